Context: an optimization exercise on an open-source flow, tuned for small area, a short achievable clock period and few clock cycles per item. The choices shown serve that exercise and are no tape-out recipe. RTL that was checked went through simulation tests only; none was proved equivalent to the original. The runs stand in the order in which they began. Some may have run side by side, so a run need not build on the results above it, and the first need not be the original design. The series may have gaps, and a smaller design here may also do less where the tests do not look. Only the layout flow was run in runs 2, 6 to 9, 11 to 16 and 19; the RTL was not checked for function there. In runs 14 to 26 the design's own scripts or RTL, not TritonCTS, make the clock network. The flow treats the clock pin as an ideal source. Dropping or thinning the clock tree relies on that and would not hold on a real chip.

--- flow/design.v ---
module uac_rx (
    input  wire        clk,
    input  wire        rst,           
    input  wire        in_valid,
    output wire        in_ready,
    input  wire [15:0] in_sample,     
    output reg         frame_done,
    output reg         det,
    output reg         ev_valid,
    output reg  [11:0] ev_word
);
    localparam integer N            = 1024;
    localparam integer Q            = 14;
    localparam integer PRESHIFT     = 4;
    localparam integer POWER_SHR    = 15;
    localparam integer MAG_SHL      = 6;
    localparam integer THRESH       = 100;
    localparam signed [15:0] COEFF_SYNC    = -16'sd27684;   
    localparam signed [15:0] COEFF_PAYLOAD = -16'sd25330;   
    localparam [1:0] EXPECT_ONE  = 2'd0;
    localparam [1:0] EXPECT_ZERO = 2'd1;
    localparam [1:0] LOCKED      = 2'd2;
    localparam [1:0] FAILED      = 2'd3;
    localparam [3:0] EV_BYTE      = 4'h1;
    localparam [3:0] EV_SYNC_LOST = 4'h2;
    localparam [3:0] EV_TX_ENDED  = 4'h3;
    localparam [1:0] ST_RUN = 2'd0;    
    localparam [1:0] ST_POW = 2'd1;    
    localparam [1:0] ST_DEC = 2'd2;    
    reg  [1:0]  st;
    reg  [9:0]  idx;
    reg  signed [31:0] s1, s2;
    reg  [4:0]  win;
    reg  [2:0]  frame_cnt;
    reg         transfer_active;
    reg  [1:0]  phase;
    reg  [7:0]  pending;
    reg  [2:0]  bits_in_byte;
    reg         raw;
    assign in_ready = (st == ST_RUN);
    wire take = in_valid && in_ready;
    wire signed [15:0] coeff  = (phase == LOCKED) ? COEFF_PAYLOAD : COEFF_SYNC;
    wire signed [31:0] scaled = $signed({{16{in_sample[15]}}, in_sample}) >>> PRESHIFT;
    wire signed [47:0] s1c    = s1 * coeff;
    wire signed [33:0] s1c_q  = s1c >>> Q;
    wire signed [31:0] s_new  = scaled + s1c_q[31:0] - s2;
    wire signed [63:0] power  = s1 * s1 + s2 * s2 - s1c_q * s2;
    wire signed [63:0] mag    = (power >>> POWER_SHR) <<< MAG_SHL;
    wire               raw_c  = (mag >= THRESH);
    wire [4:0]  win_n = {win[3:0], raw};
    wire [2:0]  vsum  = win_n[0] + win_n[1] + win_n[2] + win_n[3] + win_n[4];
    wire        bit_v = (vsum > 3'd2);
    reg  [1:0]  phase1;
    reg         sync_lost;
    reg  [7:0]  pend_n;
    reg  [2:0]  bib_n;
    always @* begin
        phase1    = phase;
        sync_lost = 1'b0;
        if (phase != LOCKED) begin
            if (phase == EXPECT_ONE && vsum == 3'd5)
                phase1 = EXPECT_ZERO;
            else if (phase == EXPECT_ZERO && vsum == 3'd0)
                phase1 = EXPECT_ONE;
            else if (phase != FAILED) begin
                phase1    = FAILED;
                sync_lost = 1'b1;
            end
        end
        pend_n = {pending[6:0], bit_v};
        bib_n  = bits_in_byte + 3'd1;
    end
    always @(posedge clk) begin
        frame_done <= 1'b0;
        ev_valid   <= 1'b0;
        if (rst) begin
            st              <= ST_RUN;
            idx             <= 10'd0;
            s1              <= 32'sd0;
            s2              <= 32'sd0;
            win             <= 5'd0;
            frame_cnt       <= 3'd0;
            transfer_active <= 1'b0;
            phase           <= EXPECT_ONE;
            pending         <= 8'd0;
            bits_in_byte    <= 3'd0;
            raw             <= 1'b0;
            det             <= 1'b0;
            ev_word         <= 12'd0;
        end else begin
            case (st)
                ST_RUN: if (take) begin
                    s2  <= s1;
                    s1  <= s_new;
                    idx <= idx + 10'd1;
                    if (idx == N - 1)
                        st <= ST_POW;
                end
                ST_POW: begin
                    raw <= raw_c;
                    st  <= ST_DEC;
                end
                default: begin   
                    s1         <= 32'sd0;
                    s2         <= 32'sd0;
                    st         <= ST_RUN;
                    frame_done <= 1'b1;
                    det        <= raw;
                    ev_word    <= 12'd0;
                    win        <= win_n;
                    if (!transfer_active) begin
                        if (raw) begin
                            transfer_active <= 1'b1;
                            frame_cnt       <= 3'd1;
                        end
                    end else if (frame_cnt != 3'd4) begin
                        frame_cnt <= frame_cnt + 3'd1;
                    end else begin
                        frame_cnt <= 3'd0;
                        phase     <= phase1;
                        if (sync_lost) begin
                            ev_valid <= 1'b1;
                            ev_word  <= {EV_SYNC_LOST, 8'h00};
                        end
                        pending      <= pend_n;
                        bits_in_byte <= bib_n;
                        if (bib_n == 3'd0) begin
                            pending <= 8'd0;
                            if (pend_n == 8'd0) begin
                                ev_valid        <= 1'b1;
                                ev_word         <= {EV_TX_ENDED, 8'h00};
                                phase           <= EXPECT_ONE;
                                transfer_active <= 1'b0;
                                bits_in_byte    <= 3'd0;
                            end else if (phase1 == EXPECT_ONE) begin
                                phase <= LOCKED;
                            end else if (phase1 == LOCKED) begin
                                ev_valid <= 1'b1;
                                ev_word  <= {EV_BYTE, pend_n};
                            end
                        end
                    end
                end
            endcase
        end
    end
endmodule
--- flow/run.sh ---
#!/bin/bash
# synth_recipe.tcl (not shown) runs the flow's synth.tcl, then flattens the netlist and writes it again
# the make line also repeats each setting of config.mk as NAME=value (left out here)
make -C /OpenROAD-flow-scripts/flow DESIGN_CONFIG=/design/flow/config.mk WORK_HOME=/design/flow/orfs CLKGATE_MAP_FILE= SYNTH_SCRIPT=/design/flow/synth_recipe.tcl finish
--- flow/config.mk ---
export PLATFORM = sky130hd
export DESIGN_NAME = uac_rx
export DESIGN_NICKNAME = uac_rx
export VERILOG_FILES = /design/flow/design.v
export SDC_FILE = /design/flow/constraint.sdc
export NUM_CORES = 4
export LEC_CHECK = 0
export CAP_MARGIN = 20
export CORE_MARGIN = 2
export CORE_UTILIZATION = 40
export SLEW_MARGIN = 20
--- flow/constraint.sdc ---
create_clock -name core_clock -period 24.0 [get_ports {clk}]
set_input_delay 4.8000 -clock core_clock [delete_from_list [all_inputs] [get_ports {clk}]]
set_output_delay 4.8000 -clock core_clock [all_outputs]
set_load 0.01 [all_outputs]
==> run notes, run 1 <==
Cell count after synthesis = 12.7k
Slew headroom = 20.2%
Crit share post-route = 86.4%
GPL Wtd Cong = 0.993
Setup violators final = 0
Final Skew = 0.0352 ns
Largest net degree at the start of global routing = 78
DRT iter0 DRCs = 5,262
Setup_tns = 0 ns
Tmin final = 20.73 ns
Yosys top cell area share = 62.0%
Status = finished clean
Via Count = 81.6k
H-tree Lvls = 3
# port buffers = 28
Die Span Y = 556 um
Clock Pin Slew Worst Setup and Hold Paths = 0.10 ns
Global-route wire length before repair = 559,000 um
Share of layout cells above drive strength 1 = 3.07%
Sum of buffers and inverters on the critical path = 12
Crit path launch type = flip-flop
Final Hold Vio Count = 0
CP Data Arrival Time = 21.02 ns
CP endpoint kind = flip-flop
Skew-Pair Late Insertion Delay = 0.43 ns
Post-CTS Setup Bufs = 0
Hold_buf cts = 0
Total GRT Usage = 24.3%
Total wire length after detailed routing = 357,000 um
Post-synth EDFFs = 0
Commonest cells in the netlist = inv_1 (4,045), fa_1 (3,775), nand2_1 (1,487), ha_1 (804), nor2_1 (657)
Cell Rows = 202
Num Clock Sinks = 109
Starting Density = 40.2%
Post-layout net count = 17.0k
Most common cell in the netlist = inv_1
Yosys cell types = 88
FF+latch count, synth = 109
Crit-path most repeated cell = fa_1
WP data required = 24.29 ns
Maxcap violations = 0
TritonCTS clock tree = done
Slowest CP cell = nand2b_1
Warnings from Yosys = 1
FFs w/ async S/R, synth = 0%
Worst path top cell family by delay = adder cells
CTS Buf Count = 9
IO Pins = 35
Sequential fraction of the synthesis area = 1.79%
Grt ovf = 0
Slew @ Worst Pin = 1.19 ns
Largest cells by area after synthesis = fa_1 (62%), inv_1 (12%), ha_1 (8.3%)
Root Buffer = clkbuf_16
Yosys top cell by area = fa_1
Dominant synthesized flop cell = dfxtp_1
HP Class = flip-flop to flip-flop
Clk buf depth = 2
RSZ-0062 raised after global routing = no
DR pass1 iterations = 7
Slew Limit Fails = 0
Core Area = 0.303 mm2
Area growth, synth to finish = 4.56%
DIE AREA = 0.309 mm2
DP HPWL = 294,000 um
Synth Cell Area = 0.122 mm2
Number of global-route vias before repair = 90.8k
Antenna violations before repair = 3
Post-DR vias/cell = 4.97
Detailed-route wire length per cell = 21.8 um
DRT antenna net count = 0
Chip Width = 556 um
CP max stage delay = 0.90 ns
FMAX = 48.2 MHz
WS Path Type = flip-flop to flip-flop
Crit path max fanout = 29
Post-CTS sizing = 0
Mean post-synth cell area = 9.60 um2
DRC = 0
-- sequential cells by signal, indices dropped and copies added, names as in the netlist --
register,count
ev_valid,1
pending,7
raw,1
frame_done,1
st,2
transfer_active,1
ev_word,10
s2,32
s1,32
win,4
idx,10
phase,2
bits_in_byte,3
frame_cnt,3
-- final timing paths --
kind | from | endpoint | slack (ns) | cells after the start
worst max register to register | phase[0]$_SDFFE_PP0P_ | raw$_SDFFE_PP0P_ | 3.27 | 57
worst max-delay path | phase[0]$_SDFFE_PP0P_ | raw$_SDFFE_PP0P_ | 3.27 | 57
worst min-delay path | bits_in_byte[1]$_SDFFE_PP0P_ | bits_in_byte[1]$_SDFFE_PP0P_ | 0.46 | 2
worst min register to register | bits_in_byte[1]$_SDFFE_PP0P_ | bits_in_byte[1]$_SDFFE_PP0P_ | 0.46 | 2
-- metrics by stage --
| step | utilization (%) | setup slack (ns) | hold slack (ns) | std cells | instance area (um2) |
|---|---|---|---|---|---|
| after floorplan | - | 6.15 | 0.436 | 12700 | 122000 |
| after global placement | 41.9 | 3.68 | 0.444 | 16400 | 127000 |
| after detailed placement | 41.9 | 3.64 | 0.453 | 16400 | 127000 |
| after CTS | 42.0 | 3.59 | 0.467 | 16400 | 127000 |
| after global routing | 42.0 | 2.67 | 0.479 | 16400 | 127000 |
| final | 42.0 | 3.27 | 0.464 | 16400 | 127000 |
-- cell families after synthesis --
logic type	Yosys count	share of synthesized area (%)
xor+xnor	188	1.35
flops	109	1.79
buf+inv	4576	14.1
compound gates	505	2.83
fa+ha+maj	4579	70.3
simple gates	2714	9.50
other cells	1	0.00308
mux	16	0.138
-- area by class of cell --
type	instances	area, um2
tap	3978	4980
timing repair buffer	216	1720
antenna	4	10.0
fill	29600	176000
sequential	109	2230
clock buffer	9	225
multi-input combinational	8004	103000
clock inverter	7	101
inverter	4073	15300
-- metal layers --
| layer | track usage (%) | wire length (um) |
|---|---|---|
| met3 | 3.81 | 24500 |
| met1 | 31.6 | 142000 |
| met4 | 8.85 | 16000 |
| met2 | 41.1 | 175000 |
| met5 | 0 | 23 |
-- cells in the final DEF (no fill, tap or decap), types with 69 or more instances in the layout --
master | synthesis | routed
inv_1 | 4045 | 4038
o21ai_0 | 70 | 70
dfxtp_1 | 109 | 69
and2_1 | 269 | 268
fa_1 | 3775 | 3775
xnor2_1 | 143 | 126
ha_1 | 804 | 803
a21oi_1 | 135 | 132
nand2_1 | 1487 | 1487
buf_4 | 4 | 186
nor2_1 | 657 | 652
-- worst min-delay path, stage by stage, from the launching register on --
cell     delay [ns]
dfxtp_1        0.32
nand2_1        0.05
a21oi_1        0.05
Testbench counts, summed over its fixed seeds: cycles 2,462,408, frames 2,400.
Power of run 1 is left out: the tool's default activity adds up to more than one toggle a clock period on the data nets, which glitch-free logic cannot reach.
==> run 2, diff against run 1 <==
==> flow/design.v (replaced) <==
module uac_rx (
    input  wire        clk,
    input  wire        rst,           
    input  wire        in_valid,
    output wire        in_ready,
    input  wire [15:0] in_sample,     
    output reg         frame_done,
    output wire        det,
    output reg         ev_valid,
    output wire [11:0] ev_word
);
    localparam [1:0] EXPECT_ONE  = 2'd0;
    localparam [1:0] EXPECT_ZERO = 2'd1;
    localparam [1:0] LOCKED      = 2'd2;
    localparam [1:0] FAILED      = 2'd3;
    reg         rdy;
    reg  [15:0] xr;           
    reg         vr;           
    reg         lastv;        
    reg  [9:0]  idx;          
    assign in_ready = rdy;
    wire take = in_valid & rdy;
    reg  [22:0] s1, s2;
    reg  [1:0]  phase;
    wire        L  = (phase == LOCKED);
    wire [11:0] xs = xr[15:4];
    wire fs1;
    wire fc2;
    assign fs1 = (L ? s1[1] : s1[2]) ^ (L ? s1[10] : s1[4]) ^ (L ? ~s1[5] : ~s1[9]);
    assign fc2 = ((L ? s1[1] : s1[2]) & (L ? s1[10] : s1[4])) | ((L ? ~s1[5] : ~s1[9]) & ((L ? s1[1] : s1[2]) ^ (L ? s1[10] : s1[4])));
    wire fs3;
    wire fc4;
    assign fs3 = ~s1[0] ^ (L ? s1[2] : s1[3]) ^ (L ? s1[11] : s1[5]);
    assign fc4 = (~s1[0] & (L ? s1[2] : s1[3])) | ((L ? s1[11] : s1[5]) & (~s1[0] ^ (L ? s1[2] : s1[3])));
    wire fs5;
    wire fc6;
    assign fs5 = (L ? ~s1[6] : ~s1[10]) ^ (L ? ~s1[7] : ~s1[13]) ^ (L & ~s1[14]);
    assign fc6 = ((L ? ~s1[6] : ~s1[10]) & (L ? ~s1[7] : ~s1[13])) | ((L & ~s1[14]) & ((L ? ~s1[6] : ~s1[10]) ^ (L ? ~s1[7] : ~s1[13])));
    wire fs7;
    wire fc8;
    assign fs7 = ~s1[1] ^ (L ? s1[3] : s1[4]) ^ (L ? s1[12] : s1[6]);
    assign fc8 = (~s1[1] & (L ? s1[3] : s1[4])) | ((L ? s1[12] : s1[6]) & (~s1[1] ^ (L ? s1[3] : s1[4])));
    wire fs9;
    wire fc10;
    assign fs9 = (L ? ~s1[7] : ~s1[11]) ^ (L ? ~s1[8] : ~s1[14]) ^ (L & ~s1[15]);
    assign fc10 = ((L ? ~s1[7] : ~s1[11]) & (L ? ~s1[8] : ~s1[14])) | ((L & ~s1[15]) & ((L ? ~s1[7] : ~s1[11]) ^ (L ? ~s1[8] : ~s1[14])));
    wire fs11;
    wire fc12;
    assign fs11 = ~s1[2] ^ (L ? s1[4] : s1[5]) ^ (L ? s1[13] : s1[7]);
    assign fc12 = (~s1[2] & (L ? s1[4] : s1[5])) | ((L ? s1[13] : s1[7]) & (~s1[2] ^ (L ? s1[4] : s1[5])));
    wire fs13;
    wire fc14;
    assign fs13 = (L ? ~s1[8] : ~s1[12]) ^ (L ? ~s1[9] : ~s1[15]) ^ (L & ~s1[16]);
    assign fc14 = ((L ? ~s1[8] : ~s1[12]) & (L ? ~s1[9] : ~s1[15])) | ((L & ~s1[16]) & ((L ? ~s1[8] : ~s1[12]) ^ (L ? ~s1[9] : ~s1[15])));
    wire fs15;
    wire fc16;
    assign fs15 = ~s1[3] ^ (L ? s1[5] : s1[6]) ^ (L ? s1[14] : s1[8]);
    assign fc16 = (~s1[3] & (L ? s1[5] : s1[6])) | ((L ? s1[14] : s1[8]) & (~s1[3] ^ (L ? s1[5] : s1[6])));
    wire fs17;
    wire fc18;
    assign fs17 = (L ? ~s1[9] : ~s1[13]) ^ (L ? ~s1[10] : ~s1[16]) ^ (L & ~s1[17]);
    assign fc18 = ((L ? ~s1[9] : ~s1[13]) & (L ? ~s1[10] : ~s1[16])) | ((L & ~s1[17]) & ((L ? ~s1[9] : ~s1[13]) ^ (L ? ~s1[10] : ~s1[16])));
    wire fs19;
    wire fc20;
    assign fs19 = ~s1[4] ^ (L ? s1[6] : s1[7]) ^ (L ? s1[15] : s1[9]);
    assign fc20 = (~s1[4] & (L ? s1[6] : s1[7])) | ((L ? s1[15] : s1[9]) & (~s1[4] ^ (L ? s1[6] : s1[7])));
    wire fs21;
    wire fc22;
    assign fs21 = (L ? ~s1[10] : ~s1[14]) ^ (L ? ~s1[11] : ~s1[17]) ^ (L & ~s1[18]);
    assign fc22 = ((L ? ~s1[10] : ~s1[14]) & (L ? ~s1[11] : ~s1[17])) | ((L & ~s1[18]) & ((L ? ~s1[10] : ~s1[14]) ^ (L ? ~s1[11] : ~s1[17])));
    wire fs23;
    wire fc24;
    assign fs23 = ~s1[5] ^ (L ? s1[7] : s1[8]) ^ (L ? s1[16] : s1[10]);
    assign fc24 = (~s1[5] & (L ? s1[7] : s1[8])) | ((L ? s1[16] : s1[10]) & (~s1[5] ^ (L ? s1[7] : s1[8])));
    wire fs25;
    wire fc26;
    assign fs25 = (L ? ~s1[11] : ~s1[15]) ^ (L ? ~s1[12] : ~s1[18]) ^ (L & ~s1[19]);
    assign fc26 = ((L ? ~s1[11] : ~s1[15]) & (L ? ~s1[12] : ~s1[18])) | ((L & ~s1[19]) & ((L ? ~s1[11] : ~s1[15]) ^ (L ? ~s1[12] : ~s1[18])));
    wire fs27;
    wire fc28;
    assign fs27 = ~s1[6] ^ (L ? s1[8] : s1[9]) ^ (L ? s1[17] : s1[11]);
    assign fc28 = (~s1[6] & (L ? s1[8] : s1[9])) | ((L ? s1[17] : s1[11]) & (~s1[6] ^ (L ? s1[8] : s1[9])));
    wire fs29;
    wire fc30;
    assign fs29 = (L ? ~s1[12] : ~s1[16]) ^ (L ? ~s1[13] : ~s1[19]) ^ (L & ~s1[20]);
    assign fc30 = ((L ? ~s1[12] : ~s1[16]) & (L ? ~s1[13] : ~s1[19])) | ((L & ~s1[20]) & ((L ? ~s1[12] : ~s1[16]) ^ (L ? ~s1[13] : ~s1[19])));
    wire fs31;
    wire fc32;
    assign fs31 = ~s1[7] ^ (L ? s1[9] : s1[10]) ^ (L ? s1[18] : s1[12]);
    assign fc32 = (~s1[7] & (L ? s1[9] : s1[10])) | ((L ? s1[18] : s1[12]) & (~s1[7] ^ (L ? s1[9] : s1[10])));
    wire fs33;
    wire fc34;
    assign fs33 = (L ? ~s1[13] : ~s1[17]) ^ (L ? ~s1[14] : ~s1[20]) ^ (L & ~s1[21]);
    assign fc34 = ((L ? ~s1[13] : ~s1[17]) & (L ? ~s1[14] : ~s1[20])) | ((L & ~s1[21]) & ((L ? ~s1[13] : ~s1[17]) ^ (L ? ~s1[14] : ~s1[20])));
    wire fs35;
    wire fc36;
    assign fs35 = ~s1[8] ^ (L ? s1[10] : s1[11]) ^ (L ? s1[19] : s1[13]);
    assign fc36 = (~s1[8] & (L ? s1[10] : s1[11])) | ((L ? s1[19] : s1[13]) & (~s1[8] ^ (L ? s1[10] : s1[11])));
    wire fs37;
    wire fc38;
    assign fs37 = (L ? ~s1[14] : ~s1[18]) ^ (L ? ~s1[15] : ~s1[21]) ^ (L & s1[22]);
    assign fc38 = ((L ? ~s1[14] : ~s1[18]) & (L ? ~s1[15] : ~s1[21])) | ((L & s1[22]) & ((L ? ~s1[14] : ~s1[18]) ^ (L ? ~s1[15] : ~s1[21])));
    wire hs39;
    wire hc40;
    assign hs39 = xs[9] ^ ~s2[9];
    assign hc40 = xs[9] & ~s2[9];
    wire fs41;
    wire fc42;
    assign fs41 = ~s1[9] ^ (L ? s1[11] : s1[12]) ^ (L ? s1[20] : s1[14]);
    assign fc42 = (~s1[9] & (L ? s1[11] : s1[12])) | ((L ? s1[20] : s1[14]) & (~s1[9] ^ (L ? s1[11] : s1[12])));
    wire fs43;
    wire fc44;
    assign fs43 = (L ? ~s1[15] : ~s1[19]) ^ (L ? ~s1[16] : s1[22]) ^ xs[10];
    assign fc44 = ((L ? ~s1[15] : ~s1[19]) & (L ? ~s1[16] : s1[22])) | (xs[10] & ((L ? ~s1[15] : ~s1[19]) ^ (L ? ~s1[16] : s1[22])));
    wire hs45;
    wire hc46;
    assign hs45 = ~s2[10] ^ 1'b1;
    assign hc46 = ~s2[10] & 1'b1;
    wire fs47;
    wire fc48;
    assign fs47 = ~s1[10] ^ (L ? s1[12] : s1[13]) ^ (L ? s1[21] : s1[15]);
    assign fc48 = (~s1[10] & (L ? s1[12] : s1[13])) | ((L ? s1[21] : s1[15]) & (~s1[10] ^ (L ? s1[12] : s1[13])));
    wire fs49;
    wire fc50;
    assign fs49 = (L ? ~s1[16] : ~s1[20]) ^ (L & ~s1[17]) ^ ~xs[11];
    assign fc50 = ((L ? ~s1[16] : ~s1[20]) & (L & ~s1[17])) | (~xs[11] & ((L ? ~s1[16] : ~s1[20]) ^ (L & ~s1[17])));
    wire fs51;
    wire fc52;
    assign fs51 = ~s1[11] ^ (L ? s1[13] : s1[14]) ^ (L ? ~s1[22] : s1[16]);
    assign fc52 = (~s1[11] & (L ? s1[13] : s1[14])) | ((L ? ~s1[22] : s1[16]) & (~s1[11] ^ (L ? s1[13] : s1[14])));
    wire hs53;
    wire hc54;
    assign hs53 = (L ? ~s1[17] : ~s1[21]) ^ (L & ~s1[18]);
    assign hc54 = (L ? ~s1[17] : ~s1[21]) & (L & ~s1[18]);
    wire fs55;
    wire fc56;
    assign fs55 = ~s1[12] ^ (L ? s1[14] : s1[15]) ^ (~L & s1[17]);
    assign fc56 = (~s1[12] & (L ? s1[14] : s1[15])) | ((~L & s1[17]) & (~s1[12] ^ (L ? s1[14] : s1[15])));
    wire hs57;
    wire hc58;
    assign hs57 = (L ? ~s1[18] : s1[22]) ^ (L & ~s1[19]);
    assign hc58 = (L ? ~s1[18] : s1[22]) & (L & ~s1[19]);
    wire fs59;
    wire fc60;
    assign fs59 = ~s1[13] ^ (L ? s1[15] : s1[16]) ^ (~L & s1[18]);
    assign fc60 = (~s1[13] & (L ? s1[15] : s1[16])) | ((~L & s1[18]) & (~s1[13] ^ (L ? s1[15] : s1[16])));
    wire hs61;
    wire hc62;
    assign hs61 = (L & ~s1[19]) ^ (L & ~s1[20]);
    assign hc62 = (L & ~s1[19]) & (L & ~s1[20]);
    wire fs63;
    wire fc64;
    assign fs63 = ~s1[14] ^ (L ? s1[16] : s1[17]) ^ (~L & s1[19]);
    assign fc64 = (~s1[14] & (L ? s1[16] : s1[17])) | ((~L & s1[19]) & (~s1[14] ^ (L ? s1[16] : s1[17])));
    wire hs65;
    wire hc66;
    assign hs65 = (L & ~s1[20]) ^ (L & ~s1[21]);
    assign hc66 = (L & ~s1[20]) & (L & ~s1[21]);
    wire fs67;
    wire fc68;
    assign fs67 = ~s1[15] ^ (L ? s1[17] : s1[18]) ^ (~L & s1[20]);
    assign fc68 = (~s1[15] & (L ? s1[17] : s1[18])) | ((~L & s1[20]) & (~s1[15] ^ (L ? s1[17] : s1[18])));
    wire hs69;
    wire hc70;
    assign hs69 = (L & ~s1[21]) ^ (L & s1[22]);
    assign hc70 = (L & ~s1[21]) & (L & s1[22]);
    wire fs71;
    wire fc72;
    assign fs71 = ~s1[16] ^ (L ? s1[18] : s1[19]) ^ (~L & s1[21]);
    assign fc72 = (~s1[16] & (L ? s1[18] : s1[19])) | ((~L & s1[21]) & (~s1[16] ^ (L ? s1[18] : s1[19])));
    wire hs73;
    wire hc74;
    assign hs73 = (L & s1[1]) ^ (~L & ~s1[0]);
    assign hc74 = (L & s1[1]) & (~L & ~s1[0]);
    wire hs75;
    wire hc76;
    assign hs75 = (L & s1[2]) ^ (~L & ~s1[1]);
    assign hc76 = (L & s1[2]) & (~L & ~s1[1]);
    wire hs77;
    wire hc78;
    assign hs77 = (L & s1[3]) ^ (~L & ~s1[2]);
    assign hc78 = (L & s1[3]) & (~L & ~s1[2]);
    wire fs79;
    wire fc80;
    assign fs79 = (L & s1[4]) ^ (~L & ~s1[3]) ^ (L ? ~s1[0] : ~s1[6]);
    assign fc80 = ((L & s1[4]) & (~L & ~s1[3])) | ((L ? ~s1[0] : ~s1[6]) & ((L & s1[4]) ^ (~L & ~s1[3])));
    wire fs81;
    wire fc82;
    assign fs81 = (L & s1[5]) ^ (L ? ~s1[0] : ~s1[4]) ^ (L ? ~s1[1] : ~s1[7]);
    assign fc82 = ((L & s1[5]) & (L ? ~s1[0] : ~s1[4])) | ((L ? ~s1[1] : ~s1[7]) & ((L & s1[5]) ^ (L ? ~s1[0] : ~s1[4])));
    wire hs83;
    wire hc84;
    assign hs83 = (L ? s1[6] : s1[0]) ^ (L ? ~s1[1] : ~s1[5]);
    assign hc84 = (L ? s1[6] : s1[0]) & (L ? ~s1[1] : ~s1[5]);
    wire hs85;
    wire hc86;
    assign hs85 = (L ? s1[7] : s1[1]) ^ (L ? ~s1[2] : ~s1[6]);
    assign hc86 = (L ? s1[7] : s1[1]) & (L ? ~s1[2] : ~s1[6]);
    wire fs87;
    wire fc88;
    assign fs87 = (~L & s1[0]) ^ (L ? s1[8] : s1[2]) ^ (L ? ~s1[3] : ~s1[7]);
    assign fc88 = ((~L & s1[0]) & (L ? s1[8] : s1[2])) | ((L ? ~s1[3] : ~s1[7]) & ((~L & s1[0]) ^ (L ? s1[8] : s1[2])));
    wire fs89;
    wire fc90;
    assign fs89 = (L ? s1[0] : s1[1]) ^ (L ? s1[9] : s1[3]) ^ (L ? ~s1[4] : ~s1[8]);
    assign fc90 = ((L ? s1[0] : s1[1]) & (L ? s1[9] : s1[3])) | ((L ? ~s1[4] : ~s1[8]) & ((L ? s1[0] : s1[1]) ^ (L ? s1[9] : s1[3])));
    wire fs91;
    wire fc92;
    assign fs91 = fs1 ^ (L ? ~s1[6] : ~s1[12]) ^ (L & ~s1[13]);
    assign fc92 = (fs1 & (L ? ~s1[6] : ~s1[12])) | ((L & ~s1[13]) & (fs1 ^ (L ? ~s1[6] : ~s1[12])));
    wire hs93;
    wire hc94;
    assign hs93 = xs[0] ^ ~s2[0];
    assign hc94 = xs[0] & ~s2[0];
    wire fs95;
    wire fc96;
    assign fs95 = fs3 ^ fs5 ^ xs[1];
    assign fc96 = (fs3 & fs5) | (xs[1] & (fs3 ^ fs5));
    wire fs97;
    wire fc98;
    assign fs97 = ~s2[1] ^ 1'b1 ^ fc2;
    assign fc98 = (~s2[1] & 1'b1) | (fc2 & (~s2[1] ^ 1'b1));
    wire fs99;
    wire fc100;
    assign fs99 = fs7 ^ fs9 ^ xs[2];
    assign fc100 = (fs7 & fs9) | (xs[2] & (fs7 ^ fs9));
    wire fs101;
    wire fc102;
    assign fs101 = ~s2[2] ^ fc4 ^ fc6;
    assign fc102 = (~s2[2] & fc4) | (fc6 & (~s2[2] ^ fc4));
    wire fs103;
    wire fc104;
    assign fs103 = fs11 ^ fs13 ^ xs[3];
    assign fc104 = (fs11 & fs13) | (xs[3] & (fs11 ^ fs13));
    wire fs105;
    wire fc106;
    assign fs105 = ~s2[3] ^ fc8 ^ fc10;
    assign fc106 = (~s2[3] & fc8) | (fc10 & (~s2[3] ^ fc8));
    wire fs107;
    wire fc108;
    assign fs107 = fs15 ^ fs17 ^ xs[4];
    assign fc108 = (fs15 & fs17) | (xs[4] & (fs15 ^ fs17));
    wire fs109;
    wire fc110;
    assign fs109 = ~s2[4] ^ fc12 ^ fc14;
    assign fc110 = (~s2[4] & fc12) | (fc14 & (~s2[4] ^ fc12));
    wire fs111;
    wire fc112;
    assign fs111 = fs19 ^ fs21 ^ xs[5];
    assign fc112 = (fs19 & fs21) | (xs[5] & (fs19 ^ fs21));
    wire fs113;
    wire fc114;
    assign fs113 = ~s2[5] ^ fc16 ^ fc18;
    assign fc114 = (~s2[5] & fc16) | (fc18 & (~s2[5] ^ fc16));
    wire fs115;
    wire fc116;
    assign fs115 = fs23 ^ fs25 ^ xs[6];
    assign fc116 = (fs23 & fs25) | (xs[6] & (fs23 ^ fs25));
    wire fs117;
    wire fc118;
    assign fs117 = ~s2[6] ^ fc20 ^ fc22;
    assign fc118 = (~s2[6] & fc20) | (fc22 & (~s2[6] ^ fc20));
    wire fs119;
    wire fc120;
    assign fs119 = fs27 ^ fs29 ^ xs[7];
    assign fc120 = (fs27 & fs29) | (xs[7] & (fs27 ^ fs29));
    wire fs121;
    wire fc122;
    assign fs121 = ~s2[7] ^ fc24 ^ fc26;
    assign fc122 = (~s2[7] & fc24) | (fc26 & (~s2[7] ^ fc24));
    wire fs123;
    wire fc124;
    assign fs123 = fs31 ^ fs33 ^ xs[8];
    assign fc124 = (fs31 & fs33) | (xs[8] & (fs31 ^ fs33));
    wire fs125;
    wire fc126;
    assign fs125 = ~s2[8] ^ fc28 ^ fc30;
    assign fc126 = (~s2[8] & fc28) | (fc30 & (~s2[8] ^ fc28));
    wire fs127;
    wire fc128;
    assign fs127 = fs35 ^ fs37 ^ hs39;
    assign fc128 = (fs35 & fs37) | (hs39 & (fs35 ^ fs37));
    wire fs129;
    wire fc130;
    assign fs129 = L ^ fc32 ^ fc34;
    assign fc130 = (L & fc32) | (fc34 & (L ^ fc32));
    wire fs131;
    wire fc132;
    assign fs131 = fs41 ^ fs43 ^ hs45;
    assign fc132 = (fs41 & fs43) | (hs45 & (fs41 ^ fs43));
    wire fs133;
    wire fc134;
    assign fs133 = fc36 ^ fc38 ^ hc40;
    assign fc134 = (fc36 & fc38) | (hc40 & (fc36 ^ fc38));
    wire fs135;
    wire fc136;
    assign fs135 = fs47 ^ fs49 ^ ~s2[11];
    assign fc136 = (fs47 & fs49) | (~s2[11] & (fs47 ^ fs49));
    wire fs137;
    wire fc138;
    assign fs137 = fc42 ^ fc44 ^ hc46;
    assign fc138 = (fc42 & fc44) | (hc46 & (fc42 ^ fc44));
    wire fs139;
    wire fc140;
    assign fs139 = fs51 ^ hs53 ^ ~s2[12];
    assign fc140 = (fs51 & hs53) | (~s2[12] & (fs51 ^ hs53));
    wire fs141;
    wire fc142;
    assign fs141 = ~L ^ fc48 ^ fc50;
    assign fc142 = (~L & fc48) | (fc50 & (~L ^ fc48));
    wire fs143;
    wire fc144;
    assign fs143 = fs55 ^ hs57 ^ ~s2[13];
    assign fc144 = (fs55 & hs57) | (~s2[13] & (fs55 ^ hs57));
    wire fs145;
    wire fc146;
    assign fs145 = L ^ fc52 ^ hc54;
    assign fc146 = (L & fc52) | (hc54 & (L ^ fc52));
    wire fs147;
    wire fc148;
    assign fs147 = fs59 ^ hs61 ^ ~s2[14];
    assign fc148 = (fs59 & hs61) | (~s2[14] & (fs59 ^ hs61));
    wire fs149;
    wire fc150;
    assign fs149 = 1'b1 ^ fc56 ^ hc58;
    assign fc150 = (1'b1 & fc56) | (hc58 & (1'b1 ^ fc56));
    wire fs151;
    wire fc152;
    assign fs151 = fs63 ^ hs65 ^ ~s2[15];
    assign fc152 = (fs63 & hs65) | (~s2[15] & (fs63 ^ hs65));
    wire fs153;
    wire fc154;
    assign fs153 = 1'b1 ^ fc60 ^ hc62;
    assign fc154 = (1'b1 & fc60) | (hc62 & (1'b1 ^ fc60));
    wire fs155;
    wire fc156;
    assign fs155 = fs67 ^ hs69 ^ ~s2[16];
    assign fc156 = (fs67 & hs69) | (~s2[16] & (fs67 ^ hs69));
    wire fs157;
    wire fc158;
    assign fs157 = ~L ^ fc64 ^ hc66;
    assign fc158 = (~L & fc64) | (hc66 & (~L ^ fc64));
    wire fs159;
    wire fc160;
    assign fs159 = fs71 ^ (L & s1[22]) ^ ~s2[17];
    assign fc160 = (fs71 & (L & s1[22])) | (~s2[17] & (fs71 ^ (L & s1[22])));
    wire fs161;
    wire fc162;
    assign fs161 = ~L ^ fc68 ^ hc70;
    assign fc162 = (~L & fc68) | (hc70 & (~L ^ fc68));
    wire fs163;
    wire fc164;
    assign fs163 = ~s1[17] ^ (L ? s1[19] : s1[20]) ^ (~L & ~s1[22]);
    assign fc164 = (~s1[17] & (L ? s1[19] : s1[20])) | ((~L & ~s1[22]) & (~s1[17] ^ (L ? s1[19] : s1[20])));
    wire fs165;
    wire fc166;
    assign fs165 = ~s2[18] ^ L ^ fc72;
    assign fc166 = (~s2[18] & L) | (fc72 & (~s2[18] ^ L));
    wire fs167;
    wire fc168;
    assign fs167 = ~s1[18] ^ (L ? s1[20] : s1[21]) ^ ~s2[19];
    assign fc168 = (~s1[18] & (L ? s1[20] : s1[21])) | (~s2[19] & (~s1[18] ^ (L ? s1[20] : s1[21])));
    wire hs169;
    wire hc170;
    assign hs169 = ~s1[19] ^ (L ? s1[21] : ~s1[22]);
    assign hc170 = ~s1[19] & (L ? s1[21] : ~s1[22]);
    wire hs171;
    wire hc172;
    assign hs171 = ~s1[20] ^ (L & ~s1[22]);
    assign hc172 = ~s1[20] & (L & ~s1[22]);
    wire hs173;
    wire hc174;
    assign hs173 = hs73 ^ (~L & ~s1[3]);
    assign hc174 = hs73 & (~L & ~s1[3]);
    wire fs175;
    wire fc176;
    assign fs175 = hs75 ^ (~L & ~s1[4]) ^ (L & ~s1[5]);
    assign fc176 = (hs75 & (~L & ~s1[4])) | ((L & ~s1[5]) & (hs75 ^ (~L & ~s1[4])));
    wire fs177;
    wire fc178;
    assign fs177 = hs77 ^ (~L & ~s1[5]) ^ (L & ~s1[6]);
    assign fc178 = (hs77 & (~L & ~s1[5])) | ((L & ~s1[6]) & (hs77 ^ (~L & ~s1[5])));
    wire fs179;
    wire fc180;
    assign fs179 = fs79 ^ (L & ~s1[7]) ^ L;
    assign fc180 = (fs79 & (L & ~s1[7])) | (L & (fs79 ^ (L & ~s1[7])));
    wire fs181;
    wire fc182;
    assign fs181 = fs81 ^ (L & ~s1[8]) ^ L;
    assign fc182 = (fs81 & (L & ~s1[8])) | (L & (fs81 ^ (L & ~s1[8])));
    wire fs183;
    wire fc184;
    assign fs183 = hs83 ^ (L ? ~s1[2] : ~s1[8]) ^ (L & ~s1[9]);
    assign fc184 = (hs83 & (L ? ~s1[2] : ~s1[8])) | ((L & ~s1[9]) & (hs83 ^ (L ? ~s1[2] : ~s1[8])));
    wire fs185;
    wire fc186;
    assign fs185 = hs85 ^ (L ? ~s1[3] : ~s1[9]) ^ (L & ~s1[10]);
    assign fc186 = (hs85 & (L ? ~s1[3] : ~s1[9])) | ((L & ~s1[10]) & (hs85 ^ (L ? ~s1[3] : ~s1[9])));
    wire fs187;
    wire fc188;
    assign fs187 = fs87 ^ (L ? ~s1[4] : ~s1[10]) ^ (L & ~s1[11]);
    assign fc188 = (fs87 & (L ? ~s1[4] : ~s1[10])) | ((L & ~s1[11]) & (fs87 ^ (L ? ~s1[4] : ~s1[10])));
    wire fs189;
    wire fc190;
    assign fs189 = fs89 ^ (L ? ~s1[5] : ~s1[11]) ^ (L & ~s1[12]);
    assign fc190 = (fs89 & (L ? ~s1[5] : ~s1[11])) | ((L & ~s1[12]) & (fs89 ^ (L ? ~s1[5] : ~s1[11])));
    wire fs191;
    wire fc192;
    assign fs191 = fs91 ^ hs93 ^ 1'b1;
    assign fc192 = (fs91 & hs93) | (1'b1 & (fs91 ^ hs93));
    wire fs193;
    wire fc194;
    assign fs193 = fs95 ^ fs97 ^ fc92;
    assign fc194 = (fs95 & fs97) | (fc92 & (fs95 ^ fs97));
    wire fs195;
    wire fc196;
    assign fs195 = fs99 ^ fs101 ^ fc96;
    assign fc196 = (fs99 & fs101) | (fc96 & (fs99 ^ fs101));
    wire fs197;
    wire fc198;
    assign fs197 = fs103 ^ fs105 ^ fc100;
    assign fc198 = (fs103 & fs105) | (fc100 & (fs103 ^ fs105));
    wire fs199;
    wire fc200;
    assign fs199 = fs107 ^ fs109 ^ fc104;
    assign fc200 = (fs107 & fs109) | (fc104 & (fs107 ^ fs109));
    wire fs201;
    wire fc202;
    assign fs201 = fs111 ^ fs113 ^ fc108;
    assign fc202 = (fs111 & fs113) | (fc108 & (fs111 ^ fs113));
    wire fs203;
    wire fc204;
    assign fs203 = fs115 ^ fs117 ^ fc112;
    assign fc204 = (fs115 & fs117) | (fc112 & (fs115 ^ fs117));
    wire fs205;
    wire fc206;
    assign fs205 = fs119 ^ fs121 ^ fc116;
    assign fc206 = (fs119 & fs121) | (fc116 & (fs119 ^ fs121));
    wire fs207;
    wire fc208;
    assign fs207 = fs123 ^ fs125 ^ fc120;
    assign fc208 = (fs123 & fs125) | (fc120 & (fs123 ^ fs125));
    wire fs209;
    wire fc210;
    assign fs209 = fs127 ^ fs129 ^ fc124;
    assign fc210 = (fs127 & fs129) | (fc124 & (fs127 ^ fs129));
    wire fs211;
    wire fc212;
    assign fs211 = fs131 ^ fs133 ^ fc128;
    assign fc212 = (fs131 & fs133) | (fc128 & (fs131 ^ fs133));
    wire fs213;
    wire fc214;
    assign fs213 = fs135 ^ fs137 ^ fc132;
    assign fc214 = (fs135 & fs137) | (fc132 & (fs135 ^ fs137));
    wire fs215;
    wire fc216;
    assign fs215 = fs139 ^ fs141 ^ fc136;
    assign fc216 = (fs139 & fs141) | (fc136 & (fs139 ^ fs141));
    wire fs217;
    wire fc218;
    assign fs217 = fs143 ^ fs145 ^ fc140;
    assign fc218 = (fs143 & fs145) | (fc140 & (fs143 ^ fs145));
    wire fs219;
    wire fc220;
    assign fs219 = fs147 ^ fs149 ^ fc144;
    assign fc220 = (fs147 & fs149) | (fc144 & (fs147 ^ fs149));
    wire fs221;
    wire fc222;
    assign fs221 = fs151 ^ fs153 ^ fc148;
    assign fc222 = (fs151 & fs153) | (fc148 & (fs151 ^ fs153));
    wire fs223;
    wire fc224;
    assign fs223 = fs155 ^ fs157 ^ fc152;
    assign fc224 = (fs155 & fs157) | (fc152 & (fs155 ^ fs157));
    wire fs225;
    wire fc226;
    assign fs225 = fs159 ^ fs161 ^ fc156;
    assign fc226 = (fs159 & fs161) | (fc156 & (fs159 ^ fs161));
    wire fs227;
    wire fc228;
    assign fs227 = fs163 ^ fs165 ^ fc160;
    assign fc228 = (fs163 & fs165) | (fc160 & (fs163 ^ fs165));
    wire fs229;
    wire fc230;
    assign fs229 = fs167 ^ 1'b1 ^ fc164;
    assign fc230 = (fs167 & 1'b1) | (fc164 & (fs167 ^ 1'b1));
    wire fs231;
    wire fc232;
    assign fs231 = hs169 ^ ~s2[20] ^ L;
    assign fc232 = (hs169 & ~s2[20]) | (L & (hs169 ^ ~s2[20]));
    wire fs233;
    wire fc234;
    assign fs233 = hs171 ^ ~s2[21] ^ ~L;
    assign fc234 = (hs171 & ~s2[21]) | (~L & (hs171 ^ ~s2[21]));
    wire hs235;
    wire hc236;
    assign hs235 = ~s1[21] ^ s2[22];
    assign hc236 = ~s1[21] & s2[22];
    wire hs237;
    wire hc238;
    assign hs237 = (~L & ~s1[0]) ^ (L & ~s1[1]);
    assign hc238 = (~L & ~s1[0]) & (L & ~s1[1]);
    wire hs239;
    wire hc240;
    assign hs239 = (~L & ~s1[1]) ^ (L & ~s1[2]);
    assign hc240 = (~L & ~s1[1]) & (L & ~s1[2]);
    wire fs241;
    wire fc242;
    assign fs241 = (L & s1[0]) ^ (~L & ~s1[2]) ^ (L & ~s1[3]);
    assign fc242 = ((L & s1[0]) & (~L & ~s1[2])) | ((L & ~s1[3]) & ((L & s1[0]) ^ (~L & ~s1[2])));
    wire fs243;
    wire fc244;
    assign fs243 = hs173 ^ (L & ~s1[4]) ^ ~L;
    assign fc244 = (hs173 & (L & ~s1[4])) | (~L & (hs173 ^ (L & ~s1[4])));
    wire fs245;
    wire fc246;
    assign fs245 = fs175 ^ hc74 ^ hc174;
    assign fc246 = (fs175 & hc74) | (hc174 & (fs175 ^ hc74));
    wire fs247;
    wire fc248;
    assign fs247 = fs177 ^ hc76 ^ fc176;
    assign fc248 = (fs177 & hc76) | (fc176 & (fs177 ^ hc76));
    wire fs249;
    wire fc250;
    assign fs249 = fs179 ^ hc78 ^ fc178;
    assign fc250 = (fs179 & hc78) | (fc178 & (fs179 ^ hc78));
    wire fs251;
    wire fc252;
    assign fs251 = fs181 ^ fc80 ^ fc180;
    assign fc252 = (fs181 & fc80) | (fc180 & (fs181 ^ fc80));
    wire fs253;
    wire fc254;
    assign fs253 = fs183 ^ fc82 ^ fc182;
    assign fc254 = (fs183 & fc82) | (fc182 & (fs183 ^ fc82));
    wire fs255;
    wire fc256;
    assign fs255 = fs185 ^ hc84 ^ fc184;
    assign fc256 = (fs185 & hc84) | (fc184 & (fs185 ^ hc84));
    wire fs257;
    wire fc258;
    assign fs257 = fs187 ^ hc86 ^ fc186;
    assign fc258 = (fs187 & hc86) | (fc186 & (fs187 ^ hc86));
    wire fs259;
    wire fc260;
    assign fs259 = fs189 ^ fc88 ^ fc188;
    assign fc260 = (fs189 & fc88) | (fc188 & (fs189 ^ fc88));
    wire fs261;
    wire fc262;
    assign fs261 = fs191 ^ fc90 ^ fc190;
    assign fc262 = (fs191 & fc90) | (fc190 & (fs191 ^ fc90));
    wire fs263;
    wire fc264;
    assign fs263 = fs193 ^ hc94 ^ fc192;
    assign fc264 = (fs193 & hc94) | (fc192 & (fs193 ^ hc94));
    wire fs265;
    wire fc266;
    assign fs265 = fs195 ^ fc98 ^ fc194;
    assign fc266 = (fs195 & fc98) | (fc194 & (fs195 ^ fc98));
    wire fs267;
    wire fc268;
    assign fs267 = fs197 ^ fc102 ^ fc196;
    assign fc268 = (fs197 & fc102) | (fc196 & (fs197 ^ fc102));
    wire fs269;
    wire fc270;
    assign fs269 = fs199 ^ fc106 ^ fc198;
    assign fc270 = (fs199 & fc106) | (fc198 & (fs199 ^ fc106));
    wire fs271;
    wire fc272;
    assign fs271 = fs201 ^ fc110 ^ fc200;
    assign fc272 = (fs201 & fc110) | (fc200 & (fs201 ^ fc110));
    wire fs273;
    wire fc274;
    assign fs273 = fs203 ^ fc114 ^ fc202;
    assign fc274 = (fs203 & fc114) | (fc202 & (fs203 ^ fc114));
    wire fs275;
    wire fc276;
    assign fs275 = fs205 ^ fc118 ^ fc204;
    assign fc276 = (fs205 & fc118) | (fc204 & (fs205 ^ fc118));
    wire fs277;
    wire fc278;
    assign fs277 = fs207 ^ fc122 ^ fc206;
    assign fc278 = (fs207 & fc122) | (fc206 & (fs207 ^ fc122));
    wire fs279;
    wire fc280;
    assign fs279 = fs209 ^ fc126 ^ fc208;
    assign fc280 = (fs209 & fc126) | (fc208 & (fs209 ^ fc126));
    wire fs281;
    wire fc282;
    assign fs281 = fs211 ^ fc130 ^ fc210;
    assign fc282 = (fs211 & fc130) | (fc210 & (fs211 ^ fc130));
    wire fs283;
    wire fc284;
    assign fs283 = fs213 ^ fc134 ^ fc212;
    assign fc284 = (fs213 & fc134) | (fc212 & (fs213 ^ fc134));
    wire fs285;
    wire fc286;
    assign fs285 = fs215 ^ fc138 ^ fc214;
    assign fc286 = (fs215 & fc138) | (fc214 & (fs215 ^ fc138));
    wire fs287;
    wire fc288;
    assign fs287 = fs217 ^ fc142 ^ fc216;
    assign fc288 = (fs217 & fc142) | (fc216 & (fs217 ^ fc142));
    wire fs289;
    wire fc290;
    assign fs289 = fs219 ^ fc146 ^ fc218;
    assign fc290 = (fs219 & fc146) | (fc218 & (fs219 ^ fc146));
    wire fs291;
    wire fc292;
    assign fs291 = fs221 ^ fc150 ^ fc220;
    assign fc292 = (fs221 & fc150) | (fc220 & (fs221 ^ fc150));
    wire fs293;
    wire fc294;
    assign fs293 = fs223 ^ fc154 ^ fc222;
    assign fc294 = (fs223 & fc154) | (fc222 & (fs223 ^ fc154));
    wire fs295;
    wire fc296;
    assign fs295 = fs225 ^ fc158 ^ fc224;
    assign fc296 = (fs225 & fc158) | (fc224 & (fs225 ^ fc158));
    wire fs297;
    wire fc298;
    assign fs297 = fs227 ^ fc162 ^ fc226;
    assign fc298 = (fs227 & fc162) | (fc226 & (fs227 ^ fc162));
    wire fs299;
    wire fc300;
    assign fs299 = fs229 ^ fc166 ^ fc228;
    assign fc300 = (fs229 & fc166) | (fc228 & (fs229 ^ fc166));
    wire fs301;
    wire fc302;
    assign fs301 = fs231 ^ fc168 ^ fc230;
    assign fc302 = (fs231 & fc168) | (fc230 & (fs231 ^ fc168));
    wire fs303;
    wire fc304;
    assign fs303 = fs233 ^ hc170 ^ fc232;
    assign fc304 = (fs233 & hc170) | (fc232 & (fs233 ^ hc170));
    wire fs305;
    wire fc306;
    assign fs305 = hs235 ^ hc172 ^ fc234;
    assign fc306 = (hs235 & hc172) | (fc234 & (hs235 ^ hc172));
    wire [36:0] dp_a = {fs305, fs303, fs301, fs299, fs297, fs295, fs293, fs291, fs289, fs287, fs285, fs283, fs281, fs279, fs277, fs275, fs273, fs271, fs269, fs267, fs265, fs263, fs261, fs259, fs257, fs255, fs253, fs251, fs249, fs247, fs245, fs243, fs241, hs239, hs237, (L & ~s1[0]), 1'b0};
    wire [36:0] dp_b = {fc304, fc302, fc300, fc298, fc296, fc294, fc292, fc290, fc288, fc286, fc284, fc282, fc280, fc278, fc276, fc274, fc272, fc270, fc268, fc266, fc264, fc262, fc260, fc258, fc256, fc254, fc252, fc250, fc248, fc246, fc244, fc242, hc240, hc238, ~L, L, 1'b0};
    wire [36:0] dp_sum = dp_a + dp_b;
    wire [22:0] s_new = dp_sum[36:14];
    reg         pw;           
    reg         ps;           
    reg  [12:0] acc;
    wire hi1  = ~((&s1[22:10]) | ~(|s1[22:10]));
    wire hi2  = ~((&s2[22:10]) | ~(|s2[22:10]));
    wire big  = hi1 | hi2;
    wire lo1  = (&s1[22:7]) | ~(|s1[22:7]);
    wire lo2  = (&s2[22:7]) | ~(|s2[22:7]);
    wire tiny = lo1 & lo2;
    wire [3:0]  j   = idx[3:0];
    wire        b1  = s1[j];
    wire        b2  = s2[j];
    wire        neg = (j == 4'd10);
    wire [13:0] t1  = b1 ? {{3{s1[10]}}, s1[10:0]} : 14'd0;
    wire [13:0] t2  = b2 ? {xr[12], xr[12:0]} : 14'd0;
    wire [13:0] an  = {acc[12], acc} + (t1 ^ {14{neg}}) + (t2 ^ {14{~neg}}) + 14'd1;
    wire        fin = (pw & ~ps & (big | tiny)) | (ps & neg);
    wire        det_v = big | (~tiny & ~an[13] & (|an[12:6]));    
    reg  [4:0]  win;
    reg  [2:0]  frame_cnt;
    reg         transfer_active;
    reg  [7:0]  pending;
    reg  [2:0]  bits_in_byte;
    reg  [1:0]  ev_kind;
    reg         dec;          
    reg         det_r;
    assign det     = win[0];
    assign ev_word = {2'b00, ev_kind, pending & {8{~ev_kind[1]}}};
    wire [4:0]  win_n = {win[3:0], det_r};
    wire [2:0]  vsum  = win_n[0] + win_n[1] + win_n[2] + win_n[3] + win_n[4];
    wire        bit_v = (vsum > 3'd2);
    reg  [1:0]  phase1;
    reg         sync_lost;
    wire [7:0]  pend_n = {pending[6:0], bit_v};
    wire [2:0]  bib_n  = bits_in_byte + 3'd1;
    always @* begin
        phase1    = phase;
        sync_lost = 1'b0;
        if (phase != LOCKED) begin
            if (phase == EXPECT_ONE && vsum == 3'd5)
                phase1 = EXPECT_ZERO;
            else if (phase == EXPECT_ZERO && vsum == 3'd0)
                phase1 = EXPECT_ONE;
            else if (phase != FAILED) begin
                phase1    = FAILED;
                sync_lost = 1'b1;
            end
        end
    end
    always @(posedge clk) begin
        if (take)
            xr <= in_sample;
        else if (ps)
            xr <= xr;
        else if (pw)
            xr <= {3'b000, s_new[12:0]};
        else
            xr <= 16'd0;
        vr <= take & ~rst;
        frame_done <= 1'b0;
        ev_valid   <= 1'b0;
        dec        <= 1'b0;
        det_r      <= det_v;
        if (rst) begin
            rdy   <= 1'b1;
            lastv <= 1'b0;
            idx   <= 10'd0;
            s1    <= 23'd0;
            s2    <= 23'd0;
            pw    <= 1'b0;
            ps    <= 1'b0;
            acc   <= 13'd0;
            win             <= 5'd0;
            frame_cnt       <= 3'd0;
            transfer_active <= 1'b0;
            phase           <= EXPECT_ONE;
            pending         <= 8'd0;
            bits_in_byte    <= 3'd0;
        end else begin
            lastv <= take & (&idx);
            if (take | ps)
                idx <= idx + 10'd1;
            if (take & (&idx))
                rdy <= 1'b0;
            if (vr) begin
                s2 <= s1;
                s1 <= s_new;
            end
            if (lastv)
                pw <= 1'b1;
            if (pw & ~ps & ~(big | tiny))
                ps <= 1'b1;
            if (ps)
                acc <= an[13:1];
            if (fin) begin
                pw  <= 1'b0;
                ps  <= 1'b0;
                idx <= 10'd0;
                acc <= 13'd0;
                s1  <= 23'd0;
                s2  <= 23'd0;
                rdy <= 1'b1;
                dec <= 1'b1;
            end
            if (dec) begin
                frame_done <= 1'b1;
                win        <= win_n;
                if (!transfer_active) begin
                    if (det_r) begin
                        transfer_active <= 1'b1;
                        frame_cnt       <= 3'd1;
                    end
                end else if (frame_cnt != 3'd4) begin
                    frame_cnt <= frame_cnt + 3'd1;
                end else begin
                    frame_cnt <= 3'd0;
                    phase     <= phase1;
                    if (sync_lost) begin
                        ev_valid <= 1'b1;
                        ev_kind  <= 2'd2;
                    end
                    pending      <= pend_n;
                    bits_in_byte <= bib_n;
                    if (bib_n == 3'd0) begin
                        if (pend_n == 8'd0) begin
                            ev_valid        <= 1'b1;
                            ev_kind         <= 2'd3;
                            phase           <= EXPECT_ONE;
                            transfer_active <= 1'b0;
                            bits_in_byte    <= 3'd0;
                        end else if (phase1 == EXPECT_ONE) begin
                            phase <= LOCKED;
                        end else if (phase1 == LOCKED) begin
                            ev_valid <= 1'b1;
                            ev_kind  <= 2'd1;
                        end
                    end
                end
            end
        end
    end
endmodule
==> run 2 against run 1 <==
Global-route usage shrank 3.0 points. Final area decreased by 89%. Routed wire length down 90%. Critical path type unchanged. Worst hold slack lost 0.011 ns. Count of clock-buffer cells in the layout increased by 10. Critical endpoint is now s1[22]$_SDFFE_PP0P_. Die area down 89%. Sequential share of layout area up 17 points. Highest routed layer is now met4. Still clean. Cell count shrank 89%. Core utilization up 2.3 points. Via count is 88% lower. Largest cell class unchanged. Non-clock buffer count shrank 176.
==> run notes, run 2 <==
Status = finished clean
Skew-Pair Late Insertion Delay = 0.43 ns
Grt ovf = 0
Yosys top cell area share = 21.5%
Commonest cells in the netlist = inv_1 (254), nand2_1 (148), fa_1 (134), nor2_1 (133), a21oi_1 (101)
Chip Width = 181 um
Antenna Cells = 0
Crit path max fanout = 89
Core Area = 0.0307 mm2
DR pass1 iterations = 7
Slew Limit Fails = 0
WP data required = 24.32 ns
IO Pins = 35
Detailed-route wire length per cell = 18.3 um
Slew @ Worst Pin = 0.932 ns
Starting Density = 40.7%
Yosys top cell by area = fa_1
Slowest CP cell = a2111oi_0
Maxcap violations = 0
M1 GR Usage = 28.4%
Warnings from Yosys = 1
H-tree Lvls = 4
DRT antenna net count = 0
Reg2reg start = phase[1]$_SDFFE_PP0P_
Post-layout net count = 1,704
CTS Buf Count = 17
Final Skew = 0.0179 ns
Sum of buffers and inverters on the critical path = 3
Antenna violations before repair = 0
Post-synth EDFFs = 18
Number of global-route vias before repair = 10.2k
Root Buffer = clkbuf_16
Crit-path most repeated cell = fa_1
Via Count = 10.2k
Final Hold Vio Count = 0
HP Class = flip-flop to flip-flop
CP endpoint kind = flip-flop
WS Path Type = flip-flop to flip-flop
Clk buf depth = 2
Register area = 0.00252 mm2
CP max stage delay = 0.80 ns
Cell Rows = 64
Dominant synthesized flop cell = dfxtp_1
DRC = 0
# fillers = 3,109
CP Data Arrival Time = 7.25 ns
Share of layout cells above drive strength 1 = 3.84%
Tmin final = 6.93 ns
Setup violators final = 0
Largest cells by area after synthesis = fa_1 (21%), dfxtp_1 (16%), ha_1 (8.0%)
DIE AREA = 0.0326 mm2
Most common cell in the netlist = inv_1
Hold_buf cts = 0
Post-CTS Setup Bufs = 0
GPL Wtd Cong = 0.906
Met2 Use GR = 35.4%
Grt met3 use = 3.52%
Top Registers = s1: 23 flops, s2: 23 flops, xr: 16 flops
CP Launch Point = phase[1]$_SDFFE_PP0P_
Global-route wire length before repair = 55,100 um
Clock Pin Slew Worst Setup and Hold Paths = 0.06 ns
Commonest cells after routing, fill and taps aside = inv_1 (254), nand2_1 (148), fa_1 (134)
Sequential fraction of the synthesis area = 20.2%
Total GRT Usage = 21.4%
Slew headroom = 37.8%
CP cell instances = nor2b_4 -> buf_4 -> nor2_1 -> a21oi_1 -> fa_1 -> fa_1 -> inv_1 -> fa_1 -> fa_1 -> inv_1 -> ha_1 -> a2111oi_0 -> o2111ai_1 -> nand3_1 -> o211ai_1 -> o2111ai_1 -> a21oi_1 -> o31a_1
RSZ-0062 raised after global routing = no
Hold Path Origin = lastv$_SDFF_PP0_
Largest net degree at the start of global routing = 90
Mean post-synth cell area = 8.38 um2
DRT iter0 DRCs = 686
Crit share post-route = 28.9%
Synth Cell Area = 0.0125 mm2
Commonest non-fill, non-tap cell in the layout = inv_1
FFs w/ async S/R, synth = 0%
Area growth, synth to finish = 8.99%
FMAX = 144 MHz
Area of the multi-input gates = 0.00867 mm2
Post-CTS sizing = 0
Setup_tns = 0 ns
Die Span Y = 181 um
Cell count after synthesis = 1,489
Num Clock Sinks = 117
Crit path launch type = flip-flop
DP HPWL = 26,400 um
# port buffers = 32
Worst path top cell family by delay = compound AO/OA/AOI/OAI gates
Total wire length after detailed routing = 34,400 um
TritonCTS clock tree = done
Yosys cell types = 78
FF+latch count, synth = 117
GRT busiest layer = met2
Post-DR vias/cell = 5.42
run 2: worst paths after layout:
check                   endpoint  slack [ns]  depth (start not counted)
max          s1[22]$_SDFFE_PP0P_       17.07                         18
min              pw$_SDFFE_PP0P_        0.45                          2
max reg2reg  s1[22]$_SDFFE_PP0P_       17.07                         18
min reg2reg      pw$_SDFFE_PP0P_        0.45                          2
run 2: cell families after synthesis:
kind of cell,Yosys count,synth area share [%]
XOR/XNOR,64,4.49
buffers and inverters,339,10.5
adder cells (fa/ha/maj),214,29.5
other,2,0.0602
AND/OR/NAND/NOR,436,16.2
flip-flops,117,20.2
AO/OA/AOI/OAI,260,13.4
multiplexers,57,5.64
run 2: per-layer routing:
layer / wire (um) / part of all wire [%]
met1: 14900 / 43
met2: 16400 / 48
met3: 2160 / 6.3
met4: 947 / 2.8
met5: 0 / 0
run 2: per-stage QoR:
stage	area, um2	instances	util, %	setup WS, ns	hold slack, ns
4_1_cts	13600	1880	44.3	17.22	0.456
5_1_grt	13600	1880	44.3	16.71	0.472
2_1_floorplan	12500	1494	-	18.11	0.411
3_5_place_dp	13000	1848	42.5	17.00	0.430
6_report	13600	1880	44.3	17.07	0.453
3_3_place_gp	13000	1848	42.5	17.06	0.415
run 2: area by class of cell:
type / instances / area share [%]
Inverter: 257 / 7.09
Tap cell: 396 / 3.64
Sequential cell: 117 / 18.6
Timing Repair Buffer: 40 / 2.80
Multi-Input combinational cell: 1038 / 63.8
Clock buffer: 19 / 3.26
Clock inverter: 13 / 0.901
run 2: worst min-delay path, stage by stage (launching register included):
cell and delay [ns]:
dfxtp_1 0.31, nor2_1 0.04, nor2_1 0.07
Power of run 2 is left out for the same reason.
==> run 3, diff against run 2 <==
==> flow/design.v (replaced) <==
module uac_rx (
    input  wire        clk,
    input  wire        rst,           
    input  wire        in_valid,
    output wire        in_ready,
    input  wire [15:0] in_sample,     
    output reg         frame_done,
    output wire        det,
    output reg         ev_valid,
    output wire [11:0] ev_word
);
    localparam [1:0] EXPECT_ONE  = 2'd0;
    localparam [1:0] EXPECT_ZERO = 2'd1;
    localparam [1:0] LOCKED      = 2'd2;
    localparam [1:0] FAILED      = 2'd3;
    reg         rdy;
    reg  [15:0] xr;           
    reg         vr;           
    reg         lastv;        
    reg  [9:0]  idx;          
    reg         clr;          
    reg         rr;           
    assign in_ready = rdy;
    wire take = in_valid & rdy;
    reg  [22:0] s1, s2;
    reg  [1:0]  phase;
    reg         lk, lkn, lkd, lkdn;
    wire [11:0] xs = xr[15:4];
    wire fs1;
    wire fc2;
    assign fs1 = 1'b1 ^ xs[0] ^ ~s2[0];
    assign fc2 = (1'b1 & xs[0]) | (~s2[0] & (1'b1 ^ xs[0]));
    wire fs3;
    wire fc4;
    assign fs3 = 1'b1 ^ ~s1[0] ^ xs[1];
    assign fc4 = (1'b1 & ~s1[0]) | (xs[1] & (1'b1 ^ ~s1[0]));
    wire fs5;
    wire fc6;
    assign fs5 = ~s2[1] ^ (lk ? s1[2] : s1[3]) ^ (lkn ? s1[5] : s1[11]);
    assign fc6 = (~s2[1] & (lk ? s1[2] : s1[3])) | ((lkn ? s1[5] : s1[11]) & (~s2[1] ^ (lk ? s1[2] : s1[3])));
    wire fs7;
    wire fc8;
    assign fs7 = ~s1[1] ^ xs[2] ^ ~s2[2];
    assign fc8 = (~s1[1] & xs[2]) | (~s2[2] & (~s1[1] ^ xs[2]));
    wire fs9;
    wire fc10;
    assign fs9 = (lk ? s1[3] : s1[4]) ^ (lkn ? s1[6] : s1[12]) ^ (lkd ? ~s1[7] : ~s1[11]);
    assign fc10 = ((lk ? s1[3] : s1[4]) & (lkn ? s1[6] : s1[12])) | ((lkd ? ~s1[7] : ~s1[11]) & ((lk ? s1[3] : s1[4]) ^ (lkn ? s1[6] : s1[12])));
    wire fs11;
    wire fc12;
    assign fs11 = ~s1[2] ^ xs[3] ^ ~s2[3];
    assign fc12 = (~s1[2] & xs[3]) | (~s2[3] & (~s1[2] ^ xs[3]));
    wire fs13;
    wire fc14;
    assign fs13 = (lk ? s1[4] : s1[5]) ^ (lkn ? s1[7] : s1[13]) ^ (lkd ? ~s1[8] : ~s1[12]);
    assign fc14 = ((lk ? s1[4] : s1[5]) & (lkn ? s1[7] : s1[13])) | ((lkd ? ~s1[8] : ~s1[12]) & ((lk ? s1[4] : s1[5]) ^ (lkn ? s1[7] : s1[13])));
    wire fs15;
    wire fc16;
    assign fs15 = ~s1[3] ^ xs[4] ^ ~s2[4];
    assign fc16 = (~s1[3] & xs[4]) | (~s2[4] & (~s1[3] ^ xs[4]));
    wire fs17;
    wire fc18;
    assign fs17 = (lk ? s1[5] : s1[6]) ^ (lkn ? s1[8] : s1[14]) ^ (lkd ? ~s1[9] : ~s1[13]);
    assign fc18 = ((lk ? s1[5] : s1[6]) & (lkn ? s1[8] : s1[14])) | ((lkd ? ~s1[9] : ~s1[13]) & ((lk ? s1[5] : s1[6]) ^ (lkn ? s1[8] : s1[14])));
    wire fs19;
    wire fc20;
    assign fs19 = ~s1[4] ^ xs[5] ^ ~s2[5];
    assign fc20 = (~s1[4] & xs[5]) | (~s2[5] & (~s1[4] ^ xs[5]));
    wire fs21;
    wire fc22;
    assign fs21 = (lk ? s1[6] : s1[7]) ^ (lkn ? s1[9] : s1[15]) ^ (lkd ? ~s1[10] : ~s1[14]);
    assign fc22 = ((lk ? s1[6] : s1[7]) & (lkn ? s1[9] : s1[15])) | ((lkd ? ~s1[10] : ~s1[14]) & ((lk ? s1[6] : s1[7]) ^ (lkn ? s1[9] : s1[15])));
    wire fs23;
    wire fc24;
    assign fs23 = ~s1[5] ^ xs[6] ^ ~s2[6];
    assign fc24 = (~s1[5] & xs[6]) | (~s2[6] & (~s1[5] ^ xs[6]));
    wire fs25;
    wire fc26;
    assign fs25 = (lk ? s1[7] : s1[8]) ^ (lkn ? s1[10] : s1[16]) ^ (lkd ? ~s1[11] : ~s1[15]);
    assign fc26 = ((lk ? s1[7] : s1[8]) & (lkn ? s1[10] : s1[16])) | ((lkd ? ~s1[11] : ~s1[15]) & ((lk ? s1[7] : s1[8]) ^ (lkn ? s1[10] : s1[16])));
    wire fs27;
    wire fc28;
    assign fs27 = ~s1[6] ^ xs[7] ^ ~s2[7];
    assign fc28 = (~s1[6] & xs[7]) | (~s2[7] & (~s1[6] ^ xs[7]));
    wire fs29;
    wire fc30;
    assign fs29 = (lk ? s1[8] : s1[9]) ^ (lkn ? s1[11] : s1[17]) ^ (lkd ? ~s1[12] : ~s1[16]);
    assign fc30 = ((lk ? s1[8] : s1[9]) & (lkn ? s1[11] : s1[17])) | ((lkd ? ~s1[12] : ~s1[16]) & ((lk ? s1[8] : s1[9]) ^ (lkn ? s1[11] : s1[17])));
    wire fs31;
    wire fc32;
    assign fs31 = ~s1[7] ^ xs[8] ^ ~s2[8];
    assign fc32 = (~s1[7] & xs[8]) | (~s2[8] & (~s1[7] ^ xs[8]));
    wire fs33;
    wire fc34;
    assign fs33 = (lk ? s1[9] : s1[10]) ^ (lkn ? s1[12] : s1[18]) ^ (lkd ? ~s1[13] : ~s1[17]);
    assign fc34 = ((lk ? s1[9] : s1[10]) & (lkn ? s1[12] : s1[18])) | ((lkd ? ~s1[13] : ~s1[17]) & ((lk ? s1[9] : s1[10]) ^ (lkn ? s1[12] : s1[18])));
    wire fs35;
    wire fc36;
    assign fs35 = lk ^ ~s1[8] ^ xs[9];
    assign fc36 = (lk & ~s1[8]) | (xs[9] & (lk ^ ~s1[8]));
    wire fs37;
    wire fc38;
    assign fs37 = ~s2[9] ^ (lk ? s1[10] : s1[11]) ^ (lkn ? s1[13] : s1[19]);
    assign fc38 = (~s2[9] & (lk ? s1[10] : s1[11])) | ((lkn ? s1[13] : s1[19]) & (~s2[9] ^ (lk ? s1[10] : s1[11])));
    wire hs39;
    wire hc40;
    assign hs39 = (lkd ? ~s1[14] : ~s1[18]) ^ (lkdn ? ~s1[21] : ~s1[15]);
    assign hc40 = (lkd ? ~s1[14] : ~s1[18]) & (lkdn ? ~s1[21] : ~s1[15]);
    wire fs41;
    wire fc42;
    assign fs41 = 1'b1 ^ ~s1[9] ^ xs[10];
    assign fc42 = (1'b1 & ~s1[9]) | (xs[10] & (1'b1 ^ ~s1[9]));
    wire fs43;
    wire fc44;
    assign fs43 = ~s2[10] ^ (lk ? s1[11] : s1[12]) ^ (lkn ? s1[14] : s1[20]);
    assign fc44 = (~s2[10] & (lk ? s1[11] : s1[12])) | ((lkn ? s1[14] : s1[20]) & (~s2[10] ^ (lk ? s1[11] : s1[12])));
    wire hs45;
    wire hc46;
    assign hs45 = (lkd ? ~s1[15] : ~s1[19]) ^ (lkdn ? s1[22] : ~s1[16]);
    assign hc46 = (lkd ? ~s1[15] : ~s1[19]) & (lkdn ? s1[22] : ~s1[16]);
    wire fs47;
    wire fc48;
    assign fs47 = ~s1[10] ^ ~xs[11] ^ ~s2[11];
    assign fc48 = (~s1[10] & ~xs[11]) | (~s2[11] & (~s1[10] ^ ~xs[11]));
    wire fs49;
    wire fc50;
    assign fs49 = (lk ? s1[12] : s1[13]) ^ (lkn ? s1[15] : s1[21]) ^ (lkd ? ~s1[16] : ~s1[20]);
    assign fc50 = ((lk ? s1[12] : s1[13]) & (lkn ? s1[15] : s1[21])) | ((lkd ? ~s1[16] : ~s1[20]) & ((lk ? s1[12] : s1[13]) ^ (lkn ? s1[15] : s1[21])));
    wire fs51;
    wire fc52;
    assign fs51 = lkn ^ ~s1[11] ^ ~s2[12];
    assign fc52 = (lkn & ~s1[11]) | (~s2[12] & (lkn ^ ~s1[11]));
    wire hs53;
    wire hc54;
    assign hs53 = (lk ? s1[13] : s1[14]) ^ (lkn ? s1[16] : ~s1[22]);
    assign hc54 = (lk ? s1[13] : s1[14]) & (lkn ? s1[16] : ~s1[22]);
    wire fs55;
    wire fc56;
    assign fs55 = lk ^ ~s1[12] ^ ~s2[13];
    assign fc56 = (lk & ~s1[12]) | (~s2[13] & (lk ^ ~s1[12]));
    wire hs57;
    wire hc58;
    assign hs57 = (lk ? s1[14] : s1[15]) ^ (lkn & s1[17]);
    assign hc58 = (lk ? s1[14] : s1[15]) & (lkn & s1[17]);
    wire fs59;
    wire fc60;
    assign fs59 = 1'b1 ^ ~s1[13] ^ ~s2[14];
    assign fc60 = (1'b1 & ~s1[13]) | (~s2[14] & (1'b1 ^ ~s1[13]));
    wire hs61;
    wire hc62;
    assign hs61 = (lk ? s1[15] : s1[16]) ^ (lkn & s1[18]);
    assign hc62 = (lk ? s1[15] : s1[16]) & (lkn & s1[18]);
    wire fs63;
    wire fc64;
    assign fs63 = 1'b1 ^ ~s1[14] ^ ~s2[15];
    assign fc64 = (1'b1 & ~s1[14]) | (~s2[15] & (1'b1 ^ ~s1[14]));
    wire hs65;
    wire hc66;
    assign hs65 = (lk ? s1[16] : s1[17]) ^ (lkn & s1[19]);
    assign hc66 = (lk ? s1[16] : s1[17]) & (lkn & s1[19]);
    wire fs67;
    wire fc68;
    assign fs67 = lkn ^ ~s1[15] ^ ~s2[16];
    assign fc68 = (lkn & ~s1[15]) | (~s2[16] & (lkn ^ ~s1[15]));
    wire hs69;
    wire hc70;
    assign hs69 = (lk ? s1[17] : s1[18]) ^ (lkn & s1[20]);
    assign hc70 = (lk ? s1[17] : s1[18]) & (lkn & s1[20]);
    wire fs71;
    wire fc72;
    assign fs71 = lkn ^ ~s1[16] ^ ~s2[17];
    assign fc72 = (lkn & ~s1[16]) | (~s2[17] & (lkn ^ ~s1[16]));
    wire hs73;
    wire hc74;
    assign hs73 = lkn ^ (~lkn & s1[1]);
    assign hc74 = lkn & (~lkn & s1[1]);
    wire hs75;
    wire hc76;
    assign hs75 = (~lkn & s1[2]) ^ (~lkd & ~s1[1]);
    assign hc76 = (~lkn & s1[2]) & (~lkd & ~s1[1]);
    wire hs77;
    wire hc78;
    assign hs77 = (~lkn & s1[3]) ^ (~lkd & ~s1[2]);
    assign hc78 = (~lkn & s1[3]) & (~lkd & ~s1[2]);
    wire fs79;
    wire fc80;
    assign fs79 = lk ^ (~lkn & s1[4]) ^ (~lkd & ~s1[3]);
    assign fc80 = (lk & (~lkn & s1[4])) | ((~lkd & ~s1[3]) & (lk ^ (~lkn & s1[4])));
    wire fs81;
    wire fc82;
    assign fs81 = lk ^ (~lkn & s1[5]) ^ (lkd ? ~s1[0] : ~s1[4]);
    assign fc82 = (lk & (~lkn & s1[5])) | ((lkd ? ~s1[0] : ~s1[4]) & (lk ^ (~lkn & s1[5])));
    wire hs83;
    wire hc84;
    assign hs83 = (lkn ? s1[0] : s1[6]) ^ (lkd ? ~s1[1] : ~s1[5]);
    assign hc84 = (lkn ? s1[0] : s1[6]) & (lkd ? ~s1[1] : ~s1[5]);
    wire hs85;
    wire hc86;
    assign hs85 = (lkn ? s1[1] : s1[7]) ^ (lkd ? ~s1[2] : ~s1[6]);
    assign hc86 = (lkn ? s1[1] : s1[7]) & (lkd ? ~s1[2] : ~s1[6]);
    wire fs87;
    wire fc88;
    assign fs87 = (~lk & s1[0]) ^ (lkn ? s1[2] : s1[8]) ^ (lkd ? ~s1[3] : ~s1[7]);
    assign fc88 = ((~lk & s1[0]) & (lkn ? s1[2] : s1[8])) | ((lkd ? ~s1[3] : ~s1[7]) & ((~lk & s1[0]) ^ (lkn ? s1[2] : s1[8])));
    wire fs89;
    wire fc90;
    assign fs89 = (lk ? s1[0] : s1[1]) ^ (lkn ? s1[3] : s1[9]) ^ (lkd ? ~s1[4] : ~s1[8]);
    assign fc90 = ((lk ? s1[0] : s1[1]) & (lkn ? s1[3] : s1[9])) | ((lkd ? ~s1[4] : ~s1[8]) & ((lk ? s1[0] : s1[1]) ^ (lkn ? s1[3] : s1[9])));
    wire fs91;
    wire fc92;
    assign fs91 = fs1 ^ (lk ? s1[1] : s1[2]) ^ (lkn ? s1[4] : s1[10]);
    assign fc92 = (fs1 & (lk ? s1[1] : s1[2])) | ((lkn ? s1[4] : s1[10]) & (fs1 ^ (lk ? s1[1] : s1[2])));
    wire hs93;
    wire hc94;
    assign hs93 = (lkd ? ~s1[5] : ~s1[9]) ^ (lkdn ? ~s1[12] : ~s1[6]);
    assign hc94 = (lkd ? ~s1[5] : ~s1[9]) & (lkdn ? ~s1[12] : ~s1[6]);
    wire fs95;
    wire fc96;
    assign fs95 = fc2 ^ fs3 ^ (lkd ? ~s1[6] : ~s1[10]);
    assign fc96 = (fc2 & fs3) | ((lkd ? ~s1[6] : ~s1[10]) & (fc2 ^ fs3));
    wire fs97;
    wire fc98;
    assign fs97 = (lkdn ? ~s1[13] : ~s1[7]) ^ (lk & ~s1[14]) ^ fs5;
    assign fc98 = ((lkdn ? ~s1[13] : ~s1[7]) & (lk & ~s1[14])) | (fs5 & ((lkdn ? ~s1[13] : ~s1[7]) ^ (lk & ~s1[14])));
    wire fs99;
    wire fc100;
    assign fs99 = fc4 ^ fs7 ^ (lkdn ? ~s1[14] : ~s1[8]);
    assign fc100 = (fc4 & fs7) | ((lkdn ? ~s1[14] : ~s1[8]) & (fc4 ^ fs7));
    wire fs101;
    wire fc102;
    assign fs101 = (lk & ~s1[15]) ^ fc6 ^ fs9;
    assign fc102 = ((lk & ~s1[15]) & fc6) | (fs9 & ((lk & ~s1[15]) ^ fc6));
    wire fs103;
    wire fc104;
    assign fs103 = fc8 ^ fs11 ^ (lkdn ? ~s1[15] : ~s1[9]);
    assign fc104 = (fc8 & fs11) | ((lkdn ? ~s1[15] : ~s1[9]) & (fc8 ^ fs11));
    wire fs105;
    wire fc106;
    assign fs105 = (lk & ~s1[16]) ^ fc10 ^ fs13;
    assign fc106 = ((lk & ~s1[16]) & fc10) | (fs13 & ((lk & ~s1[16]) ^ fc10));
    wire fs107;
    wire fc108;
    assign fs107 = fc12 ^ fs15 ^ (lkdn ? ~s1[16] : ~s1[10]);
    assign fc108 = (fc12 & fs15) | ((lkdn ? ~s1[16] : ~s1[10]) & (fc12 ^ fs15));
    wire fs109;
    wire fc110;
    assign fs109 = (lk & ~s1[17]) ^ fc14 ^ fs17;
    assign fc110 = ((lk & ~s1[17]) & fc14) | (fs17 & ((lk & ~s1[17]) ^ fc14));
    wire fs111;
    wire fc112;
    assign fs111 = fc16 ^ fs19 ^ (lkdn ? ~s1[17] : ~s1[11]);
    assign fc112 = (fc16 & fs19) | ((lkdn ? ~s1[17] : ~s1[11]) & (fc16 ^ fs19));
    wire fs113;
    wire fc114;
    assign fs113 = (lk & ~s1[18]) ^ fc18 ^ fs21;
    assign fc114 = ((lk & ~s1[18]) & fc18) | (fs21 & ((lk & ~s1[18]) ^ fc18));
    wire fs115;
    wire fc116;
    assign fs115 = fc20 ^ fs23 ^ (lkdn ? ~s1[18] : ~s1[12]);
    assign fc116 = (fc20 & fs23) | ((lkdn ? ~s1[18] : ~s1[12]) & (fc20 ^ fs23));
    wire fs117;
    wire fc118;
    assign fs117 = (lk & ~s1[19]) ^ fc22 ^ fs25;
    assign fc118 = ((lk & ~s1[19]) & fc22) | (fs25 & ((lk & ~s1[19]) ^ fc22));
    wire fs119;
    wire fc120;
    assign fs119 = fc24 ^ fs27 ^ (lkdn ? ~s1[19] : ~s1[13]);
    assign fc120 = (fc24 & fs27) | ((lkdn ? ~s1[19] : ~s1[13]) & (fc24 ^ fs27));
    wire fs121;
    wire fc122;
    assign fs121 = (lk & ~s1[20]) ^ fc26 ^ fs29;
    assign fc122 = ((lk & ~s1[20]) & fc26) | (fs29 & ((lk & ~s1[20]) ^ fc26));
    wire fs123;
    wire fc124;
    assign fs123 = fc28 ^ fs31 ^ (lkdn ? ~s1[20] : ~s1[14]);
    assign fc124 = (fc28 & fs31) | ((lkdn ? ~s1[20] : ~s1[14]) & (fc28 ^ fs31));
    wire fs125;
    wire fc126;
    assign fs125 = (lk & ~s1[21]) ^ fc30 ^ fs33;
    assign fc126 = ((lk & ~s1[21]) & fc30) | (fs33 & ((lk & ~s1[21]) ^ fc30));
    wire fs127;
    wire fc128;
    assign fs127 = fc32 ^ fs35 ^ (lk & s1[22]);
    assign fc128 = (fc32 & fs35) | ((lk & s1[22]) & (fc32 ^ fs35));
    wire fs129;
    wire fc130;
    assign fs129 = hs39 ^ fc34 ^ fs37;
    assign fc130 = (hs39 & fc34) | (fs37 & (hs39 ^ fc34));
    wire fs131;
    wire fc132;
    assign fs131 = fc36 ^ fs41 ^ hc40;
    assign fc132 = (fc36 & fs41) | (hc40 & (fc36 ^ fs41));
    wire fs133;
    wire fc134;
    assign fs133 = hs45 ^ fc38 ^ fs43;
    assign fc134 = (hs45 & fc38) | (fs43 & (hs45 ^ fc38));
    wire fs135;
    wire fc136;
    assign fs135 = fc42 ^ fs47 ^ (~lkdn & ~s1[17]);
    assign fc136 = (fc42 & fs47) | ((~lkdn & ~s1[17]) & (fc42 ^ fs47));
    wire fs137;
    wire fc138;
    assign fs137 = hc46 ^ fc44 ^ fs49;
    assign fc138 = (hc46 & fc44) | (fs49 & (hc46 ^ fc44));
    wire fs139;
    wire fc140;
    assign fs139 = fc48 ^ fs51 ^ (lkd ? ~s1[17] : ~s1[21]);
    assign fc140 = (fc48 & fs51) | ((lkd ? ~s1[17] : ~s1[21]) & (fc48 ^ fs51));
    wire fs141;
    wire fc142;
    assign fs141 = (~lkdn & ~s1[18]) ^ hs53 ^ fc50;
    assign fc142 = ((~lkdn & ~s1[18]) & hs53) | (fc50 & ((~lkdn & ~s1[18]) ^ hs53));
    wire fs143;
    wire fc144;
    assign fs143 = fc52 ^ fs55 ^ (lkd ? ~s1[18] : s1[22]);
    assign fc144 = (fc52 & fs55) | ((lkd ? ~s1[18] : s1[22]) & (fc52 ^ fs55));
    wire fs145;
    wire fc146;
    assign fs145 = (~lkdn & ~s1[19]) ^ hc54 ^ hs57;
    assign fc146 = ((~lkdn & ~s1[19]) & hc54) | (hs57 & ((~lkdn & ~s1[19]) ^ hc54));
    wire fs147;
    wire fc148;
    assign fs147 = fc56 ^ fs59 ^ (lkd & ~s1[19]);
    assign fc148 = (fc56 & fs59) | ((lkd & ~s1[19]) & (fc56 ^ fs59));
    wire fs149;
    wire fc150;
    assign fs149 = (~lkdn & ~s1[20]) ^ hc58 ^ hs61;
    assign fc150 = ((~lkdn & ~s1[20]) & hc58) | (hs61 & ((~lkdn & ~s1[20]) ^ hc58));
    wire fs151;
    wire fc152;
    assign fs151 = fc60 ^ fs63 ^ (lkd & ~s1[20]);
    assign fc152 = (fc60 & fs63) | ((lkd & ~s1[20]) & (fc60 ^ fs63));
    wire fs153;
    wire fc154;
    assign fs153 = (~lkdn & ~s1[21]) ^ hc62 ^ hs65;
    assign fc154 = ((~lkdn & ~s1[21]) & hc62) | (hs65 & ((~lkdn & ~s1[21]) ^ hc62));
    wire fs155;
    wire fc156;
    assign fs155 = fc64 ^ fs67 ^ (lkd & ~s1[21]);
    assign fc156 = (fc64 & fs67) | ((lkd & ~s1[21]) & (fc64 ^ fs67));
    wire fs157;
    wire fc158;
    assign fs157 = (~lkdn & s1[22]) ^ hc66 ^ hs69;
    assign fc158 = ((~lkdn & s1[22]) & hc66) | (hs69 & ((~lkdn & s1[22]) ^ hc66));
    wire fs159;
    wire fc160;
    assign fs159 = fc68 ^ fs71 ^ (lk ? s1[18] : s1[19]);
    assign fc160 = (fc68 & fs71) | ((lk ? s1[18] : s1[19]) & (fc68 ^ fs71));
    wire fs161;
    wire fc162;
    assign fs161 = (lkn & s1[21]) ^ (lkd & s1[22]) ^ hc70;
    assign fc162 = ((lkn & s1[21]) & (lkd & s1[22])) | (hc70 & ((lkn & s1[21]) ^ (lkd & s1[22])));
    wire fs163;
    wire fc164;
    assign fs163 = lk ^ ~s1[17] ^ ~s2[18];
    assign fc164 = (lk & ~s1[17]) | (~s2[18] & (lk ^ ~s1[17]));
    wire fs165;
    wire fc166;
    assign fs165 = fc72 ^ (lk ? s1[19] : s1[20]) ^ (lkn & ~s1[22]);
    assign fc166 = (fc72 & (lk ? s1[19] : s1[20])) | ((lkn & ~s1[22]) & (fc72 ^ (lk ? s1[19] : s1[20])));
    wire fs167;
    wire fc168;
    assign fs167 = 1'b1 ^ ~s1[18] ^ ~s2[19];
    assign fc168 = (1'b1 & ~s1[18]) | (~s2[19] & (1'b1 ^ ~s1[18]));
    wire hs169;
    wire hc170;
    assign hs169 = lk ^ ~s1[19];
    assign hc170 = lk & ~s1[19];
    wire hs171;
    wire hc172;
    assign hs171 = lkn ^ ~s1[20];
    assign hc172 = lkn & ~s1[20];
    wire hs173;
    wire hc174;
    assign hs173 = (~lkd & ~s1[0]) ^ (lkdn & ~s1[3]);
    assign hc174 = (~lkd & ~s1[0]) & (lkdn & ~s1[3]);
    wire fs175;
    wire fc176;
    assign fs175 = (lkdn & ~s1[4]) ^ (lk & ~s1[5]) ^ hc74;
    assign fc176 = ((lkdn & ~s1[4]) & (lk & ~s1[5])) | (hc74 & ((lkdn & ~s1[4]) ^ (lk & ~s1[5])));
    wire fs177;
    wire fc178;
    assign fs177 = (lkdn & ~s1[5]) ^ (lk & ~s1[6]) ^ hc76;
    assign fc178 = ((lkdn & ~s1[5]) & (lk & ~s1[6])) | (hc76 & ((lkdn & ~s1[5]) ^ (lk & ~s1[6])));
    wire fs179;
    wire fc180;
    assign fs179 = (lkdn ? ~s1[6] : ~s1[0]) ^ (lk & ~s1[7]) ^ hc78;
    assign fc180 = ((lkdn ? ~s1[6] : ~s1[0]) & (lk & ~s1[7])) | (hc78 & ((lkdn ? ~s1[6] : ~s1[0]) ^ (lk & ~s1[7])));
    wire fs181;
    wire fc182;
    assign fs181 = (lkdn ? ~s1[7] : ~s1[1]) ^ (lk & ~s1[8]) ^ fc80;
    assign fc182 = ((lkdn ? ~s1[7] : ~s1[1]) & (lk & ~s1[8])) | (fc80 & ((lkdn ? ~s1[7] : ~s1[1]) ^ (lk & ~s1[8])));
    wire fs183;
    wire fc184;
    assign fs183 = (lkdn ? ~s1[8] : ~s1[2]) ^ (lk & ~s1[9]) ^ hs83;
    assign fc184 = ((lkdn ? ~s1[8] : ~s1[2]) & (lk & ~s1[9])) | (hs83 & ((lkdn ? ~s1[8] : ~s1[2]) ^ (lk & ~s1[9])));
    wire fs185;
    wire fc186;
    assign fs185 = (lkdn ? ~s1[9] : ~s1[3]) ^ (lk & ~s1[10]) ^ hc84;
    assign fc186 = ((lkdn ? ~s1[9] : ~s1[3]) & (lk & ~s1[10])) | (hc84 & ((lkdn ? ~s1[9] : ~s1[3]) ^ (lk & ~s1[10])));
    wire fs187;
    wire fc188;
    assign fs187 = (lkdn ? ~s1[10] : ~s1[4]) ^ (lk & ~s1[11]) ^ hc86;
    assign fc188 = ((lkdn ? ~s1[10] : ~s1[4]) & (lk & ~s1[11])) | (hc86 & ((lkdn ? ~s1[10] : ~s1[4]) ^ (lk & ~s1[11])));
    wire fs189;
    wire fc190;
    assign fs189 = (lkdn ? ~s1[11] : ~s1[5]) ^ (lk & ~s1[12]) ^ fc88;
    assign fc190 = ((lkdn ? ~s1[11] : ~s1[5]) & (lk & ~s1[12])) | (fc88 & ((lkdn ? ~s1[11] : ~s1[5]) ^ (lk & ~s1[12])));
    wire fs191;
    wire fc192;
    assign fs191 = (lk & ~s1[13]) ^ hs93 ^ fc90;
    assign fc192 = ((lk & ~s1[13]) & hs93) | (fc90 & ((lk & ~s1[13]) ^ hs93));
    wire fs193;
    wire fc194;
    assign fs193 = hc94 ^ fc92 ^ fs95;
    assign fc194 = (hc94 & fc92) | (fs95 & (hc94 ^ fc92));
    wire fs195;
    wire fc196;
    assign fs195 = fc96 ^ fs99 ^ fc98;
    assign fc196 = (fc96 & fs99) | (fc98 & (fc96 ^ fs99));
    wire fs197;
    wire fc198;
    assign fs197 = fc100 ^ fs103 ^ fc102;
    assign fc198 = (fc100 & fs103) | (fc102 & (fc100 ^ fs103));
    wire fs199;
    wire fc200;
    assign fs199 = fc104 ^ fs107 ^ fc106;
    assign fc200 = (fc104 & fs107) | (fc106 & (fc104 ^ fs107));
    wire fs201;
    wire fc202;
    assign fs201 = fc108 ^ fs111 ^ fc110;
    assign fc202 = (fc108 & fs111) | (fc110 & (fc108 ^ fs111));
    wire fs203;
    wire fc204;
    assign fs203 = fc112 ^ fs115 ^ fc114;
    assign fc204 = (fc112 & fs115) | (fc114 & (fc112 ^ fs115));
    wire fs205;
    wire fc206;
    assign fs205 = fc116 ^ fs119 ^ fc118;
    assign fc206 = (fc116 & fs119) | (fc118 & (fc116 ^ fs119));
    wire fs207;
    wire fc208;
    assign fs207 = fc120 ^ fs123 ^ fc122;
    assign fc208 = (fc120 & fs123) | (fc122 & (fc120 ^ fs123));
    wire fs209;
    wire fc210;
    assign fs209 = fc124 ^ fs127 ^ fc126;
    assign fc210 = (fc124 & fs127) | (fc126 & (fc124 ^ fs127));
    wire fs211;
    wire fc212;
    assign fs211 = fc128 ^ fs131 ^ fc130;
    assign fc212 = (fc128 & fs131) | (fc130 & (fc128 ^ fs131));
    wire fs213;
    wire fc214;
    assign fs213 = fs135 ^ fc132 ^ fc134;
    assign fc214 = (fs135 & fc132) | (fc134 & (fs135 ^ fc132));
    wire fs215;
    wire fc216;
    assign fs215 = fc136 ^ fs139 ^ fs141;
    assign fc216 = (fc136 & fs139) | (fs141 & (fc136 ^ fs139));
    wire fs217;
    wire fc218;
    assign fs217 = fc140 ^ fs143 ^ fs145;
    assign fc218 = (fc140 & fs143) | (fs145 & (fc140 ^ fs143));
    wire fs219;
    wire fc220;
    assign fs219 = fc144 ^ fs147 ^ fc146;
    assign fc220 = (fc144 & fs147) | (fc146 & (fc144 ^ fs147));
    wire fs221;
    wire fc222;
    assign fs221 = fc148 ^ fs151 ^ fc150;
    assign fc222 = (fc148 & fs151) | (fc150 & (fc148 ^ fs151));
    wire fs223;
    wire fc224;
    assign fs223 = fc152 ^ fs155 ^ fc154;
    assign fc224 = (fc152 & fs155) | (fc154 & (fc152 ^ fs155));
    wire fs225;
    wire fc226;
    assign fs225 = fc156 ^ fs159 ^ fs161;
    assign fc226 = (fc156 & fs159) | (fs161 & (fc156 ^ fs159));
    wire fs227;
    wire fc228;
    assign fs227 = fs163 ^ fc160 ^ fs165;
    assign fc228 = (fs163 & fc160) | (fs165 & (fs163 ^ fc160));
    wire fs229;
    wire fc230;
    assign fs229 = fc164 ^ fs167 ^ (lk ? s1[20] : s1[21]);
    assign fc230 = (fc164 & fs167) | ((lk ? s1[20] : s1[21]) & (fc164 ^ fs167));
    wire fs231;
    wire fc232;
    assign fs231 = ~s2[20] ^ hs169 ^ fc168;
    assign fc232 = (~s2[20] & hs169) | (fc168 & (~s2[20] ^ hs169));
    wire fs233;
    wire fc234;
    assign fs233 = ~s2[21] ^ hc170 ^ hs171;
    assign fc234 = (~s2[21] & hc170) | (hs171 & (~s2[21] ^ hc170));
    wire hs235;
    wire hc236;
    assign hs235 = ~s1[21] ^ s2[22];
    assign hc236 = ~s1[21] & s2[22];
    wire hs237;
    wire hc238;
    assign hs237 = lkn ^ (lkdn & ~s1[0]);
    assign hc238 = lkn & (lkdn & ~s1[0]);
    wire hs239;
    wire hc240;
    assign hs239 = (lkdn & ~s1[1]) ^ (lk & ~s1[2]);
    assign hc240 = (lkdn & ~s1[1]) & (lk & ~s1[2]);
    wire fs241;
    wire fc242;
    assign fs241 = (~lkn & s1[0]) ^ (lkdn & ~s1[2]) ^ (lk & ~s1[3]);
    assign fc242 = ((~lkn & s1[0]) & (lkdn & ~s1[2])) | ((lk & ~s1[3]) & ((~lkn & s1[0]) ^ (lkdn & ~s1[2])));
    wire fs243;
    wire fc244;
    assign fs243 = (lk & ~s1[4]) ^ hs173 ^ hs73;
    assign fc244 = ((lk & ~s1[4]) & hs173) | (hs73 & ((lk & ~s1[4]) ^ hs173));
    wire fs245;
    wire fc246;
    assign fs245 = hc174 ^ hs75 ^ fs175;
    assign fc246 = (hc174 & hs75) | (fs175 & (hc174 ^ hs75));
    wire fs247;
    wire fc248;
    assign fs247 = hs77 ^ fc176 ^ fs177;
    assign fc248 = (hs77 & fc176) | (fs177 & (hs77 ^ fc176));
    wire fs249;
    wire fc250;
    assign fs249 = fs79 ^ fc178 ^ fs179;
    assign fc250 = (fs79 & fc178) | (fs179 & (fs79 ^ fc178));
    wire fs251;
    wire fc252;
    assign fs251 = fs81 ^ fc180 ^ fs181;
    assign fc252 = (fs81 & fc180) | (fs181 & (fs81 ^ fc180));
    wire fs253;
    wire fc254;
    assign fs253 = fc82 ^ fs183 ^ fc182;
    assign fc254 = (fc82 & fs183) | (fc182 & (fc82 ^ fs183));
    wire fs255;
    wire fc256;
    assign fs255 = hs85 ^ fs185 ^ fc184;
    assign fc256 = (hs85 & fs185) | (fc184 & (hs85 ^ fs185));
    wire fs257;
    wire fc258;
    assign fs257 = fs87 ^ fc186 ^ fs187;
    assign fc258 = (fs87 & fc186) | (fs187 & (fs87 ^ fc186));
    wire fs259;
    wire fc260;
    assign fs259 = fs89 ^ fc188 ^ fs189;
    assign fc260 = (fs89 & fc188) | (fs189 & (fs89 ^ fc188));
    wire fs261;
    wire fc262;
    assign fs261 = fs91 ^ fc190 ^ fs191;
    assign fc262 = (fs91 & fc190) | (fs191 & (fs91 ^ fc190));
    wire fs263;
    wire fc264;
    assign fs263 = fc192 ^ fs193 ^ fs97;
    assign fc264 = (fc192 & fs193) | (fs97 & (fc192 ^ fs193));
    wire fs265;
    wire fc266;
    assign fs265 = fc194 ^ fs101 ^ fs195;
    assign fc266 = (fc194 & fs101) | (fs195 & (fc194 ^ fs101));
    wire fs267;
    wire fc268;
    assign fs267 = fs105 ^ fc196 ^ fs197;
    assign fc268 = (fs105 & fc196) | (fs197 & (fs105 ^ fc196));
    wire fs269;
    wire fc270;
    assign fs269 = fs109 ^ fc198 ^ fs199;
    assign fc270 = (fs109 & fc198) | (fs199 & (fs109 ^ fc198));
    wire fs271;
    wire fc272;
    assign fs271 = fs113 ^ fc200 ^ fs201;
    assign fc272 = (fs113 & fc200) | (fs201 & (fs113 ^ fc200));
    wire fs273;
    wire fc274;
    assign fs273 = fs117 ^ fc202 ^ fs203;
    assign fc274 = (fs117 & fc202) | (fs203 & (fs117 ^ fc202));
    wire fs275;
    wire fc276;
    assign fs275 = fs121 ^ fc204 ^ fs205;
    assign fc276 = (fs121 & fc204) | (fs205 & (fs121 ^ fc204));
    wire fs277;
    wire fc278;
    assign fs277 = fs125 ^ fc206 ^ fs207;
    assign fc278 = (fs125 & fc206) | (fs207 & (fs125 ^ fc206));
    wire fs279;
    wire fc280;
    assign fs279 = fs129 ^ fc208 ^ fs209;
    assign fc280 = (fs129 & fc208) | (fs209 & (fs129 ^ fc208));
    wire fs281;
    wire fc282;
    assign fs281 = fs133 ^ fc210 ^ fs211;
    assign fc282 = (fs133 & fc210) | (fs211 & (fs133 ^ fc210));
    wire fs283;
    wire fc284;
    assign fs283 = fs137 ^ fc212 ^ fs213;
    assign fc284 = (fs137 & fc212) | (fs213 & (fs137 ^ fc212));
    wire fs285;
    wire fc286;
    assign fs285 = fc138 ^ fc214 ^ fs215;
    assign fc286 = (fc138 & fc214) | (fs215 & (fc138 ^ fc214));
    wire fs287;
    wire fc288;
    assign fs287 = fc142 ^ fs217 ^ fc216;
    assign fc288 = (fc142 & fs217) | (fc216 & (fc142 ^ fs217));
    wire fs289;
    wire fc290;
    assign fs289 = fs149 ^ fc218 ^ fs219;
    assign fc290 = (fs149 & fc218) | (fs219 & (fs149 ^ fc218));
    wire fs291;
    wire fc292;
    assign fs291 = fs153 ^ fc220 ^ fs221;
    assign fc292 = (fs153 & fc220) | (fs221 & (fs153 ^ fc220));
    wire fs293;
    wire fc294;
    assign fs293 = fs157 ^ fc222 ^ fs223;
    assign fc294 = (fs157 & fc222) | (fs223 & (fs157 ^ fc222));
    wire fs295;
    wire fc296;
    assign fs295 = fc158 ^ fc224 ^ fs225;
    assign fc296 = (fc158 & fc224) | (fs225 & (fc158 ^ fc224));
    wire fs297;
    wire fc298;
    assign fs297 = fc162 ^ fs227 ^ fc226;
    assign fc298 = (fc162 & fs227) | (fc226 & (fc162 ^ fs227));
    wire fs299;
    wire fc300;
    assign fs299 = fc166 ^ fs229 ^ fc228;
    assign fc300 = (fc166 & fs229) | (fc228 & (fc166 ^ fs229));
    wire fs301;
    wire fc302;
    assign fs301 = fs231 ^ (lk ? s1[21] : ~s1[22]) ^ fc230;
    assign fc302 = (fs231 & (lk ? s1[21] : ~s1[22])) | (fc230 & (fs231 ^ (lk ? s1[21] : ~s1[22])));
    wire fs303;
    wire fc304;
    assign fs303 = fs233 ^ fc232 ^ (lk & ~s1[22]);
    assign fc304 = (fs233 & fc232) | ((lk & ~s1[22]) & (fs233 ^ fc232));
    wire fs305;
    wire fc306;
    assign fs305 = hc172 ^ hs235 ^ fc234;
    assign fc306 = (hc172 & hs235) | (fc234 & (hc172 ^ hs235));
    wire [36:0] dp_a = {fs305, fs303, fs301, fs299, fc296, fc294, fc292, fc290, fs289, fc286, fc284, fc282, fc280, fc278, fc276, fc274, fc272, fc270, fc268, fc266, fc264, fc262, fc260, fc258, fc256, fs255, fc252, fc250, fc248, fc246, fc244, fc242, hc240, hc238, (lk & ~s1[1]), lk, 1'b0};
    wire [36:0] dp_b = {fc304, fc302, fc300, fc298, fs297, fs295, fs293, fs291, fc288, fs287, fs285, fs283, fs281, fs279, fs277, fs275, fs273, fs271, fs269, fs267, fs265, fs263, fs261, fs259, fs257, fc254, fs253, fs251, fs249, fs247, fs245, fs243, fs241, hs239, hs237, (lk & ~s1[0]), 1'b0};
    wire [36:0] dp_sum = dp_a + dp_b;
    wire [22:0] s_new = dp_sum[36:14];
    reg         pw;           
    reg         ps;           
    reg  [12:0] acc;
    wire hi1  = ~((&s1[22:10]) | ~(|s1[22:10]));
    wire hi2  = ~((&s2[22:10]) | ~(|s2[22:10]));
    wire big  = hi1 | hi2;
    wire lo1  = (&s1[22:7]) | ~(|s1[22:7]);
    wire lo2  = (&s2[22:7]) | ~(|s2[22:7]);
    wire tiny = lo1 & lo2;
    wire [3:0]  j   = idx[3:0];
    wire        b1  = s1[j];
    wire        b2  = s2[j];
    wire        neg = (j == 4'd10);
    wire [13:0] t1  = b1 ? {{3{s1[10]}}, s1[10:0]} : 14'd0;
    wire [13:0] t2  = b2 ? {xr[12], xr[12:0]} : 14'd0;
    wire [13:0] an  = {acc[12], acc} + (t1 ^ {14{neg}}) + (t2 ^ {14{~neg}}) + 14'd1;
    wire        fin = (pw & ~ps & (big | tiny)) | (ps & (j == 4'd11));
    wire        det_v = big | (~tiny & ~acc[12] & (|acc[11:5]));    
    reg  [4:0]  win;
    reg  [2:0]  frame_cnt;
    reg         transfer_active;
    reg  [7:0]  pending;
    reg  [2:0]  bits_in_byte;
    reg  [1:0]  ev_kind;
    assign det     = win[0];
    assign ev_word = {2'b00, ev_kind, pending & {8{~ev_kind[1]}}};
    wire [4:0]  win_n = {win[3:0], det_v};
    wire [2:0]  vsum  = win_n[0] + win_n[1] + win_n[2] + win_n[3] + win_n[4];
    wire        bit_v = (vsum > 3'd2);
    reg  [1:0]  phase1;
    reg         sync_lost;
    wire [7:0]  pend_n = {pending[6:0], bit_v};
    wire [2:0]  bib_n  = bits_in_byte + 3'd1;
    always @* begin
        phase1    = phase;
        sync_lost = 1'b0;
        if (phase != LOCKED) begin
            if (phase == EXPECT_ONE && vsum == 3'd5)
                phase1 = EXPECT_ZERO;
            else if (phase == EXPECT_ZERO && vsum == 3'd0)
                phase1 = EXPECT_ONE;
            else if (phase != FAILED) begin
                phase1    = FAILED;
                sync_lost = 1'b1;
            end
        end
    end
    reg  [1:0]  phase2;
    always @* begin
        phase2 = phase;
        if (transfer_active && frame_cnt == 3'd4) begin
            phase2 = phase1;
            if (bib_n == 3'd0) begin
                if (pend_n == 8'd0)
                    phase2 = EXPECT_ONE;
                else if (phase1 == EXPECT_ONE)
                    phase2 = LOCKED;
            end
        end
    end
    wire last = vr ? (idx == 10'd1022) : (&idx);
    always @(posedge clk) begin
        if (take)
            xr <= in_sample;
        else if (ps)
            xr <= xr;
        else if (pw)
            xr <= {3'b000, s_new[12:0]};
        else
            xr <= 16'd0;
        clr  <= rst | fin;
        rr   <= rst;
        lkd  <= (phase == LOCKED);
        lkdn <= (phase != LOCKED);
        frame_done <= 1'b0;
        ev_valid   <= 1'b0;
        vr         <= take & ~rst;
        lastv      <= take & last & ~rst;
        if (rst) begin
            rdy   <= 1'b1;
            idx   <= 10'd0;
            pw    <= 1'b0;
            ps    <= 1'b0;
            phase <= EXPECT_ONE;
        end else begin
            if (vr | ps)
                idx <= idx + 10'd1;
            if (take & last)
                rdy <= 1'b0;
            if (lastv)
                pw <= 1'b1;
            if (pw & ~ps & ~(big | tiny))
                ps <= 1'b1;
            if (fin) begin
                pw    <= 1'b0;
                ps    <= 1'b0;
                idx   <= 10'd0;
                rdy   <= 1'b1;
                phase <= phase2;
                frame_done <= 1'b1;
                if (transfer_active && frame_cnt == 3'd4) begin
                    if (sync_lost) begin
                        ev_valid <= 1'b1;
                        ev_kind  <= 2'd2;
                    end
                    if (bib_n == 3'd0) begin
                        if (pend_n == 8'd0) begin
                            ev_valid <= 1'b1;
                            ev_kind  <= 2'd3;
                        end else if (phase1 == LOCKED) begin
                            ev_valid <= 1'b1;
                            ev_kind  <= 2'd1;
                        end
                    end
                end
            end
        end
        if (clr) begin
            s1  <= 23'd0;
            s2  <= 23'd0;
            acc <= 13'd0;
        end else begin
            if (vr) begin
                s2 <= s1;
                s1 <= s_new;
            end
            if (ps)
                acc <= an[13:1];
        end
        if (rr) begin
            win             <= 5'd0;
            frame_cnt       <= 3'd0;
            transfer_active <= 1'b0;
            lk              <= 1'b0;
            lkn             <= 1'b1;
            pending         <= 8'd0;
            bits_in_byte    <= 3'd0;
        end else if (fin) begin
            win <= win_n;
            lk  <= (phase2 == LOCKED);
            lkn <= (phase2 != LOCKED);
            if (!transfer_active) begin
                if (det_v) begin
                    transfer_active <= 1'b1;
                    frame_cnt       <= 3'd1;
                end
            end else if (frame_cnt != 3'd4) begin
                frame_cnt <= frame_cnt + 3'd1;
            end else begin
                frame_cnt    <= 3'd0;
                pending      <= pend_n;
                bits_in_byte <= bib_n;
                if (bib_n == 3'd0 && pend_n == 8'd0) begin
                    transfer_active <= 1'b0;
                    bits_in_byte    <= 3'd0;
                end
            end
        end
    end
endmodule
==> run 3 against run 2 <==
Still clean on timing, DRC and antenna. Worst hold slack better by 0.0080 ns. Global-route usage is 0.96 points lower. Non-clock buffer count is 4 higher. Die area is 0.11% lower. Clock skew is 0.0015 ns lower. Routed wire length is 7.1% lower. Critical path depth is 16 lower. Synthesized area is 0.11% lower. Register-to-register slack better by 1.0 ns. Highest routed layer unchanged.
==> run notes, run 3 <==
Setup_tns = 0 ns
Detailed-route wire length per cell = 18.1 um
CP cell instances = nor2b_1 -> clkdlybuf4s50_1
Slowest CP cell = clkdlybuf4s50_1
Sum of buffers and inverters on the critical path = 1
Largest cells by area after synthesis = fa_1 (23%), dfxtp_1 (17%), ha_1 (8.2%)
Commonest cells after routing, fill and taps aside = inv_1 (174), fa_1 (142), nand2_1 (124)
Sequential fraction of the synthesis area = 20.9%
CTS Buf Count = 17
DRT iter0 DRCs = 703
Top Registers = s1: 23 flops, s2: 23 flops, xr: 16 flops
Grt ovf = 0
RSZ-0062 raised after global routing = no
DIE AREA = 0.0326 mm2
Final Skew = 0.0165 ns
CP Data Arrival Time = 1.70 ns
Skew-Pair Late Insertion Delay = 0.43 ns
Register area = 0.00261 mm2
FFs w/ async S/R, synth = 0%
Most common cell in the netlist = inv_1
Simple-gate area share of the yosys netlist = 15.2%
Global-route wire length before repair = 52,900 um
Post-synthesis mux area share = 10.0%
Num Clock Sinks = 121
Dominant synthesized flop cell = dfxtp_1
Slew headroom = 39.1%
Largest net degree at the start of global routing = 67
Post-synthesis adder-cell area fraction = 31.0%
Largest family of logic cells by synthesized area = adder cells
Clk buf depth = 2
Warnings from Yosys = 1
DP HPWL = 23,200 um
Number of global-route vias before repair = 9,803
Hold Path Origin = pending[7]$_SDFFE_PP0P_
CP endpoint kind = primary output
Commonest non-fill, non-tap cell in the layout = inv_1
Core Area = 0.0307 mm2
Crit path launch type = flip-flop
Worst path top cell family by delay = buffers and inverters
Crit share post-route = 27.1%
DRC = 0
Setup violators final = 0
Post-DR vias/cell = 5.38
Post-synth EDFFs = 18
Post-synthesis xor/xnor area fraction = 4.36%
FF+latch count, synth = 121
GPL Wtd Cong = 0.856
IO Pins = 35
Total GRT Usage = 20.4%
Antenna violations before repair = 0
Tmin final = 6.50 ns
Yosys cell types = 67
Maxcap violations = 0
Total wire length after detailed routing = 32,000 um
DRT antenna net count = 0
Share of layout cells above drive strength 1 = 5.17%
Mean post-synth cell area = 9.08 um2
# fillers = 3,000
Post-CTS Setup Bufs = 0
Die Span Y = 181 um
H-tree Lvls = 4
Commonest cells in the netlist = inv_1 (174), fa_1 (142), nand2_1 (124), nor2_1 (111), dfxtp_1 (103)
Post-layout net count = 1,602
Slew Limit Fails = 0
Cell Rows = 64
Status = finished clean
Area of the multi-input gates = 0.00887 mm2
Post-CTS sizing = 0
Post-synthesis compound-gate area fraction = 10.4%
Via Count = 9,506
Crit path max fanout = 10
Area growth, synth to finish = 8.90%
DR pass1 iterations = 7
Synth Cell Area = 0.0125 mm2
# port buffers = 32
WS Path Type = flip-flop to primary output
Hold_buf cts = 0
Cell count after synthesis = 1,373
TritonCTS clock tree = done
Yosys top cell area share = 22.8%
WP data required = 19.20 ns
Root Buffer = clkbuf_16
Clock Pin Slew Worst Setup and Hold Paths = 0.06 ns
Chip Width = 181 um
CP Launch Point = ev_kind[1]$_DFFE_PP_
FMAX = 154 MHz
HP Class = flip-flop to flip-flop
Slew @ Worst Pin = 0.912 ns
Yosys top cell by area = fa_1
Antenna Cells = 0
Reg2reg start = s1[8]$_SDFFE_PP0P_
Starting Density = 40.6%
Final Hold Vio Count = 0
CP max stage delay = 0.56 ns
run 3: changes by cell type after synthesis, sizes merged, moves of 10 or more:
| cell | previous run | this run |
|---|---|---|
| a22o | 2 | 13 |
| nand3 | 27 | 16 |
| nor2 | 133 | 112 |
| a21oi | 101 | 64 |
| mux2 | 2 | 12 |
| mux2i | 47 | 87 |
| nor2b | 14 | 38 |
| inv | 256 | 174 |
| nand2 | 148 | 124 |
run 3: worst register-to-register path: stages (launching register included):
cell and delay [ns]:
dfxtp_1 0.71, inv_1 0.29, o21ai_0 0.33, fa_1 0.48, fa_1 0.40, fa_1 0.51
fa_1 0.43, ha_1 0.38, nand2_1 0.08, o21ai_0 0.43, o2111ai_1 0.19, a21oi_1 0.25
o21ai_1 0.22, o21ai_0 0.46, a21oi_1 0.13, or4_1 0.50
run 3: logic make-up after synthesis:
group / count (synthesis)
xor+xnor: 62
mux: 108
simple gates: 398
fa+ha+maj: 224
buf+inv: 253
other cells: 1
compound gates: 206
flops: 121
run 3: metrics by stage:
step / cell area [um2] / setup WS, ns / util, % / hold WS, ns / std cells
after floorplan: 12500 / 18.18 / - / 0.411 / 1375
after global placement: 13000 / 17.27 / 42.5 / 0.428 / 1736
after detailed placement: 13000 / 17.24 / 42.5 / 0.448 / 1736
after CTS: 13600 / 17.48 / 44.3 / 0.462 / 1768
after global routing: 13600 / 17.39 / 44.3 / 0.496 / 1768
final: 13600 / 17.50 / 44.3 / 0.461 / 1768
run 3: path summary, 6_finish.rpt:
kind                             end  slack [ns]  cells past startpoint
max                       ev_word[5]       17.50                      2
max reg2reg      s1[22]$_SDFFE_PP0P_       18.07                     15
min          pending[7]$_SDFFE_PP0P_        0.46                      2
min reg2reg  pending[7]$_SDFFE_PP0P_        0.46                      2
run 3: final cells by class:
type	count	share of cell area (%)
clock buffer	19	3.26
clock inverter	13	0.710
sequential	121	19.2
timing repair buffer	44	3.02
multi-input combinational	1001	65.3
inverter	174	4.81
tap	396	3.65
run 3: routing by layer:
layer,part of all wire (%),track usage (%)
met1,46,28.0
met2,48,34.1
met3,5.1,3.35
met4,1.1,4.03
met5,0,0
Testbench counts for the RTL of run 3, summed over its fixed seeds: cycles 2,464,256, frames 2,400.
Power of run 3 is not shown: the default activity estimate is doubtful for this run.
==> run 4, diff against run 3 <==
--- a/flow/design.v
+++ b/flow/design.v
@@ -16,5 +16,4 @@
     reg         rdy;
-    reg  [15:0] xr;           
+    reg  [15:3] xr;           
     reg         vr;           
-    reg         lastv;        
     reg  [9:0]  idx;          
@@ -34,12 +33,12 @@
     wire fc4;
-    assign fs3 = 1'b1 ^ ~s1[0] ^ xs[1];
-    assign fc4 = (1'b1 & ~s1[0]) | (xs[1] & (1'b1 ^ ~s1[0]));
+    assign fs3 = 1'b0 ^ s1[0] ^ s2[1];
+    assign fc4 = (1'b0 & s1[0]) | (s2[1] & (1'b0 ^ s1[0]));
     wire fs5;
     wire fc6;
-    assign fs5 = ~s2[1] ^ (lk ? s1[2] : s1[3]) ^ (lkn ? s1[5] : s1[11]);
-    assign fc6 = (~s2[1] & (lk ? s1[2] : s1[3])) | ((lkn ? s1[5] : s1[11]) & (~s2[1] ^ (lk ? s1[2] : s1[3])));
+    assign fs5 = xs[1] ^ (lk ? s1[2] : s1[3]) ^ (lkn ? s1[5] : s1[11]);
+    assign fc6 = (xs[1] & (lk ? s1[2] : s1[3])) | ((lkn ? s1[5] : s1[11]) & (xs[1] ^ (lk ? s1[2] : s1[3])));
     wire fs7;
     wire fc8;
-    assign fs7 = ~s1[1] ^ xs[2] ^ ~s2[2];
-    assign fc8 = (~s1[1] & xs[2]) | (~s2[2] & (~s1[1] ^ xs[2]));
+    assign fs7 = s1[1] ^ ~xs[2] ^ s2[2];
+    assign fc8 = (s1[1] & ~xs[2]) | (s2[2] & (s1[1] ^ ~xs[2]));
     wire fs9;
@@ -50,4 +49,4 @@
     wire fc12;
-    assign fs11 = ~s1[2] ^ xs[3] ^ ~s2[3];
-    assign fc12 = (~s1[2] & xs[3]) | (~s2[3] & (~s1[2] ^ xs[3]));
+    assign fs11 = s1[2] ^ ~xs[3] ^ s2[3];
+    assign fc12 = (s1[2] & ~xs[3]) | (s2[3] & (s1[2] ^ ~xs[3]));
     wire fs13;
@@ -58,4 +57,4 @@
     wire fc16;
-    assign fs15 = ~s1[3] ^ xs[4] ^ ~s2[4];
-    assign fc16 = (~s1[3] & xs[4]) | (~s2[4] & (~s1[3] ^ xs[4]));
+    assign fs15 = s1[3] ^ ~xs[4] ^ s2[4];
+    assign fc16 = (s1[3] & ~xs[4]) | (s2[4] & (s1[3] ^ ~xs[4]));
     wire fs17;
@@ -66,4 +65,4 @@
     wire fc20;
-    assign fs19 = ~s1[4] ^ xs[5] ^ ~s2[5];
-    assign fc20 = (~s1[4] & xs[5]) | (~s2[5] & (~s1[4] ^ xs[5]));
+    assign fs19 = s1[4] ^ ~xs[5] ^ s2[5];
+    assign fc20 = (s1[4] & ~xs[5]) | (s2[5] & (s1[4] ^ ~xs[5]));
     wire fs21;
@@ -74,4 +73,4 @@
     wire fc24;
-    assign fs23 = ~s1[5] ^ xs[6] ^ ~s2[6];
-    assign fc24 = (~s1[5] & xs[6]) | (~s2[6] & (~s1[5] ^ xs[6]));
+    assign fs23 = s1[5] ^ ~xs[6] ^ s2[6];
+    assign fc24 = (s1[5] & ~xs[6]) | (s2[6] & (s1[5] ^ ~xs[6]));
     wire fs25;
@@ -82,4 +81,4 @@
     wire fc28;
-    assign fs27 = ~s1[6] ^ xs[7] ^ ~s2[7];
-    assign fc28 = (~s1[6] & xs[7]) | (~s2[7] & (~s1[6] ^ xs[7]));
+    assign fs27 = s1[6] ^ ~xs[7] ^ s2[7];
+    assign fc28 = (s1[6] & ~xs[7]) | (s2[7] & (s1[6] ^ ~xs[7]));
     wire fs29;
@@ -90,4 +89,4 @@
     wire fc32;
-    assign fs31 = ~s1[7] ^ xs[8] ^ ~s2[8];
-    assign fc32 = (~s1[7] & xs[8]) | (~s2[8] & (~s1[7] ^ xs[8]));
+    assign fs31 = s1[7] ^ ~xs[8] ^ s2[8];
+    assign fc32 = (s1[7] & ~xs[8]) | (s2[8] & (s1[7] ^ ~xs[8]));
     wire fs33;
@@ -98,8 +97,8 @@
     wire fc36;
-    assign fs35 = lk ^ ~s1[8] ^ xs[9];
-    assign fc36 = (lk & ~s1[8]) | (xs[9] & (lk ^ ~s1[8]));
+    assign fs35 = lkn ^ s1[8] ^ s2[9];
+    assign fc36 = (lkn & s1[8]) | (s2[9] & (lkn ^ s1[8]));
     wire fs37;
     wire fc38;
-    assign fs37 = ~s2[9] ^ (lk ? s1[10] : s1[11]) ^ (lkn ? s1[13] : s1[19]);
-    assign fc38 = (~s2[9] & (lk ? s1[10] : s1[11])) | ((lkn ? s1[13] : s1[19]) & (~s2[9] ^ (lk ? s1[10] : s1[11])));
+    assign fs37 = xs[9] ^ (lk ? s1[10] : s1[11]) ^ (lkn ? s1[13] : s1[19]);
+    assign fc38 = (xs[9] & (lk ? s1[10] : s1[11])) | ((lkn ? s1[13] : s1[19]) & (xs[9] ^ (lk ? s1[10] : s1[11])));
     wire hs39;
@@ -110,8 +109,8 @@
     wire fc42;
-    assign fs41 = 1'b1 ^ ~s1[9] ^ xs[10];
-    assign fc42 = (1'b1 & ~s1[9]) | (xs[10] & (1'b1 ^ ~s1[9]));
+    assign fs41 = 1'b0 ^ s1[9] ^ s2[10];
+    assign fc42 = (1'b0 & s1[9]) | (s2[10] & (1'b0 ^ s1[9]));
     wire fs43;
     wire fc44;
-    assign fs43 = ~s2[10] ^ (lk ? s1[11] : s1[12]) ^ (lkn ? s1[14] : s1[20]);
-    assign fc44 = (~s2[10] & (lk ? s1[11] : s1[12])) | ((lkn ? s1[14] : s1[20]) & (~s2[10] ^ (lk ? s1[11] : s1[12])));
+    assign fs43 = xs[10] ^ (lk ? s1[11] : s1[12]) ^ (lkn ? s1[14] : s1[20]);
+    assign fc44 = (xs[10] & (lk ? s1[11] : s1[12])) | ((lkn ? s1[14] : s1[20]) & (xs[10] ^ (lk ? s1[11] : s1[12])));
     wire hs45;
@@ -122,4 +121,4 @@
     wire fc48;
-    assign fs47 = ~s1[10] ^ ~xs[11] ^ ~s2[11];
-    assign fc48 = (~s1[10] & ~xs[11]) | (~s2[11] & (~s1[10] ^ ~xs[11]));
+    assign fs47 = s1[10] ^ xs[11] ^ s2[11];
+    assign fc48 = (s1[10] & xs[11]) | (s2[11] & (s1[10] ^ xs[11]));
     wire fs49;
@@ -130,4 +129,4 @@
     wire fc52;
-    assign fs51 = lkn ^ ~s1[11] ^ ~s2[12];
-    assign fc52 = (lkn & ~s1[11]) | (~s2[12] & (lkn ^ ~s1[11]));
+    assign fs51 = lk ^ s1[11] ^ s2[12];
+    assign fc52 = (lk & s1[11]) | (s2[12] & (lk ^ s1[11]));
     wire hs53;
@@ -138,4 +137,4 @@
     wire fc56;
-    assign fs55 = lk ^ ~s1[12] ^ ~s2[13];
-    assign fc56 = (lk & ~s1[12]) | (~s2[13] & (lk ^ ~s1[12]));
+    assign fs55 = lkn ^ s1[12] ^ s2[13];
+    assign fc56 = (lkn & s1[12]) | (s2[13] & (lkn ^ s1[12]));
     wire hs57;
@@ -146,4 +145,4 @@
     wire fc60;
-    assign fs59 = 1'b1 ^ ~s1[13] ^ ~s2[14];
-    assign fc60 = (1'b1 & ~s1[13]) | (~s2[14] & (1'b1 ^ ~s1[13]));
+    assign fs59 = 1'b0 ^ s1[13] ^ s2[14];
+    assign fc60 = (1'b0 & s1[13]) | (s2[14] & (1'b0 ^ s1[13]));
     wire hs61;
@@ -154,4 +153,4 @@
     wire fc64;
-    assign fs63 = 1'b1 ^ ~s1[14] ^ ~s2[15];
-    assign fc64 = (1'b1 & ~s1[14]) | (~s2[15] & (1'b1 ^ ~s1[14]));
+    assign fs63 = 1'b0 ^ s1[14] ^ s2[15];
+    assign fc64 = (1'b0 & s1[14]) | (s2[15] & (1'b0 ^ s1[14]));
     wire hs65;
@@ -162,4 +161,4 @@
     wire fc68;
-    assign fs67 = lkn ^ ~s1[15] ^ ~s2[16];
-    assign fc68 = (lkn & ~s1[15]) | (~s2[16] & (lkn ^ ~s1[15]));
+    assign fs67 = lk ^ s1[15] ^ s2[16];
+    assign fc68 = (lk & s1[15]) | (s2[16] & (lk ^ s1[15]));
     wire hs69;
@@ -170,4 +169,4 @@
     wire fc72;
-    assign fs71 = lkn ^ ~s1[16] ^ ~s2[17];
-    assign fc72 = (lkn & ~s1[16]) | (~s2[17] & (lkn ^ ~s1[16]));
+    assign fs71 = lk ^ s1[16] ^ s2[17];
+    assign fc72 = (lk & s1[16]) | (s2[17] & (lk ^ s1[16]));
     wire hs73;
@@ -218,12 +217,12 @@
     wire fc96;
-    assign fs95 = fc2 ^ fs3 ^ (lkd ? ~s1[6] : ~s1[10]);
-    assign fc96 = (fc2 & fs3) | ((lkd ? ~s1[6] : ~s1[10]) & (fc2 ^ fs3));
+    assign fs95 = fc2 ^ (lkd ? ~s1[6] : ~s1[10]) ^ (lkdn ? ~s1[13] : ~s1[7]);
+    assign fc96 = (fc2 & (lkd ? ~s1[6] : ~s1[10])) | ((lkdn ? ~s1[13] : ~s1[7]) & (fc2 ^ (lkd ? ~s1[6] : ~s1[10])));
     wire fs97;
     wire fc98;
-    assign fs97 = (lkdn ? ~s1[13] : ~s1[7]) ^ (lk & ~s1[14]) ^ fs5;
-    assign fc98 = ((lkdn ? ~s1[13] : ~s1[7]) & (lk & ~s1[14])) | (fs5 & ((lkdn ? ~s1[13] : ~s1[7]) ^ (lk & ~s1[14])));
+    assign fs97 = ~fs3 ^ (lk & ~s1[14]) ^ fs5;
+    assign fc98 = (~fs3 & (lk & ~s1[14])) | (fs5 & (~fs3 ^ (lk & ~s1[14])));
     wire fs99;
     wire fc100;
-    assign fs99 = fc4 ^ fs7 ^ (lkdn ? ~s1[14] : ~s1[8]);
-    assign fc100 = (fc4 & fs7) | ((lkdn ? ~s1[14] : ~s1[8]) & (fc4 ^ fs7));
+    assign fs99 = fc4 ^ fs7 ^ (lkdn ? s1[14] : s1[8]);
+    assign fc100 = (fc4 & fs7) | ((lkdn ? s1[14] : s1[8]) & (fc4 ^ fs7));
     wire fs101;
@@ -234,4 +233,4 @@
     wire fc104;
-    assign fs103 = fc8 ^ fs11 ^ (lkdn ? ~s1[15] : ~s1[9]);
-    assign fc104 = (fc8 & fs11) | ((lkdn ? ~s1[15] : ~s1[9]) & (fc8 ^ fs11));
+    assign fs103 = fc8 ^ fs11 ^ (lkdn ? s1[15] : s1[9]);
+    assign fc104 = (fc8 & fs11) | ((lkdn ? s1[15] : s1[9]) & (fc8 ^ fs11));
     wire fs105;
@@ -242,4 +241,4 @@
     wire fc108;
-    assign fs107 = fc12 ^ fs15 ^ (lkdn ? ~s1[16] : ~s1[10]);
-    assign fc108 = (fc12 & fs15) | ((lkdn ? ~s1[16] : ~s1[10]) & (fc12 ^ fs15));
+    assign fs107 = fc12 ^ fs15 ^ (lkdn ? s1[16] : s1[10]);
+    assign fc108 = (fc12 & fs15) | ((lkdn ? s1[16] : s1[10]) & (fc12 ^ fs15));
     wire fs109;
@@ -250,4 +249,4 @@
     wire fc112;
-    assign fs111 = fc16 ^ fs19 ^ (lkdn ? ~s1[17] : ~s1[11]);
-    assign fc112 = (fc16 & fs19) | ((lkdn ? ~s1[17] : ~s1[11]) & (fc16 ^ fs19));
+    assign fs111 = fc16 ^ fs19 ^ (lkdn ? s1[17] : s1[11]);
+    assign fc112 = (fc16 & fs19) | ((lkdn ? s1[17] : s1[11]) & (fc16 ^ fs19));
     wire fs113;
@@ -258,4 +257,4 @@
     wire fc116;
-    assign fs115 = fc20 ^ fs23 ^ (lkdn ? ~s1[18] : ~s1[12]);
-    assign fc116 = (fc20 & fs23) | ((lkdn ? ~s1[18] : ~s1[12]) & (fc20 ^ fs23));
+    assign fs115 = fc20 ^ fs23 ^ (lkdn ? s1[18] : s1[12]);
+    assign fc116 = (fc20 & fs23) | ((lkdn ? s1[18] : s1[12]) & (fc20 ^ fs23));
     wire fs117;
@@ -266,4 +265,4 @@
     wire fc120;
-    assign fs119 = fc24 ^ fs27 ^ (lkdn ? ~s1[19] : ~s1[13]);
-    assign fc120 = (fc24 & fs27) | ((lkdn ? ~s1[19] : ~s1[13]) & (fc24 ^ fs27));
+    assign fs119 = fc24 ^ fs27 ^ (lkdn ? s1[19] : s1[13]);
+    assign fc120 = (fc24 & fs27) | ((lkdn ? s1[19] : s1[13]) & (fc24 ^ fs27));
     wire fs121;
@@ -274,4 +273,4 @@
     wire fc124;
-    assign fs123 = fc28 ^ fs31 ^ (lkdn ? ~s1[20] : ~s1[14]);
-    assign fc124 = (fc28 & fs31) | ((lkdn ? ~s1[20] : ~s1[14]) & (fc28 ^ fs31));
+    assign fs123 = fc28 ^ fs31 ^ (lkdn ? s1[20] : s1[14]);
+    assign fc124 = (fc28 & fs31) | ((lkdn ? s1[20] : s1[14]) & (fc28 ^ fs31));
     wire fs125;
@@ -282,4 +281,4 @@
     wire fc128;
-    assign fs127 = fc32 ^ fs35 ^ (lk & s1[22]);
-    assign fc128 = (fc32 & fs35) | ((lk & s1[22]) & (fc32 ^ fs35));
+    assign fs127 = fc32 ^ fs35 ^ (~lk | ~s1[22]);
+    assign fc128 = (fc32 & fs35) | ((~lk | ~s1[22]) & (fc32 ^ fs35));
     wire fs129;
@@ -290,12 +289,12 @@
     wire fc132;
-    assign fs131 = fc36 ^ fs41 ^ hc40;
-    assign fc132 = (fc36 & fs41) | (hc40 & (fc36 ^ fs41));
+    assign fs131 = fc36 ^ fs41 ^ ~hs45;
+    assign fc132 = (fc36 & fs41) | (~hs45 & (fc36 ^ fs41));
     wire fs133;
     wire fc134;
-    assign fs133 = hs45 ^ fc38 ^ fs43;
-    assign fc134 = (hs45 & fc38) | (fs43 & (hs45 ^ fc38));
+    assign fs133 = hc40 ^ fc38 ^ fs43;
+    assign fc134 = (hc40 & fc38) | (fs43 & (hc40 ^ fc38));
     wire fs135;
     wire fc136;
-    assign fs135 = fc42 ^ fs47 ^ (~lkdn & ~s1[17]);
-    assign fc136 = (fc42 & fs47) | ((~lkdn & ~s1[17]) & (fc42 ^ fs47));
+    assign fs135 = fc42 ^ fs47 ^ (lkdn | s1[17]);
+    assign fc136 = (fc42 & fs47) | ((lkdn | s1[17]) & (fc42 ^ fs47));
     wire fs137;
@@ -306,4 +305,4 @@
     wire fc140;
-    assign fs139 = fc48 ^ fs51 ^ (lkd ? ~s1[17] : ~s1[21]);
-    assign fc140 = (fc48 & fs51) | ((lkd ? ~s1[17] : ~s1[21]) & (fc48 ^ fs51));
+    assign fs139 = fc48 ^ fs51 ^ (lkd ? s1[17] : s1[21]);
+    assign fc140 = (fc48 & fs51) | ((lkd ? s1[17] : s1[21]) & (fc48 ^ fs51));
     wire fs141;
@@ -314,36 +313,36 @@
     wire fc144;
-    assign fs143 = fc52 ^ fs55 ^ (lkd ? ~s1[18] : s1[22]);
-    assign fc144 = (fc52 & fs55) | ((lkd ? ~s1[18] : s1[22]) & (fc52 ^ fs55));
+    assign fs143 = fc52 ^ fs55 ^ (lkd ? s1[18] : ~s1[22]);
+    assign fc144 = (fc52 & fs55) | ((lkd ? s1[18] : ~s1[22]) & (fc52 ^ fs55));
     wire fs145;
     wire fc146;
-    assign fs145 = (~lkdn & ~s1[19]) ^ hc54 ^ hs57;
-    assign fc146 = ((~lkdn & ~s1[19]) & hc54) | (hs57 & ((~lkdn & ~s1[19]) ^ hc54));
+    assign fs145 = (~lkdn & ~s1[19]) ^ hs57 ^ hc54;
+    assign fc146 = ((~lkdn & ~s1[19]) & hs57) | (hc54 & ((~lkdn & ~s1[19]) ^ hs57));
     wire fs147;
     wire fc148;
-    assign fs147 = fc56 ^ fs59 ^ (lkd & ~s1[19]);
-    assign fc148 = (fc56 & fs59) | ((lkd & ~s1[19]) & (fc56 ^ fs59));
+    assign fs147 = fc56 ^ fs59 ^ (~lkd | s1[19]);
+    assign fc148 = (fc56 & fs59) | ((~lkd | s1[19]) & (fc56 ^ fs59));
     wire fs149;
     wire fc150;
-    assign fs149 = (~lkdn & ~s1[20]) ^ hc58 ^ hs61;
-    assign fc150 = ((~lkdn & ~s1[20]) & hc58) | (hs61 & ((~lkdn & ~s1[20]) ^ hc58));
+    assign fs149 = (~lkdn & ~s1[20]) ^ hs61 ^ hc58;
+    assign fc150 = ((~lkdn & ~s1[20]) & hs61) | (hc58 & ((~lkdn & ~s1[20]) ^ hs61));
     wire fs151;
     wire fc152;
-    assign fs151 = fc60 ^ fs63 ^ (lkd & ~s1[20]);
-    assign fc152 = (fc60 & fs63) | ((lkd & ~s1[20]) & (fc60 ^ fs63));
+    assign fs151 = fc60 ^ fs63 ^ (~lkd | s1[20]);
+    assign fc152 = (fc60 & fs63) | ((~lkd | s1[20]) & (fc60 ^ fs63));
     wire fs153;
     wire fc154;
-    assign fs153 = (~lkdn & ~s1[21]) ^ hc62 ^ hs65;
-    assign fc154 = ((~lkdn & ~s1[21]) & hc62) | (hs65 & ((~lkdn & ~s1[21]) ^ hc62));
+    assign fs153 = (~lkdn & ~s1[21]) ^ hs65 ^ hc62;
+    assign fc154 = ((~lkdn & ~s1[21]) & hs65) | (hc62 & ((~lkdn & ~s1[21]) ^ hs65));
     wire fs155;
     wire fc156;
-    assign fs155 = fc64 ^ fs67 ^ (lkd & ~s1[21]);
-    assign fc156 = (fc64 & fs67) | ((lkd & ~s1[21]) & (fc64 ^ fs67));
+    assign fs155 = fc64 ^ fs67 ^ (~lkd | s1[21]);
+    assign fc156 = (fc64 & fs67) | ((~lkd | s1[21]) & (fc64 ^ fs67));
     wire fs157;
     wire fc158;
-    assign fs157 = (~lkdn & s1[22]) ^ hc66 ^ hs69;
-    assign fc158 = ((~lkdn & s1[22]) & hc66) | (hs69 & ((~lkdn & s1[22]) ^ hc66));
+    assign fs157 = (~lkdn & s1[22]) ^ hs69 ^ hc66;
+    assign fc158 = ((~lkdn & s1[22]) & hs69) | (hc66 & ((~lkdn & s1[22]) ^ hs69));
     wire fs159;
     wire fc160;
-    assign fs159 = fc68 ^ fs71 ^ (lk ? s1[18] : s1[19]);
-    assign fc160 = (fc68 & fs71) | ((lk ? s1[18] : s1[19]) & (fc68 ^ fs71));
+    assign fs159 = fc68 ^ fs71 ^ (lk ? ~s1[18] : ~s1[19]);
+    assign fc160 = (fc68 & fs71) | ((lk ? ~s1[18] : ~s1[19]) & (fc68 ^ fs71));
     wire fs161;
@@ -354,20 +353,20 @@
     wire fc164;
-    assign fs163 = lk ^ ~s1[17] ^ ~s2[18];
-    assign fc164 = (lk & ~s1[17]) | (~s2[18] & (lk ^ ~s1[17]));
+    assign fs163 = lkn ^ s1[17] ^ s2[18];
+    assign fc164 = (lkn & s1[17]) | (s2[18] & (lkn ^ s1[17]));
     wire fs165;
     wire fc166;
-    assign fs165 = fc72 ^ (lk ? s1[19] : s1[20]) ^ (lkn & ~s1[22]);
-    assign fc166 = (fc72 & (lk ? s1[19] : s1[20])) | ((lkn & ~s1[22]) & (fc72 ^ (lk ? s1[19] : s1[20])));
+    assign fs165 = fc72 ^ (lk ? ~s1[19] : ~s1[20]) ^ (~lkn | s1[22]);
+    assign fc166 = (fc72 & (lk ? ~s1[19] : ~s1[20])) | ((~lkn | s1[22]) & (fc72 ^ (lk ? ~s1[19] : ~s1[20])));
     wire fs167;
     wire fc168;
-    assign fs167 = 1'b1 ^ ~s1[18] ^ ~s2[19];
-    assign fc168 = (1'b1 & ~s1[18]) | (~s2[19] & (1'b1 ^ ~s1[18]));
+    assign fs167 = 1'b0 ^ s1[18] ^ s2[19];
+    assign fc168 = (1'b0 & s1[18]) | (s2[19] & (1'b0 ^ s1[18]));
     wire hs169;
     wire hc170;
-    assign hs169 = lk ^ ~s1[19];
-    assign hc170 = lk & ~s1[19];
+    assign hs169 = lkn ^ s1[19];
+    assign hc170 = lkn | s1[19];
     wire hs171;
     wire hc172;
-    assign hs171 = lkn ^ ~s1[20];
-    assign hc172 = lkn & ~s1[20];
+    assign hs171 = lk ^ s1[20];
+    assign hc172 = lk | s1[20];
     wire hs173;
@@ -378,8 +377,8 @@
     wire fc176;
-    assign fs175 = (lkdn & ~s1[4]) ^ (lk & ~s1[5]) ^ hc74;
-    assign fc176 = ((lkdn & ~s1[4]) & (lk & ~s1[5])) | (hc74 & ((lkdn & ~s1[4]) ^ (lk & ~s1[5])));
+    assign fs175 = (lkdn & ~s1[4]) ^ (lk & ~s1[5]) ^ hs75;
+    assign fc176 = ((lkdn & ~s1[4]) & (lk & ~s1[5])) | (hs75 & ((lkdn & ~s1[4]) ^ (lk & ~s1[5])));
     wire fs177;
     wire fc178;
-    assign fs177 = (lkdn & ~s1[5]) ^ (lk & ~s1[6]) ^ hc76;
-    assign fc178 = ((lkdn & ~s1[5]) & (lk & ~s1[6])) | (hc76 & ((lkdn & ~s1[5]) ^ (lk & ~s1[6])));
+    assign fs177 = (lkdn & ~s1[5]) ^ (lk & ~s1[6]) ^ hs77;
+    assign fc178 = ((lkdn & ~s1[5]) & (lk & ~s1[6])) | (hs77 & ((lkdn & ~s1[5]) ^ (lk & ~s1[6])));
     wire fs179;
@@ -398,4 +397,4 @@
     wire fc186;
-    assign fs185 = (lkdn ? ~s1[9] : ~s1[3]) ^ (lk & ~s1[10]) ^ hc84;
-    assign fc186 = ((lkdn ? ~s1[9] : ~s1[3]) & (lk & ~s1[10])) | (hc84 & ((lkdn ? ~s1[9] : ~s1[3]) ^ (lk & ~s1[10])));
+    assign fs185 = (lkdn ? ~s1[9] : ~s1[3]) ^ (lk & ~s1[10]) ^ hs85;
+    assign fc186 = ((lkdn ? ~s1[9] : ~s1[3]) & (lk & ~s1[10])) | (hs85 & ((lkdn ? ~s1[9] : ~s1[3]) ^ (lk & ~s1[10])));
     wire fs187;
@@ -418,64 +417,64 @@
     wire fc196;
-    assign fs195 = fc96 ^ fs99 ^ fc98;
-    assign fc196 = (fc96 & fs99) | (fc98 & (fc96 ^ fs99));
+    assign fs195 = fc96 ^ ~fs99 ^ fc98;
+    assign fc196 = (fc96 & ~fs99) | (fc98 & (fc96 ^ ~fs99));
     wire fs197;
     wire fc198;
-    assign fs197 = fc100 ^ fs103 ^ fc102;
-    assign fc198 = (fc100 & fs103) | (fc102 & (fc100 ^ fs103));
+    assign fs197 = fc100 ^ fs103 ^ ~fc102;
+    assign fc198 = (fc100 & fs103) | (~fc102 & (fc100 ^ fs103));
     wire fs199;
     wire fc200;
-    assign fs199 = fc104 ^ fs107 ^ fc106;
-    assign fc200 = (fc104 & fs107) | (fc106 & (fc104 ^ fs107));
+    assign fs199 = fc104 ^ fs107 ^ ~fc106;
+    assign fc200 = (fc104 & fs107) | (~fc106 & (fc104 ^ fs107));
     wire fs201;
     wire fc202;
-    assign fs201 = fc108 ^ fs111 ^ fc110;
-    assign fc202 = (fc108 & fs111) | (fc110 & (fc108 ^ fs111));
+    assign fs201 = fc108 ^ fs111 ^ ~fc110;
+    assign fc202 = (fc108 & fs111) | (~fc110 & (fc108 ^ fs111));
     wire fs203;
     wire fc204;
-    assign fs203 = fc112 ^ fs115 ^ fc114;
-    assign fc204 = (fc112 & fs115) | (fc114 & (fc112 ^ fs115));
+    assign fs203 = fc112 ^ fs115 ^ ~fc114;
+    assign fc204 = (fc112 & fs115) | (~fc114 & (fc112 ^ fs115));
     wire fs205;
     wire fc206;
-    assign fs205 = fc116 ^ fs119 ^ fc118;
-    assign fc206 = (fc116 & fs119) | (fc118 & (fc116 ^ fs119));
+    assign fs205 = fc116 ^ fs119 ^ ~fc118;
+    assign fc206 = (fc116 & fs119) | (~fc118 & (fc116 ^ fs119));
     wire fs207;
     wire fc208;
-    assign fs207 = fc120 ^ fs123 ^ fc122;
-    assign fc208 = (fc120 & fs123) | (fc122 & (fc120 ^ fs123));
+    assign fs207 = fc120 ^ fs123 ^ ~fc122;
+    assign fc208 = (fc120 & fs123) | (~fc122 & (fc120 ^ fs123));
     wire fs209;
     wire fc210;
-    assign fs209 = fc124 ^ fs127 ^ fc126;
-    assign fc210 = (fc124 & fs127) | (fc126 & (fc124 ^ fs127));
+    assign fs209 = fc124 ^ fs127 ^ ~fc126;
+    assign fc210 = (fc124 & fs127) | (~fc126 & (fc124 ^ fs127));
     wire fs211;
     wire fc212;
-    assign fs211 = fc128 ^ fs131 ^ fc130;
-    assign fc212 = (fc128 & fs131) | (fc130 & (fc128 ^ fs131));
+    assign fs211 = fc128 ^ fs131 ^ ~fc130;
+    assign fc212 = (fc128 & fs131) | (~fc130 & (fc128 ^ fs131));
     wire fs213;
     wire fc214;
-    assign fs213 = fs135 ^ fc132 ^ fc134;
-    assign fc214 = (fs135 & fc132) | (fc134 & (fs135 ^ fc132));
+    assign fs213 = fs135 ^ fc132 ^ ~fc134;
+    assign fc214 = (fs135 & fc132) | (~fc134 & (fs135 ^ fc132));
     wire fs215;
     wire fc216;
-    assign fs215 = fc136 ^ fs139 ^ fs141;
-    assign fc216 = (fc136 & fs139) | (fs141 & (fc136 ^ fs139));
+    assign fs215 = fc136 ^ fs139 ^ ~fs141;
+    assign fc216 = (fc136 & fs139) | (~fs141 & (fc136 ^ fs139));
     wire fs217;
     wire fc218;
-    assign fs217 = fc140 ^ fs143 ^ fs145;
-    assign fc218 = (fc140 & fs143) | (fs145 & (fc140 ^ fs143));
+    assign fs217 = fc140 ^ fs143 ^ ~fs145;
+    assign fc218 = (fc140 & fs143) | (~fs145 & (fc140 ^ fs143));
     wire fs219;
     wire fc220;
-    assign fs219 = fc144 ^ fs147 ^ fc146;
-    assign fc220 = (fc144 & fs147) | (fc146 & (fc144 ^ fs147));
+    assign fs219 = fc144 ^ fs147 ^ ~fc146;
+    assign fc220 = (fc144 & fs147) | (~fc146 & (fc144 ^ fs147));
     wire fs221;
     wire fc222;
-    assign fs221 = fc148 ^ fs151 ^ fc150;
-    assign fc222 = (fc148 & fs151) | (fc150 & (fc148 ^ fs151));
+    assign fs221 = fc148 ^ fs151 ^ ~fc150;
+    assign fc222 = (fc148 & fs151) | (~fc150 & (fc148 ^ fs151));
     wire fs223;
     wire fc224;
-    assign fs223 = fc152 ^ fs155 ^ fc154;
-    assign fc224 = (fc152 & fs155) | (fc154 & (fc152 ^ fs155));
+    assign fs223 = fc152 ^ fs155 ^ ~fc154;
+    assign fc224 = (fc152 & fs155) | (~fc154 & (fc152 ^ fs155));
     wire fs225;
     wire fc226;
-    assign fs225 = fc156 ^ fs159 ^ fs161;
-    assign fc226 = (fc156 & fs159) | (fs161 & (fc156 ^ fs159));
+    assign fs225 = fc156 ^ fs159 ^ ~fc158;
+    assign fc226 = (fc156 & fs159) | (~fc158 & (fc156 ^ fs159));
     wire fs227;
@@ -486,12 +485,12 @@
     wire fc230;
-    assign fs229 = fc164 ^ fs167 ^ (lk ? s1[20] : s1[21]);
-    assign fc230 = (fc164 & fs167) | ((lk ? s1[20] : s1[21]) & (fc164 ^ fs167));
+    assign fs229 = fc164 ^ fs167 ^ (lk ? ~s1[20] : ~s1[21]);
+    assign fc230 = (fc164 & fs167) | ((lk ? ~s1[20] : ~s1[21]) & (fc164 ^ fs167));
     wire fs231;
     wire fc232;
-    assign fs231 = ~s2[20] ^ hs169 ^ fc168;
-    assign fc232 = (~s2[20] & hs169) | (fc168 & (~s2[20] ^ hs169));
+    assign fs231 = s2[20] ^ ~hs169 ^ fc168;
+    assign fc232 = (s2[20] & ~hs169) | (fc168 & (s2[20] ^ ~hs169));
     wire fs233;
     wire fc234;
-    assign fs233 = ~s2[21] ^ hc170 ^ hs171;
-    assign fc234 = (~s2[21] & hc170) | (hs171 & (~s2[21] ^ hc170));
+    assign fs233 = s2[21] ^ ~hs171 ^ hc170;
+    assign fc234 = (s2[21] & ~hs171) | (hc170 & (s2[21] ^ ~hs171));
     wire hs235;
@@ -518,8 +517,8 @@
     wire fc246;
-    assign fs245 = hc174 ^ hs75 ^ fs175;
-    assign fc246 = (hc174 & hs75) | (fs175 & (hc174 ^ hs75));
+    assign fs245 = hc74 ^ hc174 ^ fs175;
+    assign fc246 = (hc74 & hc174) | (fs175 & (hc74 ^ hc174));
     wire fs247;
     wire fc248;
-    assign fs247 = hs77 ^ fc176 ^ fs177;
-    assign fc248 = (hs77 & fc176) | (fs177 & (hs77 ^ fc176));
+    assign fs247 = hc76 ^ fc176 ^ fs177;
+    assign fc248 = (hc76 & fc176) | (fs177 & (hc76 ^ fc176));
     wire fs249;
@@ -538,4 +537,4 @@
     wire fc256;
-    assign fs255 = hs85 ^ fs185 ^ fc184;
-    assign fc256 = (hs85 & fs185) | (fc184 & (hs85 ^ fs185));
+    assign fs255 = hc84 ^ fc184 ^ fs185;
+    assign fc256 = (hc84 & fc184) | (fs185 & (hc84 ^ fc184));
     wire fs257;
@@ -562,64 +561,64 @@
     wire fc268;
-    assign fs267 = fs105 ^ fc196 ^ fs197;
-    assign fc268 = (fs105 & fc196) | (fs197 & (fs105 ^ fc196));
+    assign fs267 = fs105 ^ fc196 ^ ~fs197;
+    assign fc268 = (fs105 & fc196) | (~fs197 & (fs105 ^ fc196));
     wire fs269;
     wire fc270;
-    assign fs269 = fs109 ^ fc198 ^ fs199;
-    assign fc270 = (fs109 & fc198) | (fs199 & (fs109 ^ fc198));
+    assign fs269 = ~fs109 ^ fc198 ^ fs199;
+    assign fc270 = (~fs109 & fc198) | (fs199 & (~fs109 ^ fc198));
     wire fs271;
     wire fc272;
-    assign fs271 = fs113 ^ fc200 ^ fs201;
-    assign fc272 = (fs113 & fc200) | (fs201 & (fs113 ^ fc200));
+    assign fs271 = ~fs113 ^ fc200 ^ fs201;
+    assign fc272 = (~fs113 & fc200) | (fs201 & (~fs113 ^ fc200));
     wire fs273;
     wire fc274;
-    assign fs273 = fs117 ^ fc202 ^ fs203;
-    assign fc274 = (fs117 & fc202) | (fs203 & (fs117 ^ fc202));
+    assign fs273 = ~fs117 ^ fc202 ^ fs203;
+    assign fc274 = (~fs117 & fc202) | (fs203 & (~fs117 ^ fc202));
     wire fs275;
     wire fc276;
-    assign fs275 = fs121 ^ fc204 ^ fs205;
-    assign fc276 = (fs121 & fc204) | (fs205 & (fs121 ^ fc204));
+    assign fs275 = ~fs121 ^ fc204 ^ fs205;
+    assign fc276 = (~fs121 & fc204) | (fs205 & (~fs121 ^ fc204));
     wire fs277;
     wire fc278;
-    assign fs277 = fs125 ^ fc206 ^ fs207;
-    assign fc278 = (fs125 & fc206) | (fs207 & (fs125 ^ fc206));
+    assign fs277 = ~fs125 ^ fc206 ^ fs207;
+    assign fc278 = (~fs125 & fc206) | (fs207 & (~fs125 ^ fc206));
     wire fs279;
     wire fc280;
-    assign fs279 = fs129 ^ fc208 ^ fs209;
-    assign fc280 = (fs129 & fc208) | (fs209 & (fs129 ^ fc208));
+    assign fs279 = ~fs129 ^ fc208 ^ fs209;
+    assign fc280 = (~fs129 & fc208) | (fs209 & (~fs129 ^ fc208));
     wire fs281;
     wire fc282;
-    assign fs281 = fs133 ^ fc210 ^ fs211;
-    assign fc282 = (fs133 & fc210) | (fs211 & (fs133 ^ fc210));
+    assign fs281 = ~fs133 ^ fc210 ^ fs211;
+    assign fc282 = (~fs133 & fc210) | (fs211 & (~fs133 ^ fc210));
     wire fs283;
     wire fc284;
-    assign fs283 = fs137 ^ fc212 ^ fs213;
-    assign fc284 = (fs137 & fc212) | (fs213 & (fs137 ^ fc212));
+    assign fs283 = ~fs137 ^ fc212 ^ fs213;
+    assign fc284 = (~fs137 & fc212) | (fs213 & (~fs137 ^ fc212));
     wire fs285;
     wire fc286;
-    assign fs285 = fc138 ^ fc214 ^ fs215;
-    assign fc286 = (fc138 & fc214) | (fs215 & (fc138 ^ fc214));
+    assign fs285 = ~fc138 ^ fc214 ^ fs215;
+    assign fc286 = (~fc138 & fc214) | (fs215 & (~fc138 ^ fc214));
     wire fs287;
     wire fc288;
-    assign fs287 = fc142 ^ fs217 ^ fc216;
-    assign fc288 = (fc142 & fs217) | (fc216 & (fc142 ^ fs217));
+    assign fs287 = ~fc142 ^ fs217 ^ fc216;
+    assign fc288 = (~fc142 & fs217) | (fc216 & (~fc142 ^ fs217));
     wire fs289;
     wire fc290;
-    assign fs289 = fs149 ^ fc218 ^ fs219;
-    assign fc290 = (fs149 & fc218) | (fs219 & (fs149 ^ fc218));
+    assign fs289 = ~fs149 ^ fs219 ^ fc218;
+    assign fc290 = (~fs149 & fs219) | (fc218 & (~fs149 ^ fs219));
     wire fs291;
     wire fc292;
-    assign fs291 = fs153 ^ fc220 ^ fs221;
-    assign fc292 = (fs153 & fc220) | (fs221 & (fs153 ^ fc220));
+    assign fs291 = ~fs153 ^ fc220 ^ fs221;
+    assign fc292 = (~fs153 & fc220) | (fs221 & (~fs153 ^ fc220));
     wire fs293;
     wire fc294;
-    assign fs293 = fs157 ^ fc222 ^ fs223;
-    assign fc294 = (fs157 & fc222) | (fs223 & (fs157 ^ fc222));
+    assign fs293 = ~fs157 ^ fc222 ^ fs223;
+    assign fc294 = (~fs157 & fc222) | (fs223 & (~fs157 ^ fc222));
     wire fs295;
     wire fc296;
-    assign fs295 = fc158 ^ fc224 ^ fs225;
-    assign fc296 = (fc158 & fc224) | (fs225 & (fc158 ^ fc224));
+    assign fs295 = ~fs161 ^ fc224 ^ fs225;
+    assign fc296 = (~fs161 & fc224) | (fs225 & (~fs161 ^ fc224));
     wire fs297;
     wire fc298;
-    assign fs297 = fc162 ^ fs227 ^ fc226;
-    assign fc298 = (fc162 & fs227) | (fc226 & (fc162 ^ fs227));
+    assign fs297 = ~fc162 ^ fs227 ^ fc226;
+    assign fc298 = (~fc162 & fs227) | (fc226 & (~fc162 ^ fs227));
     wire fs299;
@@ -630,14 +629,14 @@
     wire fc302;
-    assign fs301 = fs231 ^ (lk ? s1[21] : ~s1[22]) ^ fc230;
-    assign fc302 = (fs231 & (lk ? s1[21] : ~s1[22])) | (fc230 & (fs231 ^ (lk ? s1[21] : ~s1[22])));
+    assign fs301 = (lk ? ~s1[21] : s1[22]) ^ fs231 ^ fc230;
+    assign fc302 = ((lk ? ~s1[21] : s1[22]) & fs231) | (fc230 & ((lk ? ~s1[21] : s1[22]) ^ fs231));
     wire fs303;
     wire fc304;
-    assign fs303 = fs233 ^ fc232 ^ (lk & ~s1[22]);
-    assign fc304 = (fs233 & fc232) | ((lk & ~s1[22]) & (fs233 ^ fc232));
+    assign fs303 = fs233 ^ (~lk | s1[22]) ^ fc232;
+    assign fc304 = (fs233 & (~lk | s1[22])) | (fc232 & (fs233 ^ (~lk | s1[22])));
     wire fs305;
     wire fc306;
-    assign fs305 = hc172 ^ hs235 ^ fc234;
-    assign fc306 = (hc172 & hs235) | (fc234 & (hc172 ^ hs235));
-    wire [36:0] dp_a = {fs305, fs303, fs301, fs299, fc296, fc294, fc292, fc290, fs289, fc286, fc284, fc282, fc280, fc278, fc276, fc274, fc272, fc270, fc268, fc266, fc264, fc262, fc260, fc258, fc256, fs255, fc252, fc250, fc248, fc246, fc244, fc242, hc240, hc238, (lk & ~s1[1]), lk, 1'b0};
-    wire [36:0] dp_b = {fc304, fc302, fc300, fc298, fs297, fs295, fs293, fs291, fc288, fs287, fs285, fs283, fs281, fs279, fs277, fs275, fs273, fs271, fs269, fs267, fs265, fs263, fs261, fs259, fs257, fc254, fs253, fs251, fs249, fs247, fs245, fs243, fs241, hs239, hs237, (lk & ~s1[0]), 1'b0};
+    assign fs305 = ~hs235 ^ hc172 ^ fc234;
+    assign fc306 = (~hs235 & hc172) | (fc234 & (~hs235 ^ hc172));
+    wire [36:0] dp_a = {~fs305, ~fs303, ~fs301, ~fs299, ~fs297, ~fs295, ~fs293, ~fs291, ~fs289, ~fs287, ~fs285, ~fs283, ~fs281, ~fs279, ~fs277, ~fs275, ~fs273, ~fs271, ~fs269, fs267, fs265, fs263, fs261, fs259, fs257, fs255, fs253, fs251, fs249, fs247, fs245, fs243, fs241, hs239, hs237, (lk & ~s1[0]), 1'b0};
+    wire [36:0] dp_b = {~fc304, ~fc302, ~fc300, ~fc298, ~fc296, ~fc294, ~fc292, ~fc290, ~fc288, ~fc286, ~fc284, ~fc282, ~fc280, ~fc278, ~fc276, ~fc274, ~fc272, ~fc270, fc268, fc266, fc264, fc262, fc260, fc258, fc256, fc254, fc252, fc250, fc248, fc246, fc244, fc242, hc240, hc238, (lk & ~s1[1]), lk, 1'b0};
     wire [36:0] dp_sum = dp_a + dp_b;
@@ -658,3 +657,3 @@
     wire [13:0] t1  = b1 ? {{3{s1[10]}}, s1[10:0]} : 14'd0;
-    wire [13:0] t2  = b2 ? {xr[12], xr[12:0]} : 14'd0;
+    wire [13:0] t2  = b2 ? {xr[15], xr[15:3]} : 14'd0;
     wire [13:0] an  = {acc[12], acc} + (t1 ^ {14{neg}}) + (t2 ^ {14{~neg}}) + 14'd1;
@@ -667,5 +666,6 @@
     reg  [2:0]  bits_in_byte;
-    reg  [1:0]  ev_kind;
+    reg  [1:0]  ev_kind;      
+    reg  [7:0]  ev_data;
     assign det     = win[0];
-    assign ev_word = {2'b00, ev_kind, pending & {8{~ev_kind[1]}}};
+    assign ev_word = {2'b00, ev_kind, ev_data};
     wire [4:0]  win_n = {win[3:0], det_v};
@@ -706,4 +706,4 @@
     always @(posedge clk) begin
-        if (take)
-            xr <= in_sample;
+        if (rdy)
+            xr <= in_sample[15:3];
         else if (ps)
@@ -711,6 +711,8 @@
         else if (pw)
-            xr <= {3'b000, s_new[12:0]};
+            xr <= s_new[12:0];
         else
-            xr <= 16'd0;
+            xr <= 13'd0;
         clr  <= rst | fin;
+        ev_data <= sync_lost ? 8'h00 : pend_n;
+        ev_kind <= (bib_n == 3'd0 && pend_n == 8'd0) ? 2'd3 : sync_lost ? 2'd2 : 2'd1;
         rr   <= rst;
@@ -721,3 +723,2 @@
         vr         <= take & ~rst;
-        lastv      <= take & last & ~rst;
         if (rst) begin
@@ -731,5 +732,5 @@
                 idx <= idx + 10'd1;
-            if (take & last)
+            if (in_valid & last)
                 rdy <= 1'b0;
-            if (lastv)
+            if (vr & (&idx))
                 pw <= 1'b1;
@@ -744,17 +745,5 @@
                 frame_done <= 1'b1;
-                if (transfer_active && frame_cnt == 3'd4) begin
-                    if (sync_lost) begin
-                        ev_valid <= 1'b1;
-                        ev_kind  <= 2'd2;
-                    end
-                    if (bib_n == 3'd0) begin
-                        if (pend_n == 8'd0) begin
-                            ev_valid <= 1'b1;
-                            ev_kind  <= 2'd3;
-                        end else if (phase1 == LOCKED) begin
-                            ev_valid <= 1'b1;
-                            ev_kind  <= 2'd1;
-                        end
-                    end
-                end
+                if (transfer_active && frame_cnt == 3'd4 &&
+                    (sync_lost || (bib_n == 3'd0 && (pend_n == 8'd0 || phase1 == LOCKED))))
+                    ev_valid <= 1'b1;
             end
==> run 4 against run 3 <==
Still clean. Critical path depth is 15 higher. Worst hold slack gained 0.0089 ns. Via count increased by 3.2%. Highest routed layer unchanged.
==> run notes, run 4 <==
Hold slack = 0.470 ns
CP max stage delay = 0.59 ns
RSZ-0062 raised after global routing = no
Cell total after placement = 1,767
Yosys top cell area share = 22.6%
WHS Path Cells = 2
Clk buf depth = 2
Pre-CTS setup slack = 17.82 ns
Worst reg2reg path depth = 17
Via Count = 9,812
Die Span Y = 181 um
Chip Width = 181 um
Total GRT Usage = 21.3%
Mean post-synth cell area = 8.91 um2
Commonest cells after routing, fill and taps aside = inv_1 (196), fa_1 (142), nand2_1 (133)
Post-layout net count = 1,635
Starting Density = 40.8%
Crit path launch type = flip-flop
Slowest CP cell = o21ai_0
Setup violators final = 0
Crit path max fanout = 52
WP data required = 24.33 ns
DP HPWL = 24,100 um
Post-CTS sizing = 0
Yosys top cell by area = fa_1
Post-CTS Setup Bufs = 0
Maxcap violations = 0
Largest family of logic cells by synthesized area = adder cells
Detailed-route wire length per cell = 18.6 um
Slew Limit Fails = 0
DR pass1 iterations = 5
DIE AREA = 0.0328 mm2
Tmin final = 6.25 ns
Largest cells by area after synthesis = fa_1 (23%), dfxtp_1 (18%), ha_1 (8.4%)
Post-DR vias/cell = 5.45
Cell count after synthesis = 1,409
Final Hold Vio Count = 0
Skew-Pair Late Insertion Delay = 0.44 ns
Post-synth EDFFs = 13
Sequential fraction of the synthesis area = 20.8%
CTS Buf Count = 17
Antenna Cells = 0
HP Class = flip-flop to flip-flop
IO Pins = 35
Root Buffer = clkbuf_16
Post-synthesis mux area share = 8.88%
Top Registers = s1: 23 flops, s2: 23 flops
Non-filler cells, final = 1,799
Final setup margin = 17.76 ns
Commonest non-fill, non-tap cell in the layout = inv_1
FFs w/ async S/R, synth = 0%
Core Area = 0.0307 mm2
WS Path Type = flip-flop to flip-flop
Status = finished clean
Total wire length after detailed routing = 33,400 um
Hold_buf cts = 0
DRT antenna net count = 0
Slew headroom = 23.0%
Cell Rows = 64
# port buffers = 29
Number of global-route vias before repair = 10.1k
DRC = 0
Slew @ Worst Pin = 1.15 ns
Antenna violations before repair = 0
Yosys cell types = 71
Commonest cells in the netlist = inv_1 (196), fa_1 (142), nand2_1 (133), dfxtp_1 (111), nor2_1 (103)
Clock Pin Slew Worst Setup and Hold Paths = 0.07 ns
Dominant synthesized flop cell = dfxtp_1
Worst path top cell family by delay = adder cells
Num Clock Sinks = 124
Post-synthesis compound-gate area fraction = 12.2%
GPL Wtd Cong = 0.862
FF+latch count, synth = 124
Largest net degree at the start of global routing = 53
Post-synthesis adder-cell area fraction = 31.0%
Warnings from Yosys = 1
Setup_tns = 0 ns
H-tree Lvls = 4
Final Skew = 0.0146 ns
FMAX = 160 MHz
Worst path depth = 17
Grt ovf = 0
Simple-gate area share of the yosys netlist = 15.0%
Most common cell in the netlist = inv_1
Synth Cell Area = 0.0126 mm2
Crit-path most repeated cell = fa_1
TritonCTS clock tree = done
Area growth, synth to finish = 9.28%
DRT iter0 DRCs = 646
Share of layout cells above drive strength 1 = 6.77%
# fillers = 3,016
CP Data Arrival Time = 6.58 ns
CP endpoint kind = flip-flop
Sum of buffers and inverters on the critical path = 3
Crit share post-route = 26.0%
Post-synthesis xor/xnor area fraction = 3.35%
CP cell instances = buf_4 -> mux2_2 -> fa_1 -> inv_1 -> fa_1 -> fa_1 -> inv_1 -> fa_1 -> ha_1 -> nand4_1 -> nor3_1 -> nand4_1 -> o21ai_0 -> a21oi_1 -> a211oi_1 -> o21ai_0 -> a32o_1
Global-route wire length before repair = 54,900 um
==> run 4: cell types whose count changed in the layout (fill, tap and decap cells not counted), moves of 9 or more <==
cell	delta
nand3_1	+10
nor2b_1	-17
mux2i_1	-20
o21ai_0	+9
xnor2_1	-14
nand2_1	+9
inv_1	+22
==> run 4: path summary, 6_finish.rpt <==
kind	slack, ns	endpoint	from
max	17.76	s1[20]$_SDFFE_PP0P_	lk$_SDFFE_PP0P_
min reg2reg	0.47	pending[6]$_SDFFE_PP0P_	pending[6]$_SDFFE_PP0P_
max reg2reg	17.76	s1[20]$_SDFFE_PP0P_	lk$_SDFFE_PP0P_
min	0.47	pending[6]$_SDFFE_PP0P_	pending[6]$_SDFFE_PP0P_
==> run 4: stage by stage <==
stage,area (um2),utilization [%]
floorplan,12600,-
global placement,13100,42.6
detailed placement,13100,42.6
CTS,13700,44.6
global route,13700,44.6
finish,13700,44.6
==> run 4: metal layers <==
metal	part of all wire (%)	track usage [%]
met1	45	28.8
met2	47	35.4
met3	6.5	3.97
met4	1.5	4.78
met5	0	0
==> run 4: cell families after synthesis <==
group                    count (synthesis)
AO/OA/AOI/OAI                          235
XOR/XNOR                                48
adder cells (fa/ha/maj)                226
buffers and inverters                  280
flip-flops                             124
multiplexers                            96
other                                    1
AND/OR/NAND/NOR                        399
==> run 4: cell type report <==
class,count,area [um2],share of cell area (%)
Timing Repair Buffer,41,380,2.77
Inverter,199,747,5.44
Sequential cell,124,2620,19.1
Clock buffer,18,450,3.28
Clock inverter,14,171,1.25
Tap cell,396,495,3.61
Multi-Input combinational cell,1007,8860,64.6
==> run 4: worst min-delay path: stages (launching register included) <==
cell	delay (ns)
dfxtp_1	0.32
nand2_1	0.05
a21oi_1	0.05
Testbench counts for the RTL of run 4, summed over its fixed seeds: cycles 2,464,256, frames 2,400.
Power of run 4 is not shown: the default activity estimate is doubtful for this run.
==> run 5, diff against run 4 <==
==> flow/flow/run.sh (new file) <==
#!/bin/bash
# The standard layout, with the port buffers made from buf_4 cells instead of
# the default buffer choice (a slow delay buffer).
set -euo pipefail
export BUFFER_PORTS_ARGS="-buffer_cell sky130_fd_sc_hd__buf_4"
bash standard.sh > standard.log 2>&1
==> flow/standard.sh (new file) <==
#!/bin/bash
# synth_recipe.tcl (not shown) runs the flow's synth.tcl, then flattens the netlist and writes it again
# the make line also repeats each setting of config.mk as NAME=value (left out here)
make -C /OpenROAD-flow-scripts/flow DESIGN_CONFIG=/design/flow/config.mk WORK_HOME=/design/flow/orfs CLKGATE_MAP_FILE= SYNTH_SCRIPT=/design/flow/synth_recipe.tcl "${@:-finish}"
removed: flow/run.sh
==> run 5 against run 4 <==
Synthesized area unchanged. Via count down 0.29%. Worst hold slack better by 0.0056 ns. Global-route usage fell by 0.37 points. Count of clock-buffer cells in the layout decreased by 1. Register-to-register slack got worse by 0.23 ns. Core utilization shrank 0.42 points. Critical endpoint unchanged. Largest cell class unchanged. Highest routed layer unchanged.
==> run notes, run 5 <==
Commonest cells after routing, fill and taps aside = inv_1 (196), fa_1 (142), nand2_1 (133)
DRC = 0
Reg2reg start = lk$_SDFFE_PP0P_
Post-synth EDFFs = 13
DP HPWL = 24,000 um
GPL Wtd Cong = 0.865
CP endpoint kind = flip-flop
Largest cells by area after synthesis = fa_1 (23%), dfxtp_1 (18%), ha_1 (8.4%)
Detailed-route wire length per cell = 18.4 um
Tmin final = 6.47 ns
# port buffers = 29
Commonest non-fill, non-tap cell in the layout = inv_1
FFs w/ async S/R, synth = 0%
Max layer used = met4
IO Pins = 35
RSZ-0062 raised after global routing = no
Grt ovf = 0
Yosys top cell by area = fa_1
Sequential fraction of the synthesis area = 20.8%
FF+latch count, synth = 124
Hold_buf cts = 0
Chip Width = 181 um
Clk buf depth = 2
Total GRT Usage = 20.9%
Root Buffer = clkbuf_16
CP Launch Point = lk$_SDFFE_PP0P_
Warnings from Yosys = 1
Top Registers = s1: 23 flops, s2: 23 flops
Total wire length after detailed routing = 33,000 um
WP data required = 24.33 ns
Synth Cell Area = 0.0126 mm2
Slew @ Worst Pin = 1.14 ns
CP Data Arrival Time = 6.80 ns
DRT antenna net count = 0
Via Count = 9,784
Core Area = 0.0307 mm2
Maxcap violations = 0
DIE AREA = 0.0328 mm2
Share of layout cells above drive strength 1 = 8.77%
DRT iter0 DRCs = 668
Setup violators final = 0
Final Skew = 0.0163 ns
Post-layout net count = 1,634
Most common cell in the netlist = inv_1
Starting Density = 40.8%
Sum of buffers and inverters on the critical path = 3
WS Path Type = flip-flop to flip-flop
Yosys top cell area share = 22.6%
Reg-to-reg setup timing slack = 17.53 ns
Dominant synthesized flop cell = dfxtp_1
Crit path max fanout = 27
HP Class = flip-flop to flip-flop
Mean post-synth cell area = 8.91 um2
H-tree Lvls = 4
FMAX = 154 MHz
Skew-Pair Late Insertion Delay = 0.44 ns
Worst reg2reg path depth = 17
Post-CTS sizing = 0
# fillers = 3,037
TritonCTS clock tree = done
WL met2 = 15,300 um
Worst R2R End = s1[20]$_SDFFE_PP0P_
Post-CTS Setup Bufs = 0
Die Span Y = 181 um
Final Hold Vio Count = 0
Clock Pin Slew Worst Setup and Hold Paths = 0.07 ns
Worst path top cell family by delay = adder cells
DR pass1 iterations = 5
Final Util = 44.2%
Largest net degree at the start of global routing = 48
Status = finished clean
Area growth, synth to finish = 8.25%
Global-route wire length before repair = 53,700 um
Cell Rows = 64
Register area = 0.00262 mm2
Cell count after synthesis = 1,409
Met3 WL post-DR = 2000 um
Number of global-route vias before repair = 9,891
Slowest CP cell = dfxtp_2
Antenna violations before repair = 0
Slew Limit Fails = 0
Setup_tns = 0 ns
CTS Buf Count = 17
M1 WL = 15,100 um
Worst path depth = 17
CP max stage delay = 0.73 ns
Crit-path most repeated cell = fa_1
Antenna Cells = 0
Crit share post-route = 27.0%
Yosys cell types = 71
Commonest cells in the netlist = inv_1 (196), fa_1 (142), nand2_1 (133), dfxtp_1 (111), nor2_1 (103)
Slew headroom = 23.7%
Crit path launch type = flip-flop
Area of the multi-input gates = 0.00886 mm2
CP cell instances = buf_4 -> mux2_2 -> fa_1 -> inv_1 -> fa_1 -> fa_1 -> inv_1 -> fa_1 -> ha_1 -> nand4_1 -> nor3_1 -> nand4_1 -> o21ai_0 -> a21oi_1 -> a211oi_1 -> o21ai_0 -> a32o_1
Post-DR vias/cell = 5.44
Num Clock Sinks = 124
Critical Path Sink = s1[20]$_SDFFE_PP0P_
-- run 5: worst min-delay path by stage --
stage	startpoint	endpoint	slack [ns]	cells past startpoint
5_1_grt	pending[5]$_SDFFE_PP0P_	pending[6]$_SDFFE_PP0P_	0.51	2
3_5_place_dp	pending[6]$_SDFFE_PP0P_	pending[6]$_SDFFE_PP0P_	0.46	2
2_1_floorplan	phase[1]$_SDFFE_PP0P_	lkdn$_DFF_P_	0.44	1
3_3_place_gp	pending[6]$_SDFFE_PP0P_	pending[6]$_SDFFE_PP0P_	0.45	2
6_report	win[3]$_SDFFE_PP0P_	win[3]$_SDFFE_PP0P_	0.48	2
4_1_cts	pending[4]$_SDFFE_PP0P_	pending[5]$_SDFFE_PP0P_	0.48	2
-- run 5: cell families after synthesis --
kind of cell             after synthesis  synth area share (%)
AO/OA/AOI/OAI                        235                  12.2
XOR/XNOR                              48                  3.35
adder cells (fa/ha/maj)              226                  31.0
buffers and inverters                280                  8.69
flip-flops                           124                  20.8
multiplexers                          96                  8.88
other                                  1                0.0299
AND/OR/NAND/NOR                      399                  15.0
-- run 5: layout make-up --
| type | count | area share (%) |
|---|---|---|
| Clock buffer | 17 | 3.13 |
| Clock inverter | 15 | 1.09 |
| Inverter | 199 | 5.50 |
| Multi-Input combinational cell | 1007 | 65.2 |
| Sequential cell | 124 | 19.3 |
| Tap cell | 396 | 3.65 |
| Timing Repair Buffer | 40 | 2.21 |
-- run 5: worst register-to-register path: stages, from the launching register on --
cell and delay [ns]:
dfxtp_2 0.73, buf_4 0.46, mux2_2 0.41, fa_1 0.53, inv_1 0.06, fa_1 0.38, fa_1 0.49, inv_1 0.05
fa_1 0.45, ha_1 0.43, nand4_1 0.31, nor3_1 0.27, nand4_1 0.15, o21ai_0 0.60, a21oi_1 0.36, a211oi_1 0.32
o21ai_0 0.11, a32o_1 0.25
-- run 5: stage by stage --
| stage | cells | cell area, um2 | setup WS (ns) | hold WS (ns) |
|---|---|---|---|---|
| 5_1_grt | 1798 | 13600 | 17.14 | 0.510 |
| 6_report | 1798 | 13600 | 17.53 | 0.476 |
| 3_3_place_gp | 1766 | 13000 | 17.63 | 0.454 |
| 3_5_place_dp | 1766 | 13000 | 17.65 | 0.464 |
| 2_1_floorplan | 1411 | 12600 | 18.49 | 0.444 |
| 4_1_cts | 1798 | 13600 | 17.61 | 0.478 |
-- run 5: routing by layer --
layer  track usage, %  vias to the layer above
met2             34.2                      276
met5                0                        -
li1                 -                     4636
met1             28.4                     4828
met3             4.05                       44
met4             5.40                        0
Power of run 5 is not shown: the default activity estimate is doubtful for this run.
==> run 6, diff against run 5 <==
--- a/flow/design.v
+++ b/flow/design.v
@@ -645,3 +645,3 @@
     reg         ps;           
-    reg  [12:0] acc;
+    reg  [13:0] acc;
     wire hi1  = ~((&s1[22:10]) | ~(|s1[22:10]));
@@ -652,11 +652,10 @@
     wire tiny = lo1 & lo2;
-    wire [3:0]  j   = idx[3:0];
-    wire        b1  = s1[j];
-    wire        b2  = s2[j];
-    wire        neg = (j == 4'd10);
-    wire [13:0] t1  = b1 ? {{3{s1[10]}}, s1[10:0]} : 14'd0;
-    wire [13:0] t2  = b2 ? {xr[15], xr[15:3]} : 14'd0;
-    wire [13:0] an  = {acc[12], acc} + (t1 ^ {14{neg}}) + (t2 ^ {14{~neg}}) + 14'd1;
+    wire        sb  = idx[0];
+    wire [3:0]  j   = idx[4:1];
+    wire        bj  = sb ? s2[j] : s1[j];
+    wire [13:0] op  = ~bj ? 14'd0 : sb ? {xr[15], xr[15:3]} : {{3{s1[10]}}, s1[10:0]};
+    wire        sub = sb ^ (j == 4'd10);
+    wire [13:0] an  = acc + (op ^ {14{sub}}) + {13'd0, sub};
     wire        fin = (pw & ~ps & (big | tiny)) | (ps & (j == 4'd11));
-    wire        det_v = big | (~tiny & ~acc[12] & (|acc[11:5]));    
+    wire        det_v = big | (~tiny & ~acc[13] & (|acc[12:5]));    
     reg  [4:0]  win;
@@ -667,5 +666,5 @@
     reg  [1:0]  ev_kind;      
-    reg  [7:0]  ev_data;
+    reg         nz;           
     assign det     = win[0];
-    assign ev_word = {2'b00, ev_kind, ev_data};
+    assign ev_word = {2'b00, ev_kind, pending};
     wire [4:0]  win_n = {win[3:0], det_v};
@@ -677,2 +676,3 @@
     wire [2:0]  bib_n  = bits_in_byte + 3'd1;
+    wire        tx_end = (bib_n == 3'd0) & ~nz & ~bit_v;    
     always @* begin
@@ -697,3 +697,3 @@
             if (bib_n == 3'd0) begin
-                if (pend_n == 8'd0)
+                if (tx_end)
                     phase2 = EXPECT_ONE;
@@ -715,4 +715,3 @@
         clr  <= rst | fin;
-        ev_data <= sync_lost ? 8'h00 : pend_n;
-        ev_kind <= (bib_n == 3'd0 && pend_n == 8'd0) ? 2'd3 : sync_lost ? 2'd2 : 2'd1;
+        ev_kind <= tx_end ? 2'd3 : sync_lost ? 2'd2 : 2'd1;
         rr   <= rst;
@@ -746,3 +745,3 @@
                 if (transfer_active && frame_cnt == 3'd4 &&
-                    (sync_lost || (bib_n == 3'd0 && (pend_n == 8'd0 || phase1 == LOCKED))))
+                    (sync_lost || tx_end || (bib_n == 3'd0 && phase1 == LOCKED)))
                     ev_valid <= 1'b1;
@@ -760,3 +759,3 @@
             if (ps)
-                acc <= an[13:1];
+                acc <= sb ? {an[13], an[13:1]} : an;
         end
@@ -769,2 +768,3 @@
             pending         <= 8'd0;
+            nz              <= 1'b0;
             bits_in_byte    <= 3'd0;
@@ -783,5 +783,6 @@
                 frame_cnt    <= 3'd0;
-                pending      <= pend_n;
+                pending      <= sync_lost ? 8'd0 : pend_n;
+                nz           <= (bib_n != 3'd0) & (nz | bit_v);
                 bits_in_byte <= bib_n;
-                if (bib_n == 3'd0 && pend_n == 8'd0) begin
+                if (tx_end) begin
                     transfer_active <= 1'b0;
==> run 6 against run 5 <==
Sequential share of layout area shrank 0.41 points. Largest cell class unchanged. Critical endpoint is now in_ready. Flip-flop and latch count is 5 lower. Fmax increased by 0.71%. Synthesized cell count fell by 0.78%. Count of clock-buffer cells in the layout rose by 3. Register-to-register slack better by 0.35 ns. Cell count decreased by 0.50%. Synthesized area is 2.0% lower. Critical path type is now flip-flop to primary output. Non-clock buffer count is 3 higher. Routed wire length grew 3.3%. Global-route usage up 1.2 points. Still clean.
==> run notes, run 6 <==
Status = finished clean
Tmin final = 6.43 ns
Antenna violations before repair = 0
Largest net degree at the start of global routing = 67
WS Path Type = flip-flop to primary output
Setup violators final = 0
DIE AREA = 0.0322 mm2
Post-synth EDFFs = 13
Starting Density = 40.4%
Total GRT Usage = 22.2%
Detailed-route wire length per cell = 19.0 um
Final Hold Vio Count = 0
Clk buf depth = 2
Synth Cell Area = 0.0123 mm2
Total wire length after detailed routing = 34,100 um
Hold slack = 0.452 ns
Slew Limit Fails = 0
# port buffers = 29
Cell Rows = 64
Pre-CTS setup slack = 17.95 ns
# fillers = 2,978
Post-CTS Setup Bufs = 0
Commonest cells in the netlist = inv_1 (193), fa_1 (130), nand2_1 (118), nor2_1 (118), dfxtp_1 (106)
Setup_tns = 0 ns
Yosys top cell area share = 21.2%
Slowest CP cell = dfxtp_1
Final setup margin = 17.57 ns
FF+latch count, synth = 119
FFs w/ async S/R, synth = 0%
Crit share post-route = 26.8%
Die Span Y = 179 um
Worst path depth = 1
Global-route wire length before repair = 54,700 um
Worst path top cell family by delay = flip-flops
FMAX = 156 MHz
H-tree Lvls = 4
Warnings from Yosys = 1
CP cell instances = buf_4
Post-layout net count = 1,612
GPL Wtd Cong = 0.879
Sequential fraction of the synthesis area = 20.4%
Cell count after synthesis = 1,398
Reg2reg start = s1[12]$_SDFFE_PP0P_
Crit path launch type = flip-flop
DRC = 0
Num Clock Sinks = 119
CP Launch Point = rdy$_SDFFE_PP1P_
Most common cell in the netlist = inv_1
Area growth, synth to finish = 8.57%
Share of layout cells above drive strength 1 = 8.26%
Slew @ Worst Pin = 0.970 ns
Skew-Pair Late Insertion Delay = 0.45 ns
Largest cells by area after synthesis = fa_1 (21%), dfxtp_1 (17%), ha_1 (8.4%)
Grt ovf = 0
Reg-to-reg setup timing slack = 17.88 ns
Via Count = 9,829
Dominant synthesized flop cell = dfxtp_1
Final Util = 43.9%
DP HPWL = 24,200 um
Crit path max fanout = 21
Antenna Cells = 0
Sum of buffers and inverters on the critical path = 1
Commonest cells after routing, fill and taps aside = inv_1 (193), fa_1 (130), nor2_1 (118), nand2_1 (118), dfxtp_1 (103)
DR pass1 iterations = 5
CP max stage delay = 0.95 ns
Hold_buf cts = 0
Worst R2R End = s1[22]$_SDFFE_PP0P_
Maxcap violations = 0
CTS Buf Count = 17
Root Buffer = clkbuf_16
Final Skew = 0.0315 ns
Post-CTS sizing = 0
Top Registers = s1: 23 flops, s2: 23 flops, acc: 14 flops
HP Class = flip-flop to flip-flop
RSZ-0062 raised after global routing = no
Worst reg2reg path depth = 17
Yosys cell types = 72
DRT antenna net count = 0
Slew headroom = 35.3%
Clock Pin Slew Worst Setup and Hold Paths = 0.06 ns
Critical Path Sink = in_ready
CP Data Arrival Time = 1.63 ns
WP data required = 19.20 ns
Commonest non-fill, non-tap cell in the layout = inv_1
Core Area = 0.0304 mm2
Yosys top cell by area = fa_1
DRT iter0 DRCs = 629
Chip Width = 179 um
IO Pins = 35
Register area = 0.00252 mm2
CP endpoint kind = primary output
Number of global-route vias before repair = 9,870
TritonCTS clock tree = done
Area of the multi-input gates = 0.00873 mm2
Mean post-synth cell area = 8.80 um2
Post-DR vias/cell = 5.49
[run 6: area by class of cell]
class	instances	area share, %
clock buffer	20	3.27
multi-input combinational	1003	65.4
inverter	196	5.51
clock inverter	12	0.890
tap	396	3.71
timing repair buffer	43	2.42
sequential	119	18.8
[run 6: worst reg2reg max path, cell delays in order, from the launching register on]
cell      delay, ns
dfxtp_1        0.71
inv_1          0.40
o21ai_0        0.31
fa_1           0.47
fa_1           0.39
fa_1           0.49
inv_1          0.05
fa_1           0.43
ha_1           0.33
and2_1         0.21
a221o_1        0.33
a21oi_1        0.26
o21ai_0        0.13
a31oi_1        0.45
a211o_1        0.31
a311oi_1       0.16
or3_1          0.33
a311oi_1       0.27
[run 6: cells by family after synthesis]
logic type                 after synthesis  share of synthesized area [%]
buffers and inverters                  278                           8.68
adders and majority gates              213                           29.6
DFF                                    119                           20.4
and+or+nand+nor                        399                           15.3
AOI/OAI and AO/OA                      235                           12.7
muxes                                  108                           10.0
xor gates and xnor gates                45                           3.20
other                                    1                         0.0305
[run 6: stage by stage]
stage	instance area [um2]	cells
after floorplan	12300	1400
after global placement	12800	1757
after detailed placement	12800	1757
after CTS	13400	1789
after global routing	13400	1789
final	13400	1789
[run 6: worst min-delay path by stage]
| stage | start | endpoint | slack, ns | cells after the start |
|---|---|---|---|---|
| after floorplan | phase[1]$_SDFFE_PP0P_ | lkdn$_DFF_P_ | 0.43 | 1 |
| after global placement | pending[7]$_SDFFE_PP0P_ | pending[7]$_SDFFE_PP0P_ | 0.44 | 2 |
| after detailed placement | pending[7]$_SDFFE_PP0P_ | pending[7]$_SDFFE_PP0P_ | 0.45 | 2 |
| after CTS | pending[7]$_SDFFE_PP0P_ | pending[7]$_SDFFE_PP0P_ | 0.46 | 2 |
| after global routing | pending[7]$_SDFFE_PP0P_ | pending[7]$_SDFFE_PP0P_ | 0.50 | 2 |
| final | pending[7]$_SDFFE_PP0P_ | pending[7]$_SDFFE_PP0P_ | 0.45 | 2 |
[run 6: routing by layer]
layer	wire, um	part of all wire, %	global-route usage (%)	vias up
met3	1680	4.9	3.23	69
met1	15400	45	29.4	4838
li1	-	-	-	4649
met5	0	0	0	-
met2	16100	47	37.1	273
met4	905	2.7	7.36	0
Power of run 6 is not shown: the default activity estimate is doubtful for this run.
==> run 7, diff against run 6 <==
==> flow/flow/run.sh (replaced) <==
#!/bin/bash
# The standard layout, with the port buffers made from buf_4 cells instead of
# the default buffer choice (a slow delay buffer), and timing repair asked to
# leave 18.4 ns of setup slack (the constraints are unchanged).
set -euo pipefail
export BUFFER_PORTS_ARGS="-buffer_cell sky130_fd_sc_hd__buf_4"
export SETUP_SLACK_MARGIN=18.4
bash standard.sh > standard.log 2>&1
==> run 7 against run 6 <==
Still clean on timing, DRC and antenna. Via count increased by 0.57%. Fmax increased by 13%. Flip-flop and latch count unchanged. Clock skew decreased by 0.0024 ns. Sequential share of layout area decreased by 0.068 points.
==> run notes, run 7 <==
Status = finished clean
HP Class = flip-flop to flip-flop
Maxcap violations = 0
Dominant synthesized flop cell = dfxtp_1
DRT antenna net count = 0
FF+latch count, synth = 119
# port buffers = 29
Hold slack = 0.457 ns
Setup_tns = 0 ns
Top Registers = s1: 23 flops, s2: 23 flops, acc: 14 flops
Mean post-synth cell area = 8.80 um2
Final Hold Vio Count = 0
Placed instance area = 0.0128 mm2
Sequential fraction of the synthesis area = 20.4%
Register area = 0.00256 mm2
Root Buffer = clkbuf_16
RSZ-0062 raised after global routing = yes
Largest cells by area after synthesis = fa_1 (21%), dfxtp_1 (17%), ha_1 (8.4%)
Worst path depth = 1
FMAX = 175 MHz
Starting Density = 40.4%
Slowest CP cell = dfxtp_4
Core Area = 0.0304 mm2
Share of layout cells above drive strength 1 = 11.7%
Detailed-route wire length per cell = 19.1 um
DR pass1 iterations = 7
TritonCTS clock tree = done
WP data required = 19.20 ns
Total wire length after detailed routing = 34,400 um
CTS Buf Count = 17
Post-DR vias/cell = 5.49
Worst path top cell family by delay = flip-flops
Area growth, synth to finish = 10.8%
Slew headroom = 43.1%
Most common cell in the netlist = inv_1
Warnings from Yosys = 1
Yosys cell types = 72
Final Skew = 0.0291 ns
Antenna violations before repair = 0
Grt ovf = 0
Yosys top cell by area = fa_1
Worst reg2reg path depth = 19
CP Data Arrival Time = 0.90 ns
Area of the multi-input gates = 0.00877 mm2
Total GRT Usage = 22.3%
Setup violators final = 0
Skew-Pair Late Insertion Delay = 0.45 ns
CP endpoint kind = primary output
Sum of buffers and inverters on the critical path = 1
Global-route wire length before repair = 55,100 um
Die Span Y = 179 um
DIE AREA = 0.0322 mm2
GPL Wtd Cong = 0.879
Commonest cells after routing, fill and taps aside = inv_1 (190), fa_1 (130), nor2_1 (118), nand2_1 (118), ha_1 (83)
H-tree Lvls = 4
Commonest cells in the netlist = inv_1 (193), fa_1 (130), nand2_1 (118), nor2_1 (118), dfxtp_1 (106)
Clk buf depth = 2
Slew @ Worst Pin = 0.852 ns
CP cell instances = buf_6
Crit path max fanout = 2
DRT iter0 DRCs = 705
Chip Width = 179 um
Commonest non-fill, non-tap cell in the layout = inv_1
Synth Cell Area = 0.0123 mm2
Slew Limit Fails = 0
Cell Rows = 64
Number of global-route vias before repair = 9,925
IO Pins = 35
WS Path Type = flip-flop to primary output
Post-layout net count = 1,624
DP HPWL = 24,200 um
Num Clock Sinks = 119
Antenna Cells = 0
Largest net degree at the start of global routing = 67
Crit path launch type = flip-flop
CP max stage delay = 0.36 ns
Tmin final = 5.70 ns
Clock Pin Slew Worst Setup and Hold Paths = 0.06 ns
WHS Path Cells = 2
Final instance area = 0.0136 mm2
FFs w/ async S/R, synth = 0%
Final Util = 44.8%
Yosys top cell area share = 21.2%
Via Count = 9,885
Post-synth EDFFs = 13
DRC = 0
# fillers = 2,959
Crit share post-route = 23.8%
Cell count after synthesis = 1,398
==> run 7: cell counts after synthesis <==
Identical to the previous run, type by type.
==> run 7: cells by family (layout without fill, tap and decap cells) <==
| group | after synthesis | in the layout | synth area share, % |
|---|---|---|---|
| XOR/XNOR | 45 | 45 | 3.20 |
| other | 1 | 3 | 0.0305 |
| flip-flops | 119 | 119 | 20.4 |
| AND/OR/NAND/NOR | 399 | 399 | 15.3 |
| adder cells (fa/ha/maj) | 213 | 213 | 29.6 |
| AO/OA/AOI/OAI | 235 | 235 | 12.7 |
| multiplexers | 108 | 108 | 10.0 |
| buffers and inverters | 278 | 283 | 8.68 |
==> run 7: metrics by stage <==
step | cells | setup WS [ns]
global route | 1801 | 18.28
global placement | 1757 | 18.03
finish | 1801 | 18.30
floorplan | 1400 | 18.45
detailed placement | 1757 | 17.95
CTS | 1798 | 18.28
==> run 7: cell type report <==
cell class                      instances  area share, %
Multi-Input combinational cell       1003           64.4
Sequential cell                       119           18.8
Inverter                              196           5.48
Timing Repair Buffer                   55           3.66
Tap cell                              396           3.64
Clock buffer                           20           3.20
Clock inverter                         12          0.872
==> run 7: repair_timing <==
| item | CTS | global route |
|---|---|---|
| setup endpoints to repair | 29 | 24 |
| hold buffers | 0 | 0 |
| resized for setup | 46 | 19 |
| setup buffers | 9 | 3 |
==> run 7: worst paths after layout <==
path | from | end | slack (ns)
setup / recovery | win[0]$_SDFFE_PP0P_ | det | 18.30
hold / removal | pending[7]$_SDFFE_PP0P_ | pending[7]$_SDFFE_PP0P_ | 0.46
setup reg to reg | lk$_SDFFE_PP0P_ | s1[22]$_SDFFE_PP0P_ | 18.49
hold reg to reg | pending[7]$_SDFFE_PP0P_ | pending[7]$_SDFFE_PP0P_ | 0.46
==> run 7: layer usage <==
metal  part of all wire [%]  up-vias  track usage, %
met5                      0        -               0
met4                    2.7        0            7.49
met3                    5.0       58            3.52
met2                     48      273            37.3
met1                     45     4880            29.5
li1                       -     4674               -
Power of run 7 is not shown: the default activity estimate is doubtful for this run.
==> run 8, diff against run 7 <==
==> flow/flow/run.sh (replaced) <==
#!/bin/bash
# The standard layout, with the port buffers made from buf_2 cells instead of
# the default buffer choice (a slow delay buffer), and timing repair asked to
# leave 18.3 ns of setup slack (the constraints are unchanged).
set -euo pipefail
export BUFFER_PORTS_ARGS="-buffer_cell sky130_fd_sc_hd__buf_2"
export SETUP_SLACK_MARGIN=18.3
bash standard.sh > standard.log 2>&1
--- a/flow/config.mk
+++ b/flow/config.mk
@@ -9,3 +9,5 @@
 export CORE_MARGIN = 2
-export CORE_UTILIZATION = 40
+export CORE_UTILIZATION = 60
+export CTS_BUF_LIST = sky130_fd_sc_hd__clkbuf_8
+export CTS_CLUSTER_SIZE = 30
 export SLEW_MARGIN = 20
==> run 8 against run 7 <==
First-iteration DRC count is 21% lower. Worst hold slack better by 0.011 ns. Sequential share of layout area is 0.44 points higher. Fmax is 0.57% lower. Register-to-register slack worse by 0.02 ns. Synthesized area stayed put. Via count is 0.77% higher. Cell count is 6.9% lower. Critical path depth stayed put. Routed wire length is 4.9% lower. Critical path type unchanged.
==> run notes, run 8 <==
Grt ovf = 0
DRT antenna net count = 0
Num Clock Sinks = 119
Setup_tns = 0 ns
Slew Limit Fails = 0
Post-DR vias/cell = 5.94
# fillers = 1,742
GPL Wtd Cong = 0.881
IO Pins = 35
WS Path Type = flip-flop to primary output
DIE AREA = 0.0217 mm2
CTS Buf Count = 17
Slowest CP cell = dfxtp_4
DP HPWL = 23,300 um
Die Span Y = 147 um
Via Count = 9,961
# port buffers = 29
Yosys cell types = 72
Total wire length after detailed routing = 32,700 um
CP max stage delay = 0.35 ns
Area growth, synth to finish = 7.77%
TritonCTS clock tree = done
Root Buffer = clkbuf_8
Total GRT Usage = 31.3%
Clock Pin Slew Worst Setup and Hold Paths = 0.09 ns
CP endpoint kind = primary output
Cell count after synthesis = 1,398
Clk buf depth = 2
H-tree Lvls = 4
Mean post-synth cell area = 8.80 um2
FF+latch count, synth = 119
Post-layout net count = 1,626
Post-synth EDFFs = 13
Cell Rows = 52
Status = finished clean
Hold_buf cts = 0
CP cell instances = buf_6
Final Hold Vio Count = 0
Reg2reg start = s1[19]$_SDFFE_PP0P_
WP data required = 19.20 ns
Final Util = 65.7%
Maxcap violations = 0
DRC = 0
Slew headroom = 41.3%
HP Class = flip-flop to flip-flop
FMAX = 174 MHz
Hold slack = 0.469 ns
FFs w/ async S/R, synth = 0%
RSZ-0062 raised after global routing = yes
Yosys top cell by area = fa_1
Top Registers = s1: 23 flops, s2: 23 flops, acc: 14 flops
Final Skew = 0.0315 ns
Antenna violations before repair = 0
Tmin final = 5.74 ns
Worst path top cell family by delay = flip-flops
Most common cell in the netlist = inv_1
Commonest cells in the netlist = inv_1 (193), fa_1 (130), nand2_1 (118), nor2_1 (118), dfxtp_1 (106)
Chip Width = 147 um
Crit path launch type = flip-flop
Dominant synthesized flop cell = dfxtp_1
Largest cells by area after synthesis = fa_1 (21%), dfxtp_1 (17%), ha_1 (8.4%)
Skew-Pair Late Insertion Delay = 0.48 ns
Synth Cell Area = 0.0123 mm2
DR pass1 iterations = 8
Starting Density = 61.0%
Global-route wire length before repair = 52,700 um
Number of global-route vias before repair = 9,832
Share of layout cells above drive strength 1 = 11.4%
Sequential fraction of the synthesis area = 20.4%
Commonest non-fill, non-tap cell in the layout = inv_1
Setup violators final = 0
Detailed-route wire length per cell = 19.5 um
Warnings from Yosys = 1
Largest net degree at the start of global routing = 53
Sum of buffers and inverters on the critical path = 1
Hold Path Origin = pending[7]$_SDFFE_PP0P_
DRT iter0 DRCs = 556
CP Data Arrival Time = 0.94 ns
Core Area = 0.0202 mm2
Commonest cells after routing, fill and taps aside = inv_1 (192), fa_1 (130), nor2_1 (118), nand2_1 (118), ha_1 (83)
Crit path max fanout = 2
Yosys top cell area share = 21.2%
Slew @ Worst Pin = 0.874 ns
Antenna Cells = 0
Crit share post-route = 23.9%
CP Launch Point = win[0]$_SDFFE_PP0P_
==> run 8: changes by cell type in the layout (fill, tap and decap cells not counted), moves of 3 or more <==
cell,change
buf_4,-12
inv_8,+5
clkbuf_8,+17
clkbuf_1,-3
clkbuf_16,-17
buf_2,+18
buf_6,-4
dfxtp_1,+7
dfxtp_2,-6
clkinvlp_4,-4
==> run 8: metal layers <==
| metal | vias up | track usage, % | wire, um |
|---|---|---|---|
| li1 | 4676 | - | - |
| met1 | 4854 | 41.7 | 14100 |
| met2 | 358 | 50.7 | 15500 |
| met3 | 73 | 5.00 | 1910 |
| met4 | 0 | 13.5 | 1170 |
| met5 | - | 0 | 0 |
==> run 8: timing repair <==
item                       CTS  global route
setup endpoints to repair   27            26
cloned                       0             0
resized for setup           30            26
setup buffers                6             6
==> run 8: kinds of logic (layout without fill, tap and decap cells) <==
| logic type | Yosys count | count (layout) | share of synthesized area, % |
|---|---|---|---|
| other | 1 | 3 | 0.0305 |
| DFF | 119 | 119 | 20.4 |
| xor gates and xnor gates | 45 | 45 | 3.20 |
| and+or+nand+nor | 399 | 399 | 15.3 |
| muxes | 108 | 108 | 10.0 |
| adders and majority gates | 213 | 213 | 29.6 |
| buffers and inverters | 278 | 285 | 8.68 |
| AOI/OAI and AO/OA | 235 | 235 | 12.7 |
==> run 8: stage by stage <==
step,area [um2],cells,setup slack [ns]
after global placement,12600,1633,17.98
after detailed placement,12600,1633,17.90
after global routing,13300,1677,18.22
after CTS,13100,1671,18.24
after floorplan,12300,1400,18.45
final,13300,1677,18.26
==> run 8: area by class of cell <==
class | instances | area (um2) | share of cell area (%)
multi-input cells | 1003 | 8760 | 66.1
flip-flops and latches | 119 | 2550 | 19.2
inverters | 196 | 741 | 5.59
repair buffers | 57 | 454 | 3.43
well taps | 270 | 338 | 2.55
clock buffers | 17 | 234 | 1.77
clock inverters | 15 | 178 | 1.34
==> run 8: path summary, 6_finish.rpt <==
kind | depth (start not counted) | end | slack, ns
worst max register to register | 16 | s1[22]$_SDFFE_PP0P_ | 18.47
worst min register to register | 2 | pending[7]$_SDFFE_PP0P_ | 0.47
worst max-delay path | 1 | det | 18.26
worst min-delay path | 2 | pending[7]$_SDFFE_PP0P_ | 0.47
Power of run 8 is not shown: the default activity estimate is doubtful for this run.
==> run 9, diff against run 8 <==
--- a/flow/config.mk
+++ b/flow/config.mk
@@ -9,3 +9,3 @@
 export CORE_MARGIN = 2
-export CORE_UTILIZATION = 60
+export CORE_UTILIZATION = 40
 export CTS_BUF_LIST = sky130_fd_sc_hd__clkbuf_8
==> run 9 against run 8 <==
Clock skew grew 0.0013 ns. Global-route usage is 9.2 points lower. Worst hold slack gained 0.0088 ns. Critical path depth stayed put. Sequential share of layout area down 0.24 points. Core utilization decreased by 22 points. Final area rose by 1.4%.
==> run notes, run 9 <==
WL met2 = 16,300 um
Worst R2R End = s1[22]$_SDFFE_PP0P_
Starting Density = 40.4%
Status = finished clean
Post-layout net count = 1,626
Number of global-route vias before repair = 10.0k
Area growth, synth to finish = 9.28%
Share of layout cells above drive strength 1 = 11.4%
Detailed-route wire length per cell = 18.9 um
GPL Wtd Cong = 0.873
Tmin final = 5.73 ns
Final instance area = 0.0134 mm2
Worst reg2reg path depth = 17
Hold path endpoint = frame_cnt[1]$_SDFFE_PP0P_
Antenna Cells = 0
Sequential fraction of the synthesis area = 20.4%
Antenna violations before repair = 0
Slew headroom = 43.8%
Via Count = 9,869
Crit path max fanout = 2
Cell count after synthesis = 1,398
Largest net degree at the start of global routing = 52
Hold Path Origin = frame_cnt[1]$_SDFFE_PP0P_
CP max stage delay = 0.36 ns
Mean post-synth cell area = 8.80 um2
Warnings from Yosys = 1
Final Hold Vio Count = 0
WP data required = 19.20 ns
DRT iter0 DRCs = 703
Slew Limit Fails = 0
Most common cell in the netlist = inv_1
H-tree Lvls = 4
Commonest cells in the netlist = inv_1 (193), fa_1 (130), nand2_1 (118), nor2_1 (118), dfxtp_1 (106)
Chip Width = 179 um
TritonCTS clock tree = done
Skew-Pair Late Insertion Delay = 0.47 ns
DIE AREA = 0.0322 mm2
IO Pins = 35
Met3 WL post-DR = 1590 um
Slowest CP cell = dfxtp_4
# fillers = 3,027
DR pass1 iterations = 5
M1 WL = 15,300 um
CP endpoint kind = primary output
Yosys top cell by area = fa_1
Worst path top cell family by delay = flip-flops
Total GRT Usage = 22.1%
Non-filler cells, final = 1,803
Area of the multi-input gates = 0.00877 mm2
Commonest cells after routing, fill and taps aside = inv_1 (193), fa_1 (130), nor2_1 (118), nand2_1 (118), ha_1 (83)
Cell Rows = 64
Crit path launch type = flip-flop
Post-synth EDFFs = 13
Slew @ Worst Pin = 0.835 ns
Largest cells by area after synthesis = fa_1 (21%), dfxtp_1 (17%), ha_1 (8.4%)
WHS Path Cells = 2
Crit share post-route = 23.9%
FFs w/ async S/R, synth = 0%
Sum of buffers and inverters on the critical path = 1
Global-route wire length before repair = 54,700 um
Cell total after placement = 1,757
Yosys top cell area share = 21.2%
FF+latch count, synth = 119
Max layer used = met4
FMAX = 174 MHz
Total wire length after detailed routing = 34,100 um
DRT antenna net count = 0
Dominant synthesized flop cell = dfxtp_1
Setup_tns = 0 ns
Placed instance area = 0.0127 mm2
Grt ovf = 0
Die Span Y = 179 um
Num Clock Sinks = 119
Post-DR vias/cell = 5.47
Final Util = 44.2%
Clock Pin Slew Worst Setup and Hold Paths = 0.08 ns
# port buffers = 29
Clk buf depth = 2
DP HPWL = 24,200 um
Synth Cell Area = 0.0123 mm2
Maxcap violations = 0
HP Class = flip-flop to flip-flop
Register area = 0.00255 mm2
Root Buffer = clkbuf_8
Reg2reg start = lkd$_DFF_P_
Core Area = 0.0304 mm2
DRC = 0
CTS Buf Count = 17
Top Registers = s1: 23 flops, s2: 23 flops, acc: 14 flops
Yosys cell types = 72
RSZ-0062 raised after global routing = yes
WS Path Type = flip-flop to primary output
Final Skew = 0.0328 ns
Setup violators final = 0
Commonest non-fill, non-tap cell in the layout = inv_1
CP cell instances = buf_6
CP Data Arrival Time = 0.93 ns
Reg-to-reg setup timing slack = 18.45 ns
-- run 9: cell counts after synthesis --
No cell type changed its count.
-- run 9: cell families after synthesis --
group / synth area share (%)
adders and majority gates: 29.6
AOI/OAI and AO/OA: 12.7
other: 0.0305
xor gates and xnor gates: 3.20
and+or+nand+nor: 15.3
muxes: 10.0
DFF: 20.4
buffers and inverters: 8.68
-- run 9: worst min-delay path: cells and delay by family, from the launching register on --
family | cells | cell delay [ns]
flip-flops | 1 | 0.33
AO/OA/AOI/OAI | 1 | 0.05
AND/OR/NAND/NOR | 1 | 0.06
-- run 9: stage by stage --
stage	setup slack, ns	hold WS, ns
2_1_floorplan	18.45	0.429
3_3_place_gp	18.03	0.442
3_5_place_dp	17.98	0.444
4_1_cts	18.23	0.483
5_1_grt	18.21	0.507
6_report	18.27	0.477
-- run 9: layout make-up --
class / count / share of cell area (%)
tap: 396 / 3.69
multi-input combinational: 1003 / 65.2
sequential: 119 / 19.0
clock inverter: 15 / 1.42
inverter: 196 / 5.50
clock buffer: 17 / 1.74
timing repair buffer: 57 / 3.44
-- run 9: worst max-delay path by stage --
stage,depth (start not counted),endpoint,startpoint
global route,1,det,win[0]$_SDFFE_PP0P_
CTS,1,det,win[0]$_SDFFE_PP0P_
floorplan,4,idx[0]$_SDFFE_PP0P_,rst
detailed placement,17,s1[22]$_SDFFE_PP0P_,lk$_SDFFE_PP0P_
global placement,1,in_ready,rdy$_SDFFE_PP1P_
finish,1,det,win[0]$_SDFFE_PP0P_
-- run 9: what timing repair did --
item	CTS	global route
gates resized for setup	32	26
pin swaps	0	0
setup buffers	11	3
cloned	0	0
endpoints found under the setup margin	25	24
hold buffers	0	0
-- run 9: per-layer routing --
| metal | track usage (%) | vias to the layer above |
|---|---|---|
| met5 | 0 | - |
| li1 | - | 4660 |
| met4 | 7.19 | 0 |
| met1 | 29.7 | 4918 |
| met2 | 36.7 | 240 |
| met3 | 3.23 | 51 |
Power of run 9 is not shown: the default activity estimate is doubtful for this run.
==> run 10, diff against run 9 <==
--- a/flow/design.v
+++ b/flow/design.v
@@ -641,3 +641,185 @@
     wire [36:0] dp_b = {~fc304, ~fc302, ~fc300, ~fc298, ~fc296, ~fc294, ~fc292, ~fc290, ~fc288, ~fc286, ~fc284, ~fc282, ~fc280, ~fc278, ~fc276, ~fc274, ~fc272, ~fc270, fc268, fc266, fc264, fc262, fc260, fc258, fc256, fc254, fc252, fc250, fc248, fc246, fc244, fc242, hc240, hc238, (lk & ~s1[1]), lk, 1'b0};
-    wire [36:0] dp_sum = dp_a + dp_b;
+    wire [36:0] pg_g = dp_a & dp_b;
+    wire [36:0] pg_p = dp_a ^ dp_b;
+    wire cg1 = pg_g[1] | (pg_p[1] & pg_g[0]);
+    wire cp1 = pg_p[1] & pg_p[0];
+    wire cg2 = pg_g[3] | (pg_p[3] & pg_g[2]);
+    wire cp2 = pg_p[3] & pg_p[2];
+    wire cg3 = pg_g[5] | (pg_p[5] & pg_g[4]);
+    wire cp3 = pg_p[5] & pg_p[4];
+    wire cg4 = pg_g[7] | (pg_p[7] & pg_g[6]);
+    wire cp4 = pg_p[7] & pg_p[6];
+    wire cg5 = pg_g[9] | (pg_p[9] & pg_g[8]);
+    wire cp5 = pg_p[9] & pg_p[8];
+    wire cg6 = pg_g[11] | (pg_p[11] & pg_g[10]);
+    wire cp6 = pg_p[11] & pg_p[10];
+    wire cg7 = pg_g[13] | (pg_p[13] & pg_g[12]);
+    wire cp7 = pg_p[13] & pg_p[12];
+    wire cg8 = pg_g[15] | (pg_p[15] & pg_g[14]);
+    wire cp8 = pg_p[15] & pg_p[14];
+    wire cg9 = pg_g[17] | (pg_p[17] & pg_g[16]);
+    wire cp9 = pg_p[17] & pg_p[16];
+    wire cg10 = pg_g[19] | (pg_p[19] & pg_g[18]);
+    wire cp10 = pg_p[19] & pg_p[18];
+    wire cg11 = pg_g[21] | (pg_p[21] & pg_g[20]);
+    wire cp11 = pg_p[21] & pg_p[20];
+    wire cg12 = pg_g[23] | (pg_p[23] & pg_g[22]);
+    wire cp12 = pg_p[23] & pg_p[22];
+    wire cg13 = pg_g[25] | (pg_p[25] & pg_g[24]);
+    wire cp13 = pg_p[25] & pg_p[24];
+    wire cg14 = pg_g[27] | (pg_p[27] & pg_g[26]);
+    wire cp14 = pg_p[27] & pg_p[26];
+    wire cg15 = pg_g[29] | (pg_p[29] & pg_g[28]);
+    wire cp15 = pg_p[29] & pg_p[28];
+    wire cg16 = pg_g[31] | (pg_p[31] & pg_g[30]);
+    wire cp16 = pg_p[31] & pg_p[30];
+    wire cg17 = pg_g[33] | (pg_p[33] & pg_g[32]);
+    wire cp17 = pg_p[33] & pg_p[32];
+    wire cg18 = pg_g[35] | (pg_p[35] & pg_g[34]);
+    wire cp18 = pg_p[35] & pg_p[34];
+    wire cg19 = pg_g[2] | (pg_p[2] & cg1);
+    wire cp19 = pg_p[2] & cp1;
+    wire cg20 = cg2 | (cp2 & cg1);
+    wire cp20 = cp2 & cp1;
+    wire cg21 = pg_g[6] | (pg_p[6] & cg3);
+    wire cp21 = pg_p[6] & cp3;
+    wire cg22 = cg4 | (cp4 & cg3);
+    wire cp22 = cp4 & cp3;
+    wire cg23 = pg_g[10] | (pg_p[10] & cg5);
+    wire cp23 = pg_p[10] & cp5;
+    wire cg24 = cg6 | (cp6 & cg5);
+    wire cp24 = cp6 & cp5;
+    wire cg25 = pg_g[14] | (pg_p[14] & cg7);
+    wire cp25 = pg_p[14] & cp7;
+    wire cg26 = cg8 | (cp8 & cg7);
+    wire cp26 = cp8 & cp7;
+    wire cg27 = pg_g[18] | (pg_p[18] & cg9);
+    wire cp27 = pg_p[18] & cp9;
+    wire cg28 = cg10 | (cp10 & cg9);
+    wire cp28 = cp10 & cp9;
+    wire cg29 = pg_g[22] | (pg_p[22] & cg11);
+    wire cp29 = pg_p[22] & cp11;
+    wire cg30 = cg12 | (cp12 & cg11);
+    wire cp30 = cp12 & cp11;
+    wire cg31 = pg_g[26] | (pg_p[26] & cg13);
+    wire cp31 = pg_p[26] & cp13;
+    wire cg32 = cg14 | (cp14 & cg13);
+    wire cp32 = cp14 & cp13;
+    wire cg33 = pg_g[30] | (pg_p[30] & cg15);
+    wire cp33 = pg_p[30] & cp15;
+    wire cg34 = cg16 | (cp16 & cg15);
+    wire cp34 = cp16 & cp15;
+    wire cg35 = pg_g[34] | (pg_p[34] & cg17);
+    wire cp35 = pg_p[34] & cp17;
+    wire cg36 = cg18 | (cp18 & cg17);
+    wire cp36 = cp18 & cp17;
+    wire cg37 = pg_g[4] | (pg_p[4] & cg20);
+    wire cp37 = pg_p[4] & cp20;
+    wire cg38 = cg3 | (cp3 & cg20);
+    wire cp38 = cp3 & cp20;
+    wire cg39 = cg21 | (cp21 & cg20);
+    wire cp39 = cp21 & cp20;
+    wire cg40 = cg22 | (cp22 & cg20);
+    wire cp40 = cp22 & cp20;
+    wire cg41 = pg_g[12] | (pg_p[12] & cg24);
+    wire cp41 = pg_p[12] & cp24;
+    wire cg42 = cg7 | (cp7 & cg24);
+    wire cp42 = cp7 & cp24;
+    wire cg43 = cg25 | (cp25 & cg24);
+    wire cp43 = cp25 & cp24;
+    wire cg44 = cg26 | (cp26 & cg24);
+    wire cp44 = cp26 & cp24;
+    wire cg45 = pg_g[20] | (pg_p[20] & cg28);
+    wire cp45 = pg_p[20] & cp28;
+    wire cg46 = cg11 | (cp11 & cg28);
+    wire cp46 = cp11 & cp28;
+    wire cg47 = cg29 | (cp29 & cg28);
+    wire cp47 = cp29 & cp28;
+    wire cg48 = cg30 | (cp30 & cg28);
+    wire cp48 = cp30 & cp28;
+    wire cg49 = pg_g[28] | (pg_p[28] & cg32);
+    wire cp49 = pg_p[28] & cp32;
+    wire cg50 = cg15 | (cp15 & cg32);
+    wire cp50 = cp15 & cp32;
+    wire cg51 = cg33 | (cp33 & cg32);
+    wire cp51 = cp33 & cp32;
+    wire cg52 = cg34 | (cp34 & cg32);
+    wire cp52 = cp34 & cp32;
+    wire cg53 = pg_g[36] | (pg_p[36] & cg36);
+    wire cp53 = pg_p[36] & cp36;
+    wire cg54 = pg_g[8] | (pg_p[8] & cg40);
+    wire cp54 = pg_p[8] & cp40;
+    wire cg55 = cg5 | (cp5 & cg40);
+    wire cp55 = cp5 & cp40;
+    wire cg56 = cg23 | (cp23 & cg40);
+    wire cp56 = cp23 & cp40;
+    wire cg57 = cg24 | (cp24 & cg40);
+    wire cp57 = cp24 & cp40;
+    wire cg58 = cg41 | (cp41 & cg40);
+    wire cp58 = cp41 & cp40;
+    wire cg59 = cg42 | (cp42 & cg40);
+    wire cp59 = cp42 & cp40;
+    wire cg60 = cg43 | (cp43 & cg40);
+    wire cp60 = cp43 & cp40;
+    wire cg61 = cg44 | (cp44 & cg40);
+    wire cp61 = cp44 & cp40;
+    wire cg62 = pg_g[24] | (pg_p[24] & cg48);
+    wire cp62 = pg_p[24] & cp48;
+    wire cg63 = cg13 | (cp13 & cg48);
+    wire cp63 = cp13 & cp48;
+    wire cg64 = cg31 | (cp31 & cg48);
+    wire cp64 = cp31 & cp48;
+    wire cg65 = cg32 | (cp32 & cg48);
+    wire cp65 = cp32 & cp48;
+    wire cg66 = cg49 | (cp49 & cg48);
+    wire cp66 = cp49 & cp48;
+    wire cg67 = cg50 | (cp50 & cg48);
+    wire cp67 = cp50 & cp48;
+    wire cg68 = cg51 | (cp51 & cg48);
+    wire cp68 = cp51 & cp48;
+    wire cg69 = cg52 | (cp52 & cg48);
+    wire cp69 = cp52 & cp48;
+    wire cg70 = pg_g[16] | (pg_p[16] & cg61);
+    wire cp70 = pg_p[16] & cp61;
+    wire cg71 = cg9 | (cp9 & cg61);
+    wire cp71 = cp9 & cp61;
+    wire cg72 = cg27 | (cp27 & cg61);
+    wire cp72 = cp27 & cp61;
+    wire cg73 = cg28 | (cp28 & cg61);
+    wire cp73 = cp28 & cp61;
+    wire cg74 = cg45 | (cp45 & cg61);
+    wire cp74 = cp45 & cp61;
+    wire cg75 = cg46 | (cp46 & cg61);
+    wire cp75 = cp46 & cp61;
+    wire cg76 = cg47 | (cp47 & cg61);
+    wire cp76 = cp47 & cp61;
+    wire cg77 = cg48 | (cp48 & cg61);
+    wire cp77 = cp48 & cp61;
+    wire cg78 = cg62 | (cp62 & cg61);
+    wire cp78 = cp62 & cp61;
+    wire cg79 = cg63 | (cp63 & cg61);
+    wire cp79 = cp63 & cp61;
+    wire cg80 = cg64 | (cp64 & cg61);
+    wire cp80 = cp64 & cp61;
+    wire cg81 = cg65 | (cp65 & cg61);
+    wire cp81 = cp65 & cp61;
+    wire cg82 = cg66 | (cp66 & cg61);
+    wire cp82 = cp66 & cp61;
+    wire cg83 = cg67 | (cp67 & cg61);
+    wire cp83 = cp67 & cp61;
+    wire cg84 = cg68 | (cp68 & cg61);
+    wire cp84 = cp68 & cp61;
+    wire cg85 = cg69 | (cp69 & cg61);
+    wire cp85 = cp69 & cp61;
+    wire cg86 = pg_g[32] | (pg_p[32] & cg85);
+    wire cp86 = pg_p[32] & cp85;
+    wire cg87 = cg17 | (cp17 & cg85);
+    wire cp87 = cp17 & cp85;
+    wire cg88 = cg35 | (cp35 & cg85);
+    wire cp88 = cp35 & cp85;
+    wire cg89 = cg36 | (cp36 & cg85);
+    wire cp89 = cp36 & cp85;
+    wire cg90 = cg53 | (cp53 & cg85);
+    wire cp90 = cp53 & cp85;
+    wire [36:0] dp_sum = pg_p ^ {cg89, cg88, cg87, cg86, cg85, cg84, cg83, cg82, cg81, cg80, cg79, cg78, cg77, cg76, cg75, cg74, cg73, cg72, cg71, cg70, cg61, cg60, cg59, cg58, cg57, cg56, cg55, cg54, cg40, cg39, cg38, cg37, cg20, cg19, cg1, pg_g[0], 1'b0};
     wire [22:0] s_new = dp_sum[36:14];
==> flow/flow/run.sh (replaced) <==
#!/bin/bash
# The standard layout (standard.sh) with three changes to how it is made;
# the design, constraints and clock period are unchanged:
#  - synthesis skips Yosys's early generic ABC pass (SYNTH_ARGS=-noabc), so the
#    generated full-adder tree keeps its structure; registers are unchanged;
#  - port buffers are buf_2 cells instead of the default (a slow delay buffer);
#  - timing repair aims for 18.3 ns of setup slack instead of 0.
# Every tool's output is in standard.log and in orfs/logs.
set -euo pipefail
export SYNTH_ARGS="-noabc"
export BUFFER_PORTS_ARGS="-buffer_cell sky130_fd_sc_hd__buf_2"
export SETUP_SLACK_MARGIN=18.3
bash standard.sh > standard.log 2>&1
--- a/flow/config.mk
+++ b/flow/config.mk
@@ -11,3 +11,2 @@
 export CTS_BUF_LIST = sky130_fd_sc_hd__clkbuf_8
-export CTS_CLUSTER_SIZE = 30
 export SLEW_MARGIN = 20
==> run 10 against run 9 <==
Count of clock-buffer cells in the layout unchanged. Clock skew down 0.018 ns. Register-to-register slack better by 0.08 ns. Critical path depth unchanged. Largest cell class unchanged.
==> run notes, run 10 <==
Final Hold Vio Count = 0
Share of layout cells above drive strength 1 = 12.5%
DR pass1 iterations = 5
Non-filler cells, final = 1,652
Antenna violations before repair = 0
Slew headroom = 37.7%
Register area = 0.00255 mm2
Setup_tns = 0 ns
Total wire length after detailed routing = 30,300 um
Total GRT Usage = 20.6%
Warnings from Yosys = 1
GPL Wtd Cong = 0.863
Post-DR vias/cell = 5.44
Top Registers = s1: 23 flops, s2: 23 flops, acc: 14 flops
Yosys top cell area share = 22.8%
Mean post-synth cell area = 9.26 um2
Largest cells by area after synthesis = fa_1 (23%), dfxtp_1 (18%), ha_1 (9.1%)
Slew @ Worst Pin = 0.934 ns
Cell total after placement = 1,607
Crit path max fanout = 2
Commonest cells in the netlist = nor2_1 (148), fa_1 (133), inv_1 (109), dfxtp_1 (106), nand2_1 (94)
Setup violators final = 0
Cell count after synthesis = 1,259
Root Buffer = clkbuf_8
Dominant synthesized flop cell = dfxtp_1
Status = finished clean
Sum of buffers and inverters on the critical path = 1
Post-layout net count = 1,492
Die Span Y = 175 um
CP max stage delay = 0.35 ns
Skew-Pair Late Insertion Delay = 0.47 ns
Area growth, synth to finish = 9.25%
Grt ovf = 0
CP cell instances = buf_6
Via Count = 8,981
Post-synth EDFFs = 13
Most common cell in the netlist = nor2_1
CTS Buf Count = 17
H-tree Lvls = 4
Chip Width = 175 um
DIE AREA = 0.0305 mm2
Tmin final = 5.73 ns
RSZ-0062 raised after global routing = yes
Worst path top cell family by delay = flip-flops
Reg-to-reg setup timing slack = 18.53 ns
CP endpoint kind = primary output
FFs w/ async S/R, synth = 0%
DRC = 0
Starting Density = 40.6%
Crit share post-route = 23.9%
Cell Rows = 62
Commonest cells after routing, fill and taps aside = nor2_1 (148), fa_1 (133), inv_1 (110)
# fillers = 2,811
Sequential fraction of the synthesis area = 21.5%
Slew Limit Fails = 0
Crit path launch type = flip-flop
IO Pins = 35
CP Data Arrival Time = 0.93 ns
Clock Pin Slew Worst Setup and Hold Paths = 0.09 ns
Largest net degree at the start of global routing = 62
Clk buf depth = 2
Slowest CP cell = dfxtp_4
Area of the multi-input gates = 0.00842 mm2
DRT antenna net count = 0
FMAX = 175 MHz
FF+latch count, synth = 119
Number of global-route vias before repair = 9,143
Final Skew = 0.0151 ns
DP HPWL = 21,300 um
Synth Cell Area = 0.0117 mm2
Global-route wire length before repair = 49,500 um
Maxcap violations = 0
DRT iter0 DRCs = 578
Detailed-route wire length per cell = 18.3 um
Antenna Cells = 0
Core Area = 0.0287 mm2
HP Class = flip-flop to flip-flop
TritonCTS clock tree = done
WS Path Type = flip-flop to primary output
Yosys top cell by area = fa_1
Num Clock Sinks = 119
WP data required = 19.20 ns
# port buffers = 29
Commonest non-fill, non-tap cell in the layout = nor2_1
Yosys cell types = 65
-- run 10: cell types whose count changed after synthesis, moves of 8 or more --
cell      change
clkbuf_1     -11
nand2_1      -24
o21a_1        -8
inv_1        -84
mux2i_1      +11
nor2_1       +30
nor3_1       -16
o21ai_0       -8
-- run 10: per-stage QoR --
step                util [%]  worst slack [ns]  hold slack, ns  area, um2
detailed placement      42.0             18.12           0.445      12100
floorplan                  -             18.48           0.425      11700
global placement        42.0             18.14           0.444      12100
CTS                     44.0             18.23           0.463      12600
finish                  44.4             18.27           0.460      12700
global route            44.4             18.23           0.494      12700
-- run 10: final cells by class --
cell class	instances	area share [%]
Multi-Input combinational cell	951	66.1
Sequential cell	119	20.0
Tap cell	384	3.77
Timing Repair Buffer	56	3.73
Inverter	110	3.27
Clock buffer	17	1.84
Clock inverter	15	1.30
-- run 10: path summary, 6_finish.rpt --
check | from | end | cells past startpoint
max | win[0]$_SDFFE_PP0P_ | det | 1
min | pending[7]$_SDFFE_PP0P_ | pending[7]$_SDFFE_PP0P_ | 2
max reg2reg | lk$_SDFFE_PP0P_ | s1[18]$_SDFFE_PP0P_ | 17
min reg2reg | pending[7]$_SDFFE_PP0P_ | pending[7]$_SDFFE_PP0P_ | 2
-- run 10: cell families (layout without fill, tap and decap cells) --
family                   count (synthesis)  count (layout)  share of synthesized area, %
XOR/XNOR                                56              56                          4.40
flip-flops                             119             119                          21.5
AO/OA/AOI/OAI                          188             188                          10.2
AND/OR/NAND/NOR                        368             368                          14.5
multiplexers                           119             119                          10.9
other                                    1               2                        0.0322
adder cells (fa/ha/maj)                218             218                          32.0
buffers and inverters                  190             198                          6.41
-- run 10: per-layer routing --
| layer | routed length [um] | track usage [%] |
|---|---|---|
| met3 | 1400 | 3.18 |
| met2 | 14400 | 33.7 |
| met5 | 0 | 0 |
| met1 | 13900 | 28.6 |
| met4 | 606 | 5.17 |
-- run 10: worst register-to-register path, stage by stage (launching register included) --
cell	delay [ns]
dfxtp_2	0.45
buf_12	0.27
mux2_2	0.42
fa_1	0.51
fa_1	0.43
fa_1	0.57
fa_1	0.45
ha_1	0.35
a21oi_1	0.18
o21bai_1	0.11
a221oi_2	0.35
nor2b_1	0.09
a41oi_2	0.16
buf_4	0.17
nor2_1	0.05
a21oi_1	0.17
fa_1	0.45
a211oi_1	0.22
-- run 10: timing repair --
item,CTS,global route
hold buffers,0,0
gates resized for setup,28,23
endpoints found under the hold margin,0,0
setup buffers,8,3
cloned,0,1
setup endpoints to repair,19,24
Testbench counts for the RTL of run 10, summed over its fixed seeds: cycles 2,465,950, frames 2,400.
Power of run 10 is not shown: the default activity estimate is doubtful for this run.
==> run 11, diff against run 10 <==
==> flow/design.v (replaced) <==
module uac_rx (
    input  wire        clk,
    input  wire        rst,           
    input  wire        in_valid,
    output wire        in_ready,
    input  wire [15:0] in_sample,     
    output reg         frame_done,
    output wire        det,
    output reg         ev_valid,
    output wire [11:0] ev_word
);
    localparam [1:0] EXPECT_ONE  = 2'd0;
    localparam [1:0] EXPECT_ZERO = 2'd1;
    localparam [1:0] LOCKED      = 2'd2;
    localparam [1:0] FAILED      = 2'd3;
    reg         rdy;
    reg  [15:3] xr;           
    reg         vr;           
    reg  [9:0]  idx;          
    reg         clr;          
    reg         rr;           
    assign in_ready = rdy;
    wire take = in_valid & rdy;
    reg  [22:0] s1, s2;
    reg  [1:0]  phase;
    reg         lk, lkn, lkd, lkdn;
    wire fs1;
    wire fc2;
    assign fs1 = 1'b0 ^ xr[4] ^ s2[0];
    assign fc2 = (1'b0 & xr[4]) | (s2[0] & (1'b0 ^ xr[4]));
    wire fs3;
    wire fc4;
    assign fs3 = 1'b0 ^ s1[0] ^ xr[5];
    assign fc4 = (1'b0 & s1[0]) | (xr[5] & (1'b0 ^ s1[0]));
    wire fs5;
    wire fc6;
    assign fs5 = s2[1] ^ (lk ? ~s1[2] : ~s1[3]) ^ (lkn ? ~s1[5] : ~s1[11]);
    assign fc6 = (s2[1] & (lk ? ~s1[2] : ~s1[3])) | ((lkn ? ~s1[5] : ~s1[11]) & (s2[1] ^ (lk ? ~s1[2] : ~s1[3])));
    wire fs7;
    wire fc8;
    assign fs7 = s1[1] ^ xr[6] ^ s2[2];
    assign fc8 = (s1[1] & xr[6]) | (s2[2] & (s1[1] ^ xr[6]));
    wire fs9;
    wire fc10;
    assign fs9 = (lk ? ~s1[3] : ~s1[4]) ^ (lkn ? ~s1[6] : ~s1[12]) ^ (lkd ? s1[8] : s1[11]);
    assign fc10 = ((lk ? ~s1[3] : ~s1[4]) & (lkn ? ~s1[6] : ~s1[12])) | ((lkd ? s1[8] : s1[11]) & ((lk ? ~s1[3] : ~s1[4]) ^ (lkn ? ~s1[6] : ~s1[12])));
    wire fs11;
    wire fc12;
    assign fs11 = s1[2] ^ xr[7] ^ s2[3];
    assign fc12 = (s1[2] & xr[7]) | (s2[3] & (s1[2] ^ xr[7]));
    wire fs13;
    wire fc14;
    assign fs13 = (lk ? ~s1[4] : ~s1[5]) ^ (lkn ? ~s1[7] : ~s1[13]) ^ (lkd ? s1[9] : s1[12]);
    assign fc14 = ((lk ? ~s1[4] : ~s1[5]) & (lkn ? ~s1[7] : ~s1[13])) | ((lkd ? s1[9] : s1[12]) & ((lk ? ~s1[4] : ~s1[5]) ^ (lkn ? ~s1[7] : ~s1[13])));
    wire fs15;
    wire fc16;
    assign fs15 = s1[3] ^ xr[8] ^ s2[4];
    assign fc16 = (s1[3] & xr[8]) | (s2[4] & (s1[3] ^ xr[8]));
    wire fs17;
    wire fc18;
    assign fs17 = (lk ? ~s1[5] : ~s1[6]) ^ (lkn ? ~s1[8] : ~s1[14]) ^ (lkd ? s1[10] : s1[13]);
    assign fc18 = ((lk ? ~s1[5] : ~s1[6]) & (lkn ? ~s1[8] : ~s1[14])) | ((lkd ? s1[10] : s1[13]) & ((lk ? ~s1[5] : ~s1[6]) ^ (lkn ? ~s1[8] : ~s1[14])));
    wire fs19;
    wire fc20;
    assign fs19 = s1[4] ^ xr[9] ^ s2[5];
    assign fc20 = (s1[4] & xr[9]) | (s2[5] & (s1[4] ^ xr[9]));
    wire fs21;
    wire fc22;
    assign fs21 = (lk ? ~s1[6] : ~s1[7]) ^ (lkn ? ~s1[9] : ~s1[15]) ^ (lkd ? s1[11] : s1[14]);
    assign fc22 = ((lk ? ~s1[6] : ~s1[7]) & (lkn ? ~s1[9] : ~s1[15])) | ((lkd ? s1[11] : s1[14]) & ((lk ? ~s1[6] : ~s1[7]) ^ (lkn ? ~s1[9] : ~s1[15])));
    wire fs23;
    wire fc24;
    assign fs23 = s1[5] ^ xr[10] ^ s2[6];
    assign fc24 = (s1[5] & xr[10]) | (s2[6] & (s1[5] ^ xr[10]));
    wire fs25;
    wire fc26;
    assign fs25 = (lk ? ~s1[7] : ~s1[8]) ^ (lkn ? ~s1[10] : ~s1[16]) ^ (lkd ? s1[12] : s1[15]);
    assign fc26 = ((lk ? ~s1[7] : ~s1[8]) & (lkn ? ~s1[10] : ~s1[16])) | ((lkd ? s1[12] : s1[15]) & ((lk ? ~s1[7] : ~s1[8]) ^ (lkn ? ~s1[10] : ~s1[16])));
    wire fs27;
    wire fc28;
    assign fs27 = s1[6] ^ xr[11] ^ s2[7];
    assign fc28 = (s1[6] & xr[11]) | (s2[7] & (s1[6] ^ xr[11]));
    wire fs29;
    wire fc30;
    assign fs29 = (lk ? ~s1[8] : ~s1[9]) ^ (lkn ? ~s1[11] : ~s1[17]) ^ (lkd ? s1[13] : s1[16]);
    assign fc30 = ((lk ? ~s1[8] : ~s1[9]) & (lkn ? ~s1[11] : ~s1[17])) | ((lkd ? s1[13] : s1[16]) & ((lk ? ~s1[8] : ~s1[9]) ^ (lkn ? ~s1[11] : ~s1[17])));
    wire fs31;
    wire fc32;
    assign fs31 = s1[7] ^ xr[12] ^ s2[8];
    assign fc32 = (s1[7] & xr[12]) | (s2[8] & (s1[7] ^ xr[12]));
    wire fs33;
    wire fc34;
    assign fs33 = (lk ? ~s1[9] : ~s1[10]) ^ (lkn ? ~s1[12] : ~s1[18]) ^ (lkd ? s1[14] : s1[17]);
    assign fc34 = ((lk ? ~s1[9] : ~s1[10]) & (lkn ? ~s1[12] : ~s1[18])) | ((lkd ? s1[14] : s1[17]) & ((lk ? ~s1[9] : ~s1[10]) ^ (lkn ? ~s1[12] : ~s1[18])));
    wire fs35;
    wire fc36;
    assign fs35 = lkn ^ s1[8] ^ xr[13];
    assign fc36 = (lkn & s1[8]) | (xr[13] & (lkn ^ s1[8]));
    wire fs37;
    wire fc38;
    assign fs37 = s2[9] ^ (lk ? ~s1[10] : ~s1[11]) ^ (lkn ? ~s1[13] : ~s1[19]);
    assign fc38 = (s2[9] & (lk ? ~s1[10] : ~s1[11])) | ((lkn ? ~s1[13] : ~s1[19]) & (s2[9] ^ (lk ? ~s1[10] : ~s1[11])));
    wire hs39;
    wire hc40;
    assign hs39 = (lkd ? s1[15] : s1[18]) ^ (lkdn ? s1[21] : ~s1[22]);
    assign hc40 = (lkd ? s1[15] : s1[18]) | (lkdn ? s1[21] : ~s1[22]);
    wire fs41;
    wire fc42;
    assign fs41 = 1'b0 ^ s1[9] ^ xr[14];
    assign fc42 = (1'b0 & s1[9]) | (xr[14] & (1'b0 ^ s1[9]));
    wire fs43;
    wire fc44;
    assign fs43 = s2[10] ^ (lk ? ~s1[11] : ~s1[12]) ^ (lkn ? ~s1[14] : ~s1[20]);
    assign fc44 = (s2[10] & (lk ? ~s1[11] : ~s1[12])) | ((lkn ? ~s1[14] : ~s1[20]) & (s2[10] ^ (lk ? ~s1[11] : ~s1[12])));
    wire fs45;
    wire fc46;
    assign fs45 = (lkd ? s1[16] : s1[19]) ^ (~lkdn | ~s1[22]) ^ (~lk | s1[15]);
    assign fc46 = ((lkd ? s1[16] : s1[19]) & (~lkdn | ~s1[22])) | ((~lk | s1[15]) & ((lkd ? s1[16] : s1[19]) ^ (~lkdn | ~s1[22])));
    wire fs47;
    wire fc48;
    assign fs47 = s1[10] ^ ~xr[15] ^ s2[11];
    assign fc48 = (s1[10] & ~xr[15]) | (s2[11] & (s1[10] ^ ~xr[15]));
    wire fs49;
    wire fc50;
    assign fs49 = (lk ? ~s1[12] : ~s1[13]) ^ (lkn ? ~s1[15] : ~s1[21]) ^ (lkd ? s1[17] : s1[20]);
    assign fc50 = ((lk ? ~s1[12] : ~s1[13]) & (lkn ? ~s1[15] : ~s1[21])) | ((lkd ? s1[17] : s1[20]) & ((lk ? ~s1[12] : ~s1[13]) ^ (lkn ? ~s1[15] : ~s1[21])));
    wire fs51;
    wire fc52;
    assign fs51 = lk ^ s1[11] ^ s2[12];
    assign fc52 = (lk & s1[11]) | (s2[12] & (lk ^ s1[11]));
    wire hs53;
    wire hc54;
    assign hs53 = (lk ? ~s1[13] : ~s1[14]) ^ (lkn ? ~s1[16] : s1[22]);
    assign hc54 = (lk ? ~s1[13] : ~s1[14]) | (lkn ? ~s1[16] : s1[22]);
    wire fs55;
    wire fc56;
    assign fs55 = lkn ^ s1[12] ^ s2[13];
    assign fc56 = (lkn & s1[12]) | (s2[13] & (lkn ^ s1[12]));
    wire hs57;
    wire hc58;
    assign hs57 = (lk ? ~s1[14] : ~s1[15]) ^ (~lkn | ~s1[17]);
    assign hc58 = (lk ? ~s1[14] : ~s1[15]) | (~lkn | ~s1[17]);
    wire fs59;
    wire fc60;
    assign fs59 = 1'b0 ^ s1[13] ^ s2[14];
    assign fc60 = (1'b0 & s1[13]) | (s2[14] & (1'b0 ^ s1[13]));
    wire hs61;
    wire hc62;
    assign hs61 = (lk ? ~s1[15] : ~s1[16]) ^ (~lkn | ~s1[18]);
    assign hc62 = (lk ? ~s1[15] : ~s1[16]) | (~lkn | ~s1[18]);
    wire fs63;
    wire fc64;
    assign fs63 = 1'b0 ^ s1[14] ^ s2[15];
    assign fc64 = (1'b0 & s1[14]) | (s2[15] & (1'b0 ^ s1[14]));
    wire hs65;
    wire hc66;
    assign hs65 = (lk ? ~s1[16] : ~s1[17]) ^ (~lkn | ~s1[19]);
    assign hc66 = (lk ? ~s1[16] : ~s1[17]) | (~lkn | ~s1[19]);
    wire fs67;
    wire fc68;
    assign fs67 = lk ^ s1[15] ^ s2[16];
    assign fc68 = (lk & s1[15]) | (s2[16] & (lk ^ s1[15]));
    wire hs69;
    wire hc70;
    assign hs69 = (lk ? ~s1[17] : ~s1[18]) ^ (~lkn | ~s1[20]);
    assign hc70 = (lk ? ~s1[17] : ~s1[18]) | (~lkn | ~s1[20]);
    wire fs71;
    wire fc72;
    assign fs71 = lk ^ s1[16] ^ s2[17];
    assign fc72 = (lk & s1[16]) | (s2[17] & (lk ^ s1[16]));
    wire hs73;
    wire hc74;
    assign hs73 = lkn ^ (lkn | ~s1[5]);
    assign hc74 = lkn | (lkn | ~s1[5]);
    wire hs75;
    wire hc76;
    assign hs75 = (lkn ? ~s1[0] : ~s1[6]) ^ (lkd ? s1[2] : s1[5]);
    assign hc76 = (lkn ? ~s1[0] : ~s1[6]) | (lkd ? s1[2] : s1[5]);
    wire hs77;
    wire hc78;
    assign hs77 = (lkn ? ~s1[1] : ~s1[7]) ^ (lkd ? s1[3] : s1[6]);
    assign hc78 = (lkn ? ~s1[1] : ~s1[7]) | (lkd ? s1[3] : s1[6]);
    wire fs79;
    wire fc80;
    assign fs79 = (lk | ~s1[0]) ^ (lkn ? ~s1[2] : ~s1[8]) ^ (lkd ? s1[4] : s1[7]);
    assign fc80 = ((lk | ~s1[0]) & (lkn ? ~s1[2] : ~s1[8])) | ((lkd ? s1[4] : s1[7]) & ((lk | ~s1[0]) ^ (lkn ? ~s1[2] : ~s1[8])));
    wire fs81;
    wire fc82;
    assign fs81 = (lk ? ~s1[0] : ~s1[1]) ^ (lkn ? ~s1[3] : ~s1[9]) ^ (lkd ? s1[5] : s1[8]);
    assign fc82 = ((lk ? ~s1[0] : ~s1[1]) & (lkn ? ~s1[3] : ~s1[9])) | ((lkd ? s1[5] : s1[8]) & ((lk ? ~s1[0] : ~s1[1]) ^ (lkn ? ~s1[3] : ~s1[9])));
    wire fs83;
    wire fc84;
    assign fs83 = fs1 ^ (lk ? ~s1[1] : ~s1[2]) ^ (lkn ? ~s1[4] : ~s1[10]);
    assign fc84 = (fs1 & (lk ? ~s1[1] : ~s1[2])) | ((lkn ? ~s1[4] : ~s1[10]) & (fs1 ^ (lk ? ~s1[1] : ~s1[2])));
    wire hs85;
    wire hc86;
    assign hs85 = (lkd ? s1[6] : s1[9]) ^ (lkdn ? s1[12] : s1[13]);
    assign hc86 = (lkd ? s1[6] : s1[9]) | (lkdn ? s1[12] : s1[13]);
    wire fs87;
    wire fc88;
    assign fs87 = fc2 ^ fs3 ^ (lkd ? s1[7] : s1[10]);
    assign fc88 = (fc2 & fs3) | ((lkd ? s1[7] : s1[10]) & (fc2 ^ fs3));
    wire fs89;
    wire fc90;
    assign fs89 = (lkdn ? s1[13] : s1[14]) ^ (~lk | s1[6]) ^ fs5;
    assign fc90 = ((lkdn ? s1[13] : s1[14]) & (~lk | s1[6])) | (fs5 & ((lkdn ? s1[13] : s1[14]) ^ (~lk | s1[6])));
    wire fs91;
    wire fc92;
    assign fs91 = fc4 ^ fs7 ^ (lkdn ? s1[14] : s1[15]);
    assign fc92 = (fc4 & fs7) | ((lkdn ? s1[14] : s1[15]) & (fc4 ^ fs7));
    wire fs93;
    wire fc94;
    assign fs93 = (~lk | s1[7]) ^ fc6 ^ fs9;
    assign fc94 = ((~lk | s1[7]) & fc6) | (fs9 & ((~lk | s1[7]) ^ fc6));
    wire fs95;
    wire fc96;
    assign fs95 = fc8 ^ fs11 ^ (lkdn ? s1[15] : s1[16]);
    assign fc96 = (fc8 & fs11) | ((lkdn ? s1[15] : s1[16]) & (fc8 ^ fs11));
    wire fs97;
    wire fc98;
    assign fs97 = (~lk | s1[8]) ^ fc10 ^ fs13;
    assign fc98 = ((~lk | s1[8]) & fc10) | (fs13 & ((~lk | s1[8]) ^ fc10));
    wire fs99;
    wire fc100;
    assign fs99 = fc12 ^ fs15 ^ (lkdn ? s1[16] : s1[17]);
    assign fc100 = (fc12 & fs15) | ((lkdn ? s1[16] : s1[17]) & (fc12 ^ fs15));
    wire fs101;
    wire fc102;
    assign fs101 = (~lk | s1[9]) ^ fc14 ^ fs17;
    assign fc102 = ((~lk | s1[9]) & fc14) | (fs17 & ((~lk | s1[9]) ^ fc14));
    wire fs103;
    wire fc104;
    assign fs103 = fc16 ^ fs19 ^ (lkdn ? s1[17] : s1[18]);
    assign fc104 = (fc16 & fs19) | ((lkdn ? s1[17] : s1[18]) & (fc16 ^ fs19));
    wire fs105;
    wire fc106;
    assign fs105 = (~lk | s1[10]) ^ fc18 ^ fs21;
    assign fc106 = ((~lk | s1[10]) & fc18) | (fs21 & ((~lk | s1[10]) ^ fc18));
    wire fs107;
    wire fc108;
    assign fs107 = fc20 ^ fs23 ^ (lkdn ? s1[18] : s1[19]);
    assign fc108 = (fc20 & fs23) | ((lkdn ? s1[18] : s1[19]) & (fc20 ^ fs23));
    wire fs109;
    wire fc110;
    assign fs109 = (~lk | s1[11]) ^ fc22 ^ fs25;
    assign fc110 = ((~lk | s1[11]) & fc22) | (fs25 & ((~lk | s1[11]) ^ fc22));
    wire fs111;
    wire fc112;
    assign fs111 = fc24 ^ fs27 ^ (lkdn ? s1[19] : s1[20]);
    assign fc112 = (fc24 & fs27) | ((lkdn ? s1[19] : s1[20]) & (fc24 ^ fs27));
    wire fs113;
    wire fc114;
    assign fs113 = (~lk | s1[12]) ^ fc26 ^ fs29;
    assign fc114 = ((~lk | s1[12]) & fc26) | (fs29 & ((~lk | s1[12]) ^ fc26));
    wire fs115;
    wire fc116;
    assign fs115 = fc28 ^ fs31 ^ (lkdn ? s1[20] : s1[21]);
    assign fc116 = (fc28 & fs31) | ((lkdn ? s1[20] : s1[21]) & (fc28 ^ fs31));
    wire fs117;
    wire fc118;
    assign fs117 = (~lk | s1[13]) ^ fc30 ^ fs33;
    assign fc118 = ((~lk | s1[13]) & fc30) | (fs33 & ((~lk | s1[13]) ^ fc30));
    wire fs119;
    wire fc120;
    assign fs119 = fc32 ^ fs35 ^ (~lk | s1[14]);
    assign fc120 = (fc32 & fs35) | ((~lk | s1[14]) & (fc32 ^ fs35));
    wire fs121;
    wire fc122;
    assign fs121 = ~hs39 ^ fc34 ^ fs37;
    assign fc122 = (~hs39 & fc34) | (fs37 & (~hs39 ^ fc34));
    wire fs123;
    wire fc124;
    assign fs123 = fc36 ^ fs41 ^ hc40;
    assign fc124 = (fc36 & fs41) | (hc40 & (fc36 ^ fs41));
    wire fs125;
    wire fc126;
    assign fs125 = fc38 ^ fs43 ^ fs45;
    assign fc126 = (fc38 & fs43) | (fs45 & (fc38 ^ fs43));
    wire fs127;
    wire fc128;
    assign fs127 = fc42 ^ fs47 ^ (~lk | s1[16]);
    assign fc128 = (fc42 & fs47) | ((~lk | s1[16]) & (fc42 ^ fs47));
    wire fs129;
    wire fc130;
    assign fs129 = fc44 ^ fc46 ^ fs49;
    assign fc130 = (fc44 & fc46) | (fs49 & (fc44 ^ fc46));
    wire fs131;
    wire fc132;
    assign fs131 = fc48 ^ fs51 ^ (lkd ? s1[18] : s1[21]);
    assign fc132 = (fc48 & fs51) | ((lkd ? s1[18] : s1[21]) & (fc48 ^ fs51));
    wire fs133;
    wire fc134;
    assign fs133 = (~lk | s1[17]) ^ ~hs53 ^ fc50;
    assign fc134 = ((~lk | s1[17]) & ~hs53) | (fc50 & ((~lk | s1[17]) ^ ~hs53));
    wire fs135;
    wire fc136;
    assign fs135 = fc52 ^ fs55 ^ (lkd ? s1[19] : ~s1[22]);
    assign fc136 = (fc52 & fs55) | ((lkd ? s1[19] : ~s1[22]) & (fc52 ^ fs55));
    wire fs137;
    wire fc138;
    assign fs137 = (~lk | s1[18]) ^ ~hs57 ^ hc54;
    assign fc138 = ((~lk | s1[18]) & ~hs57) | (hc54 & ((~lk | s1[18]) ^ ~hs57));
    wire fs139;
    wire fc140;
    assign fs139 = fc56 ^ fs59 ^ (~lkd | s1[20]);
    assign fc140 = (fc56 & fs59) | ((~lkd | s1[20]) & (fc56 ^ fs59));
    wire fs141;
    wire fc142;
    assign fs141 = (~lk | s1[19]) ^ ~hs61 ^ hc58;
    assign fc142 = ((~lk | s1[19]) & ~hs61) | (hc58 & ((~lk | s1[19]) ^ ~hs61));
    wire fs143;
    wire fc144;
    assign fs143 = fc60 ^ fs63 ^ (~lkd | s1[21]);
    assign fc144 = (fc60 & fs63) | ((~lkd | s1[21]) & (fc60 ^ fs63));
    wire fs145;
    wire fc146;
    assign fs145 = (~lk | s1[20]) ^ ~hs65 ^ hc62;
    assign fc146 = ((~lk | s1[20]) & ~hs65) | (hc62 & ((~lk | s1[20]) ^ ~hs65));
    wire fs147;
    wire fc148;
    assign fs147 = fc64 ^ fs67 ^ (~lkd | ~s1[22]);
    assign fc148 = (fc64 & fs67) | ((~lkd | ~s1[22]) & (fc64 ^ fs67));
    wire fs149;
    wire fc150;
    assign fs149 = (~lk | s1[21]) ^ ~hs69 ^ hc66;
    assign fc150 = ((~lk | s1[21]) & ~hs69) | (hc66 & ((~lk | s1[21]) ^ ~hs69));
    wire fs151;
    wire fc152;
    assign fs151 = fc68 ^ fs71 ^ (lk ? ~s1[18] : ~s1[19]);
    assign fc152 = (fc68 & fs71) | ((lk ? ~s1[18] : ~s1[19]) & (fc68 ^ fs71));
    wire fs153;
    wire fc154;
    assign fs153 = (~lkn | ~s1[21]) ^ (~lk | ~s1[22]) ^ hc70;
    assign fc154 = ((~lkn | ~s1[21]) & (~lk | ~s1[22])) | (hc70 & ((~lkn | ~s1[21]) ^ (~lk | ~s1[22])));
    wire fs155;
    wire fc156;
    assign fs155 = lkn ^ s1[17] ^ s2[18];
    assign fc156 = (lkn & s1[17]) | (s2[18] & (lkn ^ s1[17]));
    wire fs157;
    wire fc158;
    assign fs157 = fc72 ^ (lk ? ~s1[19] : ~s1[20]) ^ (~lkn | s1[22]);
    assign fc158 = (fc72 & (lk ? ~s1[19] : ~s1[20])) | ((~lkn | s1[22]) & (fc72 ^ (lk ? ~s1[19] : ~s1[20])));
    wire fs159;
    wire fc160;
    assign fs159 = 1'b0 ^ s1[18] ^ s2[19];
    assign fc160 = (1'b0 & s1[18]) | (s2[19] & (1'b0 ^ s1[18]));
    wire hs161;
    wire hc162;
    assign hs161 = lkn ^ s1[19];
    assign hc162 = lkn | s1[19];
    wire hs163;
    wire hc164;
    assign hs163 = lk ^ s1[20];
    assign hc164 = lk | s1[20];
    wire hs165;
    wire hc166;
    assign hs165 = lk ^ (lkn | ~s1[1]);
    assign hc166 = lk | (lkn | ~s1[1]);
    wire hs167;
    wire hc168;
    assign hs167 = (lkn | ~s1[2]) ^ (lkd | s1[1]);
    assign hc168 = (lkn | ~s1[2]) | (lkd | s1[1]);
    wire hs169;
    wire hc170;
    assign hs169 = (lkn | ~s1[3]) ^ (lkd | s1[2]);
    assign hc170 = (lkn | ~s1[3]) | (lkd | s1[2]);
    wire fs171;
    wire fc172;
    assign fs171 = lkn ^ (lkn | ~s1[4]) ^ (lkd ? s1[0] : s1[3]);
    assign fc172 = (lkn & (lkn | ~s1[4])) | ((lkd ? s1[0] : s1[3]) & (lkn ^ (lkn | ~s1[4])));
    wire fs173;
    wire fc174;
    assign fs173 = (lkd ? s1[1] : s1[4]) ^ (lkdn ? s1[7] : s1[8]) ^ (~lk | s1[0]);
    assign fc174 = ((lkd ? s1[1] : s1[4]) & (lkdn ? s1[7] : s1[8])) | ((~lk | s1[0]) & ((lkd ? s1[1] : s1[4]) ^ (lkdn ? s1[7] : s1[8])));
    wire fs175;
    wire fc176;
    assign fs175 = (lkdn ? ~s1[8] : ~s1[9]) ^ (lk & ~s1[1]) ^ hs75;
    assign fc176 = ((lkdn ? ~s1[8] : ~s1[9]) & (lk & ~s1[1])) | (hs75 & ((lkdn ? ~s1[8] : ~s1[9]) ^ (lk & ~s1[1])));
    wire fs177;
    wire fc178;
    assign fs177 = (lkdn ? ~s1[9] : ~s1[10]) ^ (lk & ~s1[2]) ^ hs77;
    assign fc178 = ((lkdn ? ~s1[9] : ~s1[10]) & (lk & ~s1[2])) | (hs77 & ((lkdn ? ~s1[9] : ~s1[10]) ^ (lk & ~s1[2])));
    wire fs179;
    wire fc180;
    assign fs179 = (lkdn ? s1[10] : s1[11]) ^ (~lk | s1[3]) ^ hc78;
    assign fc180 = ((lkdn ? s1[10] : s1[11]) & (~lk | s1[3])) | (hc78 & ((lkdn ? s1[10] : s1[11]) ^ (~lk | s1[3])));
    wire fs181;
    wire fc182;
    assign fs181 = (lkdn ? s1[11] : s1[12]) ^ (~lk | s1[4]) ^ fc80;
    assign fc182 = ((lkdn ? s1[11] : s1[12]) & (~lk | s1[4])) | (fc80 & ((lkdn ? s1[11] : s1[12]) ^ (~lk | s1[4])));
    wire fs183;
    wire fc184;
    assign fs183 = (~lk | s1[5]) ^ fc82 ^ fs83;
    assign fc184 = ((~lk | s1[5]) & fc82) | (fs83 & ((~lk | s1[5]) ^ fc82));
    wire fs185;
    wire fc186;
    assign fs185 = hc86 ^ fc84 ^ fs87;
    assign fc186 = (hc86 & fc84) | (fs87 & (hc86 ^ fc84));
    wire fs187;
    wire fc188;
    assign fs187 = fc88 ^ fs91 ^ fc90;
    assign fc188 = (fc88 & fs91) | (fc90 & (fc88 ^ fs91));
    wire fs189;
    wire fc190;
    assign fs189 = fc92 ^ fs95 ^ fc94;
    assign fc190 = (fc92 & fs95) | (fc94 & (fc92 ^ fs95));
    wire fs191;
    wire fc192;
    assign fs191 = fc96 ^ fs99 ^ fc98;
    assign fc192 = (fc96 & fs99) | (fc98 & (fc96 ^ fs99));
    wire fs193;
    wire fc194;
    assign fs193 = fc100 ^ fs103 ^ fc102;
    assign fc194 = (fc100 & fs103) | (fc102 & (fc100 ^ fs103));
    wire fs195;
    wire fc196;
    assign fs195 = fc104 ^ fs107 ^ fc106;
    assign fc196 = (fc104 & fs107) | (fc106 & (fc104 ^ fs107));
    wire fs197;
    wire fc198;
    assign fs197 = fc108 ^ fs111 ^ fc110;
    assign fc198 = (fc108 & fs111) | (fc110 & (fc108 ^ fs111));
    wire fs199;
    wire fc200;
    assign fs199 = fc112 ^ fs115 ^ fc114;
    assign fc200 = (fc112 & fs115) | (fc114 & (fc112 ^ fs115));
    wire fs201;
    wire fc202;
    assign fs201 = fc116 ^ fs119 ^ fc118;
    assign fc202 = (fc116 & fs119) | (fc118 & (fc116 ^ fs119));
    wire fs203;
    wire fc204;
    assign fs203 = fc120 ^ fs123 ^ fc122;
    assign fc204 = (fc120 & fs123) | (fc122 & (fc120 ^ fs123));
    wire fs205;
    wire fc206;
    assign fs205 = fs127 ^ fc124 ^ fc126;
    assign fc206 = (fs127 & fc124) | (fc126 & (fs127 ^ fc124));
    wire fs207;
    wire fc208;
    assign fs207 = fc128 ^ fs131 ^ fs133;
    assign fc208 = (fc128 & fs131) | (fs133 & (fc128 ^ fs131));
    wire fs209;
    wire fc210;
    assign fs209 = fc132 ^ fs135 ^ fs137;
    assign fc210 = (fc132 & fs135) | (fs137 & (fc132 ^ fs135));
    wire fs211;
    wire fc212;
    assign fs211 = fc136 ^ fs139 ^ fc138;
    assign fc212 = (fc136 & fs139) | (fc138 & (fc136 ^ fs139));
    wire fs213;
    wire fc214;
    assign fs213 = fc140 ^ fs143 ^ fc142;
    assign fc214 = (fc140 & fs143) | (fc142 & (fc140 ^ fs143));
    wire fs215;
    wire fc216;
    assign fs215 = fc144 ^ fs147 ^ fc146;
    assign fc216 = (fc144 & fs147) | (fc146 & (fc144 ^ fs147));
    wire fs217;
    wire fc218;
    assign fs217 = fc148 ^ fs151 ^ fc150;
    assign fc218 = (fc148 & fs151) | (fc150 & (fc148 ^ fs151));
    wire fs219;
    wire fc220;
    assign fs219 = fs155 ^ fc152 ^ fs157;
    assign fc220 = (fs155 & fc152) | (fs157 & (fs155 ^ fc152));
    wire fs221;
    wire fc222;
    assign fs221 = fc156 ^ fs159 ^ (lk ? ~s1[20] : ~s1[21]);
    assign fc222 = (fc156 & fs159) | ((lk ? ~s1[20] : ~s1[21]) & (fc156 ^ fs159));
    wire fs223;
    wire fc224;
    assign fs223 = s2[20] ^ ~hs161 ^ fc160;
    assign fc224 = (s2[20] & ~hs161) | (fc160 & (s2[20] ^ ~hs161));
    wire fs225;
    wire fc226;
    assign fs225 = s2[21] ^ ~hs163 ^ hc162;
    assign fc226 = (s2[21] & ~hs163) | (hc162 & (s2[21] ^ ~hs163));
    wire hs227;
    wire hc228;
    assign hs227 = s1[21] ^ ~s2[22];
    assign hc228 = s1[21] | ~s2[22];
    wire hs229;
    wire hc230;
    assign hs229 = (lkd | s1[0]) ^ (lkdn ? s1[3] : s1[4]);
    assign hc230 = (lkd | s1[0]) | (lkdn ? s1[3] : s1[4]);
    wire fs231;
    wire fc232;
    assign fs231 = (lkdn ? s1[4] : s1[5]) ^ ~hs167 ^ hc166;
    assign fc232 = ((lkdn ? s1[4] : s1[5]) & ~hs167) | (hc166 & ((lkdn ? s1[4] : s1[5]) ^ ~hs167));
    wire fs233;
    wire fc234;
    assign fs233 = (lkdn ? s1[5] : s1[6]) ^ ~hs169 ^ hc168;
    assign fc234 = ((lkdn ? s1[5] : s1[6]) & ~hs169) | (hc168 & ((lkdn ? s1[5] : s1[6]) ^ ~hs169));
    wire fs235;
    wire fc236;
    assign fs235 = (lkdn ? s1[6] : s1[7]) ^ hc170 ^ fs171;
    assign fc236 = ((lkdn ? s1[6] : s1[7]) & hc170) | (fs171 & ((lkdn ? s1[6] : s1[7]) ^ hc170));
    wire fs237;
    wire fc238;
    assign fs237 = ~hs73 ^ fc172 ^ fs173;
    assign fc238 = (~hs73 & fc172) | (fs173 & (~hs73 ^ fc172));
    wire fs239;
    wire fc240;
    assign fs239 = hc74 ^ fc174 ^ ~fs175;
    assign fc240 = (hc74 & fc174) | (~fs175 & (hc74 ^ fc174));
    wire fs241;
    wire fc242;
    assign fs241 = ~hc76 ^ fc176 ^ fs177;
    assign fc242 = (~hc76 & fc176) | (fs177 & (~hc76 ^ fc176));
    wire fs243;
    wire fc244;
    assign fs243 = fs79 ^ ~fc178 ^ fs179;
    assign fc244 = (fs79 & ~fc178) | (fs179 & (fs79 ^ ~fc178));
    wire fs245;
    wire fc246;
    assign fs245 = fs81 ^ fc180 ^ fs181;
    assign fc246 = (fs81 & fc180) | (fs181 & (fs81 ^ fc180));
    wire fs247;
    wire fc248;
    assign fs247 = ~hs85 ^ fc182 ^ fs183;
    assign fc248 = (~hs85 & fc182) | (fs183 & (~hs85 ^ fc182));
    wire fs249;
    wire fc250;
    assign fs249 = fc184 ^ fs185 ^ fs89;
    assign fc250 = (fc184 & fs185) | (fs89 & (fc184 ^ fs185));
    wire fs251;
    wire fc252;
    assign fs251 = fc186 ^ fs93 ^ fs187;
    assign fc252 = (fc186 & fs93) | (fs187 & (fc186 ^ fs93));
    wire fs253;
    wire fc254;
    assign fs253 = fs97 ^ fc188 ^ fs189;
    assign fc254 = (fs97 & fc188) | (fs189 & (fs97 ^ fc188));
    wire fs255;
    wire fc256;
    assign fs255 = fs101 ^ fc190 ^ fs191;
    assign fc256 = (fs101 & fc190) | (fs191 & (fs101 ^ fc190));
    wire fs257;
    wire fc258;
    assign fs257 = fs105 ^ fc192 ^ fs193;
    assign fc258 = (fs105 & fc192) | (fs193 & (fs105 ^ fc192));
    wire fs259;
    wire fc260;
    assign fs259 = fs109 ^ fc194 ^ fs195;
    assign fc260 = (fs109 & fc194) | (fs195 & (fs109 ^ fc194));
    wire fs261;
    wire fc262;
    assign fs261 = fs113 ^ fc196 ^ fs197;
    assign fc262 = (fs113 & fc196) | (fs197 & (fs113 ^ fc196));
    wire fs263;
    wire fc264;
    assign fs263 = fs117 ^ fc198 ^ fs199;
    assign fc264 = (fs117 & fc198) | (fs199 & (fs117 ^ fc198));
    wire fs265;
    wire fc266;
    assign fs265 = fs121 ^ fc200 ^ fs201;
    assign fc266 = (fs121 & fc200) | (fs201 & (fs121 ^ fc200));
    wire fs267;
    wire fc268;
    assign fs267 = fs125 ^ fc202 ^ fs203;
    assign fc268 = (fs125 & fc202) | (fs203 & (fs125 ^ fc202));
    wire fs269;
    wire fc270;
    assign fs269 = fs129 ^ fc204 ^ fs205;
    assign fc270 = (fs129 & fc204) | (fs205 & (fs129 ^ fc204));
    wire fs271;
    wire fc272;
    assign fs271 = fc130 ^ fc206 ^ fs207;
    assign fc272 = (fc130 & fc206) | (fs207 & (fc130 ^ fc206));
    wire fs273;
    wire fc274;
    assign fs273 = fc134 ^ fs209 ^ fc208;
    assign fc274 = (fc134 & fs209) | (fc208 & (fc134 ^ fs209));
    wire fs275;
    wire fc276;
    assign fs275 = fs141 ^ fs211 ^ fc210;
    assign fc276 = (fs141 & fs211) | (fc210 & (fs141 ^ fs211));
    wire fs277;
    wire fc278;
    assign fs277 = fs145 ^ fc212 ^ fs213;
    assign fc278 = (fs145 & fc212) | (fs213 & (fs145 ^ fc212));
    wire fs279;
    wire fc280;
    assign fs279 = fs149 ^ fc214 ^ fs215;
    assign fc280 = (fs149 & fc214) | (fs215 & (fs149 ^ fc214));
    wire fs281;
    wire fc282;
    assign fs281 = fs153 ^ fc216 ^ fs217;
    assign fc282 = (fs153 & fc216) | (fs217 & (fs153 ^ fc216));
    wire fs283;
    wire fc284;
    assign fs283 = fc154 ^ fs219 ^ fc218;
    assign fc284 = (fc154 & fs219) | (fc218 & (fc154 ^ fs219));
    wire fs285;
    wire fc286;
    assign fs285 = fc158 ^ fs221 ^ fc220;
    assign fc286 = (fc158 & fs221) | (fc220 & (fc158 ^ fs221));
    wire fs287;
    wire fc288;
    assign fs287 = (lk ? ~s1[21] : s1[22]) ^ fs223 ^ fc222;
    assign fc288 = ((lk ? ~s1[21] : s1[22]) & fs223) | (fc222 & ((lk ? ~s1[21] : s1[22]) ^ fs223));
    wire fs289;
    wire fc290;
    assign fs289 = fs225 ^ (~lk | s1[22]) ^ fc224;
    assign fc290 = (fs225 & (~lk | s1[22])) | (fc224 & (fs225 ^ (~lk | s1[22])));
    wire fs291;
    wire fc292;
    assign fs291 = ~hs227 ^ hc164 ^ fc226;
    assign fc292 = (~hs227 & hc164) | (fc226 & (~hs227 ^ hc164));
    wire [36:0] dp_a = {fs291, fs289, fs287, fs285, fs283, fs281, fs279, fs277, fs275, fs273, fs271, fs269, fs267, fs265, fs263, fs261, fs259, fs257, fs255, fs253, fs251, fs249, fs247, fs245, fs243, ~fs241, fs239, fs237, fs235, fs233, fs231, ~hs229, (lkn | ~s1[0]), (lkdn ? s1[1] : s1[2]), (lkdn ? s1[0] : s1[1]), (lkdn | s1[0]), 1'b1};
    wire [36:0] dp_b = {fc290, fc288, fc286, fc284, fc282, fc280, fc278, fc276, fc274, fc272, fc270, fc268, fc266, fc264, fc262, fc260, fc258, fc256, fc254, fc252, fc250, fc248, fc246, fc244, ~fc242, fc240, fc238, fc236, fc234, fc232, hc230, ~hs165, (lkdn ? s1[2] : s1[3]), 1'b1, lk, lkn, 1'b1};
    wire [36:0] pg_g = dp_a & dp_b;
    wire [36:0] pg_p = dp_a ^ dp_b;
    wire cg1 = pg_g[1] | (pg_p[1] & pg_g[0]);
    wire cp1 = pg_p[1] & pg_p[0];
    wire cg2 = pg_g[3] | (pg_p[3] & pg_g[2]);
    wire cp2 = pg_p[3] & pg_p[2];
    wire cg3 = pg_g[5] | (pg_p[5] & pg_g[4]);
    wire cp3 = pg_p[5] & pg_p[4];
    wire cg4 = pg_g[7] | (pg_p[7] & pg_g[6]);
    wire cp4 = pg_p[7] & pg_p[6];
    wire cg5 = pg_g[9] | (pg_p[9] & pg_g[8]);
    wire cp5 = pg_p[9] & pg_p[8];
    wire cg6 = pg_g[11] | (pg_p[11] & pg_g[10]);
    wire cp6 = pg_p[11] & pg_p[10];
    wire cg7 = pg_g[13] | (pg_p[13] & pg_g[12]);
    wire cp7 = pg_p[13] & pg_p[12];
    wire cg8 = pg_g[15] | (pg_p[15] & pg_g[14]);
    wire cp8 = pg_p[15] & pg_p[14];
    wire cg9 = pg_g[17] | (pg_p[17] & pg_g[16]);
    wire cp9 = pg_p[17] & pg_p[16];
    wire cg10 = pg_g[19] | (pg_p[19] & pg_g[18]);
    wire cp10 = pg_p[19] & pg_p[18];
    wire cg11 = pg_g[21] | (pg_p[21] & pg_g[20]);
    wire cp11 = pg_p[21] & pg_p[20];
    wire cg12 = pg_g[23] | (pg_p[23] & pg_g[22]);
    wire cp12 = pg_p[23] & pg_p[22];
    wire cg13 = pg_g[25] | (pg_p[25] & pg_g[24]);
    wire cp13 = pg_p[25] & pg_p[24];
    wire cg14 = pg_g[27] | (pg_p[27] & pg_g[26]);
    wire cp14 = pg_p[27] & pg_p[26];
    wire cg15 = pg_g[29] | (pg_p[29] & pg_g[28]);
    wire cp15 = pg_p[29] & pg_p[28];
    wire cg16 = pg_g[31] | (pg_p[31] & pg_g[30]);
    wire cp16 = pg_p[31] & pg_p[30];
    wire cg17 = pg_g[33] | (pg_p[33] & pg_g[32]);
    wire cp17 = pg_p[33] & pg_p[32];
    wire cg18 = pg_g[35] | (pg_p[35] & pg_g[34]);
    wire cp18 = pg_p[35] & pg_p[34];
    wire cg19 = pg_g[2] | (pg_p[2] & cg1);
    wire cp19 = pg_p[2] & cp1;
    wire cg20 = cg2 | (cp2 & cg1);
    wire cp20 = cp2 & cp1;
    wire cg21 = pg_g[6] | (pg_p[6] & cg3);
    wire cp21 = pg_p[6] & cp3;
    wire cg22 = cg4 | (cp4 & cg3);
    wire cp22 = cp4 & cp3;
    wire cg23 = pg_g[10] | (pg_p[10] & cg5);
    wire cp23 = pg_p[10] & cp5;
    wire cg24 = cg6 | (cp6 & cg5);
    wire cp24 = cp6 & cp5;
    wire cg25 = pg_g[14] | (pg_p[14] & cg7);
    wire cp25 = pg_p[14] & cp7;
    wire cg26 = cg8 | (cp8 & cg7);
    wire cp26 = cp8 & cp7;
    wire cg27 = pg_g[18] | (pg_p[18] & cg9);
    wire cp27 = pg_p[18] & cp9;
    wire cg28 = cg10 | (cp10 & cg9);
    wire cp28 = cp10 & cp9;
    wire cg29 = pg_g[22] | (pg_p[22] & cg11);
    wire cp29 = pg_p[22] & cp11;
    wire cg30 = cg12 | (cp12 & cg11);
    wire cp30 = cp12 & cp11;
    wire cg31 = pg_g[26] | (pg_p[26] & cg13);
    wire cp31 = pg_p[26] & cp13;
    wire cg32 = cg14 | (cp14 & cg13);
    wire cp32 = cp14 & cp13;
    wire cg33 = pg_g[30] | (pg_p[30] & cg15);
    wire cp33 = pg_p[30] & cp15;
    wire cg34 = cg16 | (cp16 & cg15);
    wire cp34 = cp16 & cp15;
    wire cg35 = pg_g[34] | (pg_p[34] & cg17);
    wire cp35 = pg_p[34] & cp17;
    wire cg36 = cg18 | (cp18 & cg17);
    wire cp36 = cp18 & cp17;
    wire cg37 = pg_g[4] | (pg_p[4] & cg20);
    wire cp37 = pg_p[4] & cp20;
    wire cg38 = cg3 | (cp3 & cg20);
    wire cp38 = cp3 & cp20;
    wire cg39 = cg21 | (cp21 & cg20);
    wire cp39 = cp21 & cp20;
    wire cg40 = cg22 | (cp22 & cg20);
    wire cp40 = cp22 & cp20;
    wire cg41 = pg_g[12] | (pg_p[12] & cg24);
    wire cp41 = pg_p[12] & cp24;
    wire cg42 = cg7 | (cp7 & cg24);
    wire cp42 = cp7 & cp24;
    wire cg43 = cg25 | (cp25 & cg24);
    wire cp43 = cp25 & cp24;
    wire cg44 = cg26 | (cp26 & cg24);
    wire cp44 = cp26 & cp24;
    wire cg45 = pg_g[20] | (pg_p[20] & cg28);
    wire cp45 = pg_p[20] & cp28;
    wire cg46 = cg11 | (cp11 & cg28);
    wire cp46 = cp11 & cp28;
    wire cg47 = cg29 | (cp29 & cg28);
    wire cp47 = cp29 & cp28;
    wire cg48 = cg30 | (cp30 & cg28);
    wire cp48 = cp30 & cp28;
    wire cg49 = pg_g[28] | (pg_p[28] & cg32);
    wire cp49 = pg_p[28] & cp32;
    wire cg50 = cg15 | (cp15 & cg32);
    wire cp50 = cp15 & cp32;
    wire cg51 = cg33 | (cp33 & cg32);
    wire cp51 = cp33 & cp32;
    wire cg52 = cg34 | (cp34 & cg32);
    wire cp52 = cp34 & cp32;
    wire cg53 = pg_g[36] | (pg_p[36] & cg36);
    wire cp53 = pg_p[36] & cp36;
    wire cg54 = pg_g[8] | (pg_p[8] & cg40);
    wire cp54 = pg_p[8] & cp40;
    wire cg55 = cg5 | (cp5 & cg40);
    wire cp55 = cp5 & cp40;
    wire cg56 = cg23 | (cp23 & cg40);
    wire cp56 = cp23 & cp40;
    wire cg57 = cg24 | (cp24 & cg40);
    wire cp57 = cp24 & cp40;
    wire cg58 = cg41 | (cp41 & cg40);
    wire cp58 = cp41 & cp40;
    wire cg59 = cg42 | (cp42 & cg40);
    wire cp59 = cp42 & cp40;
    wire cg60 = cg43 | (cp43 & cg40);
    wire cp60 = cp43 & cp40;
    wire cg61 = cg44 | (cp44 & cg40);
    wire cp61 = cp44 & cp40;
    wire cg62 = pg_g[24] | (pg_p[24] & cg48);
    wire cp62 = pg_p[24] & cp48;
    wire cg63 = cg13 | (cp13 & cg48);
    wire cp63 = cp13 & cp48;
    wire cg64 = cg31 | (cp31 & cg48);
    wire cp64 = cp31 & cp48;
    wire cg65 = cg32 | (cp32 & cg48);
    wire cp65 = cp32 & cp48;
    wire cg66 = cg49 | (cp49 & cg48);
    wire cp66 = cp49 & cp48;
    wire cg67 = cg50 | (cp50 & cg48);
    wire cp67 = cp50 & cp48;
    wire cg68 = cg51 | (cp51 & cg48);
    wire cp68 = cp51 & cp48;
    wire cg69 = cg52 | (cp52 & cg48);
    wire cp69 = cp52 & cp48;
    wire cg70 = pg_g[16] | (pg_p[16] & cg61);
    wire cp70 = pg_p[16] & cp61;
    wire cg71 = cg9 | (cp9 & cg61);
    wire cp71 = cp9 & cp61;
    wire cg72 = cg27 | (cp27 & cg61);
    wire cp72 = cp27 & cp61;
    wire cg73 = cg28 | (cp28 & cg61);
    wire cp73 = cp28 & cp61;
    wire cg74 = cg45 | (cp45 & cg61);
    wire cp74 = cp45 & cp61;
    wire cg75 = cg46 | (cp46 & cg61);
    wire cp75 = cp46 & cp61;
    wire cg76 = cg47 | (cp47 & cg61);
    wire cp76 = cp47 & cp61;
    wire cg77 = cg48 | (cp48 & cg61);
    wire cp77 = cp48 & cp61;
    wire cg78 = cg62 | (cp62 & cg61);
    wire cp78 = cp62 & cp61;
    wire cg79 = cg63 | (cp63 & cg61);
    wire cp79 = cp63 & cp61;
    wire cg80 = cg64 | (cp64 & cg61);
    wire cp80 = cp64 & cp61;
    wire cg81 = cg65 | (cp65 & cg61);
    wire cp81 = cp65 & cp61;
    wire cg82 = cg66 | (cp66 & cg61);
    wire cp82 = cp66 & cp61;
    wire cg83 = cg67 | (cp67 & cg61);
    wire cp83 = cp67 & cp61;
    wire cg84 = cg68 | (cp68 & cg61);
    wire cp84 = cp68 & cp61;
    wire cg85 = cg69 | (cp69 & cg61);
    wire cp85 = cp69 & cp61;
    wire cg86 = pg_g[32] | (pg_p[32] & cg85);
    wire cp86 = pg_p[32] & cp85;
    wire cg87 = cg17 | (cp17 & cg85);
    wire cp87 = cp17 & cp85;
    wire cg88 = cg35 | (cp35 & cg85);
    wire cp88 = cp35 & cp85;
    wire cg89 = cg36 | (cp36 & cg85);
    wire cp89 = cp36 & cp85;
    wire cg90 = cg53 | (cp53 & cg85);
    wire cp90 = cp53 & cp85;
    wire cc91 = pg_g[0] | pg_p[0];
    wire cc92 = cg1 | cp1;
    wire cc93 = cg19 | cp19;
    wire cc94 = cg20 | cp20;
    wire cc95 = cg37 | cp37;
    wire cc96 = cg38 | cp38;
    wire cc97 = cg39 | cp39;
    wire cc98 = cg40 | cp40;
    wire cc99 = cg54 | cp54;
    wire cc100 = cg55 | cp55;
    wire cc101 = cg56 | cp56;
    wire cc102 = cg57 | cp57;
    wire cc103 = cg58 | cp58;
    wire cc104 = cg59 | cp59;
    wire cc105 = cg60 | cp60;
    wire cc106 = cg61 | cp61;
    wire cc107 = cg70 | cp70;
    wire cc108 = cg71 | cp71;
    wire cc109 = cg72 | cp72;
    wire cc110 = cg73 | cp73;
    wire cc111 = cg74 | cp74;
    wire cc112 = cg75 | cp75;
    wire cc113 = cg76 | cp76;
    wire cc114 = cg77 | cp77;
    wire cc115 = cg78 | cp78;
    wire cc116 = cg79 | cp79;
    wire cc117 = cg80 | cp80;
    wire cc118 = cg81 | cp81;
    wire cc119 = cg82 | cp82;
    wire cc120 = cg83 | cp83;
    wire cc121 = cg84 | cp84;
    wire cc122 = cg85 | cp85;
    wire cc123 = cg86 | cp86;
    wire cc124 = cg87 | cp87;
    wire cc125 = cg88 | cp88;
    wire cc126 = cg89 | cp89;
    wire [36:0] dp_sum = ~(pg_p ^ {cc126, cc125, cc124, cc123, cc122, cc121, cc120, cc119, cc118, cc117, cc116, cc115, cc114, cc113, cc112, cc111, cc110, cc109, cc108, cc107, cc106, cc105, cc104, cc103, cc102, cc101, cc100, cc99, cc98, cc97, cc96, cc95, cc94, cc93, cc92, cc91, 1'b1});
    wire [22:0] s_new = dp_sum[36:14];
    reg         pw;           
    reg         ps;           
    reg  [13:0] acc;
    wire hi1  = ~((&s1[22:10]) | ~(|s1[22:10]));
    wire hi2  = ~((&s2[22:10]) | ~(|s2[22:10]));
    wire big  = hi1 | hi2;
    wire lo1  = (&s1[22:7]) | ~(|s1[22:7]);
    wire lo2  = (&s2[22:7]) | ~(|s2[22:7]);
    wire tiny = lo1 & lo2;
    wire        sb  = idx[0];
    wire [3:0]  j   = idx[4:1];
    wire        bj  = sb ? s2[j] : s1[j];
    wire [13:0] op  = ~bj ? 14'd0 : sb ? ~{xr[15], xr[15:3]} : {{3{s1[10]}}, s1[10:0]};
    wire        sub = sb ^ (j == 4'd10);
    wire [13:0] an  = acc + (op ^ {14{sub}}) + {13'd0, sub};
    wire        fin = (pw & ~ps & (big | tiny)) | (ps & (j == 4'd11));
    wire        det_v = big | (~tiny & ~acc[13] & (|acc[12:5]));    
    reg  [4:0]  win;
    reg  [2:0]  frame_cnt;
    reg         transfer_active;
    reg  [7:0]  pending;
    reg  [2:0]  bits_in_byte;
    reg  [1:0]  ev_kind;      
    reg         nz;           
    assign det     = win[0];
    assign ev_word = {2'b00, ev_kind, pending};
    wire [4:0]  win_n = {win[3:0], det_v};
    wire [2:0]  vsum  = win_n[0] + win_n[1] + win_n[2] + win_n[3] + win_n[4];
    wire        bit_v = (vsum > 3'd2);
    reg  [1:0]  phase1;
    reg         sync_lost;
    wire [7:0]  pend_n = {pending[6:0], bit_v};
    wire [2:0]  bib_n  = bits_in_byte + 3'd1;
    wire        tx_end = (bib_n == 3'd0) & ~nz & ~bit_v;    
    always @* begin
        phase1    = phase;
        sync_lost = 1'b0;
        if (phase != LOCKED) begin
            if (phase == EXPECT_ONE && vsum == 3'd5)
                phase1 = EXPECT_ZERO;
            else if (phase == EXPECT_ZERO && vsum == 3'd0)
                phase1 = EXPECT_ONE;
            else if (phase != FAILED) begin
                phase1    = FAILED;
                sync_lost = 1'b1;
            end
        end
    end
    reg  [1:0]  phase2;
    always @* begin
        phase2 = phase;
        if (transfer_active && frame_cnt == 3'd4) begin
            phase2 = phase1;
            if (bib_n == 3'd0) begin
                if (tx_end)
                    phase2 = EXPECT_ONE;
                else if (phase1 == EXPECT_ONE)
                    phase2 = LOCKED;
            end
        end
    end
    wire last = vr ? (idx == 10'd1022) : (&idx);
    always @(posedge clk) begin
        if (rdy)
            xr <= ~in_sample[15:3];
        else if (ps)
            xr <= xr;
        else if (pw)
            xr <= ~s_new[12:0];
        else
            xr <= 13'h1fff;
        clr  <= rst | fin;
        ev_kind <= tx_end ? 2'd3 : sync_lost ? 2'd2 : 2'd1;
        rr   <= rst;
        lkd  <= (phase == LOCKED);
        lkdn <= (phase != LOCKED);
        frame_done <= 1'b0;
        ev_valid   <= 1'b0;
        vr         <= take & ~rst;
        if (rst) begin
            rdy   <= 1'b1;
            idx   <= 10'd0;
            pw    <= 1'b0;
            ps    <= 1'b0;
            phase <= EXPECT_ONE;
        end else begin
            if (vr | ps)
                idx <= idx + 10'd1;
            if (in_valid & last)
                rdy <= 1'b0;
            if (vr & (&idx))
                pw <= 1'b1;
            if (pw & ~ps & ~(big | tiny))
                ps <= 1'b1;
            if (fin) begin
                pw    <= 1'b0;
                ps    <= 1'b0;
                idx   <= 10'd0;
                rdy   <= 1'b1;
                phase <= phase2;
                frame_done <= 1'b1;
                if (transfer_active && frame_cnt == 3'd4 &&
                    (sync_lost || tx_end || (bib_n == 3'd0 && phase1 == LOCKED)))
                    ev_valid <= 1'b1;
            end
        end
        if (clr) begin
            s1  <= 23'd0;
            s2  <= 23'd0;
            acc <= 13'd0;
        end else begin
            if (vr) begin
                s2 <= s1;
                s1 <= s_new;
            end
            if (ps)
                acc <= sb ? {an[13], an[13:1]} : an;
        end
        if (rr) begin
            win             <= 5'd0;
            frame_cnt       <= 3'd0;
            transfer_active <= 1'b0;
            lk              <= 1'b0;
            lkn             <= 1'b1;
            pending         <= 8'd0;
            nz              <= 1'b0;
            bits_in_byte    <= 3'd0;
        end else if (fin) begin
            win <= win_n;
            lk  <= (phase2 == LOCKED);
            lkn <= (phase2 != LOCKED);
            if (!transfer_active) begin
                if (det_v) begin
                    transfer_active <= 1'b1;
                    frame_cnt       <= 3'd1;
                end
            end else if (frame_cnt != 3'd4) begin
                frame_cnt <= frame_cnt + 3'd1;
            end else begin
                frame_cnt    <= 3'd0;
                pending      <= sync_lost ? 8'd0 : pend_n;
                nz           <= (bib_n != 3'd0) & (nz | bit_v);
                bits_in_byte <= bib_n;
                if (tx_end) begin
                    transfer_active <= 1'b0;
                    bits_in_byte    <= 3'd0;
                end
            end
        end
    end
endmodule
--- a/flow/config.mk
+++ b/flow/config.mk
@@ -10,3 +10,5 @@
 export CORE_UTILIZATION = 40
-export CTS_BUF_LIST = sky130_fd_sc_hd__clkbuf_8
+export CTS_BUF_LIST = sky130_fd_sc_hd__clkbuf_16
+export CTS_CLUSTER_DIAMETER = 150
+export CTS_CLUSTER_SIZE = 30
 export SLEW_MARGIN = 20
==> run 11 against run 10 <==
Still clean. Register-to-register slack got worse by 0.10 ns. Die area is 1.0% lower. Critical path depth grew 1. Critical path type unchanged. Critical endpoint is now in_ready.
==> run notes, run 11 <==
Yosys cell types = 65
CP Data Arrival Time = 0.97 ns
Core Area = 0.0285 mm2
Yosys top cell area share = 22.2%
Warnings from Yosys = 1
Crit path max fanout = 2
HP Class = flip-flop to flip-flop
H-tree Lvls = 4
Reg2reg start = lkd$_DFF_P_
Status = finished clean
Root Buffer = clkbuf_16
Slew headroom = 37.7%
TritonCTS clock tree = done
Post-DR vias/cell = 5.48
DIE AREA = 0.0302 mm2
Number of global-route vias before repair = 9,077
Antenna violations before repair = 0
CP endpoint kind = primary output
Synth Cell Area = 0.0115 mm2
Tmin final = 5.77 ns
FMAX = 173 MHz
Chip Width = 174 um
Cell count after synthesis = 1,230
Commonest cells after routing, fill and taps aside = fa_1 (120), nor2_1 (113), nand2_1 (105)
Via Count = 8,984
Clk buf depth = 2
Sequential fraction of the synthesis area = 21.8%
Most common cell in the netlist = fa_1
Slew Limit Fails = 0
Setup violators final = 0
Skew-Pair Late Insertion Delay = 0.43 ns
Total wire length after detailed routing = 30,700 um
Final Skew = 0.00958 ns
M1 WL = 14,000 um
Worst reg2reg path depth = 19
Largest net degree at the start of global routing = 72
WHS Path Cells = 2
Hold_buf cts = 0
Clock Pin Slew Worst Setup and Hold Paths = 0.06 ns
Share of layout cells above drive strength 1 = 15.8%
Global-route wire length before repair = 49,900 um
WS Path Type = flip-flop to primary output
Area growth, synth to finish = 14.0%
Detailed-route wire length per cell = 18.8 um
GPL Wtd Cong = 0.928
Num Clock Sinks = 119
Met3 WL post-DR = 1710 um
Dominant synthesized flop cell = dfxtp_1
Post-layout net count = 1,471
DRC = 0
CP Launch Point = rdy$_SDFFE_PP1P_
Max layer used = met4
Maxcap violations = 0
Commonest non-fill, non-tap cell in the layout = fa_1
DP HPWL = 21,600 um
FFs w/ async S/R, synth = 0%
DR pass1 iterations = 6
IO Pins = 35
Grt ovf = 0
Final Hold Vio Count = 0
Crit share post-route = 24.1%
WL met2 = 14,300 um
Largest cells by area after synthesis = fa_1 (22%), dfxtp_1 (18%), ha_1 (8.9%)
Starting Density = 40.4%
Mean post-synth cell area = 9.38 um2
Hold Path Origin = pending[7]$_SDFFE_PP0P_
Setup_tns = 0 ns
DRT iter0 DRCs = 682
Post-synth EDFFs = 13
Cell Rows = 62
DRT antenna net count = 0
Yosys top cell by area = fa_1
WP data required = 19.20 ns
Total GRT Usage = 21.0%
Antenna Cells = 0
CTS Buf Count = 17
RSZ-0062 raised after global routing = yes
Commonest cells in the netlist = fa_1 (128), nor2_1 (113), dfxtp_1 (106), nand2_1 (105), mux2i_1 (90)
Crit path launch type = flip-flop
# port buffers = 29
Slew @ Worst Pin = 0.934 ns
Top Registers = s1: 23 flops, s2: 23 flops, acc: 14 flops
Die Span Y = 174 um
FF+latch count, synth = 119
-- run 11: changes by cell type in the layout (fill, tap and decap cells not counted), sizes merged, moves of 7 or more --
cell	previous run	this run
o211ai	3	12
nand2b	11	22
buf	55	72
o21ai	46	36
nand4	18	7
a21oi	57	50
a21o	11	18
nand2	94	105
nor2	148	113
xor2	17	6
a22o	11	1
inv	118	95
-- run 11: final timing paths --
kind,end,slack [ns]
worst max-delay path,in_ready,18.23
worst min-delay path,pending[7]$_SDFFE_PP0P_,0.46
worst max register to register,s1[19]$_SDFFE_PP0P_,18.43
worst min register to register,pending[7]$_SDFFE_PP0P_,0.46
-- run 11: layout make-up --
cell class	instances	area [um2]
Multi-Input combinational cell	940	8500
Clock buffer	18	450
Timing Repair Buffer	75	673
Inverter	89	334
Fill cell	2741	15400
Tap cell	384	480
Clock inverter	14	120
Sequential cell	119	2590
-- run 11: metal layers --
metal	GRT usage, %	vias up
li1	-	4247
met4	6.83	0
met3	4.23	43
met2	33.6	252
met5	0	-
met1	28.4	4442
-- run 11: stage by stage --
| stage | setup slack (ns) | instance area (um2) | std cells | hold slack (ns) | util [%] |
|---|---|---|---|---|---|
| 2_1_floorplan | 18.31 | 11600 | 1231 | 0.432 | - |
| 3_3_place_gp | 17.51 | 11900 | 1569 | 0.441 | 41.7 |
| 6_report | 18.23 | 13100 | 1639 | 0.463 | 46.1 |
| 5_1_grt | 18.20 | 13100 | 1639 | 0.481 | 46.1 |
| 3_5_place_dp | 17.38 | 11900 | 1569 | 0.452 | 41.7 |
| 4_1_cts | 18.21 | 12900 | 1624 | 0.455 | 45.2 |
-- run 11: timing repair --
| item | in CTS | in global routing |
|---|---|---|
| pin swaps | 10 | 18 |
| setup buffers | 20 | 15 |
| endpoints found under the setup margin | 23 | 24 |
| cloned | 3 | 0 |
| resized for setup | 60 | 30 |
-- run 11: worst max-delay path, cell delays in order, from the launching register on --
cell	delay [ns]
dfxtp_2	0.32
buf_12	0.12
buf_6	0.11
-- run 11: cells by family after synthesis --
family                     share of synthesized area [%]
DFF                                                 21.8
muxes                                               11.0
adders and majority gates                           31.1
AOI/OAI and AO/OA                                   12.2
other                                             0.0325
buffers and inverters                               5.72
xor gates and xnor gates                            4.13
and+or+nand+nor                                     14.1
Power of run 11 is not shown: default switching activity piles up to over one toggle a cycle in this logic, so the estimate is an artifact.
==> run 12, diff against run 11 <==
--- a/flow/design.v
+++ b/flow/design.v
@@ -846,3 +846,57 @@
     wire        sub = sb ^ (j == 4'd10);
-    wire [13:0] an  = acc + (op ^ {14{sub}}) + {13'd0, sub};
+    wire [13:0] pa_b = op ^ {14{sub}};
+    wire [13:0] pa_g = acc & pa_b;
+    wire [13:0] pa_p = acc ^ pa_b;
+    wire pa_c0 = pa_g[0] | (pa_p[0] & sub);
+    wire pa_g1 = pa_g[1] | (pa_p[1] & pa_c0);
+    wire pa_p1 = pa_p[1] & pa_p[0];
+    wire pa_g2 = pa_g[3] | (pa_p[3] & pa_g[2]);
+    wire pa_p2 = pa_p[3] & pa_p[2];
+    wire pa_g3 = pa_g[5] | (pa_p[5] & pa_g[4]);
+    wire pa_p3 = pa_p[5] & pa_p[4];
+    wire pa_g4 = pa_g[7] | (pa_p[7] & pa_g[6]);
+    wire pa_p4 = pa_p[7] & pa_p[6];
+    wire pa_g5 = pa_g[9] | (pa_p[9] & pa_g[8]);
+    wire pa_p5 = pa_p[9] & pa_p[8];
+    wire pa_g6 = pa_g[11] | (pa_p[11] & pa_g[10]);
+    wire pa_p6 = pa_p[11] & pa_p[10];
+    wire pa_g7 = pa_g[13] | (pa_p[13] & pa_g[12]);
+    wire pa_p7 = pa_p[13] & pa_p[12];
+    wire pa_g8 = pa_g[2] | (pa_p[2] & pa_g1);
+    wire pa_p8 = pa_p[2] & pa_p1;
+    wire pa_g9 = pa_g2 | (pa_p2 & pa_g1);
+    wire pa_p9 = pa_p2 & pa_p1;
+    wire pa_g10 = pa_g[6] | (pa_p[6] & pa_g3);
+    wire pa_p10 = pa_p[6] & pa_p3;
+    wire pa_g11 = pa_g4 | (pa_p4 & pa_g3);
+    wire pa_p11 = pa_p4 & pa_p3;
+    wire pa_g12 = pa_g[10] | (pa_p[10] & pa_g5);
+    wire pa_p12 = pa_p[10] & pa_p5;
+    wire pa_g13 = pa_g6 | (pa_p6 & pa_g5);
+    wire pa_p13 = pa_p6 & pa_p5;
+    wire pa_g14 = pa_g[4] | (pa_p[4] & pa_g9);
+    wire pa_p14 = pa_p[4] & pa_p9;
+    wire pa_g15 = pa_g3 | (pa_p3 & pa_g9);
+    wire pa_p15 = pa_p3 & pa_p9;
+    wire pa_g16 = pa_g10 | (pa_p10 & pa_g9);
+    wire pa_p16 = pa_p10 & pa_p9;
+    wire pa_g17 = pa_g11 | (pa_p11 & pa_g9);
+    wire pa_p17 = pa_p11 & pa_p9;
+    wire pa_g18 = pa_g[12] | (pa_p[12] & pa_g13);
+    wire pa_p18 = pa_p[12] & pa_p13;
+    wire pa_g19 = pa_g7 | (pa_p7 & pa_g13);
+    wire pa_p19 = pa_p7 & pa_p13;
+    wire pa_g20 = pa_g[8] | (pa_p[8] & pa_g17);
+    wire pa_p20 = pa_p[8] & pa_p17;
+    wire pa_g21 = pa_g5 | (pa_p5 & pa_g17);
+    wire pa_p21 = pa_p5 & pa_p17;
+    wire pa_g22 = pa_g12 | (pa_p12 & pa_g17);
+    wire pa_p22 = pa_p12 & pa_p17;
+    wire pa_g23 = pa_g13 | (pa_p13 & pa_g17);
+    wire pa_p23 = pa_p13 & pa_p17;
+    wire pa_g24 = pa_g18 | (pa_p18 & pa_g17);
+    wire pa_p24 = pa_p18 & pa_p17;
+    wire pa_g25 = pa_g19 | (pa_p19 & pa_g17);
+    wire pa_p25 = pa_p19 & pa_p17;
+    wire [13:0] an = pa_p ^ {pa_g24, pa_g23, pa_g22, pa_g21, pa_g20, pa_g17, pa_g16, pa_g15, pa_g14, pa_g9, pa_g8, pa_g1, pa_c0, sub};
     wire        fin = (pw & ~ps & (big | tiny)) | (ps & (j == 4'd11));
--- a/flow/config.mk
+++ b/flow/config.mk
@@ -10,5 +10,3 @@
 export CORE_UTILIZATION = 40
-export CTS_BUF_LIST = sky130_fd_sc_hd__clkbuf_16
-export CTS_CLUSTER_DIAMETER = 150
-export CTS_CLUSTER_SIZE = 30
+export CTS_BUF_LIST = sky130_fd_sc_hd__clkbuf_8
 export SLEW_MARGIN = 20
==> run 12 against run 11 <==
Flip-flop and latch count stayed put. Largest cell class unchanged. Sequential share of layout area increased by 0.59 points. Highest routed layer unchanged. Still clean. Critical path depth fell by 1. First-iteration DRC count shrank 25%.
==> run notes, run 12 <==
Warnings from Yosys = 1
Commonest cells after routing, fill and taps aside = fa_1 (131), nor2_1 (129), nand2_1 (92)
Global-route wire length before repair = 47,600 um
FF+latch count, synth = 119
IO Pins = 35
Largest net degree at the start of global routing = 63
Number of global-route vias before repair = 8,854
WP data required = 19.20 ns
Slew headroom = 33.9%
Cell Rows = 62
# port buffers = 29
Yosys top cell area share = 22.8%
Placed instance area = 0.0119 mm2
Crit path max fanout = 2
Post-layout net count = 1,434
Final Skew = 0.0173 ns
Chip Width = 173 um
Sum of buffers and inverters on the critical path = 1
HP Class = flip-flop to flip-flop
Setup_tns = 0 ns
TritonCTS clock tree = done
Antenna violations before repair = 0
Top Registers = s1: 23 flops, s2: 23 flops, acc: 14 flops
Synth Cell Area = 0.0115 mm2
Final Hold Vio Count = 0
Commonest non-fill, non-tap cell in the layout = fa_1
Crit share post-route = 23.9%
Antenna Cells = 0
Yosys top cell by area = fa_1
Yosys cell types = 70
CP cell instances = buf_6
Skew-Pair Late Insertion Delay = 0.47 ns
Total GRT Usage = 20.1%
Die Span Y = 173 um
Status = finished clean
Detailed-route wire length per cell = 18.0 um
Core Area = 0.0285 mm2
Slowest CP cell = dfxtp_4
Via Count = 8,601
Starting Density = 40.3%
Post-synth EDFFs = 13
Root Buffer = clkbuf_8
Share of layout cells above drive strength 1 = 13.0%
RSZ-0062 raised after global routing = yes
GPL Wtd Cong = 0.832
Crit path launch type = flip-flop
Clk buf depth = 2
Sequential fraction of the synthesis area = 21.9%
Final instance area = 0.0126 mm2
Post-DR vias/cell = 5.38
Commonest cells in the netlist = fa_1 (131), nor2_1 (129), dfxtp_1 (106), nand2_1 (92), inv_1 (88)
CP Data Arrival Time = 0.93 ns
Grt ovf = 0
DIE AREA = 0.0301 mm2
CTS Buf Count = 17
Simple-gate area share of the yosys netlist = 13.9%
Non-filler cells, final = 1,600
Largest family of logic cells by synthesized area = adder cells
DRT antenna net count = 0
Hold slack = 0.460 ns
DP HPWL = 20,300 um
DRT iter0 DRCs = 513
H-tree Lvls = 4
Maxcap violations = 0
CP max stage delay = 0.35 ns
Post-synthesis compound-gate area fraction = 11.5%
CP endpoint kind = primary output
FMAX = 175 MHz
Area growth, synth to finish = 9.28%
Post-synthesis mux area share = 10.9%
DRC = 0
Total wire length after detailed routing = 28,800 um
Post-synthesis adder-cell area fraction = 31.7%
Tmin final = 5.73 ns
Cell count after synthesis = 1,209
Setup violators final = 0
Worst path top cell family by delay = flip-flops
Post-synthesis xor/xnor area fraction = 4.33%
Dominant synthesized flop cell = dfxtp_1
Num Clock Sinks = 119
Hold_buf cts = 0
FFs w/ async S/R, synth = 0%
Cell total after placement = 1,555
Clock Pin Slew Worst Setup and Hold Paths = 0.08 ns
Most common cell in the netlist = fa_1
DR pass1 iterations = 5
Mean post-synth cell area = 9.50 um2
WS Path Type = flip-flop to primary output
Slew Limit Fails = 0
Slew @ Worst Pin = 0.983 ns
Largest cells by area after synthesis = fa_1 (23%), dfxtp_1 (18%), ha_1 (8.8%)
run 12: cell count changes after synthesis, sizes merged, moves of 5 or more:
cell,delta
a211oi,+16
nor2,+16
mux2i,-15
nand2,-13
o211ai,-9
clkbuf,-7
a21o,-6
nand3,-6
a21oi,+5
a311oi,-5
nor2b,-5
o221ai,-5
run 12: final timing paths:
kind / from / end / slack [ns] / cells past startpoint
worst max register to register: s1[12]$_SDFFE_PP0P_ / s1[19]$_SDFFE_PP0P_ / 18.54 / 16
worst max-delay path: win[0]$_SDFFE_PP0P_ / det / 18.27 / 1
worst min register to register: pending[7]$_SDFFE_PP0P_ / pending[7]$_SDFFE_PP0P_ / 0.46 / 2
worst min-delay path: pending[7]$_SDFFE_PP0P_ / pending[7]$_SDFFE_PP0P_ / 0.46 / 2
run 12: per-layer routing:
layer / routed length [um] / share of wire [%] / up-vias / track usage (%)
li1: - / - / 4115 / -
met1: 12900 / 45 / 4248 / 26.6
met2: 13900 / 48 / 198 / 33.4
met3: 1500 / 5.2 / 40 / 4.52
met4: 516 / 1.8 / 0 / 5.12
met5: 0 / 0 / - / 0
run 12: layout make-up:
cell class | instances | area (um2)
inverters | 90 | 342
flip-flops and latches | 119 | 2550
multi-input cells | 921 | 8330
well taps | 384 | 480
fillers | 2788 | 15900
repair buffers | 54 | 439
clock inverters | 12 | 138
clock buffers | 20 | 275
run 12: logic make-up (layout without fill, tap and decap cells):
| kind of cell | Yosys count | after routing |
|---|---|---|
| simple gates | 343 | 343 |
| other cells | 1 | 2 |
| mux | 110 | 110 |
| fa+ha+maj | 212 | 212 |
| compound gates | 201 | 201 |
| xor+xnor | 53 | 53 |
| buf+inv | 170 | 176 |
| flops | 119 | 119 |
run 12: timing repair:
| action | in CTS | in global routing |
|---|---|---|
| endpoints found under the hold margin | 0 | 0 |
| setup endpoints to repair | 19 | 26 |
| resized for setup | 26 | 23 |
| setup buffers | 4 | 9 |
run 12: stage by stage:
stage	setup WS [ns]	util, %
detailed placement	18.16	41.7
global route	18.22	44.1
floorplan	18.48	-
CTS	18.25	43.6
global placement	18.19	41.7
finish	18.27	44.1
Power of run 12 is left out for the same reason.
==> run 13, diff against run 12 <==
--- a/flow/flow/run.sh
+++ b/flow/flow/run.sh
@@ -6,3 +6,3 @@
 #  - port buffers are buf_2 cells instead of the default (a slow delay buffer);
-#  - timing repair aims for 18.3 ns of setup slack instead of 0.
+#  - timing repair aims for 18.2 ns of setup slack instead of 0.
 # Every tool's output is in standard.log and in orfs/logs.
@@ -11,3 +11,3 @@
 export BUFFER_PORTS_ARGS="-buffer_cell sky130_fd_sc_hd__buf_2"
-export SETUP_SLACK_MARGIN=18.3
+export SETUP_SLACK_MARGIN=18.2
 bash standard.sh > standard.log 2>&1
==> run 13 against run 12 <==
Global-route usage down 0.071 points. Routed wire length down 0.68%. Highest routed layer unchanged. Die area unchanged. Fmax down 0.32%. Worst hold slack worse by 0.0056 ns. Flip-flop and latch count unchanged. Critical endpoint unchanged. Critical path depth unchanged.
==> run notes, run 13 <==
Status = finished clean
WP data required = 19.20 ns
Post-synthesis mux area share = 10.9%
Area growth, synth to finish = 7.67%
Warnings from Yosys = 1
Largest family of logic cells by synthesized area = adder cells
Slowest CP cell = dfxtp_4
DRT antenna net count = 0
Root Buffer = clkbuf_8
Synth Cell Area = 0.0115 mm2
Global-route wire length before repair = 47,400 um
DP HPWL = 20,300 um
DR pass1 iterations = 5
Starting Density = 40.3%
Hold_buf cts = 0
Crit share post-route = 23.9%
Number of global-route vias before repair = 8,795
Core Area = 0.0285 mm2
Crit path launch type = flip-flop
Largest net degree at the start of global routing = 63
CP cell instances = buf_6
Commonest cells after routing, fill and taps aside = fa_1 (131), nor2_1 (129), nand2_1 (92)
H-tree Lvls = 4
CP Data Arrival Time = 0.95 ns
Antenna Cells = 0
DRT iter0 DRCs = 534
DIE AREA = 0.0301 mm2
Cell Rows = 62
HP Class = flip-flop to flip-flop
Largest cells by area after synthesis = fa_1 (23%), dfxtp_1 (18%), ha_1 (8.8%)
CP endpoint kind = primary output
Chip Width = 173 um
Post-synthesis compound-gate area fraction = 11.5%
Num Clock Sinks = 119
FMAX = 174 MHz
Simple-gate area share of the yosys netlist = 13.9%
Maxcap violations = 0
Grt ovf = 0
Slew @ Worst Pin = 0.968 ns
Sequential fraction of the synthesis area = 21.9%
Top Registers = s1: 23 flops, s2: 23 flops, acc: 14 flops
Setup_tns = 0 ns
Clk buf depth = 2
Post-layout net count = 1,423
Worst path top cell family by delay = flip-flops
Dominant synthesized flop cell = dfxtp_1
Final Skew = 0.0152 ns
Total wire length after detailed routing = 28,600 um
Die Span Y = 173 um
Post-synthesis xor/xnor area fraction = 4.33%
DRC = 0
Post-synth EDFFs = 13
Crit path max fanout = 4
CTS Buf Count = 17
Final Hold Vio Count = 0
Detailed-route wire length per cell = 18.0 um
Skew-Pair Late Insertion Delay = 0.47 ns
Placed instance area = 0.0119 mm2
Yosys cell types = 70
Commonest cells in the netlist = fa_1 (131), nor2_1 (129), dfxtp_1 (106), nand2_1 (92), inv_1 (88)
Setup violators final = 0
Commonest non-fill, non-tap cell in the layout = fa_1
Post-synthesis adder-cell area fraction = 31.7%
WS Path Type = flip-flop to primary output
Total GRT Usage = 20.0%
FFs w/ async S/R, synth = 0%
Via Count = 8,530
RSZ-0062 raised after global routing = no
Yosys top cell area share = 22.8%
Post-DR vias/cell = 5.37
Antenna violations before repair = 0
Slew Limit Fails = 0
# port buffers = 29
Share of layout cells above drive strength 1 = 11.5%
Final instance area = 0.0124 mm2
FF+latch count, synth = 119
Sum of buffers and inverters on the critical path = 1
Clock Pin Slew Worst Setup and Hold Paths = 0.08 ns
GPL Wtd Cong = 0.832
Slew headroom = 34.9%
Most common cell in the netlist = fa_1
Tmin final = 5.75 ns
Cell count after synthesis = 1,209
Mean post-synth cell area = 9.50 um2
TritonCTS clock tree = done
Final Util = 43.4%
IO Pins = 35
CP max stage delay = 0.36 ns
Yosys top cell by area = fa_1
==> run 13: cell counts after synthesis <==
Identical to the previous run, type by type.
==> run 13: worst reg2reg max path, cell delays in order (launching register included) <==
cell and delay [ns]:
dfxtp_4 0.51, buf_6 0.29, mux2i_1 0.29, fa_1 0.49, fa_1 0.44, fa_1 0.53
fa_1 0.41, ha_1 0.33, a21oi_1 0.23, o21ai_0 0.22, a22o_1 0.29, a21oi_1 0.16
nand2b_1 0.19, a211oi_2 0.38, mux2_2 0.37, nor4_1 0.24
==> run 13: cell type report <==
type,instances,area [um2]
fillers,2806,16100
multi-input cells,921,8320
flip-flops and latches,119,2540
well taps,384,480
inverters,90,342
repair buffers,43,277
clock buffers,20,275
clock inverters,12,138
==> run 13: timing repair <==
| action | in CTS | in global routing |
|---|---|---|
| setup buffers | 0 | 2 |
| endpoints found under the setup margin | 4 | 23 |
| gates resized for setup | 4 | 20 |
==> run 13: kinds of logic (layout without fill, tap and decap cells) <==
group,after synthesis,count (layout)
AO/OA/AOI/OAI,201,201
XOR/XNOR,53,53
adder cells (fa/ha/maj),212,212
buffers and inverters,170,165
flip-flops,119,119
multiplexers,110,110
other,1,2
AND/OR/NAND/NOR,343,343
==> run 13: per-stage QoR <==
step                hold WS (ns)  setup slack (ns)  std cells
finish                     0.454             18.25       1589
global route               0.472             18.20       1589
CTS                        0.457             18.21       1587
detailed placement         0.446             18.16       1555
global placement           0.441             18.19       1555
floorplan                  0.432             18.48       1210
==> run 13: routing by layer <==
| layer | global-route usage (%) | share of wire [%] | vias to the layer above |
|---|---|---|---|
| met5 | 0 | 0 | - |
| met4 | 5.12 | 1.7 | 0 |
| met3 | 4.45 | 5.8 | 43 |
| met2 | 33.2 | 48 | 215 |
| met1 | 26.7 | 45 | 4174 |
| li1 | - | - | 4098 |
==> run 13: path summary, 6_finish.rpt <==
path,startpoint,endpoint,slack [ns],cells past startpoint
hold reg to reg,pending[7]$_SDFFE_PP0P_,pending[7]$_SDFFE_PP0P_,0.45,2
setup / recovery,win[0]$_SDFFE_PP0P_,det,18.25,1
setup reg to reg,lkn$_SDFFE_PP1P_,s1[21]$_SDFFE_PP0P_,18.53,15
hold / removal,pending[7]$_SDFFE_PP0P_,pending[7]$_SDFFE_PP0P_,0.45,2
Power of run 13 is left out for the same reason.
==> run 14, diff against run 13 <==
==> flow/flow/run.sh (replaced) <==
#!/bin/bash
# The standard layout (standard.sh) with four changes to how it is made;
# the design, constraints and clock period are unchanged:
#  - synthesis skips Yosys's early generic ABC pass (SYNTH_ARGS=-noabc), so the
#    generated full-adder tree keeps its structure; registers are unchanged;
#  - port buffers are buf_2 cells instead of the default (a slow delay buffer);
#  - the clock tree is built by flow/man_cts.tcl (run as the CTS step's PRE
#    hook): the clock port drives four clkbuf_16, one per quarter of the
#    flip-flops, instead of TritonCTS's two-level tree;
#  - timing repair aims for 18.5 ns of setup slack instead of 0.
# Every tool's output is in standard.log and in orfs/logs.
set -euo pipefail
export SYNTH_ARGS="-noabc"
export BUFFER_PORTS_ARGS="-buffer_cell sky130_fd_sc_hd__buf_2"
export PRE_CTS_TCL="$PWD/flow/man_cts.tcl"
export SETUP_SLACK_MARGIN=18.5
bash standard.sh > standard.log 2>&1
==> flow/flow/man_cts.tcl (new file) <==
set NB 4
set buf_master [[ord::get_db] findMaster sky130_fd_sc_hd__clkbuf_16]
set block [ord::get_db_block]
set clk_net [$block findNet clk]
set sinks {}
foreach it [$clk_net getITerms] {
  set inst [$it getInst]
  set loc [$inst getLocation]
  lappend sinks [list $it [lindex $loc 0] [lindex $loc 1]]
}
puts "flow/man_cts.tcl: [llength $sinks] clock sinks"
set sx [lsort -integer -index 1 $sinks]
set n [llength $sx]
set h [expr {$n / 2}]
set groups {}
foreach half [list [lrange $sx 0 [expr {$h - 1}]] [lrange $sx $h end]] {
  set sy [lsort -integer -index 2 $half]
  set m [llength $sy]
  set k [expr {$NB / 2}]
  for {set g 0} {$g < $k} {incr g} {
    set a [expr {$g * $m / $k}]
    set b [expr {($g + 1) * $m / $k - 1}]
    lappend groups [lrange $sy $a $b]
  }
}
set gi 0
foreach grp $groups {
  set sxs 0
  set sys 0
  foreach s $grp {
    incr sxs [lindex $s 1]
    incr sys [lindex $s 2]
  }
  set cx [expr {$sxs / [llength $grp]}]
  set cy [expr {$sys / [llength $grp]}]
  set bi [odb::dbInst_create $block $buf_master "clkbuf_man_$gi"]
  $bi setLocation $cx $cy
  $bi setPlacementStatus PLACED
  set nn [odb::dbNet_create $block "clknet_man_$gi"]
  $nn setSigType CLOCK
  [$bi findITerm A] connect $clk_net
  [$bi findITerm X] connect $nn
  foreach s $grp {
    set it [lindex $s 0]
    $it disconnect
    $it connect $nn
  }
  puts "flow/man_cts.tcl: clkbuf_man_$gi at ($cx, $cy) drives [llength $grp] clock pins"
  incr gi
}
set_propagated_clock [all_clocks]
# the tree is built: make the flow's TritonCTS call a no-op
rename clock_tree_synthesis ""
proc clock_tree_synthesis { args } {
  puts "flow/man_cts.tcl: clock tree built by hand, TritonCTS skipped"
}
--- a/flow/config.mk
+++ b/flow/config.mk
@@ -10,3 +10,2 @@
 export CORE_UTILIZATION = 40
-export CTS_BUF_LIST = sky130_fd_sc_hd__clkbuf_8
 export SLEW_MARGIN = 20
==> run 14 against run 13 <==
Clock skew up 0.0021 ns. Highest routed layer unchanged. Critical path depth up 1. First-iteration DRC count down 1.1%. Core utilization down 0.40 points. Die area unchanged. Sequential share of layout area up 0.38 points. Cell count down 1.3%. Critical path type unchanged. Fmax up 3.4%. Register-to-register slack better by 0.22 ns. Still clean on timing, DRC and antenna. Global-route usage down 0.88 points. Flip-flop and latch count unchanged.
==> run notes, run 14 <==
Dominant synthesized flop cell = dfxtp_1
Clock Pin Slew Worst Setup and Hold Paths = 0.11 ns
Slew headroom = 36.4%
Warnings from Yosys = 1
Hold Path Origin = pending[1]$_SDFFE_PP0P_
Share of layout cells above drive strength 1 = 11.4%
Yosys top cell by area = fa_1
CP Data Arrival Time = 0.76 ns
Final Hold Vio Count = 0
Cell Rows = 62
Top Registers = s1: 23 flops, s2: 23 flops, acc: 14 flops
Status = finished clean
Commonest non-fill, non-tap cell in the layout = fa_1
Core Area = 0.0285 mm2
Post-DR vias/cell = 5.51
Post-synth EDFFs = 13
Mean post-synth cell area = 9.50 um2
Crit path max fanout = 2
Crit path launch type = flip-flop
Chip Width = 173 um
Area growth, synth to finish = 6.68%
WP data required = 19.20 ns
Setup_tns = 0 ns
Most common cell in the netlist = fa_1
Via Count = 8,641
CP endpoint kind = primary output
FFs w/ async S/R, synth = 0%
Post-layout net count = 1,417
Slew Limit Fails = 0
Setup violators final = 0
IO Pins = 35
Pre-CTS setup slack = 18.18 ns
Final setup margin = 18.44 ns
RSZ-0062 raised after global routing = yes
Synth Cell Area = 0.0115 mm2
Reg2reg start = lk$_SDFFE_PP0P_
Critical Path Sink = in_ready
Final Skew = 0.0173 ns
Antenna Cells = 0
Yosys top cell area share = 22.8%
CP Launch Point = rdy$_SDFFE_PP1P_
Yosys cell types = 70
Sequential fraction of the synthesis area = 21.9%
Largest net degree at the start of global routing = 63
Commonest cells after routing, fill and taps aside = fa_1 (131), nor2_1 (129), nand2_1 (92)
# fillers = 2,820
Maxcap violations = 0
Detailed-route wire length per cell = 18.5 um
Crit share post-route = 23.2%
Worst reg2reg path depth = 17
Antenna violations before repair = 0
DRT iter0 DRCs = 528
Largest cells by area after synthesis = fa_1 (23%), dfxtp_1 (18%), ha_1 (8.8%)
DIE AREA = 0.0301 mm2
GPL Wtd Cong = 0.835
Skew-Pair Late Insertion Delay = 0.19 ns
HP Class = flip-flop to flip-flop
DRT antenna net count = 0
Global-route wire length before repair = 47,000 um
DR pass1 iterations = 5
DRC = 0
Die Span Y = 173 um
FF+latch count, synth = 119
Reg-to-reg setup timing slack = 18.75 ns
Tmin final = 5.56 ns
Grt ovf = 0
FMAX = 180 MHz
Starting Density = 40.3%
Slew @ Worst Pin = 0.946 ns
Commonest cells in the netlist = fa_1 (131), nor2_1 (129), dfxtp_1 (106), nand2_1 (92), inv_1 (88)
Total wire length after detailed routing = 29,000 um
DP HPWL = 20,600 um
Cell count after synthesis = 1,209
Number of global-route vias before repair = 8,797
Worst R2R End = s1[19]$_SDFFE_PP0P_
WS Path Type = flip-flop to primary output
Total GRT Usage = 19.2%
Hold_buf cts = 0
# port buffers = 29
run 14: cell types whose count changed in the layout (fill, tap and decap cells not counted), sizes merged:
| cell | previous run | this run |
|---|---|---|
| bufinv | 2 | 0 |
| buf | 43 | 46 |
| bufbuf | 0 | 1 |
| inv | 95 | 88 |
| clkbuf | 20 | 7 |
| clkinvlp | 1 | 2 |
| clkinv | 4 | 0 |
run 14: worst max-delay path, cell delays in order (launching register included):
cell,delay [ns]
dfxtp_4,0.37
buf_12,0.12
buf_6,0.11
run 14: through the flow:
step                hold slack, ns  area (um2)  instances  util (%)
floorplan                    0.432       11500       1210         -
global placement             0.441       11900       1555      41.7
detailed placement           0.445       11900       1555      41.7
CTS                          0.467       12100       1562      42.4
global route                 0.494       12300       1568      43.0
finish                       0.464       12300       1568      43.0
run 14: logic make-up (layout without fill, tap and decap cells):
logic type,after synthesis,after routing,synth area share (%)
simple gates,343,343,13.9
fa+ha+maj,212,212,31.7
compound gates,201,201,11.5
buf+inv,170,144,5.83
flops,119,119,21.9
mux,110,110,10.9
xor+xnor,53,53,4.33
other cells,1,2,0.0327
run 14: worst min-delay path by stage:
stage	end	slack, ns	cells after the start
detailed placement	pending[7]$_SDFFE_PP0P_	0.45	2
CTS	pending[7]$_SDFFE_PP0P_	0.47	2
finish	pending[1]$_SDFFE_PP0P_	0.46	2
floorplan	nz$_SDFFE_PP0P_	0.43	1
global placement	pending[7]$_SDFFE_PP0P_	0.44	2
global route	pending[5]$_SDFFE_PP0P_	0.49	2
run 14: area by class of cell:
cell class | instances | area [um2] | area share [%]
well taps | 384 | 480 | 3.92
multi-input cells | 921 | 8340 | 68.1
plain buffers | 4 | 100 | 0.817
inverters | 90 | 345 | 2.82
repair buffers | 50 | 425 | 3.47
flip-flops and latches | 119 | 2560 | 20.9
run 14: routing by layer:
metal / GRT usage, % / part of all wire [%] / up-vias
met1: 26.5 / 45 / 4326
li1: - / - / 4074
met4: 2.61 / 1.5 / 0
met2: 33.8 / 49 / 211
met5: 0 / 0 / -
met3: 1.34 / 4.8 / 30
run 14: timing repair:
action                     4_1_cts  5_1_grt
resized for setup               12       46
cloned                           1        2
setup endpoints to repair        9       26
hold endpoints to repair         0        0
setup buffers                    2        4
pin swaps                        0        0
Power of run 14 is left out for the same reason.
==> run 15, diff against run 14 <==
--- a/flow/design.v
+++ b/flow/design.v
@@ -44,4 +44,4 @@
     wire fc10;
-    assign fs9 = (lk ? ~s1[3] : ~s1[4]) ^ (lkn ? ~s1[6] : ~s1[12]) ^ (lkd ? s1[8] : s1[11]);
-    assign fc10 = ((lk ? ~s1[3] : ~s1[4]) & (lkn ? ~s1[6] : ~s1[12])) | ((lkd ? s1[8] : s1[11]) & ((lk ? ~s1[3] : ~s1[4]) ^ (lkn ? ~s1[6] : ~s1[12])));
+    assign fs9 = (lk ? ~s1[3] : ~s1[4]) ^ (lkn ? ~s1[6] : ~s1[12]) ^ (lk ? s1[8] : s1[11]);
+    assign fc10 = ((lk ? ~s1[3] : ~s1[4]) & (lkn ? ~s1[6] : ~s1[12])) | ((lk ? s1[8] : s1[11]) & ((lk ? ~s1[3] : ~s1[4]) ^ (lkn ? ~s1[6] : ~s1[12])));
     wire fs11;
@@ -52,4 +52,4 @@
     wire fc14;
-    assign fs13 = (lk ? ~s1[4] : ~s1[5]) ^ (lkn ? ~s1[7] : ~s1[13]) ^ (lkd ? s1[9] : s1[12]);
-    assign fc14 = ((lk ? ~s1[4] : ~s1[5]) & (lkn ? ~s1[7] : ~s1[13])) | ((lkd ? s1[9] : s1[12]) & ((lk ? ~s1[4] : ~s1[5]) ^ (lkn ? ~s1[7] : ~s1[13])));
+    assign fs13 = (lk ? ~s1[4] : ~s1[5]) ^ (lkn ? ~s1[7] : ~s1[13]) ^ (lk ? s1[9] : s1[12]);
+    assign fc14 = ((lk ? ~s1[4] : ~s1[5]) & (lkn ? ~s1[7] : ~s1[13])) | ((lk ? s1[9] : s1[12]) & ((lk ? ~s1[4] : ~s1[5]) ^ (lkn ? ~s1[7] : ~s1[13])));
     wire fs15;
@@ -60,4 +60,4 @@
     wire fc18;
-    assign fs17 = (lk ? ~s1[5] : ~s1[6]) ^ (lkn ? ~s1[8] : ~s1[14]) ^ (lkd ? s1[10] : s1[13]);
-    assign fc18 = ((lk ? ~s1[5] : ~s1[6]) & (lkn ? ~s1[8] : ~s1[14])) | ((lkd ? s1[10] : s1[13]) & ((lk ? ~s1[5] : ~s1[6]) ^ (lkn ? ~s1[8] : ~s1[14])));
+    assign fs17 = (lk ? ~s1[5] : ~s1[6]) ^ (lkn ? ~s1[8] : ~s1[14]) ^ (lk ? s1[10] : s1[13]);
+    assign fc18 = ((lk ? ~s1[5] : ~s1[6]) & (lkn ? ~s1[8] : ~s1[14])) | ((lk ? s1[10] : s1[13]) & ((lk ? ~s1[5] : ~s1[6]) ^ (lkn ? ~s1[8] : ~s1[14])));
     wire fs19;
@@ -68,4 +68,4 @@
     wire fc22;
-    assign fs21 = (lk ? ~s1[6] : ~s1[7]) ^ (lkn ? ~s1[9] : ~s1[15]) ^ (lkd ? s1[11] : s1[14]);
-    assign fc22 = ((lk ? ~s1[6] : ~s1[7]) & (lkn ? ~s1[9] : ~s1[15])) | ((lkd ? s1[11] : s1[14]) & ((lk ? ~s1[6] : ~s1[7]) ^ (lkn ? ~s1[9] : ~s1[15])));
+    assign fs21 = (lk ? ~s1[6] : ~s1[7]) ^ (lkn ? ~s1[9] : ~s1[15]) ^ (lk ? s1[11] : s1[14]);
+    assign fc22 = ((lk ? ~s1[6] : ~s1[7]) & (lkn ? ~s1[9] : ~s1[15])) | ((lk ? s1[11] : s1[14]) & ((lk ? ~s1[6] : ~s1[7]) ^ (lkn ? ~s1[9] : ~s1[15])));
     wire fs23;
@@ -76,4 +76,4 @@
     wire fc26;
-    assign fs25 = (lk ? ~s1[7] : ~s1[8]) ^ (lkn ? ~s1[10] : ~s1[16]) ^ (lkd ? s1[12] : s1[15]);
-    assign fc26 = ((lk ? ~s1[7] : ~s1[8]) & (lkn ? ~s1[10] : ~s1[16])) | ((lkd ? s1[12] : s1[15]) & ((lk ? ~s1[7] : ~s1[8]) ^ (lkn ? ~s1[10] : ~s1[16])));
+    assign fs25 = (lk ? ~s1[7] : ~s1[8]) ^ (lkn ? ~s1[10] : ~s1[16]) ^ (lk ? s1[12] : s1[15]);
+    assign fc26 = ((lk ? ~s1[7] : ~s1[8]) & (lkn ? ~s1[10] : ~s1[16])) | ((lk ? s1[12] : s1[15]) & ((lk ? ~s1[7] : ~s1[8]) ^ (lkn ? ~s1[10] : ~s1[16])));
     wire fs27;
@@ -84,4 +84,4 @@
     wire fc30;
-    assign fs29 = (lk ? ~s1[8] : ~s1[9]) ^ (lkn ? ~s1[11] : ~s1[17]) ^ (lkd ? s1[13] : s1[16]);
-    assign fc30 = ((lk ? ~s1[8] : ~s1[9]) & (lkn ? ~s1[11] : ~s1[17])) | ((lkd ? s1[13] : s1[16]) & ((lk ? ~s1[8] : ~s1[9]) ^ (lkn ? ~s1[11] : ~s1[17])));
+    assign fs29 = (lk ? ~s1[8] : ~s1[9]) ^ (lkn ? ~s1[11] : ~s1[17]) ^ (lk ? s1[13] : s1[16]);
+    assign fc30 = ((lk ? ~s1[8] : ~s1[9]) & (lkn ? ~s1[11] : ~s1[17])) | ((lk ? s1[13] : s1[16]) & ((lk ? ~s1[8] : ~s1[9]) ^ (lkn ? ~s1[11] : ~s1[17])));
     wire fs31;
@@ -92,4 +92,4 @@
     wire fc34;
-    assign fs33 = (lk ? ~s1[9] : ~s1[10]) ^ (lkn ? ~s1[12] : ~s1[18]) ^ (lkd ? s1[14] : s1[17]);
-    assign fc34 = ((lk ? ~s1[9] : ~s1[10]) & (lkn ? ~s1[12] : ~s1[18])) | ((lkd ? s1[14] : s1[17]) & ((lk ? ~s1[9] : ~s1[10]) ^ (lkn ? ~s1[12] : ~s1[18])));
+    assign fs33 = (lk ? ~s1[9] : ~s1[10]) ^ (lkn ? ~s1[12] : ~s1[18]) ^ (lk ? s1[14] : s1[17]);
+    assign fc34 = ((lk ? ~s1[9] : ~s1[10]) & (lkn ? ~s1[12] : ~s1[18])) | ((lk ? s1[14] : s1[17]) & ((lk ? ~s1[9] : ~s1[10]) ^ (lkn ? ~s1[12] : ~s1[18])));
     wire fs35;
@@ -104,4 +104,4 @@
     wire hc40;
-    assign hs39 = (lkd ? s1[15] : s1[18]) ^ (lkdn ? s1[21] : ~s1[22]);
-    assign hc40 = (lkd ? s1[15] : s1[18]) | (lkdn ? s1[21] : ~s1[22]);
+    assign hs39 = (lk ? s1[15] : s1[18]) ^ (lkn ? s1[21] : ~s1[22]);
+    assign hc40 = (lk ? s1[15] : s1[18]) | (lkn ? s1[21] : ~s1[22]);
     wire fs41;
@@ -116,4 +116,4 @@
     wire fc46;
-    assign fs45 = (lkd ? s1[16] : s1[19]) ^ (~lkdn | ~s1[22]) ^ (~lk | s1[15]);
-    assign fc46 = ((lkd ? s1[16] : s1[19]) & (~lkdn | ~s1[22])) | ((~lk | s1[15]) & ((lkd ? s1[16] : s1[19]) ^ (~lkdn | ~s1[22])));
+    assign fs45 = (lk ? s1[16] : s1[19]) ^ (~lkn | ~s1[22]) ^ (~lk | s1[15]);
+    assign fc46 = ((lk ? s1[16] : s1[19]) & (~lkn | ~s1[22])) | ((~lk | s1[15]) & ((lk ? s1[16] : s1[19]) ^ (~lkn | ~s1[22])));
     wire fs47;
@@ -124,4 +124,4 @@
     wire fc50;
-    assign fs49 = (lk ? ~s1[12] : ~s1[13]) ^ (lkn ? ~s1[15] : ~s1[21]) ^ (lkd ? s1[17] : s1[20]);
-    assign fc50 = ((lk ? ~s1[12] : ~s1[13]) & (lkn ? ~s1[15] : ~s1[21])) | ((lkd ? s1[17] : s1[20]) & ((lk ? ~s1[12] : ~s1[13]) ^ (lkn ? ~s1[15] : ~s1[21])));
+    assign fs49 = (lk ? ~s1[12] : ~s1[13]) ^ (lkn ? ~s1[15] : ~s1[21]) ^ (lk ? s1[17] : s1[20]);
+    assign fc50 = ((lk ? ~s1[12] : ~s1[13]) & (lkn ? ~s1[15] : ~s1[21])) | ((lk ? s1[17] : s1[20]) & ((lk ? ~s1[12] : ~s1[13]) ^ (lkn ? ~s1[15] : ~s1[21])));
     wire fs51;
@@ -176,16 +176,16 @@
     wire hc76;
-    assign hs75 = (lkn ? ~s1[0] : ~s1[6]) ^ (lkd ? s1[2] : s1[5]);
-    assign hc76 = (lkn ? ~s1[0] : ~s1[6]) | (lkd ? s1[2] : s1[5]);
+    assign hs75 = (lkn ? ~s1[0] : ~s1[6]) ^ (lk ? s1[2] : s1[5]);
+    assign hc76 = (lkn ? ~s1[0] : ~s1[6]) | (lk ? s1[2] : s1[5]);
     wire hs77;
     wire hc78;
-    assign hs77 = (lkn ? ~s1[1] : ~s1[7]) ^ (lkd ? s1[3] : s1[6]);
-    assign hc78 = (lkn ? ~s1[1] : ~s1[7]) | (lkd ? s1[3] : s1[6]);
+    assign hs77 = (lkn ? ~s1[1] : ~s1[7]) ^ (lk ? s1[3] : s1[6]);
+    assign hc78 = (lkn ? ~s1[1] : ~s1[7]) | (lk ? s1[3] : s1[6]);
     wire fs79;
     wire fc80;
-    assign fs79 = (lk | ~s1[0]) ^ (lkn ? ~s1[2] : ~s1[8]) ^ (lkd ? s1[4] : s1[7]);
-    assign fc80 = ((lk | ~s1[0]) & (lkn ? ~s1[2] : ~s1[8])) | ((lkd ? s1[4] : s1[7]) & ((lk | ~s1[0]) ^ (lkn ? ~s1[2] : ~s1[8])));
+    assign fs79 = (lk | ~s1[0]) ^ (lkn ? ~s1[2] : ~s1[8]) ^ (lk ? s1[4] : s1[7]);
+    assign fc80 = ((lk | ~s1[0]) & (lkn ? ~s1[2] : ~s1[8])) | ((lk ? s1[4] : s1[7]) & ((lk | ~s1[0]) ^ (lkn ? ~s1[2] : ~s1[8])));
     wire fs81;
     wire fc82;
-    assign fs81 = (lk ? ~s1[0] : ~s1[1]) ^ (lkn ? ~s1[3] : ~s1[9]) ^ (lkd ? s1[5] : s1[8]);
-    assign fc82 = ((lk ? ~s1[0] : ~s1[1]) & (lkn ? ~s1[3] : ~s1[9])) | ((lkd ? s1[5] : s1[8]) & ((lk ? ~s1[0] : ~s1[1]) ^ (lkn ? ~s1[3] : ~s1[9])));
+    assign fs81 = (lk ? ~s1[0] : ~s1[1]) ^ (lkn ? ~s1[3] : ~s1[9]) ^ (lk ? s1[5] : s1[8]);
+    assign fc82 = ((lk ? ~s1[0] : ~s1[1]) & (lkn ? ~s1[3] : ~s1[9])) | ((lk ? s1[5] : s1[8]) & ((lk ? ~s1[0] : ~s1[1]) ^ (lkn ? ~s1[3] : ~s1[9])));
     wire fs83;
@@ -196,16 +196,16 @@
     wire hc86;
-    assign hs85 = (lkd ? s1[6] : s1[9]) ^ (lkdn ? s1[12] : s1[13]);
-    assign hc86 = (lkd ? s1[6] : s1[9]) | (lkdn ? s1[12] : s1[13]);
+    assign hs85 = (lk ? s1[6] : s1[9]) ^ (lkn ? s1[12] : s1[13]);
+    assign hc86 = (lk ? s1[6] : s1[9]) | (lkn ? s1[12] : s1[13]);
     wire fs87;
     wire fc88;
-    assign fs87 = fc2 ^ fs3 ^ (lkd ? s1[7] : s1[10]);
-    assign fc88 = (fc2 & fs3) | ((lkd ? s1[7] : s1[10]) & (fc2 ^ fs3));
+    assign fs87 = fc2 ^ fs3 ^ (lk ? s1[7] : s1[10]);
+    assign fc88 = (fc2 & fs3) | ((lk ? s1[7] : s1[10]) & (fc2 ^ fs3));
     wire fs89;
     wire fc90;
-    assign fs89 = (lkdn ? s1[13] : s1[14]) ^ (~lk | s1[6]) ^ fs5;
-    assign fc90 = ((lkdn ? s1[13] : s1[14]) & (~lk | s1[6])) | (fs5 & ((lkdn ? s1[13] : s1[14]) ^ (~lk | s1[6])));
+    assign fs89 = (lkn ? s1[13] : s1[14]) ^ (~lk | s1[6]) ^ fs5;
+    assign fc90 = ((lkn ? s1[13] : s1[14]) & (~lk | s1[6])) | (fs5 & ((lkn ? s1[13] : s1[14]) ^ (~lk | s1[6])));
     wire fs91;
     wire fc92;
-    assign fs91 = fc4 ^ fs7 ^ (lkdn ? s1[14] : s1[15]);
-    assign fc92 = (fc4 & fs7) | ((lkdn ? s1[14] : s1[15]) & (fc4 ^ fs7));
+    assign fs91 = fc4 ^ fs7 ^ (lkn ? s1[14] : s1[15]);
+    assign fc92 = (fc4 & fs7) | ((lkn ? s1[14] : s1[15]) & (fc4 ^ fs7));
     wire fs93;
@@ -216,4 +216,4 @@
     wire fc96;
-    assign fs95 = fc8 ^ fs11 ^ (lkdn ? s1[15] : s1[16]);
-    assign fc96 = (fc8 & fs11) | ((lkdn ? s1[15] : s1[16]) & (fc8 ^ fs11));
+    assign fs95 = fc8 ^ fs11 ^ (lkn ? s1[15] : s1[16]);
+    assign fc96 = (fc8 & fs11) | ((lkn ? s1[15] : s1[16]) & (fc8 ^ fs11));
     wire fs97;
@@ -224,4 +224,4 @@
     wire fc100;
-    assign fs99 = fc12 ^ fs15 ^ (lkdn ? s1[16] : s1[17]);
-    assign fc100 = (fc12 & fs15) | ((lkdn ? s1[16] : s1[17]) & (fc12 ^ fs15));
+    assign fs99 = fc12 ^ fs15 ^ (lkn ? s1[16] : s1[17]);
+    assign fc100 = (fc12 & fs15) | ((lkn ? s1[16] : s1[17]) & (fc12 ^ fs15));
     wire fs101;
@@ -232,4 +232,4 @@
     wire fc104;
-    assign fs103 = fc16 ^ fs19 ^ (lkdn ? s1[17] : s1[18]);
-    assign fc104 = (fc16 & fs19) | ((lkdn ? s1[17] : s1[18]) & (fc16 ^ fs19));
+    assign fs103 = fc16 ^ fs19 ^ (lkn ? s1[17] : s1[18]);
+    assign fc104 = (fc16 & fs19) | ((lkn ? s1[17] : s1[18]) & (fc16 ^ fs19));
     wire fs105;
@@ -240,4 +240,4 @@
     wire fc108;
-    assign fs107 = fc20 ^ fs23 ^ (lkdn ? s1[18] : s1[19]);
-    assign fc108 = (fc20 & fs23) | ((lkdn ? s1[18] : s1[19]) & (fc20 ^ fs23));
+    assign fs107 = fc20 ^ fs23 ^ (lkn ? s1[18] : s1[19]);
+    assign fc108 = (fc20 & fs23) | ((lkn ? s1[18] : s1[19]) & (fc20 ^ fs23));
     wire fs109;
@@ -248,4 +248,4 @@
     wire fc112;
-    assign fs111 = fc24 ^ fs27 ^ (lkdn ? s1[19] : s1[20]);
-    assign fc112 = (fc24 & fs27) | ((lkdn ? s1[19] : s1[20]) & (fc24 ^ fs27));
+    assign fs111 = fc24 ^ fs27 ^ (lkn ? s1[19] : s1[20]);
+    assign fc112 = (fc24 & fs27) | ((lkn ? s1[19] : s1[20]) & (fc24 ^ fs27));
     wire fs113;
@@ -256,4 +256,4 @@
     wire fc116;
-    assign fs115 = fc28 ^ fs31 ^ (lkdn ? s1[20] : s1[21]);
-    assign fc116 = (fc28 & fs31) | ((lkdn ? s1[20] : s1[21]) & (fc28 ^ fs31));
+    assign fs115 = fc28 ^ fs31 ^ (lkn ? s1[20] : s1[21]);
+    assign fc116 = (fc28 & fs31) | ((lkn ? s1[20] : s1[21]) & (fc28 ^ fs31));
     wire fs117;
@@ -288,4 +288,4 @@
     wire fc132;
-    assign fs131 = fc48 ^ fs51 ^ (lkd ? s1[18] : s1[21]);
-    assign fc132 = (fc48 & fs51) | ((lkd ? s1[18] : s1[21]) & (fc48 ^ fs51));
+    assign fs131 = fc48 ^ fs51 ^ (lk ? s1[18] : s1[21]);
+    assign fc132 = (fc48 & fs51) | ((lk ? s1[18] : s1[21]) & (fc48 ^ fs51));
     wire fs133;
@@ -296,4 +296,4 @@
     wire fc136;
-    assign fs135 = fc52 ^ fs55 ^ (lkd ? s1[19] : ~s1[22]);
-    assign fc136 = (fc52 & fs55) | ((lkd ? s1[19] : ~s1[22]) & (fc52 ^ fs55));
+    assign fs135 = fc52 ^ fs55 ^ (lk ? s1[19] : ~s1[22]);
+    assign fc136 = (fc52 & fs55) | ((lk ? s1[19] : ~s1[22]) & (fc52 ^ fs55));
     wire fs137;
@@ -304,4 +304,4 @@
     wire fc140;
-    assign fs139 = fc56 ^ fs59 ^ (~lkd | s1[20]);
-    assign fc140 = (fc56 & fs59) | ((~lkd | s1[20]) & (fc56 ^ fs59));
+    assign fs139 = fc56 ^ fs59 ^ (~lk | s1[20]);
+    assign fc140 = (fc56 & fs59) | ((~lk | s1[20]) & (fc56 ^ fs59));
     wire fs141;
@@ -312,4 +312,4 @@
     wire fc144;
-    assign fs143 = fc60 ^ fs63 ^ (~lkd | s1[21]);
-    assign fc144 = (fc60 & fs63) | ((~lkd | s1[21]) & (fc60 ^ fs63));
+    assign fs143 = fc60 ^ fs63 ^ (~lk | s1[21]);
+    assign fc144 = (fc60 & fs63) | ((~lk | s1[21]) & (fc60 ^ fs63));
     wire fs145;
@@ -320,4 +320,4 @@
     wire fc148;
-    assign fs147 = fc64 ^ fs67 ^ (~lkd | ~s1[22]);
-    assign fc148 = (fc64 & fs67) | ((~lkd | ~s1[22]) & (fc64 ^ fs67));
+    assign fs147 = fc64 ^ fs67 ^ (~lk | ~s1[22]);
+    assign fc148 = (fc64 & fs67) | ((~lk | ~s1[22]) & (fc64 ^ fs67));
     wire fs149;
@@ -360,32 +360,32 @@
     wire hc168;
-    assign hs167 = (lkn | ~s1[2]) ^ (lkd | s1[1]);
-    assign hc168 = (lkn | ~s1[2]) | (lkd | s1[1]);
+    assign hs167 = (lkn | ~s1[2]) ^ (lk | s1[1]);
+    assign hc168 = (lkn | ~s1[2]) | (lk | s1[1]);
     wire hs169;
     wire hc170;
-    assign hs169 = (lkn | ~s1[3]) ^ (lkd | s1[2]);
-    assign hc170 = (lkn | ~s1[3]) | (lkd | s1[2]);
+    assign hs169 = (lkn | ~s1[3]) ^ (lk | s1[2]);
+    assign hc170 = (lkn | ~s1[3]) | (lk | s1[2]);
     wire fs171;
     wire fc172;
-    assign fs171 = lkn ^ (lkn | ~s1[4]) ^ (lkd ? s1[0] : s1[3]);
-    assign fc172 = (lkn & (lkn | ~s1[4])) | ((lkd ? s1[0] : s1[3]) & (lkn ^ (lkn | ~s1[4])));
+    assign fs171 = lkn ^ (lkn | ~s1[4]) ^ (lk ? s1[0] : s1[3]);
+    assign fc172 = (lkn & (lkn | ~s1[4])) | ((lk ? s1[0] : s1[3]) & (lkn ^ (lkn | ~s1[4])));
     wire fs173;
     wire fc174;
-    assign fs173 = (lkd ? s1[1] : s1[4]) ^ (lkdn ? s1[7] : s1[8]) ^ (~lk | s1[0]);
-    assign fc174 = ((lkd ? s1[1] : s1[4]) & (lkdn ? s1[7] : s1[8])) | ((~lk | s1[0]) & ((lkd ? s1[1] : s1[4]) ^ (lkdn ? s1[7] : s1[8])));
+    assign fs173 = (lk ? s1[1] : s1[4]) ^ (lkn ? s1[7] : s1[8]) ^ (~lk | s1[0]);
+    assign fc174 = ((lk ? s1[1] : s1[4]) & (lkn ? s1[7] : s1[8])) | ((~lk | s1[0]) & ((lk ? s1[1] : s1[4]) ^ (lkn ? s1[7] : s1[8])));
     wire fs175;
     wire fc176;
-    assign fs175 = (lkdn ? ~s1[8] : ~s1[9]) ^ (lk & ~s1[1]) ^ hs75;
-    assign fc176 = ((lkdn ? ~s1[8] : ~s1[9]) & (lk & ~s1[1])) | (hs75 & ((lkdn ? ~s1[8] : ~s1[9]) ^ (lk & ~s1[1])));
+    assign fs175 = (lkn ? ~s1[8] : ~s1[9]) ^ (lk & ~s1[1]) ^ hs75;
+    assign fc176 = ((lkn ? ~s1[8] : ~s1[9]) & (lk & ~s1[1])) | (hs75 & ((lkn ? ~s1[8] : ~s1[9]) ^ (lk & ~s1[1])));
     wire fs177;
     wire fc178;
-    assign fs177 = (lkdn ? ~s1[9] : ~s1[10]) ^ (lk & ~s1[2]) ^ hs77;
-    assign fc178 = ((lkdn ? ~s1[9] : ~s1[10]) & (lk & ~s1[2])) | (hs77 & ((lkdn ? ~s1[9] : ~s1[10]) ^ (lk & ~s1[2])));
+    assign fs177 = (lkn ? ~s1[9] : ~s1[10]) ^ (lk & ~s1[2]) ^ hs77;
+    assign fc178 = ((lkn ? ~s1[9] : ~s1[10]) & (lk & ~s1[2])) | (hs77 & ((lkn ? ~s1[9] : ~s1[10]) ^ (lk & ~s1[2])));
     wire fs179;
     wire fc180;
-    assign fs179 = (lkdn ? s1[10] : s1[11]) ^ (~lk | s1[3]) ^ hc78;
-    assign fc180 = ((lkdn ? s1[10] : s1[11]) & (~lk | s1[3])) | (hc78 & ((lkdn ? s1[10] : s1[11]) ^ (~lk | s1[3])));
+    assign fs179 = (lkn ? s1[10] : s1[11]) ^ (~lk | s1[3]) ^ hc78;
+    assign fc180 = ((lkn ? s1[10] : s1[11]) & (~lk | s1[3])) | (hc78 & ((lkn ? s1[10] : s1[11]) ^ (~lk | s1[3])));
     wire fs181;
     wire fc182;
-    assign fs181 = (lkdn ? s1[11] : s1[12]) ^ (~lk | s1[4]) ^ fc80;
-    assign fc182 = ((lkdn ? s1[11] : s1[12]) & (~lk | s1[4])) | (fc80 & ((lkdn ? s1[11] : s1[12]) ^ (~lk | s1[4])));
+    assign fs181 = (lkn ? s1[11] : s1[12]) ^ (~lk | s1[4]) ^ fc80;
+    assign fc182 = ((lkn ? s1[11] : s1[12]) & (~lk | s1[4])) | (fc80 & ((lkn ? s1[11] : s1[12]) ^ (~lk | s1[4])));
     wire fs183;
@@ -484,16 +484,16 @@
     wire hc230;
-    assign hs229 = (lkd | s1[0]) ^ (lkdn ? s1[3] : s1[4]);
-    assign hc230 = (lkd | s1[0]) | (lkdn ? s1[3] : s1[4]);
+    assign hs229 = (lk | s1[0]) ^ (lkn ? s1[3] : s1[4]);
+    assign hc230 = (lk | s1[0]) | (lkn ? s1[3] : s1[4]);
     wire fs231;
     wire fc232;
-    assign fs231 = (lkdn ? s1[4] : s1[5]) ^ ~hs167 ^ hc166;
-    assign fc232 = ((lkdn ? s1[4] : s1[5]) & ~hs167) | (hc166 & ((lkdn ? s1[4] : s1[5]) ^ ~hs167));
+    assign fs231 = (lkn ? s1[4] : s1[5]) ^ ~hs167 ^ hc166;
+    assign fc232 = ((lkn ? s1[4] : s1[5]) & ~hs167) | (hc166 & ((lkn ? s1[4] : s1[5]) ^ ~hs167));
     wire fs233;
     wire fc234;
-    assign fs233 = (lkdn ? s1[5] : s1[6]) ^ ~hs169 ^ hc168;
-    assign fc234 = ((lkdn ? s1[5] : s1[6]) & ~hs169) | (hc168 & ((lkdn ? s1[5] : s1[6]) ^ ~hs169));
+    assign fs233 = (lkn ? s1[5] : s1[6]) ^ ~hs169 ^ hc168;
+    assign fc234 = ((lkn ? s1[5] : s1[6]) & ~hs169) | (hc168 & ((lkn ? s1[5] : s1[6]) ^ ~hs169));
     wire fs235;
     wire fc236;
-    assign fs235 = (lkdn ? s1[6] : s1[7]) ^ hc170 ^ fs171;
-    assign fc236 = ((lkdn ? s1[6] : s1[7]) & hc170) | (fs171 & ((lkdn ? s1[6] : s1[7]) ^ hc170));
+    assign fs235 = (lkn ? s1[6] : s1[7]) ^ hc170 ^ fs171;
+    assign fc236 = ((lkn ? s1[6] : s1[7]) & hc170) | (fs171 & ((lkn ? s1[6] : s1[7]) ^ hc170));
     wire fs237;
@@ -610,4 +610,4 @@
     assign fc292 = (~hs227 & hc164) | (fc226 & (~hs227 ^ hc164));
-    wire [36:0] dp_a = {fs291, fs289, fs287, fs285, fs283, fs281, fs279, fs277, fs275, fs273, fs271, fs269, fs267, fs265, fs263, fs261, fs259, fs257, fs255, fs253, fs251, fs249, fs247, fs245, fs243, ~fs241, fs239, fs237, fs235, fs233, fs231, ~hs229, (lkn | ~s1[0]), (lkdn ? s1[1] : s1[2]), (lkdn ? s1[0] : s1[1]), (lkdn | s1[0]), 1'b1};
-    wire [36:0] dp_b = {fc290, fc288, fc286, fc284, fc282, fc280, fc278, fc276, fc274, fc272, fc270, fc268, fc266, fc264, fc262, fc260, fc258, fc256, fc254, fc252, fc250, fc248, fc246, fc244, ~fc242, fc240, fc238, fc236, fc234, fc232, hc230, ~hs165, (lkdn ? s1[2] : s1[3]), 1'b1, lk, lkn, 1'b1};
+    wire [36:0] dp_a = {fs291, fs289, fs287, fs285, fs283, fs281, fs279, fs277, fs275, fs273, fs271, fs269, fs267, fs265, fs263, fs261, fs259, fs257, fs255, fs253, fs251, fs249, fs247, fs245, fs243, ~fs241, fs239, fs237, fs235, fs233, fs231, ~hs229, (lkn | ~s1[0]), (lkn ? s1[1] : s1[2]), (lkn ? s1[0] : s1[1]), (lkn | s1[0]), 1'b1};
+    wire [36:0] dp_b = {fc290, fc288, fc286, fc284, fc282, fc280, fc278, fc276, fc274, fc272, fc270, fc268, fc266, fc264, fc262, fc260, fc258, fc256, fc254, fc252, fc250, fc248, fc246, fc244, ~fc242, fc240, fc238, fc236, fc234, fc232, hc230, ~hs165, (lkn ? s1[2] : s1[3]), 1'b1, lk, lkn, 1'b1};
     wire [36:0] pg_g = dp_a & dp_b;
--- a/flow/flow/man_cts.tcl
+++ b/flow/flow/man_cts.tcl
@@ -1,2 +1 @@
-set NB 4
 set buf_master [[ord::get_db] findMaster sky130_fd_sc_hd__clkbuf_16]
@@ -7,4 +6,4 @@
   set inst [$it getInst]
-  set loc [$inst getLocation]
-  lappend sinks [list $it [lindex $loc 0] [lindex $loc 1]]
+  set box [$inst getBBox]
+  lappend sinks [list $it [expr {([$box xMin] + [$box xMax]) / 2}] [expr {([$box yMin] + [$box yMax]) / 2}]]
 }
@@ -18,8 +17,4 @@
   set m [llength $sy]
-  set k [expr {$NB / 2}]
-  for {set g 0} {$g < $k} {incr g} {
-    set a [expr {$g * $m / $k}]
-    set b [expr {($g + 1) * $m / $k - 1}]
-    lappend groups [lrange $sy $a $b]
-  }
+  set hm [expr {$m / 2}]
+  lappend groups [lrange $sy 0 [expr {$hm - 1}]] [lrange $sy $hm end]
 }
@@ -27,10 +22,12 @@
 foreach grp $groups {
-  set sxs 0
-  set sys 0
+  set x0 1e12; set x1 -1e12; set y0 1e12; set y1 -1e12
   foreach s $grp {
-    incr sxs [lindex $s 1]
-    incr sys [lindex $s 2]
+    set x [lindex $s 1]; set y [lindex $s 2]
+    if {$x < $x0} { set x0 $x }
+    if {$x > $x1} { set x1 $x }
+    if {$y < $y0} { set y0 $y }
+    if {$y > $y1} { set y1 $y }
   }
-  set cx [expr {$sxs / [llength $grp]}]
-  set cy [expr {$sys / [llength $grp]}]
+  set cx [expr {int(($x0 + $x1) / 2)}]
+  set cy [expr {int(($y0 + $y1) / 2)}]
   set bi [odb::dbInst_create $block $buf_master "clkbuf_man_$gi"]
--- a/flow/config.mk
+++ b/flow/config.mk
@@ -9,3 +9,3 @@
 export CORE_MARGIN = 2
-export CORE_UTILIZATION = 40
+export CORE_UTILIZATION = 55
 export SLEW_MARGIN = 20
==> run 15 against run 14 <==
Final area decreased by 3.0%. Core utilization rose by 16 points. Sequential share of layout area rose by 0.28 points. Setup slack improved by 0.0024 ns. Flip-flop and latch count decreased by 2. Register-to-register slack worse by 0.13 ns. Clock skew rose by 0.0012 ns. Global-route usage grew 7.0 points. Die area fell by 29%. Critical endpoint unchanged.
==> run notes, run 15 <==
CP Data Arrival Time = 0.76 ns
Cell Rows = 52
Maxcap violations = 0
Setup_tns = 0 ns
Antenna violations before repair = 0
Core Area = 0.0201 mm2
DRC = 0
Tmin final = 5.56 ns
Final instance area = 0.0119 mm2
Total GRT Usage = 26.2%
Post-synth EDFFs = 13
Post-DR vias/cell = 5.88
Status = finished clean
Dominant synthesized flop cell = dfxtp_1
Area growth, synth to finish = 6.22%
Crit share post-route = 23.2%
Total wire length after detailed routing = 28,000 um
Synth Cell Area = 0.0112 mm2
Via Count = 8,585
FFs w/ async S/R, synth = 0%
DRT iter0 DRCs = 540
Share of layout cells above drive strength 1 = 10.1%
Crit path launch type = flip-flop
Number of global-route vias before repair = 8,645
Yosys top cell by area = fa_1
Detailed-route wire length per cell = 19.2 um
FF+latch count, synth = 117
Grt ovf = 0
Global-route wire length before repair = 45,500 um
IO Pins = 35
Crit path max fanout = 2
WP data required = 19.20 ns
Yosys cell types = 62
GPL Wtd Cong = 0.874
Final Hold Vio Count = 0
Largest cells by area after synthesis = fa_1 (23%), dfxtp_1 (19%), ha_1 (9.1%)
DP HPWL = 20,300 um
Hold slack = 0.466 ns
Chip Width = 147 um
Skew-Pair Late Insertion Delay = 0.18 ns
CP max stage delay = 0.37 ns
Sequential fraction of the synthesis area = 22.1%
# fillers = 1,837
RSZ-0062 raised after global routing = yes
Mean post-synth cell area = 9.24 um2
CP cell instances = buf_12 -> buf_6
DR pass1 iterations = 5
Placed instance area = 0.0114 mm2
Antenna Cells = 0
Setup violators final = 0
DRT antenna net count = 0
Warnings from Yosys = 1
Commonest cells after routing, fill and taps aside = nor2_1 (140), fa_1 (131), nand2_1 (100)
Slew @ Worst Pin = 0.945 ns
FMAX = 180 MHz
HP Class = flip-flop to flip-flop
Yosys top cell area share = 23.4%
Largest net degree at the start of global routing = 67
Starting Density = 55.6%
Commonest non-fill, non-tap cell in the layout = nor2_1
Area of the multi-input gates = 0.00808 mm2
# port buffers = 29
Die Span Y = 147 um
Slew headroom = 36.4%
Most common cell in the netlist = nor2_1
Final Skew = 0.0185 ns
Slowest CP cell = dfxtp_4
CP endpoint kind = primary output
Clock Pin Slew Worst Setup and Hold Paths = 0.11 ns
Register area = 0.00252 mm2
Commonest cells in the netlist = nor2_1 (140), fa_1 (131), dfxtp_1 (104), nand2_1 (100), inv_1 (91)
DIE AREA = 0.0215 mm2
Slew Limit Fails = 0
Post-layout net count = 1,423
Cell count after synthesis = 1,210
WS Path Type = flip-flop to primary output
Top Registers = s1: 23 flops, s2: 23 flops, acc: 14 flops
-- run 15: changes by cell type after synthesis, sizes merged, moves of 5 or more --
cell and delta:
nor2 +11, xnor2 -8, o21ai +6, nand2b -5, mux2 -14, a21boi +7
clkbuf +6, buf -7, nand2 +8, mux2i -20, a21oi +13, a211oi -9
-- run 15: worst max-delay path, delay by kind of cell, from the launching register on --
family   cells  cell delay (ns)
flops        1             0.37
buf+inv      2             0.23
-- run 15: layout make-up --
| type | instances | area share [%] |
|---|---|---|
| Tap cell | 270 | 2.84 |
| Sequential cell | 117 | 21.2 |
| Buffer | 4 | 0.843 |
| Multi-Input combinational cell | 923 | 68.0 |
| Inverter | 92 | 2.97 |
| Timing Repair Buffer | 54 | 4.12 |
-- run 15: kinds of logic (layout without fill, tap and decap cells) --
kind of cell	count (synthesis)	count (layout)	synth area share (%)
simple gates	355	355	14.2
compound gates	229	229	13.1
fa+ha+maj	212	212	32.5
buf+inv	171	150	5.90
flops	117	117	22.1
mux	78	78	8.36
xor+xnor	47	47	3.75
other cells	1	2	0.0335
-- run 15: repair_timing --
| item | 4_1_cts | 5_1_grt |
|---|---|---|
| setup buffers | 7 | 3 |
| hold buffers | 0 | 0 |
| gates cloned | 1 | 4 |
| setup endpoints to repair | 16 | 23 |
| hold endpoints to repair | 0 | 0 |
| resized for setup | 24 | 26 |
-- run 15: path summary, 6_finish.rpt --
path	depth (start not counted)	slack, ns	start	end
max	2	18.44	rdy$_SDFFE_PP1P_	in_ready
min reg2reg	2	0.47	pending[2]$_SDFFE_PP0P_	pending[2]$_SDFFE_PP0P_
max reg2reg	18	18.62	lk$_SDFFE_PP0P_	s1[19]$_SDFFE_PP0P_
min	2	0.47	pending[2]$_SDFFE_PP0P_	pending[2]$_SDFFE_PP0P_
-- run 15: routing by layer --
layer / global-route usage, % / up-vias / routed length (um) / share of wire [%]
met5: 0 / - / 0 / 0
met4: 4.85 / 0 / 640 / 2.3
met3: 1.28 / 34 / 1060 / 3.8
met2: 45.2 / 163 / 13500 / 48
met1: 37.1 / 4309 / 12800 / 46
li1: - / 4079 / - / -
-- run 15: per-stage QoR --
| stage | std cells | util (%) | worst slack [ns] |
|---|---|---|---|
| 3_5_place_dp | 1441 | 56.9 | 18.13 |
| 5_1_grt | 1460 | 59.1 | 18.34 |
| 4_1_cts | 1453 | 58.2 | 18.44 |
| 2_1_floorplan | 1211 | - | 18.50 |
| 6_report | 1460 | 59.1 | 18.44 |
| 3_3_place_gp | 1440 | 56.9 | 18.13 |
Power of run 15 is left out for the same reason.
==> run 16, diff against run 15 <==
--- a/flow/flow/run.sh
+++ b/flow/flow/run.sh
@@ -8,4 +8,4 @@
 #    hook): the clock port drives four clkbuf_16, one per quarter of the
-#    flip-flops, instead of TritonCTS's two-level tree;
-#  - timing repair aims for 18.5 ns of setup slack instead of 0.
+#    flip-flops, each driving two clkbuf_16 leaves, instead of TritonCTS's tree;
+#  - timing repair aims for 18.4 ns of setup slack instead of 0.
 # Every tool's output is in standard.log and in orfs/logs.
@@ -15,3 +15,3 @@
 export PRE_CTS_TCL="$PWD/flow/man_cts.tcl"
-export SETUP_SLACK_MARGIN=18.5
+export SETUP_SLACK_MARGIN=18.4
 bash standard.sh > standard.log 2>&1
==> flow/flow/man_cts.tcl (replaced) <==
set buf_master [[ord::get_db] findMaster sky130_fd_sc_hd__clkbuf_16]
set block [ord::get_db_block]
set clk_net [$block findNet clk]
set sinks {}
foreach it [$clk_net getITerms] {
  set inst [$it getInst]
  set box [$inst getBBox]
  lappend sinks [list $it [expr {([$box xMin] + [$box xMax]) / 2}] [expr {([$box yMin] + [$box yMax]) / 2}]]
}
puts "flow/man_cts.tcl: [llength $sinks] clock sinks"
proc split2 { items idx } {
  set s [lsort -integer -index $idx $items]
  set h [expr {[llength $s] / 2}]
  return [list [lrange $s 0 [expr {$h - 1}]] [lrange $s $h end]]
}
proc bbox_center { items } {
  set x0 1e12; set x1 -1e12; set y0 1e12; set y1 -1e12
  foreach s $items {
    set x [lindex $s 1]; set y [lindex $s 2]
    if {$x < $x0} { set x0 $x }
    if {$x > $x1} { set x1 $x }
    if {$y < $y0} { set y0 $y }
    if {$y > $y1} { set y1 $y }
  }
  return [list [expr {int(($x0 + $x1) / 2)}] [expr {int(($y0 + $y1) / 2)}]]
}
proc add_buf { block master name net_in net_out_name xy } {
  set bi [odb::dbInst_create $block $master $name]
  $bi setLocation [lindex $xy 0] [lindex $xy 1]
  $bi setPlacementStatus PLACED
  set nn [odb::dbNet_create $block $net_out_name]
  $nn setSigType CLOCK
  [$bi findITerm A] connect $net_in
  [$bi findITerm X] connect $nn
  return $nn
}
set quarters {}
foreach half [split2 $sinks 1] {
  foreach q [split2 $half 2] { lappend quarters $q }
}
set qi 0
foreach q $quarters {
  set n1 [add_buf $block $buf_master "clkbuf_man_$qi" $clk_net "clknet_man_$qi" [bbox_center $q]]
  set li 0
  foreach leaf [split2 $q 1] {
    set n2 [add_buf $block $buf_master "clkbuf_man_${qi}_$li" $n1 "clknet_man_${qi}_$li" [bbox_center $leaf]]
    foreach s $leaf {
      set it [lindex $s 0]
      $it disconnect
      $it connect $n2
    }
    puts "flow/man_cts.tcl: clkbuf_man_${qi}_$li drives [llength $leaf] clock pins"
    incr li
  }
  incr qi
}
set_propagated_clock [all_clocks]
# the tree is built: make the flow's TritonCTS call a no-op
rename clock_tree_synthesis ""
proc clock_tree_synthesis { args } {
  puts "flow/man_cts.tcl: clock tree built by hand, TritonCTS skipped"
}
==> run 16 against run 15 <==
Global-route usage is essentially flat. Critical path depth is the same. Sequential share of layout area down 0.40 points. Still clean on timing, DRC and antenna. Routed wire length fell by 0.24%. Via count about the same. Synthesized area stayed put. Synthesized cell count unchanged. Flip-flop and latch count stayed put. Worst hold slack got worse by 0.010 ns. Register-to-register slack worse by 0.03 ns. Largest cell class unchanged. Core utilization rose by 0.89 points.
==> run notes, run 16 <==
DRT antenna net count = 0
CP Launch Point = rdy$_SDFFE_PP1P_
HP Class = flip-flop to flip-flop
Setup_tns = 0 ns
Total wire length after detailed routing = 27,900 um
Chip Width = 147 um
WS Path Type = flip-flop to primary output
Core Area = 0.0201 mm2
Slowest CP cell = dfxtp_4
Post-layout net count = 1,434
Largest net degree at the start of global routing = 67
Crit share post-route = 23.5%
Grt ovf = 0
FMAX = 177 MHz
Via Count = 8,587
Slew headroom = 47.5%
Commonest non-fill, non-tap cell in the layout = nor2_1
GPL Wtd Cong = 0.869
Crit path max fanout = 2
Maxcap violations = 0
Global-route wire length before repair = 45,700 um
Final Hold Vio Count = 0
Yosys top cell by area = fa_1
Most common cell in the netlist = nor2_1
WP data required = 19.20 ns
Yosys top cell area share = 23.4%
Cell count after synthesis = 1,210
Sequential fraction of the synthesis area = 22.1%
Antenna violations before repair = 0
FFs w/ async S/R, synth = 0%
Tmin final = 5.64 ns
Critical Path Sink = in_ready
Top Registers = s1: 23 flops, s2: 23 flops, acc: 14 flops
DRT iter0 DRCs = 406
Reg-to-reg setup timing slack = 18.59 ns
Worst reg2reg path depth = 19
Starting Density = 55.6%
Yosys cell types = 62
Hold_buf cts = 0
Share of layout cells above drive strength 1 = 10.2%
DR pass1 iterations = 4
Total GRT Usage = 26.2%
Clock Pin Slew Worst Setup and Hold Paths = 0.06 ns
Skew-Pair Late Insertion Delay = 0.28 ns
IO Pins = 35
Dominant synthesized flop cell = dfxtp_1
Final Skew = 0.0216 ns
Area growth, synth to finish = 7.82%
CP cell instances = buf_12 -> buf_6
Slew @ Worst Pin = 0.781 ns
Commonest cells in the netlist = nor2_1 (140), fa_1 (131), dfxtp_1 (104), nand2_1 (100), inv_1 (91)
Detailed-route wire length per cell = 19.0 um
CP Data Arrival Time = 0.84 ns
DIE AREA = 0.0215 mm2
Commonest cells after routing, fill and taps aside = nor2_1 (140), fa_1 (131), nand2_1 (100)
Number of global-route vias before repair = 8,775
Setup violators final = 0
Crit path launch type = flip-flop
CP max stage delay = 0.35 ns
Reg2reg start = lk$_SDFFE_PP0P_
RSZ-0062 raised after global routing = yes
Synth Cell Area = 0.0112 mm2
Mean post-synth cell area = 9.24 um2
# port buffers = 29
DP HPWL = 20,300 um
Antenna Cells = 0
Die Span Y = 147 um
Worst R2R End = s1[19]$_SDFFE_PP0P_
Largest cells by area after synthesis = fa_1 (23%), dfxtp_1 (19%), ha_1 (9.1%)
DRC = 0
Warnings from Yosys = 1
Status = finished clean
Slew Limit Fails = 0
Post-DR vias/cell = 5.84
Post-synth EDFFs = 13
Cell Rows = 52
FF+latch count, synth = 117
CP endpoint kind = primary output
## run 16: per-stage QoR
step	std cells	hold WS (ns)	setup slack [ns]	util (%)	cell area, um2
detailed placement	1440	0.452	18.20	56.8	11400
finish	1471	0.456	18.36	60.0	12100
global route	1471	0.475	18.34	60.0	12100
global placement	1439	0.440	18.13	56.8	11400
floorplan	1211	0.432	18.47	-	11200
CTS	1455	0.461	18.35	58.9	11800
## run 16: critical path: cells and delay by family, from the launching register on
kind / cells / cell delay [ns]
buffers and inverters: 2 / 0.23
DFF: 1 / 0.35
## run 16: worst min path at each step
stage | start | end | slack, ns | depth (start not counted)
floorplan | rr$_DFF_P_ | nz$_SDFFE_PP0P_ | 0.43 | 1
global placement | pending[7]$_SDFFE_PP0P_ | pending[7]$_SDFFE_PP0P_ | 0.44 | 2
detailed placement | pending[7]$_SDFFE_PP0P_ | pending[7]$_SDFFE_PP0P_ | 0.45 | 2
global route | pending[7]$_SDFFE_PP0P_ | pending[7]$_SDFFE_PP0P_ | 0.47 | 2
CTS | pending[7]$_SDFFE_PP0P_ | pending[7]$_SDFFE_PP0P_ | 0.46 | 2
finish | pending[7]$_SDFFE_PP0P_ | pending[7]$_SDFFE_PP0P_ | 0.46 | 2
## run 16: repair_timing
item,CTS,global route
resized for setup,17,23
setup endpoints to repair,7,18
cloned,1,3
setup buffers,2,13
endpoints found under the hold margin,0,0
pin swaps,0,1
## run 16: metal layers
| metal | global-route usage [%] | vias up | routed length, um |
|---|---|---|---|
| li1 | - | 4100 | - |
| met1 | 35.9 | 4274 | 12500 |
| met2 | 45.9 | 171 | 13700 |
| met3 | 1.88 | 42 | 1140 |
| met4 | 5.53 | 0 | 643 |
| met5 | 0 | - | 0 |
## run 16: area by class of cell
cell class	count	area [um2]
timing repair inverter	1	5.00
tap	270	338
timing repair buffer	56	475
buffer	12	300
fill	1783	8050
inverter	92	353
sequential	117	2510
multi-input combinational	923	8080
## run 16: kinds of logic after synthesis
kind of cell / count (synthesis) / share of synthesized area (%)
flip-flops: 117 / 22.1
adder cells (fa/ha/maj): 212 / 32.5
AND/OR/NAND/NOR: 355 / 14.2
AO/OA/AOI/OAI: 229 / 13.1
other: 1 / 0.0335
multiplexers: 78 / 8.36
buffers and inverters: 171 / 5.90
XOR/XNOR: 47 / 3.75
Power of run 16 is left out for the same reason.
==> run 17, diff against run 16 <==
--- a/flow/design.v
+++ b/flow/design.v
@@ -25,3 +25,3 @@
     reg  [1:0]  phase;
-    reg         lk, lkn, lkd, lkdn;
+    reg         lk, lkn;
     wire fs1;
@@ -960,4 +960,2 @@
         rr   <= rst;
-        lkd  <= (phase == LOCKED);
-        lkdn <= (phase != LOCKED);
         frame_done <= 1'b0;
==> run 17 against run 16 <==
Clock skew rose by 0.0037 ns. Global-route usage shrank 0.49 points. First-iteration DRC count increased by 15%. Synthesized area grew 1.0%. Critical endpoint is now ev_word[0]. Setup slack better by 0.081 ns. Via count fell by 1.3%. Sequential share of layout area barely moved. Critical path depth shrank 1. Core utilization barely moved. Final area is 0.33% higher. Register-to-register slack is essentially flat. Worst hold slack worse by 0.0030 ns.
==> run notes, run 17 <==
Status = finished clean
Setup violators final = 0
# fillers = 1,818
Starting Density = 56.0%
Final Skew = 0.0253 ns
Synth Cell Area = 0.0113 mm2
Clock Pin Slew Worst Setup and Hold Paths = 0.06 ns
Slew @ Worst Pin = 0.891 ns
CP endpoint kind = primary output
Post-layout net count = 1,436
Crit path max fanout = 3
Most common cell in the netlist = nor2_1
CP cell instances = buf_2
Total GRT Usage = 25.7%
WP data required = 19.20 ns
DIE AREA = 0.0217 mm2
Crit share post-route = 23.2%
Sequential fraction of the synthesis area = 21.9%
Grt ovf = 0
IO Pins = 35
Final Hold Vio Count = 0
WS Path Type = flip-flop to primary output
Cell count after synthesis = 1,217
Core Area = 0.0202 mm2
Chip Width = 147 um
Share of layout cells above drive strength 1 = 10.6%
Antenna violations before repair = 0
Slew Limit Fails = 0
Detailed-route wire length per cell = 18.8 um
Global-route wire length before repair = 44,900 um
Maxcap violations = 0
Post-DR vias/cell = 5.75
CP max stage delay = 0.36 ns
Crit path launch type = flip-flop
HP Class = flip-flop to flip-flop
Number of global-route vias before repair = 8,413
Commonest cells after routing, fill and taps aside = nor2_1 (137), fa_1 (131), nand2_1 (100)
Mean post-synth cell area = 9.28 um2
Largest net degree at the start of global routing = 67
Total wire length after detailed routing = 27,700 um
GPL Wtd Cong = 0.869
Setup_tns = 0 ns
FMAX = 180 MHz
Yosys top cell area share = 23.2%
Top Registers = s1: 23 flops, s2: 23 flops, acc: 14 flops
Commonest non-fill, non-tap cell in the layout = nor2_1
Area growth, synth to finish = 7.08%
Dominant synthesized flop cell = dfxtp_1
CP Data Arrival Time = 0.76 ns
Warnings from Yosys = 1
DRC = 0
DRT antenna net count = 0
DRT iter0 DRCs = 466
Tmin final = 5.56 ns
# port buffers = 29
Largest cells by area after synthesis = fa_1 (23%), dfxtp_1 (18%), ha_1 (9.0%)
Slew headroom = 40.6%
DP HPWL = 20,100 um
Skew-Pair Late Insertion Delay = 0.28 ns
Yosys cell types = 69
Worst path top cell family by delay = flip-flops
Post-synth EDFFs = 13
FF+latch count, synth = 117
DR pass1 iterations = 6
RSZ-0062 raised after global routing = yes
Sum of buffers and inverters on the critical path = 1
Slowest CP cell = dfxtp_1
Commonest cells in the netlist = nor2_1 (137), fa_1 (131), dfxtp_1 (104), nand2_1 (101), inv_1 (88)
Cell Rows = 52
Die Span Y = 147 um
Via Count = 8,473
Yosys top cell by area = fa_1
Antenna Cells = 0
FFs w/ async S/R, synth = 0%
==> run 17: cell types whose count changed after synthesis, moves of 5 or more <==
cell,delta
a211oi_1,+5
xnor2_1,+6
and2_1,+6
o21ai_1,-9
mux2i_1,+10
==> run 17: final timing paths <==
kind / cells after the start / endpoint / slack (ns) / start
max reg2reg: 16 / s1[18]$_SDFFE_PP0P_ / 18.59 / lk$_SDFFE_PP0P_
min: 2 / pending[7]$_SDFFE_PP0P_ / 0.45 / pending[7]$_SDFFE_PP0P_
max: 1 / ev_word[0] / 18.44 / pending[0]$_SDFFE_PP0P_
min reg2reg: 2 / pending[7]$_SDFFE_PP0P_ / 0.45 / pending[7]$_SDFFE_PP0P_
==> run 17: cell type report <==
| type | instances | area, um2 | share of cell area [%] |
|---|---|---|---|
| Multi-Input combinational cell | 930 | 8180 | 67.6 |
| Buffer | 12 | 300 | 2.48 |
| Timing Repair inverter | 1 | 7.51 | 0.0620 |
| Sequential cell | 117 | 2510 | 20.8 |
| Inverter | 89 | 342 | 2.82 |
| Tap cell | 270 | 338 | 2.79 |
| Timing Repair Buffer | 54 | 415 | 3.43 |
==> run 17: kinds of logic after synthesis <==
group	count (synthesis)	share of synthesized area (%)
and+or+nand+nor	360	14.5
AOI/OAI and AO/OA	219	12.9
adders and majority gates	212	32.2
buffers and inverters	171	5.91
DFF	117	21.9
muxes	83	8.16
xor gates and xnor gates	54	4.37
other	1	0.0332
==> run 17: repair_timing <==
| item | CTS | global route |
|---|---|---|
| setup endpoints to repair | 7 | 8 |
| hold buffers | 0 | 0 |
| pin swaps | 0 | 1 |
| cloned | 0 | 4 |
| setup buffers | 0 | 12 |
| gates resized for setup | 12 | 31 |
==> run 17: metal layers <==
layer / GRT usage (%) / vias up / wire length, um
li1: - / 4105 / -
met1: 36.2 / 4162 / 12700
met2: 44.6 / 176 / 13400
met3: 1.86 / 30 / 1180
met4: 4.18 / 0 / 497
met5: 0 / - / 0
==> run 17: metrics by stage <==
stage | setup slack, ns | area, um2 | hold WS [ns] | utilization (%) | instances
6_report | 18.44 | 12100 | 0.453 | 60.0 | 1473
5_1_grt | 18.30 | 12100 | 0.495 | 60.0 | 1473
4_1_cts | 18.39 | 11900 | 0.454 | 58.8 | 1457
3_5_place_dp | 18.15 | 11500 | 0.443 | 57.2 | 1445
3_3_place_gp | 18.13 | 11500 | 0.441 | 57.1 | 1444
2_1_floorplan | 18.41 | 11300 | 0.432 | - | 1218
Testbench counts for the RTL of run 17, summed over its fixed seeds: cycles 2,465,950, frames 2,400.
Power of run 17 is left out for the same reason.
==> run 18, diff against run 17 <==
--- a/flow/flow/run.sh
+++ b/flow/flow/run.sh
@@ -7,4 +7,5 @@
 #  - the clock tree is built by flow/man_cts.tcl (run as the CTS step's PRE
-#    hook): the clock port drives four clkbuf_16, one per quarter of the
-#    flip-flops, each driving two clkbuf_16 leaves, instead of TritonCTS's tree;
+#    hook): the clock port drives four clkbuf_8, one per compact quarter of
+#    the flip-flops, each driving two clkbuf_16 leaves, instead of TritonCTS's
+#    tree;
 #  - timing repair aims for 18.4 ns of setup slack instead of 0.
==> flow/flow/man_cts.tcl (replaced) <==
set buf_master [[ord::get_db] findMaster sky130_fd_sc_hd__clkbuf_16]
set top_master [[ord::get_db] findMaster sky130_fd_sc_hd__clkbuf_8]
set block [ord::get_db_block]
set clk_net [$block findNet clk]
set its {}
set xs {}
set ys {}
foreach it [$clk_net getITerms] {
  set box [[$it getInst] getBBox]
  lappend its $it
  lappend xs [expr {([$box xMin] + [$box xMax]) / 2.0}]
  lappend ys [expr {([$box yMin] + [$box yMax]) / 2.0}]
}
set n [llength $its]
set k 4
set cap [expr {int(ceil(double($n) / $k))}]
puts "flow/man_cts.tcl: $n clock sinks"
# initial centres: the quadrant centres of the sinks' bounding box
set x0 [tcl::mathfunc::min {*}$xs]
set x1 [tcl::mathfunc::max {*}$xs]
set y0 [tcl::mathfunc::min {*}$ys]
set y1 [tcl::mathfunc::max {*}$ys]
set cx [list [expr {$x0 + ($x1 - $x0) / 4}] [expr {$x0 + ($x1 - $x0) / 4}] \
             [expr {$x0 + 3 * ($x1 - $x0) / 4}] [expr {$x0 + 3 * ($x1 - $x0) / 4}]]
set cy [list [expr {$y0 + ($y1 - $y0) / 4}] [expr {$y0 + 3 * ($y1 - $y0) / 4}] \
             [expr {$y0 + ($y1 - $y0) / 4}] [expr {$y0 + 3 * ($y1 - $y0) / 4}]]
for {set iter 0} {$iter < 30} {incr iter} {
  set pairs {}
  for {set i 0} {$i < $n} {incr i} {
    for {set j 0} {$j < $k} {incr j} {
      set d [expr {abs([lindex $xs $i] - [lindex $cx $j]) + abs([lindex $ys $i] - [lindex $cy $j])}]
      lappend pairs [list $d $i $j]
    }
  }
  set pairs [lsort -real -index 0 $pairs]
  array unset asg
  set cnt [lrepeat $k 0]
  foreach p $pairs {
    lassign $p d i j
    if {[info exists asg($i)] || [lindex $cnt $j] >= $cap} { continue }
    set asg($i) $j
    lset cnt $j [expr {[lindex $cnt $j] + 1}]
  }
  set sx [lrepeat $k 0.0]
  set sy [lrepeat $k 0.0]
  for {set i 0} {$i < $n} {incr i} {
    set j $asg($i)
    lset sx $j [expr {[lindex $sx $j] + [lindex $xs $i]}]
    lset sy $j [expr {[lindex $sy $j] + [lindex $ys $i]}]
  }
  for {set j 0} {$j < $k} {incr j} {
    lset cx $j [expr {[lindex $sx $j] / [lindex $cnt $j]}]
    lset cy $j [expr {[lindex $sy $j] / [lindex $cnt $j]}]
  }
}
proc bbox_of { pts } {
  set x0 1e12; set x1 -1e12; set y0 1e12; set y1 -1e12
  foreach p $pts {
    lassign $p it x y
    if {$x < $x0} { set x0 $x }
    if {$x > $x1} { set x1 $x }
    if {$y < $y0} { set y0 $y }
    if {$y > $y1} { set y1 $y }
  }
  return [list $x0 $y0 $x1 $y1]
}
proc add_buf { block master name net_in net_out_name box } {
  lassign $box x0 y0 x1 y1
  set bi [odb::dbInst_create $block $master $name]
  $bi setLocation [expr {int(($x0 + $x1) / 2)}] [expr {int(($y0 + $y1) / 2)}]
  $bi setPlacementStatus PLACED
  set nn [odb::dbNet_create $block $net_out_name]
  $nn setSigType CLOCK
  [$bi findITerm A] connect $net_in
  [$bi findITerm X] connect $nn
  return $nn
}
for {set j 0} {$j < $k} {incr j} {
  set pts {}
  for {set i 0} {$i < $n} {incr i} {
    if {$asg($i) == $j} { lappend pts [list [lindex $its $i] [lindex $xs $i] [lindex $ys $i]] }
  }
  set box [bbox_of $pts]
  set n1 [add_buf $block $top_master "clkbuf_man_$j" $clk_net "clknet_man_$j" $box]
  lassign $box x0 y0 x1 y1
  set idx [expr {($x1 - $x0) >= ($y1 - $y0) ? 1 : 2}]
  set pts [lsort -real -index $idx $pts]
  set h [expr {[llength $pts] / 2}]
  set li 0
  foreach leaf [list [lrange $pts 0 [expr {$h - 1}]] [lrange $pts $h end]] {
    set n2 [add_buf $block $buf_master "clkbuf_man_${j}_$li" $n1 "clknet_man_${j}_$li" [bbox_of $leaf]]
    foreach p $leaf {
      set it [lindex $p 0]
      $it disconnect
      $it connect $n2
    }
    puts "flow/man_cts.tcl: clkbuf_man_${j}_$li drives [llength $leaf] clock pins"
    incr li
  }
}
set_propagated_clock [all_clocks]
# the tree is built: make the flow's TritonCTS call a no-op
rename clock_tree_synthesis ""
proc clock_tree_synthesis { args } {
  puts "flow/man_cts.tcl: clock tree built by hand, TritonCTS skipped"
}
==> run 18 against run 17 <==
Still clean on timing, DRC and antenna. Die area did not move. Synthesized cell count stayed put. Global-route usage increased by 0.10 points. Critical path type unchanged. Largest cell class unchanged.
==> run notes, run 18 <==
Tmin final = 5.57 ns
FF+latch count, synth = 117
Number of global-route vias before repair = 8,451
Crit share post-route = 23.2%
Post-DR vias/cell = 5.71
Sequential fraction of the synthesis area = 21.9%
Maxcap violations = 0
Post-layout net count = 1,432
Slew headroom = 41.7%
HP Class = flip-flop to flip-flop
WP data required = 19.20 ns
Commonest non-fill, non-tap cell in the layout = nor2_1
WHS Path Cells = 2
CP cell instances = buf_2
Top Registers = s1: 23 flops, s2: 23 flops, acc: 14 flops
CP endpoint kind = primary output
Total GRT Usage = 25.8%
Worst path depth = 1
DP HPWL = 20,100 um
Slew @ Worst Pin = 0.874 ns
Total wire length after detailed routing = 27,600 um
FFs w/ async S/R, synth = 0%
Share of layout cells above drive strength 1 = 10.0%
Clock Pin Slew Worst Setup and Hold Paths = 0.06 ns
Core Area = 0.0202 mm2
Worst reg2reg path depth = 17
DIE AREA = 0.0217 mm2
CP Data Arrival Time = 0.77 ns
Dominant synthesized flop cell = dfxtp_1
Antenna violations before repair = 0
Chip Width = 147 um
Non-filler cells, final = 1,469
Global-route wire length before repair = 45,100 um
Setup_tns = 0 ns
Starting Density = 56.0%
# fillers = 1,843
Yosys top cell by area = fa_1
Final setup margin = 18.43 ns
Most common cell in the netlist = nor2_1
WS Path Type = flip-flop to primary output
RSZ-0062 raised after global routing = yes
Sum of buffers and inverters on the critical path = 1
Grt ovf = 0
Detailed-route wire length per cell = 18.8 um
Status = finished clean
Final Hold Vio Count = 0
Antenna Cells = 0
Commonest cells in the netlist = nor2_1 (137), fa_1 (131), dfxtp_1 (104), nand2_1 (101), inv_1 (88)
Pre-CTS setup slack = 18.15 ns
DRT iter0 DRCs = 406
Setup violators final = 0
IO Pins = 35
Die Span Y = 147 um
Post-synth EDFFs = 13
GPL Wtd Cong = 0.869
Cell Rows = 52
Crit path launch type = flip-flop
Cell total after placement = 1,445
Largest net degree at the start of global routing = 67
Area growth, synth to finish = 6.13%
DR pass1 iterations = 5
Yosys cell types = 69
Slew Limit Fails = 0
Final Skew = 0.0486 ns
Worst path top cell family by delay = flip-flops
DRC = 0
Mean post-synth cell area = 9.28 um2
CP max stage delay = 0.36 ns
# port buffers = 29
Commonest cells after routing, fill and taps aside = nor2_1 (137), fa_1 (131), nand2_1 (100)
Synth Cell Area = 0.0113 mm2
Cell count after synthesis = 1,217
Skew-Pair Late Insertion Delay = 0.31 ns
Warnings from Yosys = 1
Via Count = 8,395
DRT antenna net count = 0
FMAX = 179 MHz
Crit path max fanout = 3
Largest cells by area after synthesis = fa_1 (23%), dfxtp_1 (18%), ha_1 (9.0%)
Slowest CP cell = dfxtp_1
Final Util = 59.5%
Yosys top cell area share = 23.2%
-- run 18: cell counts after synthesis --
Identical to the previous run, type by type.
-- run 18: what timing repair did --
item                                    CTS  global route
setup buffers                             0             9
pin swaps                                 0             0
hold buffers                              0             0
cloned                                    0             3
endpoints found under the setup margin    9            14
endpoints found under the hold margin     0             0
gates resized for setup                  13            22
-- run 18: through the flow --
stage | cell area [um2] | hold WS, ns
3_5_place_dp | 11500 | 0.443
6_report | 12000 | 0.453
5_1_grt | 12000 | 0.487
4_1_cts | 11800 | 0.444
2_1_floorplan | 11300 | 0.432
3_3_place_gp | 11500 | 0.441
-- run 18: metal layers --
metal / part of all wire, % / GRT usage [%] / vias to the layer above
met2: 49 / 44.8 / 143
met5: 0 / 0 / -
met1: 46 / 36.3 / 4132
li1: - / - / 4087
met4: 1.8 / 4.38 / 0
met3: 3.5 / 1.74 / 33
-- run 18: kinds of logic (layout without fill, tap and decap cells) --
group,after synthesis,count (layout),synth area share [%]
multiplexers,83,83,8.16
adder cells (fa/ha/maj),212,212,32.2
other,1,2,0.0332
flip-flops,117,117,21.9
AND/OR/NAND/NOR,360,360,14.5
XOR/XNOR,54,54,4.37
buffers and inverters,171,152,5.91
AO/OA/AOI/OAI,219,219,12.9
-- run 18: worst paths after layout --
path / from / to / slack [ns]
worst min-delay path: pending[7]$_SDFFE_PP0P_ / pending[7]$_SDFFE_PP0P_ / 0.45
worst max register to register: s1[11]$_SDFFE_PP0P_ / s1[19]$_SDFFE_PP0P_ / 18.49
worst max-delay path: pending[0]$_SDFFE_PP0P_ / ev_word[0] / 18.43
worst min register to register: pending[7]$_SDFFE_PP0P_ / pending[7]$_SDFFE_PP0P_ / 0.45
-- run 18: layout make-up --
class                   instances  area (um2)  area share [%]
flip-flops and latches        117        2500            20.8
repair buffers                 50         368            3.07
plain buffers                  12         255            2.13
well taps                     270         338            2.82
inverters                      89         342            2.85
multi-input cells             930        8180            68.2
repair inverters                1        7.51          0.0626
Power of run 18 is left out for the same reason.
==> run 19, diff against run 18 <==
==> flow/design.v: back to that of run 12 <==
==> run 19 against run 18 <==
Register-to-register slack improved by 0.12 ns. Critical path type unchanged. Core utilization increased by 0.37 points. First-iteration DRC count increased by 8.1%.
==> run notes, run 19 <==
DP HPWL = 20,200 um
# port buffers = 29
Antenna Cells = 0
Final Hold Vio Count = 0
Worst R2R End = s1[18]$_SDFFE_PP0P_
Post-layout net count = 1,422
Commonest non-fill, non-tap cell in the layout = fa_1
Clock Pin Slew Worst Setup and Hold Paths = 0.06 ns
Area growth, synth to finish = 6.09%
WP data required = 19.20 ns
Crit share post-route = 23.5%
Hold path endpoint = pending[7]$_SDFFE_PP0P_
Mean post-synth cell area = 9.50 um2
DRT antenna net count = 0
Skew-Pair Late Insertion Delay = 0.29 ns
Share of layout cells above drive strength 1 = 10.7%
# fillers = 1,841
Cell count after synthesis = 1,209
Maxcap violations = 0
Reg2reg start = s1[14]$_SDFFE_PP0P_
Most common cell in the netlist = fa_1
Chip Width = 149 um
Top Registers = s1: 23 flops, s2: 23 flops, acc: 14 flops
Tmin final = 5.64 ns
DIE AREA = 0.0221 mm2
DRT iter0 DRCs = 439
Total GRT Usage = 25.9%
Slew @ Worst Pin = 1.03 ns
Worst reg2reg path depth = 14
Number of global-route vias before repair = 8,593
Final Skew = 0.0278 ns
Setup violators final = 0
Sum of buffers and inverters on the critical path = 2
Yosys top cell area share = 22.8%
Global-route wire length before repair = 45,700 um
Dominant synthesized flop cell = dfxtp_1
WHS Path Cells = 2
GPL Wtd Cong = 0.826
Hold_buf cts = 0
Commonest cells after routing, fill and taps aside = fa_1 (131), nor2_1 (129), nand2_1 (92)
Slowest CP cell = dfxtp_4
HP Class = flip-flop to flip-flop
Starting Density = 56.4%
Largest net degree at the start of global routing = 63
Largest cells by area after synthesis = fa_1 (23%), dfxtp_1 (18%), ha_1 (8.8%)
DR pass1 iterations = 4
Grt ovf = 0
CP Data Arrival Time = 0.83 ns
Worst path top cell family by delay = flip-flops
Synth Cell Area = 0.0115 mm2
Antenna violations before repair = 0
Setup_tns = 0 ns
Final instance area = 0.0122 mm2
CP cell instances = buf_8 -> buf_6
Core Area = 0.0204 mm2
Crit path launch type = flip-flop
RSZ-0062 raised after global routing = yes
FFs w/ async S/R, synth = 0%
Total wire length after detailed routing = 28,100 um
Slew headroom = 31.0%
Commonest cells in the netlist = fa_1 (131), nor2_1 (129), dfxtp_1 (106), nand2_1 (92), inv_1 (88)
Sequential fraction of the synthesis area = 21.9%
Yosys top cell by area = fa_1
FF+latch count, synth = 119
Post-DR vias/cell = 5.83
WS Path Type = flip-flop to primary output
CP max stage delay = 0.35 ns
IO Pins = 35
FMAX = 177 MHz
Crit path max fanout = 2
Post-synth EDFFs = 13
Die Span Y = 149 um
CP endpoint kind = primary output
Detailed-route wire length per cell = 19.2 um
Reg-to-reg setup timing slack = 18.61 ns
Warnings from Yosys = 1
Via Count = 8,503
Placed instance area = 0.0117 mm2
Cell Rows = 52
DRC = 0
Hold Path Origin = pending[7]$_SDFFE_PP0P_
Status = finished clean
Yosys cell types = 70
Slew Limit Fails = 0
run 19: cells by family after synthesis:
kind of cell             after synthesis  share of synthesized area, %
AO/OA/AOI/OAI                        201                          11.5
XOR/XNOR                              53                          4.33
adder cells (fa/ha/maj)              212                          31.7
buffers and inverters                170                          5.83
flip-flops                           119                          21.9
multiplexers                         110                          10.9
other                                  1                        0.0327
AND/OR/NAND/NOR                      343                          13.9
run 19: layer usage:
layer  share of wire [%]  wire length, um  global-route usage [%]  up-vias
met5                   0                0                       0        -
li1                    -                -                       -     4074
met4                 1.4              405                    3.62        0
met3                 3.3              931                    1.75       27
met2                  50            14000                    46.1      133
met1                  46            12800                    35.7     4269
run 19: how the worst max path moves through the flow:
stage	start	to	slack, ns	cells after the start
finish	rdy$_SDFFE_PP1P_	in_ready	18.37	2
global route	rdy$_SDFFE_PP1P_	in_ready	18.34	2
global placement	idx[0]$_SDFFE_PP0P_	acc[9]$_SDFFE_PP0P_	18.13	19
floorplan	rst	pw$_SDFFE_PP0P_	18.48	4
detailed placement	idx[0]$_SDFFE_PP0P_	acc[9]$_SDFFE_PP0P_	18.12	19
CTS	rdy$_SDFFE_PP1P_	in_ready	18.35	2
run 19: area by class of cell:
cell class / instances / area (um2) / share of cell area [%]
multi-input cells: 921 / 8330 / 68.4
flip-flops and latches: 119 / 2540 / 20.9
repair buffers: 47 / 373 / 3.06
inverters: 90 / 345 / 2.83
well taps: 270 / 338 / 2.77
plain buffers: 12 / 255 / 2.09
run 19: worst reg2reg max path, stage by stage, from the launching register on:
cell      delay (ns)
dfxtp_1         0.77
mux2i_1         0.23
fa_1            0.54
fa_1            0.45
fa_1            0.53
fa_1            0.42
ha_1            0.35
nand2_1         0.14
a211oi_1        0.38
nand2_1         0.11
a211oi_1        0.19
nand2b_1        0.34
a21o_1          0.19
fa_1            0.42
a211oi_1        0.25
run 19: what timing repair did:
| item | 4_1_cts | 5_1_grt |
|---|---|---|
| gates cloned | 1 | 1 |
| resized for setup | 9 | 30 |
| setup buffers | 2 | 2 |
| setup endpoints to repair | 10 | 18 |
run 19: stage by stage:
step / instances / hold WS (ns) / util (%) / setup slack, ns
5_1_grt: 1459 / 0.495 / 59.8 / 18.34
4_1_cts: 1456 / 0.461 / 59.3 / 18.35
3_3_place_gp: 1441 / 0.444 / 57.6 / 18.13
2_1_floorplan: 1210 / 0.432 / - / 18.48
6_report: 1459 / 0.456 / 59.8 / 18.37
3_5_place_dp: 1441 / 0.450 / 57.6 / 18.12
Power of run 19 is left out for the same reason.
==> run 20, diff against run 19 <==
==> flow/design.v: back to that of run 17 <==
--- a/flow/config.mk
+++ b/flow/config.mk
@@ -10,2 +10,3 @@
 export CORE_UTILIZATION = 55
+export GPL_TIMING_DRIVEN = 1
 export SLEW_MARGIN = 20
==> run 20 against run 19 <==
Still clean on timing, DRC and antenna. Global-route usage is 0.055 points lower. Flip-flop and latch count fell by 2. Routed wire length shrank 1.7%. Clock skew rose by 0.021 ns. Die area is 1.6% lower. Register-to-register slack got worse by 0.12 ns. Highest routed layer unchanged.
==> run notes, run 20 <==
Post-layout net count = 1,432
GPL Wtd Cong = 0.869
Sequential fraction of the synthesis area = 21.9%
FMAX = 179 MHz
Crit share post-route = 23.2%
CP Data Arrival Time = 0.77 ns
Commonest cells in the netlist = nor2_1 (137), fa_1 (131), dfxtp_1 (104), nand2_1 (101), inv_1 (88)
Tmin final = 5.57 ns
DRT iter0 DRCs = 406
DRC = 0
Crit path max fanout = 3
Core Area = 0.0202 mm2
Final Skew = 0.0486 ns
Worst reg2reg path depth = 17
DIE AREA = 0.0217 mm2
Via Count = 8,395
Crit path launch type = flip-flop
Commonest cells after routing, fill and taps aside = nor2_1 (137), fa_1 (131), nand2_1 (100)
Setup violators final = 0
Hold path endpoint = pending[7]$_SDFFE_PP0P_
CP endpoint kind = primary output
Worst R2R End = s1[19]$_SDFFE_PP0P_
Top Registers = s1: 23 flops, s2: 23 flops, acc: 14 flops
Sum of buffers and inverters on the critical path = 1
Slew @ Worst Pin = 0.874 ns
DP HPWL = 20,100 um
DRT antenna net count = 0
Starting Density = 56.0%
Commonest non-fill, non-tap cell in the layout = nor2_1
Number of global-route vias before repair = 8,451
HP Class = flip-flop to flip-flop
Dominant synthesized flop cell = dfxtp_1
Final Hold Vio Count = 0
Detailed-route wire length per cell = 18.8 um
Slew Limit Fails = 0
Largest net degree at the start of global routing = 67
Synth Cell Area = 0.0113 mm2
Mean post-synth cell area = 9.28 um2
Post-synth EDFFs = 13
Warnings from Yosys = 1
Reg-to-reg setup timing slack = 18.49 ns
Chip Width = 147 um
Post-DR vias/cell = 5.71
Maxcap violations = 0
CP max stage delay = 0.36 ns
Worst path top cell family by delay = flip-flops
Global-route wire length before repair = 45,100 um
IO Pins = 35
Yosys cell types = 69
WS Path Type = flip-flop to primary output
Status = finished clean
CP cell instances = buf_2
# port buffers = 29
Yosys top cell area share = 23.2%
Reg2reg start = s1[11]$_SDFFE_PP0P_
Area growth, synth to finish = 6.13%
DR pass1 iterations = 5
FFs w/ async S/R, synth = 0%
Die Span Y = 147 um
FF+latch count, synth = 117
Slew headroom = 41.7%
Clock Pin Slew Worst Setup and Hold Paths = 0.06 ns
WHS Path Cells = 2
Setup_tns = 0 ns
Share of layout cells above drive strength 1 = 10.0%
Antenna violations before repair = 0
Total GRT Usage = 25.8%
Grt ovf = 0
Total wire length after detailed routing = 27,600 um
Hold_buf cts = 0
WP data required = 19.20 ns
Skew-Pair Late Insertion Delay = 0.31 ns
Yosys top cell by area = fa_1
Most common cell in the netlist = nor2_1
Hold Path Origin = pending[7]$_SDFFE_PP0P_
Slowest CP cell = dfxtp_1
Cell count after synthesis = 1,217
Antenna Cells = 0
RSZ-0062 raised after global routing = yes
Largest cells by area after synthesis = fa_1 (23%), dfxtp_1 (18%), ha_1 (9.0%)
Cell Rows = 52
## run 20: cell count changes after synthesis, moves of 4 or more
cell / delta
mux4_1: -4
a21oi_1: +10
mux2_2: -14
and2_1: +4
nand2_1: +9
a211oi_1: -4
a21boi_0: +7
a2bb2oi_1: -4
mux2i_1: -11
nand2b_1: -4
a21o_1: +4
nor2_1: +8
o31a_1: +8
## run 20: kinds of logic after synthesis
group	count (synthesis)	synth area share [%]
other cells	1	0.0332
buf+inv	171	5.91
fa+ha+maj	212	32.2
xor+xnor	54	4.37
mux	83	8.16
compound gates	219	12.9
simple gates	360	14.5
flops	117	21.9
## run 20: layout make-up
| type | count | area, um2 |
|---|---|---|
| multi-input cells | 930 | 8180 |
| fillers | 1843 | 8180 |
| flip-flops and latches | 117 | 2500 |
| repair buffers | 50 | 368 |
| inverters | 89 | 342 |
| well taps | 270 | 338 |
| plain buffers | 12 | 255 |
| repair inverters | 1 | 7.51 |
## run 20: how the worst max path moves through the flow
stage	startpoint	endpoint	slack (ns)	cells past startpoint
6_report	pending[0]$_SDFFE_PP0P_	ev_word[0]	18.43	1
5_1_grt	s1[13]$_SDFFE_PP0P_	s1[19]$_SDFFE_PP0P_	18.29	17
4_1_cts	lk$_SDFFE_PP0P_	s1[19]$_SDFFE_PP0P_	18.38	17
3_5_place_dp	lk$_SDFFE_PP0P_	s1[19]$_SDFFE_PP0P_	18.15	17
3_3_place_gp	lk$_SDFFE_PP0P_	s1[19]$_SDFFE_PP0P_	18.13	18
2_1_floorplan	lkn$_SDFFE_PP1P_	s1[19]$_SDFFE_PP0P_	18.41	18
## run 20: tightest hold or removal path: stages, from the launching register on
cell and delay [ns]:
dfxtp_1 0.31, nand2_1 0.05, a21oi_1 0.05
## run 20: stage by stage
step	util, %	instances	hold slack, ns	cell area (um2)	worst slack [ns]
2_1_floorplan	-	1218	0.432	11300	18.41
3_3_place_gp	57.1	1444	0.441	11500	18.13
3_5_place_dp	57.2	1445	0.443	11500	18.15
4_1_cts	58.6	1457	0.444	11800	18.38
5_1_grt	59.5	1469	0.487	12000	18.29
6_report	59.5	1469	0.453	12000	18.43
## run 20: timing repair
item	in CTS	in global routing
resized for setup	13	22
gates cloned	0	3
setup buffers	0	9
endpoints found under the setup margin	9	14
## run 20: metal layers
layer | vias to the layer above | global-route usage (%) | share of wire, %
met5 | - | 0 | 0
met4 | 0 | 4.38 | 1.8
met3 | 33 | 1.74 | 3.5
met2 | 143 | 44.8 | 49
met1 | 4132 | 36.3 | 46
li1 | 4087 | - | -
Testbench counts for the RTL of run 20, summed over its fixed seeds: cycles 2,465,950, frames 2,400.
Power of run 20 is left out for the same reason.
==> run 21, diff against run 20 <==
--- a/flow/flow/run.sh
+++ b/flow/flow/run.sh
@@ -10,3 +10,3 @@
 #    tree;
-#  - timing repair aims for 18.4 ns of setup slack instead of 0.
+#  - timing repair aims for 18.5 ns of setup slack instead of 0.
 # Every tool's output is in standard.log and in orfs/logs.
@@ -16,3 +16,3 @@
 export PRE_CTS_TCL="$PWD/flow/man_cts.tcl"
-export SETUP_SLACK_MARGIN=18.4
+export SETUP_SLACK_MARGIN=18.5
 bash standard.sh > standard.log 2>&1
--- a/flow/config.mk
+++ b/flow/config.mk
@@ -10,3 +10,2 @@
 export CORE_UTILIZATION = 55
-export GPL_TIMING_DRIVEN = 1
 export SLEW_MARGIN = 20
==> run 21 against run 20 <==
Register-to-register slack gained 0.19 ns. Die area unchanged. Synthesized cell count unchanged. Routed wire length grew 2.2%. Clock skew shrank 0.017 ns. Setup slack better by 0.034 ns. Worst hold slack improved by 0.0090 ns. Fmax up 0.61%. Sequential share of layout area decreased by 0.20 points. Core utilization up 1.5 points.
==> run notes, run 21 <==
Final Hold Vio Count = 0
Yosys top cell by area = fa_1
Final Util = 60.9%
Warnings from Yosys = 1
Share of layout cells above drive strength 1 = 13.0%
WP data required = 19.20 ns
Area growth, synth to finish = 8.75%
Total wire length after detailed routing = 28,200 um
Cell Rows = 52
Total GRT Usage = 25.9%
DRT iter0 DRCs = 507
Commonest cells in the netlist = nor2_1 (137), fa_1 (131), dfxtp_1 (104), nand2_1 (101), inv_1 (88)
Commonest cells after routing, fill and taps aside = nor2_1 (137), fa_1 (131), nand2_1 (100)
FFs w/ async S/R, synth = 0%
Maxcap violations = 0
DIE AREA = 0.0217 mm2
Post-synth EDFFs = 13
Starting Density = 56.0%
Post-DR vias/cell = 5.79
RSZ-0062 raised after global routing = yes
DRC = 0
Worst path top cell family by delay = flip-flops
Largest cells by area after synthesis = fa_1 (23%), dfxtp_1 (18%), ha_1 (9.0%)
Slew headroom = 41.1%
Register area = 0.00254 mm2
GPL Wtd Cong = 0.873
Area of the multi-input gates = 0.00822 mm2
DR pass1 iterations = 5
Die Span Y = 147 um
Via Count = 8,584
DRT antenna net count = 0
Antenna violations before repair = 0
Most common cell in the netlist = nor2_1
Cell count after synthesis = 1,217
Synth Cell Area = 0.0113 mm2
Slowest CP cell = dfxtp_2
Setup violators final = 0
Sequential fraction of the synthesis area = 21.9%
Top Registers = s1: 23 flops, s2: 23 flops, acc: 14 flops
Chip Width = 147 um
Core Area = 0.0202 mm2
Post-layout net count = 1,445
CP endpoint kind = primary output
# port buffers = 29
Final Skew = 0.0314 ns
Crit share post-route = 23.1%
Crit path launch type = flip-flop
Antenna Cells = 0
Grt ovf = 0
Mean post-synth cell area = 9.28 um2
Skew-Pair Late Insertion Delay = 0.30 ns
Commonest non-fill, non-tap cell in the layout = nor2_1
Final instance area = 0.0123 mm2
# fillers = 1,815
Hold slack = 0.462 ns
FF+latch count, synth = 117
Yosys cell types = 69
Slew Limit Fails = 0
Sum of buffers and inverters on the critical path = 1
Placed instance area = 0.0115 mm2
Status = finished clean
Slew @ Worst Pin = 0.884 ns
Crit path max fanout = 2
Number of global-route vias before repair = 8,632
DP HPWL = 20,100 um
IO Pins = 35
Detailed-route wire length per cell = 19.0 um
CP max stage delay = 0.33 ns
Dominant synthesized flop cell = dfxtp_1
HP Class = flip-flop to flip-flop
Clock Pin Slew Worst Setup and Hold Paths = 0.08 ns
Tmin final = 5.54 ns
Reg-to-reg setup timing slack = 18.68 ns
CP Data Arrival Time = 0.74 ns
FMAX = 181 MHz
WS Path Type = flip-flop to primary output
Setup_tns = 0 ns
CP cell instances = buf_6
Largest net degree at the start of global routing = 67
Yosys top cell area share = 23.2%
Hold_buf cts = 0
Global-route wire length before repair = 45,400 um
==> run 21: logic make-up (layout without fill, tap and decap cells) <==
| logic type | count (synthesis) | count (layout) | share of synthesized area [%] |
|---|---|---|---|
| simple gates | 360 | 360 | 14.5 |
| mux | 83 | 83 | 8.16 |
| buf+inv | 171 | 165 | 5.91 |
| flops | 117 | 117 | 21.9 |
| compound gates | 219 | 219 | 12.9 |
| other cells | 1 | 2 | 0.0332 |
| xor+xnor | 54 | 54 | 4.37 |
| fa+ha+maj | 212 | 212 | 32.2 |
==> run 21: repair_timing <==
| item | 4_1_cts | 5_1_grt |
|---|---|---|
| pin swaps | 0 | 2 |
| hold endpoints to repair | 0 | 0 |
| setup buffers | 9 | 13 |
| setup endpoints to repair | 22 | 27 |
| gates resized for setup | 35 | 44 |
| gates cloned | 0 | 4 |
==> run 21: final timing paths <==
check | from | end | cells past startpoint
min reg2reg | pending[7]$_SDFFE_PP0P_ | pending[7]$_SDFFE_PP0P_ | 2
max | pending[5]$_SDFFE_PP0P_ | ev_word[5] | 1
max reg2reg | s1[18]$_SDFFE_PP0P_ | s1[19]$_SDFFE_PP0P_ | 16
min | pending[7]$_SDFFE_PP0P_ | pending[7]$_SDFFE_PP0P_ | 2
==> run 21: stage by stage <==
stage / worst slack, ns / cells
floorplan: 18.50 / 1218
global placement: 18.14 / 1443
detailed placement: 18.13 / 1444
CTS: 18.43 / 1465
global route: 18.44 / 1482
finish: 18.46 / 1482
==> run 21: layer usage <==
| layer | GRT usage [%] | wire length [um] | vias up |
|---|---|---|---|
| met2 | 44.9 | 13800 | 155 |
| met4 | 5.10 | 587 | 0 |
| met1 | 36.4 | 12700 | 4281 |
| met3 | 1.30 | 1070 | 40 |
| met5 | 0 | 0 | - |
| li1 | - | - | 4108 |
==> run 21: area by class of cell <==
class | count | area share, %
multi-input combinational | 930 | 66.9
inverter | 89 | 2.78
buffer | 12 | 2.08
tap | 270 | 2.75
timing repair buffer | 64 | 4.90
sequential | 117 | 20.6
Power of run 21 is left out for the same reason.
==> run 22, diff against run 21 <==
--- a/flow/flow/run.sh
+++ b/flow/flow/run.sh
@@ -10,3 +10,3 @@
 #    tree;
-#  - timing repair aims for 18.5 ns of setup slack instead of 0.
+#  - timing repair aims for 18.3 ns of setup slack instead of 0.
 # Every tool's output is in standard.log and in orfs/logs.
@@ -16,3 +16,3 @@
 export PRE_CTS_TCL="$PWD/flow/man_cts.tcl"
-export SETUP_SLACK_MARGIN=18.5
+export SETUP_SLACK_MARGIN=18.3
 bash standard.sh > standard.log 2>&1
==> run 22 against run 21 <==
Core utilization fell by 1.5 points. Flip-flop and latch count did not move. Synthesized area did not move. Worst hold slack got worse by 0.0037 ns. Global-route usage fell by 0.37 points. Highest routed layer unchanged. Cell count fell by 0.94%. Sequential share of layout area rose by 0.22 points. Critical endpoint is now det. Register-to-register slack got worse by 0.12 ns. Die area did not move. Routed wire length fell by 2.6%.
==> run notes, run 22 <==
Total wire length after detailed routing = 27,500 um
Commonest cells after routing, fill and taps aside = nor2_1 (137), fa_1 (131), nand2_1 (100)
FF+latch count, synth = 117
# fillers = 1,843
GPL Wtd Cong = 0.870
Sum of buffers and inverters on the critical path = 1
Antenna violations before repair = 0
Largest cells by area after synthesis = fa_1 (23%), dfxtp_1 (18%), ha_1 (9.0%)
FFs w/ async S/R, synth = 0%
CP Data Arrival Time = 0.83 ns
Post-DR vias/cell = 5.77
Slew Limit Fails = 0
Share of layout cells above drive strength 1 = 9.77%
Sequential fraction of the synthesis area = 21.9%
Final Skew = 0.0347 ns
WS Path Type = flip-flop to primary output
Cell count after synthesis = 1,217
Final Hold Vio Count = 0
Crit path max fanout = 4
Yosys cell types = 69
Cell total after placement = 1,445
CP cell instances = buf_2
# port buffers = 29
Global-route wire length before repair = 44,700 um
DIE AREA = 0.0217 mm2
DR pass1 iterations = 5
Reg-to-reg setup timing slack = 18.56 ns
Area growth, synth to finish = 6.16%
IO Pins = 35
DRC = 0
Placed instance area = 0.0115 mm2
Post-layout net count = 1,431
Die Span Y = 147 um
Most common cell in the netlist = nor2_1
Worst path top cell family by delay = flip-flops
WHS Path Cells = 2
Chip Width = 147 um
Hold path endpoint = pending[7]$_SDFFE_PP0P_
Commonest cells in the netlist = nor2_1 (137), fa_1 (131), dfxtp_1 (104), nand2_1 (101), inv_1 (88)
Clock Pin Slew Worst Setup and Hold Paths = 0.07 ns
DRT antenna net count = 0
Cell Rows = 52
Top Registers = s1: 23 flops, s2: 23 flops, acc: 14 flops
Dominant synthesized flop cell = dfxtp_1
Skew-Pair Late Insertion Delay = 0.30 ns
Synth Cell Area = 0.0113 mm2
Post-synth EDFFs = 13
RSZ-0062 raised after global routing = no
Worst R2R End = s1[19]$_SDFFE_PP0P_
Register area = 0.00250 mm2
Setup_tns = 0 ns
Antenna Cells = 0
Grt ovf = 0
Warnings from Yosys = 1
Largest net degree at the start of global routing = 67
Final Util = 59.5%
Non-filler cells, final = 1,468
CP max stage delay = 0.40 ns
Status = finished clean
Final instance area = 0.0120 mm2
DRT iter0 DRCs = 408
Area of the multi-input gates = 0.00818 mm2
Yosys top cell by area = fa_1
Number of global-route vias before repair = 8,441
FMAX = 177 MHz
Reg2reg start = lk$_SDFFE_PP0P_
Commonest non-fill, non-tap cell in the layout = nor2_1
HP Class = flip-flop to flip-flop
Slowest CP cell = dfxtp_1
Crit path launch type = flip-flop
Hold Path Origin = pending[7]$_SDFFE_PP0P_
Setup violators final = 0
Mean post-synth cell area = 9.28 um2
Maxcap violations = 0
DP HPWL = 19,800 um
WP data required = 19.20 ns
Slew headroom = 40.1%
Slew @ Worst Pin = 0.899 ns
CP endpoint kind = primary output
Via Count = 8,475
Tmin final = 5.63 ns
Crit share post-route = 23.5%
Yosys top cell area share = 23.2%
Worst reg2reg path depth = 18
Starting Density = 56.0%
Core Area = 0.0202 mm2
Total GRT Usage = 25.5%
Detailed-route wire length per cell = 18.7 um
-- run 22: worst max-delay path by stage --
stage / startpoint / end / slack (ns) / depth (start not counted)
finish: win[0]$_SDFFE_PP0P_ / det / 18.37 / 1
global route: lk$_SDFFE_PP0P_ / s1[19]$_SDFFE_PP0P_ / 18.28 / 18
CTS: s1[6]$_SDFFE_PP0P_ / s1[19]$_SDFFE_PP0P_ / 18.31 / 18
detailed placement: lk$_SDFFE_PP0P_ / s1[19]$_SDFFE_PP0P_ / 18.15 / 18
global placement: lk$_SDFFE_PP0P_ / s1[19]$_SDFFE_PP0P_ / 18.13 / 18
floorplan: lkn$_SDFFE_PP1P_ / s1[19]$_SDFFE_PP0P_ / 18.32 / 19
-- run 22: kinds of logic after synthesis --
group	after synthesis	synth area share (%)
AOI/OAI and AO/OA	219	12.9
xor gates and xnor gates	54	4.37
adders and majority gates	212	32.2
buffers and inverters	171	5.91
DFF	117	21.9
muxes	83	8.16
other	1	0.0332
and+or+nand+nor	360	14.5
-- run 22: through the flow --
step	hold WS (ns)	setup WS [ns]
2_1_floorplan	0.432	18.32
3_3_place_gp	0.441	18.13
3_5_place_dp	0.447	18.15
4_1_cts	0.458	18.31
5_1_grt	0.504	18.28
6_report	0.459	18.37
-- run 22: area by class of cell --
cell class,count,share of cell area (%)
Buffer,12,2.13
Timing Repair inverter,1,0.0417
Sequential cell,117,20.9
Timing Repair Buffer,49,3.14
Tap cell,270,2.82
Multi-Input combinational cell,930,68.2
Inverter,89,2.85
-- run 22: metal layers --
layer	up-vias	routed length [um]	GRT usage, %
met5	-	0	0
met4	0	527	4.47
met3	32	1170	1.89
met2	153	13100	44.5
met1	4197	12600	35.5
li1	4093	-	-
-- run 22: timing repair --
item                       in CTS  in global routing
setup endpoints to repair       5                  9
resized for setup               5                 27
hold buffers                    0                  0
setup buffers                   0                  7
cloned                          0                  4
Power of run 22 is left out for the same reason.
==> run 23, diff against run 22 <==
==> flow/flow/run.sh (replaced) <==
#!/bin/bash
set -euo pipefail
export SYNTH_ARGS="-noabc"
export BUFFER_PORTS_ARGS="-buffer_cell sky130_fd_sc_hd__buf_2"
export PRE_CTS_TCL="$PWD/flow/man_cts.tcl"
export SETUP_SLACK_MARGIN=18.4
bash standard.sh > standard.log 2>&1
==> run 23 against run 22 <==
Die area did not move. Routed wire length rose by 0.44%. Largest cell class unchanged. Register-to-register slack got worse by 0.07 ns. Flip-flop and latch count did not move. Worst hold slack got worse by 0.0053 ns. Still clean. Critical endpoint is now ev_word[0].
==> run notes, run 23 <==
Final Util = 59.5%
Core Area = 0.0202 mm2
CP endpoint kind = primary output
Tmin final = 5.57 ns
Detailed-route wire length per cell = 18.8 um
Sequential fraction of the synthesis area = 21.9%
Chip Width = 147 um
Top Registers = s1: 23 flops, s2: 23 flops, acc: 14 flops
Cell count after synthesis = 1,217
Starting Density = 56.0%
Total wire length after detailed routing = 27,600 um
Die Span Y = 147 um
Post-layout net count = 1,432
Cell Rows = 52
Most common cell in the netlist = nor2_1
Slew headroom = 41.7%
CP Data Arrival Time = 0.77 ns
WHS Path Cells = 2
DR pass1 iterations = 5
Largest net degree at the start of global routing = 67
Yosys top cell area share = 23.2%
FMAX = 179 MHz
Number of global-route vias before repair = 8,451
WS Path Type = flip-flop to primary output
Area growth, synth to finish = 6.13%
CP max stage delay = 0.36 ns
Slew @ Worst Pin = 0.874 ns
Warnings from Yosys = 1
CP cell instances = buf_2
Crit share post-route = 23.2%
DIE AREA = 0.0217 mm2
FFs w/ async S/R, synth = 0%
Worst reg2reg path depth = 17
Maxcap violations = 0
Antenna Cells = 0
Status = finished clean
Crit path max fanout = 3
Met3 WL post-DR = 952 um
Setup_tns = 0 ns
Slowest CP cell = dfxtp_1
Hold path endpoint = pending[7]$_SDFFE_PP0P_
Worst path top cell family by delay = flip-flops
DRC = 0
Largest cells by area after synthesis = fa_1 (23%), dfxtp_1 (18%), ha_1 (9.0%)
Commonest non-fill, non-tap cell in the layout = nor2_1
Clock Pin Slew Worst Setup and Hold Paths = 0.06 ns
M1 WL = 12,700 um
IO Pins = 35
WL met2 = 13,400 um
DRT antenna net count = 0
Final Hold Vio Count = 0
Commonest cells in the netlist = nor2_1 (137), fa_1 (131), dfxtp_1 (104), nand2_1 (101), inv_1 (88)
Total GRT Usage = 25.8%
Crit path launch type = flip-flop
Via Count = 8,395
FF+latch count, synth = 117
GPL Wtd Cong = 0.869
WP data required = 19.20 ns
Antenna violations before repair = 0
# port buffers = 29
Reg-to-reg setup timing slack = 18.49 ns
Synth Cell Area = 0.0113 mm2
Share of layout cells above drive strength 1 = 10.0%
Skew-Pair Late Insertion Delay = 0.31 ns
Commonest cells after routing, fill and taps aside = nor2_1 (137), fa_1 (131), nand2_1 (100)
Final Skew = 0.0486 ns
Yosys cell types = 69
Dominant synthesized flop cell = dfxtp_1
Setup violators final = 0
Max layer used = met4
DP HPWL = 20,100 um
Hold Path Origin = pending[7]$_SDFFE_PP0P_
Reg2reg start = s1[11]$_SDFFE_PP0P_
Mean post-synth cell area = 9.28 um2
Slew Limit Fails = 0
Worst R2R End = s1[19]$_SDFFE_PP0P_
Sum of buffers and inverters on the critical path = 1
Post-synth EDFFs = 13
HP Class = flip-flop to flip-flop
Grt ovf = 0
Yosys top cell by area = fa_1
RSZ-0062 raised after global routing = yes
DRT iter0 DRCs = 406
Post-DR vias/cell = 5.71
Global-route wire length before repair = 45,100 um
[run 23: cell counts after synthesis]
No cell type changed its count.
[run 23: cell type report]
type                       count  area [um2]
buffer                        12         255
fill                        1843        8180
inverter                      89         342
multi-input combinational    930        8180
sequential                   117        2500
tap                          270         338
timing repair buffer          50         368
timing repair inverter         1        7.51
[run 23: per-stage QoR]
step                hold WS, ns  cells  instance area, um2  setup WS, ns
finish                    0.453   1469               12000         18.43
global placement          0.441   1444               11500         18.13
CTS                       0.444   1457               11800         18.38
detailed placement        0.443   1445               11500         18.15
global route              0.487   1469               12000         18.29
floorplan                 0.432   1218               11300         18.41
[run 23: worst max path at each step]
| stage | startpoint | slack (ns) | endpoint | cells after the start |
|---|---|---|---|---|
| 6_report | pending[0]$_SDFFE_PP0P_ | 18.43 | ev_word[0] | 1 |
| 5_1_grt | s1[13]$_SDFFE_PP0P_ | 18.29 | s1[19]$_SDFFE_PP0P_ | 17 |
| 4_1_cts | lk$_SDFFE_PP0P_ | 18.38 | s1[19]$_SDFFE_PP0P_ | 17 |
| 3_5_place_dp | lk$_SDFFE_PP0P_ | 18.15 | s1[19]$_SDFFE_PP0P_ | 17 |
| 3_3_place_gp | lk$_SDFFE_PP0P_ | 18.13 | s1[19]$_SDFFE_PP0P_ | 18 |
| 2_1_floorplan | lkn$_SDFFE_PP1P_ | 18.41 | s1[19]$_SDFFE_PP0P_ | 18 |
[run 23: timing repair]
action	4_1_cts	5_1_grt
endpoints found under the setup margin	9	14
resized for setup	13	22
hold buffers	0	0
gates cloned	0	3
setup buffers	0	9
[run 23: per-layer routing]
metal  GRT usage (%)  vias to the layer above
met5               0                        -
met4            4.38                        0
met3            1.74                       33
met2            44.8                      143
met1            36.3                     4132
li1                -                     4087
[run 23: cells by family (layout without fill, tap and decap cells)]
| family | after synthesis | in the layout | synth area share (%) |
|---|---|---|---|
| other cells | 1 | 2 | 0.0332 |
| flops | 117 | 117 | 21.9 |
| compound gates | 219 | 219 | 12.9 |
| mux | 83 | 83 | 8.16 |
| xor+xnor | 54 | 54 | 4.37 |
| simple gates | 360 | 360 | 14.5 |
| buf+inv | 171 | 152 | 5.91 |
| fa+ha+maj | 212 | 212 | 32.2 |
Power of run 23 is left out for the same reason.
==> run 24, diff against run 23 <==
--- a/flow/config.mk
+++ b/flow/config.mk
@@ -10,2 +10,3 @@
 export CORE_UTILIZATION = 55
+export PLACE_DENSITY = 0.8
 export SLEW_MARGIN = 20
==> run 24 against run 23 <==
Critical endpoint is now det. Sequential share of layout area grew 0.10 points. Die area is the same. Still clean. Setup slack gained 0.00070 ns. First-iteration DRC count grew 60%.
==> run notes, run 24 <==
Post-synthesis mux area share = 8.16%
Dominant synthesized flop cell = dfxtp_1
Slew Limit Fails = 0
Commonest cells after routing, fill and taps aside = nor2_1 (137), fa_1 (131), nand2_1 (101)
Yosys top cell by area = fa_1
Synth Cell Area = 0.0113 mm2
FFs w/ async S/R, synth = 0%
IO Pins = 35
Register area = 0.00251 mm2
Met3 WL post-DR = 1820 um
FF+latch count, synth = 117
Tmin final = 5.57 ns
WS Path Type = flip-flop to primary output
Post-synthesis xor/xnor area fraction = 4.37%
GPL Wtd Cong = 0.930
Grt ovf = 0
Mean post-synth cell area = 9.28 um2
Setup_tns = 0 ns
Commonest cells in the netlist = nor2_1 (137), fa_1 (131), dfxtp_1 (104), nand2_1 (101), inv_1 (88)
Max layer used = met4
Slew @ Worst Pin = 0.854 ns
HP Class = flip-flop to flip-flop
Die Span Y = 147 um
Status = finished clean
Slowest CP cell = dfxtp_4
M1 WL = 11,200 um
DRT antenna net count = 0
Sum of buffers and inverters on the critical path = 1
DRT iter0 DRCs = 650
Hold slack = 0.449 ns
Final Util = 59.4%
Post-DR vias/cell = 5.99
Core Area = 0.0202 mm2
Antenna violations before repair = 0
Skew-Pair Late Insertion Delay = 0.29 ns
Post-layout net count = 1,430
Area of the multi-input gates = 0.00817 mm2
Share of layout cells above drive strength 1 = 9.86%
Final Skew = 0.0282 ns
WL met2 = 13,200 um
Clock Pin Slew Worst Setup and Hold Paths = 0.07 ns
Largest family of logic cells by synthesized area = adder cells
Total GRT Usage = 24.4%
Number of global-route vias before repair = 8,733
Via Count = 8,789
Crit share post-route = 23.2%
Crit path max fanout = 4
CP endpoint kind = primary output
Starting Density = 56.0%
Post-synthesis adder-cell area fraction = 32.2%
RSZ-0062 raised after global routing = yes
Largest cells by area after synthesis = fa_1 (23%), dfxtp_1 (18%), ha_1 (9.0%)
DRC = 0
Detailed-route wire length per cell = 18.3 um
Area growth, synth to finish = 5.98%
Warnings from Yosys = 1
Global-route wire length before repair = 43,600 um
Chip Width = 147 um
Yosys cell types = 69
Top Registers = s1: 23 flops, s2: 23 flops, acc: 14 flops
# fillers = 1,708
Cell count after synthesis = 1,217
Sequential fraction of the synthesis area = 21.9%
# port buffers = 29
Largest net degree at the start of global routing = 67
Cell Rows = 52
Slew headroom = 43.0%
Commonest non-fill, non-tap cell in the layout = nor2_1
Total wire length after detailed routing = 26,900 um
Worst path top cell family by delay = flip-flops
CP max stage delay = 0.36 ns
Antenna Cells = 0
Yosys top cell area share = 23.2%
FMAX = 179 MHz
Final Hold Vio Count = 0
CP Data Arrival Time = 0.77 ns
DIE AREA = 0.0217 mm2
Setup violators final = 0
Hold_buf cts = 0
Simple-gate area share of the yosys netlist = 14.5%
Post-synthesis compound-gate area fraction = 12.9%
Most common cell in the netlist = nor2_1
DR pass1 iterations = 5
CP cell instances = buf_2
Post-synth EDFFs = 13
DP HPWL = 19,600 um
Crit path launch type = flip-flop
Maxcap violations = 0
WP data required = 19.20 ns
run 24: cell counts after synthesis:
Identical to the previous run, type by type.
run 24: worst paths after layout:
path / startpoint / endpoint / slack (ns) / cells after the start
setup / recovery: win[0]$_SDFFE_PP0P_ / det / 18.43 / 1
hold / removal: pending[7]$_SDFFE_PP0P_ / pending[7]$_SDFFE_PP0P_ / 0.45 / 2
setup reg to reg: s1[10]$_SDFFE_PP0P_ / s1[19]$_SDFFE_PP0P_ / 18.52 / 17
hold reg to reg: pending[7]$_SDFFE_PP0P_ / pending[7]$_SDFFE_PP0P_ / 0.45 / 2
run 24: metrics by stage:
step           worst slack [ns]  cells  instance area, um2
6_report                  18.43   1467               12000
5_1_grt                   18.35   1467               12000
4_1_cts                   18.37   1455               11800
3_5_place_dp              18.18   1443               11500
3_3_place_gp              18.24   1443               11500
2_1_floorplan             18.41   1218               11300
run 24: layout make-up:
class	instances	share of cell area, %
inverter	89	2.85
timing repair buffer	49	3.03
sequential	117	20.9
buffer	12	2.13
tap	270	2.82
multi-input combinational	930	68.2
run 24: logic make-up (layout without fill, tap and decap cells):
family	after synthesis	after routing
XOR/XNOR	54	54
buffers and inverters	171	150
flip-flops	117	117
adder cells (fa/ha/maj)	212	212
multiplexers	83	83
other	1	2
AND/OR/NAND/NOR	360	360
AO/OA/AOI/OAI	219	219
run 24: metal layers:
metal	global-route usage, %	vias to the layer above
met2	41.7	339
met1	33.9	4308
met3	2.08	59
met5	0	-
li1	-	4083
met4	5.63	0
run 24: timing repair:
item | CTS | global route
setup buffers | 0 | 10
endpoints found under the setup margin | 6 | 13
gates resized for setup | 7 | 29
gates cloned | 0 | 2
Power of run 24 is left out for the same reason.
==> run 25, diff against run 24 <==
--- a/flow/config.mk
+++ b/flow/config.mk
@@ -7,2 +7,3 @@
 export LEC_CHECK = 0
+export ABC_AREA = 1
 export CAP_MARGIN = 20
@@ -10,3 +11,2 @@
 export CORE_UTILIZATION = 55
-export PLACE_DENSITY = 0.8
 export SLEW_MARGIN = 20
==> run 25 against run 24 <==
Still clean on timing, DRC and antenna. Global-route usage increased by 4.6 points. Register-to-register slack improved by 0.22 ns. Worst hold slack improved by 0.017 ns. Critical path depth unchanged. Synthesized cell count increased by 18%. Die area increased by 0.57%. Sequential share of layout area decreased by 0.074 points. First-iteration DRC count increased by 7.8%. Setup slack improved by 0.0011 ns.
==> run notes, run 25 <==
Status = finished clean
Area growth, synth to finish = 5.15%
Number of global-route vias before repair = 9,380
Clock Pin Slew Worst Setup and Hold Paths = 0.07 ns
Share of layout cells above drive strength 1 = 6.74%
Total wire length after detailed routing = 31,000 um
Yosys top cell area share = 23.1%
Reg2reg start = lk$_SDFFE_PP0P_
Synth Cell Area = 0.0114 mm2
IO Pins = 35
Sequential fraction of the synthesis area = 21.8%
CP cell instances = buf_2
Most common cell in the netlist = nand2_1
Detailed-route wire length per cell = 18.3 um
DIE AREA = 0.0218 mm2
DRT iter0 DRCs = 701
Tmin final = 5.57 ns
HP Class = flip-flop to flip-flop
Final Hold Vio Count = 0
Crit share post-route = 23.2%
Sum of buffers and inverters on the critical path = 1
Starting Density = 56.2%
Via Count = 9,589
Total GRT Usage = 29.0%
Cell Rows = 52
DRT antenna net count = 0
Crit path launch type = flip-flop
Grt ovf = 0
Mean post-synth cell area = 7.93 um2
Final Skew = 0.0291 ns
Antenna Cells = 0
Hold Path Origin = pending[7]$_SDFFE_PP0P_
Skew-Pair Late Insertion Delay = 0.30 ns
Core Area = 0.0202 mm2
Setup_tns = 0 ns
Warnings from Yosys = 1
Die Span Y = 148 um
WP data required = 19.20 ns
Global-route wire length before repair = 50,000 um
DRC = 0
Slew headroom = 30.3%
GPL Wtd Cong = 0.902
Yosys top cell by area = fa_1
Crit path max fanout = 4
FF+latch count, synth = 117
Cell count after synthesis = 1,434
CP Launch Point = win[0]$_SDFFE_PP0P_
Slowest CP cell = dfxtp_4
Post-DR vias/cell = 5.66
Setup violators final = 0
Post-layout net count = 1,658
DP HPWL = 23,400 um
RSZ-0062 raised after global routing = yes
Antenna violations before repair = 0
Commonest cells after routing, fill and taps aside = nand2_1 (288), inv_1 (188), fa_1 (131)
Post-synth EDFFs = 13
Slew @ Worst Pin = 1.04 ns
Worst path top cell family by delay = flip-flops
Maxcap violations = 0
CP Data Arrival Time = 0.77 ns
DR pass1 iterations = 6
Yosys cell types = 52
CP endpoint kind = primary output
Chip Width = 148 um
Largest cells by area after synthesis = fa_1 (23%), dfxtp_1 (18%), nand2_1 (9.6%)
Top Registers = s1: 23 flops, s2: 23 flops, acc: 14 flops
FMAX = 179 MHz
WS Path Type = flip-flop to primary output
Dominant synthesized flop cell = dfxtp_1
Slew Limit Fails = 0
FFs w/ async S/R, synth = 0%
Commonest cells in the netlist = nand2_1 (290), inv_1 (188), fa_1 (131), o21ai_0 (123), a21oi_1 (121)
Largest net degree at the start of global routing = 72
# port buffers = 29
CP max stage delay = 0.35 ns
Commonest non-fill, non-tap cell in the layout = nand2_1
run 25: cell types whose count changed in the layout (fill, tap and decap cells not counted), sizes merged, moves of 17 or more:
cell / previous run / this run
nand4: 9 / 26
nand2b: 18 / 0
a21oi: 65 / 124
a211oi: 36 / 3
inv: 86 / 193
o21ai: 35 / 127
mux2i: 64 / 0
nor2: 137 / 82
nand3: 20 / 75
nand2: 101 / 297
xnor2: 40 / 8
run 25: cell families (layout without fill, tap and decap cells):
kind of cell	after synthesis	in the layout	share of synthesized area, %
fa+ha+maj	212	212	32.0
other cells	1	2	0.0330
simple gates	515	515	19.7
buf+inv	259	249	9.56
compound gates	295	295	14.2
flops	117	117	21.8
xor+xnor	35	35	2.76
run 25: worst paths after layout:
check | depth (start not counted) | slack [ns] | end
worst max-delay path | 1 | 18.43 | det
worst min-delay path | 2 | 0.47 | pending[7]$_SDFFE_PP0P_
worst max register to register | 22 | 18.74 | s1[19]$_SDFFE_PP0P_
worst min register to register | 2 | 0.47 | pending[7]$_SDFFE_PP0P_
run 25: timing repair:
item / in CTS / in global routing
setup endpoints to repair: 12 / 18
gates resized for setup: 9 / 15
setup buffers: 1 / 0
gates cloned: 0 / 2
pin swaps: 0 / 2
hold buffers: 0 / 0
run 25: layer usage:
metal	track usage, %	share of wire [%]
met2	48.0	46
met3	3.24	6.6
met4	9.95	4.3
met1	39.8	43
met5	0	0
run 25: worst register-to-register path, stage by stage, from the launching register on:
cell and delay (ns):
dfxtp_4 0.41, buf_12 0.16, clkinv_1 0.07, buf_4 0.21, nor2_2 0.16, inv_1 0.06, o21ai_0 0.14, fa_1 0.48
fa_1 0.47, fa_1 0.43, fa_1 0.47, ha_1 0.34, a21oi_2 0.19, o21ai_0 0.12, a21oi_2 0.23, inv_1 0.10
nand2_1 0.08, nand2_2 0.11, a21oi_1 0.18, nand2_2 0.13, fa_1 0.39, xor2_1 0.14, a21oi_1 0.07
run 25: final cells by class:
| type | count | area (um2) |
|---|---|---|
| fillers | 1923 | 8280 |
| flip-flops and latches | 117 | 2490 |
| plain buffers | 12 | 255 |
| well taps | 270 | 338 |
| repair buffers | 40 | 288 |
| multi-input cells | 1059 | 7830 |
| inverters | 197 | 743 |
run 25: through the flow:
step                instance area, um2  worst slack (ns)  util [%]  hold slack, ns  cells
floorplan                        11400             18.69         -           0.451   1435
finish                           12000             18.43      59.1           0.466   1695
CTS                              11900             18.40      58.6           0.471   1693
global placement                 11600             18.08      57.2           0.452   1680
global route                     12000             18.37      59.1           0.490   1695
detailed placement               11600             18.03      57.2           0.460   1680
Power of run 25 is left out for the same reason.
==> run 26, diff against run 25 <==
--- a/flow/config.mk
+++ b/flow/config.mk
@@ -11,2 +11,3 @@
 export CORE_UTILIZATION = 55
+export PLACE_DENSITY = 0.8
 export SLEW_MARGIN = 20
==> run 26 against run 25 <==
Still clean on timing, DRC and antenna. Register-to-register slack lost 0.10 ns. Die area did not move. Flip-flop and latch count did not move. Via count rose by 2.6%. Global-route usage fell by 1.9 points. Routed wire length fell by 4.8%. Cell count hardly changed. Setup slack got worse by 0.0076 ns. Synthesized cell count stayed put. Worst hold slack worse by 0.0026 ns. Sequential share of layout area grew 0.11 points. Critical endpoint is now ev_word[6]. Highest routed layer unchanged.
==> run notes, run 26 <==
Slowest CP cell = dfxtp_1
Mean post-synth cell area = 7.93 um2
DR pass1 iterations = 7
Slew @ Worst Pin = 0.962 ns
Final Util = 58.7%
Crit share post-route = 23.2%
Synth Cell Area = 0.0114 mm2
Commonest non-fill, non-tap cell in the layout = nand2_1
WHS Path Cells = 2
Crit path max fanout = 3
Total wire length after detailed routing = 29,500 um
WP data required = 19.20 ns
Reg2reg start = s1[11]$_SDFFE_PP0P_
Global-route wire length before repair = 47,900 um
Core Area = 0.0202 mm2
WS Path Type = flip-flop to primary output
Clock Pin Slew Worst Setup and Hold Paths = 0.07 ns
GPL Wtd Cong = 0.950
Yosys cell types = 52
Hold path endpoint = pending[7]$_SDFFE_PP0P_
HP Class = flip-flop to flip-flop
Slew Limit Fails = 0
DRT antenna net count = 0
RSZ-0062 raised after global routing = yes
WL met2 = 14,000 um
Commonest cells in the netlist = nand2_1 (290), inv_1 (188), fa_1 (131), o21ai_0 (123), a21oi_1 (121)
FF+latch count, synth = 117
Hold Path Origin = pending[7]$_SDFFE_PP0P_
Final Skew = 0.0248 ns
Number of global-route vias before repair = 9,646
Via Count = 9,842
Antenna violations before repair = 0
Hold_buf cts = 0
Max layer used = met4
Setup violators final = 0
IO Pins = 35
Cell Rows = 52
Chip Width = 148 um
Skew-Pair Late Insertion Delay = 0.30 ns
Yosys top cell area share = 23.1%
Total GRT Usage = 27.1%
DRT iter0 DRCs = 871
Area growth, synth to finish = 4.57%
Commonest cells after routing, fill and taps aside = nand2_1 (290), inv_1 (186), fa_1 (131)
Cell count after synthesis = 1,434
Placed instance area = 0.0116 mm2
Tmin final = 5.58 ns
Dominant synthesized flop cell = dfxtp_1
Most common cell in the netlist = nand2_1
Hold slack = 0.464 ns
Sequential fraction of the synthesis area = 21.8%
Starting Density = 56.2%
Warnings from Yosys = 1
Worst reg2reg path depth = 16
CP max stage delay = 0.36 ns
Top Registers = s1: 23 flops, s2: 23 flops, acc: 14 flops
DRC = 0
Largest cells by area after synthesis = fa_1 (23%), dfxtp_1 (18%), nand2_1 (9.6%)
Post-layout net count = 1,657
Slew headroom = 35.5%
Largest net degree at the start of global routing = 72
Die Span Y = 148 um
Antenna Cells = 0
Crit path launch type = flip-flop
Share of layout cells above drive strength 1 = 6.46%
Reg-to-reg setup timing slack = 18.64 ns
DIE AREA = 0.0218 mm2
FMAX = 179 MHz
Yosys top cell by area = fa_1
Final instance area = 0.0119 mm2
Final Hold Vio Count = 0
CP endpoint kind = primary output
Post-synth EDFFs = 13
Sum of buffers and inverters on the critical path = 1
DP HPWL = 22,200 um
Grt ovf = 0
CP cell instances = buf_2
Worst R2R End = s1[19]$_SDFFE_PP0P_
Met3 WL post-DR = 2330 um
Setup_tns = 0 ns
# port buffers = 29
Post-DR vias/cell = 5.81
FFs w/ async S/R, synth = 0%
Worst path top cell family by delay = flip-flops
M1 WL = 11,600 um
Status = finished clean
Maxcap violations = 0
CP Data Arrival Time = 0.78 ns
Detailed-route wire length per cell = 17.4 um
run 26: cell count changes in the layout (fill, tap and decap cells not counted), sizes merged:
| cell | change |
|---|---|
| inv | -1 |
| clkinvlp | +1 |
| buf | +1 |
| clkbuf | -2 |
run 26: final cells by class:
| class | instances | area, um2 |
|---|---|---|
| well taps | 270 | 338 |
| plain buffers | 12 | 255 |
| multi-input cells | 1059 | 7810 |
| repair buffers | 39 | 239 |
| flip-flops and latches | 117 | 2490 |
| fillers | 1761 | 8350 |
| inverters | 197 | 747 |
run 26: what timing repair did:
item	4_1_cts	5_1_grt
endpoints found under the setup margin	7	21
setup buffers	1	2
resized for setup	4	14
run 26: worst max path at each step:
stage | startpoint | to | slack [ns] | cells past startpoint
final | pending[6]$_SDFFE_PP0P_ | ev_word[6] | 18.42 | 1
after global routing | s1[11]$_SDFFE_PP0P_ | s1[19]$_SDFFE_PP0P_ | 18.35 | 16
after CTS | rdy$_SDFFE_PP1P_ | in_ready | 18.24 | 1
after detailed placement | lkn$_SDFFE_PP1P_ | s1[19]$_SDFFE_PP0P_ | 18.15 | 20
after global placement | rdy$_SDFFE_PP1P_ | in_ready | 18.19 | 1
after floorplan | rst | rdy$_SDFFE_PP1P_ | 18.69 | 3
run 26: through the flow:
step / instances / worst slack (ns)
5_1_grt: 1694 / 18.35
4_1_cts: 1692 / 18.24
6_report: 1694 / 18.42
3_5_place_dp: 1679 / 18.15
2_1_floorplan: 1435 / 18.69
3_3_place_gp: 1679 / 18.19
run 26: worst min-delay path, stage by stage (launching register included):
cell     delay (ns)
dfxtp_1        0.31
nand2_1        0.06
a21oi_1        0.05
run 26: kinds of logic (layout without fill, tap and decap cells):
kind of cell             after synthesis  after routing  share of synthesized area (%)
other                                  1              2                         0.0330
adder cells (fa/ha/maj)              212            212                           32.0
AO/OA/AOI/OAI                        295            295                           14.2
buffers and inverters                259            248                           9.56
XOR/XNOR                              35             35                           2.76
flip-flops                           117            117                           21.8
AND/OR/NAND/NOR                      515            515                           19.7
run 26: metal layers:
layer / vias to the layer above / global-route usage [%]
li1: 4620 / -
met1: 4665 / 35.6
met2: 449 / 45.6
met3: 108 / 3.15
met4: 0 / 11.6
met5: - / 0
Power of run 26 is left out for the same reason.

## re-timing with driven ports
The flow's constraints put no driver on any port. The routed layouts listed below were extracted and timed again, unchanged, in two steps. Step 1, drivers: a clkbuf_16 drives clk and a buf_2 each remaining input, both assumed. Step 2 moves the port delays by t, midway between the first and last clock arrival at a register: inputs arrive t later, outputs are due t later. That takes back most of the time a late clock gives input paths. Three values: ideal ports, drivers, drivers and shift; two values: the first two.
run	shift t [ns]	slack for setup (ns)	hold WS [ns]	slew at the worst register clock pin (ns)	worst data-port slew with drivers (ns)
run 1	0.482	3.271 / 3.271 / 3.271	0.464 / 0.464 / 0.464	0.12 / 0.12	0.06
run 2	0.464	17.068 / 17.068 / 16.952	0.453 / 0.453 / 0.453	0.06 / 0.06	0.04
run 3	0.470	17.504 / 17.459 / 17.195	0.461 / 0.461 / 0.461	0.07 / 0.07	0.04
run 4	0.477	17.755 / 17.755 / 17.755	0.470 / 0.470 / 0.470	0.07 / 0.07	0.04
run 5	0.478	17.525 / 17.525 / 17.525	0.476 / 0.476 / 0.476	0.07 / 0.07	0.03
run 6	0.481	17.571 / 17.522 / 17.882	0.452 / 0.452 / 0.452	0.08 / 0.08	0.04
run 7	0.482	18.297 / 18.247 / 18.293	0.457 / 0.457 / 0.457	0.08 / 0.08	0.04
run 8	0.512	18.264 / 18.220 / 18.271	0.469 / 0.469 / 0.469	0.12 / 0.12	0.04
run 9	0.504	18.265 / 18.216 / 18.289	0.477 / 0.477 / 0.477	0.11 / 0.11	0.04
run 10	0.502	18.270 / 18.227 / 18.314	0.460 / 0.460 / 0.460	0.09 / 0.09	0.03
run 11	0.474	18.227 / 18.178 / 18.282	0.463 / 0.463 / 0.463	0.06 / 0.06	0.03
run 12	0.504	18.274 / 18.235 / 18.319	0.460 / 0.460 / 0.460	0.09 / 0.09	0.04
run 13	0.504	18.255 / 18.217 / 18.323	0.454 / 0.454 / 0.454	0.09 / 0.09	0.05
run 14	0.271	18.441 / 18.347 / 18.421	0.464 / 0.464 / 0.464	0.12 / 0.12	0.04
run 15	0.266	18.444 / 18.348 / 18.439	0.466 / 0.466 / 0.466	0.12 / 0.12	0.05
run 16	0.355	18.361 / 18.272 / 18.294	0.456 / 0.456 / 0.456	0.08 / 0.08	0.05
run 17	0.356	18.442 / 18.354 / 18.301	0.453 / 0.453 / 0.453	0.08 / 0.08	0.03
run 18	0.368	18.427 / 18.349 / 18.251	0.453 / 0.453 / 0.453	0.09 / 0.09	0.03
run 19	0.351	18.365 / 18.290 / 18.308	0.456 / 0.456 / 0.456	0.08 / 0.08	0.03
run 20	0.368	18.427 / 18.349 / 18.251	0.453 / 0.453 / 0.453	0.09 / 0.09	0.03
run 21	0.354	18.461 / 18.393 / 18.311	0.462 / 0.462 / 0.462	0.08 / 0.08	0.03
run 22	0.365	18.366 / 18.287 / 18.299	0.459 / 0.459 / 0.459	0.08 / 0.08	0.03
run 23	0.368	18.427 / 18.349 / 18.251	0.453 / 0.453 / 0.453	0.09 / 0.09	0.03
run 24	0.352	18.428 / 18.354 / 18.266	0.449 / 0.449 / 0.449	0.08 / 0.08	0.03
run 25	0.356	18.429 / 18.358 / 18.369	0.466 / 0.466 / 0.466	0.08 / 0.08	0.03
run 26	0.355	18.421 / 18.352 / 18.415	0.464 / 0.464 / 0.464	0.08 / 0.08	0.03
After both steps setup and hold are still met in every run listed. The setup slack of run 3, which loses most, moves by -0.045 ns with the drivers and by -0.309 ns with both steps.
